From an optimization exercise on the open Yosys and OpenROAD flow, aimed at small area and a short achievable clock period; shortcuts taken in it are not production practice.
Where RTL was checked, it was by simulation tests only, not by an equivalence proof against the original.
Runs are listed by start time; runs that overlapped did not see each other's results, and the first one shown may already differ from the original design.
The series may have gaps, and a smaller design here may also do less where the tests do not look.
For run 15, only the layout was checked, not whether the RTL still works.
Power figures rest on the tool's default switching activity, not on a simulated workload.

<file path="design.v">
module fsk_rx (
    input  wire        clk,
    input  wire        rst,           
    input  wire        in_valid,
    input  wire [15:0] in_i,
    input  wire [15:0] in_q,
    output reg         db_valid,
    output reg  [7:0]  db_level,
    output reg  [31:0] db_maxsq,
    output reg         hit_valid,
    output reg         byte_valid,
    output reg  [7:0]  byte_data,
    output reg         byte_first,
    output reg         byte_last
);
    localparam [31:0] SYNC_WORD = 32'h8E89BED6;
    localparam [7:0]  OVH       = 8'd3;
    localparam [10:0] RAW_LAST  = 11'd2047;    
    localparam [1:0] S_BEGIN   = 2'd0;
    localparam [1:0] S_HEADER  = 2'd1;
    localparam [1:0] S_PAYLOAD = 2'd2;
    function [31:0] db_threshold(input [6:0] idx);
        begin
            case (idx)
                7'd0: db_threshold = 32'd1;
                7'd1: db_threshold = 32'd2;
                7'd2: db_threshold = 32'd2;
                7'd3: db_threshold = 32'd2;
                7'd4: db_threshold = 32'd3;
                7'd5: db_threshold = 32'd3;
                7'd6: db_threshold = 32'd4;
                7'd7: db_threshold = 32'd5;
                7'd8: db_threshold = 32'd6;
                7'd9: db_threshold = 32'd7;
                7'd10: db_threshold = 32'd9;
                7'd11: db_threshold = 32'd11;
                7'd12: db_threshold = 32'd14;
                7'd13: db_threshold = 32'd18;
                7'd14: db_threshold = 32'd22;
                7'd15: db_threshold = 32'd27;
                7'd16: db_threshold = 32'd34;
                7'd17: db_threshold = 32'd43;
                7'd18: db_threshold = 32'd54;
                7'd19: db_threshold = 32'd68;
                7'd20: db_threshold = 32'd86;
                7'd21: db_threshold = 32'd108;
                7'd22: db_threshold = 32'd136;
                7'd23: db_threshold = 32'd171;
                7'd24: db_threshold = 32'd215;
                7'd25: db_threshold = 32'd270;
                7'd26: db_threshold = 32'd340;
                7'd27: db_threshold = 32'd428;
                7'd28: db_threshold = 32'd539;
                7'd29: db_threshold = 32'd678;
                7'd30: db_threshold = 32'd853;
                7'd31: db_threshold = 32'd1074;
                7'd32: db_threshold = 32'd1352;
                7'd33: db_threshold = 32'd1702;
                7'd34: db_threshold = 32'd2143;
                7'd35: db_threshold = 32'd2698;
                7'd36: db_threshold = 32'd3396;
                7'd37: db_threshold = 32'd4275;
                7'd38: db_threshold = 32'd5382;
                7'd39: db_threshold = 32'd6775;
                7'd40: db_threshold = 32'd8530;
                7'd41: db_threshold = 32'd10738;
                7'd42: db_threshold = 32'd13518;
                7'd43: db_threshold = 32'd17018;
                7'd44: db_threshold = 32'd21424;
                7'd45: db_threshold = 32'd26972;
                7'd46: db_threshold = 32'd33955;
                7'd47: db_threshold = 32'd42747;
                7'd48: db_threshold = 32'd53815;
                7'd49: db_threshold = 32'd67749;
                7'd50: db_threshold = 32'd85291;
                7'd51: db_threshold = 32'd107375;
                7'd52: db_threshold = 32'd135177;
                7'd53: db_threshold = 32'd170177;
                7'd54: db_threshold = 32'd214240;
                7'd55: db_threshold = 32'd269712;
                7'd56: db_threshold = 32'd339547;
                7'd57: db_threshold = 32'd427465;
                7'd58: db_threshold = 32'd538146;
                7'd59: db_threshold = 32'd677486;
                7'd60: db_threshold = 32'd852904;
                7'd61: db_threshold = 32'd1073742;
                7'd62: db_threshold = 32'd1351761;
                7'd63: db_threshold = 32'd1701767;
                7'd64: db_threshold = 32'd2142397;
                7'd65: db_threshold = 32'd2697118;
                7'd66: db_threshold = 32'd3395470;
                7'd67: db_threshold = 32'd4274644;
                7'd68: db_threshold = 32'd5381457;
                7'd69: db_threshold = 32'd6774853;
                7'd70: db_threshold = 32'd8529035;
                7'd71: db_threshold = 32'd10737419;
                7'd72: db_threshold = 32'd13517609;
                7'd73: db_threshold = 32'd17017662;
                7'd74: db_threshold = 32'd21423966;
                7'd75: db_threshold = 32'd26971176;
                7'd76: db_threshold = 32'd33954698;
                7'd77: db_threshold = 32'd42746432;
                7'd78: db_threshold = 32'd53814570;
                7'd79: db_threshold = 32'd67748529;
                7'd80: db_threshold = 32'd85290345;
                7'd81: db_threshold = 32'd107374183;
                7'd82: db_threshold = 32'd135176087;
                7'd83: db_threshold = 32'd170176611;
                7'd84: db_threshold = 32'd214239660;
                7'd85: db_threshold = 32'd269711752;
                7'd86: db_threshold = 32'd339546979;
                7'd87: db_threshold = 32'd427464320;
                7'd88: db_threshold = 32'd538145695;
                7'd89: db_threshold = 32'd677485290;
                7'd90: db_threshold = 32'd852903448;
                7'd91: db_threshold = 32'd1073741824;
                7'd92: db_threshold = 32'd1351760868;
                7'd93: db_threshold = 32'd1701766108;
                7'd94: db_threshold = 32'd2142396598;
                default: db_threshold = 32'hFFFFFFFF;
            endcase
        end
    endfunction
    reg               v0;
    reg signed [15:0] i0, q0;
    reg        [10:0] rawcnt;
    always @(posedge clk) begin
        if (rst) begin
            v0 <= 1'b0;
            i0 <= 16'd0;
            q0 <= 16'd0;
        end else begin
            v0 <= in_valid;
            i0 <= in_i;
            q0 <= in_q;
        end
    end
    always @(posedge clk) begin
        if (rst)
            rawcnt <= 11'd0;
        else if (v0)
            rawcnt <= rawcnt + 11'd1;
    end
    wire sym_take = v0 && (rawcnt[1:0] == 2'b11);
    wire buf_end  = v0 && (rawcnt == RAW_LAST);
    wire signed [31:0] isq = i0 * i0;
    wire signed [31:0] qsq = q0 * q0;
    wire        [31:0] mag = isq + qsq;
    reg  [31:0] curmax;
    reg  [31:0] bufmax;
    reg         bufmax_valid;
    wire [31:0] newmax = (rawcnt == 11'd0 || mag > curmax) ? mag : curmax;
    always @(posedge clk) begin
        if (rst) begin
            curmax       <= 32'd0;
            bufmax       <= 32'd0;
            bufmax_valid <= 1'b0;
        end else begin
            bufmax_valid <= buf_end;
            if (v0) begin
                curmax <= newmax;
                if (buf_end)
                    bufmax <= newmax;
            end
        end
    end
    reg [94:0] db_reach;
    reg [6:0]  db_index;
    reg [7:0]  db_next;
    integer    k;
    always @(*) begin
        for (k = 0; k < 95; k = k + 1)
            db_reach[k] = (bufmax >= db_threshold(k[6:0]));
        db_index = 7'd0;
        for (k = 0; k < 95; k = k + 1)
            if (k == 94)
                db_index = db_index | ({7{db_reach[k]}} & k[6:0]);
            else
                db_index = db_index | ({7{db_reach[k] & ~db_reach[k+1]}} & k[6:0]);
        if (bufmax == 32'd0)
            db_next = 8'h80;
        else
            db_next = {1'b0, db_index} - 8'd91;
    end
    always @(posedge clk) begin
        if (rst) begin
            db_valid <= 1'b0;
            db_level <= 8'd0;
            db_maxsq <= 32'd0;
        end else begin
            db_valid <= bufmax_valid;
            if (bufmax_valid) begin
                db_level <= db_next;
                db_maxsq <= bufmax;
            end
        end
    end
    reg signed [15:0] pi, pq;        
    reg               have_prev;
    reg               bit_valid;
    reg               bit_val;
    wire signed [31:0] xprod = pi * q0 - i0 * pq;
    always @(posedge clk) begin
        if (rst) begin
            pi        <= 16'd0;
            pq        <= 16'd0;
            have_prev <= 1'b0;
            bit_valid <= 1'b0;
            bit_val   <= 1'b0;
        end else begin
            bit_valid <= sym_take && have_prev;
            if (sym_take) begin
                pi        <= i0;
                pq        <= q0;
                have_prev <= 1'b1;
                bit_val   <= (xprod > 0);
            end
        end
    end
    reg [1:0]  state;
    reg [31:0] win;
    reg [5:0]  fill;       
    wire [31:0] win_next  = {bit_val, win[31:1]};
    wire [5:0]  fill_next = (fill == 6'd32) ? 6'd32 : fill + 6'd1;
    wire        sync_hit  = (fill_next == 6'd32) && (win_next == SYNC_WORD);
    reg [3:0] bitcnt;       
    reg [7:0] shreg;        
    reg [8:0] plen;         
    reg [8:0] bytecnt;      
    wire [7:0] byte_now = {bit_val, shreg[7:1]};
    always @(posedge clk) begin
        if (rst) begin
            state      <= S_BEGIN;
            win        <= 32'd0;
            fill       <= 6'd0;
            bitcnt     <= 4'd0;
            shreg      <= 8'd0;
            plen       <= 9'd0;
            bytecnt    <= 9'd0;
            hit_valid  <= 1'b0;
            byte_valid <= 1'b0;
            byte_data  <= 8'd0;
            byte_first <= 1'b0;
            byte_last  <= 1'b0;
        end else begin
            hit_valid  <= 1'b0;
            byte_valid <= 1'b0;
            if (bit_valid) begin
                case (state)
                    S_BEGIN: begin
                        win  <= win_next;
                        fill <= fill_next;
                        if (sync_hit) begin
                            hit_valid <= 1'b1;
                            state     <= S_HEADER;
                            bitcnt    <= 4'd0;
                        end
                    end
                    S_HEADER: begin
                        shreg  <= byte_now;
                        bitcnt <= bitcnt + 4'd1;
                        if (bitcnt[2:0] == 3'd7) begin
                            byte_valid <= 1'b1;
                            byte_data  <= byte_now;
                            byte_first <= (bitcnt == 4'd7);
                            byte_last  <= 1'b0;
                        end
                        if (bitcnt == 4'd15) begin
                            plen    <= {1'b0, byte_now} + {1'b0, OVH};
                            bytecnt <= 9'd0;
                            bitcnt  <= 4'd0;
                            state   <= S_PAYLOAD;
                        end
                    end
                    default: begin
                        shreg  <= byte_now;
                        bitcnt <= {1'b0, bitcnt[2:0] + 3'd1};
                        if (bitcnt[2:0] == 3'd7) begin
                            byte_valid <= 1'b1;
                            byte_data  <= byte_now;
                            byte_first <= 1'b0;
                            byte_last  <= (bytecnt == plen - 9'd1);
                            bytecnt    <= bytecnt + 9'd1;
                            if (bytecnt == plen - 9'd1) begin
                                state <= S_BEGIN;
                                win   <= 32'd0;
                                fill  <= 6'd0;
                            end
                        end
                    end
                endcase
            end
        end
    end
endmodule
</file>
<file path="run.sh">
#!/bin/bash
# synth_recipe.tcl (not shown) runs the flow's synth.tcl, then flattens the netlist and writes it again
# the make line also repeats each setting of config.mk as NAME=value (left out here)
make -C /OpenROAD-flow-scripts/flow DESIGN_CONFIG=/design/flow/config.mk WORK_HOME=/design/flow/orfs CLKGATE_MAP_FILE= SYNTH_SCRIPT=/design/flow/synth_recipe.tcl finish
</file>
<file path="config.mk">
export PLATFORM = sky130hd
export DESIGN_NAME = fsk_rx
export DESIGN_NICKNAME = fsk_rx
export VERILOG_FILES = /design/flow/design.v
export SDC_FILE = /design/flow/constraint.sdc
export NUM_CORES = 4
export LEC_CHECK = 0
export CAP_MARGIN = 20
export CORE_MARGIN = 2
export CORE_UTILIZATION = 40
export SLEW_MARGIN = 20
</file>
<file path="constraint.sdc">
create_clock -name core_clock -period 12.0 [get_ports {clk}]
set_input_delay 2.4000 -clock core_clock [delete_from_list [all_inputs] [get_ports {clk}]]
set_output_delay 2.4000 -clock core_clock [all_outputs]
set_load 0.01 [all_outputs]
</file>
==> flow_summary_export.csv, run 1 <==
group,metric,value,unit
floorplan,die_area,0.137,mm²
synth,async_flop_share,0,
drt,routed_wl,167000,µm
timing,finalHoldViolations,0,
drt,drc,0,
synth,yosys_warnings,1,
setup_path,r2r_start,"q0[10]",
synth,ys_top_cells_by_area,"fa_1, dfxtp_1, inv_1",
setup_path,required,12390,ps
run_status,outcome,"no timing/DRC/antenna violations",
setup_path,crit_type,"reg -> reg",
clock_network,cts_resized,0,
floorplan,die_y,370,µm
timing,rsz0062_at_grt,"no",
setup_path,timing.rr.end,"bufmax[19]",
clock_network,insertion_delay,590,ps
global_routing,antenna_found_initial,4,
synth,syn_inst,6074,
clock_network,cts.path.max_buffers,3,
synth,seq_area_frac_synth,0.0992,
setup_path,crit_end,"bufmax[19]",
power_and_ir_drop,power.density,169,mW/mm²
setup_path,crit_top_cell,"fa_1",
place,dp_hpwl,133000,µm
finish,synthToLayoutAreaGrowth,7.12,%
timing,fin_worst_skew,51.9,ps
drt,wire_per_inst,21.5,µm
drt,via_per_inst,5.47,
clock_network,cts.clk_slew.worst_paths,60,ps
setup_path,start_kind,"flip-flop",
timing,period_minus_slack,11130,ps
finish,layout-drive-gt1-share,0.0409,
synth,ys.flop_type,"dfxtp_1",
synth,syn_area,0.0535,mm²
setup_path,cp-end-kind,"flip-flop",
timing,setup_viol_count_final,0,
synth,synth_common_cells,"inv_1, fa_1, nand2_1",
global_routing,grt_pass1_wl,264000,µm
setup_path,worstPathArrival,11520,ps
job,cap_violations,0,
synth,synth_nets,7556,
drt,dr_total_vias,42500,
setup_path,cpPeakStageDelay,970,ps
synth,synth_top_area_frac,0.412,
setup_path,critPathMaxFanout,24,
drt,ant_nets,0,
clock_network,cts_tree,"done",
setup_path,reg2reg_depth,31,
floorplan,core,0.133,mm²
synth,synth_area_leader_cell,"fa_1",
finish,final_area,0.0573,mm²
place,io_buffer_count,87,
timing,slew_headroom,0.191,
setup_path,worstSetupStartpoint,"q0[10]",
drt,drtIter0Drc,3875,
global_routing,track_usage,0.250,
clock_network,numCtsBuffers,34,
finish,multi_input_area,0.0425,mm²
synth,synth_area_per_cell,8.81,µm²
clock_network,cts_sinks,265,
place,placed_area,0.0561,mm²
power_and_ir_drop,peakVddDrop,0.551,mV
timing,worst_slew_pin_slew,1200,ps
timing,fin_crit_sh,0.928,
clock_network,htreeDepth,2,
finish,stdcell_count,7762,
setup_path,cpMaxStageDelayCell,"dfxtp_1",
finish,seqCellArea,0.00531,mm²
synth,synth_cell_types,92,
clock_network,cts-hold-fix-buffers,0,
drt,firstDrtPassIters,7,
finish,nFillCells,13200,
place,dpl.cell_count,7699,
place,globalplace.congestion,1.05,
floorplan,ios,88,
global_routing,grt_start_max_net_pins,182,
clock_network,clockRootBuffer,"clkbuf_16",
synth,ys_ff_latch,265,
power_and_ir_drop,p_leak,0.0275,µW
global_routing,grt_pass1_vias,44300,
timing,slew_violations,0,
timing,fmax,89.8,MHz
clock_network,cts_setup_buffers,0,
finish,nNetsFinal,7449,
synth,yosysMostFrequentCell,"inv_1",
floorplan,dieWidth,370,µm
floorplan,rows,134,
worst_hold_path,hp-class,"reg -> reg",
synth,synth_edf_count,0,
floorplan,start_util,0.402,
timing,setup_tns,0,ps
setup_path,r2r_setup_slack,870,ps
global_routing,grt_overflow,0,
==> worst max-delay path, delay by kind of cell (launching register included) <==
kind | cells | cell delay, ps
AOI/OAI and AO/OA | 10 | 2590
and+or+nand+nor | 6 | 1320
adders and majority gates | 10 | 4800
buffers and inverters | 5 | 1210
DFF | 1 | 970
==> metal layers <==
layer,vias up,track usage,part of all wire
li1,18800,-,-
met1,21500,0.349,0.43
met2,1725,0.393,0.45
met3,352,0.0465,0.082
met4,6,0.0804,0.037
met5,-,0,0.00025
==> sequential cells by signal (all words and copies together), names as in the netlist, 8 cells and up <==
register / count
byte_data: 8
curmax: 32
db_maxsq: 32
pi: 16
plen: 9
win: 31
i0: 16
bytecnt: 9
rawcnt: 11
bufmax: 32
db_level: 8
q0: 16
pq: 16
==> placed cells by master (no fill, tap or decap), types with 86 or more instances in the layout <==
master and count:
fa_1 1101, dfxtp_1 260, nor2_1 251, a21oi_1 233, buf_4 110, ha_1 346, nand3_1 106, nand2_1 831
and2_1 258, clkdlybuf4s50_1 86, o21ai_0 92, inv_1 1177
==> kinds of logic (layout without fill, tap and decap cells) <==
family,Yosys count,count (layout),share of synthesized area
AO/OA/AOI/OAI,709,709,0.0881
flip-flops,265,265,0.0992
buffers and inverters,1520,1437,0.108
adder cells (fa/ha/maj),1447,1447,0.493
multiplexers,42,42,0.00797
AND/OR/NAND/NOR,1968,1968,0.184
other,0,3,0
XOR/XNOR,123,123,0.0201
==> how the worst min path moves through the flow <==
stage	startpoint	to	cells past startpoint
finish	byte_data[6]	byte_data[6]	2
global route	byte_data[5]	byte_data[5]	2
CTS	byte_data[6]	byte_data[6]	2
detailed placement	byte_data[6]	byte_data[6]	2
global placement	win[1]	win[1]	2
floorplan	have_prev	have_prev	2
==> final cells by class <==
cell class | instances | area share
multi-input combinational | 4289 | 0.741
sequential | 265 | 0.0927
inverter | 1179 | 0.0772
tap | 1768 | 0.0386
timing repair buffer | 198 | 0.0300
clock buffer | 47 | 0.0173
clock inverter | 13 | 0.00338
antenna | 3 | 0.000131
==> report_power, final <==
part | switching (µW) | leakage, µW | internal (µW) | total [µW]
clock network | 455 | 0.000583 | 668 | 1120
registers | 43.2 | 0.00215 | 918 | 962
logic | 4520 | 0.0248 | 3100 | 7620
==> metrics by stage <==
step / util / hold slack [ps] / power (µW) / worst slack [ps]
floorplan: - / 432 / 6620 / 2160
global placement: 0.422 / 442 / 8440 / 1400
detailed placement: 0.422 / 449 / 8540 / 1100
CTS: 0.430 / 454 / 9740 / 1040
global route: 0.430 / 477 / 10800 / 91.2
finish: 0.431 / 452 / 9700 / 867
==> inputs of run 2 (changes only) <==
==> design.v (replaced) <==
module fsk_rx (
    input  wire        clk,
    input  wire        rst,           
    input  wire        in_valid,
    input  wire [15:0] in_i,
    input  wire [15:0] in_q,
    output reg         db_valid,
    output wire [7:0]  db_level,
    output wire [31:0] db_maxsq,
    output reg         hit_valid,
    output reg         byte_valid,
    output wire [7:0]  byte_data,
    output reg         byte_first,
    output reg         byte_last
);
    localparam [31:0] SYNC_WORD = 32'h8E89BED6;
    reg        v0;
    reg        sa, sb;
    reg [14:0] ya, yb;
    reg [10:0] rawcnt;
    always @(posedge clk) begin
        v0 <= in_valid & ~rst;
        sa <= in_i[15];
        sb <= in_q[15];
        ya <= in_i[14:0] ^ {15{in_i[15]}};
        yb <= in_q[14:0] ^ {15{in_q[15]}};
    end
    always @(posedge clk) begin
        if (rst)
            rawcnt <= 11'd0;
        else if (v0)
            rawcnt <= rawcnt + 11'd1;
    end
    wire sym_take = v0 & (rawcnt[1:0] == 2'b11);
    wire [31:0] mag_s, mag_c;
  wire mt_1, mt_2, mt_3, mt_4, mt_5, mt_6, mt_7, mt_8, mt_9, mt_10, mt_11, mt_12, mt_13, mt_14, mt_15, mt_16;
  wire mt_17, mt_18, mt_19, mt_20, mt_21, mt_22, mt_23, mt_24, mt_25, mt_26, mt_27, mt_28, mt_29, mt_30, mt_31, mt_32;
  wire mt_33, mt_34, mt_35, mt_36, mt_37, mt_38, mt_39, mt_40, mt_41, mt_42, mt_43, mt_44, mt_45, mt_46, mt_47, mt_48;
  wire mt_49, mt_50, mt_51, mt_52, mt_53, mt_54, mt_55, mt_56, mt_57, mt_58, mt_59, mt_60, mt_61, mt_62, mt_63, mt_64;
  wire mt_65, mt_66, mt_67, mt_68, mt_69, mt_70, mt_71, mt_72, mt_73, mt_74, mt_75, mt_76, mt_77, mt_78, mt_79, mt_80;
  wire mt_81, mt_82, mt_83, mt_84, mt_85, mt_86, mt_87, mt_88, mt_89, mt_90, mt_91, mt_92, mt_93, mt_94, mt_95, mt_96;
  wire mt_97, mt_98, mt_99, mt_100, mt_101, mt_102, mt_103, mt_104, mt_105, mt_106, mt_107, mt_108, mt_109, mt_110, mt_111, mt_112;
  wire mt_113, mt_114, mt_115, mt_116, mt_117, mt_118, mt_119, mt_120, mt_121, mt_122, mt_123, mt_124, mt_125, mt_126, mt_127, mt_128;
  wire mt_129, mt_130, mt_131, mt_132, mt_133, mt_134, mt_135, mt_136, mt_137, mt_138, mt_139, mt_140, mt_141, mt_142, mt_143, mt_144;
  wire mt_145, mt_146, mt_147, mt_148, mt_149, mt_150, mt_151, mt_152, mt_153, mt_154, mt_155, mt_156, mt_157, mt_158, mt_159, mt_160;
  wire mt_161, mt_162, mt_163, mt_164, mt_165, mt_166, mt_167, mt_168, mt_169, mt_170, mt_171, mt_172, mt_173, mt_174, mt_175, mt_176;
  wire mt_177, mt_178, mt_179, mt_180, mt_181, mt_182, mt_183, mt_184, mt_185, mt_186, mt_187, mt_188, mt_189, mt_190, mt_191, mt_192;
  wire mt_193, mt_194, mt_195, mt_196, mt_197, mt_198, mt_199, mt_200, mt_201, mt_202, mt_203, mt_204, mt_205, mt_206, mt_207, mt_208;
  wire mt_209, mt_210, mt_211, mt_212, mt_213, mt_214, mt_215, mt_216, mt_217, mt_218, mt_219, mt_220, mt_221, mt_222, mt_223, mt_224;
  wire mt_225, mt_226, mt_227, mt_228, mt_229, mt_230, mt_231, mt_232, mt_233, mt_234, mt_235, mt_236, mt_237, mt_238, mt_239, mt_240;
  wire mt_241, mt_242, mt_243, mt_244, mt_245, mt_246, mt_247, mt_248, mt_249, mt_250, mt_251, mt_252, mt_253, mt_254, mt_255, mt_256;
  wire mt_257, mt_258, mt_259, mt_260, mt_261, mt_262, mt_263, mt_264, mt_265, mt_266, mt_267, mt_268, mt_269, mt_270, mt_271, mt_272;
  wire mt_273, mt_274, mt_275, mt_276, mt_277, mt_278, mt_279, mt_280, mt_281, mt_282, mt_283, mt_284, mt_285, mt_286, mt_287, mt_288;
  wire mt_289, mt_290, mt_291, mt_292, mt_293, mt_294, mt_295, mt_296, mt_297, mt_298, mt_299, mt_300, mt_301, mt_302, mt_303, mt_304;
  wire mt_305, mt_306, mt_307, mt_308, mt_309, mt_310, mt_311, mt_312, mt_313, mt_314, mt_315, mt_316, mt_317, mt_318, mt_319, mt_320;
  wire mt_321, mt_322, mt_323, mt_324, mt_325, mt_326, mt_327, mt_328, mt_329, mt_330, mt_331, mt_332, mt_333, mt_334, mt_335, mt_336;
  wire mt_337, mt_338, mt_339, mt_340, mt_341, mt_342, mt_343, mt_344, mt_345, mt_346, mt_347, mt_348, mt_349, mt_350, mt_351, mt_352;
  wire mt_353, mt_354, mt_355, mt_356, mt_357, mt_358, mt_359, mt_360, mt_361, mt_362, mt_363, mt_364, mt_365, mt_366, mt_367, mt_368;
  wire mt_369, mt_370, mt_371, mt_372, mt_373, mt_374, mt_375, mt_376, mt_377, mt_378, mt_379, mt_380, mt_381, mt_382, mt_383, mt_384;
  wire mt_385, mt_386, mt_387, mt_388, mt_389, mt_390, mt_391, mt_392, mt_393, mt_394, mt_395, mt_396, mt_397, mt_398, mt_399, mt_400;
  wire mt_401, mt_402, mt_403, mt_404, mt_405, mt_406, mt_407, mt_408, mt_409, mt_410, mt_411, mt_412, mt_413, mt_414, mt_415, mt_416;
  wire mt_417, mt_418, mt_419, mt_420, mt_421, mt_422, mt_423, mt_424, mt_425, mt_426, mt_427, mt_428, mt_429, mt_430, mt_431, mt_432;
  wire mt_433, mt_434, mt_435, mt_436, mt_437, mt_438, mt_439, mt_440, mt_441, mt_442, mt_443, mt_444, mt_445, mt_446, mt_447, mt_448;
  wire mt_449, mt_450, mt_451, mt_452, mt_453, mt_454, mt_455, mt_456, mt_457, mt_458, mt_459, mt_460, mt_461, mt_462, mt_463, mt_464;
  wire mt_465, mt_466, mt_467, mt_468, mt_469, mt_470, mt_471, mt_472, mt_473, mt_474, mt_475, mt_476, mt_477, mt_478, mt_479, mt_480;
  wire mt_481, mt_482;
  assign mt_1 = (ya[0] & ya[9]) ^ (ya[1] & ya[8]);
  assign mt_2 = (ya[0] & ya[9]) & (ya[1] & ya[8]);
  assign mt_3 = (ya[0] & ya[11]) ^ (ya[1] & ya[10]) ^ (ya[2] & ya[9]);
  assign mt_4 = ((ya[0] & ya[11]) & (ya[1] & ya[10])) | ((ya[0] & ya[11]) & (ya[2] & ya[9])) | ((ya[1] & ya[10]) & (ya[2] & ya[9]));
  assign mt_5 = (ya[3] & ya[8]) ^ (ya[4] & ya[7]);
  assign mt_6 = (ya[3] & ya[8]) & (ya[4] & ya[7]);
  assign mt_7 = (ya[0] & ya[12]) ^ (ya[1] & ya[11]) ^ (ya[2] & ya[10]);
  assign mt_8 = ((ya[0] & ya[12]) & (ya[1] & ya[11])) | ((ya[0] & ya[12]) & (ya[2] & ya[10])) | ((ya[1] & ya[11]) & (ya[2] & ya[10]));
  assign mt_9 = (ya[3] & ya[9]) ^ (ya[4] & ya[8]);
  assign mt_10 = (ya[3] & ya[9]) & (ya[4] & ya[8]);
  assign mt_11 = (ya[0] & ya[13]) ^ (ya[1] & ya[12]) ^ (ya[2] & ya[11]);
  assign mt_12 = ((ya[0] & ya[13]) & (ya[1] & ya[12])) | ((ya[0] & ya[13]) & (ya[2] & ya[11])) | ((ya[1] & ya[12]) & (ya[2] & ya[11]));
  assign mt_13 = (ya[3] & ya[10]) ^ (ya[4] & ya[9]) ^ (ya[5] & ya[8]);
  assign mt_14 = ((ya[3] & ya[10]) & (ya[4] & ya[9])) | ((ya[3] & ya[10]) & (ya[5] & ya[8])) | ((ya[4] & ya[9]) & (ya[5] & ya[8]));
  assign mt_15 = (ya[6] & ya[7]) ^ ya[7] ^ (ya[13] & sa);
  assign mt_16 = ((ya[6] & ya[7]) & ya[7]) | ((ya[6] & ya[7]) & (ya[13] & sa)) | (ya[7] & (ya[13] & sa));
  assign mt_17 = (yb[0] & yb[13]) ^ (yb[1] & yb[12]);
  assign mt_18 = (yb[0] & yb[13]) & (yb[1] & yb[12]);
  assign mt_19 = (ya[0] & ya[14]) ^ (ya[1] & ya[13]) ^ (ya[2] & ya[12]);
  assign mt_20 = ((ya[0] & ya[14]) & (ya[1] & ya[13])) | ((ya[0] & ya[14]) & (ya[2] & ya[12])) | ((ya[1] & ya[13]) & (ya[2] & ya[12]));
  assign mt_21 = (ya[3] & ya[11]) ^ (ya[4] & ya[10]) ^ (ya[5] & ya[9]);
  assign mt_22 = ((ya[3] & ya[11]) & (ya[4] & ya[10])) | ((ya[3] & ya[11]) & (ya[5] & ya[9])) | ((ya[4] & ya[10]) & (ya[5] & ya[9]));
  assign mt_23 = (ya[6] & ya[8]) ^ (ya[14] & sa) ^ (yb[0] & yb[14]);
  assign mt_24 = ((ya[6] & ya[8]) & (ya[14] & sa)) | ((ya[6] & ya[8]) & (yb[0] & yb[14])) | ((ya[14] & sa) & (yb[0] & yb[14]));
  assign mt_25 = (yb[1] & yb[13]) ^ (yb[2] & yb[12]);
  assign mt_26 = (yb[1] & yb[13]) & (yb[2] & yb[12]);
  assign mt_27 = (ya[1] & ya[14]) ^ (ya[2] & ya[13]) ^ (ya[3] & ya[12]);
  assign mt_28 = ((ya[1] & ya[14]) & (ya[2] & ya[13])) | ((ya[1] & ya[14]) & (ya[3] & ya[12])) | ((ya[2] & ya[13]) & (ya[3] & ya[12]));
  assign mt_29 = (ya[4] & ya[11]) ^ (ya[5] & ya[10]) ^ (ya[6] & ya[9]);
  assign mt_30 = ((ya[4] & ya[11]) & (ya[5] & ya[10])) | ((ya[4] & ya[11]) & (ya[6] & ya[9])) | ((ya[5] & ya[10]) & (ya[6] & ya[9]));
  assign mt_31 = (ya[7] & ya[8]) ^ ya[8] ^ (yb[1] & yb[14]);
  assign mt_32 = ((ya[7] & ya[8]) & ya[8]) | ((ya[7] & ya[8]) & (yb[1] & yb[14])) | (ya[8] & (yb[1] & yb[14]));
  assign mt_33 = (yb[2] & yb[13]) ^ (yb[3] & yb[12]);
  assign mt_34 = (yb[2] & yb[13]) & (yb[3] & yb[12]);
  assign mt_35 = (ya[2] & ya[14]) ^ (ya[3] & ya[13]) ^ (ya[4] & ya[12]);
  assign mt_36 = ((ya[2] & ya[14]) & (ya[3] & ya[13])) | ((ya[2] & ya[14]) & (ya[4] & ya[12])) | ((ya[3] & ya[13]) & (ya[4] & ya[12]));
  assign mt_37 = (ya[5] & ya[11]) ^ (ya[6] & ya[10]);
  assign mt_38 = (ya[5] & ya[11]) & (ya[6] & ya[10]);
  assign mt_39 = (ya[3] & ya[14]) ^ (ya[4] & ya[13]) ^ (ya[5] & ya[12]);
  assign mt_40 = ((ya[3] & ya[14]) & (ya[4] & ya[13])) | ((ya[3] & ya[14]) & (ya[5] & ya[12])) | ((ya[4] & ya[13]) & (ya[5] & ya[12]));
  assign mt_41 = (ya[6] & ya[11]) ^ (ya[7] & ya[10]);
  assign mt_42 = (ya[6] & ya[11]) & (ya[7] & ya[10]);
  assign mt_43 = (ya[0] & ya[5]) ^ (ya[1] & ya[4]);
  assign mt_44 = (ya[0] & ya[5]) & (ya[1] & ya[4]);
  assign mt_45 = (ya[0] & ya[7]) ^ (ya[1] & ya[6]) ^ (ya[2] & ya[5]);
  assign mt_46 = ((ya[0] & ya[7]) & (ya[1] & ya[6])) | ((ya[0] & ya[7]) & (ya[2] & ya[5])) | ((ya[1] & ya[6]) & (ya[2] & ya[5]));
  assign mt_47 = (ya[3] & ya[4]) ^ ya[4];
  assign mt_48 = (ya[3] & ya[4]) & ya[4];
  assign mt_49 = (ya[0] & ya[8]) ^ (ya[1] & ya[7]) ^ (ya[2] & ya[6]);
  assign mt_50 = ((ya[0] & ya[8]) & (ya[1] & ya[7])) | ((ya[0] & ya[8]) & (ya[2] & ya[6])) | ((ya[1] & ya[7]) & (ya[2] & ya[6]));
  assign mt_51 = (ya[3] & ya[5]) ^ (ya[8] & sa);
  assign mt_52 = (ya[3] & ya[5]) & (ya[8] & sa);
  assign mt_53 = mt_1 ^ (ya[2] & ya[7]) ^ (ya[3] & ya[6]);
  assign mt_54 = (mt_1 & (ya[2] & ya[7])) | (mt_1 & (ya[3] & ya[6])) | ((ya[2] & ya[7]) & (ya[3] & ya[6]));
  assign mt_55 = (ya[4] & ya[5]) ^ ya[5] ^ (ya[9] & sa);
  assign mt_56 = ((ya[4] & ya[5]) & ya[5]) | ((ya[4] & ya[5]) & (ya[9] & sa)) | (ya[5] & (ya[9] & sa));
  assign mt_57 = (yb[0] & yb[9]) ^ (yb[1] & yb[8]) ^ (yb[2] & yb[7]);
  assign mt_58 = ((yb[0] & yb[9]) & (yb[1] & yb[8])) | ((yb[0] & yb[9]) & (yb[2] & yb[7])) | ((yb[1] & yb[8]) & (yb[2] & yb[7]));
  assign mt_59 = mt_2 ^ (ya[0] & ya[10]) ^ (ya[1] & ya[9]);
  assign mt_60 = (mt_2 & (ya[0] & ya[10])) | (mt_2 & (ya[1] & ya[9])) | ((ya[0] & ya[10]) & (ya[1] & ya[9]));
  assign mt_61 = (ya[2] & ya[8]) ^ (ya[3] & ya[7]) ^ (ya[4] & ya[6]);
  assign mt_62 = ((ya[2] & ya[8]) & (ya[3] & ya[7])) | ((ya[2] & ya[8]) & (ya[4] & ya[6])) | ((ya[3] & ya[7]) & (ya[4] & ya[6]));
  assign mt_63 = (ya[10] & sa) ^ (yb[0] & yb[10]) ^ (yb[1] & yb[9]);
  assign mt_64 = ((ya[10] & sa) & (yb[0] & yb[10])) | ((ya[10] & sa) & (yb[1] & yb[9])) | ((yb[0] & yb[10]) & (yb[1] & yb[9]));
  assign mt_65 = (yb[2] & yb[8]) ^ (yb[3] & yb[7]);
  assign mt_66 = (yb[2] & yb[8]) & (yb[3] & yb[7]);
  assign mt_67 = mt_3 ^ mt_5 ^ (ya[5] & ya[6]);
  assign mt_68 = (mt_3 & mt_5) | (mt_3 & (ya[5] & ya[6])) | (mt_5 & (ya[5] & ya[6]));
  assign mt_69 = ya[6] ^ (ya[11] & sa) ^ (yb[0] & yb[11]);
  assign mt_70 = (ya[6] & (ya[11] & sa)) | (ya[6] & (yb[0] & yb[11])) | ((ya[11] & sa) & (yb[0] & yb[11]));
  assign mt_71 = (yb[1] & yb[10]) ^ (yb[2] & yb[9]) ^ (yb[3] & yb[8]);
  assign mt_72 = ((yb[1] & yb[10]) & (yb[2] & yb[9])) | ((yb[1] & yb[10]) & (yb[3] & yb[8])) | ((yb[2] & yb[9]) & (yb[3] & yb[8]));
  assign mt_73 = (yb[4] & yb[7]) ^ (yb[5] & yb[6]) ^ yb[6];
  assign mt_74 = ((yb[4] & yb[7]) & (yb[5] & yb[6])) | ((yb[4] & yb[7]) & yb[6]) | ((yb[5] & yb[6]) & yb[6]);
  assign mt_75 = mt_4 ^ mt_6 ^ mt_7;
  assign mt_76 = (mt_4 & mt_6) | (mt_4 & mt_7) | (mt_6 & mt_7);
  assign mt_77 = mt_9 ^ (ya[5] & ya[7]) ^ (ya[12] & sa);
  assign mt_78 = (mt_9 & (ya[5] & ya[7])) | (mt_9 & (ya[12] & sa)) | ((ya[5] & ya[7]) & (ya[12] & sa));
  assign mt_79 = (yb[0] & yb[12]) ^ (yb[1] & yb[11]) ^ (yb[2] & yb[10]);
  assign mt_80 = ((yb[0] & yb[12]) & (yb[1] & yb[11])) | ((yb[0] & yb[12]) & (yb[2] & yb[10])) | ((yb[1] & yb[11]) & (yb[2] & yb[10]));
  assign mt_81 = (yb[3] & yb[9]) ^ (yb[4] & yb[8]) ^ (yb[5] & yb[7]);
  assign mt_82 = ((yb[3] & yb[9]) & (yb[4] & yb[8])) | ((yb[3] & yb[9]) & (yb[5] & yb[7])) | ((yb[4] & yb[8]) & (yb[5] & yb[7]));
  assign mt_83 = mt_8 ^ mt_10 ^ mt_11;
  assign mt_84 = (mt_8 & mt_10) | (mt_8 & mt_11) | (mt_10 & mt_11);
  assign mt_85 = mt_13 ^ mt_15 ^ mt_17;
  assign mt_86 = (mt_13 & mt_15) | (mt_13 & mt_17) | (mt_15 & mt_17);
  assign mt_87 = (yb[2] & yb[11]) ^ (yb[3] & yb[10]) ^ (yb[4] & yb[9]);
  assign mt_88 = ((yb[2] & yb[11]) & (yb[3] & yb[10])) | ((yb[2] & yb[11]) & (yb[4] & yb[9])) | ((yb[3] & yb[10]) & (yb[4] & yb[9]));
  assign mt_89 = (yb[5] & yb[8]) ^ (yb[6] & yb[7]) ^ yb[7];
  assign mt_90 = ((yb[5] & yb[8]) & (yb[6] & yb[7])) | ((yb[5] & yb[8]) & yb[7]) | ((yb[6] & yb[7]) & yb[7]);
  assign mt_91 = mt_12 ^ mt_14 ^ mt_16;
  assign mt_92 = (mt_12 & mt_14) | (mt_12 & mt_16) | (mt_14 & mt_16);
  assign mt_93 = mt_18 ^ mt_19 ^ mt_21;
  assign mt_94 = (mt_18 & mt_19) | (mt_18 & mt_21) | (mt_19 & mt_21);
  assign mt_95 = mt_23 ^ mt_25 ^ (yb[3] & yb[11]);
  assign mt_96 = (mt_23 & mt_25) | (mt_23 & (yb[3] & yb[11])) | (mt_25 & (yb[3] & yb[11]));
  assign mt_97 = (yb[4] & yb[10]) ^ (yb[5] & yb[9]) ^ (yb[6] & yb[8]);
  assign mt_98 = ((yb[4] & yb[10]) & (yb[5] & yb[9])) | ((yb[4] & yb[10]) & (yb[6] & yb[8])) | ((yb[5] & yb[9]) & (yb[6] & yb[8]));
  assign mt_99 = mt_20 ^ mt_22 ^ mt_24;
  assign mt_100 = (mt_20 & mt_22) | (mt_20 & mt_24) | (mt_22 & mt_24);
  assign mt_101 = mt_26 ^ mt_27 ^ mt_29;
  assign mt_102 = (mt_26 & mt_27) | (mt_26 & mt_29) | (mt_27 & mt_29);
  assign mt_103 = mt_31 ^ mt_33 ^ (yb[4] & yb[11]);
  assign mt_104 = (mt_31 & mt_33) | (mt_31 & (yb[4] & yb[11])) | (mt_33 & (yb[4] & yb[11]));
  assign mt_105 = (yb[5] & yb[10]) ^ (yb[6] & yb[9]) ^ (yb[7] & yb[8]);
  assign mt_106 = ((yb[5] & yb[10]) & (yb[6] & yb[9])) | ((yb[5] & yb[10]) & (yb[7] & yb[8])) | ((yb[6] & yb[9]) & (yb[7] & yb[8]));
  assign mt_107 = mt_28 ^ mt_30 ^ mt_32;
  assign mt_108 = (mt_28 & mt_30) | (mt_28 & mt_32) | (mt_30 & mt_32);
  assign mt_109 = mt_34 ^ mt_35 ^ mt_37;
  assign mt_110 = (mt_34 & mt_35) | (mt_34 & mt_37) | (mt_35 & mt_37);
  assign mt_111 = (ya[7] & ya[9]) ^ (yb[2] & yb[14]) ^ (yb[3] & yb[13]);
  assign mt_112 = ((ya[7] & ya[9]) & (yb[2] & yb[14])) | ((ya[7] & ya[9]) & (yb[3] & yb[13])) | ((yb[2] & yb[14]) & (yb[3] & yb[13]));
  assign mt_113 = (yb[4] & yb[12]) ^ (yb[5] & yb[11]) ^ (yb[6] & yb[10]);
  assign mt_114 = ((yb[4] & yb[12]) & (yb[5] & yb[11])) | ((yb[4] & yb[12]) & (yb[6] & yb[10])) | ((yb[5] & yb[11]) & (yb[6] & yb[10]));
  assign mt_115 = mt_36 ^ mt_38 ^ mt_39;
  assign mt_116 = (mt_36 & mt_38) | (mt_36 & mt_39) | (mt_38 & mt_39);
  assign mt_117 = mt_41 ^ (ya[8] & ya[9]) ^ ya[9];
  assign mt_118 = (mt_41 & (ya[8] & ya[9])) | (mt_41 & ya[9]) | ((ya[8] & ya[9]) & ya[9]);
  assign mt_119 = (yb[3] & yb[14]) ^ (yb[4] & yb[13]) ^ (yb[5] & yb[12]);
  assign mt_120 = ((yb[3] & yb[14]) & (yb[4] & yb[13])) | ((yb[3] & yb[14]) & (yb[5] & yb[12])) | ((yb[4] & yb[13]) & (yb[5] & yb[12]));
  assign mt_121 = (yb[6] & yb[11]) ^ (yb[7] & yb[10]) ^ (yb[8] & yb[9]);
  assign mt_122 = ((yb[6] & yb[11]) & (yb[7] & yb[10])) | ((yb[6] & yb[11]) & (yb[8] & yb[9])) | ((yb[7] & yb[10]) & (yb[8] & yb[9]));
  assign mt_123 = mt_40 ^ mt_42 ^ (ya[4] & ya[14]);
  assign mt_124 = (mt_40 & mt_42) | (mt_40 & (ya[4] & ya[14])) | (mt_42 & (ya[4] & ya[14]));
  assign mt_125 = (ya[5] & ya[13]) ^ (ya[6] & ya[12]) ^ (ya[7] & ya[11]);
  assign mt_126 = ((ya[5] & ya[13]) & (ya[6] & ya[12])) | ((ya[5] & ya[13]) & (ya[7] & ya[11])) | ((ya[6] & ya[12]) & (ya[7] & ya[11]));
  assign mt_127 = (ya[8] & ya[10]) ^ (yb[4] & yb[14]) ^ (yb[5] & yb[13]);
  assign mt_128 = ((ya[8] & ya[10]) & (yb[4] & yb[14])) | ((ya[8] & ya[10]) & (yb[5] & yb[13])) | ((yb[4] & yb[14]) & (yb[5] & yb[13]));
  assign mt_129 = (yb[6] & yb[12]) ^ (yb[7] & yb[11]);
  assign mt_130 = (yb[6] & yb[12]) & (yb[7] & yb[11]);
  assign mt_131 = (ya[5] & ya[14]) ^ (ya[6] & ya[13]) ^ (ya[7] & ya[12]);
  assign mt_132 = ((ya[5] & ya[14]) & (ya[6] & ya[13])) | ((ya[5] & ya[14]) & (ya[7] & ya[12])) | ((ya[6] & ya[13]) & (ya[7] & ya[12]));
  assign mt_133 = (ya[8] & ya[11]) ^ (ya[9] & ya[10]) ^ ya[10];
  assign mt_134 = ((ya[8] & ya[11]) & (ya[9] & ya[10])) | ((ya[8] & ya[11]) & ya[10]) | ((ya[9] & ya[10]) & ya[10]);
  assign mt_135 = (yb[5] & yb[14]) ^ (yb[6] & yb[13]) ^ (yb[7] & yb[12]);
  assign mt_136 = ((yb[5] & yb[14]) & (yb[6] & yb[13])) | ((yb[5] & yb[14]) & (yb[7] & yb[12])) | ((yb[6] & yb[13]) & (yb[7] & yb[12]));
  assign mt_137 = (yb[8] & yb[11]) ^ (yb[9] & yb[10]);
  assign mt_138 = (yb[8] & yb[11]) & (yb[9] & yb[10]);
  assign mt_139 = (ya[6] & ya[14]) ^ (ya[7] & ya[13]) ^ (ya[8] & ya[12]);
  assign mt_140 = ((ya[6] & ya[14]) & (ya[7] & ya[13])) | ((ya[6] & ya[14]) & (ya[8] & ya[12])) | ((ya[7] & ya[13]) & (ya[8] & ya[12]));
  assign mt_141 = (ya[9] & ya[11]) ^ (yb[6] & yb[14]);
  assign mt_142 = (ya[9] & ya[11]) & (yb[6] & yb[14]);
  assign mt_143 = (ya[7] & ya[14]) ^ (ya[8] & ya[13]) ^ (ya[9] & ya[12]);
  assign mt_144 = ((ya[7] & ya[14]) & (ya[8] & ya[13])) | ((ya[7] & ya[14]) & (ya[9] & ya[12])) | ((ya[8] & ya[13]) & (ya[9] & ya[12]));
  assign mt_145 = (ya[10] & ya[11]) ^ ya[11];
  assign mt_146 = (ya[10] & ya[11]) & ya[11];
  assign mt_147 = (ya[0] & ya[3]) ^ (ya[1] & ya[2]) ^ ya[2];
  assign mt_148 = ((ya[0] & ya[3]) & (ya[1] & ya[2])) | ((ya[0] & ya[3]) & ya[2]) | ((ya[1] & ya[2]) & ya[2]);
  assign mt_149 = (ya[0] & ya[4]) ^ (ya[1] & ya[3]);
  assign mt_150 = (ya[0] & ya[4]) & (ya[1] & ya[3]);
  assign mt_151 = mt_43 ^ (ya[2] & ya[3]) ^ ya[3];
  assign mt_152 = (mt_43 & (ya[2] & ya[3])) | (mt_43 & ya[3]) | ((ya[2] & ya[3]) & ya[3]);
  assign mt_153 = (ya[5] & sa) ^ (yb[0] & yb[5]) ^ (yb[1] & yb[4]);
  assign mt_154 = ((ya[5] & sa) & (yb[0] & yb[5])) | ((ya[5] & sa) & (yb[1] & yb[4])) | ((yb[0] & yb[5]) & (yb[1] & yb[4]));
  assign mt_155 = mt_44 ^ (ya[0] & ya[6]) ^ (ya[1] & ya[5]);
  assign mt_156 = (mt_44 & (ya[0] & ya[6])) | (mt_44 & (ya[1] & ya[5])) | ((ya[0] & ya[6]) & (ya[1] & ya[5]));
  assign mt_157 = (ya[2] & ya[4]) ^ (ya[6] & sa) ^ (yb[0] & yb[6]);
  assign mt_158 = ((ya[2] & ya[4]) & (ya[6] & sa)) | ((ya[2] & ya[4]) & (yb[0] & yb[6])) | ((ya[6] & sa) & (yb[0] & yb[6]));
  assign mt_159 = (yb[1] & yb[5]) ^ (yb[2] & yb[4]);
  assign mt_160 = (yb[1] & yb[5]) & (yb[2] & yb[4]);
  assign mt_161 = mt_45 ^ mt_47 ^ (ya[7] & sa);
  assign mt_162 = (mt_45 & mt_47) | (mt_45 & (ya[7] & sa)) | (mt_47 & (ya[7] & sa));
  assign mt_163 = (yb[0] & yb[7]) ^ (yb[1] & yb[6]) ^ (yb[2] & yb[5]);
  assign mt_164 = ((yb[0] & yb[7]) & (yb[1] & yb[6])) | ((yb[0] & yb[7]) & (yb[2] & yb[5])) | ((yb[1] & yb[6]) & (yb[2] & yb[5]));
  assign mt_165 = (yb[3] & yb[4]) ^ yb[4] ^ (yb[7] & sb);
  assign mt_166 = ((yb[3] & yb[4]) & yb[4]) | ((yb[3] & yb[4]) & (yb[7] & sb)) | (yb[4] & (yb[7] & sb));
  assign mt_167 = mt_46 ^ mt_48 ^ mt_49;
  assign mt_168 = (mt_46 & mt_48) | (mt_46 & mt_49) | (mt_48 & mt_49);
  assign mt_169 = mt_51 ^ (yb[0] & yb[8]) ^ (yb[1] & yb[7]);
  assign mt_170 = (mt_51 & (yb[0] & yb[8])) | (mt_51 & (yb[1] & yb[7])) | ((yb[0] & yb[8]) & (yb[1] & yb[7]));
  assign mt_171 = (yb[2] & yb[6]) ^ (yb[3] & yb[5]) ^ (yb[8] & sb);
  assign mt_172 = ((yb[2] & yb[6]) & (yb[3] & yb[5])) | ((yb[2] & yb[6]) & (yb[8] & sb)) | ((yb[3] & yb[5]) & (yb[8] & sb));
  assign mt_173 = mt_50 ^ mt_52 ^ mt_53;
  assign mt_174 = (mt_50 & mt_52) | (mt_50 & mt_53) | (mt_52 & mt_53);
  assign mt_175 = mt_55 ^ mt_57 ^ (yb[3] & yb[6]);
  assign mt_176 = (mt_55 & mt_57) | (mt_55 & (yb[3] & yb[6])) | (mt_57 & (yb[3] & yb[6]));
  assign mt_177 = (yb[4] & yb[5]) ^ yb[5] ^ (yb[9] & sb);
  assign mt_178 = ((yb[4] & yb[5]) & yb[5]) | ((yb[4] & yb[5]) & (yb[9] & sb)) | (yb[5] & (yb[9] & sb));
  assign mt_179 = mt_54 ^ mt_56 ^ mt_58;
  assign mt_180 = (mt_54 & mt_56) | (mt_54 & mt_58) | (mt_56 & mt_58);
  assign mt_181 = mt_59 ^ mt_61 ^ mt_63;
  assign mt_182 = (mt_59 & mt_61) | (mt_59 & mt_63) | (mt_61 & mt_63);
  assign mt_183 = mt_65 ^ (yb[4] & yb[6]) ^ (yb[10] & sb);
  assign mt_184 = (mt_65 & (yb[4] & yb[6])) | (mt_65 & (yb[10] & sb)) | ((yb[4] & yb[6]) & (yb[10] & sb));
  assign mt_185 = mt_60 ^ mt_62 ^ mt_64;
  assign mt_186 = (mt_60 & mt_62) | (mt_60 & mt_64) | (mt_62 & mt_64);
  assign mt_187 = mt_66 ^ mt_67 ^ mt_69;
  assign mt_188 = (mt_66 & mt_67) | (mt_66 & mt_69) | (mt_67 & mt_69);
  assign mt_189 = mt_71 ^ mt_73 ^ (yb[11] & sb);
  assign mt_190 = (mt_71 & mt_73) | (mt_71 & (yb[11] & sb)) | (mt_73 & (yb[11] & sb));
  assign mt_191 = mt_68 ^ mt_70 ^ mt_72;
  assign mt_192 = (mt_68 & mt_70) | (mt_68 & mt_72) | (mt_70 & mt_72);
  assign mt_193 = mt_74 ^ mt_75 ^ mt_77;
  assign mt_194 = (mt_74 & mt_75) | (mt_74 & mt_77) | (mt_75 & mt_77);
  assign mt_195 = mt_79 ^ mt_81 ^ (yb[12] & sb);
  assign mt_196 = (mt_79 & mt_81) | (mt_79 & (yb[12] & sb)) | (mt_81 & (yb[12] & sb));
  assign mt_197 = mt_76 ^ mt_78 ^ mt_80;
  assign mt_198 = (mt_76 & mt_78) | (mt_76 & mt_80) | (mt_78 & mt_80);
  assign mt_199 = mt_82 ^ mt_83 ^ mt_85;
  assign mt_200 = (mt_82 & mt_83) | (mt_82 & mt_85) | (mt_83 & mt_85);
  assign mt_201 = mt_87 ^ mt_89 ^ (yb[13] & sb);
  assign mt_202 = (mt_87 & mt_89) | (mt_87 & (yb[13] & sb)) | (mt_89 & (yb[13] & sb));
  assign mt_203 = mt_84 ^ mt_86 ^ mt_88;
  assign mt_204 = (mt_84 & mt_86) | (mt_84 & mt_88) | (mt_86 & mt_88);
  assign mt_205 = mt_90 ^ mt_91 ^ mt_93;
  assign mt_206 = (mt_90 & mt_91) | (mt_90 & mt_93) | (mt_91 & mt_93);
  assign mt_207 = mt_95 ^ mt_97 ^ (yb[14] & sb);
  assign mt_208 = (mt_95 & mt_97) | (mt_95 & (yb[14] & sb)) | (mt_97 & (yb[14] & sb));
  assign mt_209 = mt_92 ^ mt_94 ^ mt_96;
  assign mt_210 = (mt_92 & mt_94) | (mt_92 & mt_96) | (mt_94 & mt_96);
  assign mt_211 = mt_98 ^ mt_99 ^ mt_101;
  assign mt_212 = (mt_98 & mt_99) | (mt_98 & mt_101) | (mt_99 & mt_101);
  assign mt_213 = mt_103 ^ mt_105 ^ yb[8];
  assign mt_214 = (mt_103 & mt_105) | (mt_103 & yb[8]) | (mt_105 & yb[8]);
  assign mt_215 = mt_100 ^ mt_102 ^ mt_104;
  assign mt_216 = (mt_100 & mt_102) | (mt_100 & mt_104) | (mt_102 & mt_104);
  assign mt_217 = mt_106 ^ mt_107 ^ mt_109;
  assign mt_218 = (mt_106 & mt_107) | (mt_106 & mt_109) | (mt_107 & mt_109);
  assign mt_219 = mt_111 ^ mt_113 ^ (yb[7] & yb[9]);
  assign mt_220 = (mt_111 & mt_113) | (mt_111 & (yb[7] & yb[9])) | (mt_113 & (yb[7] & yb[9]));
  assign mt_221 = mt_108 ^ mt_110 ^ mt_112;
  assign mt_222 = (mt_108 & mt_110) | (mt_108 & mt_112) | (mt_110 & mt_112);
  assign mt_223 = mt_114 ^ mt_115 ^ mt_117;
  assign mt_224 = (mt_114 & mt_115) | (mt_114 & mt_117) | (mt_115 & mt_117);
  assign mt_225 = mt_119 ^ mt_121 ^ yb[9];
  assign mt_226 = (mt_119 & mt_121) | (mt_119 & yb[9]) | (mt_121 & yb[9]);
  assign mt_227 = mt_116 ^ mt_118 ^ mt_120;
  assign mt_228 = (mt_116 & mt_118) | (mt_116 & mt_120) | (mt_118 & mt_120);
  assign mt_229 = mt_122 ^ mt_123 ^ mt_125;
  assign mt_230 = (mt_122 & mt_123) | (mt_122 & mt_125) | (mt_123 & mt_125);
  assign mt_231 = mt_127 ^ mt_129 ^ (yb[8] & yb[10]);
  assign mt_232 = (mt_127 & mt_129) | (mt_127 & (yb[8] & yb[10])) | (mt_129 & (yb[8] & yb[10]));
  assign mt_233 = mt_124 ^ mt_126 ^ mt_128;
  assign mt_234 = (mt_124 & mt_126) | (mt_124 & mt_128) | (mt_126 & mt_128);
  assign mt_235 = mt_130 ^ mt_131 ^ mt_133;
  assign mt_236 = (mt_130 & mt_131) | (mt_130 & mt_133) | (mt_131 & mt_133);
  assign mt_237 = mt_135 ^ mt_137 ^ yb[10];
  assign mt_238 = (mt_135 & mt_137) | (mt_135 & yb[10]) | (mt_137 & yb[10]);
  assign mt_239 = mt_132 ^ mt_134 ^ mt_136;
  assign mt_240 = (mt_132 & mt_134) | (mt_132 & mt_136) | (mt_134 & mt_136);
  assign mt_241 = mt_138 ^ mt_139 ^ mt_141;
  assign mt_242 = (mt_138 & mt_139) | (mt_138 & mt_141) | (mt_139 & mt_141);
  assign mt_243 = (yb[7] & yb[13]) ^ (yb[8] & yb[12]) ^ (yb[9] & yb[11]);
  assign mt_244 = ((yb[7] & yb[13]) & (yb[8] & yb[12])) | ((yb[7] & yb[13]) & (yb[9] & yb[11])) | ((yb[8] & yb[12]) & (yb[9] & yb[11]));
  assign mt_245 = mt_140 ^ mt_142 ^ mt_143;
  assign mt_246 = (mt_140 & mt_142) | (mt_140 & mt_143) | (mt_142 & mt_143);
  assign mt_247 = mt_145 ^ (yb[7] & yb[14]) ^ (yb[8] & yb[13]);
  assign mt_248 = (mt_145 & (yb[7] & yb[14])) | (mt_145 & (yb[8] & yb[13])) | ((yb[7] & yb[14]) & (yb[8] & yb[13]));
  assign mt_249 = (yb[9] & yb[12]) ^ (yb[10] & yb[11]) ^ yb[11];
  assign mt_250 = ((yb[9] & yb[12]) & (yb[10] & yb[11])) | ((yb[9] & yb[12]) & yb[11]) | ((yb[10] & yb[11]) & yb[11]);
  assign mt_251 = mt_144 ^ mt_146 ^ (ya[8] & ya[14]);
  assign mt_252 = (mt_144 & mt_146) | (mt_144 & (ya[8] & ya[14])) | (mt_146 & (ya[8] & ya[14]));
  assign mt_253 = (ya[9] & ya[13]) ^ (ya[10] & ya[12]) ^ (yb[8] & yb[14]);
  assign mt_254 = ((ya[9] & ya[13]) & (ya[10] & ya[12])) | ((ya[9] & ya[13]) & (yb[8] & yb[14])) | ((ya[10] & ya[12]) & (yb[8] & yb[14]));
  assign mt_255 = (yb[9] & yb[13]) ^ (yb[10] & yb[12]);
  assign mt_256 = (yb[9] & yb[13]) & (yb[10] & yb[12]);
  assign mt_257 = (ya[9] & ya[14]) ^ (ya[10] & ya[13]) ^ (ya[11] & ya[12]);
  assign mt_258 = ((ya[9] & ya[14]) & (ya[10] & ya[13])) | ((ya[9] & ya[14]) & (ya[11] & ya[12])) | ((ya[10] & ya[13]) & (ya[11] & ya[12]));
  assign mt_259 = ya[12] ^ (yb[9] & yb[14]) ^ (yb[10] & yb[13]);
  assign mt_260 = (ya[12] & (yb[9] & yb[14])) | (ya[12] & (yb[10] & yb[13])) | ((yb[9] & yb[14]) & (yb[10] & yb[13]));
  assign mt_261 = (yb[11] & yb[12]) ^ yb[12];
  assign mt_262 = (yb[11] & yb[12]) & yb[12];
  assign mt_263 = (ya[10] & ya[14]) ^ (ya[11] & ya[13]);
  assign mt_264 = (ya[10] & ya[14]) & (ya[11] & ya[13]);
  assign mt_265 = (ya[11] & ya[14]) ^ (ya[12] & ya[13]);
  assign mt_266 = (ya[11] & ya[14]) & (ya[12] & ya[13]);
  assign mt_267 = (ya[0] & ya[1]) ^ ya[1] ^ (ya[1] & sa);
  assign mt_268 = ((ya[0] & ya[1]) & ya[1]) | ((ya[0] & ya[1]) & (ya[1] & sa)) | (ya[1] & (ya[1] & sa));
  assign mt_269 = (ya[0] & ya[2]) ^ (ya[2] & sa);
  assign mt_270 = (ya[0] & ya[2]) & (ya[2] & sa);
  assign mt_271 = mt_147 ^ (ya[3] & sa) ^ (yb[0] & yb[3]);
  assign mt_272 = (mt_147 & (ya[3] & sa)) | (mt_147 & (yb[0] & yb[3])) | ((ya[3] & sa) & (yb[0] & yb[3]));
  assign mt_273 = (yb[1] & yb[2]) ^ yb[2];
  assign mt_274 = (yb[1] & yb[2]) & yb[2];
  assign mt_275 = mt_148 ^ mt_149 ^ (ya[4] & sa);
  assign mt_276 = (mt_148 & mt_149) | (mt_148 & (ya[4] & sa)) | (mt_149 & (ya[4] & sa));
  assign mt_277 = (yb[0] & yb[4]) ^ (yb[1] & yb[3]) ^ (yb[4] & sb);
  assign mt_278 = ((yb[0] & yb[4]) & (yb[1] & yb[3])) | ((yb[0] & yb[4]) & (yb[4] & sb)) | ((yb[1] & yb[3]) & (yb[4] & sb));
  assign mt_279 = mt_150 ^ mt_151 ^ mt_153;
  assign mt_280 = (mt_150 & mt_151) | (mt_150 & mt_153) | (mt_151 & mt_153);
  assign mt_281 = (yb[2] & yb[3]) ^ yb[3] ^ (yb[5] & sb);
  assign mt_282 = ((yb[2] & yb[3]) & yb[3]) | ((yb[2] & yb[3]) & (yb[5] & sb)) | (yb[3] & (yb[5] & sb));
  assign mt_283 = mt_152 ^ mt_154 ^ mt_155;
  assign mt_284 = (mt_152 & mt_154) | (mt_152 & mt_155) | (mt_154 & mt_155);
  assign mt_285 = mt_157 ^ mt_159 ^ (yb[6] & sb);
  assign mt_286 = (mt_157 & mt_159) | (mt_157 & (yb[6] & sb)) | (mt_159 & (yb[6] & sb));
  assign mt_287 = mt_156 ^ mt_158 ^ mt_160;
  assign mt_288 = (mt_156 & mt_158) | (mt_156 & mt_160) | (mt_158 & mt_160);
  assign mt_289 = mt_161 ^ mt_163 ^ mt_165;
  assign mt_290 = (mt_161 & mt_163) | (mt_161 & mt_165) | (mt_163 & mt_165);
  assign mt_291 = mt_162 ^ mt_164 ^ mt_166;
  assign mt_292 = (mt_162 & mt_164) | (mt_162 & mt_166) | (mt_164 & mt_166);
  assign mt_293 = mt_167 ^ mt_169 ^ mt_171;
  assign mt_294 = (mt_167 & mt_169) | (mt_167 & mt_171) | (mt_169 & mt_171);
  assign mt_295 = mt_168 ^ mt_170 ^ mt_172;
  assign mt_296 = (mt_168 & mt_170) | (mt_168 & mt_172) | (mt_170 & mt_172);
  assign mt_297 = mt_173 ^ mt_175 ^ mt_177;
  assign mt_298 = (mt_173 & mt_175) | (mt_173 & mt_177) | (mt_175 & mt_177);
  assign mt_299 = mt_174 ^ mt_176 ^ mt_178;
  assign mt_300 = (mt_174 & mt_176) | (mt_174 & mt_178) | (mt_176 & mt_178);
  assign mt_301 = mt_179 ^ mt_181 ^ mt_183;
  assign mt_302 = (mt_179 & mt_181) | (mt_179 & mt_183) | (mt_181 & mt_183);
  assign mt_303 = mt_180 ^ mt_182 ^ mt_184;
  assign mt_304 = (mt_180 & mt_182) | (mt_180 & mt_184) | (mt_182 & mt_184);
  assign mt_305 = mt_185 ^ mt_187 ^ mt_189;
  assign mt_306 = (mt_185 & mt_187) | (mt_185 & mt_189) | (mt_187 & mt_189);
  assign mt_307 = mt_186 ^ mt_188 ^ mt_190;
  assign mt_308 = (mt_186 & mt_188) | (mt_186 & mt_190) | (mt_188 & mt_190);
  assign mt_309 = mt_191 ^ mt_193 ^ mt_195;
  assign mt_310 = (mt_191 & mt_193) | (mt_191 & mt_195) | (mt_193 & mt_195);
  assign mt_311 = mt_192 ^ mt_194 ^ mt_196;
  assign mt_312 = (mt_192 & mt_194) | (mt_192 & mt_196) | (mt_194 & mt_196);
  assign mt_313 = mt_197 ^ mt_199 ^ mt_201;
  assign mt_314 = (mt_197 & mt_199) | (mt_197 & mt_201) | (mt_199 & mt_201);
  assign mt_315 = mt_198 ^ mt_200 ^ mt_202;
  assign mt_316 = (mt_198 & mt_200) | (mt_198 & mt_202) | (mt_200 & mt_202);
  assign mt_317 = mt_203 ^ mt_205 ^ mt_207;
  assign mt_318 = (mt_203 & mt_205) | (mt_203 & mt_207) | (mt_205 & mt_207);
  assign mt_319 = mt_204 ^ mt_206 ^ mt_208;
  assign mt_320 = (mt_204 & mt_206) | (mt_204 & mt_208) | (mt_206 & mt_208);
  assign mt_321 = mt_209 ^ mt_211 ^ mt_213;
  assign mt_322 = (mt_209 & mt_211) | (mt_209 & mt_213) | (mt_211 & mt_213);
  assign mt_323 = mt_210 ^ mt_212 ^ mt_214;
  assign mt_324 = (mt_210 & mt_212) | (mt_210 & mt_214) | (mt_212 & mt_214);
  assign mt_325 = mt_215 ^ mt_217 ^ mt_219;
  assign mt_326 = (mt_215 & mt_217) | (mt_215 & mt_219) | (mt_217 & mt_219);
  assign mt_327 = mt_216 ^ mt_218 ^ mt_220;
  assign mt_328 = (mt_216 & mt_218) | (mt_216 & mt_220) | (mt_218 & mt_220);
  assign mt_329 = mt_221 ^ mt_223 ^ mt_225;
  assign mt_330 = (mt_221 & mt_223) | (mt_221 & mt_225) | (mt_223 & mt_225);
  assign mt_331 = mt_222 ^ mt_224 ^ mt_226;
  assign mt_332 = (mt_222 & mt_224) | (mt_222 & mt_226) | (mt_224 & mt_226);
  assign mt_333 = mt_227 ^ mt_229 ^ mt_231;
  assign mt_334 = (mt_227 & mt_229) | (mt_227 & mt_231) | (mt_229 & mt_231);
  assign mt_335 = mt_228 ^ mt_230 ^ mt_232;
  assign mt_336 = (mt_228 & mt_230) | (mt_228 & mt_232) | (mt_230 & mt_232);
  assign mt_337 = mt_233 ^ mt_235 ^ mt_237;
  assign mt_338 = (mt_233 & mt_235) | (mt_233 & mt_237) | (mt_235 & mt_237);
  assign mt_339 = mt_234 ^ mt_236 ^ mt_238;
  assign mt_340 = (mt_234 & mt_236) | (mt_234 & mt_238) | (mt_236 & mt_238);
  assign mt_341 = mt_239 ^ mt_241 ^ mt_243;
  assign mt_342 = (mt_239 & mt_241) | (mt_239 & mt_243) | (mt_241 & mt_243);
  assign mt_343 = mt_240 ^ mt_242 ^ mt_244;
  assign mt_344 = (mt_240 & mt_242) | (mt_240 & mt_244) | (mt_242 & mt_244);
  assign mt_345 = mt_245 ^ mt_247 ^ mt_249;
  assign mt_346 = (mt_245 & mt_247) | (mt_245 & mt_249) | (mt_247 & mt_249);
  assign mt_347 = mt_246 ^ mt_248 ^ mt_250;
  assign mt_348 = (mt_246 & mt_248) | (mt_246 & mt_250) | (mt_248 & mt_250);
  assign mt_349 = mt_251 ^ mt_253 ^ mt_255;
  assign mt_350 = (mt_251 & mt_253) | (mt_251 & mt_255) | (mt_253 & mt_255);
  assign mt_351 = mt_252 ^ mt_254 ^ mt_256;
  assign mt_352 = (mt_252 & mt_254) | (mt_252 & mt_256) | (mt_254 & mt_256);
  assign mt_353 = mt_257 ^ mt_259 ^ mt_261;
  assign mt_354 = (mt_257 & mt_259) | (mt_257 & mt_261) | (mt_259 & mt_261);
  assign mt_355 = mt_258 ^ mt_260 ^ mt_262;
  assign mt_356 = (mt_258 & mt_260) | (mt_258 & mt_262) | (mt_260 & mt_262);
  assign mt_357 = mt_263 ^ (yb[10] & yb[14]) ^ (yb[11] & yb[13]);
  assign mt_358 = (mt_263 & (yb[10] & yb[14])) | (mt_263 & (yb[11] & yb[13])) | ((yb[10] & yb[14]) & (yb[11] & yb[13]));
  assign mt_359 = mt_264 ^ mt_265 ^ ya[13];
  assign mt_360 = (mt_264 & mt_265) | (mt_264 & ya[13]) | (mt_265 & ya[13]);
  assign mt_361 = (yb[11] & yb[14]) ^ (yb[12] & yb[13]) ^ yb[13];
  assign mt_362 = ((yb[11] & yb[14]) & (yb[12] & yb[13])) | ((yb[11] & yb[14]) & yb[13]) | ((yb[12] & yb[13]) & yb[13]);
  assign mt_363 = mt_266 ^ (ya[12] & ya[14]);
  assign mt_364 = mt_266 & (ya[12] & ya[14]);
  assign mt_365 = (ya[13] & ya[14]) ^ ya[14];
  assign mt_366 = (ya[13] & ya[14]) & ya[14];
  assign mt_367 = ya[0] ^ sa;
  assign mt_368 = ya[0] & sa;
  assign mt_369 = mt_267 ^ (yb[0] & yb[1]);
  assign mt_370 = mt_267 & (yb[0] & yb[1]);
  assign mt_371 = mt_268 ^ mt_269 ^ (yb[0] & yb[2]);
  assign mt_372 = (mt_268 & mt_269) | (mt_268 & (yb[0] & yb[2])) | (mt_269 & (yb[0] & yb[2]));
  assign mt_373 = mt_270 ^ mt_271 ^ mt_273;
  assign mt_374 = (mt_270 & mt_271) | (mt_270 & mt_273) | (mt_271 & mt_273);
  assign mt_375 = mt_272 ^ mt_274 ^ mt_275;
  assign mt_376 = (mt_272 & mt_274) | (mt_272 & mt_275) | (mt_274 & mt_275);
  assign mt_377 = mt_276 ^ mt_278 ^ mt_279;
  assign mt_378 = (mt_276 & mt_278) | (mt_276 & mt_279) | (mt_278 & mt_279);
  assign mt_379 = mt_280 ^ mt_282 ^ mt_283;
  assign mt_380 = (mt_280 & mt_282) | (mt_280 & mt_283) | (mt_282 & mt_283);
  assign mt_381 = mt_284 ^ mt_286 ^ mt_287;
  assign mt_382 = (mt_284 & mt_286) | (mt_284 & mt_287) | (mt_286 & mt_287);
  assign mt_383 = mt_288 ^ mt_290 ^ mt_291;
  assign mt_384 = (mt_288 & mt_290) | (mt_288 & mt_291) | (mt_290 & mt_291);
  assign mt_385 = mt_292 ^ mt_294 ^ mt_295;
  assign mt_386 = (mt_292 & mt_294) | (mt_292 & mt_295) | (mt_294 & mt_295);
  assign mt_387 = mt_296 ^ mt_298 ^ mt_299;
  assign mt_388 = (mt_296 & mt_298) | (mt_296 & mt_299) | (mt_298 & mt_299);
  assign mt_389 = mt_300 ^ mt_302 ^ mt_303;
  assign mt_390 = (mt_300 & mt_302) | (mt_300 & mt_303) | (mt_302 & mt_303);
  assign mt_391 = mt_304 ^ mt_306 ^ mt_307;
  assign mt_392 = (mt_304 & mt_306) | (mt_304 & mt_307) | (mt_306 & mt_307);
  assign mt_393 = mt_308 ^ mt_310 ^ mt_311;
  assign mt_394 = (mt_308 & mt_310) | (mt_308 & mt_311) | (mt_310 & mt_311);
  assign mt_395 = mt_312 ^ mt_314 ^ mt_315;
  assign mt_396 = (mt_312 & mt_314) | (mt_312 & mt_315) | (mt_314 & mt_315);
  assign mt_397 = mt_316 ^ mt_318 ^ mt_319;
  assign mt_398 = (mt_316 & mt_318) | (mt_316 & mt_319) | (mt_318 & mt_319);
  assign mt_399 = mt_320 ^ mt_322 ^ mt_323;
  assign mt_400 = (mt_320 & mt_322) | (mt_320 & mt_323) | (mt_322 & mt_323);
  assign mt_401 = mt_324 ^ mt_326 ^ mt_327;
  assign mt_402 = (mt_324 & mt_326) | (mt_324 & mt_327) | (mt_326 & mt_327);
  assign mt_403 = mt_328 ^ mt_330 ^ mt_331;
  assign mt_404 = (mt_328 & mt_330) | (mt_328 & mt_331) | (mt_330 & mt_331);
  assign mt_405 = mt_332 ^ mt_334 ^ mt_335;
  assign mt_406 = (mt_332 & mt_334) | (mt_332 & mt_335) | (mt_334 & mt_335);
  assign mt_407 = mt_336 ^ mt_338 ^ mt_339;
  assign mt_408 = (mt_336 & mt_338) | (mt_336 & mt_339) | (mt_338 & mt_339);
  assign mt_409 = mt_340 ^ mt_342 ^ mt_343;
  assign mt_410 = (mt_340 & mt_342) | (mt_340 & mt_343) | (mt_342 & mt_343);
  assign mt_411 = mt_344 ^ mt_346 ^ mt_347;
  assign mt_412 = (mt_344 & mt_346) | (mt_344 & mt_347) | (mt_346 & mt_347);
  assign mt_413 = mt_348 ^ mt_350 ^ mt_351;
  assign mt_414 = (mt_348 & mt_350) | (mt_348 & mt_351) | (mt_350 & mt_351);
  assign mt_415 = mt_352 ^ mt_354 ^ mt_355;
  assign mt_416 = (mt_352 & mt_354) | (mt_352 & mt_355) | (mt_354 & mt_355);
  assign mt_417 = mt_356 ^ mt_358 ^ mt_359;
  assign mt_418 = (mt_356 & mt_358) | (mt_356 & mt_359) | (mt_358 & mt_359);
  assign mt_419 = mt_360 ^ mt_362 ^ mt_363;
  assign mt_420 = (mt_360 & mt_362) | (mt_360 & mt_363) | (mt_362 & mt_363);
  assign mt_421 = mt_364 ^ mt_365 ^ (yb[13] & yb[14]);
  assign mt_422 = (mt_364 & mt_365) | (mt_364 & (yb[13] & yb[14])) | (mt_365 & (yb[13] & yb[14]));
  assign mt_423 = mt_367 ^ yb[0];
  assign mt_424 = mt_367 & yb[0];
  assign mt_425 = mt_368 ^ (ya[0] & sa) ^ (yb[0] & sb);
  assign mt_426 = (mt_368 & (ya[0] & sa)) | (mt_368 & (yb[0] & sb)) | ((ya[0] & sa) & (yb[0] & sb));
  assign mt_427 = mt_369 ^ yb[1] ^ (yb[1] & sb);
  assign mt_428 = (mt_369 & yb[1]) | (mt_369 & (yb[1] & sb)) | (yb[1] & (yb[1] & sb));
  assign mt_429 = mt_370 ^ mt_371 ^ (yb[2] & sb);
  assign mt_430 = (mt_370 & mt_371) | (mt_370 & (yb[2] & sb)) | (mt_371 & (yb[2] & sb));
  assign mt_431 = mt_372 ^ mt_373 ^ (yb[3] & sb);
  assign mt_432 = (mt_372 & mt_373) | (mt_372 & (yb[3] & sb)) | (mt_373 & (yb[3] & sb));
  assign mt_433 = mt_374 ^ mt_375 ^ mt_277;
  assign mt_434 = (mt_374 & mt_375) | (mt_374 & mt_277) | (mt_375 & mt_277);
  assign mt_435 = mt_376 ^ mt_377 ^ mt_281;
  assign mt_436 = (mt_376 & mt_377) | (mt_376 & mt_281) | (mt_377 & mt_281);
  assign mt_437 = mt_378 ^ mt_379 ^ mt_285;
  assign mt_438 = (mt_378 & mt_379) | (mt_378 & mt_285) | (mt_379 & mt_285);
  assign mt_439 = mt_380 ^ mt_381 ^ mt_289;
  assign mt_440 = (mt_380 & mt_381) | (mt_380 & mt_289) | (mt_381 & mt_289);
  assign mt_441 = mt_382 ^ mt_383 ^ mt_293;
  assign mt_442 = (mt_382 & mt_383) | (mt_382 & mt_293) | (mt_383 & mt_293);
  assign mt_443 = mt_384 ^ mt_385 ^ mt_297;
  assign mt_444 = (mt_384 & mt_385) | (mt_384 & mt_297) | (mt_385 & mt_297);
  assign mt_445 = mt_386 ^ mt_387 ^ mt_301;
  assign mt_446 = (mt_386 & mt_387) | (mt_386 & mt_301) | (mt_387 & mt_301);
  assign mt_447 = mt_388 ^ mt_389 ^ mt_305;
  assign mt_448 = (mt_388 & mt_389) | (mt_388 & mt_305) | (mt_389 & mt_305);
  assign mt_449 = mt_390 ^ mt_391 ^ mt_309;
  assign mt_450 = (mt_390 & mt_391) | (mt_390 & mt_309) | (mt_391 & mt_309);
  assign mt_451 = mt_392 ^ mt_393 ^ mt_313;
  assign mt_452 = (mt_392 & mt_393) | (mt_392 & mt_313) | (mt_393 & mt_313);
  assign mt_453 = mt_394 ^ mt_395 ^ mt_317;
  assign mt_454 = (mt_394 & mt_395) | (mt_394 & mt_317) | (mt_395 & mt_317);
  assign mt_455 = mt_396 ^ mt_397 ^ mt_321;
  assign mt_456 = (mt_396 & mt_397) | (mt_396 & mt_321) | (mt_397 & mt_321);
  assign mt_457 = mt_398 ^ mt_399 ^ mt_325;
  assign mt_458 = (mt_398 & mt_399) | (mt_398 & mt_325) | (mt_399 & mt_325);
  assign mt_459 = mt_400 ^ mt_401 ^ mt_329;
  assign mt_460 = (mt_400 & mt_401) | (mt_400 & mt_329) | (mt_401 & mt_329);
  assign mt_461 = mt_402 ^ mt_403 ^ mt_333;
  assign mt_462 = (mt_402 & mt_403) | (mt_402 & mt_333) | (mt_403 & mt_333);
  assign mt_463 = mt_404 ^ mt_405 ^ mt_337;
  assign mt_464 = (mt_404 & mt_405) | (mt_404 & mt_337) | (mt_405 & mt_337);
  assign mt_465 = mt_406 ^ mt_407 ^ mt_341;
  assign mt_466 = (mt_406 & mt_407) | (mt_406 & mt_341) | (mt_407 & mt_341);
  assign mt_467 = mt_408 ^ mt_409 ^ mt_345;
  assign mt_468 = (mt_408 & mt_409) | (mt_408 & mt_345) | (mt_409 & mt_345);
  assign mt_469 = mt_410 ^ mt_411 ^ mt_349;
  assign mt_470 = (mt_410 & mt_411) | (mt_410 & mt_349) | (mt_411 & mt_349);
  assign mt_471 = mt_412 ^ mt_413 ^ mt_353;
  assign mt_472 = (mt_412 & mt_413) | (mt_412 & mt_353) | (mt_413 & mt_353);
  assign mt_473 = mt_414 ^ mt_415 ^ mt_357;
  assign mt_474 = (mt_414 & mt_415) | (mt_414 & mt_357) | (mt_415 & mt_357);
  assign mt_475 = mt_416 ^ mt_417 ^ mt_361;
  assign mt_476 = (mt_416 & mt_417) | (mt_416 & mt_361) | (mt_417 & mt_361);
  assign mt_477 = mt_418 ^ mt_419 ^ (yb[12] & yb[14]);
  assign mt_478 = (mt_418 & mt_419) | (mt_418 & (yb[12] & yb[14])) | (mt_419 & (yb[12] & yb[14]));
  assign mt_479 = mt_420 ^ mt_421 ^ yb[14];
  assign mt_480 = (mt_420 & mt_421) | (mt_420 & yb[14]) | (mt_421 & yb[14]);
  assign mt_481 = mt_422 ^ mt_366;
  assign mt_482 = mt_422 & mt_366;
  assign mag_s = {1'b0, mt_482, mt_480, mt_478, mt_476, mt_474, mt_472, mt_470, mt_468, mt_466, mt_464, mt_462, mt_460, mt_458, mt_456, mt_454, mt_452, mt_450, mt_448, mt_446, mt_444, mt_442, mt_440, mt_438, mt_436, mt_434, mt_432, mt_430, mt_428, mt_426, mt_424, mt_423};
  assign mag_c = {1'b0, 1'b0, mt_481, mt_479, mt_477, mt_475, mt_473, mt_471, mt_469, mt_467, mt_465, mt_463, mt_461, mt_459, mt_457, mt_455, mt_453, mt_451, mt_449, mt_447, mt_445, mt_443, mt_441, mt_439, mt_437, mt_435, mt_433, mt_431, mt_429, mt_427, mt_425, sb};
    reg  [31:0] m_s, m_c;
    reg         v1, first1, last1;
    always @(posedge clk) begin
        v1     <= v0 & ~rst;
        first1 <= (rawcnt == 11'd0);
        last1  <= (rawcnt == 11'd2047);
        m_s    <= mag_s;
        m_c    <= mag_c;
    end
    wire [31:0] mag = m_s + m_c;
    reg  [31:0] curmax;
    reg  [31:0] xmax;
    wire        take_new = first1 | (mag > curmax);
    wire [31:0] newmax   = take_new ? mag : curmax;
    wire        buf_done = v1 & last1;
    always @(posedge clk) begin
        if (v1)
            curmax <= newmax;
        if (buf_done)
            xmax <= newmax;
    end
    assign db_maxsq = xmax;
    function [31:0] db_thr(input [7:0] r);
        begin
            case (r)
            8'd0: db_thr = 32'd0;
            8'd1: db_thr = 32'd1;
            8'd2: db_thr = 32'd1;
            8'd3: db_thr = 32'd1;
            8'd4: db_thr = 32'd1;
            8'd5: db_thr = 32'd1;
            8'd6: db_thr = 32'd1;
            8'd7: db_thr = 32'd1;
            8'd8: db_thr = 32'd1;
            8'd9: db_thr = 32'd1;
            8'd10: db_thr = 32'd1;
            8'd11: db_thr = 32'd1;
            8'd12: db_thr = 32'd1;
            8'd13: db_thr = 32'd1;
            8'd14: db_thr = 32'd1;
            8'd15: db_thr = 32'd1;
            8'd16: db_thr = 32'd1;
            8'd17: db_thr = 32'd1;
            8'd18: db_thr = 32'd1;
            8'd19: db_thr = 32'd1;
            8'd20: db_thr = 32'd1;
            8'd21: db_thr = 32'd1;
            8'd22: db_thr = 32'd1;
            8'd23: db_thr = 32'd1;
            8'd24: db_thr = 32'd1;
            8'd25: db_thr = 32'd1;
            8'd26: db_thr = 32'd1;
            8'd27: db_thr = 32'd1;
            8'd28: db_thr = 32'd1;
            8'd29: db_thr = 32'd1;
            8'd30: db_thr = 32'd1;
            8'd31: db_thr = 32'd1;
            8'd32: db_thr = 32'd1;
            8'd33: db_thr = 32'd1;
            8'd34: db_thr = 32'd1;
            8'd35: db_thr = 32'd1;
            8'd36: db_thr = 32'd1;
            8'd37: db_thr = 32'd1;
            8'd38: db_thr = 32'd2;
            8'd39: db_thr = 32'd2;
            8'd40: db_thr = 32'd2;
            8'd41: db_thr = 32'd3;
            8'd42: db_thr = 32'd3;
            8'd43: db_thr = 32'd4;
            8'd44: db_thr = 32'd5;
            8'd45: db_thr = 32'd6;
            8'd46: db_thr = 32'd7;
            8'd47: db_thr = 32'd9;
            8'd48: db_thr = 32'd11;
            8'd49: db_thr = 32'd14;
            8'd50: db_thr = 32'd18;
            8'd51: db_thr = 32'd22;
            8'd52: db_thr = 32'd27;
            8'd53: db_thr = 32'd34;
            8'd54: db_thr = 32'd43;
            8'd55: db_thr = 32'd54;
            8'd56: db_thr = 32'd68;
            8'd57: db_thr = 32'd86;
            8'd58: db_thr = 32'd108;
            8'd59: db_thr = 32'd136;
            8'd60: db_thr = 32'd171;
            8'd61: db_thr = 32'd215;
            8'd62: db_thr = 32'd270;
            8'd63: db_thr = 32'd340;
            8'd64: db_thr = 32'd428;
            8'd65: db_thr = 32'd539;
            8'd66: db_thr = 32'd678;
            8'd67: db_thr = 32'd853;
            8'd68: db_thr = 32'd1074;
            8'd69: db_thr = 32'd1352;
            8'd70: db_thr = 32'd1702;
            8'd71: db_thr = 32'd2143;
            8'd72: db_thr = 32'd2698;
            8'd73: db_thr = 32'd3396;
            8'd74: db_thr = 32'd4275;
            8'd75: db_thr = 32'd5382;
            8'd76: db_thr = 32'd6775;
            8'd77: db_thr = 32'd8530;
            8'd78: db_thr = 32'd10738;
            8'd79: db_thr = 32'd13518;
            8'd80: db_thr = 32'd17018;
            8'd81: db_thr = 32'd21424;
            8'd82: db_thr = 32'd26972;
            8'd83: db_thr = 32'd33955;
            8'd84: db_thr = 32'd42747;
            8'd85: db_thr = 32'd53815;
            8'd86: db_thr = 32'd67749;
            8'd87: db_thr = 32'd85291;
            8'd88: db_thr = 32'd107375;
            8'd89: db_thr = 32'd135177;
            8'd90: db_thr = 32'd170177;
            8'd91: db_thr = 32'd214240;
            8'd92: db_thr = 32'd269712;
            8'd93: db_thr = 32'd339547;
            8'd94: db_thr = 32'd427465;
            8'd95: db_thr = 32'd538146;
            8'd96: db_thr = 32'd677486;
            8'd97: db_thr = 32'd852904;
            8'd98: db_thr = 32'd1073742;
            8'd99: db_thr = 32'd1351761;
            8'd100: db_thr = 32'd1701767;
            8'd101: db_thr = 32'd2142397;
            8'd102: db_thr = 32'd2697118;
            8'd103: db_thr = 32'd3395470;
            8'd104: db_thr = 32'd4274644;
            8'd105: db_thr = 32'd5381457;
            8'd106: db_thr = 32'd6774853;
            8'd107: db_thr = 32'd8529035;
            8'd108: db_thr = 32'd10737419;
            8'd109: db_thr = 32'd13517609;
            8'd110: db_thr = 32'd17017662;
            8'd111: db_thr = 32'd21423966;
            8'd112: db_thr = 32'd26971176;
            8'd113: db_thr = 32'd33954698;
            8'd114: db_thr = 32'd42746432;
            8'd115: db_thr = 32'd53814570;
            8'd116: db_thr = 32'd67748529;
            8'd117: db_thr = 32'd85290345;
            8'd118: db_thr = 32'd107374183;
            8'd119: db_thr = 32'd135176087;
            8'd120: db_thr = 32'd170176611;
            8'd121: db_thr = 32'd214239660;
            8'd122: db_thr = 32'd269711752;
            8'd123: db_thr = 32'd339546979;
            8'd124: db_thr = 32'd427464320;
            8'd125: db_thr = 32'd538145695;
            8'd126: db_thr = 32'd677485290;
            8'd127: db_thr = 32'd852903448;
            8'd128: db_thr = 32'd1073741824;
            8'd129: db_thr = 32'd1351760868;
            8'd130: db_thr = 32'd1701766108;
            8'd131: db_thr = 32'd2142396598;
            default: db_thr = {32{r[7]}};    
            endcase
        end
    endfunction
    reg  [7:0] lvl;           
    reg  [7:0] sar_bit;       
    wire [7:0] r_cur   = {~lvl[7], lvl[6:0]};
    wire [7:0] r_trial = r_cur | sar_bit;
    wire       r_keep  = (xmax >= db_thr(r_trial));
    always @(posedge clk) begin
        if (rst) begin
            sar_bit  <= 8'd0;
            db_valid <= 1'b0;
        end else begin
            sar_bit  <= buf_done ? 8'h80 : {1'b0, sar_bit[7:1]};
            db_valid <= sar_bit[0];
        end
        if (buf_done)
            lvl <= 8'h80;
        else if (r_keep)
            lvl <= {~r_trial[7], r_trial[6:0]};
    end
    assign db_level = lvl;
    reg  [15:0] pi, pq;         
    reg  [16:0] na, nb;         
    reg         have_prev;
    reg  [4:0]  st;             
    reg  [21:0] acc;
    reg         acc_nz;         
    always @(posedge clk) begin
        if (sym_take) begin
            pi <= {sa, ya ^ {15{sa}}};
            pq <= {sb, yb ^ {15{sb}}};
            na <= {pi, 1'b0};
            nb <= {pq, 1'b0};
        end else begin
            na <= {4'd0, na[16:4]};
            nb <= {4'd0, nb[16:4]};
        end
    end
    always @(posedge clk) begin
        if (rst) begin
            have_prev <= 1'b0;
            st        <= 5'd0;
        end else begin
            if (sym_take)
                have_prev <= 1'b1;
            st <= {st[3:0], sym_take & have_prev};
        end
    end
    wire da0_one = na[1] ^ na[0];
    wire da0_two = (na[2] & ~na[1] & ~na[0]) | (~na[2] & na[1] & na[0]);
    wire na0     = na[2];
    wire da1_one = na[3] ^ na[2];
    wire da1_two = (na[4] & ~na[3] & ~na[2]) | (~na[4] & na[3] & na[2]);
    wire na1     = na[4];
    wire db0_one = nb[1] ^ nb[0];
    wire db0_two = (nb[2] & ~nb[1] & ~nb[0]) | (~nb[2] & nb[1] & nb[0]);
    wire nb0     = ~nb[2];
    wire db1_one = nb[3] ^ nb[2];
    wire db1_two = (nb[4] & ~nb[3] & ~nb[2]) | (~nb[4] & nb[3] & nb[2]);
    wire nb1     = ~nb[4];
    wire acc_en  = ~st[0];
    wire [21:0] xs_s, xs_c;
  wire xt_1, xt_2, xt_3, xt_4, xt_5, xt_6, xt_7, xt_8, xt_9, xt_10, xt_11, xt_12, xt_13, xt_14, xt_15, xt_16;
  wire xt_17, xt_18, xt_19, xt_20, xt_21, xt_22, xt_23, xt_24, xt_25, xt_26, xt_27, xt_28, xt_29, xt_30, xt_31, xt_32;
  wire xt_33, xt_34, xt_35, xt_36, xt_37, xt_38, xt_39, xt_40, xt_41, xt_42, xt_43, xt_44, xt_45, xt_46, xt_47, xt_48;
  wire xt_49, xt_50, xt_51, xt_52, xt_53, xt_54, xt_55, xt_56, xt_57, xt_58, xt_59, xt_60, xt_61, xt_62, xt_63, xt_64;
  wire xt_65, xt_66, xt_67, xt_68, xt_69, xt_70, xt_71, xt_72, xt_73, xt_74, xt_75, xt_76, xt_77, xt_78, xt_79, xt_80;
  wire xt_81, xt_82, xt_83, xt_84, xt_85, xt_86, xt_87, xt_88, xt_89, xt_90, xt_91, xt_92, xt_93, xt_94, xt_95, xt_96;
  wire xt_97, xt_98, xt_99, xt_100, xt_101, xt_102, xt_103, xt_104, xt_105, xt_106, xt_107, xt_108, xt_109, xt_110, xt_111, xt_112;
  wire xt_113, xt_114, xt_115, xt_116, xt_117, xt_118, xt_119, xt_120, xt_121, xt_122, xt_123, xt_124, xt_125, xt_126, xt_127, xt_128;
  wire xt_129, xt_130, xt_131, xt_132, xt_133, xt_134, xt_135, xt_136, xt_137, xt_138, xt_139, xt_140;
  assign xt_1 = (((da0_one & pq[2]) | (da0_two & pq[1])) ^ na0) ^ ((da1_one & pq[0]) ^ na1);
  assign xt_2 = (((da0_one & pq[2]) | (da0_two & pq[1])) ^ na0) & ((da1_one & pq[0]) ^ na1);
  assign xt_3 = ((da0_one & pq[0]) ^ na0) ^ na0;
  assign xt_4 = ((da0_one & pq[0]) ^ na0) & na0;
  assign xt_5 = xt_1 ^ na1 ^ (((db0_one & pi[2]) | (db0_two & pi[1])) ^ nb0);
  assign xt_6 = (xt_1 & na1) | (xt_1 & (((db0_one & pi[2]) | (db0_two & pi[1])) ^ nb0)) | (na1 & (((db0_one & pi[2]) | (db0_two & pi[1])) ^ nb0));
  assign xt_7 = xt_2 ^ (((da0_one & pq[3]) | (da0_two & pq[2])) ^ na0) ^ (((da1_one & pq[1]) | (da1_two & pq[0])) ^ na1);
  assign xt_8 = (xt_2 & (((da0_one & pq[3]) | (da0_two & pq[2])) ^ na0)) | (xt_2 & (((da1_one & pq[1]) | (da1_two & pq[0])) ^ na1)) | ((((da0_one & pq[3]) | (da0_two & pq[2])) ^ na0) & (((da1_one & pq[1]) | (da1_two & pq[0])) ^ na1));
  assign xt_9 = (((db0_one & pi[3]) | (db0_two & pi[2])) ^ nb0) ^ (((db1_one & pi[1]) | (db1_two & pi[0])) ^ nb1);
  assign xt_10 = (((db0_one & pi[3]) | (db0_two & pi[2])) ^ nb0) & (((db1_one & pi[1]) | (db1_two & pi[0])) ^ nb1);
  assign xt_11 = (((da0_one & pq[4]) | (da0_two & pq[3])) ^ na0) ^ (((da1_one & pq[2]) | (da1_two & pq[1])) ^ na1) ^ (((db0_one & pi[4]) | (db0_two & pi[3])) ^ nb0);
  assign xt_12 = ((((da0_one & pq[4]) | (da0_two & pq[3])) ^ na0) & (((da1_one & pq[2]) | (da1_two & pq[1])) ^ na1)) | ((((da0_one & pq[4]) | (da0_two & pq[3])) ^ na0) & (((db0_one & pi[4]) | (db0_two & pi[3])) ^ nb0)) | ((((da1_one & pq[2]) | (da1_two & pq[1])) ^ na1) & (((db0_one & pi[4]) | (db0_two & pi[3])) ^ nb0));
  assign xt_13 = (((db1_one & pi[2]) | (db1_two & pi[1])) ^ nb1) ^ (acc[8] & acc_en);
  assign xt_14 = (((db1_one & pi[2]) | (db1_two & pi[1])) ^ nb1) & (acc[8] & acc_en);
  assign xt_15 = (((da0_one & pq[5]) | (da0_two & pq[4])) ^ na0) ^ (((da1_one & pq[3]) | (da1_two & pq[2])) ^ na1) ^ (((db0_one & pi[5]) | (db0_two & pi[4])) ^ nb0);
  assign xt_16 = ((((da0_one & pq[5]) | (da0_two & pq[4])) ^ na0) & (((da1_one & pq[3]) | (da1_two & pq[2])) ^ na1)) | ((((da0_one & pq[5]) | (da0_two & pq[4])) ^ na0) & (((db0_one & pi[5]) | (db0_two & pi[4])) ^ nb0)) | ((((da1_one & pq[3]) | (da1_two & pq[2])) ^ na1) & (((db0_one & pi[5]) | (db0_two & pi[4])) ^ nb0));
  assign xt_17 = (((db1_one & pi[3]) | (db1_two & pi[2])) ^ nb1) ^ (acc[9] & acc_en);
  assign xt_18 = (((db1_one & pi[3]) | (db1_two & pi[2])) ^ nb1) & (acc[9] & acc_en);
  assign xt_19 = (((da0_one & pq[6]) | (da0_two & pq[5])) ^ na0) ^ (((da1_one & pq[4]) | (da1_two & pq[3])) ^ na1) ^ (((db0_one & pi[6]) | (db0_two & pi[5])) ^ nb0);
  assign xt_20 = ((((da0_one & pq[6]) | (da0_two & pq[5])) ^ na0) & (((da1_one & pq[4]) | (da1_two & pq[3])) ^ na1)) | ((((da0_one & pq[6]) | (da0_two & pq[5])) ^ na0) & (((db0_one & pi[6]) | (db0_two & pi[5])) ^ nb0)) | ((((da1_one & pq[4]) | (da1_two & pq[3])) ^ na1) & (((db0_one & pi[6]) | (db0_two & pi[5])) ^ nb0));
  assign xt_21 = (((db1_one & pi[4]) | (db1_two & pi[3])) ^ nb1) ^ (acc[10] & acc_en);
  assign xt_22 = (((db1_one & pi[4]) | (db1_two & pi[3])) ^ nb1) & (acc[10] & acc_en);
  assign xt_23 = (((da0_one & pq[7]) | (da0_two & pq[6])) ^ na0) ^ (((da1_one & pq[5]) | (da1_two & pq[4])) ^ na1) ^ (((db0_one & pi[7]) | (db0_two & pi[6])) ^ nb0);
  assign xt_24 = ((((da0_one & pq[7]) | (da0_two & pq[6])) ^ na0) & (((da1_one & pq[5]) | (da1_two & pq[4])) ^ na1)) | ((((da0_one & pq[7]) | (da0_two & pq[6])) ^ na0) & (((db0_one & pi[7]) | (db0_two & pi[6])) ^ nb0)) | ((((da1_one & pq[5]) | (da1_two & pq[4])) ^ na1) & (((db0_one & pi[7]) | (db0_two & pi[6])) ^ nb0));
  assign xt_25 = (((db1_one & pi[5]) | (db1_two & pi[4])) ^ nb1) ^ (acc[11] & acc_en);
  assign xt_26 = (((db1_one & pi[5]) | (db1_two & pi[4])) ^ nb1) & (acc[11] & acc_en);
  assign xt_27 = (((da0_one & pq[8]) | (da0_two & pq[7])) ^ na0) ^ (((da1_one & pq[6]) | (da1_two & pq[5])) ^ na1) ^ (((db0_one & pi[8]) | (db0_two & pi[7])) ^ nb0);
  assign xt_28 = ((((da0_one & pq[8]) | (da0_two & pq[7])) ^ na0) & (((da1_one & pq[6]) | (da1_two & pq[5])) ^ na1)) | ((((da0_one & pq[8]) | (da0_two & pq[7])) ^ na0) & (((db0_one & pi[8]) | (db0_two & pi[7])) ^ nb0)) | ((((da1_one & pq[6]) | (da1_two & pq[5])) ^ na1) & (((db0_one & pi[8]) | (db0_two & pi[7])) ^ nb0));
  assign xt_29 = (((db1_one & pi[6]) | (db1_two & pi[5])) ^ nb1) ^ (acc[12] & acc_en);
  assign xt_30 = (((db1_one & pi[6]) | (db1_two & pi[5])) ^ nb1) & (acc[12] & acc_en);
  assign xt_31 = (((da0_one & pq[9]) | (da0_two & pq[8])) ^ na0) ^ (((da1_one & pq[7]) | (da1_two & pq[6])) ^ na1) ^ (((db0_one & pi[9]) | (db0_two & pi[8])) ^ nb0);
  assign xt_32 = ((((da0_one & pq[9]) | (da0_two & pq[8])) ^ na0) & (((da1_one & pq[7]) | (da1_two & pq[6])) ^ na1)) | ((((da0_one & pq[9]) | (da0_two & pq[8])) ^ na0) & (((db0_one & pi[9]) | (db0_two & pi[8])) ^ nb0)) | ((((da1_one & pq[7]) | (da1_two & pq[6])) ^ na1) & (((db0_one & pi[9]) | (db0_two & pi[8])) ^ nb0));
  assign xt_33 = (((db1_one & pi[7]) | (db1_two & pi[6])) ^ nb1) ^ (acc[13] & acc_en);
  assign xt_34 = (((db1_one & pi[7]) | (db1_two & pi[6])) ^ nb1) & (acc[13] & acc_en);
  assign xt_35 = (((da0_one & pq[10]) | (da0_two & pq[9])) ^ na0) ^ (((da1_one & pq[8]) | (da1_two & pq[7])) ^ na1) ^ (((db0_one & pi[10]) | (db0_two & pi[9])) ^ nb0);
  assign xt_36 = ((((da0_one & pq[10]) | (da0_two & pq[9])) ^ na0) & (((da1_one & pq[8]) | (da1_two & pq[7])) ^ na1)) | ((((da0_one & pq[10]) | (da0_two & pq[9])) ^ na0) & (((db0_one & pi[10]) | (db0_two & pi[9])) ^ nb0)) | ((((da1_one & pq[8]) | (da1_two & pq[7])) ^ na1) & (((db0_one & pi[10]) | (db0_two & pi[9])) ^ nb0));
  assign xt_37 = (((db1_one & pi[8]) | (db1_two & pi[7])) ^ nb1) ^ (acc[14] & acc_en);
  assign xt_38 = (((db1_one & pi[8]) | (db1_two & pi[7])) ^ nb1) & (acc[14] & acc_en);
  assign xt_39 = (((da0_one & pq[11]) | (da0_two & pq[10])) ^ na0) ^ (((da1_one & pq[9]) | (da1_two & pq[8])) ^ na1) ^ (((db0_one & pi[11]) | (db0_two & pi[10])) ^ nb0);
  assign xt_40 = ((((da0_one & pq[11]) | (da0_two & pq[10])) ^ na0) & (((da1_one & pq[9]) | (da1_two & pq[8])) ^ na1)) | ((((da0_one & pq[11]) | (da0_two & pq[10])) ^ na0) & (((db0_one & pi[11]) | (db0_two & pi[10])) ^ nb0)) | ((((da1_one & pq[9]) | (da1_two & pq[8])) ^ na1) & (((db0_one & pi[11]) | (db0_two & pi[10])) ^ nb0));
  assign xt_41 = (((db1_one & pi[9]) | (db1_two & pi[8])) ^ nb1) ^ (acc[15] & acc_en);
  assign xt_42 = (((db1_one & pi[9]) | (db1_two & pi[8])) ^ nb1) & (acc[15] & acc_en);
  assign xt_43 = (((da0_one & pq[12]) | (da0_two & pq[11])) ^ na0) ^ (((da1_one & pq[10]) | (da1_two & pq[9])) ^ na1) ^ (((db0_one & pi[12]) | (db0_two & pi[11])) ^ nb0);
  assign xt_44 = ((((da0_one & pq[12]) | (da0_two & pq[11])) ^ na0) & (((da1_one & pq[10]) | (da1_two & pq[9])) ^ na1)) | ((((da0_one & pq[12]) | (da0_two & pq[11])) ^ na0) & (((db0_one & pi[12]) | (db0_two & pi[11])) ^ nb0)) | ((((da1_one & pq[10]) | (da1_two & pq[9])) ^ na1) & (((db0_one & pi[12]) | (db0_two & pi[11])) ^ nb0));
  assign xt_45 = (((db1_one & pi[10]) | (db1_two & pi[9])) ^ nb1) ^ (acc[16] & acc_en);
  assign xt_46 = (((db1_one & pi[10]) | (db1_two & pi[9])) ^ nb1) & (acc[16] & acc_en);
  assign xt_47 = (((da0_one & pq[13]) | (da0_two & pq[12])) ^ na0) ^ (((da1_one & pq[11]) | (da1_two & pq[10])) ^ na1) ^ (((db0_one & pi[13]) | (db0_two & pi[12])) ^ nb0);
  assign xt_48 = ((((da0_one & pq[13]) | (da0_two & pq[12])) ^ na0) & (((da1_one & pq[11]) | (da1_two & pq[10])) ^ na1)) | ((((da0_one & pq[13]) | (da0_two & pq[12])) ^ na0) & (((db0_one & pi[13]) | (db0_two & pi[12])) ^ nb0)) | ((((da1_one & pq[11]) | (da1_two & pq[10])) ^ na1) & (((db0_one & pi[13]) | (db0_two & pi[12])) ^ nb0));
  assign xt_49 = (((db1_one & pi[11]) | (db1_two & pi[10])) ^ nb1) ^ (acc[17] & acc_en);
  assign xt_50 = (((db1_one & pi[11]) | (db1_two & pi[10])) ^ nb1) & (acc[17] & acc_en);
  assign xt_51 = (((da0_one & pq[14]) | (da0_two & pq[13])) ^ na0) ^ (((da1_one & pq[12]) | (da1_two & pq[11])) ^ na1) ^ (((db0_one & pi[14]) | (db0_two & pi[13])) ^ nb0);
  assign xt_52 = ((((da0_one & pq[14]) | (da0_two & pq[13])) ^ na0) & (((da1_one & pq[12]) | (da1_two & pq[11])) ^ na1)) | ((((da0_one & pq[14]) | (da0_two & pq[13])) ^ na0) & (((db0_one & pi[14]) | (db0_two & pi[13])) ^ nb0)) | ((((da1_one & pq[12]) | (da1_two & pq[11])) ^ na1) & (((db0_one & pi[14]) | (db0_two & pi[13])) ^ nb0));
  assign xt_53 = (((db1_one & pi[12]) | (db1_two & pi[11])) ^ nb1) ^ (acc[18] & acc_en);
  assign xt_54 = (((db1_one & pi[12]) | (db1_two & pi[11])) ^ nb1) & (acc[18] & acc_en);
  assign xt_55 = (((da0_one & pq[15]) | (da0_two & pq[14])) ^ na0) ^ (((da1_one & pq[13]) | (da1_two & pq[12])) ^ na1) ^ (((db0_one & pi[15]) | (db0_two & pi[14])) ^ nb0);
  assign xt_56 = ((((da0_one & pq[15]) | (da0_two & pq[14])) ^ na0) & (((da1_one & pq[13]) | (da1_two & pq[12])) ^ na1)) | ((((da0_one & pq[15]) | (da0_two & pq[14])) ^ na0) & (((db0_one & pi[15]) | (db0_two & pi[14])) ^ nb0)) | ((((da1_one & pq[13]) | (da1_two & pq[12])) ^ na1) & (((db0_one & pi[15]) | (db0_two & pi[14])) ^ nb0));
  assign xt_57 = (((db1_one & pi[13]) | (db1_two & pi[12])) ^ nb1) ^ (acc[19] & acc_en);
  assign xt_58 = (((db1_one & pi[13]) | (db1_two & pi[12])) ^ nb1) & (acc[19] & acc_en);
  assign xt_59 = ~(((da0_one & pq[15]) | (da0_two & pq[15])) ^ na0) ^ (((da1_one & pq[14]) | (da1_two & pq[13])) ^ na1) ^ ~(((db0_one & pi[15]) | (db0_two & pi[15])) ^ nb0);
  assign xt_60 = (~(((da0_one & pq[15]) | (da0_two & pq[15])) ^ na0) & (((da1_one & pq[14]) | (da1_two & pq[13])) ^ na1)) | (~(((da0_one & pq[15]) | (da0_two & pq[15])) ^ na0) & ~(((db0_one & pi[15]) | (db0_two & pi[15])) ^ nb0)) | ((((da1_one & pq[14]) | (da1_two & pq[13])) ^ na1) & ~(((db0_one & pi[15]) | (db0_two & pi[15])) ^ nb0));
  assign xt_61 = (((db1_one & pi[14]) | (db1_two & pi[13])) ^ nb1) ^ (acc[20] & acc_en);
  assign xt_62 = (((db1_one & pi[14]) | (db1_two & pi[13])) ^ nb1) & (acc[20] & acc_en);
  assign xt_63 = (((da1_one & pq[15]) | (da1_two & pq[14])) ^ na1) ^ (((db1_one & pi[15]) | (db1_two & pi[14])) ^ nb1);
  assign xt_64 = (((da1_one & pq[15]) | (da1_two & pq[14])) ^ na1) & (((db1_one & pi[15]) | (db1_two & pi[14])) ^ nb1);
  assign xt_65 = xt_3 ^ ((db0_one & pi[0]) ^ nb0);
  assign xt_66 = xt_3 & ((db0_one & pi[0]) ^ nb0);
  assign xt_67 = xt_4 ^ (((da0_one & pq[1]) | (da0_two & pq[0])) ^ na0) ^ (((db0_one & pi[1]) | (db0_two & pi[0])) ^ nb0);
  assign xt_68 = (xt_4 & (((da0_one & pq[1]) | (da0_two & pq[0])) ^ na0)) | (xt_4 & (((db0_one & pi[1]) | (db0_two & pi[0])) ^ nb0)) | ((((da0_one & pq[1]) | (da0_two & pq[0])) ^ na0) & (((db0_one & pi[1]) | (db0_two & pi[0])) ^ nb0));
  assign xt_69 = xt_5 ^ ((db1_one & pi[0]) ^ nb1) ^ nb1;
  assign xt_70 = (xt_5 & ((db1_one & pi[0]) ^ nb1)) | (xt_5 & nb1) | (((db1_one & pi[0]) ^ nb1) & nb1);
  assign xt_71 = xt_6 ^ xt_7 ^ xt_9;
  assign xt_72 = (xt_6 & xt_7) | (xt_6 & xt_9) | (xt_7 & xt_9);
  assign xt_73 = xt_8 ^ xt_10 ^ xt_11;
  assign xt_74 = (xt_8 & xt_10) | (xt_8 & xt_11) | (xt_10 & xt_11);
  assign xt_75 = xt_12 ^ xt_14 ^ xt_15;
  assign xt_76 = (xt_12 & xt_14) | (xt_12 & xt_15) | (xt_14 & xt_15);
  assign xt_77 = xt_16 ^ xt_18 ^ xt_19;
  assign xt_78 = (xt_16 & xt_18) | (xt_16 & xt_19) | (xt_18 & xt_19);
  assign xt_79 = xt_20 ^ xt_22 ^ xt_23;
  assign xt_80 = (xt_20 & xt_22) | (xt_20 & xt_23) | (xt_22 & xt_23);
  assign xt_81 = xt_24 ^ xt_26 ^ xt_27;
  assign xt_82 = (xt_24 & xt_26) | (xt_24 & xt_27) | (xt_26 & xt_27);
  assign xt_83 = xt_28 ^ xt_30 ^ xt_31;
  assign xt_84 = (xt_28 & xt_30) | (xt_28 & xt_31) | (xt_30 & xt_31);
  assign xt_85 = xt_32 ^ xt_34 ^ xt_35;
  assign xt_86 = (xt_32 & xt_34) | (xt_32 & xt_35) | (xt_34 & xt_35);
  assign xt_87 = xt_36 ^ xt_38 ^ xt_39;
  assign xt_88 = (xt_36 & xt_38) | (xt_36 & xt_39) | (xt_38 & xt_39);
  assign xt_89 = xt_40 ^ xt_42 ^ xt_43;
  assign xt_90 = (xt_40 & xt_42) | (xt_40 & xt_43) | (xt_42 & xt_43);
  assign xt_91 = xt_44 ^ xt_46 ^ xt_47;
  assign xt_92 = (xt_44 & xt_46) | (xt_44 & xt_47) | (xt_46 & xt_47);
  assign xt_93 = xt_48 ^ xt_50 ^ xt_51;
  assign xt_94 = (xt_48 & xt_50) | (xt_48 & xt_51) | (xt_50 & xt_51);
  assign xt_95 = xt_52 ^ xt_54 ^ xt_55;
  assign xt_96 = (xt_52 & xt_54) | (xt_52 & xt_55) | (xt_54 & xt_55);
  assign xt_97 = xt_56 ^ xt_58 ^ xt_59;
  assign xt_98 = (xt_56 & xt_58) | (xt_56 & xt_59) | (xt_58 & xt_59);
  assign xt_99 = xt_60 ^ xt_62 ^ xt_63;
  assign xt_100 = (xt_60 & xt_62) | (xt_60 & xt_63) | (xt_62 & xt_63);
  assign xt_101 = xt_64 ^ ~(((da1_one & pq[15]) | (da1_two & pq[15])) ^ na1) ^ ~(((db1_one & pi[15]) | (db1_two & pi[15])) ^ nb1);
  assign xt_102 = (xt_64 & ~(((da1_one & pq[15]) | (da1_two & pq[15])) ^ na1)) | (xt_64 & ~(((db1_one & pi[15]) | (db1_two & pi[15])) ^ nb1)) | (~(((da1_one & pq[15]) | (da1_two & pq[15])) ^ na1) & ~(((db1_one & pi[15]) | (db1_two & pi[15])) ^ nb1));
  assign xt_103 = xt_65 ^ nb0;
  assign xt_104 = xt_65 & nb0;
  assign xt_105 = xt_66 ^ xt_67 ^ (acc[5] & acc_en);
  assign xt_106 = (xt_66 & xt_67) | (xt_66 & (acc[5] & acc_en)) | (xt_67 & (acc[5] & acc_en));
  assign xt_107 = xt_68 ^ xt_69 ^ (acc[6] & acc_en);
  assign xt_108 = (xt_68 & xt_69) | (xt_68 & (acc[6] & acc_en)) | (xt_69 & (acc[6] & acc_en));
  assign xt_109 = xt_70 ^ xt_71 ^ (acc[7] & acc_en);
  assign xt_110 = (xt_70 & xt_71) | (xt_70 & (acc[7] & acc_en)) | (xt_71 & (acc[7] & acc_en));
  assign xt_111 = xt_72 ^ xt_73 ^ xt_13;
  assign xt_112 = (xt_72 & xt_73) | (xt_72 & xt_13) | (xt_73 & xt_13);
  assign xt_113 = xt_74 ^ xt_75 ^ xt_17;
  assign xt_114 = (xt_74 & xt_75) | (xt_74 & xt_17) | (xt_75 & xt_17);
  assign xt_115 = xt_76 ^ xt_77 ^ xt_21;
  assign xt_116 = (xt_76 & xt_77) | (xt_76 & xt_21) | (xt_77 & xt_21);
  assign xt_117 = xt_78 ^ xt_79 ^ xt_25;
  assign xt_118 = (xt_78 & xt_79) | (xt_78 & xt_25) | (xt_79 & xt_25);
  assign xt_119 = xt_80 ^ xt_81 ^ xt_29;
  assign xt_120 = (xt_80 & xt_81) | (xt_80 & xt_29) | (xt_81 & xt_29);
  assign xt_121 = xt_82 ^ xt_83 ^ xt_33;
  assign xt_122 = (xt_82 & xt_83) | (xt_82 & xt_33) | (xt_83 & xt_33);
  assign xt_123 = xt_84 ^ xt_85 ^ xt_37;
  assign xt_124 = (xt_84 & xt_85) | (xt_84 & xt_37) | (xt_85 & xt_37);
  assign xt_125 = xt_86 ^ xt_87 ^ xt_41;
  assign xt_126 = (xt_86 & xt_87) | (xt_86 & xt_41) | (xt_87 & xt_41);
  assign xt_127 = xt_88 ^ xt_89 ^ xt_45;
  assign xt_128 = (xt_88 & xt_89) | (xt_88 & xt_45) | (xt_89 & xt_45);
  assign xt_129 = xt_90 ^ xt_91 ^ xt_49;
  assign xt_130 = (xt_90 & xt_91) | (xt_90 & xt_49) | (xt_91 & xt_49);
  assign xt_131 = xt_92 ^ xt_93 ^ xt_53;
  assign xt_132 = (xt_92 & xt_93) | (xt_92 & xt_53) | (xt_93 & xt_53);
  assign xt_133 = xt_94 ^ xt_95 ^ xt_57;
  assign xt_134 = (xt_94 & xt_95) | (xt_94 & xt_57) | (xt_95 & xt_57);
  assign xt_135 = xt_96 ^ xt_97 ^ xt_61;
  assign xt_136 = (xt_96 & xt_97) | (xt_96 & xt_61) | (xt_97 & xt_61);
  assign xt_137 = xt_98 ^ xt_99 ^ ~(acc[21] & acc_en);
  assign xt_138 = (xt_98 & xt_99) | (xt_98 & ~(acc[21] & acc_en)) | (xt_99 & ~(acc[21] & acc_en));
  assign xt_139 = ~(xt_100 ^ xt_101);
  assign xt_140 = xt_100 | xt_101;
  assign xs_s = {1'b1, 1'b1, xt_140, xt_138, xt_136, xt_134, xt_132, xt_130, xt_128, xt_126, xt_124, xt_122, xt_120, xt_118, xt_116, xt_114, xt_112, xt_110, xt_108, xt_106, xt_104, xt_103};
  assign xs_c = {1'b0, 1'b0, xt_102, xt_139, xt_137, xt_135, xt_133, xt_131, xt_129, xt_127, xt_125, xt_123, xt_121, xt_119, xt_117, xt_115, xt_113, xt_111, xt_109, xt_107, xt_105, (acc[4] & acc_en)};
    always @(posedge clk) begin
        acc    <= xs_s + xs_c;
        acc_nz <= (acc[3:0] != 4'd0) | (acc_nz & ~st[1]);
    end
    wire bit_valid = st[4];
    wire bit_val   = ~acc[21] & ((acc != 22'd0) | acc_nz);
    reg [31:0] win;
    reg [11:0] cnt;
    reg        in_hdr, in_pay;
    wire [31:0] win_next = {bit_val, win[31:1]};
    wire        sync_hit = (cnt[4:0] == 5'd0) && (win_next == SYNC_WORD);
    wire        byte_end = (cnt[2:0] == 3'd0);
    wire        cnt_zero = (cnt == 12'd0);
    assign byte_data = win[31:24];
    always @(posedge clk) begin
        if (bit_valid)
            win <= win_next;
    end
    always @(posedge clk) begin
        if (rst) begin
            in_hdr     <= 1'b0;
            in_pay     <= 1'b0;
            cnt        <= 12'd31;
            hit_valid  <= 1'b0;
            byte_valid <= 1'b0;
            byte_first <= 1'b0;
            byte_last  <= 1'b0;
        end else begin
            hit_valid  <= 1'b0;
            byte_valid <= 1'b0;
            if (bit_valid) begin
                if (in_hdr) begin
                    byte_valid <= byte_end;
                    byte_first <= (cnt[3:0] == 4'd8);
                    byte_last  <= 1'b0;
                    if (cnt_zero) begin
                        cnt    <= {win_next[31:24] + 9'd2, 3'b111};
                        in_hdr <= 1'b0;
                        in_pay <= 1'b1;
                    end else
                        cnt <= cnt - 12'd1;
                end else if (in_pay) begin
                    byte_valid <= byte_end;
                    byte_first <= 1'b0;
                    byte_last  <= cnt_zero;
                    if (cnt_zero) begin
                        cnt    <= 12'd31;
                        in_pay <= 1'b0;
                    end else
                        cnt <= cnt - 12'd1;
                end else begin
                    if (sync_hit) begin
                        hit_valid <= 1'b1;
                        in_hdr    <= 1'b1;
                        cnt       <= 12'd15;
                    end else if (cnt[4:0] != 5'd0)
                        cnt <= cnt - 12'd1;
                end
            end
        end
    end
endmodule
==> flow_summary_export.csv, run 2 <==
group,metric,value,unit
setup_path,r2r_setup_slack,6190,ps
synth,syn_area,0.0283,mm²
synth,seq_area_frac_synth,0.280,
timing,period_minus_slack,5810,ps
timing,finalHoldViolations,0,
drt,firstDrtPassIters,5,
synth,synth_nets,3644,
place,placed_area,0.0299,mm²
floorplan,die_y,270,µm
synth,async_flop_share,0,
timing,setup_tns,0,ps
timing,fin_ws,6190,ps
floorplan,ios,88,
drt,routed_wl,81700,µm
drt,drc,0,
synth,synth_area_leader_cell,"fa_1",
setup_path,crit_type,"reg -> reg",
drt,wire_per_inst,19.9,µm
finish,final_common_cell,"inv_1",
timing,rsz0062_at_grt,"no",
synth,ys_ff_latch,333,
global_routing,grt_pass1_vias,22100,
clock_network,cts.path.max_buffers,3,
timing,slew_violations,0,
finish,final_cell_mix,"inv_1, nand2_1, fa_1",
worst_hold_path,whs_path_depth,1,
clock_network,cts_tree,"done",
drt,via_per_inst,5.54,
finish,stdcell_count,4100,
power_and_ir_drop,p_leak,0.0132,µW
setup_path,start_kind,"flip-flop",
floorplan,dieWidth,270,µm
place,place_ws,6240,ps
global_routing,antenna_found_initial,0,
timing,fin_crit_sh,0.484,
drt,drtIter0Drc,2184,
synth,ys.flop_type,"dfxtp_1",
run_status,outcome,"no timing/DRC/antenna violations",
finish,final_area,0.0312,mm²
synth,synth_cell_types,85,
drt,dr_total_vias,22700,
synth,yosys_warnings,1,
drt,ant_nets,0,
place,io_buffer_count,87,
synth,synth_top_area_frac,0.173,
power_and_ir_drop,power.density,212,mW/mm²
synth,synth_edf_count,127,
synth,ys_top_cells_by_area,"fa_1, dfxtp_1, edfxtp_1",
setup_path,reg2reg_depth,18,
finish,nNetsFinal,3609,
clock_network,cts_setup_buffers,0,
finish,layout-drive-gt1-share,0.0576,
floorplan,die_area,0.0729,mm²
setup_path,r2r_start,"na[3]",
clock_network,htreeDepth,2,
finish,synthToLayoutAreaGrowth,10.2,%
worst_hold_path,hp-class,"reg -> reg",
timing,worst_slew_pin_slew,1320,ps
timing,slew_headroom,0.100,
clock_network,cts-hold-fix-buffers,0,
floorplan,core,0.0700,mm²
global_routing,grt_overflow,0,
finish,largestRegisters,"curmax: 32 flops, xmax: 32 flops",
timing,fmax,172,MHz
synth,syn_inst,3161,
setup_path,required,12450,ps
power_and_ir_drop,p_total,6600,µW
setup_path,cp-end-kind,"flip-flop",
global_routing,grt_start_max_net_pins,69,
worst_hold_path,min_from,"st[2]",
clock_network,clockRootBuffer,"clkbuf_16",
clock_network,insertion_delay,570,ps
timing,fin_worst_skew,16.8,ps
clock_network,cts_resized,0,
worst_hold_path,min_to,"st[3]",
global_routing,grt_pass1_wl,129000,µm
place,dpl.cell_count,4024,
clock_network,cts_sinks,333,
floorplan,rows,97,
floorplan,start_util,0.404,
synth,yosysMostFrequentCell,"inv_1",
power_and_ir_drop,peakVddDrop,0.168,mV
setup_path,critPathMaxFanout,31,
global_routing,track_usage,0.222,
setup_path,worstPathArrival,6260,ps
synth,synth_area_per_cell,8.95,µm²
clock_network,cts.clk_slew.worst_paths,60,ps
timing,setup_viol_count_final,0,
place,globalplace.congestion,0.995,
place,dp_hpwl,59700,µm
clock_network,numCtsBuffers,40,
synth,synth_common_cells,"inv_1, nand2_1, fa_1",
setup_path,timing.rr.end,"acc[18]",
job,cap_violations,0,
-- run 2: cell types whose count changed in the layout (fill, tap and decap cells not counted), moves of 47 or more --
cell / delta
ha_1: -143
nand2_1: -553
o21ai_0: +58
nand3_1: -59
buf_4: -75
nor2b_1: -47
and2_1: -113
dfxtp_1: -56
inv_1: -800
edfxtp_1: +127
fa_1: -856
-- run 2: final cells by class --
cell class	count	area, µm²
sequential	333	7940
clock buffer	53	1140
antenna	2	5.00
fill	6892	38800
clock inverter	21	196
multi-input combinational	2249	18200
inverter	380	1430
tap	940	1180
timing repair buffer	122	1130
-- run 2: cells by family (layout without fill, tap and decap cells) --
kind of cell,Yosys count,count (layout),synth area share
buf+inv,579,576,0.0786
compound gates,678,678,0.151
flops,333,333,0.280
mux,54,54,0.0214
xor+xnor,118,118,0.0365
simple gates,941,941,0.166
fa+ha+maj,458,458,0.267
other cells,0,2,0
-- run 2: worst max-delay path, stage by stage, from the launching register on --
cell and delay [ps]:
dfxtp_1 960, nand2_1 570, o22ai_1 250, nor2_1 70
nor2_1 90, a221oi_1 80, fa_1 570, inv_1 50
fa_1 500, inv_1 60, fa_1 450, ha_1 330
a21oi_1 240, o21bai_1 120, a31o_1 280, a221o_1 380
o41a_1 350, a21o_1 200, xor2_1 130
-- run 2: through the flow --
stage / hold slack, ps / utilization
global placement: 421 / 0.426
CTS: 434 / 0.445
floorplan: 404 / -
finish: 426 / 0.445
detailed placement: 427 / 0.426
global route: 446 / 0.445
-- run 2: worst max-delay path by stage --
stage | depth (start not counted) | slack, ps | start | to
floorplan | 22 | 6940 | na[2] | acc[18]
global placement | 18 | 6330 | na[3] | acc[18]
detailed placement | 18 | 6240 | na[3] | acc[18]
global route | 18 | 5820 | na[3] | acc[18]
CTS | 18 | 6230 | na[3] | acc[18]
finish | 18 | 6190 | na[3] | acc[18]
-- run 2: metal layers --
| layer | vias up | part of all wire | GRT usage |
|---|---|---|---|
| li1 | 10700 | - | - |
| met1 | 11000 | 0.45 | 0.309 |
| met2 | 843 | 0.45 | 0.348 |
| met3 | 217 | 0.065 | 0.0343 |
| met4 | 0 | 0.039 | 0.0844 |
| met5 | - | 0 | 0 |
-- run 2: power by group --
group          internal (µW)  switching, µW
Sequential              1520            141
Combinational           1660           2090
Clock                    701            501
==> inputs of run 3 (changes only) <==
==> flow/run.sh (new file) <==
#!/bin/bash
set -euo pipefail
bash standard.sh SETUP_SLACK_MARGIN=8 finish > standard.log 2>&1
==> standard.sh (new file) <==
#!/bin/bash
# synth_recipe.tcl (not shown) runs the flow's synth.tcl, then flattens the netlist and writes it again
# the make line also repeats each setting of config.mk as NAME=value (left out here)
make -C /OpenROAD-flow-scripts/flow DESIGN_CONFIG=/design/flow/config.mk WORK_HOME=/design/flow/orfs CLKGATE_MAP_FILE= SYNTH_SCRIPT=/design/flow/synth_recipe.tcl "${@:-finish}"
removed: run.sh
==> flow_summary_export.csv, run 3 <==
group,metric,value,unit
setup_path,worstSetupStartpoint,"na[2]",
finish,largestRegisters,"curmax: 32 flops, xmax: 32 flops",
place,dpl.cell_count,4024,
clock_network,cts.path.max_buffers,3,
floorplan,dieWidth,270,µm
global_routing,track_usage,0.247,
worst_hold_path,hp-class,"reg -> reg",
synth,syn_area,0.0283,mm²
timing,setup_tns,0,ps
finish,stdcell_count,4331,
synth,synth_top_area_frac,0.173,
clock_network,insertion_delay,580,ps
timing,finalHoldViolations,0,
synth,ys_ff_latch,333,
global_routing,grt_pass1_vias,24200,
setup_path,cpMaxStageDelayCell,"fa_1",
timing,fmax,210,MHz
floorplan,ios,88,
setup_path,crit_type,"reg -> reg",
job,cap_violations,0,
timing,fin_crit_sh,0.396,
power_and_ir_drop,p_switching,3180,µW
synth,yosysMostFrequentCell,"inv_1",
power_and_ir_drop,peakVddDrop,0.199,mV
floorplan,die_y,270,µm
global_routing,grt_overflow,0,
power_and_ir_drop,combPwrFrac,0.628,
finish,synthToLayoutAreaGrowth,25.9,%
place,io_buffer_count,87,
finish,nNetsFinal,3840,
floorplan,start_util,0.404,
timing,slew_headroom,0.221,
setup_path,crit_buf_inv,3,
power_and_ir_drop,p_leak,0.0152,µW
clock_network,cts_tree,"done",
synth,synth_cell_types,85,
setup_path,path_cells,"bufbuf_16 -> nand2b_1 -> o21ai_0 -> a21oi_2 -> fa_1 -> fa_1 -> inv_1 -> fa_1 -> inv_1 -> ha_1 -> a21o_1 -> a31o_1 -> a221o_1 -> o41a_1 -> a21o_1 -> xor2_1",
floorplan,rows,97,
timing,slew_violations,0,
place,globalplace.congestion,1.06,
setup_path,start_kind,"flip-flop",
synth,synth_edf_count,127,
clock_network,cts_sinks,333,
setup_path,crit_top_cell,"fa_1",
power_and_ir_drop,p_seq_frac,0.211,
setup_path,required,12460,ps
setup_path,r2r_start,"na[2]",
drt,via_per_inst,5.71,
power_and_ir_drop,power.density,220,mW/mm²
run_status,outcome,"no timing/DRC/antenna violations",
synth,synth_area_leader_cell,"fa_1",
drt,routed_wl,92200,µm
finish,layout-drive-gt1-share,0.196,
synth,yosys_warnings,1,
clock_network,cts.clk_slew.worst_paths,60,ps
power_and_ir_drop,p_int,4640,µW
drt,firstDrtPassIters,9,
timing,setup_viol_count_final,0,
global_routing,grt_start_max_net_pins,45,
clock_network,cts-hold-fix-buffers,0,
setup_path,crit_family,"adder cells",
timing,holdWs,438,ps
timing,worst_slew_pin_slew,1150,ps
setup_path,cp-end-kind,"flip-flop",
drt,ant_nets,0,
finish,final_common_cell,"inv_1",
floorplan,die_area,0.0729,mm²
synth,seq_area_frac_synth,0.280,
timing,rsz0062_at_grt,"yes",
clock_network,htreeDepth,2,
finish,final_cell_mix,"inv_1, nand2_1, fa_1",
timing,fin_ws,7250,ps
synth,syn_inst,3161,
synth,synth_area_per_cell,8.95,µm²
power_and_ir_drop,p_clk_frac,0.160,
global_routing,antenna_found_initial,0,
floorplan,core,0.0700,mm²
synth,synth_common_cells,"inv_1, nand2_1, fa_1",
timing,fin_worst_skew,24.6,ps
drt,drc,0,
synth,ys.flop_type,"dfxtp_1",
setup_path,worstPathArrival,5210,ps
setup_path,cpPeakStageDelay,540,ps
synth,ys_top_cells_by_area,"fa_1, dfxtp_1, edfxtp_1",
drt,wire_per_inst,21.3,µm
clock_network,clockRootBuffer,"clkbuf_16",
global_routing,grt_pass1_wl,141000,µm
synth,synth_nets,3644,
synth,async_flop_share,0,
power_and_ir_drop,swShare,0.406,
worst_hold_path,min_from,"st[3]",
clock_network,numCtsBuffers,41,
drt,dr_total_vias,24700,
timing,period_minus_slack,4750,ps
power_and_ir_drop,p_total,7820,µW
place,dp_hpwl,59000,µm
drt,drtIter0Drc,3001,
place,place_ws,6350,ps
setup_path,critPathMaxFanout,5,
run 3: cell count changes in the layout (fill, tap and decap cells not counted), moves of 21 or more:
cell	change
buf_12	+22
buf_4	+148
buf_6	+26
dfxtp_1	-45
dfxtp_4	+30
mux2_2	-23
mux2_4	+27
nand2_1	-24
nor2_1	-23
o21ai_0	-37
o21ai_1	+21
run 3: worst paths after layout:
check	end	slack (ps)	depth (start not counted)
worst min register to register	st[4]	440	1
worst max-delay path	acc[18]	7250	16
worst max register to register	acc[18]	7250	16
worst min-delay path	st[4]	440	1
run 3: logic make-up (layout without fill, tap and decap cells):
logic type,after synthesis,after routing,share of synthesized area
other,0,1,0
buffers and inverters,579,802,0.0786
adder cells (fa/ha/maj),458,458,0.267
XOR/XNOR,118,118,0.0365
multiplexers,54,54,0.0214
AO/OA/AOI/OAI,678,678,0.151
flip-flops,333,333,0.280
AND/OR/NAND/NOR,941,947,0.166
run 3: power by group through the flow:
stage	clock network [µW]	registers [µW]	logic, µW
4_1_cts	1290	1660	4400
2_1_floorplan	0	1600	3070
6_report	1250	1650	4910
5_1_grt	1340	1670	5550
3_3_place_gp	0	1680	3930
3_5_place_dp	0	1680	4000
run 3: layout make-up:
cell class	instances	area, µm²
clock buffer	55	1160
multi-input combinational	2255	19700
clock inverter	21	226
inverter	380	1440
antenna	1	2.50
tap	940	1180
sequential	333	8070
timing repair buffer	346	3790
fill	6435	34400
run 3: metrics by stage:
| step | util | area, µm² |
|---|---|---|
| after floorplan | - | 28600 |
| after global placement | 0.429 | 30100 |
| after detailed placement | 0.429 | 30100 |
| after CTS | 0.488 | 34200 |
| after global routing | 0.509 | 35600 |
| final | 0.509 | 35600 |
run 3: routing by layer:
metal / vias to the layer above / global-route usage / routed length (µm)
li1: 11200 / - / -
met1: 11800 / 0.324 / 37900
met2: 1279 / 0.385 / 41100
met3: 397 / 0.0610 / 8200
met4: 0 / 0.111 / 5000
met5: - / 0 / 0
run 3: timing repair:
item / CTS / global route
gates cloned: 27 / 7
resized for setup: 293 / 183
pin swaps: 71 / 79
setup endpoints to repair: 134 / 113
setup buffers: 130 / 65
==> inputs of run 4 (changes only) <==
--- a/design.v
+++ b/design.v
@@ -34,3 +34,3 @@
     wire sym_take = v0 & (rawcnt[1:0] == 2'b11);
-    wire [31:0] mag_s, mag_c;
+    wire [32:0] mag_s, mag_c;
   wire mt_1, mt_2, mt_3, mt_4, mt_5, mt_6, mt_7, mt_8, mt_9, mt_10, mt_11, mt_12, mt_13, mt_14, mt_15, mt_16;
@@ -548,5 +548,5 @@
   assign mt_482 = mt_422 & mt_366;
-  assign mag_s = {1'b0, mt_482, mt_480, mt_478, mt_476, mt_474, mt_472, mt_470, mt_468, mt_466, mt_464, mt_462, mt_460, mt_458, mt_456, mt_454, mt_452, mt_450, mt_448, mt_446, mt_444, mt_442, mt_440, mt_438, mt_436, mt_434, mt_432, mt_430, mt_428, mt_426, mt_424, mt_423};
-  assign mag_c = {1'b0, 1'b0, mt_481, mt_479, mt_477, mt_475, mt_473, mt_471, mt_469, mt_467, mt_465, mt_463, mt_461, mt_459, mt_457, mt_455, mt_453, mt_451, mt_449, mt_447, mt_445, mt_443, mt_441, mt_439, mt_437, mt_435, mt_433, mt_431, mt_429, mt_427, mt_425, sb};
-    reg  [31:0] m_s, m_c;
+  assign mag_s = {1'b0, 1'b0, mt_482, mt_480, mt_478, mt_476, mt_474, mt_472, mt_470, mt_468, mt_466, mt_464, mt_462, mt_460, mt_458, mt_456, mt_454, mt_452, mt_450, mt_448, mt_446, mt_444, mt_442, mt_440, mt_438, mt_436, mt_434, mt_432, mt_430, mt_428, mt_426, mt_424, mt_423};
+  assign mag_c = {1'b0, 1'b0, 1'b0, mt_481, mt_479, mt_477, mt_475, mt_473, mt_471, mt_469, mt_467, mt_465, mt_463, mt_461, mt_459, mt_457, mt_455, mt_453, mt_451, mt_449, mt_447, mt_445, mt_443, mt_441, mt_439, mt_437, mt_435, mt_433, mt_431, mt_429, mt_427, mt_425, sb};
+    reg  [32:0] m_s, m_c;
     reg         v1, first1, last1;
@@ -559,13 +559,15 @@
     end
-    wire [31:0] mag = m_s + m_c;
+    wire [31:0] mag    = m_s[31:0] + m_c[31:0];
+    wire [32:0] diff   = m_s + m_c + {1'b1, ~curmax};
     reg  [31:0] curmax;
     reg  [31:0] xmax;
-    wire        take_new = first1 | (mag > curmax);
-    wire [31:0] newmax   = take_new ? mag : curmax;
+    wire        take_new = first1 | ~diff[32];
     wire        buf_done = v1 & last1;
+    reg         buf_done2;
     always @(posedge clk) begin
-        if (v1)
-            curmax <= newmax;
-        if (buf_done)
-            xmax <= newmax;
+        if (v1 & take_new)
+            curmax <= mag;
+        if (buf_done2)
+            xmax <= curmax;
+        buf_done2 <= buf_done & ~rst;
     end
@@ -721,6 +723,6 @@
         end else begin
-            sar_bit  <= buf_done ? 8'h80 : {1'b0, sar_bit[7:1]};
+            sar_bit  <= buf_done2 ? 8'h80 : {1'b0, sar_bit[7:1]};
             db_valid <= sar_bit[0];
         end
-        if (buf_done)
+        if (buf_done2)
             lvl <= 8'h80;
@@ -733,3 +735,4 @@
     reg         have_prev;
-    reg  [4:0]  st;             
+    reg  [5:0]  st;             
+    reg  [21:0] ps, pc;         
     reg  [21:0] acc;
@@ -750,3 +753,3 @@
             have_prev <= 1'b0;
-            st        <= 5'd0;
+            st        <= 6'd0;
         end else begin
@@ -754,3 +757,3 @@
                 have_prev <= 1'b1;
-            st <= {st[3:0], sym_take & have_prev};
+            st <= {st[4:0], sym_take & have_prev};
         end
@@ -769,3 +772,3 @@
     wire nb1     = ~nb[4];
-    wire acc_en  = ~st[0];
+    wire acc_en  = ~st[1];
     wire [21:0] xs_s, xs_c;
@@ -777,152 +780,116 @@
   wire xt_81, xt_82, xt_83, xt_84, xt_85, xt_86, xt_87, xt_88, xt_89, xt_90, xt_91, xt_92, xt_93, xt_94, xt_95, xt_96;
-  wire xt_97, xt_98, xt_99, xt_100, xt_101, xt_102, xt_103, xt_104, xt_105, xt_106, xt_107, xt_108, xt_109, xt_110, xt_111, xt_112;
-  wire xt_113, xt_114, xt_115, xt_116, xt_117, xt_118, xt_119, xt_120, xt_121, xt_122, xt_123, xt_124, xt_125, xt_126, xt_127, xt_128;
-  wire xt_129, xt_130, xt_131, xt_132, xt_133, xt_134, xt_135, xt_136, xt_137, xt_138, xt_139, xt_140;
-  assign xt_1 = (((da0_one & pq[2]) | (da0_two & pq[1])) ^ na0) ^ ((da1_one & pq[0]) ^ na1);
-  assign xt_2 = (((da0_one & pq[2]) | (da0_two & pq[1])) ^ na0) & ((da1_one & pq[0]) ^ na1);
-  assign xt_3 = ((da0_one & pq[0]) ^ na0) ^ na0;
-  assign xt_4 = ((da0_one & pq[0]) ^ na0) & na0;
-  assign xt_5 = xt_1 ^ na1 ^ (((db0_one & pi[2]) | (db0_two & pi[1])) ^ nb0);
-  assign xt_6 = (xt_1 & na1) | (xt_1 & (((db0_one & pi[2]) | (db0_two & pi[1])) ^ nb0)) | (na1 & (((db0_one & pi[2]) | (db0_two & pi[1])) ^ nb0));
-  assign xt_7 = xt_2 ^ (((da0_one & pq[3]) | (da0_two & pq[2])) ^ na0) ^ (((da1_one & pq[1]) | (da1_two & pq[0])) ^ na1);
-  assign xt_8 = (xt_2 & (((da0_one & pq[3]) | (da0_two & pq[2])) ^ na0)) | (xt_2 & (((da1_one & pq[1]) | (da1_two & pq[0])) ^ na1)) | ((((da0_one & pq[3]) | (da0_two & pq[2])) ^ na0) & (((da1_one & pq[1]) | (da1_two & pq[0])) ^ na1));
-  assign xt_9 = (((db0_one & pi[3]) | (db0_two & pi[2])) ^ nb0) ^ (((db1_one & pi[1]) | (db1_two & pi[0])) ^ nb1);
-  assign xt_10 = (((db0_one & pi[3]) | (db0_two & pi[2])) ^ nb0) & (((db1_one & pi[1]) | (db1_two & pi[0])) ^ nb1);
-  assign xt_11 = (((da0_one & pq[4]) | (da0_two & pq[3])) ^ na0) ^ (((da1_one & pq[2]) | (da1_two & pq[1])) ^ na1) ^ (((db0_one & pi[4]) | (db0_two & pi[3])) ^ nb0);
-  assign xt_12 = ((((da0_one & pq[4]) | (da0_two & pq[3])) ^ na0) & (((da1_one & pq[2]) | (da1_two & pq[1])) ^ na1)) | ((((da0_one & pq[4]) | (da0_two & pq[3])) ^ na0) & (((db0_one & pi[4]) | (db0_two & pi[3])) ^ nb0)) | ((((da1_one & pq[2]) | (da1_two & pq[1])) ^ na1) & (((db0_one & pi[4]) | (db0_two & pi[3])) ^ nb0));
-  assign xt_13 = (((db1_one & pi[2]) | (db1_two & pi[1])) ^ nb1) ^ (acc[8] & acc_en);
-  assign xt_14 = (((db1_one & pi[2]) | (db1_two & pi[1])) ^ nb1) & (acc[8] & acc_en);
-  assign xt_15 = (((da0_one & pq[5]) | (da0_two & pq[4])) ^ na0) ^ (((da1_one & pq[3]) | (da1_two & pq[2])) ^ na1) ^ (((db0_one & pi[5]) | (db0_two & pi[4])) ^ nb0);
-  assign xt_16 = ((((da0_one & pq[5]) | (da0_two & pq[4])) ^ na0) & (((da1_one & pq[3]) | (da1_two & pq[2])) ^ na1)) | ((((da0_one & pq[5]) | (da0_two & pq[4])) ^ na0) & (((db0_one & pi[5]) | (db0_two & pi[4])) ^ nb0)) | ((((da1_one & pq[3]) | (da1_two & pq[2])) ^ na1) & (((db0_one & pi[5]) | (db0_two & pi[4])) ^ nb0));
-  assign xt_17 = (((db1_one & pi[3]) | (db1_two & pi[2])) ^ nb1) ^ (acc[9] & acc_en);
-  assign xt_18 = (((db1_one & pi[3]) | (db1_two & pi[2])) ^ nb1) & (acc[9] & acc_en);
-  assign xt_19 = (((da0_one & pq[6]) | (da0_two & pq[5])) ^ na0) ^ (((da1_one & pq[4]) | (da1_two & pq[3])) ^ na1) ^ (((db0_one & pi[6]) | (db0_two & pi[5])) ^ nb0);
-  assign xt_20 = ((((da0_one & pq[6]) | (da0_two & pq[5])) ^ na0) & (((da1_one & pq[4]) | (da1_two & pq[3])) ^ na1)) | ((((da0_one & pq[6]) | (da0_two & pq[5])) ^ na0) & (((db0_one & pi[6]) | (db0_two & pi[5])) ^ nb0)) | ((((da1_one & pq[4]) | (da1_two & pq[3])) ^ na1) & (((db0_one & pi[6]) | (db0_two & pi[5])) ^ nb0));
-  assign xt_21 = (((db1_one & pi[4]) | (db1_two & pi[3])) ^ nb1) ^ (acc[10] & acc_en);
-  assign xt_22 = (((db1_one & pi[4]) | (db1_two & pi[3])) ^ nb1) & (acc[10] & acc_en);
-  assign xt_23 = (((da0_one & pq[7]) | (da0_two & pq[6])) ^ na0) ^ (((da1_one & pq[5]) | (da1_two & pq[4])) ^ na1) ^ (((db0_one & pi[7]) | (db0_two & pi[6])) ^ nb0);
-  assign xt_24 = ((((da0_one & pq[7]) | (da0_two & pq[6])) ^ na0) & (((da1_one & pq[5]) | (da1_two & pq[4])) ^ na1)) | ((((da0_one & pq[7]) | (da0_two & pq[6])) ^ na0) & (((db0_one & pi[7]) | (db0_two & pi[6])) ^ nb0)) | ((((da1_one & pq[5]) | (da1_two & pq[4])) ^ na1) & (((db0_one & pi[7]) | (db0_two & pi[6])) ^ nb0));
-  assign xt_25 = (((db1_one & pi[5]) | (db1_two & pi[4])) ^ nb1) ^ (acc[11] & acc_en);
-  assign xt_26 = (((db1_one & pi[5]) | (db1_two & pi[4])) ^ nb1) & (acc[11] & acc_en);
-  assign xt_27 = (((da0_one & pq[8]) | (da0_two & pq[7])) ^ na0) ^ (((da1_one & pq[6]) | (da1_two & pq[5])) ^ na1) ^ (((db0_one & pi[8]) | (db0_two & pi[7])) ^ nb0);
-  assign xt_28 = ((((da0_one & pq[8]) | (da0_two & pq[7])) ^ na0) & (((da1_one & pq[6]) | (da1_two & pq[5])) ^ na1)) | ((((da0_one & pq[8]) | (da0_two & pq[7])) ^ na0) & (((db0_one & pi[8]) | (db0_two & pi[7])) ^ nb0)) | ((((da1_one & pq[6]) | (da1_two & pq[5])) ^ na1) & (((db0_one & pi[8]) | (db0_two & pi[7])) ^ nb0));
-  assign xt_29 = (((db1_one & pi[6]) | (db1_two & pi[5])) ^ nb1) ^ (acc[12] & acc_en);
-  assign xt_30 = (((db1_one & pi[6]) | (db1_two & pi[5])) ^ nb1) & (acc[12] & acc_en);
-  assign xt_31 = (((da0_one & pq[9]) | (da0_two & pq[8])) ^ na0) ^ (((da1_one & pq[7]) | (da1_two & pq[6])) ^ na1) ^ (((db0_one & pi[9]) | (db0_two & pi[8])) ^ nb0);
-  assign xt_32 = ((((da0_one & pq[9]) | (da0_two & pq[8])) ^ na0) & (((da1_one & pq[7]) | (da1_two & pq[6])) ^ na1)) | ((((da0_one & pq[9]) | (da0_two & pq[8])) ^ na0) & (((db0_one & pi[9]) | (db0_two & pi[8])) ^ nb0)) | ((((da1_one & pq[7]) | (da1_two & pq[6])) ^ na1) & (((db0_one & pi[9]) | (db0_two & pi[8])) ^ nb0));
-  assign xt_33 = (((db1_one & pi[7]) | (db1_two & pi[6])) ^ nb1) ^ (acc[13] & acc_en);
-  assign xt_34 = (((db1_one & pi[7]) | (db1_two & pi[6])) ^ nb1) & (acc[13] & acc_en);
-  assign xt_35 = (((da0_one & pq[10]) | (da0_two & pq[9])) ^ na0) ^ (((da1_one & pq[8]) | (da1_two & pq[7])) ^ na1) ^ (((db0_one & pi[10]) | (db0_two & pi[9])) ^ nb0);
-  assign xt_36 = ((((da0_one & pq[10]) | (da0_two & pq[9])) ^ na0) & (((da1_one & pq[8]) | (da1_two & pq[7])) ^ na1)) | ((((da0_one & pq[10]) | (da0_two & pq[9])) ^ na0) & (((db0_one & pi[10]) | (db0_two & pi[9])) ^ nb0)) | ((((da1_one & pq[8]) | (da1_two & pq[7])) ^ na1) & (((db0_one & pi[10]) | (db0_two & pi[9])) ^ nb0));
-  assign xt_37 = (((db1_one & pi[8]) | (db1_two & pi[7])) ^ nb1) ^ (acc[14] & acc_en);
-  assign xt_38 = (((db1_one & pi[8]) | (db1_two & pi[7])) ^ nb1) & (acc[14] & acc_en);
-  assign xt_39 = (((da0_one & pq[11]) | (da0_two & pq[10])) ^ na0) ^ (((da1_one & pq[9]) | (da1_two & pq[8])) ^ na1) ^ (((db0_one & pi[11]) | (db0_two & pi[10])) ^ nb0);
-  assign xt_40 = ((((da0_one & pq[11]) | (da0_two & pq[10])) ^ na0) & (((da1_one & pq[9]) | (da1_two & pq[8])) ^ na1)) | ((((da0_one & pq[11]) | (da0_two & pq[10])) ^ na0) & (((db0_one & pi[11]) | (db0_two & pi[10])) ^ nb0)) | ((((da1_one & pq[9]) | (da1_two & pq[8])) ^ na1) & (((db0_one & pi[11]) | (db0_two & pi[10])) ^ nb0));
-  assign xt_41 = (((db1_one & pi[9]) | (db1_two & pi[8])) ^ nb1) ^ (acc[15] & acc_en);
-  assign xt_42 = (((db1_one & pi[9]) | (db1_two & pi[8])) ^ nb1) & (acc[15] & acc_en);
-  assign xt_43 = (((da0_one & pq[12]) | (da0_two & pq[11])) ^ na0) ^ (((da1_one & pq[10]) | (da1_two & pq[9])) ^ na1) ^ (((db0_one & pi[12]) | (db0_two & pi[11])) ^ nb0);
-  assign xt_44 = ((((da0_one & pq[12]) | (da0_two & pq[11])) ^ na0) & (((da1_one & pq[10]) | (da1_two & pq[9])) ^ na1)) | ((((da0_one & pq[12]) | (da0_two & pq[11])) ^ na0) & (((db0_one & pi[12]) | (db0_two & pi[11])) ^ nb0)) | ((((da1_one & pq[10]) | (da1_two & pq[9])) ^ na1) & (((db0_one & pi[12]) | (db0_two & pi[11])) ^ nb0));
-  assign xt_45 = (((db1_one & pi[10]) | (db1_two & pi[9])) ^ nb1) ^ (acc[16] & acc_en);
-  assign xt_46 = (((db1_one & pi[10]) | (db1_two & pi[9])) ^ nb1) & (acc[16] & acc_en);
-  assign xt_47 = (((da0_one & pq[13]) | (da0_two & pq[12])) ^ na0) ^ (((da1_one & pq[11]) | (da1_two & pq[10])) ^ na1) ^ (((db0_one & pi[13]) | (db0_two & pi[12])) ^ nb0);
-  assign xt_48 = ((((da0_one & pq[13]) | (da0_two & pq[12])) ^ na0) & (((da1_one & pq[11]) | (da1_two & pq[10])) ^ na1)) | ((((da0_one & pq[13]) | (da0_two & pq[12])) ^ na0) & (((db0_one & pi[13]) | (db0_two & pi[12])) ^ nb0)) | ((((da1_one & pq[11]) | (da1_two & pq[10])) ^ na1) & (((db0_one & pi[13]) | (db0_two & pi[12])) ^ nb0));
-  assign xt_49 = (((db1_one & pi[11]) | (db1_two & pi[10])) ^ nb1) ^ (acc[17] & acc_en);
-  assign xt_50 = (((db1_one & pi[11]) | (db1_two & pi[10])) ^ nb1) & (acc[17] & acc_en);
-  assign xt_51 = (((da0_one & pq[14]) | (da0_two & pq[13])) ^ na0) ^ (((da1_one & pq[12]) | (da1_two & pq[11])) ^ na1) ^ (((db0_one & pi[14]) | (db0_two & pi[13])) ^ nb0);
-  assign xt_52 = ((((da0_one & pq[14]) | (da0_two & pq[13])) ^ na0) & (((da1_one & pq[12]) | (da1_two & pq[11])) ^ na1)) | ((((da0_one & pq[14]) | (da0_two & pq[13])) ^ na0) & (((db0_one & pi[14]) | (db0_two & pi[13])) ^ nb0)) | ((((da1_one & pq[12]) | (da1_two & pq[11])) ^ na1) & (((db0_one & pi[14]) | (db0_two & pi[13])) ^ nb0));
-  assign xt_53 = (((db1_one & pi[12]) | (db1_two & pi[11])) ^ nb1) ^ (acc[18] & acc_en);
-  assign xt_54 = (((db1_one & pi[12]) | (db1_two & pi[11])) ^ nb1) & (acc[18] & acc_en);
-  assign xt_55 = (((da0_one & pq[15]) | (da0_two & pq[14])) ^ na0) ^ (((da1_one & pq[13]) | (da1_two & pq[12])) ^ na1) ^ (((db0_one & pi[15]) | (db0_two & pi[14])) ^ nb0);
-  assign xt_56 = ((((da0_one & pq[15]) | (da0_two & pq[14])) ^ na0) & (((da1_one & pq[13]) | (da1_two & pq[12])) ^ na1)) | ((((da0_one & pq[15]) | (da0_two & pq[14])) ^ na0) & (((db0_one & pi[15]) | (db0_two & pi[14])) ^ nb0)) | ((((da1_one & pq[13]) | (da1_two & pq[12])) ^ na1) & (((db0_one & pi[15]) | (db0_two & pi[14])) ^ nb0));
-  assign xt_57 = (((db1_one & pi[13]) | (db1_two & pi[12])) ^ nb1) ^ (acc[19] & acc_en);
-  assign xt_58 = (((db1_one & pi[13]) | (db1_two & pi[12])) ^ nb1) & (acc[19] & acc_en);
-  assign xt_59 = ~(((da0_one & pq[15]) | (da0_two & pq[15])) ^ na0) ^ (((da1_one & pq[14]) | (da1_two & pq[13])) ^ na1) ^ ~(((db0_one & pi[15]) | (db0_two & pi[15])) ^ nb0);
-  assign xt_60 = (~(((da0_one & pq[15]) | (da0_two & pq[15])) ^ na0) & (((da1_one & pq[14]) | (da1_two & pq[13])) ^ na1)) | (~(((da0_one & pq[15]) | (da0_two & pq[15])) ^ na0) & ~(((db0_one & pi[15]) | (db0_two & pi[15])) ^ nb0)) | ((((da1_one & pq[14]) | (da1_two & pq[13])) ^ na1) & ~(((db0_one & pi[15]) | (db0_two & pi[15])) ^ nb0));
-  assign xt_61 = (((db1_one & pi[14]) | (db1_two & pi[13])) ^ nb1) ^ (acc[20] & acc_en);
-  assign xt_62 = (((db1_one & pi[14]) | (db1_two & pi[13])) ^ nb1) & (acc[20] & acc_en);
-  assign xt_63 = (((da1_one & pq[15]) | (da1_two & pq[14])) ^ na1) ^ (((db1_one & pi[15]) | (db1_two & pi[14])) ^ nb1);
-  assign xt_64 = (((da1_one & pq[15]) | (da1_two & pq[14])) ^ na1) & (((db1_one & pi[15]) | (db1_two & pi[14])) ^ nb1);
-  assign xt_65 = xt_3 ^ ((db0_one & pi[0]) ^ nb0);
-  assign xt_66 = xt_3 & ((db0_one & pi[0]) ^ nb0);
-  assign xt_67 = xt_4 ^ (((da0_one & pq[1]) | (da0_two & pq[0])) ^ na0) ^ (((db0_one & pi[1]) | (db0_two & pi[0])) ^ nb0);
-  assign xt_68 = (xt_4 & (((da0_one & pq[1]) | (da0_two & pq[0])) ^ na0)) | (xt_4 & (((db0_one & pi[1]) | (db0_two & pi[0])) ^ nb0)) | ((((da0_one & pq[1]) | (da0_two & pq[0])) ^ na0) & (((db0_one & pi[1]) | (db0_two & pi[0])) ^ nb0));
-  assign xt_69 = xt_5 ^ ((db1_one & pi[0]) ^ nb1) ^ nb1;
-  assign xt_70 = (xt_5 & ((db1_one & pi[0]) ^ nb1)) | (xt_5 & nb1) | (((db1_one & pi[0]) ^ nb1) & nb1);
-  assign xt_71 = xt_6 ^ xt_7 ^ xt_9;
-  assign xt_72 = (xt_6 & xt_7) | (xt_6 & xt_9) | (xt_7 & xt_9);
-  assign xt_73 = xt_8 ^ xt_10 ^ xt_11;
-  assign xt_74 = (xt_8 & xt_10) | (xt_8 & xt_11) | (xt_10 & xt_11);
-  assign xt_75 = xt_12 ^ xt_14 ^ xt_15;
-  assign xt_76 = (xt_12 & xt_14) | (xt_12 & xt_15) | (xt_14 & xt_15);
-  assign xt_77 = xt_16 ^ xt_18 ^ xt_19;
-  assign xt_78 = (xt_16 & xt_18) | (xt_16 & xt_19) | (xt_18 & xt_19);
-  assign xt_79 = xt_20 ^ xt_22 ^ xt_23;
-  assign xt_80 = (xt_20 & xt_22) | (xt_20 & xt_23) | (xt_22 & xt_23);
-  assign xt_81 = xt_24 ^ xt_26 ^ xt_27;
-  assign xt_82 = (xt_24 & xt_26) | (xt_24 & xt_27) | (xt_26 & xt_27);
-  assign xt_83 = xt_28 ^ xt_30 ^ xt_31;
-  assign xt_84 = (xt_28 & xt_30) | (xt_28 & xt_31) | (xt_30 & xt_31);
-  assign xt_85 = xt_32 ^ xt_34 ^ xt_35;
-  assign xt_86 = (xt_32 & xt_34) | (xt_32 & xt_35) | (xt_34 & xt_35);
-  assign xt_87 = xt_36 ^ xt_38 ^ xt_39;
-  assign xt_88 = (xt_36 & xt_38) | (xt_36 & xt_39) | (xt_38 & xt_39);
-  assign xt_89 = xt_40 ^ xt_42 ^ xt_43;
-  assign xt_90 = (xt_40 & xt_42) | (xt_40 & xt_43) | (xt_42 & xt_43);
-  assign xt_91 = xt_44 ^ xt_46 ^ xt_47;
-  assign xt_92 = (xt_44 & xt_46) | (xt_44 & xt_47) | (xt_46 & xt_47);
-  assign xt_93 = xt_48 ^ xt_50 ^ xt_51;
-  assign xt_94 = (xt_48 & xt_50) | (xt_48 & xt_51) | (xt_50 & xt_51);
-  assign xt_95 = xt_52 ^ xt_54 ^ xt_55;
-  assign xt_96 = (xt_52 & xt_54) | (xt_52 & xt_55) | (xt_54 & xt_55);
-  assign xt_97 = xt_56 ^ xt_58 ^ xt_59;
-  assign xt_98 = (xt_56 & xt_58) | (xt_56 & xt_59) | (xt_58 & xt_59);
-  assign xt_99 = xt_60 ^ xt_62 ^ xt_63;
-  assign xt_100 = (xt_60 & xt_62) | (xt_60 & xt_63) | (xt_62 & xt_63);
-  assign xt_101 = xt_64 ^ ~(((da1_one & pq[15]) | (da1_two & pq[15])) ^ na1) ^ ~(((db1_one & pi[15]) | (db1_two & pi[15])) ^ nb1);
-  assign xt_102 = (xt_64 & ~(((da1_one & pq[15]) | (da1_two & pq[15])) ^ na1)) | (xt_64 & ~(((db1_one & pi[15]) | (db1_two & pi[15])) ^ nb1)) | (~(((da1_one & pq[15]) | (da1_two & pq[15])) ^ na1) & ~(((db1_one & pi[15]) | (db1_two & pi[15])) ^ nb1));
-  assign xt_103 = xt_65 ^ nb0;
-  assign xt_104 = xt_65 & nb0;
-  assign xt_105 = xt_66 ^ xt_67 ^ (acc[5] & acc_en);
-  assign xt_106 = (xt_66 & xt_67) | (xt_66 & (acc[5] & acc_en)) | (xt_67 & (acc[5] & acc_en));
-  assign xt_107 = xt_68 ^ xt_69 ^ (acc[6] & acc_en);
-  assign xt_108 = (xt_68 & xt_69) | (xt_68 & (acc[6] & acc_en)) | (xt_69 & (acc[6] & acc_en));
-  assign xt_109 = xt_70 ^ xt_71 ^ (acc[7] & acc_en);
-  assign xt_110 = (xt_70 & xt_71) | (xt_70 & (acc[7] & acc_en)) | (xt_71 & (acc[7] & acc_en));
-  assign xt_111 = xt_72 ^ xt_73 ^ xt_13;
-  assign xt_112 = (xt_72 & xt_73) | (xt_72 & xt_13) | (xt_73 & xt_13);
-  assign xt_113 = xt_74 ^ xt_75 ^ xt_17;
-  assign xt_114 = (xt_74 & xt_75) | (xt_74 & xt_17) | (xt_75 & xt_17);
-  assign xt_115 = xt_76 ^ xt_77 ^ xt_21;
-  assign xt_116 = (xt_76 & xt_77) | (xt_76 & xt_21) | (xt_77 & xt_21);
-  assign xt_117 = xt_78 ^ xt_79 ^ xt_25;
-  assign xt_118 = (xt_78 & xt_79) | (xt_78 & xt_25) | (xt_79 & xt_25);
-  assign xt_119 = xt_80 ^ xt_81 ^ xt_29;
-  assign xt_120 = (xt_80 & xt_81) | (xt_80 & xt_29) | (xt_81 & xt_29);
-  assign xt_121 = xt_82 ^ xt_83 ^ xt_33;
-  assign xt_122 = (xt_82 & xt_83) | (xt_82 & xt_33) | (xt_83 & xt_33);
-  assign xt_123 = xt_84 ^ xt_85 ^ xt_37;
-  assign xt_124 = (xt_84 & xt_85) | (xt_84 & xt_37) | (xt_85 & xt_37);
-  assign xt_125 = xt_86 ^ xt_87 ^ xt_41;
-  assign xt_126 = (xt_86 & xt_87) | (xt_86 & xt_41) | (xt_87 & xt_41);
-  assign xt_127 = xt_88 ^ xt_89 ^ xt_45;
-  assign xt_128 = (xt_88 & xt_89) | (xt_88 & xt_45) | (xt_89 & xt_45);
-  assign xt_129 = xt_90 ^ xt_91 ^ xt_49;
-  assign xt_130 = (xt_90 & xt_91) | (xt_90 & xt_49) | (xt_91 & xt_49);
-  assign xt_131 = xt_92 ^ xt_93 ^ xt_53;
-  assign xt_132 = (xt_92 & xt_93) | (xt_92 & xt_53) | (xt_93 & xt_53);
-  assign xt_133 = xt_94 ^ xt_95 ^ xt_57;
-  assign xt_134 = (xt_94 & xt_95) | (xt_94 & xt_57) | (xt_95 & xt_57);
-  assign xt_135 = xt_96 ^ xt_97 ^ xt_61;
-  assign xt_136 = (xt_96 & xt_97) | (xt_96 & xt_61) | (xt_97 & xt_61);
-  assign xt_137 = xt_98 ^ xt_99 ^ ~(acc[21] & acc_en);
-  assign xt_138 = (xt_98 & xt_99) | (xt_98 & ~(acc[21] & acc_en)) | (xt_99 & ~(acc[21] & acc_en));
-  assign xt_139 = ~(xt_100 ^ xt_101);
-  assign xt_140 = xt_100 | xt_101;
-  assign xs_s = {1'b1, 1'b1, xt_140, xt_138, xt_136, xt_134, xt_132, xt_130, xt_128, xt_126, xt_124, xt_122, xt_120, xt_118, xt_116, xt_114, xt_112, xt_110, xt_108, xt_106, xt_104, xt_103};
-  assign xs_c = {1'b0, 1'b0, xt_102, xt_139, xt_137, xt_135, xt_133, xt_131, xt_129, xt_127, xt_125, xt_123, xt_121, xt_119, xt_117, xt_115, xt_113, xt_111, xt_109, xt_107, xt_105, (acc[4] & acc_en)};
+  wire xt_97, xt_98, xt_99, xt_100, xt_101, xt_102, xt_103, xt_104;
+  assign xt_1 = (((da0_one & pq[2]) | (da0_two & pq[1])) ^ na0) ^ ((da1_one & pq[0]) ^ na1) ^ na1;
+  assign xt_2 = ((((da0_one & pq[2]) | (da0_two & pq[1])) ^ na0) & ((da1_one & pq[0]) ^ na1)) | ((((da0_one & pq[2]) | (da0_two & pq[1])) ^ na0) & na1) | (((da1_one & pq[0]) ^ na1) & na1);
+  assign xt_3 = (((da0_one & pq[3]) | (da0_two & pq[2])) ^ na0) ^ (((da1_one & pq[1]) | (da1_two & pq[0])) ^ na1);
+  assign xt_4 = (((da0_one & pq[3]) | (da0_two & pq[2])) ^ na0) & (((da1_one & pq[1]) | (da1_two & pq[0])) ^ na1);
+  assign xt_5 = (((da0_one & pq[4]) | (da0_two & pq[3])) ^ na0) ^ (((da1_one & pq[2]) | (da1_two & pq[1])) ^ na1);
+  assign xt_6 = (((da0_one & pq[4]) | (da0_two & pq[3])) ^ na0) & (((da1_one & pq[2]) | (da1_two & pq[1])) ^ na1);
+  assign xt_7 = (((da0_one & pq[5]) | (da0_two & pq[4])) ^ na0) ^ (((da1_one & pq[3]) | (da1_two & pq[2])) ^ na1);
+  assign xt_8 = (((da0_one & pq[5]) | (da0_two & pq[4])) ^ na0) & (((da1_one & pq[3]) | (da1_two & pq[2])) ^ na1);
+  assign xt_9 = (((da0_one & pq[6]) | (da0_two & pq[5])) ^ na0) ^ (((da1_one & pq[4]) | (da1_two & pq[3])) ^ na1);
+  assign xt_10 = (((da0_one & pq[6]) | (da0_two & pq[5])) ^ na0) & (((da1_one & pq[4]) | (da1_two & pq[3])) ^ na1);
+  assign xt_11 = (((da0_one & pq[7]) | (da0_two & pq[6])) ^ na0) ^ (((da1_one & pq[5]) | (da1_two & pq[4])) ^ na1);
+  assign xt_12 = (((da0_one & pq[7]) | (da0_two & pq[6])) ^ na0) & (((da1_one & pq[5]) | (da1_two & pq[4])) ^ na1);
+  assign xt_13 = (((da0_one & pq[8]) | (da0_two & pq[7])) ^ na0) ^ (((da1_one & pq[6]) | (da1_two & pq[5])) ^ na1);
+  assign xt_14 = (((da0_one & pq[8]) | (da0_two & pq[7])) ^ na0) & (((da1_one & pq[6]) | (da1_two & pq[5])) ^ na1);
+  assign xt_15 = (((da0_one & pq[9]) | (da0_two & pq[8])) ^ na0) ^ (((da1_one & pq[7]) | (da1_two & pq[6])) ^ na1);
+  assign xt_16 = (((da0_one & pq[9]) | (da0_two & pq[8])) ^ na0) & (((da1_one & pq[7]) | (da1_two & pq[6])) ^ na1);
+  assign xt_17 = (((da0_one & pq[10]) | (da0_two & pq[9])) ^ na0) ^ (((da1_one & pq[8]) | (da1_two & pq[7])) ^ na1);
+  assign xt_18 = (((da0_one & pq[10]) | (da0_two & pq[9])) ^ na0) & (((da1_one & pq[8]) | (da1_two & pq[7])) ^ na1);
+  assign xt_19 = (((da0_one & pq[11]) | (da0_two & pq[10])) ^ na0) ^ (((da1_one & pq[9]) | (da1_two & pq[8])) ^ na1);
+  assign xt_20 = (((da0_one & pq[11]) | (da0_two & pq[10])) ^ na0) & (((da1_one & pq[9]) | (da1_two & pq[8])) ^ na1);
+  assign xt_21 = (((da0_one & pq[12]) | (da0_two & pq[11])) ^ na0) ^ (((da1_one & pq[10]) | (da1_two & pq[9])) ^ na1);
+  assign xt_22 = (((da0_one & pq[12]) | (da0_two & pq[11])) ^ na0) & (((da1_one & pq[10]) | (da1_two & pq[9])) ^ na1);
+  assign xt_23 = (((da0_one & pq[13]) | (da0_two & pq[12])) ^ na0) ^ (((da1_one & pq[11]) | (da1_two & pq[10])) ^ na1);
+  assign xt_24 = (((da0_one & pq[13]) | (da0_two & pq[12])) ^ na0) & (((da1_one & pq[11]) | (da1_two & pq[10])) ^ na1);
+  assign xt_25 = (((da0_one & pq[14]) | (da0_two & pq[13])) ^ na0) ^ (((da1_one & pq[12]) | (da1_two & pq[11])) ^ na1);
+  assign xt_26 = (((da0_one & pq[14]) | (da0_two & pq[13])) ^ na0) & (((da1_one & pq[12]) | (da1_two & pq[11])) ^ na1);
+  assign xt_27 = (((da0_one & pq[15]) | (da0_two & pq[14])) ^ na0) ^ (((da1_one & pq[13]) | (da1_two & pq[12])) ^ na1);
+  assign xt_28 = (((da0_one & pq[15]) | (da0_two & pq[14])) ^ na0) & (((da1_one & pq[13]) | (da1_two & pq[12])) ^ na1);
+  assign xt_29 = ~(((da0_one & pq[15]) | (da0_two & pq[15])) ^ na0) ^ (((da1_one & pq[14]) | (da1_two & pq[13])) ^ na1);
+  assign xt_30 = ~(((da0_one & pq[15]) | (da0_two & pq[15])) ^ na0) & (((da1_one & pq[14]) | (da1_two & pq[13])) ^ na1);
+  assign xt_31 = ((da0_one & pq[0]) ^ na0) ^ na0;
+  assign xt_32 = ((da0_one & pq[0]) ^ na0) & na0;
+  assign xt_33 = xt_1 ^ (((db0_one & pi[2]) | (db0_two & pi[1])) ^ nb0);
+  assign xt_34 = xt_1 & (((db0_one & pi[2]) | (db0_two & pi[1])) ^ nb0);
+  assign xt_35 = xt_2 ^ xt_3 ^ (((db0_one & pi[3]) | (db0_two & pi[2])) ^ nb0);
+  assign xt_36 = (xt_2 & xt_3) | (xt_2 & (((db0_one & pi[3]) | (db0_two & pi[2])) ^ nb0)) | (xt_3 & (((db0_one & pi[3]) | (db0_two & pi[2])) ^ nb0));
+  assign xt_37 = xt_4 ^ xt_5 ^ (((db0_one & pi[4]) | (db0_two & pi[3])) ^ nb0);
+  assign xt_38 = (xt_4 & xt_5) | (xt_4 & (((db0_one & pi[4]) | (db0_two & pi[3])) ^ nb0)) | (xt_5 & (((db0_one & pi[4]) | (db0_two & pi[3])) ^ nb0));
+  assign xt_39 = xt_6 ^ xt_7 ^ (((db0_one & pi[5]) | (db0_two & pi[4])) ^ nb0);
+  assign xt_40 = (xt_6 & xt_7) | (xt_6 & (((db0_one & pi[5]) | (db0_two & pi[4])) ^ nb0)) | (xt_7 & (((db0_one & pi[5]) | (db0_two & pi[4])) ^ nb0));
+  assign xt_41 = xt_8 ^ xt_9 ^ (((db0_one & pi[6]) | (db0_two & pi[5])) ^ nb0);
+  assign xt_42 = (xt_8 & xt_9) | (xt_8 & (((db0_one & pi[6]) | (db0_two & pi[5])) ^ nb0)) | (xt_9 & (((db0_one & pi[6]) | (db0_two & pi[5])) ^ nb0));
+  assign xt_43 = xt_10 ^ xt_11 ^ (((db0_one & pi[7]) | (db0_two & pi[6])) ^ nb0);
+  assign xt_44 = (xt_10 & xt_11) | (xt_10 & (((db0_one & pi[7]) | (db0_two & pi[6])) ^ nb0)) | (xt_11 & (((db0_one & pi[7]) | (db0_two & pi[6])) ^ nb0));
+  assign xt_45 = xt_12 ^ xt_13 ^ (((db0_one & pi[8]) | (db0_two & pi[7])) ^ nb0);
+  assign xt_46 = (xt_12 & xt_13) | (xt_12 & (((db0_one & pi[8]) | (db0_two & pi[7])) ^ nb0)) | (xt_13 & (((db0_one & pi[8]) | (db0_two & pi[7])) ^ nb0));
+  assign xt_47 = xt_14 ^ xt_15 ^ (((db0_one & pi[9]) | (db0_two & pi[8])) ^ nb0);
+  assign xt_48 = (xt_14 & xt_15) | (xt_14 & (((db0_one & pi[9]) | (db0_two & pi[8])) ^ nb0)) | (xt_15 & (((db0_one & pi[9]) | (db0_two & pi[8])) ^ nb0));
+  assign xt_49 = xt_16 ^ xt_17 ^ (((db0_one & pi[10]) | (db0_two & pi[9])) ^ nb0);
+  assign xt_50 = (xt_16 & xt_17) | (xt_16 & (((db0_one & pi[10]) | (db0_two & pi[9])) ^ nb0)) | (xt_17 & (((db0_one & pi[10]) | (db0_two & pi[9])) ^ nb0));
+  assign xt_51 = xt_18 ^ xt_19 ^ (((db0_one & pi[11]) | (db0_two & pi[10])) ^ nb0);
+  assign xt_52 = (xt_18 & xt_19) | (xt_18 & (((db0_one & pi[11]) | (db0_two & pi[10])) ^ nb0)) | (xt_19 & (((db0_one & pi[11]) | (db0_two & pi[10])) ^ nb0));
+  assign xt_53 = xt_20 ^ xt_21 ^ (((db0_one & pi[12]) | (db0_two & pi[11])) ^ nb0);
+  assign xt_54 = (xt_20 & xt_21) | (xt_20 & (((db0_one & pi[12]) | (db0_two & pi[11])) ^ nb0)) | (xt_21 & (((db0_one & pi[12]) | (db0_two & pi[11])) ^ nb0));
+  assign xt_55 = xt_22 ^ xt_23 ^ (((db0_one & pi[13]) | (db0_two & pi[12])) ^ nb0);
+  assign xt_56 = (xt_22 & xt_23) | (xt_22 & (((db0_one & pi[13]) | (db0_two & pi[12])) ^ nb0)) | (xt_23 & (((db0_one & pi[13]) | (db0_two & pi[12])) ^ nb0));
+  assign xt_57 = xt_24 ^ xt_25 ^ (((db0_one & pi[14]) | (db0_two & pi[13])) ^ nb0);
+  assign xt_58 = (xt_24 & xt_25) | (xt_24 & (((db0_one & pi[14]) | (db0_two & pi[13])) ^ nb0)) | (xt_25 & (((db0_one & pi[14]) | (db0_two & pi[13])) ^ nb0));
+  assign xt_59 = xt_26 ^ xt_27 ^ (((db0_one & pi[15]) | (db0_two & pi[14])) ^ nb0);
+  assign xt_60 = (xt_26 & xt_27) | (xt_26 & (((db0_one & pi[15]) | (db0_two & pi[14])) ^ nb0)) | (xt_27 & (((db0_one & pi[15]) | (db0_two & pi[14])) ^ nb0));
+  assign xt_61 = xt_28 ^ xt_29 ^ ~(((db0_one & pi[15]) | (db0_two & pi[15])) ^ nb0);
+  assign xt_62 = (xt_28 & xt_29) | (xt_28 & ~(((db0_one & pi[15]) | (db0_two & pi[15])) ^ nb0)) | (xt_29 & ~(((db0_one & pi[15]) | (db0_two & pi[15])) ^ nb0));
+  assign xt_63 = xt_30 ^ (((da1_one & pq[15]) | (da1_two & pq[14])) ^ na1) ^ (((db1_one & pi[15]) | (db1_two & pi[14])) ^ nb1);
+  assign xt_64 = (xt_30 & (((da1_one & pq[15]) | (da1_two & pq[14])) ^ na1)) | (xt_30 & (((db1_one & pi[15]) | (db1_two & pi[14])) ^ nb1)) | ((((da1_one & pq[15]) | (da1_two & pq[14])) ^ na1) & (((db1_one & pi[15]) | (db1_two & pi[14])) ^ nb1));
+  assign xt_65 = ~(((da1_one & pq[15]) | (da1_two & pq[15])) ^ na1) ^ ~(((db1_one & pi[15]) | (db1_two & pi[15])) ^ nb1);
+  assign xt_66 = ~(((da1_one & pq[15]) | (da1_two & pq[15])) ^ na1) & ~(((db1_one & pi[15]) | (db1_two & pi[15])) ^ nb1);
+  assign xt_67 = xt_31 ^ ((db0_one & pi[0]) ^ nb0);
+  assign xt_68 = xt_31 & ((db0_one & pi[0]) ^ nb0);
+  assign xt_69 = xt_32 ^ (((da0_one & pq[1]) | (da0_two & pq[0])) ^ na0) ^ (((db0_one & pi[1]) | (db0_two & pi[0])) ^ nb0);
+  assign xt_70 = (xt_32 & (((da0_one & pq[1]) | (da0_two & pq[0])) ^ na0)) | (xt_32 & (((db0_one & pi[1]) | (db0_two & pi[0])) ^ nb0)) | ((((da0_one & pq[1]) | (da0_two & pq[0])) ^ na0) & (((db0_one & pi[1]) | (db0_two & pi[0])) ^ nb0));
+  assign xt_71 = xt_33 ^ ((db1_one & pi[0]) ^ nb1) ^ nb1;
+  assign xt_72 = (xt_33 & ((db1_one & pi[0]) ^ nb1)) | (xt_33 & nb1) | (((db1_one & pi[0]) ^ nb1) & nb1);
+  assign xt_73 = xt_34 ^ xt_35 ^ (((db1_one & pi[1]) | (db1_two & pi[0])) ^ nb1);
+  assign xt_74 = (xt_34 & xt_35) | (xt_34 & (((db1_one & pi[1]) | (db1_two & pi[0])) ^ nb1)) | (xt_35 & (((db1_one & pi[1]) | (db1_two & pi[0])) ^ nb1));
+  assign xt_75 = xt_36 ^ xt_37 ^ (((db1_one & pi[2]) | (db1_two & pi[1])) ^ nb1);
+  assign xt_76 = (xt_36 & xt_37) | (xt_36 & (((db1_one & pi[2]) | (db1_two & pi[1])) ^ nb1)) | (xt_37 & (((db1_one & pi[2]) | (db1_two & pi[1])) ^ nb1));
+  assign xt_77 = xt_38 ^ xt_39 ^ (((db1_one & pi[3]) | (db1_two & pi[2])) ^ nb1);
+  assign xt_78 = (xt_38 & xt_39) | (xt_38 & (((db1_one & pi[3]) | (db1_two & pi[2])) ^ nb1)) | (xt_39 & (((db1_one & pi[3]) | (db1_two & pi[2])) ^ nb1));
+  assign xt_79 = xt_40 ^ xt_41 ^ (((db1_one & pi[4]) | (db1_two & pi[3])) ^ nb1);
+  assign xt_80 = (xt_40 & xt_41) | (xt_40 & (((db1_one & pi[4]) | (db1_two & pi[3])) ^ nb1)) | (xt_41 & (((db1_one & pi[4]) | (db1_two & pi[3])) ^ nb1));
+  assign xt_81 = xt_42 ^ xt_43 ^ (((db1_one & pi[5]) | (db1_two & pi[4])) ^ nb1);
+  assign xt_82 = (xt_42 & xt_43) | (xt_42 & (((db1_one & pi[5]) | (db1_two & pi[4])) ^ nb1)) | (xt_43 & (((db1_one & pi[5]) | (db1_two & pi[4])) ^ nb1));
+  assign xt_83 = xt_44 ^ xt_45 ^ (((db1_one & pi[6]) | (db1_two & pi[5])) ^ nb1);
+  assign xt_84 = (xt_44 & xt_45) | (xt_44 & (((db1_one & pi[6]) | (db1_two & pi[5])) ^ nb1)) | (xt_45 & (((db1_one & pi[6]) | (db1_two & pi[5])) ^ nb1));
+  assign xt_85 = xt_46 ^ xt_47 ^ (((db1_one & pi[7]) | (db1_two & pi[6])) ^ nb1);
+  assign xt_86 = (xt_46 & xt_47) | (xt_46 & (((db1_one & pi[7]) | (db1_two & pi[6])) ^ nb1)) | (xt_47 & (((db1_one & pi[7]) | (db1_two & pi[6])) ^ nb1));
+  assign xt_87 = xt_48 ^ xt_49 ^ (((db1_one & pi[8]) | (db1_two & pi[7])) ^ nb1);
+  assign xt_88 = (xt_48 & xt_49) | (xt_48 & (((db1_one & pi[8]) | (db1_two & pi[7])) ^ nb1)) | (xt_49 & (((db1_one & pi[8]) | (db1_two & pi[7])) ^ nb1));
+  assign xt_89 = xt_50 ^ xt_51 ^ (((db1_one & pi[9]) | (db1_two & pi[8])) ^ nb1);
+  assign xt_90 = (xt_50 & xt_51) | (xt_50 & (((db1_one & pi[9]) | (db1_two & pi[8])) ^ nb1)) | (xt_51 & (((db1_one & pi[9]) | (db1_two & pi[8])) ^ nb1));
+  assign xt_91 = xt_52 ^ xt_53 ^ (((db1_one & pi[10]) | (db1_two & pi[9])) ^ nb1);
+  assign xt_92 = (xt_52 & xt_53) | (xt_52 & (((db1_one & pi[10]) | (db1_two & pi[9])) ^ nb1)) | (xt_53 & (((db1_one & pi[10]) | (db1_two & pi[9])) ^ nb1));
+  assign xt_93 = xt_54 ^ xt_55 ^ (((db1_one & pi[11]) | (db1_two & pi[10])) ^ nb1);
+  assign xt_94 = (xt_54 & xt_55) | (xt_54 & (((db1_one & pi[11]) | (db1_two & pi[10])) ^ nb1)) | (xt_55 & (((db1_one & pi[11]) | (db1_two & pi[10])) ^ nb1));
+  assign xt_95 = xt_56 ^ xt_57 ^ (((db1_one & pi[12]) | (db1_two & pi[11])) ^ nb1);
+  assign xt_96 = (xt_56 & xt_57) | (xt_56 & (((db1_one & pi[12]) | (db1_two & pi[11])) ^ nb1)) | (xt_57 & (((db1_one & pi[12]) | (db1_two & pi[11])) ^ nb1));
+  assign xt_97 = xt_58 ^ xt_59 ^ (((db1_one & pi[13]) | (db1_two & pi[12])) ^ nb1);
+  assign xt_98 = (xt_58 & xt_59) | (xt_58 & (((db1_one & pi[13]) | (db1_two & pi[12])) ^ nb1)) | (xt_59 & (((db1_one & pi[13]) | (db1_two & pi[12])) ^ nb1));
+  assign xt_99 = xt_60 ^ xt_61 ^ (((db1_one & pi[14]) | (db1_two & pi[13])) ^ nb1);
+  assign xt_100 = (xt_60 & xt_61) | (xt_60 & (((db1_one & pi[14]) | (db1_two & pi[13])) ^ nb1)) | (xt_61 & (((db1_one & pi[14]) | (db1_two & pi[13])) ^ nb1));
+  assign xt_101 = ~(xt_62 ^ xt_63);
+  assign xt_102 = xt_62 | xt_63;
+  assign xt_103 = ~(xt_64 ^ xt_65);
+  assign xt_104 = xt_64 | xt_65;
+  assign xs_s = {1'b1, 1'b1, xt_104, xt_102, xt_100, xt_98, xt_96, xt_94, xt_92, xt_90, xt_88, xt_86, xt_84, xt_82, xt_80, xt_78, xt_76, xt_74, xt_72, xt_70, xt_68, xt_67};
+  assign xs_c = {1'b0, 1'b0, xt_66, xt_103, xt_101, xt_99, xt_97, xt_95, xt_93, xt_91, xt_89, xt_87, xt_85, xt_83, xt_81, xt_79, xt_77, xt_75, xt_73, xt_71, xt_69, nb0};
     always @(posedge clk) begin
-        acc    <= xs_s + xs_c;
-        acc_nz <= (acc[3:0] != 4'd0) | (acc_nz & ~st[1]);
+        ps     <= xs_s;
+        pc     <= xs_c;
+        acc    <= ({{4{acc[21]}}, acc[21:4]} & {22{acc_en}}) + ps + pc;
+        acc_nz <= (acc[3:0] != 4'd0) | (acc_nz & ~st[2]);
     end
-    wire bit_valid = st[4];
+    wire bit_valid = st[5];
     wire bit_val   = ~acc[21] & ((acc != 22'd0) | acc_nz);
==> run.sh (new file) <==
#!/bin/bash
# synth_recipe.tcl (not shown) runs the flow's synth.tcl, then flattens the netlist and writes it again
# the make line also repeats each setting of config.mk as NAME=value (left out here)
make -C /OpenROAD-flow-scripts/flow DESIGN_CONFIG=/design/flow/config.mk WORK_HOME=/design/flow/orfs CLKGATE_MAP_FILE= SYNTH_SCRIPT=/design/flow/synth_recipe.tcl finish
removed: flow/run.sh
removed: standard.sh
==> flow_summary_export.csv, run 4 <==
group,metric,value,unit
drt,firstDrtPassIters,6,
worst_hold_path,hp-class,"reg -> reg",
timing,slew_violations,0,
global_routing,antenna_found_initial,0,
global_routing,grt_pass1_wl,132000,µm
timing,rsz0062_at_grt,"no",
synth,synth_area_per_cell,9.25,µm²
clock_network,cts.clk_slew.worst_paths,60,ps
synth,ys_ff_latch,375,
timing,slew_headroom,0.259,
clock_network,htreeDepth,2,
finish,nNetsFinal,3668,
global_routing,grt_overflow,0,
floorplan,start_util,0.404,
drt,drc,0,
synth,yosysMostFrequentCell,"inv_1",
synth,synth_cell_types,87,
synth,yosys_warnings,1,
timing,finalHoldViolations,0,
synth,synth_edf_count,127,
synth,seq_area_frac_synth,0.298,
finish,layout.core_utilization,0.448,
timing,worst_slew_pin_slew,1100,ps
setup_path,worstPathArrival,6090,ps
place,dp_hpwl,62400,µm
finish,largestRegisters,"curmax: 32 flops, xmax: 32 flops",
setup_path,critPathMaxFanout,32,
synth,ys_top_cells_by_area,"fa_1, dfxtp_1, edfxtp_1",
setup_path,required,12490,ps
synth,async_flop_share,0,
synth,ys.flop_type,"dfxtp_1",
synth,synth_area_leader_cell,"fa_1",
power_and_ir_drop,p_clk_frac,0.228,
setup_path,crit_type,"reg -> reg",
drt,via_per_inst,5.57,
timing,fin_worst_skew,40.5,ps
clock_network,cts_sinks,375,
drt,drtIter0Drc,1883,
clock_network,cts-hold-fix-buffers,0,
floorplan,dieWidth,276,µm
timing,setup_tns,0,ps
finish,final_common_cell,"inv_1",
clock_network,cts_tree,"done",
clock_network,insertion_delay,600,ps
finish,final_cell_mix,"inv_1, fa_1, nand2_1",
global_routing,grt_pass1_vias,22400,
floorplan,die_area,0.0759,mm²
clock_network,clockRootBuffer,"clkbuf_16",
synth,syn_inst,3189,
worst_hold_path,whs_path_depth,2,
job,cap_violations,0,
timing,fin_crit_sh,0.466,
timing,period_minus_slack,5600,ps
power_and_ir_drop,p_switching,2500,µW
power_and_ir_drop,power.density,194,mW/mm²
setup_path,r2r_setup_slack,6400,ps
power_and_ir_drop,combPwrFrac,0.488,
setup_path,reg2reg_depth,17,
drt,wire_per_inst,20.2,µm
synth,syn_area,0.0295,mm²
power_and_ir_drop,swShare,0.395,
floorplan,rows,99,
drt,dr_total_vias,23100,
drt,routed_wl,84100,µm
place,io_buffer_count,87,
setup_path,cp-end-kind,"flip-flop",
floorplan,die_y,276,µm
floorplan,core,0.0730,mm²
power_and_ir_drop,p_int,3840,µW
drt,ant_nets,0,
synth,synth_common_cells,"inv_1, fa_1, dfxtp_1",
finish,synthToLayoutAreaGrowth,10.8,%
clock_network,cts_setup_buffers,0,
clock_network,cts.path.max_buffers,3,
synth,synth_nets,3701,
global_routing,track_usage,0.222,
power_and_ir_drop,p_seq_frac,0.284,
clock_network,cts_resized,0,
finish,n_antenna_cell,0,
floorplan,ios,88,
finish,layout-drive-gt1-share,0.0554,
clock_network,numCtsBuffers,46,
timing,fmax,179,MHz
power_and_ir_drop,p_leak,0.0137,µW
run_status,outcome,"no timing/DRC/antenna violations",
global_routing,grt_start_max_net_pins,85,
power_and_ir_drop,peakVddDrop,0.110,mV
setup_path,start_kind,"flip-flop",
synth,synth_top_area_frac,0.187,
timing,setup_viol_count_final,0,
finish,nFillCells,6930,
place,globalplace.congestion,0.995,
-- run 4: cell types whose count changed after synthesis, sizes merged, moves of 13 or more --
| cell | delta |
|---|---|
| dfxtp | +42 |
| o211ai | -13 |
| mux2 | -24 |
| a22oi | -18 |
| maj3 | +14 |
| o22ai | +16 |
| a221oi | +17 |
| inv | -28 |
| nand2 | -33 |
| nor2 | +19 |
| fa | +30 |
-- run 4: path summary, 6_finish.rpt --
| path | startpoint | end |
|---|---|---|
| worst max-delay path | lvl[3] | lvl[6] |
| worst min-delay path | last1 | buf_done2 |
| worst max register to register | lvl[3] | lvl[6] |
| worst min register to register | last1 | buf_done2 |
-- run 4: logic make-up after synthesis --
| group | synth area share |
|---|---|
| AOI/OAI and AO/OA | 0.149 |
| xor gates and xnor gates | 0.0336 |
| adders and majority gates | 0.280 |
| buffers and inverters | 0.0732 |
| DFF | 0.298 |
| muxes | 0.0117 |
| and+or+nand+nor | 0.154 |
-- run 4: metal layers --
| metal | GRT usage | vias up | routed length, µm |
|---|---|---|---|
| met5 | 0 | - | 0 |
| met4 | 0.0757 | 0 | 2880 |
| met3 | 0.0376 | 183 | 5980 |
| met2 | 0.336 | 891 | 36600 |
| met1 | 0.319 | 11200 | 38600 |
| li1 | - | 10800 | - |
-- run 4: final cells by class --
cell class	instances	area [µm²]	area share
clock inverter	28	353	0.0108
tap	959	1200	0.0367
sequential	375	8780	0.269
clock buffer	58	1250	0.0382
timing repair buffer	127	1170	0.0357
multi-input combinational	2254	18600	0.569
inverter	352	1320	0.0405
-- run 4: power groups by stage --
stage                     registers (µW)  clock network (µW)  logic (µW)
after floorplan                     1740                   0        2380
after global placement              1830                   0        3090
after detailed placement            1830                   0        3120
after CTS                           1810                1490        3140
after global routing                1830                1540        3600
final                               1800                1450        3090
-- run 4: worst max-delay path: stages (launching register included) --
cell and delay (ps):
dfxtp_1 370, or2_1 240, buf_4 260, nor2_2 620, a32oi_1 110, o21ai_0 380
nor4_1 150, o211a_4 280, a221o_1 350, nor3_1 390, ha_1 320, a2111o_1 440
a211oi_1 250, o21ai_0 130, a221oi_1 360, o21ai_0 180, a31o_2 370, a22o_1 240
-- run 4: through the flow --
stage	cells	hold slack (ps)	worst slack [ps]	cell area, µm²	total power, µW
4_1_cts	4153	418	6570	32700	6450
3_3_place_gp	4067	402	6710	31100	4920
3_5_place_dp	4067	408	6590	31100	4960
2_1_floorplan	3189	401	7370	29500	4120
6_report	4153	416	6400	32700	6350
5_1_grt	4153	447	6210	32700	6970
==> inputs of run 5 (changes only) <==
--- a/design.v
+++ b/design.v
@@ -34,3 +34,3 @@
     wire sym_take = v0 & (rawcnt[1:0] == 2'b11);
-    wire [32:0] mag_s, mag_c;
+    wire [32:0] mag_s, mag_c, mag_t;
   wire mt_1, mt_2, mt_3, mt_4, mt_5, mt_6, mt_7, mt_8, mt_9, mt_10, mt_11, mt_12, mt_13, mt_14, mt_15, mt_16;
@@ -61,7 +61,3 @@
   wire mt_401, mt_402, mt_403, mt_404, mt_405, mt_406, mt_407, mt_408, mt_409, mt_410, mt_411, mt_412, mt_413, mt_414, mt_415, mt_416;
-  wire mt_417, mt_418, mt_419, mt_420, mt_421, mt_422, mt_423, mt_424, mt_425, mt_426, mt_427, mt_428, mt_429, mt_430, mt_431, mt_432;
-  wire mt_433, mt_434, mt_435, mt_436, mt_437, mt_438, mt_439, mt_440, mt_441, mt_442, mt_443, mt_444, mt_445, mt_446, mt_447, mt_448;
-  wire mt_449, mt_450, mt_451, mt_452, mt_453, mt_454, mt_455, mt_456, mt_457, mt_458, mt_459, mt_460, mt_461, mt_462, mt_463, mt_464;
-  wire mt_465, mt_466, mt_467, mt_468, mt_469, mt_470, mt_471, mt_472, mt_473, mt_474, mt_475, mt_476, mt_477, mt_478, mt_479, mt_480;
-  wire mt_481, mt_482;
+  wire mt_417, mt_418, mt_419, mt_420, mt_421, mt_422;
   assign mt_1 = (ya[0] & ya[9]) ^ (ya[1] & ya[8]);
@@ -488,65 +484,6 @@
   assign mt_422 = (mt_364 & mt_365) | (mt_364 & (yb[13] & yb[14])) | (mt_365 & (yb[13] & yb[14]));
-  assign mt_423 = mt_367 ^ yb[0];
-  assign mt_424 = mt_367 & yb[0];
-  assign mt_425 = mt_368 ^ (ya[0] & sa) ^ (yb[0] & sb);
-  assign mt_426 = (mt_368 & (ya[0] & sa)) | (mt_368 & (yb[0] & sb)) | ((ya[0] & sa) & (yb[0] & sb));
-  assign mt_427 = mt_369 ^ yb[1] ^ (yb[1] & sb);
-  assign mt_428 = (mt_369 & yb[1]) | (mt_369 & (yb[1] & sb)) | (yb[1] & (yb[1] & sb));
-  assign mt_429 = mt_370 ^ mt_371 ^ (yb[2] & sb);
-  assign mt_430 = (mt_370 & mt_371) | (mt_370 & (yb[2] & sb)) | (mt_371 & (yb[2] & sb));
-  assign mt_431 = mt_372 ^ mt_373 ^ (yb[3] & sb);
-  assign mt_432 = (mt_372 & mt_373) | (mt_372 & (yb[3] & sb)) | (mt_373 & (yb[3] & sb));
-  assign mt_433 = mt_374 ^ mt_375 ^ mt_277;
-  assign mt_434 = (mt_374 & mt_375) | (mt_374 & mt_277) | (mt_375 & mt_277);
-  assign mt_435 = mt_376 ^ mt_377 ^ mt_281;
-  assign mt_436 = (mt_376 & mt_377) | (mt_376 & mt_281) | (mt_377 & mt_281);
-  assign mt_437 = mt_378 ^ mt_379 ^ mt_285;
-  assign mt_438 = (mt_378 & mt_379) | (mt_378 & mt_285) | (mt_379 & mt_285);
-  assign mt_439 = mt_380 ^ mt_381 ^ mt_289;
-  assign mt_440 = (mt_380 & mt_381) | (mt_380 & mt_289) | (mt_381 & mt_289);
-  assign mt_441 = mt_382 ^ mt_383 ^ mt_293;
-  assign mt_442 = (mt_382 & mt_383) | (mt_382 & mt_293) | (mt_383 & mt_293);
-  assign mt_443 = mt_384 ^ mt_385 ^ mt_297;
-  assign mt_444 = (mt_384 & mt_385) | (mt_384 & mt_297) | (mt_385 & mt_297);
-  assign mt_445 = mt_386 ^ mt_387 ^ mt_301;
-  assign mt_446 = (mt_386 & mt_387) | (mt_386 & mt_301) | (mt_387 & mt_301);
-  assign mt_447 = mt_388 ^ mt_389 ^ mt_305;
-  assign mt_448 = (mt_388 & mt_389) | (mt_388 & mt_305) | (mt_389 & mt_305);
-  assign mt_449 = mt_390 ^ mt_391 ^ mt_309;
-  assign mt_450 = (mt_390 & mt_391) | (mt_390 & mt_309) | (mt_391 & mt_309);
-  assign mt_451 = mt_392 ^ mt_393 ^ mt_313;
-  assign mt_452 = (mt_392 & mt_393) | (mt_392 & mt_313) | (mt_393 & mt_313);
-  assign mt_453 = mt_394 ^ mt_395 ^ mt_317;
-  assign mt_454 = (mt_394 & mt_395) | (mt_394 & mt_317) | (mt_395 & mt_317);
-  assign mt_455 = mt_396 ^ mt_397 ^ mt_321;
-  assign mt_456 = (mt_396 & mt_397) | (mt_396 & mt_321) | (mt_397 & mt_321);
-  assign mt_457 = mt_398 ^ mt_399 ^ mt_325;
-  assign mt_458 = (mt_398 & mt_399) | (mt_398 & mt_325) | (mt_399 & mt_325);
-  assign mt_459 = mt_400 ^ mt_401 ^ mt_329;
-  assign mt_460 = (mt_400 & mt_401) | (mt_400 & mt_329) | (mt_401 & mt_329);
-  assign mt_461 = mt_402 ^ mt_403 ^ mt_333;
-  assign mt_462 = (mt_402 & mt_403) | (mt_402 & mt_333) | (mt_403 & mt_333);
-  assign mt_463 = mt_404 ^ mt_405 ^ mt_337;
-  assign mt_464 = (mt_404 & mt_405) | (mt_404 & mt_337) | (mt_405 & mt_337);
-  assign mt_465 = mt_406 ^ mt_407 ^ mt_341;
-  assign mt_466 = (mt_406 & mt_407) | (mt_406 & mt_341) | (mt_407 & mt_341);
-  assign mt_467 = mt_408 ^ mt_409 ^ mt_345;
-  assign mt_468 = (mt_408 & mt_409) | (mt_408 & mt_345) | (mt_409 & mt_345);
-  assign mt_469 = mt_410 ^ mt_411 ^ mt_349;
-  assign mt_470 = (mt_410 & mt_411) | (mt_410 & mt_349) | (mt_411 & mt_349);
-  assign mt_471 = mt_412 ^ mt_413 ^ mt_353;
-  assign mt_472 = (mt_412 & mt_413) | (mt_412 & mt_353) | (mt_413 & mt_353);
-  assign mt_473 = mt_414 ^ mt_415 ^ mt_357;
-  assign mt_474 = (mt_414 & mt_415) | (mt_414 & mt_357) | (mt_415 & mt_357);
-  assign mt_475 = mt_416 ^ mt_417 ^ mt_361;
-  assign mt_476 = (mt_416 & mt_417) | (mt_416 & mt_361) | (mt_417 & mt_361);
-  assign mt_477 = mt_418 ^ mt_419 ^ (yb[12] & yb[14]);
-  assign mt_478 = (mt_418 & mt_419) | (mt_418 & (yb[12] & yb[14])) | (mt_419 & (yb[12] & yb[14]));
-  assign mt_479 = mt_420 ^ mt_421 ^ yb[14];
-  assign mt_480 = (mt_420 & mt_421) | (mt_420 & yb[14]) | (mt_421 & yb[14]);
-  assign mt_481 = mt_422 ^ mt_366;
-  assign mt_482 = mt_422 & mt_366;
-  assign mag_s = {1'b0, 1'b0, mt_482, mt_480, mt_478, mt_476, mt_474, mt_472, mt_470, mt_468, mt_466, mt_464, mt_462, mt_460, mt_458, mt_456, mt_454, mt_452, mt_450, mt_448, mt_446, mt_444, mt_442, mt_440, mt_438, mt_436, mt_434, mt_432, mt_430, mt_428, mt_426, mt_424, mt_423};
-  assign mag_c = {1'b0, 1'b0, 1'b0, mt_481, mt_479, mt_477, mt_475, mt_473, mt_471, mt_469, mt_467, mt_465, mt_463, mt_461, mt_459, mt_457, mt_455, mt_453, mt_451, mt_449, mt_447, mt_445, mt_443, mt_441, mt_439, mt_437, mt_435, mt_433, mt_431, mt_429, mt_427, mt_425, sb};
-    reg  [32:0] m_s, m_c;
+  assign mag_s = {1'b0, 1'b0, 1'b0, mt_422, mt_420, mt_418, mt_416, mt_414, mt_412, mt_410, mt_408, mt_406, mt_404, mt_402, mt_400, mt_398, mt_396, mt_394, mt_392, mt_390, mt_388, mt_386, mt_384, mt_382, mt_380, mt_378, mt_376, mt_374, mt_372, mt_370, mt_369, mt_368, mt_367};
+  assign mag_c = {1'b0, 1'b0, 1'b0, mt_366, mt_421, mt_419, mt_417, mt_415, mt_413, mt_411, mt_409, mt_407, mt_405, mt_403, mt_401, mt_399, mt_397, mt_395, mt_393, mt_391, mt_389, mt_387, mt_385, mt_383, mt_381, mt_379, mt_377, mt_375, mt_373, mt_371, yb[1], (ya[0] & sa), yb[0]};
+  assign mag_t = {1'b0, 1'b0, 1'b0, 1'b0, yb[14], (yb[12] & yb[14]), mt_361, mt_357, mt_353, mt_349, mt_345, mt_341, mt_337, mt_333, mt_329, mt_325, mt_321, mt_317, mt_313, mt_309, mt_305, mt_301, mt_297, mt_293, mt_289, mt_285, mt_281, mt_277, (yb[3] & sb), (yb[2] & sb), (yb[1] & sb), (yb[0] & sb), sb};
+    reg  [32:0] m_s, m_c, m_t;
     reg         v1, first1, last1;
@@ -558,5 +495,6 @@
         m_c    <= mag_c;
+        m_t    <= mag_t;
     end
-    wire [31:0] mag    = m_s[31:0] + m_c[31:0];
-    wire [32:0] diff   = m_s + m_c + {1'b1, ~curmax};
+    wire [31:0] mag    = m_s[31:0] + m_c[31:0] + m_t[31:0];
+    wire [32:0] diff   = m_s + m_c + m_t + {1'b1, ~curmax};
     reg  [31:0] curmax;
@@ -715,12 +653,20 @@
     reg  [7:0] sar_bit;       
+    reg        sar_cmp;       
+    reg [31:0] thr;
     wire [7:0] r_cur   = {~lvl[7], lvl[6:0]};
     wire [7:0] r_trial = r_cur | sar_bit;
-    wire       r_keep  = (xmax >= db_thr(r_trial));
+    wire       r_keep  = sar_cmp & (xmax >= thr);
     always @(posedge clk) begin
+        thr <= db_thr(r_trial);
         if (rst) begin
             sar_bit  <= 8'd0;
+            sar_cmp  <= 1'b0;
             db_valid <= 1'b0;
         end else begin
-            sar_bit  <= buf_done2 ? 8'h80 : {1'b0, sar_bit[7:1]};
-            db_valid <= sar_bit[0];
+            if (buf_done2)
+                sar_bit <= 8'h80;
+            else if (sar_cmp)
+                sar_bit <= {1'b0, sar_bit[7:1]};
+            sar_cmp  <= ~buf_done2 & ~sar_cmp & (sar_bit != 8'd0);
+            db_valid <= sar_cmp & sar_bit[0];
         end
==> flow_summary_export.csv, run 5 <==
group,metric,value,unit
run_status,outcome,"no timing/DRC/antenna violations",
global_routing,grt_pass1_wl,130000,µm
power_and_ir_drop,p_leak,0.0141,µW
place,io_buffer_count,87,
synth,ys_ff_latch,435,
place,globalplace.congestion,1.00,
setup_path,start_kind,"flip-flop",
worst_hold_path,whs_path_depth,2,
setup_path,crit_buf_inv,1,
timing,holdWs,414,ps
setup_path,crit_cells,1,
synth,ys.flop_type,"dfxtp_1",
timing,setup_tns,0,ps
clock_network,cts-hold-fix-buffers,0,
setup_path,reg2reg_depth,13,
timing,fin_crit_sh,0.350,
drt,drtIter0Drc,2168,
clock_network,insertion_delay,640,ps
timing,slew_headroom,0.350,
timing,worst_slew_pin_slew,973,ps
floorplan,die_y,280,µm
floorplan,die_area,0.0783,mm²
global_routing,track_usage,0.209,
drt,ant_nets,0,
finish,final_area,0.0338,mm²
clock_network,clockRootBuffer,"clkbuf_16",
drt,drc,0,
synth,synth_cell_types,94,
setup_path,cpPeakStageDelay,620,ps
setup_path,critPathMaxFanout,8,
finish,synthToLayoutAreaGrowth,11.1,%
worst_hold_path,hp-class,"reg -> reg",
global_routing,antenna_found_initial,0,
synth,synth_area_per_cell,9.54,µm²
floorplan,dieWidth,280,µm
timing,slew_violations,0,
synth,synth_nets,3702,
finish,final_cell_mix,"inv_1, dfxtp_1, nand2_1",
global_routing,grt_overflow,0,
drt,via_per_inst,5.53,
floorplan,rows,101,
power_and_ir_drop,power.density,232,mW/mm²
synth,syn_area,0.0304,mm²
floorplan,core,0.0756,mm²
synth,yosys_warnings,1,
job,cap_violations,0,
synth,synth_top_area_frac,0.203,
synth,synth_edf_count,127,
setup_path,crit_family,"buffers and inverters",
clock_network,cts_setup_buffers,0,
drt,wire_per_inst,19.6,µm
drt,dr_total_vias,23100,
synth,synth_common_cells,"inv_1, dfxtp_1, nand2_1",
timing,setup_viol_count_final,0,
setup_path,crit_type,"reg -> out",
synth,async_flop_share,0,
clock_network,cts.path.max_buffers,3,
timing,period_minus_slack,4200,ps
clock_network,cts_sinks,435,
power_and_ir_drop,peakVddDrop,0.138,mV
timing,fin_worst_skew,46.9,ps
clock_network,cts_resized,0,
setup_path,path_cells,"clkdlybuf4s50_1",
finish,largestRegisters,"curmax: 32 flops, thr: 32 flops, xmax: 32 flops",
floorplan,start_util,0.403,
timing,rsz0062_at_grt,"no",
finish,final_common_cell,"inv_1",
setup_path,cp-end-kind,"primary output",
timing,finalHoldViolations,0,
finish,n_antenna_cell,0,
timing,fmax,238,MHz
clock_network,numCtsBuffers,51,
clock_network,cts_tree,"done",
clock_network,htreeDepth,2,
global_routing,grt_pass1_vias,22800,
drt,firstDrtPassIters,6,
setup_path,cpMaxStageDelayCell,"clkdlybuf4s50_1",
synth,ys_top_cells_by_area,"dfxtp_1, fa_1, edfxtp_1",
place,dp_hpwl,59900,µm
synth,seq_area_frac_synth,0.328,
clock_network,cts.clk_slew.worst_paths,60,ps
place,placed_area,0.0319,mm²
setup_path,required,9600,ps
synth,syn_inst,3191,
setup_path,worstPathArrival,1800,ps
floorplan,ios,88,
synth,yosysMostFrequentCell,"inv_1",
synth,synth_area_leader_cell,"dfxtp_1",
global_routing,grt_start_max_net_pins,54,
finish,layout-drive-gt1-share,0.0556,
finish,nNetsFinal,3672,
drt,routed_wl,82000,µm
## run 5: changes by cell type after synthesis, moves of 15 or more
cell | before | now
clkbuf_1 | 164 | 147
dfxtp_1 | 248 | 308
maj3_1 | 24 | 9
nand2_1 | 246 | 299
nor2_1 | 230 | 204
o21ai_0 | 155 | 123
o22ai_1 | 66 | 47
## run 5: final cells by class
class	instances	area (µm²)
clock buffers	55	1330
clock inverters	41	558
fillers	7274	41800
inverters	356	1340
multi-input cells	2206	18300
flip-flops and latches	435	9980
well taps	978	1220
repair buffers	111	1050
## run 5: metal layers
| metal | vias up | part of all wire | track usage |
|---|---|---|---|
| met1 | 11300 | 0.45 | 0.295 |
| met3 | 204 | 0.069 | 0.0384 |
| met4 | 0 | 0.036 | 0.0724 |
| li1 | 10800 | - | - |
| met2 | 909 | 0.44 | 0.323 |
| met5 | - | 0 | 0 |
## run 5: per-stage QoR
step | std cells | worst slack [ps] | util | power (µW)
2_1_floorplan | 3191 | 8130 | - | 5130
3_3_place_gp | 4086 | 8090 | 0.422 | 6100
3_5_place_dp | 4086 | 8120 | 0.422 | 6160
4_1_cts | 4182 | 7760 | 0.447 | 7910
5_1_grt | 4182 | 7700 | 0.447 | 8580
6_report | 4182 | 7800 | 0.447 | 7850
## run 5: worst paths after layout
kind | from | end | slack (ps)
max | lvl[2] | db_level[2] | 7800
min | last1 | buf_done2 | 410
max reg2reg | st[1] | acc[21] | 8080
min reg2reg | last1 | buf_done2 | 410
## run 5: worst reg2reg max path: stages (launching register included)
cell	delay, ps
dfxtp_1	740
nor2b_1	130
fa_1	450
ha_1	210
inv_1	80
fa_1	200
nor2b_1	50
o21ai_0	200
a21boi_0	190
o31ai_1	470
o211ai_1	230
or2_2	340
a221o_1	330
o31ai_1	180
## run 5: cells by family (layout without fill, tap and decap cells)
family,after synthesis,count (layout),synth area share
AOI/OAI and AO/OA,645,645,0.139
and+or+nand+nor,936,936,0.152
buffers and inverters,550,563,0.0713
xor gates and xnor gates,105,105,0.0302
muxes,35,35,0.0125
adders and majority gates,485,485,0.267
DFF,435,435,0.328
## run 5: report_power, final
part           switching, µW  internal [µW]
Clock                    687           1020
Sequential               205           1910
Combinational           2250           1780
Total                   3140           4710
==> inputs of run 6 (changes only) <==
--- a/design.v
+++ b/design.v
@@ -841,13 +841,18 @@
     wire bit_val   = ~acc[21] & ((acc != 22'd0) | acc_nz);
-    reg [31:0] win;
+    function [5:0] sync_next(input [4:0] q, input b);
+        begin
+            sync_next = (q[4] ? (q[3] ? (q[2] ? (q[1] ? (q[0] ? (b ? 6'd32 : 6'd1) : (b ? 6'd2 : 6'd31)) : (q[0] ? (b ? 6'd2 : 6'd30) : (b ? 6'd0 : 6'd29))) : (q[1] ? (q[0] ? (b ? 6'd28 : 6'd4) : (b ? 6'd27 : 6'd1)) : (q[0] ? (b ? 6'd26 : 6'd1) : (b ? 6'd3 : 6'd25)))) : (q[2] ? (q[1] ? (q[0] ? (b ? 6'd24 : 6'd1) : (b ? 6'd2 : 6'd23)) : (q[0] ? (b ? 6'd2 : 6'd22) : (b ? 6'd3 : 6'd21))) : (q[1] ? (q[0] ? (b ? 6'd20 : 6'd1) : (b ? 6'd5 : 6'd19)) : (q[0] ? (b ? 6'd0 : 6'd18) : (b ? 6'd17 : 6'd1))))) : (q[3] ? (q[2] ? (q[1] ? (q[0] ? (b ? 6'd16 : 6'd1) : (b ? 6'd0 : 6'd15)) : (q[0] ? (b ? 6'd14 : 6'd1) : (b ? 6'd13 : 6'd1))) : (q[1] ? (q[0] ? (b ? 6'd12 : 6'd4) : (b ? 6'd11 : 6'd6)) : (q[0] ? (b ? 6'd10 : 6'd1) : (b ? 6'd0 : 6'd9)))) : (q[2] ? (q[1] ? (q[0] ? (b ? 6'd8 : 6'd1) : (b ? 6'd7 : 6'd1)) : (q[0] ? (b ? 6'd3 : 6'd6) : (b ? 6'd5 : 6'd1))) : (q[1] ? (q[0] ? (b ? 6'd0 : 6'd4) : (b ? 6'd3 : 6'd1)) : (q[0] ? (b ? 6'd2 : 6'd1) : (b ? 6'd0 : 6'd1))))));
+        end
+    endfunction
+    reg [7:0]  shreg;
     reg [11:0] cnt;
     reg        in_hdr, in_pay;
-    wire [31:0] win_next = {bit_val, win[31:1]};
-    wire        sync_hit = (cnt[4:0] == 5'd0) && (win_next == SYNC_WORD);
-    wire        byte_end = (cnt[2:0] == 3'd0);
-    wire        cnt_zero = (cnt == 12'd0);
-    assign byte_data = win[31:24];
+    wire [7:0] byte_now = {bit_val, shreg[7:1]};
+    wire [5:0] q_next   = sync_next(cnt[4:0], bit_val);
+    wire       byte_end = (cnt[2:0] == 3'd0);
+    wire       cnt_zero = (cnt == 12'd0);
+    assign byte_data = shreg;
     always @(posedge clk) begin
         if (bit_valid)
-            win <= win_next;
+            shreg <= byte_now;
     end
@@ -857,3 +862,3 @@
             in_pay     <= 1'b0;
-            cnt        <= 12'd31;
+            cnt        <= 12'd0;
             hit_valid  <= 1'b0;
@@ -871,3 +876,3 @@
                     if (cnt_zero) begin
-                        cnt    <= {win_next[31:24] + 9'd2, 3'b111};
+                        cnt    <= {byte_now + 9'd2, 3'b111};
                         in_hdr <= 1'b0;
@@ -881,3 +886,3 @@
                     if (cnt_zero) begin
-                        cnt    <= 12'd31;
+                        cnt    <= 12'd0;
                         in_pay <= 1'b0;
@@ -886,3 +891,3 @@
                 end else begin
-                    if (sync_hit) begin
+                    if (q_next[5]) begin
                         hit_valid <= 1'b1;
@@ -890,4 +895,4 @@
                         cnt       <= 12'd15;
-                    end else if (cnt[4:0] != 5'd0)
-                        cnt <= cnt - 12'd1;
+                    end else
+                        cnt       <= {7'd0, q_next[4:0]};
                 end
==> flow_summary_export.csv, run 6 <==
group,metric,value,unit
run_status,outcome,"no timing/DRC/antenna violations",
timing,fmax,242,MHz
finish,final_cell_mix,"inv_1, dfxtp_1, nand2_1",
drt,via_per_inst,5.49,
clock_network,cts.clk_slew.worst_paths,60,ps
timing,slew_headroom,0.227,
timing,setup_tns,0,ps
clock_network,cts_tree,"done",
setup_path,crit_type,"reg -> out",
synth,yosys_warnings,1,
drt,routed_wl,84400,µm
setup_path,start_kind,"flip-flop",
timing,worst_slew_pin_slew,1160,ps
synth,ys_ff_latch,412,
global_routing,grt_pass1_wl,134000,µm
synth,ys_top_cells_by_area,"dfxtp_1, fa_1, edfxtp_1",
clock_network,numCtsBuffers,48,
worst_hold_path,min_to,"buf_done2",
drt,drtIter0Drc,2645,
drt,wire_per_inst,20.0,µm
power_and_ir_drop,p_switching,3060,µW
setup_path,crit_family,"buffers and inverters",
setup_path,timing.rr.end,"acc[20]",
finish,layout-drive-gt1-share,0.0523,
synth,seq_area_frac_synth,0.311,
setup_path,required,9600,ps
power_and_ir_drop,power.density,229,mW/mm²
timing,setup_viol_count_final,0,
timing,rsz0062_at_grt,"no",
floorplan,rows,100,
setup_path,crit_buf_inv,1,
finish,final_common_cell,"inv_1",
power_and_ir_drop,p_clk_frac,0.196,
finish,largestRegisters,"curmax: 32 flops, thr: 32 flops, xmax: 32 flops",
place,globalplace.congestion,1.05,
drt,drc,0,
synth,yosysMostFrequentCell,"inv_1",
clock_network,cts_resized,0,
timing,fin_crit_sh,0.344,
synth,synth_nets,3745,
setup_path,cpMaxStageDelayCell,"clkdlybuf4s50_1",
worst_hold_path,min_from,"last1",
place,dpl.cell_count,4128,
setup_path,r2r_setup_slack,7920,ps
setup_path,reg2reg_depth,12,
power_and_ir_drop,combPwrFrac,0.537,
finish,stdcell_count,4218,
synth,synth_common_cells,"inv_1, dfxtp_1, nand2_1",
clock_network,clockRootBuffer,"clkbuf_16",
job,cap_violations,0,
clock_network,htreeDepth,2,
drt,firstDrtPassIters,8,
drt,dr_total_vias,23200,
clock_network,cts_sinks,412,
finish,synthToLayoutAreaGrowth,10.9,%
power_and_ir_drop,p_seq_frac,0.267,
synth,synth_top_area_frac,0.206,
floorplan,die_y,277,µm
synth,syn_area,0.0299,mm²
synth,syn_inst,3226,
synth,synth_cell_types,82,
worst_hold_path,whs_path_depth,2,
power_and_ir_drop,peakVddDrop,0.167,mV
timing,slew_violations,0,
power_and_ir_drop,swShare,0.403,
finish,layout.core_utilization,0.447,
synth,synth_area_per_cell,9.27,µm²
timing,holdWs,418,ps
place,dp_hpwl,62300,µm
synth,async_flop_share,0,
setup_path,worstPathArrival,1730,ps
worst_hold_path,hp-class,"reg -> reg",
setup_path,cp-end-kind,"primary output",
global_routing,antenna_found_initial,1,
floorplan,core,0.0742,mm²
floorplan,start_util,0.403,
power_and_ir_drop,p_total,7580,µW
timing,finalHoldViolations,0,
drt,ant_nets,0,
timing,period_minus_slack,4130,ps
synth,ys.flop_type,"dfxtp_1",
floorplan,dieWidth,277,µm
floorplan,die_area,0.0770,mm²
setup_path,path_cells,"clkdlybuf4s50_1",
global_routing,grt_overflow,0,
floorplan,ios,88,
synth,synth_area_leader_cell,"dfxtp_1",
global_routing,grt_start_max_net_pins,53,
global_routing,grt_pass1_vias,22700,
power_and_ir_drop,p_leak,0.0140,µW
place,io_buffer_count,87,
clock_network,cts_setup_buffers,0,
finish,n_antenna_cell,0,
synth,synth_edf_count,104,
setup_path,cpPeakStageDelay,610,ps
timing,fin_worst_skew,26.2,ps
clock_network,insertion_delay,600,ps
setup_path,critPathMaxFanout,2,
clock_network,cts.path.max_buffers,3,
finish,nNetsFinal,3728,
setup_path,r2r_start,"st[1]",
clock_network,cts-hold-fix-buffers,0,
global_routing,track_usage,0.220,
power_and_ir_drop,p_int,4530,µW
[run 6: cell count changes after synthesis, sizes merged, moves of 11 or more]
cell    change
a21oi      +17
o21ai      +32
nor3       +19
edfxtp     -23
nand3      -11
buf        -20
clkbuf     +17
nor2       +21
[run 6: area by class of cell]
type	instances	area, µm²
Timing Repair Buffer	124	1140
Clock buffer	64	1340
Fill cell	7139	41000
Multi-Input combinational cell	2264	18600
Tap cell	969	1210
Sequential cell	412	9290
Inverter	359	1350
Clock inverter	26	283
[run 6: worst max path at each step]
stage                   from           end  slack (ps)  cells after the start
CTS                 xmax[13]  db_maxsq[13]        7860                      1
global route           st[1]       acc[20]        7590                     12
floorplan            m_s[25]     curmax[0]        7940                     11
detailed placement     st[1]       acc[20]        7890                     12
finish              xmax[13]  db_maxsq[13]        7870                      1
global placement       st[1]       acc[20]        7950                     12
[run 6: cell families after synthesis]
logic type	share of synthesized area
compound gates	0.143
xor+xnor	0.0357
fa+ha+maj	0.275
buf+inv	0.0704
flops	0.311
mux	0.0150
simple gates	0.150
[run 6: stage by stage]
stage	setup WS [ps]	area (µm²)
after floorplan	7940	29900
after global placement	7950	31500
after detailed placement	7890	31500
after CTS	7860	33200
after global routing	7590	33200
final	7870	33200
[run 6: metal layers]
metal	routed length, µm	part of all wire	vias to the layer above	GRT usage
li1	-	-	10900	-
met1	39300	0.47	11200	0.319
met2	36200	0.43	921	0.329
met3	6240	0.074	192	0.0399
met4	2750	0.033	2	0.0769
met5	13	0.00015	-	0
[run 6: power by group through the flow]
stage / clock (µW) / combinational, µW / sequential (µW)
2_1_floorplan: 0 / 3110 / 1960
3_3_place_gp: 0 / 4050 / 2050
3_5_place_dp: 0 / 4070 / 2050
4_1_cts: 1530 / 4100 / 2030
5_1_grt: 1580 / 4700 / 2060
6_report: 1490 / 4070 / 2030
==> inputs of run 7 (changes only) <==
==> flow/run.sh (new file) <==
#!/bin/bash
# The standard layout, with the port buffers made from buf_2 cells.
set -euo pipefail
bash standard.sh "BUFFER_PORTS_ARGS=-buffer_cell sky130_fd_sc_hd__buf_2" finish > standard.log 2>&1
==> standard.sh (new file) <==
#!/bin/bash
# synth_recipe.tcl (not shown) runs the flow's synth.tcl, then flattens the netlist and writes it again
# the make line also repeats each setting of config.mk as NAME=value (left out here)
make -C /OpenROAD-flow-scripts/flow DESIGN_CONFIG=/design/flow/config.mk WORK_HOME=/design/flow/orfs CLKGATE_MAP_FILE= SYNTH_SCRIPT=/design/flow/synth_recipe.tcl "${@:-finish}"
removed: run.sh
==> flow_summary_export.csv, run 7 <==
group,metric,value,unit
floorplan,die_y,277,µm
timing,slew_headroom,0.292,
clock_network,cts.path.max_buffers,3,
setup_path,worstPathArrival,4550,ps
timing,period_minus_slack,4080,ps
worst_hold_path,hp-class,"reg -> reg",
worst_hold_path,min_from,"last1",
setup_path,worstSetupStartpoint,"st[1]",
power_and_ir_drop,power.density,232,mW/mm²
synth,seq_area_frac_synth,0.311,
place,io_buffer_count,87,
finish,final_area,0.0328,mm²
setup_path,crit_type,"reg -> reg",
global_routing,antenna_found_initial,0,
place,place_ws,7900,ps
finish,synthToLayoutAreaGrowth,9.51,%
timing,fin_worst_skew,17.0,ps
finish,final_cell_mix,"inv_1, dfxtp_1, nand2_1",
clock_network,numCtsBuffers,48,
synth,synth_area_leader_cell,"dfxtp_1",
synth,ys_top_cells_by_area,"dfxtp_1, fa_1, edfxtp_1",
global_routing,grt_start_max_net_pins,58,
floorplan,dieWidth,277,µm
timing,fmax,245,MHz
clock_network,cts_resized,0,
clock_network,cts_setup_buffers,0,
timing,setup_tns,0,ps
setup_path,start_kind,"flip-flop",
drt,via_per_inst,5.48,
synth,syn_area,0.0299,mm²
place,dp_hpwl,63100,µm
timing,fin_ws,7920,ps
clock_network,htreeDepth,2,
floorplan,ios,88,
global_routing,grt_pass1_wl,132000,µm
synth,synth_top_area_frac,0.206,
power_and_ir_drop,p_total,7610,µW
synth,synth_common_cells,"inv_1, dfxtp_1, nand2_1",
drt,dr_total_vias,23100,
drt,firstDrtPassIters,6,
power_and_ir_drop,p_leak,0.0140,µW
setup_path,critPathMaxFanout,19,
floorplan,die_area,0.0770,mm²
synth,yosysMostFrequentCell,"inv_1",
clock_network,cts-hold-fix-buffers,0,
drt,wire_per_inst,20.2,µm
finish,layout.core_utilization,0.441,
finish,largestRegisters,"curmax: 32 flops, thr: 32 flops, xmax: 32 flops",
run_status,outcome,"no timing/DRC/antenna violations",
synth,synth_edf_count,104,
synth,yosys_warnings,1,
synth,ys_ff_latch,412,
global_routing,grt_overflow,0,
finish,final_common_cell,"inv_1",
synth,synth_cell_types,82,
floorplan,core,0.0742,mm²
timing,worst_slew_pin_slew,1060,ps
timing,fin_crit_sh,0.340,
timing,setup_viol_count_final,0,
place,globalplace.congestion,0.987,
finish,nFillCells,7268,
timing,rsz0062_at_grt,"no",
synth,synth_area_per_cell,9.27,µm²
power_and_ir_drop,peakVddDrop,0.150,mV
global_routing,track_usage,0.218,
finish,layout-drive-gt1-share,0.0788,
global_routing,grt_pass1_vias,22300,
job,cap_violations,0,
clock_network,clockRootBuffer,"clkbuf_16",
synth,synth_nets,3745,
setup_path,r2r_start,"st[1]",
synth,async_flop_share,0,
drt,drtIter0Drc,2514,
drt,routed_wl,85000,µm
setup_path,cp-end-kind,"flip-flop",
clock_network,cts.clk_slew.worst_paths,60,ps
timing,slew_violations,0,
synth,ys.flop_type,"dfxtp_1",
clock_network,insertion_delay,590,ps
synth,syn_inst,3226,
clock_network,cts_sinks,412,
setup_path,required,12470,ps
clock_network,cts_tree,"done",
drt,drc,0,
finish,nNetsFinal,3727,
floorplan,rows,100,
timing,finalHoldViolations,0,
drt,ant_nets,0,
floorplan,start_util,0.403,
place,placed_area,0.0311,mm²
## run 7: routing by layer
metal	wire length, µm	part of all wire	track usage	vias up
met3	6530	0.077	0.0389	198
li1	-	-	-	10900
met4	2890	0.034	0.0764	0
met1	38900	0.46	0.313	11100
met2	36700	0.43	0.330	942
met5	0	0	0	-
## run 7: path summary, 6_finish.rpt
check                   end  slack [ps]  cells after the start
hold reg to reg   buf_done2         410                      2
setup / recovery    acc[20]        7920                     12
setup reg to reg    acc[20]        7920                     12
hold / removal    buf_done2         410                      2
## run 7: layout make-up
type                       instances  area (µm²)  area share
tap                              969        1210      0.0370
antenna                            1        2.50   0.0000764
multi-input combinational       2264       18600       0.567
clock inverter                    20         279     0.00852
inverter                         359        1350      0.0413
sequential                       412        9290       0.284
timing repair buffer             123         706      0.0215
clock buffer                      69        1350      0.0413
## run 7: worst max-delay path, stage by stage, from the launching register on
cell      delay, ps
dfxtp_1         780
nor2b_1         130
fa_1            470
ha_1            310
a211oi_1        280
o21ai_0         140
a31oi_1         310
nor2_1          110
o32a_1          410
a221o_1         390
a211oi_1        320
a21oi_1         140
xor2_1          160
## run 7: power by group
part	switching, µW	internal [µW]
logic	2270	1810
registers	198	1830
clock network	598	897
## run 7: logic make-up after synthesis
| group | Yosys count | synth area share |
|---|---|---|
| buffers and inverters | 550 | 0.0704 |
| flip-flops | 412 | 0.311 |
| multiplexers | 39 | 0.0150 |
| adder cells (fa/ha/maj) | 493 | 0.275 |
| AO/OA/AOI/OAI | 673 | 0.143 |
| AND/OR/NAND/NOR | 937 | 0.150 |
| XOR/XNOR | 122 | 0.0357 |
## run 7: through the flow
step,instances,hold slack [ps]
after global routing,4216,433
final,4217,414
after floorplan,3226,385
after CTS,4216,412
after global placement,4127,407
after detailed placement,4127,412
==> inputs of run 8 (changes only) <==
==> flow/run.sh (replaced) <==
#!/bin/bash
set -euo pipefail
bash standard.sh "BUFFER_PORTS_ARGS=-buffer_cell sky130_fd_sc_hd__buf_2" SETUP_SLACK_MARGIN=8.0 finish > standard.log 2>&1
==> flow_summary_export.csv, run 8 <==
group,metric,value,unit
timing,setup_tns,0,ps
floorplan,die_area,0.0770,mm²
synth,synth_area_leader_cell,"dfxtp_1",
synth,ys_ff_latch,412,
finish,n_antenna_cell,0,
clock_network,htreeDepth,2,
floorplan,rows,100,
drt,wire_per_inst,20.2,µm
place,globalplace.congestion,1.03,
clock_network,cts_tree,"done",
global_routing,grt_pass1_wl,134000,µm
clock_network,cts-hold-fix-buffers,0,
timing,worst_slew_pin_slew,1060,ps
floorplan,dieWidth,277,µm
finish,nFillCells,7139,
setup_path,crit_buf_inv,2,
timing,finalHoldViolations,0,
clock_network,clockRootBuffer,"clkbuf_16",
synth,synth_edf_count,104,
timing,fin_crit_sh,0.323,
global_routing,grt_start_max_net_pins,58,
setup_path,worstPathArrival,4310,ps
setup_path,timing.rr.end,"thr[20]",
floorplan,core,0.0742,mm²
synth,async_flop_share,0,
finish,layout-drive-gt1-share,0.0826,
timing,fmax,258,MHz
synth,seq_area_frac_synth,0.311,
setup_path,r2r_start,"sar_bit[3]",
drt,via_per_inst,5.48,
global_routing,grt_pass1_vias,22500,
setup_path,cp-end-kind,"flip-flop",
finish,final_common_cell,"inv_1",
power_and_ir_drop,p_leak,0.0141,µW
place,dp_hpwl,63100,µm
synth,ys_top_cells_by_area,"dfxtp_1, fa_1, edfxtp_1",
setup_path,worstSetupStartpoint,"sar_bit[3]",
finish,largestRegisters,"curmax: 32 flops, thr: 32 flops, xmax: 32 flops",
drt,drtIter0Drc,2612,
power_and_ir_drop,peakVddDrop,0.176,mV
finish,nNetsFinal,3725,
floorplan,ios,88,
setup_path,crit_end,"thr[20]",
setup_path,crit_cells,11,
setup_path,path_cells,"or2_1 -> buf_4 -> nand2_1 -> nor2_1 -> a21oi_1 -> nor3b_1 -> nand4_1 -> or3_1 -> inv_6 -> a31oi_2 -> o2111ai_2",
clock_network,cts.clk_slew.worst_paths,60,ps
clock_network,cts.path.max_buffers,3,
clock_network,numCtsBuffers,47,
synth,ys.flop_type,"dfxtp_1",
timing,period_minus_slack,3870,ps
timing,fin_worst_skew,31.2,ps
synth,synth_common_cells,"inv_1, dfxtp_1, nand2_1",
run_status,outcome,"no timing/DRC/antenna violations",
floorplan,start_util,0.403,
finish,final_cell_mix,"inv_1, dfxtp_1, nand2_1",
drt,routed_wl,85300,µm
setup_path,cpMaxStageDelayCell,"or3_1",
setup_path,crit_family,"simple AND/OR/NAND/NOR gates",
setup_path,r2r_setup_slack,8130,ps
drt,drc,0,
finish,final_area,0.0329,mm²
synth,yosysMostFrequentCell,"inv_1",
timing,setup_viol_count_final,0,
floorplan,die_y,277,µm
setup_path,critPathMaxFanout,38,
timing,holdWs,427,ps
finish,multi_input_area,0.0186,mm²
global_routing,grt_overflow,0,
global_routing,antenna_found_initial,2,
place,placed_area,0.0311,mm²
drt,firstDrtPassIters,8,
place,io_buffer_count,87,
synth,syn_inst,3226,
global_routing,track_usage,0.220,
synth,syn_area,0.0299,mm²
clock_network,cts_sinks,412,
timing,slew_violations,0,
job,cap_violations,0,
worst_hold_path,hp-class,"reg -> reg",
power_and_ir_drop,power.density,234,mW/mm²
setup_path,crit_type,"reg -> reg",
synth,synth_top_area_frac,0.206,
finish,layout.core_utilization,0.443,
synth,synth_cell_types,82,
setup_path,cpPeakStageDelay,620,ps
timing,rsz0062_at_grt,"yes",
timing,slew_headroom,0.291,
synth,synth_area_per_cell,9.27,µm²
clock_network,cts_setup_buffers,0,
drt,dr_total_vias,23100,
synth,synth_nets,3745,
clock_network,insertion_delay,590,ps
setup_path,reg2reg_depth,11,
synth,yosys_warnings,1,
setup_path,start_kind,"flip-flop",
finish,synthToLayoutAreaGrowth,9.93,%
finish,stdcell_count,4214,
setup_path,required,12440,ps
place,dpl.cell_count,4125,
finish,seqCellArea,0.00929,mm²
drt,ant_nets,0,
run 8: metal layers:
layer / GRT usage / wire (µm) / share of wire / vias to the layer above
li1: - / - / - / 10900
met1: 0.323 / 39600 / 0.46 / 11100
met2: 0.327 / 36700 / 0.43 / 946
met3: 0.0397 / 6420 / 0.075 / 168
met4: 0.0679 / 2570 / 0.030 / 0
met5: 0 / 0 / 0 / -
run 8: cell type report:
| type | instances | share of cell area |
|---|---|---|
| inverter | 359 | 0.0411 |
| tap | 969 | 0.0369 |
| sequential | 412 | 0.283 |
| clock inverter | 27 | 0.00978 |
| timing repair buffer | 121 | 0.0210 |
| clock buffer | 61 | 0.0421 |
| multi-input combinational | 2265 | 0.566 |
run 8: worst min path at each step:
stage / from / end / slack, ps / cells after the start
5_1_grt: last1 / buf_done2 / 440 / 2
3_5_place_dp: last1 / buf_done2 / 410 / 2
6_report: last1 / buf_done2 / 430 / 2
2_1_floorplan: yb[0] / m_c[0] / 380 / 0
3_3_place_gp: last1 / buf_done2 / 410 / 2
4_1_cts: last1 / buf_done2 / 430 / 2
run 8: stage by stage:
step	worst slack (ps)	total power, µW
floorplan	8280	5070
global placement	7930	6080
detailed placement	7850	6130
CTS	8060	7720
global route	7980	8430
finish	8130	7700
run 8: cell families (layout without fill, tap and decap cells):
logic type               count (synthesis)  in the layout  share of synthesized area
AO/OA/AOI/OAI                          673            674                      0.143
XOR/XNOR                               122            122                     0.0357
adder cells (fa/ha/maj)                493            493                      0.275
buffers and inverters                  550            568                     0.0704
flip-flops                             412            412                      0.311
multiplexers                            39             39                     0.0150
AND/OR/NAND/NOR                        937            937                      0.150
run 8: worst reg2reg max path, cell delays in order, from the launching register on:
cell and delay [ps]:
dfxtp_1 440, or2_1 150, buf_4 420, nand2_1 430
nor2_1 480, a21oi_1 210, nor3b_1 180, nand4_1 90
or3_1 620, inv_6 110, a31oi_2 420, o2111ai_2 180
run 8: timing repair:
item,4_1_cts,5_1_grt
endpoints found under the setup margin,32,41
cloned,0,1
resized for setup,1,10
pin swaps,0,1
run 8: report_power, final:
group / leakage [µW] / switching (µW) / internal [µW]
Combinational: 0.00976 / 2290 / 1830
Sequential: 0.00349 / 204 / 1830
Clock: 0.000834 / 592 / 950
==> inputs of run 9 (changes only) <==
==> flow/run.sh (replaced) <==
#!/bin/bash
# The standard layout, with the port buffers made from buf_2 cells.
set -euo pipefail
bash standard.sh "BUFFER_PORTS_ARGS=-buffer_cell sky130_fd_sc_hd__buf_2" finish > standard.log 2>&1
--- a/config.mk
+++ b/config.mk
@@ -10,2 +10,3 @@
 export CORE_UTILIZATION = 40
+export CTS_BUF_LIST = sky130_fd_sc_hd__clkbuf_4 sky130_fd_sc_hd__clkbuf_8
 export SLEW_MARGIN = 20
==> flow_summary_export.csv, run 9 <==
group,metric,value,unit
run_status,outcome,"no timing/DRC/antenna violations",
drt,via_per_inst,5.47,
synth,syn_inst,3226,
synth,synth_comb_area_leader,"adder cells",
setup_path,crit_buf_inv,1,
setup_path,required,12570,ps
synth,ys.flop_type,"dfxtp_1",
power_and_ir_drop,p_seq_frac,0.265,
synth,synth_nets,3745,
setup_path,worstSetupStartpoint,"st[1]",
finish,nNetsFinal,3755,
clock_network,insertion_delay,650,ps
global_routing,grt_start_max_net_pins,58,
synth,synthXorXnorAreaFrac,0.0357,
synth,synth_common_cells,"inv_1, dfxtp_1, nand2_1",
setup_path,crit_cells,14,
synth,synthSimpleGateAreaFrac,0.150,
timing,setup_tns,0,ps
drt,firstDrtPassIters,9,
clock_network,htreeDepth,3,
synth,syn_area,0.0299,mm²
place,place_ws,7900,ps
setup_path,timing.rr.end,"acc[19]",
synth,synth_compound_area_frac,0.143,
clock_network,cts_setup_buffers,0,
synth,synth_area_leader_cell,"dfxtp_1",
worst_hold_path,min_from,"last1",
floorplan,core,0.0742,mm²
floorplan,ios,88,
timing,period_minus_slack,4100,ps
place,dp_hpwl,63100,µm
drt,routed_wl,85400,µm
setup_path,cpPeakStageDelay,770,ps
setup_path,path_cells,"nor2b_1 -> fa_1 -> ha_1 -> inv_1 -> fa_1 -> nor2b_1 -> o21ai_0 -> a21oi_1 -> nor2_1 -> o21ai_0 -> a41oi_1 -> o31ai_1 -> o41a_1 -> xor2_1",
synth,ys_ff_latch,412,
floorplan,rows,100,
setup_path,r2r_setup_slack,7900,ps
clock_network,clockRootBuffer,"clkbuf_8",
synth,yosys_warnings,1,
job,cap_violations,0,
global_routing,grt_pass1_wl,133000,µm
timing,setup_viol_count_final,0,
clock_network,cts_tree,"done",
finish,final_common_cell,"inv_1",
timing,worst_slew_pin_slew,1080,ps
place,placed_area,0.0311,mm²
synth,async_flop_share,0,
setup_path,worstPathArrival,4680,ps
finish,final_area,0.0329,mm²
power_and_ir_drop,p_switching,3080,µW
synth,synthAdderAreaFrac,0.275,
clock_network,cts_resized,0,
finish,final_cell_mix,"inv_1, dfxtp_1, nand2_1",
drt,dr_total_vias,23300,
global_routing,antenna_found_initial,1,
setup_path,start_kind,"flip-flop",
timing,finalHoldViolations,0,
drt,drc,0,
synth,synth_area_per_cell,9.27,µm²
power_and_ir_drop,swShare,0.403,
clock_network,cts.clk_slew.worst_paths,60,ps
finish,largestRegisters,"curmax: 32 flops, thr: 32 flops, xmax: 32 flops",
power_and_ir_drop,power.density,232,mW/mm²
power_and_ir_drop,p_clk_frac,0.201,
setup_path,reg2reg_depth,14,
clock_network,cts_sinks,412,
setup_path,r2r_start,"st[1]",
finish,layout.core_utilization,0.443,
timing,fin_ws,7900,ps
synth,yosysMostFrequentCell,"inv_1",
synth,synth_top_area_frac,0.206,
timing,slew_headroom,0.278,
floorplan,start_util,0.403,
timing,rsz0062_at_grt,"no",
power_and_ir_drop,p_leak,0.0142,µW
setup_path,crit_family,"compound AO/OA/AOI/OAI gates",
clock_network,cts.path.max_buffers,3,
worst_hold_path,hp-class,"reg -> reg",
timing,fmax,244,MHz
worst_hold_path,whs_path_depth,2,
synth,synth_edf_count,104,
floorplan,dieWidth,277,µm
power_and_ir_drop,p_int,4570,µW
drt,wire_per_inst,20.0,µm
place,io_buffer_count,87,
global_routing,grt_overflow,0,
global_routing,track_usage,0.219,
synth,synth_cell_types,82,
clock_network,cts-hold-fix-buffers,0,
power_and_ir_drop,peakVddDrop,0.145,mV
worst_hold_path,min_to,"buf_done2",
setup_path,cp-end-kind,"flip-flop",
floorplan,die_y,277,µm
timing,fin_crit_sh,0.342,
timing,slew_violations,0,
clock_network,numCtsBuffers,76,
setup_path,cpMaxStageDelayCell,"dfxtp_1",
place,globalplace.congestion,0.987,
synth,seq_area_frac_synth,0.311,
floorplan,die_area,0.0770,mm²
power_and_ir_drop,combPwrFrac,0.534,
drt,ant_nets,0,
drt,drtIter0Drc,2504,
synth,ys_top_cells_by_area,"dfxtp_1, fa_1, edfxtp_1",
setup_path,critPathMaxFanout,19,
synth,muxShareOfSynthArea,0.0150,
setup_path,crit_type,"reg -> reg",
global_routing,grt_pass1_vias,22600,
finish,layout-drive-gt1-share,0.0964,
timing,fin_worst_skew,35.8,ps
finish,synthToLayoutAreaGrowth,10.0,%
-- run 9: cell types whose count changed in the layout (fill, tap and decap cells not counted), sizes merged --
cell,previous run,this run
clkbuf,61,116
inv,362,359
buf,121,123
bufinv,6,7
clkinvlp,4,3
diode,0,1
o311a,6,5
-- run 9: worst max path at each step --
stage | end | slack [ps]
finish | acc[19] | 7900
global route | acc[19] | 7610
CTS | acc[20] | 7890
detailed placement | acc[20] | 7900
global placement | acc[20] | 7930
floorplan | curmax[0] | 7940
-- run 9: per-stage QoR --
step	instances	hold WS, ps	total power, µW
2_1_floorplan	3226	385	5070
3_3_place_gp	4127	407	6100
3_5_place_dp	4127	412	6140
4_1_cts	4267	418	7720
5_1_grt	4268	443	8390
6_report	4268	414	7650
-- run 9: power groups by stage --
stage                     clock [µW]  combinational (µW)  sequential (µW)
after CTS                       1580                4110             2030
after global routing            1650                4680             2060
after floorplan                    0                3110             1960
final                           1530                4090             2030
after global placement             0                4050             2050
after detailed placement           0                4090             2060
-- run 9: kinds of logic after synthesis --
family,Yosys count
compound gates,673
mux,39
flops,412
simple gates,937
fa+ha+maj,493
buf+inv,550
xor+xnor,122
-- run 9: worst register-to-register path: stages (launching register included) --
cell and delay, ps:
dfxtp_1 770, nor2b_1 160, fa_1 510, ha_1 180
inv_1 70, fa_1 450, nor2b_1 120, o21ai_0 130
a21oi_1 150, nor2_1 70, o21ai_0 390, a41oi_1 260
o31ai_1 400, o41a_1 230, xor2_1 150
-- run 9: final cells by class --
type / instances / area (µm²)
inverters: 359 / 1350
clock buffers: 116 / 1450
repair buffers: 123 / 706
clock inverters: 24 / 337
multi-input cells: 2264 / 18600
flip-flops and latches: 412 / 9290
well taps: 969 / 1210
fillers: 7295 / 41300
diodes: 1 / 2.50
-- run 9: layer usage --
metal  track usage  vias to the layer above  part of all wire
met2         0.328                     1011              0.43
met3        0.0447                      207             0.080
met1         0.311                    11200              0.46
li1              -                    11000                 -
met4        0.0853                        0             0.034
met5             0                        -                 0
==> inputs of run 10 (changes only) <==
--- a/design.v
+++ b/design.v
@@ -654,8 +654,16 @@
     reg        sar_cmp;       
-    reg [31:0] thr;
+    reg  [3:0] b_gt;          
+    reg  [3:1] b_eq;          
     wire [7:0] r_cur   = {~lvl[7], lvl[6:0]};
     wire [7:0] r_trial = r_cur | sar_bit;
-    wire       r_keep  = sar_cmp & (xmax >= thr);
+    wire [31:0] thr    = db_thr(r_trial);
+    wire       r_keep  = sar_cmp & (b_gt[3] | (b_eq[3] & (b_gt[2] | (b_eq[2] & (b_gt[1] | (b_eq[1] & b_gt[0]))))));
     always @(posedge clk) begin
-        thr <= db_thr(r_trial);
+        b_gt[3] <= (xmax[31:24] >  thr[31:24]);
+        b_gt[2] <= (xmax[23:16] >  thr[23:16]);
+        b_gt[1] <= (xmax[15:8]  >  thr[15:8]);
+        b_gt[0] <= (xmax[7:0]   >= thr[7:0]);
+        b_eq[3] <= (xmax[31:24] == thr[31:24]);
+        b_eq[2] <= (xmax[23:16] == thr[23:16]);
+        b_eq[1] <= (xmax[15:8]  == thr[15:8]);
         if (rst) begin
@@ -718,3 +726,4 @@
     wire nb1     = ~nb[4];
-    wire acc_en  = ~st[1];
+    reg  acc_clr;               
+    wire acc_en  = ~acc_clr;
     wire [21:0] xs_s, xs_c;
@@ -834,2 +843,3 @@
     always @(posedge clk) begin
+        acc_clr <= st[0];
         ps     <= xs_s;
==> flow/run.sh (replaced) <==
#!/bin/bash
set -euo pipefail
bash standard.sh "BUFFER_PORTS_ARGS=-buffer_cell sky130_fd_sc_hd__buf_2" SETUP_SLACK_MARGIN=8.0 finish > standard.log 2>&1
--- a/config.mk
+++ b/config.mk
@@ -10,3 +10,2 @@
 export CORE_UTILIZATION = 40
-export CTS_BUF_LIST = sky130_fd_sc_hd__clkbuf_4 sky130_fd_sc_hd__clkbuf_8
 export SLEW_MARGIN = 20
==> flow_summary_export.csv, run 10 <==
group,metric,value,unit
run_status,outcome,"no timing/DRC/antenna violations",
clock_network,cts_tree,"done",
finish,synthToLayoutAreaGrowth,10.0,%
timing,rsz0062_at_grt,"yes",
floorplan,dieWidth,277,µm
timing,finalHoldViolations,0,
power_and_ir_drop,p_switching,3050,µW
drt,firstDrtPassIters,6,
timing,fin_worst_skew,30.6,ps
clock_network,numCtsBuffers,44,
synth,synth_common_cells,"dfxtp_1, inv_1, fa_1",
setup_path,worstPathArrival,4360,ps
synth,synth_nets,3713,
timing,setup_viol_count_final,0,
power_and_ir_drop,combPwrFrac,0.552,
timing,slew_violations,0,
global_routing,antenna_found_initial,1,
synth,ys_ff_latch,388,
synth,synth_area_per_cell,9.32,µm²
global_routing,grt_pass1_wl,133000,µm
synth,synth_area_leader_cell,"dfxtp_1",
finish,layout.core_utilization,0.442,
setup_path,reg2reg_depth,15,
setup_path,cp-end-kind,"flip-flop",
synth,synth_cell_types,91,
clock_network,clockRootBuffer,"clkbuf_16",
finish,n_antenna_cell,0,
floorplan,start_util,0.402,
power_and_ir_drop,p_clk_frac,0.190,
synth,ys.flop_type,"dfxtp_1",
power_and_ir_drop,swShare,0.409,
setup_path,critPathMaxFanout,8,
drt,wire_per_inst,20.2,µm
setup_path,start_kind,"flip-flop",
timing,fin_crit_sh,0.325,
timing,period_minus_slack,3900,ps
timing,setup_tns,0,ps
power_and_ir_drop,power.density,228,mW/mm²
drt,ant_nets,0,
place,dp_hpwl,62100,µm
place,io_buffer_count,87,
global_routing,grt_overflow,0,
power_and_ir_drop,p_leak,0.0137,µW
synth,synth_top_area_frac,0.191,
clock_network,insertion_delay,600,ps
job,cap_violations,0,
timing,slew_headroom,0.339,
synth,async_flop_share,0,
floorplan,core,0.0741,mm²
synth,yosys_warnings,1,
drt,drc,0,
synth,syn_inst,3194,
timing,worst_slew_pin_slew,989,ps
clock_network,cts.clk_slew.worst_paths,60,ps
global_routing,grt_pass1_vias,22800,
synth,synth_edf_count,104,
timing,holdWs,363,ps
clock_network,htreeDepth,2,
finish,largestRegisters,"curmax: 32 flops, xmax: 32 flops, m_c: 30 flops",
floorplan,die_area,0.0766,mm²
floorplan,die_y,277,µm
clock_network,cts.path.max_buffers,3,
power_and_ir_drop,peakVddDrop,0.157,mV
timing,fmax,257,MHz
drt,drtIter0Drc,1855,
global_routing,track_usage,0.220,
drt,routed_wl,84100,µm
setup_path,required,12460,ps
finish,layout-drive-gt1-share,0.0989,
synth,seq_area_frac_synth,0.296,
drt,via_per_inst,5.54,
synth,syn_area,0.0298,mm²
finish,final_common_cell,"inv_1",
synth,ys_top_cells_by_area,"dfxtp_1, fa_1, edfxtp_1",
place,globalplace.congestion,1.03,
global_routing,grt_start_max_net_pins,103,
synth,yosysMostFrequentCell,"dfxtp_1",
floorplan,rows,100,
finish,final_cell_mix,"inv_1, fa_1, dfxtp_1",
setup_path,crit_type,"reg -> reg",
clock_network,cts_sinks,388,
worst_hold_path,hp-class,"reg -> reg",
finish,nNetsFinal,3679,
power_and_ir_drop,p_int,4410,µW
floorplan,ios,88,
power_and_ir_drop,p_seq_frac,0.258,
worst_hold_path,whs_path_depth,0,
drt,dr_total_vias,23100,
## run 10: per-stage QoR
| step | cells | area (µm²) | total power (µW) | setup WS [ps] |
|---|---|---|---|---|
| after floorplan | 3194 | 29800 | 5030 | 8290 |
| after global placement | 4070 | 30900 | 5990 | 7110 |
| after detailed placement | 4070 | 30900 | 6040 | 7170 |
| after CTS | 4158 | 32600 | 7500 | 8030 |
| after global routing | 4165 | 32700 | 8190 | 7900 |
| final | 4165 | 32700 | 7460 | 8100 |
## run 10: logic make-up after synthesis
family | share of synthesized area
muxes | 0.0141
DFF | 0.296
buffers and inverters | 0.0640
and+or+nand+nor | 0.151
xor gates and xnor gates | 0.0365
AOI/OAI and AO/OA | 0.156
adders and majority gates | 0.283
## run 10: repair_timing
item | CTS | global route
hold buffers | 0 | 0
gates cloned | 1 | 0
setup buffers | 5 | 7
pin swaps | 3 | 2
hold endpoints to repair | 0 | 0
endpoints found under the setup margin | 6 | 38
gates resized for setup | 39 | 30
## run 10: final timing paths
check | start | end | slack, ps
hold reg to reg | st[0] | acc_clr | 360
setup / recovery | sar_bit[4] | b_gt[1] | 8100
setup reg to reg | sar_bit[4] | b_gt[1] | 8100
hold / removal | st[0] | acc_clr | 360
## run 10: layout make-up
| cell class | count | area, µm² |
|---|---|---|
| Fill cell | 7245 | 41300 |
| Multi-Input combinational cell | 2310 | 19200 |
| Sequential cell | 388 | 8830 |
| Clock buffer | 65 | 1270 |
| Tap cell | 969 | 1210 |
| Inverter | 284 | 1070 |
| Timing Repair Buffer | 132 | 846 |
| Clock inverter | 17 | 258 |
## run 10: critical path, cell delays in order (launching register included)
cell      delay [ps]
dfxtp_2          370
or4_1            710
nor3_1           560
nor2_1           120
o22ai_1          370
a22oi_1          170
o211ai_1         210
nor4_1           120
ha_1             300
nor2b_1          130
o21ai_0          150
nand2b_1          80
a21oi_1          150
nor2_1            50
a211oi_1         210
nor2_1            60
## run 10: power groups by stage
| stage | registers, µW | clock network [µW] | logic [µW] |
|---|---|---|---|
| global route | 1960 | 1510 | 4730 |
| global placement | 1950 | 0 | 4040 |
| floorplan | 1850 | 0 | 3180 |
| CTS | 1930 | 1460 | 4120 |
| detailed placement | 1960 | 0 | 4080 |
| finish | 1920 | 1420 | 4120 |
## run 10: per-layer routing
layer | up-vias | part of all wire | GRT usage
met5 | - | 0 | 0
met4 | 0 | 0.036 | 0.0755
met2 | 716 | 0.45 | 0.345
met3 | 184 | 0.062 | 0.0367
met1 | 11300 | 0.45 | 0.306
li1 | 10900 | - | -
==> inputs of run 11 (changes only) <==
==> flow/run.sh (replaced) <==
#!/bin/bash
set -euo pipefail
bash standard.sh "BUFFER_PORTS_ARGS=-buffer_cell sky130_fd_sc_hd__buf_2" SETUP_SLACK_MARGIN=9.0 finish > standard.log 2>&1
==> flow_summary_export.csv, run 11 <==
group,metric,value,unit
synth,synth_cell_types,91,
drt,drc,0,
clock_network,cts.path.max_buffers,3,
synth,ys_ff_latch,388,
setup_path,cpPeakStageDelay,510,ps
timing,rsz0062_at_grt,"yes",
power_and_ir_drop,p_leak,0.0150,µW
finish,largestRegisters,"curmax: 32 flops, xmax: 32 flops, m_c: 30 flops",
setup_path,worstSetupStartpoint,"xmax[9]",
synth,seq_area_frac_synth,0.296,
synth,ys.flop_type,"dfxtp_1",
synth,synth_top_area_frac,0.191,
synth,yosysMostFrequentCell,"dfxtp_1",
place,dp_hpwl,61000,µm
drt,wire_per_inst,20.8,µm
clock_network,clockRootBuffer,"clkbuf_16",
finish,final_cell_mix,"inv_1, nand2_1, fa_1, dfxtp_1, nor2_1",
setup_path,cp-end-kind,"primary output",
floorplan,die_area,0.0766,mm²
setup_path,required,9600,ps
floorplan,ios,88,
finish,nNetsFinal,3871,
global_routing,grt_overflow,0,
timing,setup_tns,0,ps
timing,setup_viol_count_final,0,
drt,routed_wl,90700,µm
power_and_ir_drop,power.density,240,mW/mm²
clock_network,htreeDepth,2,
synth,yosys_warnings,1,
timing,period_minus_slack,3690,ps
synth,async_flop_share,0,
clock_network,cts.clk_slew.worst_paths,50,ps
finish,synthToLayoutAreaGrowth,22.1,%
global_routing,antenna_found_initial,1,
drt,ant_nets,0,
timing,slew_headroom,0.326,
place,dpl.cell_count,4069,
setup_path,r2r_start,"sar_bit[2]",
drt,firstDrtPassIters,13,
finish,stdcell_count,4361,
synth,synth_area_per_cell,9.32,µm²
timing,finalHoldViolations,0,
finish,final_common_cell,"inv_1",
floorplan,core,0.0741,mm²
floorplan,die_y,277,µm
run_status,outcome,"no timing/DRC/antenna violations",
drt,via_per_inst,5.64,
timing,fmax,271,MHz
power_and_ir_drop,peakVddDrop,0.207,mV
worst_hold_path,hp-class,"reg -> reg",
clock_network,insertion_delay,600,ps
setup_path,crit_family,"flip-flops",
setup_path,worstPathArrival,1290,ps
floorplan,start_util,0.402,
timing,worst_slew_pin_slew,1010,ps
setup_path,crit_buf_inv,1,
job,cap_violations,0,
clock_network,cts_tree,"done",
synth,synth_nets,3713,
place,placed_area,0.0311,mm²
place,globalplace.congestion,1.02,
setup_path,cpMaxStageDelayCell,"edfxtp_1",
global_routing,grt_pass1_wl,140000,µm
place,io_buffer_count,87,
clock_network,cts-hold-fix-buffers,0,
worst_hold_path,min_from,"st[0]",
setup_path,critPathMaxFanout,2,
drt,dr_total_vias,24600,
finish,layout-drive-gt1-share,0.234,
clock_network,numCtsBuffers,47,
timing,slew_violations,0,
clock_network,cts_sinks,388,
timing,fin_crit_sh,0.307,
synth,synth_common_cells,"dfxtp_1, inv_1, fa_1",
finish,nFillCells,6775,
synth,synth_area_leader_cell,"dfxtp_1",
floorplan,rows,100,
setup_path,start_kind,"flip-flop",
setup_path,crit_type,"reg -> out",
floorplan,dieWidth,277,µm
timing,fin_worst_skew,23.6,ps
drt,drtIter0Drc,2237,
synth,syn_area,0.0298,mm²
synth,synth_edf_count,104,
finish,final_area,0.0363,mm²
synth,syn_inst,3194,
global_routing,track_usage,0.231,
global_routing,grt_start_max_net_pins,103,
synth,ys_top_cells_by_area,"dfxtp_1, fa_1, edfxtp_1",
setup_path,path_cells,"buf_2",
global_routing,grt_pass1_vias,23900,
[run 11: cell counts after synthesis]
Identical to the previous run, type by type.
[run 11: metal layers]
| layer | global-route usage | up-vias | wire (µm) | part of all wire |
|---|---|---|---|---|
| met2 | 0.363 | 995 | 41100 | 0.45 |
| met4 | 0.0917 | 2 | 3830 | 0.042 |
| met1 | 0.314 | 12000 | 38900 | 0.43 |
| met5 | 0 | - | 9 | 0.000099 |
| met3 | 0.0437 | 268 | 6860 | 0.076 |
| li1 | - | 11300 | - | - |
[run 11: area by class of cell]
class,instances,area (µm²),share of cell area
multi-input combinational,2314,20700,0.570
inverter,284,1070,0.0295
timing repair buffer,317,2820,0.0775
tap,969,1210,0.0334
clock inverter,30,278,0.00765
antenna,1,2.50,0.0000689
clock buffer,58,1240,0.0341
sequential,388,8980,0.247
[run 11: through the flow]
step / worst slack [ps] / hold slack (ps) / utilization / total power, µW
after floorplan: 8660 / 323 / - / 5100
after global placement: 7540 / 372 / 0.419 / 6070
after detailed placement: 7540 / 365 / 0.419 / 6120
after CTS: 8320 / 376 / 0.476 / 8200
after global routing: 8270 / 376 / 0.490 / 9470
final: 8310 / 363 / 0.490 / 8720
[run 11: what timing repair did]
item,in CTS,in global routing
endpoints found under the setup margin,188,164
pin swaps,149,84
cloned,15,1
setup buffers,143,44
resized for setup,349,165
[run 11: final timing paths]
| path | slack, ps | depth (start not counted) | to |
|---|---|---|---|
| hold reg to reg | 360 | 0 | acc_clr |
| setup reg to reg | 8320 | 18 | b_gt[0] |
| hold / removal | 360 | 0 | acc_clr |
| setup / recovery | 8310 | 1 | db_maxsq[9] |
[run 11: power by group]
| group | switching [µW] | internal, µW |
|---|---|---|
| clock network | 599 | 791 |
| logic | 2830 | 2580 |
| registers | 191 | 1730 |
| total | 3620 | 5100 |
[run 11: cells by family (layout without fill, tap and decap cells)]
group,count (synthesis),count (layout),synth area share
compound gates,719,721,0.156
xor+xnor,124,124,0.0365
fa+ha+maj,512,512,0.283
buf+inv,497,689,0.0640
flops,388,388,0.296
mux,39,39,0.0141
other cells,0,1,0
simple gates,915,918,0.151
==> inputs of run 12 (changes only) <==
==> flow/run.sh (replaced) <==
#!/bin/bash
set -euo pipefail
bash standard.sh "BUFFER_PORTS_ARGS=-buffer_cell sky130_fd_sc_hd__buf_2" SETUP_SLACK_MARGIN=8.5 finish > standard.log 2>&1
==> flow_summary_export.csv, run 12 <==
group,metric,value,unit
run_status,outcome,"no timing/DRC/antenna violations",
timing,setup_tns,0,ps
timing,slew_headroom,0.338,
drt,drc,0,
timing,setup_viol_count_final,0,
setup_path,cpPeakStageDelay,500,ps
timing,finalHoldViolations,0,
finish,nNetsFinal,3765,
finish,final_common_cell,"inv_1",
synth,synth_top_area_frac,0.191,
timing,fmax,271,MHz
synth,synth_nets,3713,
setup_path,crit_buf_inv,1,
setup_path,crit_type,"reg -> out",
finish,final_cell_mix,"inv_1, fa_1, nand2_1",
timing,fin_crit_sh,0.307,
setup_path,worstPathArrival,1280,ps
setup_path,start_kind,"flip-flop",
drt,drtIter0Drc,1738,
synth,ys_ff_latch,388,
timing,rsz0062_at_grt,"yes",
setup_path,path_cells,"buf_2",
synth,ys_top_cells_by_area,"dfxtp_1, fa_1, edfxtp_1",
global_routing,track_usage,0.224,
place,io_buffer_count,87,
synth,synth_common_cells,"dfxtp_1, inv_1, fa_1",
power_and_ir_drop,power.density,229,mW/mm²
clock_network,htreeDepth,2,
worst_hold_path,hp-class,"reg -> reg",
global_routing,antenna_found_initial,0,
clock_network,numCtsBuffers,46,
finish,n_antenna_cell,0,
power_and_ir_drop,peakVddDrop,0.183,mV
global_routing,grt_pass1_wl,136000,µm
floorplan,die_area,0.0766,mm²
synth,synth_cell_types,91,
drt,wire_per_inst,20.6,µm
drt,firstDrtPassIters,6,
clock_network,cts.clk_slew.worst_paths,60,ps
floorplan,die_y,277,µm
power_and_ir_drop,p_total,7840,µW
global_routing,grt_overflow,0,
setup_path,required,9600,ps
clock_network,cts.path.max_buffers,3,
setup_path,crit_family,"flip-flops",
synth,ys.flop_type,"dfxtp_1",
timing,fin_worst_skew,15.3,ps
global_routing,grt_pass1_vias,23300,
finish,largestRegisters,"curmax: 32 flops, xmax: 32 flops, m_c: 30 flops",
clock_network,cts_tree,"done",
setup_path,cpMaxStageDelayCell,"edfxtp_1",
setup_path,critPathMaxFanout,2,
floorplan,rows,100,
floorplan,ios,88,
clock_network,cts_sinks,388,
timing,slew_violations,0,
setup_path,cp-end-kind,"primary output",
synth,yosysMostFrequentCell,"dfxtp_1",
finish,layout-drive-gt1-share,0.146,
drt,via_per_inst,5.59,
drt,routed_wl,87500,µm
synth,synth_area_per_cell,9.32,µm²
synth,syn_inst,3194,
power_and_ir_drop,p_leak,0.0143,µW
floorplan,start_util,0.402,
global_routing,grt_start_max_net_pins,103,
synth,async_flop_share,0,
drt,dr_total_vias,23800,
job,cap_violations,0,
place,globalplace.congestion,1.01,
synth,seq_area_frac_synth,0.296,
clock_network,insertion_delay,610,ps
clock_network,cts-hold-fix-buffers,0,
synth,synth_area_leader_cell,"dfxtp_1",
drt,ant_nets,0,
place,dp_hpwl,62400,µm
timing,worst_slew_pin_slew,993,ps
synth,syn_area,0.0298,mm²
finish,synthToLayoutAreaGrowth,14.9,%
synth,yosys_warnings,1,
timing,period_minus_slack,3680,ps
finish,nFillCells,7072,
setup_path,r2r_setup_slack,8370,ps
synth,synth_edf_count,104,
clock_network,clockRootBuffer,"clkbuf_16",
floorplan,core,0.0741,mm²
floorplan,dieWidth,277,µm
## run 12: cell counts after synthesis
Identical to the previous run, type by type.
## run 12: final cells by class
| type | instances | area, µm² | area share |
|---|---|---|---|
| inverter | 284 | 1070 | 0.0312 |
| multi-input combinational | 2311 | 19600 | 0.574 |
| clock buffer | 59 | 1310 | 0.0382 |
| timing repair buffer | 215 | 1730 | 0.0505 |
| clock inverter | 27 | 354 | 0.0104 |
| sequential | 388 | 8900 | 0.260 |
| tap | 969 | 1210 | 0.0355 |
## run 12: cell families after synthesis
family	after synthesis	share of synthesized area
AND/OR/NAND/NOR	915	0.151
AO/OA/AOI/OAI	719	0.156
adder cells (fa/ha/maj)	512	0.283
buffers and inverters	497	0.0640
flip-flops	388	0.296
XOR/XNOR	124	0.0365
multiplexers	39	0.0141
## run 12: path summary, 6_finish.rpt
check                                 from          end  cells past startpoint
worst max-delay path               xmax[9]  db_maxsq[9]                      1
worst min-delay path                 st[0]      acc_clr                      0
worst max register to register  sar_bit[6]      b_gt[0]                     14
worst min register to register       st[0]      acc_clr                      0
## run 12: routing by layer
layer / part of all wire / wire [µm] / global-route usage / up-vias
met5: 0 / 0 / 0 / -
met4: 0.044 / 3860 / 0.0875 / 0
met3: 0.065 / 5720 / 0.0318 / 245
met2: 0.45 / 39100 / 0.350 / 867
met1: 0.44 / 38800 / 0.314 / 11600
li1: - / - / - / 11100
## run 12: stage by stage
step	instances	util	worst slack [ps]	hold WS [ps]	area, µm²
6_report	4253	0.462	8320	346	34200
3_5_place_dp	4071	0.417	7400	342	30900
5_1_grt	4253	0.462	8290	360	34200
4_1_cts	4220	0.453	8300	352	33600
3_3_place_gp	4070	0.417	7380	341	30900
2_1_floorplan	3194	-	8500	324	29800
## run 12: what timing repair did
action,in CTS,in global routing
endpoints found under the setup margin,147,121
cloned,4,4
setup buffers,59,29
resized for setup,150,92
pin swaps,19,44
## run 12: power breakdown
part / total (µW) / internal [µW] / switching [µW] / leakage [µW]
clock network: 1520 / 911 / 604 / 0.000797
registers: 1930 / 1730 / 205 / 0.00330
logic: 4390 / 1980 / 2410 / 0.0102
==> inputs of run 13 (changes only) <==
==> flow/run.sh (replaced) <==
#!/bin/bash
set -euo pipefail
bash standard.sh "BUFFER_PORTS_ARGS=-buffer_cell sky130_fd_sc_hd__buf_2" SETUP_SLACK_MARGIN=8.7 finish > standard.log 2>&1
==> flow_summary_export.csv, run 13 <==
group,metric,value,unit
power_and_ir_drop,p_seq_frac,0.233,
setup_path,cp-end-kind,"primary output",
drt,via_per_inst,5.59,
setup_path,cpMaxStageDelayCell,"edfxtp_1",
floorplan,die_area,0.0766,mm²
clock_network,cts_sinks,388,
synth,ys.flop_type,"dfxtp_1",
drt,ant_nets,0,
setup_path,r2r_start,"sar_bit[7]",
timing,setup_viol_count_final,0,
floorplan,ios,88,
finish,nNetsFinal,3833,
synth,synth_top_area_frac,0.191,
drt,dr_total_vias,24100,
global_routing,grt_pass1_wl,138000,µm
synth,yosysMostFrequentCell,"dfxtp_1",
drt,routed_wl,88000,µm
timing,rsz0062_at_grt,"yes",
drt,drtIter0Drc,1943,
clock_network,htreeDepth,2,
clock_network,cts_tree,"done",
drt,wire_per_inst,20.4,µm
setup_path,crit_type,"reg -> out",
finish,layout-drive-gt1-share,0.186,
setup_path,reg2reg_depth,16,
place,dp_hpwl,61100,µm
synth,async_flop_share,0,
finish,synthToLayoutAreaGrowth,18.3,%
synth,synth_nets,3713,
global_routing,grt_pass1_vias,24000,
setup_path,crit_family,"flip-flops",
timing,fin_worst_skew,29.9,ps
finish,final_common_cell,"inv_1",
clock_network,cts-hold-fix-buffers,0,
global_routing,grt_start_max_net_pins,103,
timing,fmax,273,MHz
clock_network,cts.clk_slew.worst_paths,60,ps
timing,slew_headroom,0.354,
power_and_ir_drop,p_clk_frac,0.168,
synth,synth_area_leader_cell,"dfxtp_1",
synth,synth_cell_types,91,
synth,syn_area,0.0298,mm²
clock_network,insertion_delay,600,ps
setup_path,crit_buf_inv,1,
power_and_ir_drop,swShare,0.412,
clock_network,numCtsBuffers,46,
timing,period_minus_slack,3670,ps
worst_hold_path,hp-class,"reg -> reg",
timing,fin_ws,8330,ps
setup_path,r2r_setup_slack,8330,ps
power_and_ir_drop,peakVddDrop,0.172,mV
synth,ys_ff_latch,388,
place,io_buffer_count,87,
worst_hold_path,min_from,"st[0]",
timing,worst_slew_pin_slew,967,ps
finish,final_cell_mix,"inv_1, fa_1, nand2_1",
setup_path,start_kind,"flip-flop",
place,globalplace.congestion,1.05,
power_and_ir_drop,p_int,4850,µW
finish,nFillCells,7052,
setup_path,timing.rr.end,"b_gt[0]",
job,cap_violations,0,
setup_path,path_cells,"buf_2",
synth,syn_inst,3194,
worst_hold_path,min_to,"acc_clr",
floorplan,dieWidth,277,µm
setup_path,worstPathArrival,1270,ps
power_and_ir_drop,power.density,235,mW/mm²
power_and_ir_drop,p_leak,0.0147,µW
setup_path,critPathMaxFanout,2,
timing,slew_violations,0,
synth,yosys_warnings,1,
power_and_ir_drop,p_switching,3400,µW
finish,layout.core_utilization,0.475,
timing,fin_crit_sh,0.306,
setup_path,cpPeakStageDelay,500,ps
finish,n_antenna_cell,0,
clock_network,cts.path.max_buffers,3,
place,place_ws,7560,ps
global_routing,antenna_found_initial,0,
power_and_ir_drop,combPwrFrac,0.599,
setup_path,required,9600,ps
floorplan,start_util,0.402,
floorplan,core,0.0741,mm²
synth,synth_common_cells,"dfxtp_1, inv_1, fa_1",
global_routing,grt_overflow,0,
synth,ys_top_cells_by_area,"dfxtp_1, fa_1, edfxtp_1",
floorplan,rows,100,
global_routing,track_usage,0.227,
synth,synth_edf_count,104,
drt,drc,0,
timing,finalHoldViolations,0,
timing,setup_tns,0,ps
floorplan,die_y,277,µm
clock_network,clockRootBuffer,"clkbuf_16",
run_status,outcome,"no timing/DRC/antenna violations",
drt,firstDrtPassIters,6,
power_and_ir_drop,p_total,8250,µW
synth,synth_area_per_cell,9.32,µm²
worst_hold_path,whs_path_depth,0,
synth,seq_area_frac_synth,0.296,
finish,largestRegisters,"curmax: 32 flops, xmax: 32 flops, m_c: 30 flops",
==> run 13: metrics by stage <==
| step | instance area (µm²) | std cells | hold slack [ps] |
|---|---|---|---|
| after global routing | 35200 | 4319 | 365 |
| after CTS | 34200 | 4263 | 358 |
| after global placement | 30900 | 4066 | 354 |
| final | 35200 | 4319 | 359 |
| after detailed placement | 30900 | 4066 | 349 |
| after floorplan | 29900 | 3194 | 324 |
==> run 13: cell type report <==
class	count	area, µm²	area share
clock inverters	27	278	0.00789
flip-flops and latches	388	8960	0.255
multi-input cells	2313	20000	0.569
inverters	284	1070	0.0305
well taps	969	1210	0.0345
repair buffers	281	2400	0.0682
clock buffers	57	1240	0.0353
==> run 13: worst reg2reg max path, delay by kind of cell, from the launching register on <==
kind            cells  cell delay (ps)
flops               1              410
buf+inv             2              400
fa+ha+maj           1              270
compound gates      9             1810
simple gates        4              670
==> run 13: layer usage <==
| metal | track usage | wire length (µm) | up-vias |
|---|---|---|---|
| met4 | 0.0918 | 3540 | 0 |
| li1 | - | - | 11200 |
| met1 | 0.304 | 38300 | 11800 |
| met2 | 0.365 | 40400 | 828 |
| met3 | 0.0384 | 5660 | 236 |
| met5 | 0 | 0 | - |
==> run 13: repair_timing <==
item	CTS	global route
pin swaps	70	75
cloned	11	1
setup buffers	102	54
setup endpoints to repair	163	152
endpoints found under the hold margin	0	0
gates resized for setup	243	118
==> run 13: worst max path at each step <==
| stage | slack (ps) | cells past startpoint | start | end |
|---|---|---|---|---|
| 2_1_floorplan | 8660 | 17 | sar_bit[1] | b_gt[0] |
| 5_1_grt | 8290 | 16 | lvl[5] | b_gt[0] |
| 4_1_cts | 8240 | 16 | sar_bit[4] | b_gt[0] |
| 3_5_place_dp | 7560 | 16 | sar_bit[2] | b_gt[0] |
| 3_3_place_gp | 7500 | 16 | sar_bit[2] | b_gt[0] |
| 6_report | 8330 | 1 | xmax[9] | db_maxsq[9] |
==> run 13: cells by family after synthesis <==
group,after synthesis,share of synthesized area
fa+ha+maj,512,0.283
buf+inv,497,0.0640
mux,39,0.0141
compound gates,719,0.156
simple gates,915,0.151
xor+xnor,124,0.0365
flops,388,0.296
==> run 13: power by group through the flow <==
stage	clock network (µW)	registers [µW]	logic [µW]
2_1_floorplan	0	1850	3200
3_3_place_gp	0	1950	4080
3_5_place_dp	0	1960	4130
4_1_cts	1440	1930	4590
5_1_grt	1480	1950	5570
6_report	1390	1920	4940
==> inputs of run 14 (changes only) <==
--- a/design.v
+++ b/design.v
@@ -654,16 +654,8 @@
     reg        sar_cmp;       
-    reg  [3:0] b_gt;          
-    reg  [3:1] b_eq;          
+    reg [31:0] thr;
     wire [7:0] r_cur   = {~lvl[7], lvl[6:0]};
     wire [7:0] r_trial = r_cur | sar_bit;
-    wire [31:0] thr    = db_thr(r_trial);
-    wire       r_keep  = sar_cmp & (b_gt[3] | (b_eq[3] & (b_gt[2] | (b_eq[2] & (b_gt[1] | (b_eq[1] & b_gt[0]))))));
+    wire       r_keep  = sar_cmp & (xmax >= thr);
     always @(posedge clk) begin
-        b_gt[3] <= (xmax[31:24] >  thr[31:24]);
-        b_gt[2] <= (xmax[23:16] >  thr[23:16]);
-        b_gt[1] <= (xmax[15:8]  >  thr[15:8]);
-        b_gt[0] <= (xmax[7:0]   >= thr[7:0]);
-        b_eq[3] <= (xmax[31:24] == thr[31:24]);
-        b_eq[2] <= (xmax[23:16] == thr[23:16]);
-        b_eq[1] <= (xmax[15:8]  == thr[15:8]);
+        thr <= db_thr(r_trial);
         if (rst) begin
@@ -726,4 +718,3 @@
     wire nb1     = ~nb[4];
-    reg  acc_clr;               
-    wire acc_en  = ~acc_clr;
+    wire acc_en  = ~st[1];
     wire [21:0] xs_s, xs_c;
@@ -843,3 +834,2 @@
     always @(posedge clk) begin
-        acc_clr <= st[0];
         ps     <= xs_s;
==> flow/run.sh (replaced) <==
#!/bin/bash
set -euo pipefail
bash standard.sh "BUFFER_PORTS_ARGS=-buffer_cell sky130_fd_sc_hd__buf_2" SETUP_SLACK_MARGIN=8.5 finish > standard.log 2>&1
==> flow_summary_export.csv, run 14 <==
group,metric,value,unit
setup_path,required,9600,ps
global_routing,track_usage,0.221,
job,cap_violations,0,
global_routing,grt_pass1_vias,22800,
place,globalplace.congestion,1.02,
timing,setup_tns,0,ps
synth,synth_comb_area_leader,"adder cells",
clock_network,cts-hold-fix-buffers,0,
finish,largestRegisters,"curmax: 32 flops, thr: 32 flops, xmax: 32 flops",
drt,dr_total_vias,23700,
synth,synth_edf_count,104,
finish,nFillCells,7126,
timing,fin_ws,8310,ps
timing,setup_viol_count_final,0,
drt,via_per_inst,5.55,
synth,syn_area,0.0299,mm²
timing,slew_headroom,0.346,
clock_network,cts.path.max_buffers,3,
worst_hold_path,hp-class,"reg -> reg",
finish,synthToLayoutAreaGrowth,12.6,%
drt,drc,0,
drt,firstDrtPassIters,7,
place,dp_hpwl,63000,µm
finish,layout-drive-gt1-share,0.116,
drt,highest_layer,"met4",
synth,ys_top_cells_by_area,"dfxtp_1, fa_1, edfxtp_1",
synth,synthXorXnorAreaFrac,0.0357,
timing,fin_crit_sh,0.307,
global_routing,grt_pass1_wl,134000,µm
synth,synth_area_per_cell,9.27,µm²
clock_network,htreeDepth,2,
synth,synth_area_leader_cell,"dfxtp_1",
drt,met3_length,6390,µm
synth,synth_top_area_frac,0.206,
finish,layout.core_utilization,0.454,
finish,final_common_cell,"inv_1",
global_routing,grt_start_max_net_pins,58,
clock_network,insertion_delay,590,ps
floorplan,die_area,0.0770,mm²
floorplan,start_util,0.403,
floorplan,rows,100,
floorplan,dieWidth,277,µm
synth,ys.flop_type,"dfxtp_1",
synth,synthAdderAreaFrac,0.275,
clock_network,clockRootBuffer,"clkbuf_16",
finish,n_antenna_cell,0,
timing,rsz0062_at_grt,"yes",
synth,async_flop_share,0,
synth,syn_inst,3226,
synth,yosys_warnings,1,
drt,drtIter0Drc,2277,
synth,muxShareOfSynthArea,0.0150,
global_routing,grt_overflow,0,
timing,worst_slew_pin_slew,977,ps
setup_path,critPathMaxFanout,2,
synth,synth_compound_area_frac,0.143,
timing,fmax,271,MHz
power_and_ir_drop,p_leak,0.0144,µW
setup_path,cp-end-kind,"primary output",
finish,final_cell_mix,"inv_1, nand2_1, fa_1",
clock_network,numCtsBuffers,48,
timing,slew_violations,0,
setup_path,path_cells,"buf_6",
clock_network,cts.clk_slew.worst_paths,60,ps
place,placed_area,0.0311,mm²
synth,ys_ff_latch,412,
floorplan,core,0.0742,mm²
drt,ant_nets,0,
timing,period_minus_slack,3690,ps
timing,fin_worst_skew,17.6,ps
setup_path,start_kind,"flip-flop",
power_and_ir_drop,peakVddDrop,0.157,mV
synth,seq_area_frac_synth,0.311,
synth,yosysMostFrequentCell,"inv_1",
setup_path,cpMaxStageDelayCell,"edfxtp_1",
synth,synth_cell_types,82,
setup_path,worstPathArrival,1290,ps
setup_path,crit_type,"reg -> out",
run_status,outcome,"no timing/DRC/antenna violations",
drt,wl_met1,39200,µm
drt,wl_met2,37000,µm
synth,synthSimpleGateAreaFrac,0.150,
drt,wire_per_inst,20.1,µm
global_routing,antenna_found_initial,0,
clock_network,cts_sinks,412,
power_and_ir_drop,p_total,7860,µW
setup_path,crit_family,"flip-flops",
finish,nNetsFinal,3784,
setup_path,cpPeakStageDelay,520,ps
setup_path,crit_buf_inv,1,
place,io_buffer_count,87,
synth,synth_common_cells,"inv_1, dfxtp_1, nand2_1",
place,place_ws,8110,ps
floorplan,die_y,277,µm
finish,final_area,0.0337,mm²
clock_network,cts_tree,"done",
timing,finalHoldViolations,0,
power_and_ir_drop,power.density,233,mW/mm²
floorplan,ios,88,
synth,synth_nets,3745,
drt,routed_wl,86100,µm
==> run 14: repair_timing <==
| item | in CTS | in global routing |
|---|---|---|
| setup endpoints to repair | 108 | 142 |
| gates cloned | 3 | 0 |
| pin swaps | 15 | 21 |
| resized for setup | 72 | 50 |
| setup buffers | 42 | 17 |
==> run 14: cell families (layout without fill, tap and decap cells) <==
| kind of cell | count (synthesis) | after routing |
|---|---|---|
| simple gates | 937 | 937 |
| compound gates | 673 | 676 |
| buf+inv | 550 | 625 |
| fa+ha+maj | 493 | 493 |
| flops | 412 | 412 |
| xor+xnor | 122 | 122 |
| mux | 39 | 39 |
==> run 14: metrics by stage <==
stage,std cells,hold slack [ps]
after floorplan,3226,385
after global placement,4122,405
after detailed placement,4122,421
after CTS,4256,438
after global routing,4273,453
final,4273,435
==> run 14: final cells by class <==
cell class / instances / area (µm²) / area share
multi-input cells: 2267 / 18800 / 0.558
flip-flops and latches: 412 / 9360 / 0.278
clock buffers: 60 / 1370 / 0.0407
inverters: 359 / 1350 / 0.0402
repair buffers: 177 / 1280 / 0.0379
well taps: 969 / 1210 / 0.0360
clock inverters: 29 / 309 / 0.00918
==> run 14: power breakdown <==
group / switching (µW) / total [µW] / internal (µW) / leakage, µW
clock: 609 / 1530 / 924 / 0.000824
sequential: 203 / 2030 / 1830 / 0.00349
combinational: 2370 / 4290 / 1920 / 0.0101
==> run 14: worst reg2reg max path, stage by stage, from the launching register on <==
cell and delay [ps]:
dfxtp_2 320, fa_1 570, inv_2 60, fa_1 470, inv_1 50, ha_1 270, and4b_1 200, o21a_1 180
o21a_1 160, o21a_1 160, o21ai_1 120, nand2b_1 110, a21oi_4 180, nor3_4 100, o311a_4 460
==> run 14: worst paths after layout <==
path | cells past startpoint | end | start | slack (ps)
max reg2reg | 14 | curmax[0] | m_s[2] | 8350
max | 1 | db_maxsq[28] | xmax[28] | 8310
min | 2 | buf_done2 | last1 | 440
min reg2reg | 2 | buf_done2 | last1 | 440
==> run 14: per-layer routing <==
layer,global-route usage,vias to the layer above
li1,-,11000
met1,0.321,11500
met2,0.331,1016
met3,0.0313,212
met4,0.0886,0
met5,0,-
==> inputs of run 15 (changes only) <==
--- a/design.v
+++ b/design.v
@@ -34,3 +34,3 @@
     wire sym_take = v0 & (rawcnt[1:0] == 2'b11);
-    wire [32:0] mag_s, mag_c, mag_t;
+    wire [32:0] mag_s, mag_c;
   wire mt_1, mt_2, mt_3, mt_4, mt_5, mt_6, mt_7, mt_8, mt_9, mt_10, mt_11, mt_12, mt_13, mt_14, mt_15, mt_16;
@@ -61,3 +61,7 @@
   wire mt_401, mt_402, mt_403, mt_404, mt_405, mt_406, mt_407, mt_408, mt_409, mt_410, mt_411, mt_412, mt_413, mt_414, mt_415, mt_416;
-  wire mt_417, mt_418, mt_419, mt_420, mt_421, mt_422;
+  wire mt_417, mt_418, mt_419, mt_420, mt_421, mt_422, mt_423, mt_424, mt_425, mt_426, mt_427, mt_428, mt_429, mt_430, mt_431, mt_432;
+  wire mt_433, mt_434, mt_435, mt_436, mt_437, mt_438, mt_439, mt_440, mt_441, mt_442, mt_443, mt_444, mt_445, mt_446, mt_447, mt_448;
+  wire mt_449, mt_450, mt_451, mt_452, mt_453, mt_454, mt_455, mt_456, mt_457, mt_458, mt_459, mt_460, mt_461, mt_462, mt_463, mt_464;
+  wire mt_465, mt_466, mt_467, mt_468, mt_469, mt_470, mt_471, mt_472, mt_473, mt_474, mt_475, mt_476, mt_477, mt_478, mt_479, mt_480;
+  wire mt_481, mt_482;
   assign mt_1 = (ya[0] & ya[9]) ^ (ya[1] & ya[8]);
@@ -484,6 +488,65 @@
   assign mt_422 = (mt_364 & mt_365) | (mt_364 & (yb[13] & yb[14])) | (mt_365 & (yb[13] & yb[14]));
-  assign mag_s = {1'b0, 1'b0, 1'b0, mt_422, mt_420, mt_418, mt_416, mt_414, mt_412, mt_410, mt_408, mt_406, mt_404, mt_402, mt_400, mt_398, mt_396, mt_394, mt_392, mt_390, mt_388, mt_386, mt_384, mt_382, mt_380, mt_378, mt_376, mt_374, mt_372, mt_370, mt_369, mt_368, mt_367};
-  assign mag_c = {1'b0, 1'b0, 1'b0, mt_366, mt_421, mt_419, mt_417, mt_415, mt_413, mt_411, mt_409, mt_407, mt_405, mt_403, mt_401, mt_399, mt_397, mt_395, mt_393, mt_391, mt_389, mt_387, mt_385, mt_383, mt_381, mt_379, mt_377, mt_375, mt_373, mt_371, yb[1], (ya[0] & sa), yb[0]};
-  assign mag_t = {1'b0, 1'b0, 1'b0, 1'b0, yb[14], (yb[12] & yb[14]), mt_361, mt_357, mt_353, mt_349, mt_345, mt_341, mt_337, mt_333, mt_329, mt_325, mt_321, mt_317, mt_313, mt_309, mt_305, mt_301, mt_297, mt_293, mt_289, mt_285, mt_281, mt_277, (yb[3] & sb), (yb[2] & sb), (yb[1] & sb), (yb[0] & sb), sb};
-    reg  [32:0] m_s, m_c, m_t;
+  assign mt_423 = mt_367 ^ yb[0];
+  assign mt_424 = mt_367 & yb[0];
+  assign mt_425 = mt_368 ^ (ya[0] & sa) ^ (yb[0] & sb);
+  assign mt_426 = (mt_368 & (ya[0] & sa)) | (mt_368 & (yb[0] & sb)) | ((ya[0] & sa) & (yb[0] & sb));
+  assign mt_427 = mt_369 ^ yb[1] ^ (yb[1] & sb);
+  assign mt_428 = (mt_369 & yb[1]) | (mt_369 & (yb[1] & sb)) | (yb[1] & (yb[1] & sb));
+  assign mt_429 = mt_370 ^ mt_371 ^ (yb[2] & sb);
+  assign mt_430 = (mt_370 & mt_371) | (mt_370 & (yb[2] & sb)) | (mt_371 & (yb[2] & sb));
+  assign mt_431 = mt_372 ^ mt_373 ^ (yb[3] & sb);
+  assign mt_432 = (mt_372 & mt_373) | (mt_372 & (yb[3] & sb)) | (mt_373 & (yb[3] & sb));
+  assign mt_433 = mt_374 ^ mt_375 ^ mt_277;
+  assign mt_434 = (mt_374 & mt_375) | (mt_374 & mt_277) | (mt_375 & mt_277);
+  assign mt_435 = mt_376 ^ mt_377 ^ mt_281;
+  assign mt_436 = (mt_376 & mt_377) | (mt_376 & mt_281) | (mt_377 & mt_281);
+  assign mt_437 = mt_378 ^ mt_379 ^ mt_285;
+  assign mt_438 = (mt_378 & mt_379) | (mt_378 & mt_285) | (mt_379 & mt_285);
+  assign mt_439 = mt_380 ^ mt_381 ^ mt_289;
+  assign mt_440 = (mt_380 & mt_381) | (mt_380 & mt_289) | (mt_381 & mt_289);
+  assign mt_441 = mt_382 ^ mt_383 ^ mt_293;
+  assign mt_442 = (mt_382 & mt_383) | (mt_382 & mt_293) | (mt_383 & mt_293);
+  assign mt_443 = mt_384 ^ mt_385 ^ mt_297;
+  assign mt_444 = (mt_384 & mt_385) | (mt_384 & mt_297) | (mt_385 & mt_297);
+  assign mt_445 = mt_386 ^ mt_387 ^ mt_301;
+  assign mt_446 = (mt_386 & mt_387) | (mt_386 & mt_301) | (mt_387 & mt_301);
+  assign mt_447 = mt_388 ^ mt_389 ^ mt_305;
+  assign mt_448 = (mt_388 & mt_389) | (mt_388 & mt_305) | (mt_389 & mt_305);
+  assign mt_449 = mt_390 ^ mt_391 ^ mt_309;
+  assign mt_450 = (mt_390 & mt_391) | (mt_390 & mt_309) | (mt_391 & mt_309);
+  assign mt_451 = mt_392 ^ mt_393 ^ mt_313;
+  assign mt_452 = (mt_392 & mt_393) | (mt_392 & mt_313) | (mt_393 & mt_313);
+  assign mt_453 = mt_394 ^ mt_395 ^ mt_317;
+  assign mt_454 = (mt_394 & mt_395) | (mt_394 & mt_317) | (mt_395 & mt_317);
+  assign mt_455 = mt_396 ^ mt_397 ^ mt_321;
+  assign mt_456 = (mt_396 & mt_397) | (mt_396 & mt_321) | (mt_397 & mt_321);
+  assign mt_457 = mt_398 ^ mt_399 ^ mt_325;
+  assign mt_458 = (mt_398 & mt_399) | (mt_398 & mt_325) | (mt_399 & mt_325);
+  assign mt_459 = mt_400 ^ mt_401 ^ mt_329;
+  assign mt_460 = (mt_400 & mt_401) | (mt_400 & mt_329) | (mt_401 & mt_329);
+  assign mt_461 = mt_402 ^ mt_403 ^ mt_333;
+  assign mt_462 = (mt_402 & mt_403) | (mt_402 & mt_333) | (mt_403 & mt_333);
+  assign mt_463 = mt_404 ^ mt_405 ^ mt_337;
+  assign mt_464 = (mt_404 & mt_405) | (mt_404 & mt_337) | (mt_405 & mt_337);
+  assign mt_465 = mt_406 ^ mt_407 ^ mt_341;
+  assign mt_466 = (mt_406 & mt_407) | (mt_406 & mt_341) | (mt_407 & mt_341);
+  assign mt_467 = mt_408 ^ mt_409 ^ mt_345;
+  assign mt_468 = (mt_408 & mt_409) | (mt_408 & mt_345) | (mt_409 & mt_345);
+  assign mt_469 = mt_410 ^ mt_411 ^ mt_349;
+  assign mt_470 = (mt_410 & mt_411) | (mt_410 & mt_349) | (mt_411 & mt_349);
+  assign mt_471 = mt_412 ^ mt_413 ^ mt_353;
+  assign mt_472 = (mt_412 & mt_413) | (mt_412 & mt_353) | (mt_413 & mt_353);
+  assign mt_473 = mt_414 ^ mt_415 ^ mt_357;
+  assign mt_474 = (mt_414 & mt_415) | (mt_414 & mt_357) | (mt_415 & mt_357);
+  assign mt_475 = mt_416 ^ mt_417 ^ mt_361;
+  assign mt_476 = (mt_416 & mt_417) | (mt_416 & mt_361) | (mt_417 & mt_361);
+  assign mt_477 = mt_418 ^ mt_419 ^ (yb[12] & yb[14]);
+  assign mt_478 = (mt_418 & mt_419) | (mt_418 & (yb[12] & yb[14])) | (mt_419 & (yb[12] & yb[14]));
+  assign mt_479 = mt_420 ^ mt_421 ^ yb[14];
+  assign mt_480 = (mt_420 & mt_421) | (mt_420 & yb[14]) | (mt_421 & yb[14]);
+  assign mt_481 = mt_422 ^ mt_366;
+  assign mt_482 = mt_422 & mt_366;
+  assign mag_s = {1'b0, 1'b0, mt_482, mt_480, mt_478, mt_476, mt_474, mt_472, mt_470, mt_468, mt_466, mt_464, mt_462, mt_460, mt_458, mt_456, mt_454, mt_452, mt_450, mt_448, mt_446, mt_444, mt_442, mt_440, mt_438, mt_436, mt_434, mt_432, mt_430, mt_428, mt_426, mt_424, mt_423};
+  assign mag_c = {1'b0, 1'b0, 1'b0, mt_481, mt_479, mt_477, mt_475, mt_473, mt_471, mt_469, mt_467, mt_465, mt_463, mt_461, mt_459, mt_457, mt_455, mt_453, mt_451, mt_449, mt_447, mt_445, mt_443, mt_441, mt_439, mt_437, mt_435, mt_433, mt_431, mt_429, mt_427, mt_425, sb};
+    reg  [32:0] m_s, m_c;
     reg         v1, first1, last1;
@@ -495,6 +558,5 @@
         m_c    <= mag_c;
-        m_t    <= mag_t;
     end
-    wire [31:0] mag    = m_s[31:0] + m_c[31:0] + m_t[31:0];
-    wire [32:0] diff   = m_s + m_c + m_t + {1'b1, ~curmax};
+    wire [31:0] mag    = m_s[31:0] + m_c[31:0];
+    wire [32:0] diff   = m_s + m_c + {1'b1, ~curmax};
     reg  [31:0] curmax;
@@ -654,8 +716,16 @@
     reg        sar_cmp;       
-    reg [31:0] thr;
+    reg  [3:0] b_gt;          
+    reg  [3:1] b_eq;          
     wire [7:0] r_cur   = {~lvl[7], lvl[6:0]};
     wire [7:0] r_trial = r_cur | sar_bit;
-    wire       r_keep  = sar_cmp & (xmax >= thr);
+    wire [31:0] thr    = db_thr(r_trial);
+    wire       r_keep  = sar_cmp & (b_gt[3] | (b_eq[3] & (b_gt[2] | (b_eq[2] & (b_gt[1] | (b_eq[1] & b_gt[0]))))));
     always @(posedge clk) begin
-        thr <= db_thr(r_trial);
+        b_gt[3] <= (xmax[31:24] >  thr[31:24]);
+        b_gt[2] <= (xmax[23:16] >  thr[23:16]);
+        b_gt[1] <= (xmax[15:8]  >  thr[15:8]);
+        b_gt[0] <= (xmax[7:0]   >= thr[7:0]);
+        b_eq[3] <= (xmax[31:24] == thr[31:24]);
+        b_eq[2] <= (xmax[23:16] == thr[23:16]);
+        b_eq[1] <= (xmax[15:8]  == thr[15:8]);
         if (rst) begin
@@ -718,3 +788,4 @@
     wire nb1     = ~nb[4];
-    wire acc_en  = ~st[1];
+    reg  acc_clr;               
+    wire acc_en  = ~acc_clr;
     wire [21:0] xs_s, xs_c;
@@ -834,2 +905,3 @@
     always @(posedge clk) begin
+        acc_clr <= st[0];
         ps     <= xs_s;
==> flow_summary_export.csv, run 15 <==
group,metric,value,unit
setup_path,crit_cells,19,
setup_path,start_kind,"flip-flop",
global_routing,antenna_found_initial,1,
timing,setup_viol_count_final,0,
drt,firstDrtPassIters,9,
synth,ys.flop_type,"dfxtp_1",
setup_path,cpPeakStageDelay,450,ps
timing,fmax,263,MHz
floorplan,rows,99,
synth,yosys_warnings,1,
run_status,outcome,"no timing/DRC/antenna violations",
setup_path,crit_top_cell,"a21o_1",
timing,fin_crit_sh,0.317,
drt,routed_wl,86800,µm
setup_path,cpMaxStageDelayCell,"or4_4",
setup_path,reg2reg_depth,19,
timing,worst_slew_pin_slew,979,ps
synth,synth_comb_area_leader,"adder cells",
synth,synth_area_per_cell,9.11,µm²
finish,final_common_cell,"inv_1",
drt,drtIter0Drc,2472,
worst_hold_path,min_from,"st[0]",
timing,slew_headroom,0.348,
floorplan,ios,88,
drt,dr_total_vias,24300,
power_and_ir_drop,peakVddDrop,0.119,mV
power_and_ir_drop,p_total,6470,µW
clock_network,clockRootBuffer,"clkbuf_16",
timing,finalHoldViolations,0,
worst_hold_path,hp-class,"reg -> reg",
global_routing,grt_use_met3,0.0405,
setup_path,crit_type,"reg -> reg",
timing,slew_violations,0,
floorplan,dieWidth,275,µm
global_routing,track_usage,0.228,
setup_path,crit_family,"simple AND/OR/NAND/NOR gates",
timing,fin_worst_skew,28.6,ps
timing,period_minus_slack,3810,ps
drt,wire_per_inst,19.9,µm
synth,syn_inst,3230,
global_routing,grt_pass1_vias,23400,
setup_path,timing.rr.end,"b_gt[0]",
synth,ys_top_cells_by_area,"fa_1, dfxtp_1, edfxtp_1",
drt,drc,0,
synth,ys_ff_latch,361,
timing,rsz0062_at_grt,"yes",
global_routing,met1_usage,0.319,
finish,layout-drive-gt1-share,0.190,
worst_hold_path,min_to,"acc_clr",
floorplan,die_area,0.0758,mm²
synth,synthSimpleGateAreaFrac,0.150,
global_routing,grt_start_max_net_pins,97,
clock_network,cts.clk_slew.worst_paths,60,ps
clock_network,cts_sinks,361,
finish,final_cell_mix,"inv_1, nand2_1, fa_1",
synth,synth_nets,3750,
clock_network,cts.path.max_buffers,3,
setup_path,crit_buf_inv,3,
setup_path,critPathMaxFanout,10,
setup_path,r2r_setup_slack,8190,ps
floorplan,die_y,275,µm
synth,muxShareOfSynthArea,0.0144,
global_routing,grt_util_met2,0.355,
finish,n_antenna_cell,0,
clock_network,numCtsBuffers,43,
synth,synth_compound_area_frac,0.159,
finish,synthToLayoutAreaGrowth,18.2,%
synth,synthAdderAreaFrac,0.286,
floorplan,core,0.0730,mm²
finish,nNetsFinal,3886,
synth,seq_area_frac_synth,0.281,
synth,synth_edf_count,104,
setup_path,r2r_start,"lvl[7]",
place,globalplace.congestion,0.967,
job,cap_violations,0,
place,dp_hpwl,60700,µm
synth,synthXorXnorAreaFrac,0.0363,
place,io_buffer_count,87,
synth,synth_top_area_frac,0.187,
place,place_ws,7090,ps
timing,fin_ws,8190,ps
global_routing,grt_overflow,0,
synth,yosysMostFrequentCell,"inv_1",
clock_network,insertion_delay,580,ps
setup_path,path_cells,"or2b_4 -> inv_6 -> nand4_1 -> buf_4 -> a21oi_2 -> nor4_2 -> and4b_4 -> clkinv_8 -> o211ai_4 -> or4_4 -> ha_4 -> nand2b_1 -> a21o_1 -> a21o_1 -> a21o_1 -> a21o_1 -> a21o_1 -> a21o_1 -> a21o_1",
synth,async_flop_share,0,
setup_path,worstPathArrival,4290,ps
clock_network,cts-hold-fix-buffers,0,
clock_network,htreeDepth,2,
synth,synth_common_cells,"inv_1, fa_1, dfxtp_1",
finish,largestRegisters,"curmax: 32 flops, xmax: 32 flops, m_s: 31 flops",
drt,via_per_inst,5.57,
global_routing,busiest_layer,"met2",
worst_hold_path,whs_path_depth,0,
synth,synth_area_leader_cell,"fa_1",
power_and_ir_drop,p_leak,0.0150,µW
synth,synth_cell_types,81,
clock_network,cts_tree,"done",
setup_path,required,12480,ps
drt,ant_nets,0,
global_routing,grt_pass1_wl,136000,µm
timing,setup_tns,0,ps
setup_path,cp-end-kind,"flip-flop",
synth,syn_area,0.0294,mm²
floorplan,start_util,0.403,
power_and_ir_drop,power.density,186,mW/mm²
==> run 15: cell types whose count changed after synthesis, moves of 12 or more <==
cell      previous run  this run
o21ai_0            155       137
o22ai_1             44        89
a211oi_1            19        40
a22oi_1             29        17
nand2_1            297       249
maj3_1               9        30
dfxtp_1            308       257
==> run 15: cell families after synthesis <==
logic type | after synthesis
and+or+nand+nor | 903
AOI/OAI and AO/OA | 726
muxes | 39
xor gates and xnor gates | 122
buffers and inverters | 564
DFF | 361
adders and majority gates | 515
==> run 15: what timing repair did <==
| item | 4_1_cts | 5_1_grt |
|---|---|---|
| gates cloned | 10 | 3 |
| setup endpoints to repair | 120 | 106 |
| setup buffers | 131 | 33 |
| gates resized for setup | 196 | 95 |
| pin swaps | 53 | 27 |
==> run 15: worst max-delay path by stage <==
stage,start,to,slack [ps]
after floorplan,lvl[4],b_gt[0],8200
after global placement,sar_bit[3],b_gt[0],7050
after detailed placement,sar_bit[3],b_gt[0],7090
after CTS,xmax[11],db_maxsq[11],8270
after global routing,sar_bit[7],b_gt[0],8080
final,lvl[7],b_gt[0],8190
==> run 15: cell type report <==
type	instances	area, µm²
Multi-Input combinational cell	2305	19700
Clock inverter	19	244
Clock buffer	61	1270
Fill cell	6870	38200
Sequential cell	361	8420
Tap cell	959	1200
Timing Repair Buffer	300	2660
Inverter	355	1350
==> run 15: stage by stage <==
step | area, µm² | std cells | hold slack (ps) | utilization
global route | 34800 | 4360 | 362 | 0.477
CTS | 34200 | 4324 | 347 | 0.469
detailed placement | 30800 | 4103 | 348 | 0.422
finish | 34800 | 4360 | 343 | 0.477
floorplan | 29800 | 3230 | 324 | -
global placement | 30800 | 4103 | 356 | 0.422
==> run 15: worst register-to-register path, cell delays in order (launching register included) <==
cell	delay [ps]
dfxtp_2	340
or2b_4	310
inv_6	130
nand4_1	210
buf_4	200
a21oi_2	210
nor4_2	80
and4b_4	230
clkinv_8	80
o211ai_4	90
or4_4	450
ha_4	250
nand2b_1	130
a21o_1	150
a21o_1	150
a21o_1	150
a21o_1	150
a21o_1	150
a21o_1	140
a21o_1	140
==> run 15: routing by layer <==
metal | share of wire | vias up
met2 | 0.44 | 918
met5 | 0 | -
met3 | 0.074 | 245
met4 | 0.038 | 0
met1 | 0.45 | 11800
li1 | - | 11300
==> run 15: power by group <==
part	leakage, µW	total [µW]	internal [µW]	switching [µW]
Sequential	0.00308	1740	1560	180
Combinational	0.0111	3380	1530	1860
Clock	0.000742	1350	829	524
==> inputs of run 16 (changes only) <==
==> design.v: back to that of run 6 <==
==> flow/run.sh (replaced) <==
#!/bin/bash
set -euo pipefail
bash standard.sh "BUFFER_PORTS_ARGS=-buffer_cell sky130_fd_sc_hd__buf_2" SETUP_SLACK_MARGIN=8.3 finish > standard.log 2>&1
==> flow_summary_export.csv, run 16 <==
group,metric,value,unit
run_status,outcome,"no timing/DRC/antenna violations",
synth,ys_top_cells_by_area,"dfxtp_1, fa_1, edfxtp_1",
timing,setup_viol_count_final,0,
floorplan,die_area,0.0770,mm²
power_and_ir_drop,power.density,233,mW/mm²
place,dpl.cell_count,4123,
global_routing,grt_start_max_net_pins,60,
drt,dr_total_vias,23300,
worst_hold_path,whs_path_depth,2,
setup_path,critPathMaxFanout,8,
timing,slew_headroom,0.252,
setup_path,r2r_setup_slack,8260,ps
synth,synth_nets,3745,
global_routing,grt_overflow,0,
drt,drc,0,
clock_network,cts.clk_slew.worst_paths,60,ps
synth,seq_area_frac_synth,0.311,
floorplan,dieWidth,277,µm
setup_path,required,12330,ps
floorplan,start_util,0.403,
global_routing,antenna_found_initial,0,
synth,ys.flop_type,"dfxtp_1",
finish,final_area,0.0331,mm²
synth,synth_cell_types,82,
place,place_ws,7890,ps
clock_network,numCtsBuffers,47,
finish,synthToLayoutAreaGrowth,10.6,%
timing,fmax,267,MHz
clock_network,cts_tree,"done",
finish,final_cell_mix,"inv_1, nand2_1, dfxtp_1",
timing,setup_tns,0,ps
place,dp_hpwl,62800,µm
finish,final_common_cell,"inv_1",
clock_network,cts.path.max_buffers,3,
setup_path,start_kind,"flip-flop",
timing,fin_ws,8260,ps
synth,async_flop_share,0,
place,io_buffer_count,87,
setup_path,crit_type,"reg -> reg",
synth,syn_inst,3226,
worst_hold_path,hp-class,"reg -> reg",
setup_path,path_cells,"fa_1 -> inv_2 -> fa_1 -> inv_1 -> ha_1 -> and4b_1 -> o21a_1 -> o21a_1 -> o21a_1 -> o21ai_2 -> nand2b_1 -> a21oi_2 -> nor3_4 -> buf_6 -> o311a_4",
timing,slew_violations,0,
synth,ys_ff_latch,412,
finish,nNetsFinal,3754,
setup_path,crit_buf_inv,3,
drt,wire_per_inst,20.2,µm
timing,rsz0062_at_grt,"yes",
power_and_ir_drop,p_total,7710,µW
synth,synth_top_area_frac,0.206,
clock_network,cts_sinks,412,
finish,stdcell_count,4242,
synth,yosys_warnings,1,
finish,layout-drive-gt1-share,0.0984,
clock_network,insertion_delay,590,ps
drt,drtIter0Drc,2652,
worst_hold_path,min_from,"last1",
synth,syn_area,0.0299,mm²
job,cap_violations,0,
setup_path,worstPathArrival,4070,ps
place,placed_area,0.0311,mm²
clock_network,htreeDepth,2,
synth,synth_common_cells,"inv_1, dfxtp_1, nand2_1",
floorplan,die_y,277,µm
finish,largestRegisters,"curmax: 32 flops, thr: 32 flops, xmax: 32 flops",
setup_path,r2r_start,"m_t[2]",
synth,synth_area_per_cell,9.27,µm²
setup_path,crit_family,"adder cells",
timing,fin_crit_sh,0.312,
timing,fin_worst_skew,24.5,ps
drt,routed_wl,85800,µm
floorplan,ios,88,
drt,firstDrtPassIters,6,
setup_path,crit_top_cell,"o21a_1",
synth,synth_edf_count,104,
setup_path,cp-end-kind,"flip-flop",
clock_network,clockRootBuffer,"clkbuf_16",
setup_path,reg2reg_depth,15,
clock_network,cts-hold-fix-buffers,0,
global_routing,track_usage,0.222,
power_and_ir_drop,p_leak,0.0142,µW
floorplan,core,0.0742,mm²
setup_path,cpPeakStageDelay,570,ps
power_and_ir_drop,peakVddDrop,0.168,mV
worst_hold_path,min_to,"buf_done2",
place,globalplace.congestion,1.01,
floorplan,rows,100,
drt,via_per_inst,5.48,
setup_path,timing.rr.end,"curmax[15]",
global_routing,grt_pass1_wl,134000,µm
timing,worst_slew_pin_slew,1120,ps
drt,ant_nets,0,
global_routing,grt_pass1_vias,22700,
timing,period_minus_slack,3740,ps
setup_path,cpMaxStageDelayCell,"fa_1",
synth,yosysMostFrequentCell,"inv_1",
synth,synth_area_leader_cell,"dfxtp_1",
timing,finalHoldViolations,0,
==> run 16: changes by cell type after synthesis, moves of 11 or more <==
cell / delta
o21ai_0: +18
o211ai_1: +11
a211oi_1: -21
a22oi_1: +12
dfxtp_1: +51
maj3_1: -21
nand2_1: +48
o22ai_1: -45
==> run 16: metal layers <==
metal	wire, µm	vias up	GRT usage
met2	37000	940	0.334
met1	39300	11200	0.319
met3	6450	218	0.0413
li1	-	10900	-
met5	0	-	0
met4	3020	0	0.0768
==> run 16: power breakdown <==
| part | internal (µW) | switching (µW) | total, µW | leakage, µW |
|---|---|---|---|---|
| combinational | 1880 | 2350 | 4230 | 0.00992 |
| clock | 848 | 593 | 1440 | 0.000763 |
| sequential | 1830 | 203 | 2030 | 0.00349 |
| total | 4560 | 3140 | 7710 | 0.0142 |
==> run 16: what timing repair did <==
action / in CTS / in global routing
pin swaps: 12 / 21
gates resized for setup: 16 / 35
cloned: 2 / 1
setup endpoints to repair: 69 / 90
setup buffers: 17 / 12
==> run 16: final cells by class <==
cell class	instances	area, µm²
antenna	1	2.50
clock inverter	23	228
multi-input combinational	2267	18700
fill	7232	41100
timing repair buffer	148	903
inverter	359	1350
sequential	412	9320
clock buffer	63	1330
tap	969	1210
==> run 16: how the worst max path moves through the flow <==
stage	startpoint	endpoint	cells past startpoint
after global routing	m_t[2]	curmax[15]	15
after CTS	m_s[2]	curmax[15]	15
final	m_t[2]	curmax[15]	15
after global placement	st[1]	acc[20]	12
after detailed placement	st[1]	acc[20]	12
after floorplan	st[1]	acc[20]	13
==> run 16: tightest hold or removal path, cell delays in order, from the launching register on <==
cell and delay, ps:
dfxtp_1 300, nand2_1 50, nor2_1 30
==> run 16: per-stage QoR <==
| stage | hold slack (ps) | utilization |
|---|---|---|
| floorplan | 385 | - |
| global placement | 411 | 0.419 |
| detailed placement | 412 | 0.419 |
| CTS | 423 | 0.443 |
| global route | 432 | 0.446 |
| finish | 415 | 0.446 |
==> run 16: cell families (layout without fill, tap and decap cells) <==
kind of cell | Yosys count | count (layout) | synth area share
xor gates and xnor gates | 122 | 122 | 0.0357
and+or+nand+nor | 937 | 937 | 0.150
adders and majority gates | 493 | 493 | 0.275
AOI/OAI and AO/OA | 673 | 676 | 0.143
other | 0 | 1 | 0
DFF | 412 | 412 | 0.311
buffers and inverters | 550 | 593 | 0.0704
muxes | 39 | 39 | 0.0150
==> inputs of run 17 (changes only) <==
==> flow/run.sh (replaced) <==
#!/bin/bash
set -euo pipefail
bash standard.sh "BUFFER_PORTS_ARGS=-buffer_cell sky130_fd_sc_hd__buf_2" SETUP_SLACK_MARGIN=8.5 finish > standard.log 2>&1
--- a/config.mk
+++ b/config.mk
@@ -10,2 +10,3 @@
 export CORE_UTILIZATION = 40
+export PLACE_DENSITY = 0.75
 export SLEW_MARGIN = 20
==> flow_summary_export.csv, run 17 <==
group,metric,value,unit
run_status,outcome,"no timing/DRC/antenna violations",
drt,dr_total_vias,24300,
finish,largestRegisters,"curmax: 32 flops, thr: 32 flops, xmax: 32 flops",
timing,fin_worst_skew,21.0,ps
drt,routed_wl,85500,µm
synth,synth_edf_count,104,
clock_network,cts.clk_slew.worst_paths,60,ps
clock_network,htreeDepth,2,
timing,setup_tns,0,ps
synth,syn_area,0.0299,mm²
clock_network,clockRootBuffer,"clkbuf_16",
finish,n_antenna_cell,0,
setup_path,cpPeakStageDelay,570,ps
timing,fin_ws,8310,ps
place,io_buffer_count,87,
synth,seq_area_frac_synth,0.311,
timing,holdWs,421,ps
timing,rsz0062_at_grt,"yes",
setup_path,crit_top_cell,"o21a_1",
synth,synth_nets,3745,
power_and_ir_drop,p_clk_frac,0.190,
finish,seqCellArea,0.00937,mm²
drt,ant_nets,0,
power_and_ir_drop,p_switching,3290,µW
synth,synth_cell_types,82,
setup_path,worstPathArrival,4010,ps
global_routing,antenna_found_initial,0,
finish,layout-drive-gt1-share,0.123,
finish,final_common_cell,"inv_1",
power_and_ir_drop,p_seq_frac,0.256,
global_routing,grt_start_max_net_pins,58,
synth,synth_top_area_frac,0.206,
setup_path,critPathMaxFanout,8,
job,cap_violations,0,
floorplan,die_y,277,µm
setup_path,path_cells,"fa_1 -> inv_2 -> fa_1 -> inv_1 -> ha_1 -> and4b_1 -> o21a_1 -> o21a_1 -> o21a_1 -> o21ai_1 -> nand2b_1 -> a21oi_2 -> nor3_4 -> o311a_4",
floorplan,rows,100,
finish,multi_input_area,0.0188,mm²
global_routing,busiest_layer,"met2",
global_routing,grt_util_met2,0.341,
global_routing,grt_use_met3,0.0438,
synth,synth_area_leader_cell,"dfxtp_1",
clock_network,cts_tree,"done",
global_routing,grt_pass1_wl,134000,µm
drt,firstDrtPassIters,6,
global_routing,grt_overflow,0,
finish,final_area,0.0337,mm²
setup_path,required,12320,ps
timing,slew_headroom,0.318,
synth,ys_ff_latch,412,
finish,final_cell_mix,"inv_1, nand2_1, fa_1",
timing,finalHoldViolations,0,
setup_path,cp-end-kind,"flip-flop",
timing,slew_violations,0,
power_and_ir_drop,combPwrFrac,0.555,
power_and_ir_drop,swShare,0.412,
setup_path,cpMaxStageDelayCell,"fa_1",
synth,syn_inst,3226,
timing,setup_viol_count_final,0,
place,place_ws,7990,ps
synth,synth_common_cells,"inv_1, dfxtp_1, nand2_1",
timing,fin_crit_sh,0.308,
drt,wire_per_inst,20.0,µm
setup_path,crit_buf_inv,2,
setup_path,crit_family,"adder cells",
floorplan,dieWidth,277,µm
place,globalplace.congestion,1.02,
power_and_ir_drop,p_int,4700,µW
drt,drtIter0Drc,2871,
floorplan,die_area,0.0770,mm²
place,dp_hpwl,60400,µm
power_and_ir_drop,peakVddDrop,0.172,mV
timing,period_minus_slack,3690,ps
clock_network,cts_sinks,412,
finish,nNetsFinal,3789,
global_routing,met1_usage,0.300,
synth,yosysMostFrequentCell,"inv_1",
power_and_ir_drop,p_leak,0.0144,µW
worst_hold_path,hp-class,"reg -> reg",
synth,yosys_warnings,1,
global_routing,track_usage,0.219,
clock_network,numCtsBuffers,47,
floorplan,core,0.0742,mm²
setup_path,start_kind,"flip-flop",
synth,async_flop_share,0,
drt,via_per_inst,5.68,
clock_network,insertion_delay,590,ps
power_and_ir_drop,power.density,237,mW/mm²
setup_path,crit_type,"reg -> reg",
power_and_ir_drop,p_total,7990,µW
clock_network,cts.path.max_buffers,3,
global_routing,grt_pass1_vias,23800,
clock_network,cts-hold-fix-buffers,0,
floorplan,start_util,0.403,
finish,nFillCells,6799,
timing,worst_slew_pin_slew,1020,ps
floorplan,ios,88,
synth,synth_area_per_cell,9.27,µm²
place,placed_area,0.0311,mm²
timing,fmax,271,MHz
synth,ys.flop_type,"dfxtp_1",
synth,ys_top_cells_by_area,"dfxtp_1, fa_1, edfxtp_1",
finish,synthToLayoutAreaGrowth,12.7,%
drt,drc,0,
==> run 17: cell counts after synthesis <==
Identical to the previous run, type by type.
==> run 17: path summary, 6_finish.rpt <==
| kind | start | endpoint | slack (ps) | depth (start not counted) |
|---|---|---|---|---|
| setup / recovery | m_t[2] | curmax[15] | 8310 | 14 |
| hold / removal | last1 | buf_done2 | 420 | 2 |
| setup reg to reg | m_t[2] | curmax[15] | 8310 | 14 |
| hold reg to reg | last1 | buf_done2 | 420 | 2 |
==> run 17: kinds of logic (layout without fill, tap and decap cells) <==
logic type,count (synthesis),count (layout),synth area share
and+or+nand+nor,937,937,0.150
buffers and inverters,550,629,0.0704
xor gates and xnor gates,122,122,0.0357
muxes,39,39,0.0150
adders and majority gates,493,493,0.275
DFF,412,412,0.311
AOI/OAI and AO/OA,673,676,0.143
==> run 17: final cells by class <==
| class | instances | area share |
|---|---|---|
| Timing Repair Buffer | 183 | 0.0385 |
| Multi-Input combinational cell | 2267 | 0.559 |
| Clock buffer | 51 | 0.0369 |
| Inverter | 359 | 0.0401 |
| Sequential cell | 412 | 0.278 |
| Tap cell | 969 | 0.0360 |
| Clock inverter | 36 | 0.0116 |
==> run 17: metal layers <==
metal  share of wire  vias up
met5               0        -
met4           0.041        0
met3           0.088      267
met2            0.44     1241
met1            0.43    11800
li1                -    11000
==> run 17: power groups by stage <==
stage                     combinational [µW]  clock (µW)  sequential (µW)
after floorplan                         3130           0             1960
after global placement                  3950           0             2050
after detailed placement                4060           0             2060
after CTS                               4240        1550             2040
after global routing                    4990        1600             2070
final                                   4430        1510             2040
==> run 17: stage by stage <==
step	cells	util
floorplan	3226	-
finish	4277	0.454
global route	4277	0.454
detailed placement	4117	0.419
global placement	4117	0.419
CTS	4254	0.449
==> run 17: what timing repair did <==
| item | in CTS | in global routing |
|---|---|---|
| gates resized for setup | 75 | 56 |
| gates cloned | 3 | 0 |
| pin swaps | 17 | 18 |
| setup buffers | 47 | 23 |
| endpoints found under the setup margin | 127 | 136 |
==> run 17: worst reg2reg max path, delay by kind of cell (launching register included) <==
family	cells	cell delay, ps
adder cells (fa/ha/maj)	3	1330
AND/OR/NAND/NOR	3	390
AO/OA/AOI/OAI	6	1280
buffers and inverters	2	100
flip-flops	1	320
==> inputs of run 18 (changes only) <==
==> design.v (replaced) <==
module fsk_rx (
    input  wire        clk,
    input  wire        rst,           
    input  wire        in_valid,
    input  wire [15:0] in_i,
    input  wire [15:0] in_q,
    output reg         db_valid,
    output wire [7:0]  db_level,
    output wire [31:0] db_maxsq,
    output reg         hit_valid,
    output reg         byte_valid,
    output wire [7:0]  byte_data,
    output reg         byte_first,
    output reg         byte_last
);
    localparam [31:0] SYNC_WORD = 32'h8E89BED6;
    reg        v0;
    reg [15:0] i0, q0;
    reg [10:0] rawcnt;
    always @(posedge clk) begin
        v0 <= in_valid & ~rst;
        i0 <= in_i;
        q0 <= in_q;
    end
    always @(posedge clk) begin
        if (rst)
            rawcnt <= 11'd0;
        else if (v0)
            rawcnt <= rawcnt + 11'd1;
    end
    wire sym_take = v0 & (rawcnt[1:0] == 2'b11);
    wire [32:0] mag_s, mag_c, mag_t;
  wire mt_1, mt_2, mt_3, mt_4, mt_5, mt_6, mt_7, mt_8, mt_9, mt_10, mt_11, mt_12, mt_13, mt_14, mt_15, mt_16;
  wire mt_17, mt_18, mt_19, mt_20, mt_21, mt_22, mt_23, mt_24, mt_25, mt_26, mt_27, mt_28, mt_29, mt_30, mt_31, mt_32;
  wire mt_33, mt_34, mt_35, mt_36, mt_37, mt_38, mt_39, mt_40, mt_41, mt_42, mt_43, mt_44, mt_45, mt_46, mt_47, mt_48;
  wire mt_49, mt_50, mt_51, mt_52, mt_53, mt_54, mt_55, mt_56, mt_57, mt_58, mt_59, mt_60, mt_61, mt_62, mt_63, mt_64;
  wire mt_65, mt_66, mt_67, mt_68, mt_69, mt_70, mt_71, mt_72, mt_73, mt_74, mt_75, mt_76, mt_77, mt_78, mt_79, mt_80;
  wire mt_81, mt_82, mt_83, mt_84, mt_85, mt_86, mt_87, mt_88, mt_89, mt_90, mt_91, mt_92, mt_93, mt_94, mt_95, mt_96;
  wire mt_97, mt_98, mt_99, mt_100, mt_101, mt_102, mt_103, mt_104, mt_105, mt_106, mt_107, mt_108, mt_109, mt_110, mt_111, mt_112;
  wire mt_113, mt_114, mt_115, mt_116, mt_117, mt_118, mt_119, mt_120, mt_121, mt_122, mt_123, mt_124, mt_125, mt_126, mt_127, mt_128;
  wire mt_129, mt_130, mt_131, mt_132, mt_133, mt_134, mt_135, mt_136, mt_137, mt_138, mt_139, mt_140, mt_141, mt_142, mt_143, mt_144;
  wire mt_145, mt_146, mt_147, mt_148, mt_149, mt_150, mt_151, mt_152, mt_153, mt_154, mt_155, mt_156, mt_157, mt_158, mt_159, mt_160;
  wire mt_161, mt_162, mt_163, mt_164, mt_165, mt_166, mt_167, mt_168, mt_169, mt_170, mt_171, mt_172, mt_173, mt_174, mt_175, mt_176;
  wire mt_177, mt_178, mt_179, mt_180, mt_181, mt_182, mt_183, mt_184, mt_185, mt_186, mt_187, mt_188, mt_189, mt_190, mt_191, mt_192;
  wire mt_193, mt_194, mt_195, mt_196, mt_197, mt_198, mt_199, mt_200, mt_201, mt_202, mt_203, mt_204, mt_205, mt_206, mt_207, mt_208;
  wire mt_209, mt_210, mt_211, mt_212, mt_213, mt_214, mt_215, mt_216, mt_217, mt_218, mt_219, mt_220, mt_221, mt_222, mt_223, mt_224;
  wire mt_225, mt_226, mt_227, mt_228, mt_229, mt_230, mt_231, mt_232, mt_233, mt_234, mt_235, mt_236, mt_237, mt_238, mt_239, mt_240;
  wire mt_241, mt_242, mt_243, mt_244, mt_245, mt_246, mt_247, mt_248, mt_249, mt_250, mt_251, mt_252, mt_253, mt_254, mt_255, mt_256;
  wire mt_257, mt_258, mt_259, mt_260, mt_261, mt_262, mt_263, mt_264, mt_265, mt_266, mt_267, mt_268, mt_269, mt_270, mt_271, mt_272;
  wire mt_273, mt_274, mt_275, mt_276, mt_277, mt_278, mt_279, mt_280, mt_281, mt_282, mt_283, mt_284, mt_285, mt_286, mt_287, mt_288;
  wire mt_289, mt_290, mt_291, mt_292, mt_293, mt_294, mt_295, mt_296, mt_297, mt_298, mt_299, mt_300, mt_301, mt_302, mt_303, mt_304;
  wire mt_305, mt_306, mt_307, mt_308, mt_309, mt_310, mt_311, mt_312, mt_313, mt_314, mt_315, mt_316, mt_317, mt_318, mt_319, mt_320;
  wire mt_321, mt_322, mt_323, mt_324, mt_325, mt_326, mt_327, mt_328, mt_329, mt_330, mt_331, mt_332, mt_333, mt_334, mt_335, mt_336;
  wire mt_337, mt_338, mt_339, mt_340, mt_341, mt_342, mt_343, mt_344, mt_345, mt_346, mt_347, mt_348, mt_349, mt_350, mt_351, mt_352;
  wire mt_353, mt_354, mt_355, mt_356, mt_357, mt_358, mt_359, mt_360, mt_361, mt_362, mt_363, mt_364, mt_365, mt_366, mt_367, mt_368;
  wire mt_369, mt_370, mt_371, mt_372, mt_373, mt_374, mt_375, mt_376, mt_377, mt_378, mt_379, mt_380, mt_381, mt_382, mt_383, mt_384;
  wire mt_385, mt_386, mt_387, mt_388, mt_389, mt_390, mt_391, mt_392, mt_393, mt_394;
  assign mt_1 = (i0[0] & i0[11]) ^ (i0[1] & i0[10]);
  assign mt_2 = (i0[0] & i0[11]) & (i0[1] & i0[10]);
  assign mt_3 = (i0[0] & i0[13]) ^ (i0[1] & i0[12]) ^ (i0[2] & i0[11]);
  assign mt_4 = ((i0[0] & i0[13]) & (i0[1] & i0[12])) | ((i0[0] & i0[13]) & (i0[2] & i0[11])) | ((i0[1] & i0[12]) & (i0[2] & i0[11]));
  assign mt_5 = (i0[3] & i0[10]) ^ (i0[4] & i0[9]);
  assign mt_6 = (i0[3] & i0[10]) & (i0[4] & i0[9]);
  assign mt_7 = (i0[0] & i0[14]) ^ (i0[1] & i0[13]) ^ (i0[2] & i0[12]);
  assign mt_8 = ((i0[0] & i0[14]) & (i0[1] & i0[13])) | ((i0[0] & i0[14]) & (i0[2] & i0[12])) | ((i0[1] & i0[13]) & (i0[2] & i0[12]));
  assign mt_9 = (i0[3] & i0[11]) ^ (i0[4] & i0[10]);
  assign mt_10 = (i0[3] & i0[11]) & (i0[4] & i0[10]);
  assign mt_11 = (i0[1] & i0[14]) ^ (i0[2] & i0[13]) ^ (i0[3] & i0[12]);
  assign mt_12 = ((i0[1] & i0[14]) & (i0[2] & i0[13])) | ((i0[1] & i0[14]) & (i0[3] & i0[12])) | ((i0[2] & i0[13]) & (i0[3] & i0[12]));
  assign mt_13 = (i0[4] & i0[11]) ^ (i0[5] & i0[10]) ^ (i0[6] & i0[9]);
  assign mt_14 = ((i0[4] & i0[11]) & (i0[5] & i0[10])) | ((i0[4] & i0[11]) & (i0[6] & i0[9])) | ((i0[5] & i0[10]) & (i0[6] & i0[9]));
  assign mt_15 = (i0[7] & i0[8]) ^ i0[8] ^ ~(i0[15] & i0[0]);
  assign mt_16 = ((i0[7] & i0[8]) & i0[8]) | ((i0[7] & i0[8]) & ~(i0[15] & i0[0])) | (i0[8] & ~(i0[15] & i0[0]));
  assign mt_17 = (q0[1] & q0[14]) ^ (q0[2] & q0[13]);
  assign mt_18 = (q0[1] & q0[14]) & (q0[2] & q0[13]);
  assign mt_19 = (i0[2] & i0[14]) ^ (i0[3] & i0[13]) ^ (i0[4] & i0[12]);
  assign mt_20 = ((i0[2] & i0[14]) & (i0[3] & i0[13])) | ((i0[2] & i0[14]) & (i0[4] & i0[12])) | ((i0[3] & i0[13]) & (i0[4] & i0[12]));
  assign mt_21 = (i0[5] & i0[11]) ^ (i0[6] & i0[10]) ^ (i0[7] & i0[9]);
  assign mt_22 = ((i0[5] & i0[11]) & (i0[6] & i0[10])) | ((i0[5] & i0[11]) & (i0[7] & i0[9])) | ((i0[6] & i0[10]) & (i0[7] & i0[9]));
  assign mt_23 = ~(i0[15] & i0[1]) ^ (q0[2] & q0[14]) ^ (q0[3] & q0[13]);
  assign mt_24 = (~(i0[15] & i0[1]) & (q0[2] & q0[14])) | (~(i0[15] & i0[1]) & (q0[3] & q0[13])) | ((q0[2] & q0[14]) & (q0[3] & q0[13]));
  assign mt_25 = (i0[3] & i0[14]) ^ (i0[4] & i0[13]) ^ (i0[5] & i0[12]);
  assign mt_26 = ((i0[3] & i0[14]) & (i0[4] & i0[13])) | ((i0[3] & i0[14]) & (i0[5] & i0[12])) | ((i0[4] & i0[13]) & (i0[5] & i0[12]));
  assign mt_27 = (i0[6] & i0[11]) ^ (i0[7] & i0[10]) ^ (i0[8] & i0[9]);
  assign mt_28 = ((i0[6] & i0[11]) & (i0[7] & i0[10])) | ((i0[6] & i0[11]) & (i0[8] & i0[9])) | ((i0[7] & i0[10]) & (i0[8] & i0[9]));
  assign mt_29 = i0[9] ^ ~(i0[15] & i0[2]) ^ (q0[3] & q0[14]);
  assign mt_30 = (i0[9] & ~(i0[15] & i0[2])) | (i0[9] & (q0[3] & q0[14])) | (~(i0[15] & i0[2]) & (q0[3] & q0[14]));
  assign mt_31 = (i0[4] & i0[14]) ^ (i0[5] & i0[13]) ^ (i0[6] & i0[12]);
  assign mt_32 = ((i0[4] & i0[14]) & (i0[5] & i0[13])) | ((i0[4] & i0[14]) & (i0[6] & i0[12])) | ((i0[5] & i0[13]) & (i0[6] & i0[12]));
  assign mt_33 = (i0[5] & i0[14]) ^ (i0[6] & i0[13]) ^ (i0[7] & i0[12]);
  assign mt_34 = ((i0[5] & i0[14]) & (i0[6] & i0[13])) | ((i0[5] & i0[14]) & (i0[7] & i0[12])) | ((i0[6] & i0[13]) & (i0[7] & i0[12]));
  assign mt_35 = (i0[0] & i0[7]) ^ (i0[1] & i0[6]);
  assign mt_36 = (i0[0] & i0[7]) & (i0[1] & i0[6]);
  assign mt_37 = (i0[0] & i0[9]) ^ (i0[1] & i0[8]) ^ (i0[2] & i0[7]);
  assign mt_38 = ((i0[0] & i0[9]) & (i0[1] & i0[8])) | ((i0[0] & i0[9]) & (i0[2] & i0[7])) | ((i0[1] & i0[8]) & (i0[2] & i0[7]));
  assign mt_39 = (i0[3] & i0[6]) ^ (i0[4] & i0[5]);
  assign mt_40 = (i0[3] & i0[6]) & (i0[4] & i0[5]);
  assign mt_41 = (i0[0] & i0[10]) ^ (i0[1] & i0[9]) ^ (i0[2] & i0[8]);
  assign mt_42 = ((i0[0] & i0[10]) & (i0[1] & i0[9])) | ((i0[0] & i0[10]) & (i0[2] & i0[8])) | ((i0[1] & i0[9]) & (i0[2] & i0[8]));
  assign mt_43 = (i0[3] & i0[7]) ^ (i0[4] & i0[6]);
  assign mt_44 = (i0[3] & i0[7]) & (i0[4] & i0[6]);
  assign mt_45 = mt_1 ^ (i0[2] & i0[9]) ^ (i0[3] & i0[8]);
  assign mt_46 = (mt_1 & (i0[2] & i0[9])) | (mt_1 & (i0[3] & i0[8])) | ((i0[2] & i0[9]) & (i0[3] & i0[8]));
  assign mt_47 = (i0[4] & i0[7]) ^ (i0[5] & i0[6]) ^ i0[6];
  assign mt_48 = ((i0[4] & i0[7]) & (i0[5] & i0[6])) | ((i0[4] & i0[7]) & i0[6]) | ((i0[5] & i0[6]) & i0[6]);
  assign mt_49 = (q0[0] & q0[11]) ^ (q0[1] & q0[10]) ^ (q0[2] & q0[9]);
  assign mt_50 = ((q0[0] & q0[11]) & (q0[1] & q0[10])) | ((q0[0] & q0[11]) & (q0[2] & q0[9])) | ((q0[1] & q0[10]) & (q0[2] & q0[9]));
  assign mt_51 = mt_2 ^ (i0[0] & i0[12]) ^ (i0[1] & i0[11]);
  assign mt_52 = (mt_2 & (i0[0] & i0[12])) | (mt_2 & (i0[1] & i0[11])) | ((i0[0] & i0[12]) & (i0[1] & i0[11]));
  assign mt_53 = (i0[2] & i0[10]) ^ (i0[3] & i0[9]) ^ (i0[4] & i0[8]);
  assign mt_54 = ((i0[2] & i0[10]) & (i0[3] & i0[9])) | ((i0[2] & i0[10]) & (i0[4] & i0[8])) | ((i0[3] & i0[9]) & (i0[4] & i0[8]));
  assign mt_55 = (i0[5] & i0[7]) ^ (q0[0] & q0[12]) ^ (q0[1] & q0[11]);
  assign mt_56 = ((i0[5] & i0[7]) & (q0[0] & q0[12])) | ((i0[5] & i0[7]) & (q0[1] & q0[11])) | ((q0[0] & q0[12]) & (q0[1] & q0[11]));
  assign mt_57 = (q0[2] & q0[10]) ^ (q0[3] & q0[9]);
  assign mt_58 = (q0[2] & q0[10]) & (q0[3] & q0[9]);
  assign mt_59 = mt_3 ^ mt_5 ^ (i0[5] & i0[8]);
  assign mt_60 = (mt_3 & mt_5) | (mt_3 & (i0[5] & i0[8])) | (mt_5 & (i0[5] & i0[8]));
  assign mt_61 = (i0[6] & i0[7]) ^ i0[7] ^ (q0[0] & q0[13]);
  assign mt_62 = ((i0[6] & i0[7]) & i0[7]) | ((i0[6] & i0[7]) & (q0[0] & q0[13])) | (i0[7] & (q0[0] & q0[13]));
  assign mt_63 = (q0[1] & q0[12]) ^ (q0[2] & q0[11]) ^ (q0[3] & q0[10]);
  assign mt_64 = ((q0[1] & q0[12]) & (q0[2] & q0[11])) | ((q0[1] & q0[12]) & (q0[3] & q0[10])) | ((q0[2] & q0[11]) & (q0[3] & q0[10]));
  assign mt_65 = (q0[4] & q0[9]) ^ (q0[5] & q0[8]) ^ (q0[6] & q0[7]);
  assign mt_66 = ((q0[4] & q0[9]) & (q0[5] & q0[8])) | ((q0[4] & q0[9]) & (q0[6] & q0[7])) | ((q0[5] & q0[8]) & (q0[6] & q0[7]));
  assign mt_67 = mt_4 ^ mt_6 ^ mt_7;
  assign mt_68 = (mt_4 & mt_6) | (mt_4 & mt_7) | (mt_6 & mt_7);
  assign mt_69 = mt_9 ^ (i0[5] & i0[9]) ^ (i0[6] & i0[8]);
  assign mt_70 = (mt_9 & (i0[5] & i0[9])) | (mt_9 & (i0[6] & i0[8])) | ((i0[5] & i0[9]) & (i0[6] & i0[8]));
  assign mt_71 = (q0[0] & q0[14]) ^ (q0[1] & q0[13]) ^ (q0[2] & q0[12]);
  assign mt_72 = ((q0[0] & q0[14]) & (q0[1] & q0[13])) | ((q0[0] & q0[14]) & (q0[2] & q0[12])) | ((q0[1] & q0[13]) & (q0[2] & q0[12]));
  assign mt_73 = (q0[3] & q0[11]) ^ (q0[4] & q0[10]) ^ (q0[5] & q0[9]);
  assign mt_74 = ((q0[3] & q0[11]) & (q0[4] & q0[10])) | ((q0[3] & q0[11]) & (q0[5] & q0[9])) | ((q0[4] & q0[10]) & (q0[5] & q0[9]));
  assign mt_75 = mt_8 ^ mt_10 ^ mt_11;
  assign mt_76 = (mt_8 & mt_10) | (mt_8 & mt_11) | (mt_10 & mt_11);
  assign mt_77 = mt_13 ^ mt_15 ^ mt_17;
  assign mt_78 = (mt_13 & mt_15) | (mt_13 & mt_17) | (mt_15 & mt_17);
  assign mt_79 = (q0[3] & q0[12]) ^ (q0[4] & q0[11]) ^ (q0[5] & q0[10]);
  assign mt_80 = ((q0[3] & q0[12]) & (q0[4] & q0[11])) | ((q0[3] & q0[12]) & (q0[5] & q0[10])) | ((q0[4] & q0[11]) & (q0[5] & q0[10]));
  assign mt_81 = (q0[6] & q0[9]) ^ (q0[7] & q0[8]) ^ q0[8];
  assign mt_82 = ((q0[6] & q0[9]) & (q0[7] & q0[8])) | ((q0[6] & q0[9]) & q0[8]) | ((q0[7] & q0[8]) & q0[8]);
  assign mt_83 = mt_12 ^ mt_14 ^ mt_16;
  assign mt_84 = (mt_12 & mt_14) | (mt_12 & mt_16) | (mt_14 & mt_16);
  assign mt_85 = mt_18 ^ mt_19 ^ mt_21;
  assign mt_86 = (mt_18 & mt_19) | (mt_18 & mt_21) | (mt_19 & mt_21);
  assign mt_87 = mt_23 ^ (q0[4] & q0[12]) ^ (q0[5] & q0[11]);
  assign mt_88 = (mt_23 & (q0[4] & q0[12])) | (mt_23 & (q0[5] & q0[11])) | ((q0[4] & q0[12]) & (q0[5] & q0[11]));
  assign mt_89 = (q0[6] & q0[10]) ^ (q0[7] & q0[9]) ^ ~(q0[15] & q0[1]);
  assign mt_90 = ((q0[6] & q0[10]) & (q0[7] & q0[9])) | ((q0[6] & q0[10]) & ~(q0[15] & q0[1])) | ((q0[7] & q0[9]) & ~(q0[15] & q0[1]));
  assign mt_91 = mt_20 ^ mt_22 ^ mt_24;
  assign mt_92 = (mt_20 & mt_22) | (mt_20 & mt_24) | (mt_22 & mt_24);
  assign mt_93 = mt_25 ^ mt_27 ^ mt_29;
  assign mt_94 = (mt_25 & mt_27) | (mt_25 & mt_29) | (mt_27 & mt_29);
  assign mt_95 = (q0[4] & q0[13]) ^ (q0[5] & q0[12]) ^ (q0[6] & q0[11]);
  assign mt_96 = ((q0[4] & q0[13]) & (q0[5] & q0[12])) | ((q0[4] & q0[13]) & (q0[6] & q0[11])) | ((q0[5] & q0[12]) & (q0[6] & q0[11]));
  assign mt_97 = (q0[7] & q0[10]) ^ (q0[8] & q0[9]) ^ q0[9];
  assign mt_98 = ((q0[7] & q0[10]) & (q0[8] & q0[9])) | ((q0[7] & q0[10]) & q0[9]) | ((q0[8] & q0[9]) & q0[9]);
  assign mt_99 = mt_26 ^ mt_28 ^ mt_30;
  assign mt_100 = (mt_26 & mt_28) | (mt_26 & mt_30) | (mt_28 & mt_30);
  assign mt_101 = mt_31 ^ (i0[7] & i0[11]) ^ (i0[8] & i0[10]);
  assign mt_102 = (mt_31 & (i0[7] & i0[11])) | (mt_31 & (i0[8] & i0[10])) | ((i0[7] & i0[11]) & (i0[8] & i0[10]));
  assign mt_103 = ~(i0[15] & i0[3]) ^ (q0[4] & q0[14]) ^ (q0[5] & q0[13]);
  assign mt_104 = (~(i0[15] & i0[3]) & (q0[4] & q0[14])) | (~(i0[15] & i0[3]) & (q0[5] & q0[13])) | ((q0[4] & q0[14]) & (q0[5] & q0[13]));
  assign mt_105 = (q0[6] & q0[12]) ^ (q0[7] & q0[11]) ^ (q0[8] & q0[10]);
  assign mt_106 = ((q0[6] & q0[12]) & (q0[7] & q0[11])) | ((q0[6] & q0[12]) & (q0[8] & q0[10])) | ((q0[7] & q0[11]) & (q0[8] & q0[10]));
  assign mt_107 = mt_32 ^ mt_33 ^ (i0[8] & i0[11]);
  assign mt_108 = (mt_32 & mt_33) | (mt_32 & (i0[8] & i0[11])) | (mt_33 & (i0[8] & i0[11]));
  assign mt_109 = (i0[9] & i0[10]) ^ i0[10] ^ ~(i0[15] & i0[4]);
  assign mt_110 = ((i0[9] & i0[10]) & i0[10]) | ((i0[9] & i0[10]) & ~(i0[15] & i0[4])) | (i0[10] & ~(i0[15] & i0[4]));
  assign mt_111 = (q0[5] & q0[14]) ^ (q0[6] & q0[13]) ^ (q0[7] & q0[12]);
  assign mt_112 = ((q0[5] & q0[14]) & (q0[6] & q0[13])) | ((q0[5] & q0[14]) & (q0[7] & q0[12])) | ((q0[6] & q0[13]) & (q0[7] & q0[12]));
  assign mt_113 = (q0[8] & q0[11]) ^ (q0[9] & q0[10]) ^ q0[10];
  assign mt_114 = ((q0[8] & q0[11]) & (q0[9] & q0[10])) | ((q0[8] & q0[11]) & q0[10]) | ((q0[9] & q0[10]) & q0[10]);
  assign mt_115 = mt_34 ^ (i0[6] & i0[14]) ^ (i0[7] & i0[13]);
  assign mt_116 = (mt_34 & (i0[6] & i0[14])) | (mt_34 & (i0[7] & i0[13])) | ((i0[6] & i0[14]) & (i0[7] & i0[13]));
  assign mt_117 = (i0[8] & i0[12]) ^ (i0[9] & i0[11]) ^ ~(i0[15] & i0[5]);
  assign mt_118 = ((i0[8] & i0[12]) & (i0[9] & i0[11])) | ((i0[8] & i0[12]) & ~(i0[15] & i0[5])) | ((i0[9] & i0[11]) & ~(i0[15] & i0[5]));
  assign mt_119 = (q0[6] & q0[14]) ^ (q0[7] & q0[13]) ^ (q0[8] & q0[12]);
  assign mt_120 = ((q0[6] & q0[14]) & (q0[7] & q0[13])) | ((q0[6] & q0[14]) & (q0[8] & q0[12])) | ((q0[7] & q0[13]) & (q0[8] & q0[12]));
  assign mt_121 = (i0[7] & i0[14]) ^ (i0[8] & i0[13]) ^ (i0[9] & i0[12]);
  assign mt_122 = ((i0[7] & i0[14]) & (i0[8] & i0[13])) | ((i0[7] & i0[14]) & (i0[9] & i0[12])) | ((i0[8] & i0[13]) & (i0[9] & i0[12]));
  assign mt_123 = (i0[10] & i0[11]) ^ i0[11] ^ ~(i0[15] & i0[6]);
  assign mt_124 = ((i0[10] & i0[11]) & i0[11]) | ((i0[10] & i0[11]) & ~(i0[15] & i0[6])) | (i0[11] & ~(i0[15] & i0[6]));
  assign mt_125 = (q0[7] & q0[14]) ^ (q0[8] & q0[13]) ^ (q0[9] & q0[12]);
  assign mt_126 = ((q0[7] & q0[14]) & (q0[8] & q0[13])) | ((q0[7] & q0[14]) & (q0[9] & q0[12])) | ((q0[8] & q0[13]) & (q0[9] & q0[12]));
  assign mt_127 = (i0[8] & i0[14]) ^ (i0[9] & i0[13]) ^ (i0[10] & i0[12]);
  assign mt_128 = ((i0[8] & i0[14]) & (i0[9] & i0[13])) | ((i0[8] & i0[14]) & (i0[10] & i0[12])) | ((i0[9] & i0[13]) & (i0[10] & i0[12]));
  assign mt_129 = (i0[9] & i0[14]) ^ (i0[10] & i0[13]) ^ (i0[11] & i0[12]);
  assign mt_130 = ((i0[9] & i0[14]) & (i0[10] & i0[13])) | ((i0[9] & i0[14]) & (i0[11] & i0[12])) | ((i0[10] & i0[13]) & (i0[11] & i0[12]));
  assign mt_131 = (i0[0] & i0[5]) ^ (i0[1] & i0[4]) ^ (i0[2] & i0[3]);
  assign mt_132 = ((i0[0] & i0[5]) & (i0[1] & i0[4])) | ((i0[0] & i0[5]) & (i0[2] & i0[3])) | ((i0[1] & i0[4]) & (i0[2] & i0[3]));
  assign mt_133 = (i0[0] & i0[6]) ^ (i0[1] & i0[5]);
  assign mt_134 = (i0[0] & i0[6]) & (i0[1] & i0[5]);
  assign mt_135 = mt_35 ^ (i0[2] & i0[5]) ^ (i0[3] & i0[4]);
  assign mt_136 = (mt_35 & (i0[2] & i0[5])) | (mt_35 & (i0[3] & i0[4])) | ((i0[2] & i0[5]) & (i0[3] & i0[4]));
  assign mt_137 = i0[4] ^ (q0[0] & q0[7]) ^ (q0[1] & q0[6]);
  assign mt_138 = (i0[4] & (q0[0] & q0[7])) | (i0[4] & (q0[1] & q0[6])) | ((q0[0] & q0[7]) & (q0[1] & q0[6]));
  assign mt_139 = mt_36 ^ (i0[0] & i0[8]) ^ (i0[1] & i0[7]);
  assign mt_140 = (mt_36 & (i0[0] & i0[8])) | (mt_36 & (i0[1] & i0[7])) | ((i0[0] & i0[8]) & (i0[1] & i0[7]));
  assign mt_141 = (i0[2] & i0[6]) ^ (i0[3] & i0[5]) ^ (q0[0] & q0[8]);
  assign mt_142 = ((i0[2] & i0[6]) & (i0[3] & i0[5])) | ((i0[2] & i0[6]) & (q0[0] & q0[8])) | ((i0[3] & i0[5]) & (q0[0] & q0[8]));
  assign mt_143 = (q0[1] & q0[7]) ^ (q0[2] & q0[6]);
  assign mt_144 = (q0[1] & q0[7]) & (q0[2] & q0[6]);
  assign mt_145 = mt_37 ^ mt_39 ^ i0[5];
  assign mt_146 = (mt_37 & mt_39) | (mt_37 & i0[5]) | (mt_39 & i0[5]);
  assign mt_147 = (q0[0] & q0[9]) ^ (q0[1] & q0[8]) ^ (q0[2] & q0[7]);
  assign mt_148 = ((q0[0] & q0[9]) & (q0[1] & q0[8])) | ((q0[0] & q0[9]) & (q0[2] & q0[7])) | ((q0[1] & q0[8]) & (q0[2] & q0[7]));
  assign mt_149 = (q0[3] & q0[6]) ^ (q0[4] & q0[5]) ^ q0[5];
  assign mt_150 = ((q0[3] & q0[6]) & (q0[4] & q0[5])) | ((q0[3] & q0[6]) & q0[5]) | ((q0[4] & q0[5]) & q0[5]);
  assign mt_151 = mt_38 ^ mt_40 ^ mt_41;
  assign mt_152 = (mt_38 & mt_40) | (mt_38 & mt_41) | (mt_40 & mt_41);
  assign mt_153 = mt_43 ^ (q0[0] & q0[10]) ^ (q0[1] & q0[9]);
  assign mt_154 = (mt_43 & (q0[0] & q0[10])) | (mt_43 & (q0[1] & q0[9])) | ((q0[0] & q0[10]) & (q0[1] & q0[9]));
  assign mt_155 = (q0[2] & q0[8]) ^ (q0[3] & q0[7]) ^ (q0[4] & q0[6]);
  assign mt_156 = ((q0[2] & q0[8]) & (q0[3] & q0[7])) | ((q0[2] & q0[8]) & (q0[4] & q0[6])) | ((q0[3] & q0[7]) & (q0[4] & q0[6]));
  assign mt_157 = mt_42 ^ mt_44 ^ mt_45;
  assign mt_158 = (mt_42 & mt_44) | (mt_42 & mt_45) | (mt_44 & mt_45);
  assign mt_159 = mt_47 ^ mt_49 ^ (q0[3] & q0[8]);
  assign mt_160 = (mt_47 & mt_49) | (mt_47 & (q0[3] & q0[8])) | (mt_49 & (q0[3] & q0[8]));
  assign mt_161 = (q0[4] & q0[7]) ^ (q0[5] & q0[6]) ^ q0[6];
  assign mt_162 = ((q0[4] & q0[7]) & (q0[5] & q0[6])) | ((q0[4] & q0[7]) & q0[6]) | ((q0[5] & q0[6]) & q0[6]);
  assign mt_163 = mt_46 ^ mt_48 ^ mt_50;
  assign mt_164 = (mt_46 & mt_48) | (mt_46 & mt_50) | (mt_48 & mt_50);
  assign mt_165 = mt_51 ^ mt_53 ^ mt_55;
  assign mt_166 = (mt_51 & mt_53) | (mt_51 & mt_55) | (mt_53 & mt_55);
  assign mt_167 = mt_57 ^ (q0[4] & q0[8]) ^ (q0[5] & q0[7]);
  assign mt_168 = (mt_57 & (q0[4] & q0[8])) | (mt_57 & (q0[5] & q0[7])) | ((q0[4] & q0[8]) & (q0[5] & q0[7]));
  assign mt_169 = mt_52 ^ mt_54 ^ mt_56;
  assign mt_170 = (mt_52 & mt_54) | (mt_52 & mt_56) | (mt_54 & mt_56);
  assign mt_171 = mt_58 ^ mt_59 ^ mt_61;
  assign mt_172 = (mt_58 & mt_59) | (mt_58 & mt_61) | (mt_59 & mt_61);
  assign mt_173 = mt_63 ^ mt_65 ^ q0[7];
  assign mt_174 = (mt_63 & mt_65) | (mt_63 & q0[7]) | (mt_65 & q0[7]);
  assign mt_175 = mt_60 ^ mt_62 ^ mt_64;
  assign mt_176 = (mt_60 & mt_62) | (mt_60 & mt_64) | (mt_62 & mt_64);
  assign mt_177 = mt_66 ^ mt_67 ^ mt_69;
  assign mt_178 = (mt_66 & mt_67) | (mt_66 & mt_69) | (mt_67 & mt_69);
  assign mt_179 = mt_71 ^ mt_73 ^ (q0[6] & q0[8]);
  assign mt_180 = (mt_71 & mt_73) | (mt_71 & (q0[6] & q0[8])) | (mt_73 & (q0[6] & q0[8]));
  assign mt_181 = mt_68 ^ mt_70 ^ mt_72;
  assign mt_182 = (mt_68 & mt_70) | (mt_68 & mt_72) | (mt_70 & mt_72);
  assign mt_183 = mt_74 ^ mt_75 ^ mt_77;
  assign mt_184 = (mt_74 & mt_75) | (mt_74 & mt_77) | (mt_75 & mt_77);
  assign mt_185 = mt_79 ^ mt_81 ^ ~(q0[15] & q0[0]);
  assign mt_186 = (mt_79 & mt_81) | (mt_79 & ~(q0[15] & q0[0])) | (mt_81 & ~(q0[15] & q0[0]));
  assign mt_187 = mt_76 ^ mt_78 ^ mt_80;
  assign mt_188 = (mt_76 & mt_78) | (mt_76 & mt_80) | (mt_78 & mt_80);
  assign mt_189 = mt_82 ^ mt_83 ^ mt_85;
  assign mt_190 = (mt_82 & mt_83) | (mt_82 & mt_85) | (mt_83 & mt_85);
  assign mt_191 = ~(mt_87 ^ mt_89);
  assign mt_192 = mt_87 | mt_89;
  assign mt_193 = mt_84 ^ mt_86 ^ mt_88;
  assign mt_194 = (mt_84 & mt_86) | (mt_84 & mt_88) | (mt_86 & mt_88);
  assign mt_195 = mt_90 ^ mt_91 ^ mt_93;
  assign mt_196 = (mt_90 & mt_91) | (mt_90 & mt_93) | (mt_91 & mt_93);
  assign mt_197 = mt_95 ^ mt_97 ^ ~(q0[15] & q0[2]);
  assign mt_198 = (mt_95 & mt_97) | (mt_95 & ~(q0[15] & q0[2])) | (mt_97 & ~(q0[15] & q0[2]));
  assign mt_199 = mt_92 ^ mt_94 ^ mt_96;
  assign mt_200 = (mt_92 & mt_94) | (mt_92 & mt_96) | (mt_94 & mt_96);
  assign mt_201 = mt_98 ^ mt_99 ^ mt_101;
  assign mt_202 = (mt_98 & mt_99) | (mt_98 & mt_101) | (mt_99 & mt_101);
  assign mt_203 = mt_103 ^ mt_105 ^ ~(q0[15] & q0[3]);
  assign mt_204 = (mt_103 & mt_105) | (mt_103 & ~(q0[15] & q0[3])) | (mt_105 & ~(q0[15] & q0[3]));
  assign mt_205 = mt_100 ^ mt_102 ^ mt_104;
  assign mt_206 = (mt_100 & mt_102) | (mt_100 & mt_104) | (mt_102 & mt_104);
  assign mt_207 = mt_106 ^ mt_107 ^ mt_109;
  assign mt_208 = (mt_106 & mt_107) | (mt_106 & mt_109) | (mt_107 & mt_109);
  assign mt_209 = mt_111 ^ mt_113 ^ ~(q0[15] & q0[4]);
  assign mt_210 = (mt_111 & mt_113) | (mt_111 & ~(q0[15] & q0[4])) | (mt_113 & ~(q0[15] & q0[4]));
  assign mt_211 = mt_108 ^ mt_110 ^ mt_112;
  assign mt_212 = (mt_108 & mt_110) | (mt_108 & mt_112) | (mt_110 & mt_112);
  assign mt_213 = mt_114 ^ mt_115 ^ mt_117;
  assign mt_214 = (mt_114 & mt_115) | (mt_114 & mt_117) | (mt_115 & mt_117);
  assign mt_215 = mt_119 ^ (q0[9] & q0[11]) ^ ~(q0[15] & q0[5]);
  assign mt_216 = (mt_119 & (q0[9] & q0[11])) | (mt_119 & ~(q0[15] & q0[5])) | ((q0[9] & q0[11]) & ~(q0[15] & q0[5]));
  assign mt_217 = mt_116 ^ mt_118 ^ mt_120;
  assign mt_218 = (mt_116 & mt_118) | (mt_116 & mt_120) | (mt_118 & mt_120);
  assign mt_219 = mt_121 ^ mt_123 ^ mt_125;
  assign mt_220 = (mt_121 & mt_123) | (mt_121 & mt_125) | (mt_123 & mt_125);
  assign mt_221 = (q0[10] & q0[11]) ^ q0[11] ^ ~(q0[15] & q0[6]);
  assign mt_222 = ((q0[10] & q0[11]) & q0[11]) | ((q0[10] & q0[11]) & ~(q0[15] & q0[6])) | (q0[11] & ~(q0[15] & q0[6]));
  assign mt_223 = mt_122 ^ mt_124 ^ mt_126;
  assign mt_224 = (mt_122 & mt_124) | (mt_122 & mt_126) | (mt_124 & mt_126);
  assign mt_225 = mt_127 ^ ~(i0[15] & i0[7]) ^ (q0[8] & q0[14]);
  assign mt_226 = (mt_127 & ~(i0[15] & i0[7])) | (mt_127 & (q0[8] & q0[14])) | (~(i0[15] & i0[7]) & (q0[8] & q0[14]));
  assign mt_227 = (q0[9] & q0[13]) ^ (q0[10] & q0[12]) ^ ~(q0[15] & q0[7]);
  assign mt_228 = ((q0[9] & q0[13]) & (q0[10] & q0[12])) | ((q0[9] & q0[13]) & ~(q0[15] & q0[7])) | ((q0[10] & q0[12]) & ~(q0[15] & q0[7]));
  assign mt_229 = mt_128 ^ mt_129 ^ i0[12];
  assign mt_230 = (mt_128 & mt_129) | (mt_128 & i0[12]) | (mt_129 & i0[12]);
  assign mt_231 = ~(i0[15] & i0[8]) ^ (q0[9] & q0[14]) ^ (q0[10] & q0[13]);
  assign mt_232 = (~(i0[15] & i0[8]) & (q0[9] & q0[14])) | (~(i0[15] & i0[8]) & (q0[10] & q0[13])) | ((q0[9] & q0[14]) & (q0[10] & q0[13]));
  assign mt_233 = (q0[11] & q0[12]) ^ q0[12] ^ ~(q0[15] & q0[8]);
  assign mt_234 = ((q0[11] & q0[12]) & q0[12]) | ((q0[11] & q0[12]) & ~(q0[15] & q0[8])) | (q0[12] & ~(q0[15] & q0[8]));
  assign mt_235 = mt_130 ^ (i0[10] & i0[14]) ^ (i0[11] & i0[13]);
  assign mt_236 = (mt_130 & (i0[10] & i0[14])) | (mt_130 & (i0[11] & i0[13])) | ((i0[10] & i0[14]) & (i0[11] & i0[13]));
  assign mt_237 = ~(i0[15] & i0[9]) ^ (q0[10] & q0[14]) ^ (q0[11] & q0[13]);
  assign mt_238 = (~(i0[15] & i0[9]) & (q0[10] & q0[14])) | (~(i0[15] & i0[9]) & (q0[11] & q0[13])) | ((q0[10] & q0[14]) & (q0[11] & q0[13]));
  assign mt_239 = (i0[11] & i0[14]) ^ (i0[12] & i0[13]) ^ i0[13];
  assign mt_240 = ((i0[11] & i0[14]) & (i0[12] & i0[13])) | ((i0[11] & i0[14]) & i0[13]) | ((i0[12] & i0[13]) & i0[13]);
  assign mt_241 = ~(i0[15] & i0[10]) ^ (q0[11] & q0[14]) ^ (q0[12] & q0[13]);
  assign mt_242 = (~(i0[15] & i0[10]) & (q0[11] & q0[14])) | (~(i0[15] & i0[10]) & (q0[12] & q0[13])) | ((q0[11] & q0[14]) & (q0[12] & q0[13]));
  assign mt_243 = (i0[0] & i0[3]) ^ (i0[1] & i0[2]) ^ i0[2];
  assign mt_244 = ((i0[0] & i0[3]) & (i0[1] & i0[2])) | ((i0[0] & i0[3]) & i0[2]) | ((i0[1] & i0[2]) & i0[2]);
  assign mt_245 = (i0[0] & i0[4]) ^ (i0[1] & i0[3]);
  assign mt_246 = (i0[0] & i0[4]) & (i0[1] & i0[3]);
  assign mt_247 = mt_131 ^ i0[3] ^ (q0[0] & q0[5]);
  assign mt_248 = (mt_131 & i0[3]) | (mt_131 & (q0[0] & q0[5])) | (i0[3] & (q0[0] & q0[5]));
  assign mt_249 = (q0[1] & q0[4]) ^ (q0[2] & q0[3]);
  assign mt_250 = (q0[1] & q0[4]) & (q0[2] & q0[3]);
  assign mt_251 = mt_132 ^ mt_133 ^ (i0[2] & i0[4]);
  assign mt_252 = (mt_132 & mt_133) | (mt_132 & (i0[2] & i0[4])) | (mt_133 & (i0[2] & i0[4]));
  assign mt_253 = (q0[0] & q0[6]) ^ (q0[1] & q0[5]) ^ (q0[2] & q0[4]);
  assign mt_254 = ((q0[0] & q0[6]) & (q0[1] & q0[5])) | ((q0[0] & q0[6]) & (q0[2] & q0[4])) | ((q0[1] & q0[5]) & (q0[2] & q0[4]));
  assign mt_255 = mt_134 ^ mt_135 ^ mt_137;
  assign mt_256 = (mt_134 & mt_135) | (mt_134 & mt_137) | (mt_135 & mt_137);
  assign mt_257 = (q0[2] & q0[5]) ^ (q0[3] & q0[4]) ^ q0[4];
  assign mt_258 = ((q0[2] & q0[5]) & (q0[3] & q0[4])) | ((q0[2] & q0[5]) & q0[4]) | ((q0[3] & q0[4]) & q0[4]);
  assign mt_259 = mt_136 ^ mt_138 ^ mt_139;
  assign mt_260 = (mt_136 & mt_138) | (mt_136 & mt_139) | (mt_138 & mt_139);
  assign mt_261 = mt_141 ^ mt_143 ^ (q0[3] & q0[5]);
  assign mt_262 = (mt_141 & mt_143) | (mt_141 & (q0[3] & q0[5])) | (mt_143 & (q0[3] & q0[5]));
  assign mt_263 = mt_140 ^ mt_142 ^ mt_144;
  assign mt_264 = (mt_140 & mt_142) | (mt_140 & mt_144) | (mt_142 & mt_144);
  assign mt_265 = mt_145 ^ mt_147 ^ mt_149;
  assign mt_266 = (mt_145 & mt_147) | (mt_145 & mt_149) | (mt_147 & mt_149);
  assign mt_267 = mt_146 ^ mt_148 ^ mt_150;
  assign mt_268 = (mt_146 & mt_148) | (mt_146 & mt_150) | (mt_148 & mt_150);
  assign mt_269 = mt_151 ^ mt_153 ^ mt_155;
  assign mt_270 = (mt_151 & mt_153) | (mt_151 & mt_155) | (mt_153 & mt_155);
  assign mt_271 = mt_152 ^ mt_154 ^ mt_156;
  assign mt_272 = (mt_152 & mt_154) | (mt_152 & mt_156) | (mt_154 & mt_156);
  assign mt_273 = mt_157 ^ mt_159 ^ mt_161;
  assign mt_274 = (mt_157 & mt_159) | (mt_157 & mt_161) | (mt_159 & mt_161);
  assign mt_275 = mt_158 ^ mt_160 ^ mt_162;
  assign mt_276 = (mt_158 & mt_160) | (mt_158 & mt_162) | (mt_160 & mt_162);
  assign mt_277 = mt_163 ^ mt_165 ^ mt_167;
  assign mt_278 = (mt_163 & mt_165) | (mt_163 & mt_167) | (mt_165 & mt_167);
  assign mt_279 = mt_164 ^ mt_166 ^ mt_168;
  assign mt_280 = (mt_164 & mt_166) | (mt_164 & mt_168) | (mt_166 & mt_168);
  assign mt_281 = mt_169 ^ mt_171 ^ mt_173;
  assign mt_282 = (mt_169 & mt_171) | (mt_169 & mt_173) | (mt_171 & mt_173);
  assign mt_283 = mt_170 ^ mt_172 ^ mt_174;
  assign mt_284 = (mt_170 & mt_172) | (mt_170 & mt_174) | (mt_172 & mt_174);
  assign mt_285 = mt_175 ^ mt_177 ^ mt_179;
  assign mt_286 = (mt_175 & mt_177) | (mt_175 & mt_179) | (mt_177 & mt_179);
  assign mt_287 = mt_176 ^ mt_178 ^ mt_180;
  assign mt_288 = (mt_176 & mt_178) | (mt_176 & mt_180) | (mt_178 & mt_180);
  assign mt_289 = mt_181 ^ mt_183 ^ mt_185;
  assign mt_290 = (mt_181 & mt_183) | (mt_181 & mt_185) | (mt_183 & mt_185);
  assign mt_291 = mt_182 ^ mt_184 ^ mt_186;
  assign mt_292 = (mt_182 & mt_184) | (mt_182 & mt_186) | (mt_184 & mt_186);
  assign mt_293 = mt_187 ^ mt_189 ^ mt_191;
  assign mt_294 = (mt_187 & mt_189) | (mt_187 & mt_191) | (mt_189 & mt_191);
  assign mt_295 = mt_188 ^ mt_190 ^ mt_192;
  assign mt_296 = (mt_188 & mt_190) | (mt_188 & mt_192) | (mt_190 & mt_192);
  assign mt_297 = mt_193 ^ mt_195 ^ mt_197;
  assign mt_298 = (mt_193 & mt_195) | (mt_193 & mt_197) | (mt_195 & mt_197);
  assign mt_299 = mt_194 ^ mt_196 ^ mt_198;
  assign mt_300 = (mt_194 & mt_196) | (mt_194 & mt_198) | (mt_196 & mt_198);
  assign mt_301 = mt_199 ^ mt_201 ^ mt_203;
  assign mt_302 = (mt_199 & mt_201) | (mt_199 & mt_203) | (mt_201 & mt_203);
  assign mt_303 = mt_200 ^ mt_202 ^ mt_204;
  assign mt_304 = (mt_200 & mt_202) | (mt_200 & mt_204) | (mt_202 & mt_204);
  assign mt_305 = mt_205 ^ mt_207 ^ mt_209;
  assign mt_306 = (mt_205 & mt_207) | (mt_205 & mt_209) | (mt_207 & mt_209);
  assign mt_307 = mt_206 ^ mt_208 ^ mt_210;
  assign mt_308 = (mt_206 & mt_208) | (mt_206 & mt_210) | (mt_208 & mt_210);
  assign mt_309 = mt_211 ^ mt_213 ^ mt_215;
  assign mt_310 = (mt_211 & mt_213) | (mt_211 & mt_215) | (mt_213 & mt_215);
  assign mt_311 = mt_212 ^ mt_214 ^ mt_216;
  assign mt_312 = (mt_212 & mt_214) | (mt_212 & mt_216) | (mt_214 & mt_216);
  assign mt_313 = mt_217 ^ mt_219 ^ mt_221;
  assign mt_314 = (mt_217 & mt_219) | (mt_217 & mt_221) | (mt_219 & mt_221);
  assign mt_315 = mt_218 ^ mt_220 ^ mt_222;
  assign mt_316 = (mt_218 & mt_220) | (mt_218 & mt_222) | (mt_220 & mt_222);
  assign mt_317 = mt_223 ^ mt_225 ^ mt_227;
  assign mt_318 = (mt_223 & mt_225) | (mt_223 & mt_227) | (mt_225 & mt_227);
  assign mt_319 = mt_224 ^ mt_226 ^ mt_228;
  assign mt_320 = (mt_224 & mt_226) | (mt_224 & mt_228) | (mt_226 & mt_228);
  assign mt_321 = mt_229 ^ mt_231 ^ mt_233;
  assign mt_322 = (mt_229 & mt_231) | (mt_229 & mt_233) | (mt_231 & mt_233);
  assign mt_323 = mt_230 ^ mt_232 ^ mt_234;
  assign mt_324 = (mt_230 & mt_232) | (mt_230 & mt_234) | (mt_232 & mt_234);
  assign mt_325 = mt_235 ^ mt_237 ^ ~(q0[15] & q0[9]);
  assign mt_326 = (mt_235 & mt_237) | (mt_235 & ~(q0[15] & q0[9])) | (mt_237 & ~(q0[15] & q0[9]));
  assign mt_327 = mt_236 ^ mt_238 ^ mt_239;
  assign mt_328 = (mt_236 & mt_238) | (mt_236 & mt_239) | (mt_238 & mt_239);
  assign mt_329 = mt_241 ^ q0[13] ^ ~(q0[15] & q0[10]);
  assign mt_330 = (mt_241 & q0[13]) | (mt_241 & ~(q0[15] & q0[10])) | (q0[13] & ~(q0[15] & q0[10]));
  assign mt_331 = mt_240 ^ mt_242 ^ (i0[12] & i0[14]);
  assign mt_332 = (mt_240 & mt_242) | (mt_240 & (i0[12] & i0[14])) | (mt_242 & (i0[12] & i0[14]));
  assign mt_333 = ~(i0[15] & i0[11]) ^ (q0[12] & q0[14]) ^ ~(q0[15] & q0[11]);
  assign mt_334 = (~(i0[15] & i0[11]) & (q0[12] & q0[14])) | (~(i0[15] & i0[11]) & ~(q0[15] & q0[11])) | ((q0[12] & q0[14]) & ~(q0[15] & q0[11]));
  assign mt_335 = (i0[13] & i0[14]) ^ i0[14] ^ ~(i0[15] & i0[12]);
  assign mt_336 = ((i0[13] & i0[14]) & i0[14]) | ((i0[13] & i0[14]) & ~(i0[15] & i0[12])) | (i0[14] & ~(i0[15] & i0[12]));
  assign mt_337 = (q0[13] & q0[14]) ^ q0[14] ^ ~(q0[15] & q0[12]);
  assign mt_338 = ((q0[13] & q0[14]) & q0[14]) | ((q0[13] & q0[14]) & ~(q0[15] & q0[12])) | (q0[14] & ~(q0[15] & q0[12]));
  assign mt_339 = (i0[0] & i0[1]) ^ i0[1];
  assign mt_340 = (i0[0] & i0[1]) & i0[1];
  assign mt_341 = mt_243 ^ (q0[0] & q0[3]);
  assign mt_342 = mt_243 & (q0[0] & q0[3]);
  assign mt_343 = mt_244 ^ mt_245 ^ (q0[0] & q0[4]);
  assign mt_344 = (mt_244 & mt_245) | (mt_244 & (q0[0] & q0[4])) | (mt_245 & (q0[0] & q0[4]));
  assign mt_345 = mt_246 ^ mt_247 ^ mt_249;
  assign mt_346 = (mt_246 & mt_247) | (mt_246 & mt_249) | (mt_247 & mt_249);
  assign mt_347 = mt_248 ^ mt_250 ^ mt_251;
  assign mt_348 = (mt_248 & mt_250) | (mt_248 & mt_251) | (mt_250 & mt_251);
  assign mt_349 = mt_252 ^ mt_254 ^ mt_255;
  assign mt_350 = (mt_252 & mt_254) | (mt_252 & mt_255) | (mt_254 & mt_255);
  assign mt_351 = mt_256 ^ mt_258 ^ mt_259;
  assign mt_352 = (mt_256 & mt_258) | (mt_256 & mt_259) | (mt_258 & mt_259);
  assign mt_353 = mt_260 ^ mt_262 ^ mt_263;
  assign mt_354 = (mt_260 & mt_262) | (mt_260 & mt_263) | (mt_262 & mt_263);
  assign mt_355 = mt_264 ^ mt_266 ^ mt_267;
  assign mt_356 = (mt_264 & mt_266) | (mt_264 & mt_267) | (mt_266 & mt_267);
  assign mt_357 = mt_268 ^ mt_270 ^ mt_271;
  assign mt_358 = (mt_268 & mt_270) | (mt_268 & mt_271) | (mt_270 & mt_271);
  assign mt_359 = mt_272 ^ mt_274 ^ mt_275;
  assign mt_360 = (mt_272 & mt_274) | (mt_272 & mt_275) | (mt_274 & mt_275);
  assign mt_361 = mt_276 ^ mt_278 ^ mt_279;
  assign mt_362 = (mt_276 & mt_278) | (mt_276 & mt_279) | (mt_278 & mt_279);
  assign mt_363 = mt_280 ^ mt_282 ^ mt_283;
  assign mt_364 = (mt_280 & mt_282) | (mt_280 & mt_283) | (mt_282 & mt_283);
  assign mt_365 = mt_284 ^ mt_286 ^ mt_287;
  assign mt_366 = (mt_284 & mt_286) | (mt_284 & mt_287) | (mt_286 & mt_287);
  assign mt_367 = mt_288 ^ mt_290 ^ mt_291;
  assign mt_368 = (mt_288 & mt_290) | (mt_288 & mt_291) | (mt_290 & mt_291);
  assign mt_369 = mt_292 ^ mt_294 ^ mt_295;
  assign mt_370 = (mt_292 & mt_294) | (mt_292 & mt_295) | (mt_294 & mt_295);
  assign mt_371 = mt_296 ^ mt_298 ^ mt_299;
  assign mt_372 = (mt_296 & mt_298) | (mt_296 & mt_299) | (mt_298 & mt_299);
  assign mt_373 = mt_300 ^ mt_302 ^ mt_303;
  assign mt_374 = (mt_300 & mt_302) | (mt_300 & mt_303) | (mt_302 & mt_303);
  assign mt_375 = mt_304 ^ mt_306 ^ mt_307;
  assign mt_376 = (mt_304 & mt_306) | (mt_304 & mt_307) | (mt_306 & mt_307);
  assign mt_377 = mt_308 ^ mt_310 ^ mt_311;
  assign mt_378 = (mt_308 & mt_310) | (mt_308 & mt_311) | (mt_310 & mt_311);
  assign mt_379 = mt_312 ^ mt_314 ^ mt_315;
  assign mt_380 = (mt_312 & mt_314) | (mt_312 & mt_315) | (mt_314 & mt_315);
  assign mt_381 = mt_316 ^ mt_318 ^ mt_319;
  assign mt_382 = (mt_316 & mt_318) | (mt_316 & mt_319) | (mt_318 & mt_319);
  assign mt_383 = mt_320 ^ mt_322 ^ mt_323;
  assign mt_384 = (mt_320 & mt_322) | (mt_320 & mt_323) | (mt_322 & mt_323);
  assign mt_385 = mt_324 ^ mt_326 ^ mt_327;
  assign mt_386 = (mt_324 & mt_326) | (mt_324 & mt_327) | (mt_326 & mt_327);
  assign mt_387 = mt_328 ^ mt_330 ^ mt_331;
  assign mt_388 = (mt_328 & mt_330) | (mt_328 & mt_331) | (mt_330 & mt_331);
  assign mt_389 = mt_332 ^ mt_334 ^ mt_335;
  assign mt_390 = (mt_332 & mt_334) | (mt_332 & mt_335) | (mt_334 & mt_335);
  assign mt_391 = mt_336 ^ mt_338 ^ ~(i0[15] & i0[13]);
  assign mt_392 = (mt_336 & mt_338) | (mt_336 & ~(i0[15] & i0[13])) | (mt_338 & ~(i0[15] & i0[13]));
  assign mt_393 = ~(i0[15] & i0[14]) ^ i0[15] ^ ~(q0[15] & q0[14]);
  assign mt_394 = (~(i0[15] & i0[14]) & i0[15]) | (~(i0[15] & i0[14]) & ~(q0[15] & q0[14])) | (i0[15] & ~(q0[15] & q0[14]));
  assign mag_s = {1'b1, mt_394, mt_392, mt_390, mt_388, mt_386, mt_384, mt_382, mt_380, mt_378, mt_376, mt_374, mt_372, mt_370, mt_368, mt_366, mt_364, mt_362, mt_360, mt_358, mt_356, mt_354, mt_352, mt_350, mt_348, mt_346, mt_344, mt_342, mt_341, mt_340, mt_339, 1'b0, i0[0]};
  assign mag_c = {1'b0, 1'b0, mt_393, mt_391, mt_389, mt_387, mt_385, mt_383, mt_381, mt_379, mt_377, mt_375, mt_373, mt_371, mt_369, mt_367, mt_365, mt_363, mt_361, mt_359, mt_357, mt_355, mt_353, mt_351, mt_349, mt_347, mt_345, mt_343, (q0[1] & q0[2]), (i0[0] & i0[2]), (q0[0] & q0[1]), 1'b0, q0[0]};
  assign mag_t = {1'b0, 1'b0, q0[15], ~(q0[15] & q0[13]), mt_337, mt_333, mt_329, mt_325, mt_321, mt_317, mt_313, mt_309, mt_305, mt_301, mt_297, mt_293, mt_289, mt_285, mt_281, mt_277, mt_273, mt_269, mt_265, mt_261, mt_257, mt_253, q0[3], (q0[1] & q0[3]), q0[2], (q0[0] & q0[2]), q0[1], 1'b0, 1'b0};
    reg  [32:0] m_s, m_c, m_t;
    reg         v1, first1, last1;
    always @(posedge clk) begin
        v1     <= v0 & ~rst;
        first1 <= (rawcnt == 11'd0);
        last1  <= (rawcnt == 11'd2047);
        m_s    <= mag_s;
        m_c    <= mag_c;
        m_t    <= mag_t;
    end
    wire [31:0] mag    = m_s[31:0] + m_c[31:0] + m_t[31:0];
    wire [32:0] diff   = m_s + m_c + m_t + {1'b1, ~curmax};
    reg  [31:0] curmax;
    reg  [31:0] xmax;
    wire        take_new = first1 | ~diff[32];
    wire        buf_done = v1 & last1;
    reg         buf_done2;
    always @(posedge clk) begin
        if (v1 & take_new)
            curmax <= mag;
        if (buf_done2)
            xmax <= curmax;
        buf_done2 <= buf_done & ~rst;
    end
    assign db_maxsq = xmax;
    function [31:0] db_thr(input [7:0] r);
        begin
            case (r)
            8'd0: db_thr = 32'd0;
            8'd1: db_thr = 32'd1;
            8'd2: db_thr = 32'd1;
            8'd3: db_thr = 32'd1;
            8'd4: db_thr = 32'd1;
            8'd5: db_thr = 32'd1;
            8'd6: db_thr = 32'd1;
            8'd7: db_thr = 32'd1;
            8'd8: db_thr = 32'd1;
            8'd9: db_thr = 32'd1;
            8'd10: db_thr = 32'd1;
            8'd11: db_thr = 32'd1;
            8'd12: db_thr = 32'd1;
            8'd13: db_thr = 32'd1;
            8'd14: db_thr = 32'd1;
            8'd15: db_thr = 32'd1;
            8'd16: db_thr = 32'd1;
            8'd17: db_thr = 32'd1;
            8'd18: db_thr = 32'd1;
            8'd19: db_thr = 32'd1;
            8'd20: db_thr = 32'd1;
            8'd21: db_thr = 32'd1;
            8'd22: db_thr = 32'd1;
            8'd23: db_thr = 32'd1;
            8'd24: db_thr = 32'd1;
            8'd25: db_thr = 32'd1;
            8'd26: db_thr = 32'd1;
            8'd27: db_thr = 32'd1;
            8'd28: db_thr = 32'd1;
            8'd29: db_thr = 32'd1;
            8'd30: db_thr = 32'd1;
            8'd31: db_thr = 32'd1;
            8'd32: db_thr = 32'd1;
            8'd33: db_thr = 32'd1;
            8'd34: db_thr = 32'd1;
            8'd35: db_thr = 32'd1;
            8'd36: db_thr = 32'd1;
            8'd37: db_thr = 32'd1;
            8'd38: db_thr = 32'd2;
            8'd39: db_thr = 32'd2;
            8'd40: db_thr = 32'd2;
            8'd41: db_thr = 32'd3;
            8'd42: db_thr = 32'd3;
            8'd43: db_thr = 32'd4;
            8'd44: db_thr = 32'd5;
            8'd45: db_thr = 32'd6;
            8'd46: db_thr = 32'd7;
            8'd47: db_thr = 32'd9;
            8'd48: db_thr = 32'd11;
            8'd49: db_thr = 32'd14;
            8'd50: db_thr = 32'd18;
            8'd51: db_thr = 32'd22;
            8'd52: db_thr = 32'd27;
            8'd53: db_thr = 32'd34;
            8'd54: db_thr = 32'd43;
            8'd55: db_thr = 32'd54;
            8'd56: db_thr = 32'd68;
            8'd57: db_thr = 32'd86;
            8'd58: db_thr = 32'd108;
            8'd59: db_thr = 32'd136;
            8'd60: db_thr = 32'd171;
            8'd61: db_thr = 32'd215;
            8'd62: db_thr = 32'd270;
            8'd63: db_thr = 32'd340;
            8'd64: db_thr = 32'd428;
            8'd65: db_thr = 32'd539;
            8'd66: db_thr = 32'd678;
            8'd67: db_thr = 32'd853;
            8'd68: db_thr = 32'd1074;
            8'd69: db_thr = 32'd1352;
            8'd70: db_thr = 32'd1702;
            8'd71: db_thr = 32'd2143;
            8'd72: db_thr = 32'd2698;
            8'd73: db_thr = 32'd3396;
            8'd74: db_thr = 32'd4275;
            8'd75: db_thr = 32'd5382;
            8'd76: db_thr = 32'd6775;
            8'd77: db_thr = 32'd8530;
            8'd78: db_thr = 32'd10738;
            8'd79: db_thr = 32'd13518;
            8'd80: db_thr = 32'd17018;
            8'd81: db_thr = 32'd21424;
            8'd82: db_thr = 32'd26972;
            8'd83: db_thr = 32'd33955;
            8'd84: db_thr = 32'd42747;
            8'd85: db_thr = 32'd53815;
            8'd86: db_thr = 32'd67749;
            8'd87: db_thr = 32'd85291;
            8'd88: db_thr = 32'd107375;
            8'd89: db_thr = 32'd135177;
            8'd90: db_thr = 32'd170177;
            8'd91: db_thr = 32'd214240;
            8'd92: db_thr = 32'd269712;
            8'd93: db_thr = 32'd339547;
            8'd94: db_thr = 32'd427465;
            8'd95: db_thr = 32'd538146;
            8'd96: db_thr = 32'd677486;
            8'd97: db_thr = 32'd852904;
            8'd98: db_thr = 32'd1073742;
            8'd99: db_thr = 32'd1351761;
            8'd100: db_thr = 32'd1701767;
            8'd101: db_thr = 32'd2142397;
            8'd102: db_thr = 32'd2697118;
            8'd103: db_thr = 32'd3395470;
            8'd104: db_thr = 32'd4274644;
            8'd105: db_thr = 32'd5381457;
            8'd106: db_thr = 32'd6774853;
            8'd107: db_thr = 32'd8529035;
            8'd108: db_thr = 32'd10737419;
            8'd109: db_thr = 32'd13517609;
            8'd110: db_thr = 32'd17017662;
            8'd111: db_thr = 32'd21423966;
            8'd112: db_thr = 32'd26971176;
            8'd113: db_thr = 32'd33954698;
            8'd114: db_thr = 32'd42746432;
            8'd115: db_thr = 32'd53814570;
            8'd116: db_thr = 32'd67748529;
            8'd117: db_thr = 32'd85290345;
            8'd118: db_thr = 32'd107374183;
            8'd119: db_thr = 32'd135176087;
            8'd120: db_thr = 32'd170176611;
            8'd121: db_thr = 32'd214239660;
            8'd122: db_thr = 32'd269711752;
            8'd123: db_thr = 32'd339546979;
            8'd124: db_thr = 32'd427464320;
            8'd125: db_thr = 32'd538145695;
            8'd126: db_thr = 32'd677485290;
            8'd127: db_thr = 32'd852903448;
            8'd128: db_thr = 32'd1073741824;
            8'd129: db_thr = 32'd1351760868;
            8'd130: db_thr = 32'd1701766108;
            8'd131: db_thr = 32'd2142396598;
            default: db_thr = {32{r[7]}};    
            endcase
        end
    endfunction
    reg  [7:0] lvl;           
    reg  [7:0] sar_bit;       
    reg        sar_cmp;       
    reg  [3:0] b_gt;          
    reg  [3:1] b_eq;          
    wire [7:0] r_cur   = {~lvl[7], lvl[6:0]};
    wire [7:0] r_trial = r_cur | sar_bit;
    wire [31:0] thr    = db_thr(r_trial);
    wire       r_keep  = sar_cmp & (b_gt[3] | (b_eq[3] & (b_gt[2] | (b_eq[2] & (b_gt[1] | (b_eq[1] & b_gt[0]))))));
    always @(posedge clk) begin
        b_gt[3] <= (xmax[31:24] >  thr[31:24]);
        b_gt[2] <= (xmax[23:16] >  thr[23:16]);
        b_gt[1] <= (xmax[15:8]  >  thr[15:8]);
        b_gt[0] <= (xmax[7:0]   >= thr[7:0]);
        b_eq[3] <= (xmax[31:24] == thr[31:24]);
        b_eq[2] <= (xmax[23:16] == thr[23:16]);
        b_eq[1] <= (xmax[15:8]  == thr[15:8]);
        if (rst) begin
            sar_bit  <= 8'd0;
            sar_cmp  <= 1'b0;
            db_valid <= 1'b0;
        end else begin
            if (buf_done2)
                sar_bit <= 8'h80;
            else if (sar_cmp)
                sar_bit <= {1'b0, sar_bit[7:1]};
            sar_cmp  <= ~buf_done2 & ~sar_cmp & (sar_bit != 8'd0);
            db_valid <= sar_cmp & sar_bit[0];
        end
        if (buf_done2)
            lvl <= 8'h80;
        else if (r_keep)
            lvl <= {~r_trial[7], r_trial[6:0]};
    end
    assign db_level = lvl;
    reg  [15:0] pi, pq;         
    reg  [16:0] na, nb;         
    reg         have_prev;
    reg  [5:0]  st;             
    reg  [21:0] ps, pc;         
    reg  [21:0] acc;
    reg         acc_nz;         
    always @(posedge clk) begin
        if (sym_take) begin
            pi <= i0;
            pq <= q0;
            na <= {pi, 1'b0};
            nb <= {pq, 1'b0};
        end else begin
            na <= {4'd0, na[16:4]};
            nb <= {4'd0, nb[16:4]};
        end
    end
    always @(posedge clk) begin
        if (rst) begin
            have_prev <= 1'b0;
            st        <= 6'd0;
        end else begin
            if (sym_take)
                have_prev <= 1'b1;
            st <= {st[4:0], sym_take & have_prev};
        end
    end
    wire da0_one = na[1] ^ na[0];
    wire da0_two = (na[2] & ~na[1] & ~na[0]) | (~na[2] & na[1] & na[0]);
    wire na0     = na[2];
    wire da1_one = na[3] ^ na[2];
    wire da1_two = (na[4] & ~na[3] & ~na[2]) | (~na[4] & na[3] & na[2]);
    wire na1     = na[4];
    wire db0_one = nb[1] ^ nb[0];
    wire db0_two = (nb[2] & ~nb[1] & ~nb[0]) | (~nb[2] & nb[1] & nb[0]);
    wire nb0     = ~nb[2];
    wire db1_one = nb[3] ^ nb[2];
    wire db1_two = (nb[4] & ~nb[3] & ~nb[2]) | (~nb[4] & nb[3] & nb[2]);
    wire nb1     = ~nb[4];
    reg  acc_clr;               
    wire acc_en  = ~acc_clr;
    wire [21:0] xs_s, xs_c;
  wire xt_1, xt_2, xt_3, xt_4, xt_5, xt_6, xt_7, xt_8, xt_9, xt_10, xt_11, xt_12, xt_13, xt_14, xt_15, xt_16;
  wire xt_17, xt_18, xt_19, xt_20, xt_21, xt_22, xt_23, xt_24, xt_25, xt_26, xt_27, xt_28, xt_29, xt_30, xt_31, xt_32;
  wire xt_33, xt_34, xt_35, xt_36, xt_37, xt_38, xt_39, xt_40, xt_41, xt_42, xt_43, xt_44, xt_45, xt_46, xt_47, xt_48;
  wire xt_49, xt_50, xt_51, xt_52, xt_53, xt_54, xt_55, xt_56, xt_57, xt_58, xt_59, xt_60, xt_61, xt_62, xt_63, xt_64;
  wire xt_65, xt_66, xt_67, xt_68, xt_69, xt_70, xt_71, xt_72, xt_73, xt_74, xt_75, xt_76, xt_77, xt_78, xt_79, xt_80;
  wire xt_81, xt_82, xt_83, xt_84, xt_85, xt_86, xt_87, xt_88, xt_89, xt_90, xt_91, xt_92, xt_93, xt_94, xt_95, xt_96;
  wire xt_97, xt_98, xt_99, xt_100, xt_101, xt_102, xt_103, xt_104;
  assign xt_1 = (((da0_one & pq[2]) | (da0_two & pq[1])) ^ na0) ^ ((da1_one & pq[0]) ^ na1) ^ na1;
  assign xt_2 = ((((da0_one & pq[2]) | (da0_two & pq[1])) ^ na0) & ((da1_one & pq[0]) ^ na1)) | ((((da0_one & pq[2]) | (da0_two & pq[1])) ^ na0) & na1) | (((da1_one & pq[0]) ^ na1) & na1);
  assign xt_3 = (((da0_one & pq[3]) | (da0_two & pq[2])) ^ na0) ^ (((da1_one & pq[1]) | (da1_two & pq[0])) ^ na1);
  assign xt_4 = (((da0_one & pq[3]) | (da0_two & pq[2])) ^ na0) & (((da1_one & pq[1]) | (da1_two & pq[0])) ^ na1);
  assign xt_5 = (((da0_one & pq[4]) | (da0_two & pq[3])) ^ na0) ^ (((da1_one & pq[2]) | (da1_two & pq[1])) ^ na1);
  assign xt_6 = (((da0_one & pq[4]) | (da0_two & pq[3])) ^ na0) & (((da1_one & pq[2]) | (da1_two & pq[1])) ^ na1);
  assign xt_7 = (((da0_one & pq[5]) | (da0_two & pq[4])) ^ na0) ^ (((da1_one & pq[3]) | (da1_two & pq[2])) ^ na1);
  assign xt_8 = (((da0_one & pq[5]) | (da0_two & pq[4])) ^ na0) & (((da1_one & pq[3]) | (da1_two & pq[2])) ^ na1);
  assign xt_9 = (((da0_one & pq[6]) | (da0_two & pq[5])) ^ na0) ^ (((da1_one & pq[4]) | (da1_two & pq[3])) ^ na1);
  assign xt_10 = (((da0_one & pq[6]) | (da0_two & pq[5])) ^ na0) & (((da1_one & pq[4]) | (da1_two & pq[3])) ^ na1);
  assign xt_11 = (((da0_one & pq[7]) | (da0_two & pq[6])) ^ na0) ^ (((da1_one & pq[5]) | (da1_two & pq[4])) ^ na1);
  assign xt_12 = (((da0_one & pq[7]) | (da0_two & pq[6])) ^ na0) & (((da1_one & pq[5]) | (da1_two & pq[4])) ^ na1);
  assign xt_13 = (((da0_one & pq[8]) | (da0_two & pq[7])) ^ na0) ^ (((da1_one & pq[6]) | (da1_two & pq[5])) ^ na1);
  assign xt_14 = (((da0_one & pq[8]) | (da0_two & pq[7])) ^ na0) & (((da1_one & pq[6]) | (da1_two & pq[5])) ^ na1);
  assign xt_15 = (((da0_one & pq[9]) | (da0_two & pq[8])) ^ na0) ^ (((da1_one & pq[7]) | (da1_two & pq[6])) ^ na1);
  assign xt_16 = (((da0_one & pq[9]) | (da0_two & pq[8])) ^ na0) & (((da1_one & pq[7]) | (da1_two & pq[6])) ^ na1);
  assign xt_17 = (((da0_one & pq[10]) | (da0_two & pq[9])) ^ na0) ^ (((da1_one & pq[8]) | (da1_two & pq[7])) ^ na1);
  assign xt_18 = (((da0_one & pq[10]) | (da0_two & pq[9])) ^ na0) & (((da1_one & pq[8]) | (da1_two & pq[7])) ^ na1);
  assign xt_19 = (((da0_one & pq[11]) | (da0_two & pq[10])) ^ na0) ^ (((da1_one & pq[9]) | (da1_two & pq[8])) ^ na1);
  assign xt_20 = (((da0_one & pq[11]) | (da0_two & pq[10])) ^ na0) & (((da1_one & pq[9]) | (da1_two & pq[8])) ^ na1);
  assign xt_21 = (((da0_one & pq[12]) | (da0_two & pq[11])) ^ na0) ^ (((da1_one & pq[10]) | (da1_two & pq[9])) ^ na1);
  assign xt_22 = (((da0_one & pq[12]) | (da0_two & pq[11])) ^ na0) & (((da1_one & pq[10]) | (da1_two & pq[9])) ^ na1);
  assign xt_23 = (((da0_one & pq[13]) | (da0_two & pq[12])) ^ na0) ^ (((da1_one & pq[11]) | (da1_two & pq[10])) ^ na1);
  assign xt_24 = (((da0_one & pq[13]) | (da0_two & pq[12])) ^ na0) & (((da1_one & pq[11]) | (da1_two & pq[10])) ^ na1);
  assign xt_25 = (((da0_one & pq[14]) | (da0_two & pq[13])) ^ na0) ^ (((da1_one & pq[12]) | (da1_two & pq[11])) ^ na1);
  assign xt_26 = (((da0_one & pq[14]) | (da0_two & pq[13])) ^ na0) & (((da1_one & pq[12]) | (da1_two & pq[11])) ^ na1);
  assign xt_27 = (((da0_one & pq[15]) | (da0_two & pq[14])) ^ na0) ^ (((da1_one & pq[13]) | (da1_two & pq[12])) ^ na1);
  assign xt_28 = (((da0_one & pq[15]) | (da0_two & pq[14])) ^ na0) & (((da1_one & pq[13]) | (da1_two & pq[12])) ^ na1);
  assign xt_29 = ~(((da0_one & pq[15]) | (da0_two & pq[15])) ^ na0) ^ (((da1_one & pq[14]) | (da1_two & pq[13])) ^ na1);
  assign xt_30 = ~(((da0_one & pq[15]) | (da0_two & pq[15])) ^ na0) & (((da1_one & pq[14]) | (da1_two & pq[13])) ^ na1);
  assign xt_31 = ((da0_one & pq[0]) ^ na0) ^ na0;
  assign xt_32 = ((da0_one & pq[0]) ^ na0) & na0;
  assign xt_33 = xt_1 ^ (((db0_one & pi[2]) | (db0_two & pi[1])) ^ nb0);
  assign xt_34 = xt_1 & (((db0_one & pi[2]) | (db0_two & pi[1])) ^ nb0);
  assign xt_35 = xt_2 ^ xt_3 ^ (((db0_one & pi[3]) | (db0_two & pi[2])) ^ nb0);
  assign xt_36 = (xt_2 & xt_3) | (xt_2 & (((db0_one & pi[3]) | (db0_two & pi[2])) ^ nb0)) | (xt_3 & (((db0_one & pi[3]) | (db0_two & pi[2])) ^ nb0));
  assign xt_37 = xt_4 ^ xt_5 ^ (((db0_one & pi[4]) | (db0_two & pi[3])) ^ nb0);
  assign xt_38 = (xt_4 & xt_5) | (xt_4 & (((db0_one & pi[4]) | (db0_two & pi[3])) ^ nb0)) | (xt_5 & (((db0_one & pi[4]) | (db0_two & pi[3])) ^ nb0));
  assign xt_39 = xt_6 ^ xt_7 ^ (((db0_one & pi[5]) | (db0_two & pi[4])) ^ nb0);
  assign xt_40 = (xt_6 & xt_7) | (xt_6 & (((db0_one & pi[5]) | (db0_two & pi[4])) ^ nb0)) | (xt_7 & (((db0_one & pi[5]) | (db0_two & pi[4])) ^ nb0));
  assign xt_41 = xt_8 ^ xt_9 ^ (((db0_one & pi[6]) | (db0_two & pi[5])) ^ nb0);
  assign xt_42 = (xt_8 & xt_9) | (xt_8 & (((db0_one & pi[6]) | (db0_two & pi[5])) ^ nb0)) | (xt_9 & (((db0_one & pi[6]) | (db0_two & pi[5])) ^ nb0));
  assign xt_43 = xt_10 ^ xt_11 ^ (((db0_one & pi[7]) | (db0_two & pi[6])) ^ nb0);
  assign xt_44 = (xt_10 & xt_11) | (xt_10 & (((db0_one & pi[7]) | (db0_two & pi[6])) ^ nb0)) | (xt_11 & (((db0_one & pi[7]) | (db0_two & pi[6])) ^ nb0));
  assign xt_45 = xt_12 ^ xt_13 ^ (((db0_one & pi[8]) | (db0_two & pi[7])) ^ nb0);
  assign xt_46 = (xt_12 & xt_13) | (xt_12 & (((db0_one & pi[8]) | (db0_two & pi[7])) ^ nb0)) | (xt_13 & (((db0_one & pi[8]) | (db0_two & pi[7])) ^ nb0));
  assign xt_47 = xt_14 ^ xt_15 ^ (((db0_one & pi[9]) | (db0_two & pi[8])) ^ nb0);
  assign xt_48 = (xt_14 & xt_15) | (xt_14 & (((db0_one & pi[9]) | (db0_two & pi[8])) ^ nb0)) | (xt_15 & (((db0_one & pi[9]) | (db0_two & pi[8])) ^ nb0));
  assign xt_49 = xt_16 ^ xt_17 ^ (((db0_one & pi[10]) | (db0_two & pi[9])) ^ nb0);
  assign xt_50 = (xt_16 & xt_17) | (xt_16 & (((db0_one & pi[10]) | (db0_two & pi[9])) ^ nb0)) | (xt_17 & (((db0_one & pi[10]) | (db0_two & pi[9])) ^ nb0));
  assign xt_51 = xt_18 ^ xt_19 ^ (((db0_one & pi[11]) | (db0_two & pi[10])) ^ nb0);
  assign xt_52 = (xt_18 & xt_19) | (xt_18 & (((db0_one & pi[11]) | (db0_two & pi[10])) ^ nb0)) | (xt_19 & (((db0_one & pi[11]) | (db0_two & pi[10])) ^ nb0));
  assign xt_53 = xt_20 ^ xt_21 ^ (((db0_one & pi[12]) | (db0_two & pi[11])) ^ nb0);
  assign xt_54 = (xt_20 & xt_21) | (xt_20 & (((db0_one & pi[12]) | (db0_two & pi[11])) ^ nb0)) | (xt_21 & (((db0_one & pi[12]) | (db0_two & pi[11])) ^ nb0));
  assign xt_55 = xt_22 ^ xt_23 ^ (((db0_one & pi[13]) | (db0_two & pi[12])) ^ nb0);
  assign xt_56 = (xt_22 & xt_23) | (xt_22 & (((db0_one & pi[13]) | (db0_two & pi[12])) ^ nb0)) | (xt_23 & (((db0_one & pi[13]) | (db0_two & pi[12])) ^ nb0));
  assign xt_57 = xt_24 ^ xt_25 ^ (((db0_one & pi[14]) | (db0_two & pi[13])) ^ nb0);
  assign xt_58 = (xt_24 & xt_25) | (xt_24 & (((db0_one & pi[14]) | (db0_two & pi[13])) ^ nb0)) | (xt_25 & (((db0_one & pi[14]) | (db0_two & pi[13])) ^ nb0));
  assign xt_59 = xt_26 ^ xt_27 ^ (((db0_one & pi[15]) | (db0_two & pi[14])) ^ nb0);
  assign xt_60 = (xt_26 & xt_27) | (xt_26 & (((db0_one & pi[15]) | (db0_two & pi[14])) ^ nb0)) | (xt_27 & (((db0_one & pi[15]) | (db0_two & pi[14])) ^ nb0));
  assign xt_61 = xt_28 ^ xt_29 ^ ~(((db0_one & pi[15]) | (db0_two & pi[15])) ^ nb0);
  assign xt_62 = (xt_28 & xt_29) | (xt_28 & ~(((db0_one & pi[15]) | (db0_two & pi[15])) ^ nb0)) | (xt_29 & ~(((db0_one & pi[15]) | (db0_two & pi[15])) ^ nb0));
  assign xt_63 = xt_30 ^ (((da1_one & pq[15]) | (da1_two & pq[14])) ^ na1) ^ (((db1_one & pi[15]) | (db1_two & pi[14])) ^ nb1);
  assign xt_64 = (xt_30 & (((da1_one & pq[15]) | (da1_two & pq[14])) ^ na1)) | (xt_30 & (((db1_one & pi[15]) | (db1_two & pi[14])) ^ nb1)) | ((((da1_one & pq[15]) | (da1_two & pq[14])) ^ na1) & (((db1_one & pi[15]) | (db1_two & pi[14])) ^ nb1));
  assign xt_65 = ~(((da1_one & pq[15]) | (da1_two & pq[15])) ^ na1) ^ ~(((db1_one & pi[15]) | (db1_two & pi[15])) ^ nb1);
  assign xt_66 = ~(((da1_one & pq[15]) | (da1_two & pq[15])) ^ na1) & ~(((db1_one & pi[15]) | (db1_two & pi[15])) ^ nb1);
  assign xt_67 = xt_31 ^ ((db0_one & pi[0]) ^ nb0);
  assign xt_68 = xt_31 & ((db0_one & pi[0]) ^ nb0);
  assign xt_69 = xt_32 ^ (((da0_one & pq[1]) | (da0_two & pq[0])) ^ na0) ^ (((db0_one & pi[1]) | (db0_two & pi[0])) ^ nb0);
  assign xt_70 = (xt_32 & (((da0_one & pq[1]) | (da0_two & pq[0])) ^ na0)) | (xt_32 & (((db0_one & pi[1]) | (db0_two & pi[0])) ^ nb0)) | ((((da0_one & pq[1]) | (da0_two & pq[0])) ^ na0) & (((db0_one & pi[1]) | (db0_two & pi[0])) ^ nb0));
  assign xt_71 = xt_33 ^ ((db1_one & pi[0]) ^ nb1) ^ nb1;
  assign xt_72 = (xt_33 & ((db1_one & pi[0]) ^ nb1)) | (xt_33 & nb1) | (((db1_one & pi[0]) ^ nb1) & nb1);
  assign xt_73 = xt_34 ^ xt_35 ^ (((db1_one & pi[1]) | (db1_two & pi[0])) ^ nb1);
  assign xt_74 = (xt_34 & xt_35) | (xt_34 & (((db1_one & pi[1]) | (db1_two & pi[0])) ^ nb1)) | (xt_35 & (((db1_one & pi[1]) | (db1_two & pi[0])) ^ nb1));
  assign xt_75 = xt_36 ^ xt_37 ^ (((db1_one & pi[2]) | (db1_two & pi[1])) ^ nb1);
  assign xt_76 = (xt_36 & xt_37) | (xt_36 & (((db1_one & pi[2]) | (db1_two & pi[1])) ^ nb1)) | (xt_37 & (((db1_one & pi[2]) | (db1_two & pi[1])) ^ nb1));
  assign xt_77 = xt_38 ^ xt_39 ^ (((db1_one & pi[3]) | (db1_two & pi[2])) ^ nb1);
  assign xt_78 = (xt_38 & xt_39) | (xt_38 & (((db1_one & pi[3]) | (db1_two & pi[2])) ^ nb1)) | (xt_39 & (((db1_one & pi[3]) | (db1_two & pi[2])) ^ nb1));
  assign xt_79 = xt_40 ^ xt_41 ^ (((db1_one & pi[4]) | (db1_two & pi[3])) ^ nb1);
  assign xt_80 = (xt_40 & xt_41) | (xt_40 & (((db1_one & pi[4]) | (db1_two & pi[3])) ^ nb1)) | (xt_41 & (((db1_one & pi[4]) | (db1_two & pi[3])) ^ nb1));
  assign xt_81 = xt_42 ^ xt_43 ^ (((db1_one & pi[5]) | (db1_two & pi[4])) ^ nb1);
  assign xt_82 = (xt_42 & xt_43) | (xt_42 & (((db1_one & pi[5]) | (db1_two & pi[4])) ^ nb1)) | (xt_43 & (((db1_one & pi[5]) | (db1_two & pi[4])) ^ nb1));
  assign xt_83 = xt_44 ^ xt_45 ^ (((db1_one & pi[6]) | (db1_two & pi[5])) ^ nb1);
  assign xt_84 = (xt_44 & xt_45) | (xt_44 & (((db1_one & pi[6]) | (db1_two & pi[5])) ^ nb1)) | (xt_45 & (((db1_one & pi[6]) | (db1_two & pi[5])) ^ nb1));
  assign xt_85 = xt_46 ^ xt_47 ^ (((db1_one & pi[7]) | (db1_two & pi[6])) ^ nb1);
  assign xt_86 = (xt_46 & xt_47) | (xt_46 & (((db1_one & pi[7]) | (db1_two & pi[6])) ^ nb1)) | (xt_47 & (((db1_one & pi[7]) | (db1_two & pi[6])) ^ nb1));
  assign xt_87 = xt_48 ^ xt_49 ^ (((db1_one & pi[8]) | (db1_two & pi[7])) ^ nb1);
  assign xt_88 = (xt_48 & xt_49) | (xt_48 & (((db1_one & pi[8]) | (db1_two & pi[7])) ^ nb1)) | (xt_49 & (((db1_one & pi[8]) | (db1_two & pi[7])) ^ nb1));
  assign xt_89 = xt_50 ^ xt_51 ^ (((db1_one & pi[9]) | (db1_two & pi[8])) ^ nb1);
  assign xt_90 = (xt_50 & xt_51) | (xt_50 & (((db1_one & pi[9]) | (db1_two & pi[8])) ^ nb1)) | (xt_51 & (((db1_one & pi[9]) | (db1_two & pi[8])) ^ nb1));
  assign xt_91 = xt_52 ^ xt_53 ^ (((db1_one & pi[10]) | (db1_two & pi[9])) ^ nb1);
  assign xt_92 = (xt_52 & xt_53) | (xt_52 & (((db1_one & pi[10]) | (db1_two & pi[9])) ^ nb1)) | (xt_53 & (((db1_one & pi[10]) | (db1_two & pi[9])) ^ nb1));
  assign xt_93 = xt_54 ^ xt_55 ^ (((db1_one & pi[11]) | (db1_two & pi[10])) ^ nb1);
  assign xt_94 = (xt_54 & xt_55) | (xt_54 & (((db1_one & pi[11]) | (db1_two & pi[10])) ^ nb1)) | (xt_55 & (((db1_one & pi[11]) | (db1_two & pi[10])) ^ nb1));
  assign xt_95 = xt_56 ^ xt_57 ^ (((db1_one & pi[12]) | (db1_two & pi[11])) ^ nb1);
  assign xt_96 = (xt_56 & xt_57) | (xt_56 & (((db1_one & pi[12]) | (db1_two & pi[11])) ^ nb1)) | (xt_57 & (((db1_one & pi[12]) | (db1_two & pi[11])) ^ nb1));
  assign xt_97 = xt_58 ^ xt_59 ^ (((db1_one & pi[13]) | (db1_two & pi[12])) ^ nb1);
  assign xt_98 = (xt_58 & xt_59) | (xt_58 & (((db1_one & pi[13]) | (db1_two & pi[12])) ^ nb1)) | (xt_59 & (((db1_one & pi[13]) | (db1_two & pi[12])) ^ nb1));
  assign xt_99 = xt_60 ^ xt_61 ^ (((db1_one & pi[14]) | (db1_two & pi[13])) ^ nb1);
  assign xt_100 = (xt_60 & xt_61) | (xt_60 & (((db1_one & pi[14]) | (db1_two & pi[13])) ^ nb1)) | (xt_61 & (((db1_one & pi[14]) | (db1_two & pi[13])) ^ nb1));
  assign xt_101 = ~(xt_62 ^ xt_63);
  assign xt_102 = xt_62 | xt_63;
  assign xt_103 = ~(xt_64 ^ xt_65);
  assign xt_104 = xt_64 | xt_65;
  assign xs_s = {1'b1, 1'b1, xt_104, xt_102, xt_100, xt_98, xt_96, xt_94, xt_92, xt_90, xt_88, xt_86, xt_84, xt_82, xt_80, xt_78, xt_76, xt_74, xt_72, xt_70, xt_68, xt_67};
  assign xs_c = {1'b0, 1'b0, xt_66, xt_103, xt_101, xt_99, xt_97, xt_95, xt_93, xt_91, xt_89, xt_87, xt_85, xt_83, xt_81, xt_79, xt_77, xt_75, xt_73, xt_71, xt_69, nb0};
    always @(posedge clk) begin
        acc_clr <= st[0];
        ps     <= xs_s;
        pc     <= xs_c;
        acc    <= ({{4{acc[21]}}, acc[21:4]} & {22{acc_en}}) + ps + pc;
        acc_nz <= (acc[3:0] != 4'd0) | (acc_nz & ~st[2]);
    end
    wire bit_valid = st[5];
    wire bit_val   = ~acc[21] & ((acc != 22'd0) | acc_nz);
    function [5:0] sync_next(input [4:0] q, input b);
        begin
            sync_next = (q[4] ? (q[3] ? (q[2] ? (q[1] ? (q[0] ? (b ? 6'd32 : 6'd1) : (b ? 6'd2 : 6'd31)) : (q[0] ? (b ? 6'd2 : 6'd30) : (b ? 6'd0 : 6'd29))) : (q[1] ? (q[0] ? (b ? 6'd28 : 6'd4) : (b ? 6'd27 : 6'd1)) : (q[0] ? (b ? 6'd26 : 6'd1) : (b ? 6'd3 : 6'd25)))) : (q[2] ? (q[1] ? (q[0] ? (b ? 6'd24 : 6'd1) : (b ? 6'd2 : 6'd23)) : (q[0] ? (b ? 6'd2 : 6'd22) : (b ? 6'd3 : 6'd21))) : (q[1] ? (q[0] ? (b ? 6'd20 : 6'd1) : (b ? 6'd5 : 6'd19)) : (q[0] ? (b ? 6'd0 : 6'd18) : (b ? 6'd17 : 6'd1))))) : (q[3] ? (q[2] ? (q[1] ? (q[0] ? (b ? 6'd16 : 6'd1) : (b ? 6'd0 : 6'd15)) : (q[0] ? (b ? 6'd14 : 6'd1) : (b ? 6'd13 : 6'd1))) : (q[1] ? (q[0] ? (b ? 6'd12 : 6'd4) : (b ? 6'd11 : 6'd6)) : (q[0] ? (b ? 6'd10 : 6'd1) : (b ? 6'd0 : 6'd9)))) : (q[2] ? (q[1] ? (q[0] ? (b ? 6'd8 : 6'd1) : (b ? 6'd7 : 6'd1)) : (q[0] ? (b ? 6'd3 : 6'd6) : (b ? 6'd5 : 6'd1))) : (q[1] ? (q[0] ? (b ? 6'd0 : 6'd4) : (b ? 6'd3 : 6'd1)) : (q[0] ? (b ? 6'd2 : 6'd1) : (b ? 6'd0 : 6'd1))))));
        end
    endfunction
    reg [7:0]  shreg;
    reg [11:0] cnt;
    reg        in_hdr, in_pay;
    wire [7:0] byte_now = {bit_val, shreg[7:1]};
    wire [5:0] q_next   = sync_next(cnt[4:0], bit_val);
    wire       byte_end = (cnt[2:0] == 3'd0);
    wire       cnt_zero = (cnt == 12'd0);
    assign byte_data = shreg;
    always @(posedge clk) begin
        if (bit_valid)
            shreg <= byte_now;
    end
    always @(posedge clk) begin
        if (rst) begin
            in_hdr     <= 1'b0;
            in_pay     <= 1'b0;
            cnt        <= 12'd0;
            hit_valid  <= 1'b0;
            byte_valid <= 1'b0;
            byte_first <= 1'b0;
            byte_last  <= 1'b0;
        end else begin
            hit_valid  <= 1'b0;
            byte_valid <= 1'b0;
            if (bit_valid) begin
                if (in_hdr) begin
                    byte_valid <= byte_end;
                    byte_first <= (cnt[3:0] == 4'd8);
                    byte_last  <= 1'b0;
                    if (cnt_zero) begin
                        cnt    <= {byte_now + 9'd2, 3'b111};
                        in_hdr <= 1'b0;
                        in_pay <= 1'b1;
                    end else
                        cnt <= cnt - 12'd1;
                end else if (in_pay) begin
                    byte_valid <= byte_end;
                    byte_first <= 1'b0;
                    byte_last  <= cnt_zero;
                    if (cnt_zero) begin
                        cnt    <= 12'd0;
                        in_pay <= 1'b0;
                    end else
                        cnt <= cnt - 12'd1;
                end else begin
                    if (q_next[5]) begin
                        hit_valid <= 1'b1;
                        in_hdr    <= 1'b1;
                        cnt       <= 12'd15;
                    end else
                        cnt       <= {7'd0, q_next[4:0]};
                end
            end
        end
    end
endmodule
--- a/config.mk
+++ b/config.mk
@@ -10,3 +10,2 @@
 export CORE_UTILIZATION = 40
-export PLACE_DENSITY = 0.75
 export SLEW_MARGIN = 20
==> flow_summary_export.csv, run 18 <==
group,metric,value,unit
run_status,outcome,"no timing/DRC/antenna violations",
timing,fmax,262,MHz
global_routing,grt_start_max_net_pins,90,
timing,period_minus_slack,3820,ps
timing,fin_crit_sh,0.318,
synth,async_flop_share,0,
synth,ys_top_cells_by_area,"dfxtp_1, fa_1, edfxtp_1",
synth,synth_edf_count,104,
power_and_ir_drop,combPwrFrac,0.550,
drt,wl_met2,38200,µm
setup_path,timing.rr.end,"b_gt[0]",
clock_network,cts_sinks,390,
clock_network,cts.path.max_buffers,3,
setup_path,cpMaxStageDelayCell,"and3_2",
drt,highest_layer,"met4",
synth,seq_area_frac_synth,0.304,
floorplan,rows,98,
finish,nNetsFinal,3754,
place,dp_hpwl,59300,µm
timing,fin_worst_skew,14.9,ps
floorplan,die_y,274,µm
setup_path,critPathMaxFanout,6,
synth,synth_nets,3686,
floorplan,dieWidth,274,µm
finish,synthToLayoutAreaGrowth,16.2,%
clock_network,numCtsBuffers,45,
drt,firstDrtPassIters,6,
timing,slew_headroom,0.346,
finish,nFillCells,6867,
synth,ys.flop_type,"dfxtp_1",
floorplan,start_util,0.405,
setup_path,r2r_start,"lvl[4]",
setup_path,reg2reg_depth,20,
clock_network,clockRootBuffer,"clkbuf_16",
power_and_ir_drop,p_clk_frac,0.193,
finish,largestRegisters,"curmax: 32 flops, xmax: 32 flops, m_s: 31 flops",
global_routing,grt_overflow,0,
clock_network,cts_tree,"done",
timing,finalHoldViolations,0,
drt,dr_total_vias,23800,
power_and_ir_drop,swShare,0.400,
setup_path,start_kind,"flip-flop",
finish,layout-drive-gt1-share,0.153,
synth,yosys_warnings,1,
drt,routed_wl,87700,µm
setup_path,r2r_setup_slack,8180,ps
power_and_ir_drop,p_leak,0.0140,µW
setup_path,worstPathArrival,4290,ps
finish,final_cell_mix,"nand2_1, inv_1, fa_1",
finish,layout.core_utilization,0.471,
drt,drc,0,
global_routing,antenna_found_initial,0,
power_and_ir_drop,p_int,4270,µW
power_and_ir_drop,p_switching,2840,µW
job,cap_violations,0,
place,dpl.cell_count,4062,
floorplan,core,0.0719,mm²
power_and_ir_drop,p_total,7110,µW
finish,stdcell_count,4266,
setup_path,required,12470,ps
place,io_buffer_count,87,
floorplan,die_area,0.0750,mm²
synth,synth_top_area_frac,0.197,
setup_path,crit_top_cell,"a21o_1",
setup_path,worstSetupStartpoint,"lvl[4]",
setup_path,crit_type,"reg -> reg",
clock_network,insertion_delay,590,ps
timing,rsz0062_at_grt,"yes",
drt,wl_met1,40100,µm
global_routing,track_usage,0.230,
clock_network,htreeDepth,2,
synth,synth_area_per_cell,9.08,µm²
timing,setup_tns,0,ps
global_routing,grt_pass1_wl,136000,µm
synth,synth_common_cells,"nand2_1, dfxtp_1, inv_1",
clock_network,cts.clk_slew.worst_paths,60,ps
drt,met3_length,6420,µm
setup_path,crit_end,"b_gt[0]",
drt,drtIter0Drc,2433,
drt,via_per_inst,5.58,
synth,syn_inst,3210,
synth,synth_cell_types,85,
drt,ant_nets,0,
power_and_ir_drop,peakVddDrop,0.182,mV
timing,setup_viol_count_final,0,
synth,synth_area_leader_cell,"dfxtp_1",
finish,final_common_cell,"nand2_1",
global_routing,grt_pass1_vias,23100,
timing,holdWs,335,ps
setup_path,cp-end-kind,"flip-flop",
synth,ys_ff_latch,390,
setup_path,cpPeakStageDelay,420,ps
place,globalplace.congestion,0.980,
synth,yosysMostFrequentCell,"nand2_1",
power_and_ir_drop,p_seq_frac,0.257,
timing,worst_slew_pin_slew,980,ps
power_and_ir_drop,power.density,210,mW/mm²
worst_hold_path,hp-class,"reg -> reg",
synth,syn_area,0.0291,mm²
floorplan,ios,88,
timing,slew_violations,0,
setup_path,path_cells,"buf_4 -> nor4_4 -> and3_2 -> nand3_1 -> o21ai_0 -> nand2_1 -> nand4_4 -> o31ai_4 -> nor2_1 -> nand4_1 -> ha_1 -> nand2b_1 -> a21o_1 -> a21o_1 -> a21o_1 -> a21o_1 -> a21oi_2 -> nor2b_1 -> o21ai_1 -> nand2b_1",
drt,wire_per_inst,20.5,µm
-- run 18: changes by cell type in the layout (fill, tap and decap cells not counted), moves of 25 or more --
cell | before | now
o22ai_1 | 44 | 70
nand2_1 | 296 | 321
buf_4 | 94 | 125
inv_1 | 355 | 278
ha_1 | 204 | 160
xor2_1 | 63 | 27
-- run 18: layout make-up --
class / count / area (µm²) / area share
multi-input combinational: 2315 / 19100 / 0.565
clock buffer: 60 / 1300 / 0.0383
sequential: 390 / 8960 / 0.265
inverter: 284 / 1070 / 0.0317
clock inverter: 24 / 206 / 0.00610
antenna: 1 / 2.50 / 0.0000739
timing repair buffer: 242 / 2000 / 0.0592
tap: 950 / 1190 / 0.0351
-- run 18: worst min-delay path by stage --
stage | startpoint | endpoint | depth (start not counted)
after floorplan | st[0] | acc_clr | 0
after global placement | st[0] | acc_clr | 0
after detailed placement | st[0] | acc_clr | 0
after CTS | st[0] | acc_clr | 0
after global routing | st[0] | acc_clr | 0
final | st[0] | acc_clr | 0
-- run 18: layer usage --
metal	vias up	track usage
met5	-	0
met4	0	0.0765
met3	217	0.0343
met2	926	0.350
met1	11500	0.335
li1	11200	-
-- run 18: power by group through the flow --
stage / clock (µW) / sequential, µW / combinational (µW)
2_1_floorplan: 0 / 1790 / 2630
3_3_place_gp: 0 / 1850 / 3400
3_5_place_dp: 0 / 1860 / 3410
4_1_cts: 1410 / 1830 / 3700
5_1_grt: 1460 / 1850 / 4400
6_report: 1370 / 1830 / 3910
-- run 18: kinds of logic (layout without fill, tap and decap cells) --
family | Yosys count | in the layout | synth area share
adder cells (fa/ha/maj) | 468 | 468 | 0.269
XOR/XNOR | 82 | 82 | 0.0247
buffers and inverters | 508 | 610 | 0.0667
AO/OA/AOI/OAI | 730 | 733 | 0.161
flip-flops | 390 | 390 | 0.304
other | 0 | 1 | 0
AND/OR/NAND/NOR | 1013 | 1013 | 0.167
multiplexers | 19 | 19 | 0.00704
-- run 18: worst max-delay path: cells and delay by family (launching register included) --
kind	cells	cell delay (ps)
AND/OR/NAND/NOR	10	1800
AO/OA/AOI/OAI	8	1060
flip-flops	1	360
adder cells (fa/ha/maj)	1	350
buffers and inverters	1	150
-- run 18: per-stage QoR --
stage	area [µm²]	setup WS [ps]
3_3_place_gp	30300	7040
4_1_cts	33200	8210
6_report	33800	8180
2_1_floorplan	29200	8470
3_5_place_dp	30300	7100
5_1_grt	33800	8050
-- run 18: repair_timing --
item	in CTS	in global routing
setup buffers	71	38
setup endpoints to repair	151	133
hold buffers	0	0
pin swaps	63	54
gates resized for setup	202	72
cloned	6	4
==> inputs of run 19 (changes only) <==
--- a/design.v
+++ b/design.v
@@ -621,16 +621,8 @@
     reg        sar_cmp;       
-    reg  [3:0] b_gt;          
-    reg  [3:1] b_eq;          
+    reg [31:0] thr;
     wire [7:0] r_cur   = {~lvl[7], lvl[6:0]};
     wire [7:0] r_trial = r_cur | sar_bit;
-    wire [31:0] thr    = db_thr(r_trial);
-    wire       r_keep  = sar_cmp & (b_gt[3] | (b_eq[3] & (b_gt[2] | (b_eq[2] & (b_gt[1] | (b_eq[1] & b_gt[0]))))));
+    wire       r_keep  = sar_cmp & (xmax >= thr);
     always @(posedge clk) begin
-        b_gt[3] <= (xmax[31:24] >  thr[31:24]);
-        b_gt[2] <= (xmax[23:16] >  thr[23:16]);
-        b_gt[1] <= (xmax[15:8]  >  thr[15:8]);
-        b_gt[0] <= (xmax[7:0]   >= thr[7:0]);
-        b_eq[3] <= (xmax[31:24] == thr[31:24]);
-        b_eq[2] <= (xmax[23:16] == thr[23:16]);
-        b_eq[1] <= (xmax[15:8]  == thr[15:8]);
+        thr <= db_thr(r_trial);
         if (rst) begin
@@ -693,4 +685,3 @@
     wire nb1     = ~nb[4];
-    reg  acc_clr;               
-    wire acc_en  = ~acc_clr;
+    wire acc_en  = ~st[1];
     wire [21:0] xs_s, xs_c;
@@ -810,3 +801,2 @@
     always @(posedge clk) begin
-        acc_clr <= st[0];
         ps     <= xs_s;
==> flow_summary_export.csv, run 19 <==
group,metric,value,unit
run_status,outcome,"no timing/DRC/antenna violations",
synth,async_flop_share,0,
drt,via_per_inst,5.45,
drt,wire_per_inst,19.5,µm
drt,routed_wl,83000,µm
timing,setup_tns,0,ps
finish,n_antenna_cell,0,
clock_network,numCtsBuffers,49,
power_and_ir_drop,p_int,4400,µW
clock_network,clockRootBuffer,"clkbuf_16",
drt,drtIter0Drc,2161,
place,placed_area,0.0307,mm²
timing,fin_crit_sh,0.308,
power_and_ir_drop,combPwrFrac,0.514,
synth,ys.flop_type,"dfxtp_1",
setup_path,timing.rr.end,"curmax[12]",
power_and_ir_drop,swShare,0.389,
setup_path,cpPeakStageDelay,560,ps
synth,syn_area,0.0295,mm²
finish,final_common_cell,"inv_1",
timing,fmax,271,MHz
floorplan,ios,88,
setup_path,r2r_start,"m_t[9]",
drt,wl_met1,38600,µm
setup_path,crit_family,"adder cells",
clock_network,cts_sinks,414,
clock_network,cts.clk_slew.worst_paths,60,ps
place,globalplace.congestion,0.996,
finish,largestRegisters,"curmax: 32 flops, thr: 32 flops, xmax: 32 flops",
drt,wl_met2,35800,µm
floorplan,rows,99,
place,dp_hpwl,59500,µm
synth,synth_nets,3681,
timing,finalHoldViolations,0,
drt,drc,0,
drt,met3_length,5930,µm
timing,slew_violations,0,
worst_hold_path,hp-class,"reg -> reg",
synth,syn_inst,3205,
timing,fin_worst_skew,29.5,ps
power_and_ir_drop,peakVddDrop,0.141,mV
timing,setup_viol_count_final,0,
floorplan,dieWidth,276,µm
setup_path,crit_type,"reg -> reg",
global_routing,antenna_found_initial,0,
synth,yosysMostFrequentCell,"inv_1",
synth,synth_top_area_frac,0.210,
synth,synth_edf_count,104,
place,io_buffer_count,87,
finish,layout-drive-gt1-share,0.122,
finish,nNetsFinal,3721,
synth,seq_area_frac_synth,0.316,
global_routing,grt_pass1_vias,22600,
floorplan,die_y,276,µm
global_routing,track_usage,0.220,
timing,worst_slew_pin_slew,1160,ps
finish,final_area,0.0332,mm²
setup_path,cpMaxStageDelayCell,"fa_1",
setup_path,r2r_setup_slack,8310,ps
global_routing,grt_overflow,0,
clock_network,cts-hold-fix-buffers,0,
global_routing,grt_pass1_wl,131000,µm
setup_path,crit_buf_inv,4,
floorplan,core,0.0730,mm²
timing,period_minus_slack,3690,ps
place,place_ws,8150,ps
drt,dr_total_vias,23100,
setup_path,critPathMaxFanout,16,
drt,firstDrtPassIters,7,
drt,ant_nets,0,
setup_path,worstPathArrival,3980,ps
worst_hold_path,whs_path_depth,1,
setup_path,reg2reg_depth,15,
global_routing,grt_start_max_net_pins,55,
setup_path,cp-end-kind,"flip-flop",
clock_network,cts.path.max_buffers,3,
timing,rsz0062_at_grt,"yes",
drt,highest_layer,"met4",
worst_hold_path,min_from,"st[2]",
synth,ys_top_cells_by_area,"dfxtp_1, fa_1, edfxtp_1",
power_and_ir_drop,power.density,217,mW/mm²
job,cap_violations,0,
finish,synthToLayoutAreaGrowth,12.6,%
clock_network,cts_tree,"done",
setup_path,start_kind,"flip-flop",
timing,slew_headroom,0.221,
power_and_ir_drop,p_leak,0.0142,µW
power_and_ir_drop,p_switching,2810,µW
clock_network,htreeDepth,2,
finish,stdcell_count,4245,
worst_hold_path,min_to,"acc_nz",
clock_network,insertion_delay,600,ps
synth,synth_area_per_cell,9.21,µm²
synth,ys_ff_latch,414,
power_and_ir_drop,p_seq_frac,0.271,
synth,synth_area_leader_cell,"dfxtp_1",
setup_path,required,12290,ps
synth,synth_cell_types,95,
synth,yosys_warnings,1,
place,dpl.cell_count,4095,
power_and_ir_drop,p_clk_frac,0.215,
synth,synth_common_cells,"inv_1, nand2_1, dfxtp_1",
finish,final_cell_mix,"inv_1, nand2_1, dfxtp_1",
setup_path,path_cells,"fa_1 -> inv_1 -> fa_1 -> inv_1 -> ha_1 -> a21o_1 -> a21o_1 -> a21oi_2 -> nand2_2 -> a41oi_2 -> a21oi_2 -> o311a_1 -> a311oi_4 -> buf_6 -> buf_12",
timing,fin_ws,8310,ps
floorplan,die_area,0.0760,mm²
floorplan,start_util,0.405,
run 19: logic make-up after synthesis:
family          Yosys count  share of synthesized area
compound gates          672                      0.146
xor+xnor                 92                     0.0273
fa+ha+maj               450                      0.260
buf+inv                 564                     0.0733
flops                   414                      0.316
mux                      41                     0.0162
simple gates            972                      0.162
run 19: how the worst max path moves through the flow:
stage / slack (ps) / depth (start not counted) / from / end
4_1_cts: 8310 / 1 / xmax[31] / db_maxsq[31]
5_1_grt: 8180 / 15 / m_t[9] / curmax[0]
2_1_floorplan: 8010 / 11 / m_t[3] / curmax[0]
3_5_place_dp: 8150 / 13 / m_t[21] / curmax[0]
6_report: 8310 / 15 / m_t[9] / curmax[12]
3_3_place_gp: 8190 / 13 / m_t[21] / curmax[0]
run 19: layer usage:
metal | GRT usage | up-vias
met5 | 0 | -
met4 | 0.0728 | 0
met3 | 0.0403 | 183
met2 | 0.334 | 896
met1 | 0.315 | 11200
li1 | - | 10900
run 19: power by group through the flow:
stage | combinational, µW | clock (µW) | sequential (µW)
CTS | 3630 | 1590 | 1960
floorplan | 2710 | 0 | 1910
global route | 4240 | 1660 | 1980
detailed placement | 3470 | 0 | 1990
finish | 3700 | 1550 | 1950
global placement | 3420 | 0 | 1980
run 19: area by class of cell:
cell class | count | area [µm²]
Sequential cell | 414 | 9420
Clock buffer | 66 | 1450
Multi-Input combinational cell | 2227 | 18200
Timing Repair Buffer | 179 | 1280
Tap cell | 959 | 1200
Clock inverter | 26 | 284
Fill cell | 6982 | 39700
Inverter | 374 | 1410
run 19: timing repair:
| item | in CTS | in global routing |
|---|---|---|
| setup endpoints to repair | 128 | 119 |
| setup buffers | 41 | 15 |
| resized for setup | 71 | 41 |
| pin swaps | 10 | 9 |
| cloned | 2 | 0 |
run 19: stage by stage:
stage          total power (µW)   util  hold slack (ps)
6_report                   7210  0.456              415
3_3_place_gp               5400  0.421              406
4_1_cts                    7180  0.452              422
2_1_floorplan              4620      -              386
3_5_place_dp               5450  0.421              413
5_1_grt                    7880  0.456              434
==> inputs of run 20 (changes only) <==
==> flow/run.sh (replaced) <==
#!/bin/bash
set -euo pipefail
bash standard.sh "BUFFER_PORTS_ARGS=-buffer_cell sky130_fd_sc_hd__buf_2" SETUP_SLACK_MARGIN=8.65 finish > standard.log 2>&1
==> flow_summary_export.csv, run 20 <==
group,metric,value,unit
timing,rsz0062_at_grt,"yes",
setup_path,crit_buf_inv,1,
synth,synth_common_cells,"inv_1, nand2_1, dfxtp_1",
synth,syn_inst,3205,
place,io_buffer_count,87,
clock_network,cts.path.max_buffers,3,
clock_network,cts_tree,"done",
synth,synth_top_area_frac,0.210,
timing,fin_worst_skew,30.4,ps
setup_path,cpMaxStageDelayCell,"edfxtp_1",
synth,yosysMostFrequentCell,"inv_1",
power_and_ir_drop,power.density,215,mW/mm²
setup_path,start_kind,"flip-flop",
power_and_ir_drop,p_leak,0.0144,µW
floorplan,die_y,276,µm
power_and_ir_drop,peakVddDrop,0.161,mV
setup_path,crit_family,"flip-flops",
synth,ys_top_cells_by_area,"dfxtp_1, fa_1, edfxtp_1",
job,cap_violations,0,
finish,layout-drive-gt1-share,0.139,
synth,async_flop_share,0,
synth,yosys_warnings,1,
timing,fin_crit_sh,0.307,
timing,finalHoldViolations,0,
global_routing,grt_start_max_net_pins,52,
timing,slew_headroom,0.320,
run_status,outcome,"no timing/DRC/antenna violations",
finish,n_antenna_cell,0,
drt,drc,0,
clock_network,insertion_delay,590,ps
setup_path,worstPathArrival,1280,ps
synth,syn_area,0.0295,mm²
floorplan,ios,88,
place,place_ws,8160,ps
global_routing,grt_overflow,0,
finish,final_cell_mix,"inv_1, nand2_1, dfxtp_1",
finish,largestRegisters,"curmax: 32 flops, thr: 32 flops, xmax: 32 flops",
clock_network,clockRootBuffer,"clkbuf_16",
synth,ys_ff_latch,414,
timing,slew_violations,0,
finish,nFillCells,6959,
drt,wire_per_inst,19.6,µm
synth,seq_area_frac_synth,0.316,
global_routing,grt_pass1_wl,131000,µm
timing,fmax,272,MHz
setup_path,reg2reg_depth,13,
clock_network,htreeDepth,2,
floorplan,die_area,0.0760,mm²
setup_path,required,9600,ps
global_routing,antenna_found_initial,1,
synth,ys.flop_type,"dfxtp_1",
drt,drtIter0Drc,2380,
power_and_ir_drop,p_clk_frac,0.199,
finish,final_common_cell,"inv_1",
setup_path,crit_type,"reg -> out",
setup_path,critPathMaxFanout,2,
setup_path,cpPeakStageDelay,520,ps
drt,via_per_inst,5.43,
power_and_ir_drop,p_switching,2860,µW
power_and_ir_drop,swShare,0.397,
synth,synth_edf_count,104,
floorplan,core,0.0730,mm²
clock_network,numCtsBuffers,47,
synth,synth_area_leader_cell,"dfxtp_1",
setup_path,path_cells,"buf_6",
drt,dr_total_vias,23300,
clock_network,cts-hold-fix-buffers,0,
timing,fin_ws,8320,ps
global_routing,track_usage,0.220,
clock_network,cts_sinks,414,
finish,nNetsFinal,3759,
floorplan,dieWidth,276,µm
place,dp_hpwl,59500,µm
worst_hold_path,whs_path_depth,2,
global_routing,grt_pass1_vias,22500,
floorplan,start_util,0.405,
worst_hold_path,hp-class,"reg -> reg",
finish,synthToLayoutAreaGrowth,13.8,%
power_and_ir_drop,p_int,4340,µW
clock_network,cts.clk_slew.worst_paths,60,ps
drt,routed_wl,84000,µm
floorplan,rows,99,
power_and_ir_drop,p_seq_frac,0.270,
setup_path,cp-end-kind,"primary output",
synth,synth_cell_types,95,
timing,setup_viol_count_final,0,
timing,worst_slew_pin_slew,1020,ps
power_and_ir_drop,p_total,7210,µW
timing,setup_tns,0,ps
setup_path,crit_cells,1,
drt,firstDrtPassIters,7,
timing,period_minus_slack,3680,ps
synth,synth_area_per_cell,9.21,µm²
drt,ant_nets,0,
power_and_ir_drop,combPwrFrac,0.532,
synth,synth_nets,3681,
place,globalplace.congestion,1.01,
-- run 20: changes by cell type in the layout (fill, tap and decap cells not counted), moves of 3 or more --
cell       previous run  this run
ha_1                165       161
clkbuf_16            53        50
buf_6                17        27
dfxtp_4              19        24
dfxtp_1             275       272
inv_2                 1         4
buf_4                86       118
clkbuf_8              7         4
buf_2                73        68
clkinv_2              6        12
inv_6                 5         2
inv_1               370       367
-- run 20: layer usage --
metal | share of wire | GRT usage | wire length [µm]
met4 | 0.036 | 0.0789 | 3050
met5 | 0 | 0 | 0
met2 | 0.43 | 0.329 | 36000
met1 | 0.46 | 0.319 | 38500
met3 | 0.077 | 0.0398 | 6450
-- run 20: cells by family (layout without fill, tap and decap cells) --
logic type / Yosys count / after routing / synth area share
multiplexers: 41 / 41 / 0.0162
AND/OR/NAND/NOR: 972 / 972 / 0.162
buffers and inverters: 564 / 681 / 0.0733
adder cells (fa/ha/maj): 450 / 450 / 0.260
flip-flops: 414 / 414 / 0.316
XOR/XNOR: 92 / 92 / 0.0273
AO/OA/AOI/OAI: 672 / 672 / 0.146
-- run 20: area by class of cell --
| class | count | area (µm²) | share of cell area |
|---|---|---|---|
| inverter | 374 | 1410 | 0.0419 |
| clock buffer | 62 | 1320 | 0.0392 |
| timing repair buffer | 219 | 1660 | 0.0493 |
| sequential | 414 | 9440 | 0.281 |
| multi-input combinational | 2227 | 18400 | 0.546 |
| tap | 959 | 1200 | 0.0357 |
| clock inverter | 26 | 230 | 0.00685 |
-- run 20: what timing repair did --
action                     CTS  global route
pin swaps                   12            28
setup endpoints to repair  189           166
setup buffers               48            47
gates resized for setup    103            63
cloned                       2             1
hold endpoints to repair     0             0
-- run 20: per-stage QoR --
| stage | std cells | cell area (µm²) | hold WS [ps] | utilization |
|---|---|---|---|---|
| after floorplan | 3205 | 29600 | 386 | - |
| after global placement | 4095 | 30700 | 406 | 0.421 |
| after detailed placement | 4095 | 30700 | 407 | 0.421 |
| after CTS | 4233 | 33000 | 423 | 0.452 |
| after global routing | 4281 | 33600 | 440 | 0.460 |
| final | 4281 | 33600 | 420 | 0.460 |
-- run 20: power by group through the flow --
stage          logic [µW]  clock network [µW]  registers [µW]
2_1_floorplan        2710                   0            1910
4_1_cts              3640                1470            1960
5_1_grt              4360                1530            1970
6_report             3830                1430            1940
3_3_place_gp         3420                   0            1980
3_5_place_dp         3450                   0            1990
-- run 20: final timing paths --
path | startpoint | endpoint | slack, ps
setup reg to reg | m_t[3] | curmax[20] | 8330
hold / removal | last1 | buf_done2 | 420
setup / recovery | xmax[20] | db_maxsq[20] | 8320
hold reg to reg | last1 | buf_done2 | 420
==> inputs of run 21 (changes only) <==
==> flow/run.sh (replaced) <==
#!/bin/bash
set -euo pipefail
bash standard.sh "BUFFER_PORTS_ARGS=-buffer_cell sky130_fd_sc_hd__buf_2" SETUP_SLACK_MARGIN=8.5 finish > standard.log 2>&1
--- a/config.mk
+++ b/config.mk
@@ -10,2 +10,4 @@
 export CORE_UTILIZATION = 40
+export CTS_CLUSTER_DIAMETER = 100
+export CTS_CLUSTER_SIZE = 30
 export SLEW_MARGIN = 20
==> flow_summary_export.csv, run 21 <==
group,metric,value,unit
run_status,outcome,"no timing/DRC/antenna violations",
global_routing,grt_overflow,0,
synth,ys_ff_latch,414,
power_and_ir_drop,p_int,3850,µW
setup_path,critPathMaxFanout,8,
finish,largestRegisters,"curmax: 32 flops, thr: 32 flops, xmax: 32 flops",
job,cap_violations,0,
synth,syn_area,0.0295,mm²
drt,ant_nets,0,
power_and_ir_drop,power.density,203,mW/mm²
finish,synthToLayoutAreaGrowth,9.51,%
timing,slew_headroom,0.249,
clock_network,cts.path.max_buffers,3,
drt,drtIter0Drc,2347,
timing,worst_slew_pin_slew,1120,ps
synth,synth_top_area_frac,0.210,
synth,synth_edf_count,104,
floorplan,ios,88,
setup_path,worstSetupStartpoint,"m_t[3]",
drt,via_per_inst,5.47,
floorplan,core,0.0730,mm²
floorplan,rows,99,
timing,period_minus_slack,3770,ps
finish,nFillCells,7088,
finish,n_antenna_cell,0,
synth,synth_common_cells,"inv_1, nand2_1, dfxtp_1",
power_and_ir_drop,p_seq_frac,0.297,
setup_path,start_kind,"flip-flop",
drt,routed_wl,82400,µm
synth,ys_top_cells_by_area,"dfxtp_1, fa_1, edfxtp_1",
clock_network,numCtsBuffers,22,
timing,fin_crit_sh,0.314,
timing,setup_tns,0,ps
clock_network,htreeDepth,1,
setup_path,required,12300,ps
finish,seqCellArea,0.00942,mm²
synth,synth_area_per_cell,9.21,µm²
power_and_ir_drop,combPwrFrac,0.565,
finish,layout.core_utilization,0.443,
drt,drc,0,
global_routing,antenna_found_initial,0,
drt,wire_per_inst,19.6,µm
floorplan,start_util,0.405,
synth,synth_nets,3681,
finish,final_common_cell,"inv_1",
setup_path,worstPathArrival,4070,ps
place,dp_hpwl,59500,µm
floorplan,die_area,0.0760,mm²
timing,fin_worst_skew,33.6,ps
worst_hold_path,hp-class,"reg -> reg",
power_and_ir_drop,p_leak,0.0138,µW
power_and_ir_drop,swShare,0.412,
worst_hold_path,min_from,"st[2]",
synth,synth_cell_types,95,
power_and_ir_drop,p_clk_frac,0.138,
synth,yosys_warnings,1,
drt,firstDrtPassIters,6,
synth,syn_inst,3205,
place,globalplace.congestion,0.996,
finish,nNetsFinal,3697,
clock_network,cts_tree,"done",
setup_path,r2r_start,"m_t[3]",
drt,dr_total_vias,23000,
timing,fin_ws,8230,ps
power_and_ir_drop,peakVddDrop,0.179,mV
setup_path,cp-end-kind,"flip-flop",
clock_network,cts.clk_slew.worst_paths,100,ps
clock_network,clockRootBuffer,"clkbuf_16",
global_routing,grt_pass1_wl,129000,µm
synth,async_flop_share,0,
synth,ys.flop_type,"dfxtp_1",
power_and_ir_drop,p_switching,2700,µW
timing,setup_viol_count_final,0,
setup_path,crit_type,"reg -> reg",
synth,seq_area_frac_synth,0.316,
finish,layout-drive-gt1-share,0.111,
timing,slew_violations,0,
global_routing,track_usage,0.215,
floorplan,die_y,276,µm
clock_network,cts_sinks,414,
clock_network,insertion_delay,580,ps
timing,finalHoldViolations,0,
global_routing,grt_pass1_vias,22300,
synth,synth_area_leader_cell,"dfxtp_1",
finish,multi_input_area,0.0182,mm²
global_routing,grt_start_max_net_pins,55,
floorplan,dieWidth,276,µm
power_and_ir_drop,p_total,6550,µW
finish,final_cell_mix,"inv_1, nand2_1, dfxtp_1",
place,place_ws,8150,ps
place,io_buffer_count,87,
timing,fmax,265,MHz
timing,rsz0062_at_grt,"yes",
synth,yosysMostFrequentCell,"inv_1",
-- run 21: final cells by class --
cell class | count | area share
timing repair buffer | 182 | 0.0394
sequential | 414 | 0.292
clock buffer | 28 | 0.0187
clock inverter | 12 | 0.00573
inverter | 374 | 0.0435
tap | 959 | 0.0371
multi-input combinational | 2227 | 0.564
-- run 21: stage by stage --
stage | area [µm²] | instances | hold WS (ps)
after floorplan | 29500 | 3205 | 386
after detailed placement | 30700 | 4095 | 413
final | 32300 | 4196 | 425
after global routing | 32300 | 4196 | 443
after CTS | 31900 | 4168 | 431
after global placement | 30700 | 4095 | 406
-- run 21: cells by family after synthesis --
logic type | share of synthesized area
muxes | 0.0162
DFF | 0.316
xor gates and xnor gates | 0.0273
buffers and inverters | 0.0733
and+or+nand+nor | 0.162
adders and majority gates | 0.260
AOI/OAI and AO/OA | 0.146
-- run 21: repair_timing --
| item | CTS | global route |
|---|---|---|
| pin swaps | 8 | 24 |
| hold buffers | 0 | 0 |
| cloned | 0 | 3 |
| resized for setup | 56 | 55 |
| endpoints found under the setup margin | 134 | 123 |
| hold endpoints to repair | 0 | 0 |
| setup buffers | 33 | 25 |
-- run 21: final timing paths --
path | end | slack [ps] | depth (start not counted)
setup / recovery | curmax[16] | 8230 | 13
hold / removal | acc_nz | 420 | 1
setup reg to reg | curmax[16] | 8230 | 13
hold reg to reg | acc_nz | 420 | 1
-- run 21: power groups by stage --
stage                     clock network [µW]  logic, µW  registers (µW)
after floorplan                            0       2710            1910
after global placement                     0       3420            1980
after detailed placement                   0       3470            1990
after CTS                                947       3520            1950
after global routing                     994       4250            1980
final                                    902       3700            1950
-- run 21: metal layers --
layer	vias to the layer above	part of all wire	track usage
li1	10800	-	-
met1	11100	0.47	0.312
met2	833	0.43	0.330
met3	178	0.067	0.0331
met4	0	0.032	0.0653
met5	-	0	0
-- run 21: critical path, stage by stage, from the launching register on --
cell and delay, ps:
dfxtp_2 340, fa_2 590, fa_1 400, ha_1 280
nand2_1 60, nor3_1 40, o21a_1 170, o21a_1 170
o21a_1 160, o21a_1 210, o311a_1 360, a311oi_4 360
buf_6 190, clkbuf_16 160
==> inputs of run 22 (changes only) <==
--- a/config.mk
+++ b/config.mk
@@ -11,3 +11,3 @@
 export CTS_CLUSTER_DIAMETER = 100
-export CTS_CLUSTER_SIZE = 30
+export CTS_CLUSTER_SIZE = 25
 export SLEW_MARGIN = 20
==> flow_summary_export.csv, run 22 <==
group,metric,value,unit
run_status,outcome,"no timing/DRC/antenna violations",
timing,setup_viol_count_final,0,
synth,synth_area_per_cell,9.21,µm²
synth,synth_area_leader_cell,"dfxtp_1",
place,io_buffer_count,87,
power_and_ir_drop,p_clk_frac,0.134,
setup_path,crit_family,"adder cells",
setup_path,start_kind,"flip-flop",
floorplan,dieWidth,276,µm
setup_path,critPathMaxFanout,8,
floorplan,die_y,276,µm
global_routing,grt_pass1_vias,22400,
timing,finalHoldViolations,0,
clock_network,cts_tree,"done",
clock_network,htreeDepth,1,
setup_path,cpMaxStageDelayCell,"fa_1",
global_routing,track_usage,0.216,
drt,ant_nets,0,
synth,yosysMostFrequentCell,"inv_1",
clock_network,numCtsBuffers,23,
setup_path,crit_buf_inv,4,
floorplan,core,0.0730,mm²
place,dpl.cell_count,4095,
setup_path,cp-end-kind,"flip-flop",
synth,ys_top_cells_by_area,"dfxtp_1, fa_1, edfxtp_1",
drt,drc,0,
power_and_ir_drop,swShare,0.408,
synth,synth_edf_count,104,
power_and_ir_drop,p_leak,0.0138,µW
floorplan,rows,99,
floorplan,start_util,0.405,
drt,drtIter0Drc,2120,
synth,synth_nets,3681,
synth,ys.flop_type,"dfxtp_1",
global_routing,grt_overflow,0,
drt,dr_total_vias,22900,
finish,n_antenna_cell,0,
finish,nNetsFinal,3705,
drt,firstDrtPassIters,6,
global_routing,grt_start_max_net_pins,55,
power_and_ir_drop,p_int,3900,µW
global_routing,grt_pass1_wl,130000,µm
power_and_ir_drop,power.density,204,mW/mm²
timing,setup_tns,0,ps
place,place_ws,8150,ps
finish,largestRegisters,"curmax: 32 flops, thr: 32 flops, xmax: 32 flops",
clock_network,cts_sinks,414,
timing,rsz0062_at_grt,"yes",
finish,final_cell_mix,"inv_1, nand2_1, dfxtp_1",
synth,synth_common_cells,"inv_1, nand2_1, dfxtp_1",
clock_network,clockRootBuffer,"clkbuf_16",
timing,fmax,271,MHz
drt,wire_per_inst,19.6,µm
power_and_ir_drop,combPwrFrac,0.570,
timing,slew_headroom,0.271,
synth,syn_area,0.0295,mm²
job,cap_violations,0,
synth,syn_inst,3205,
clock_network,cts.clk_slew.worst_paths,100,ps
setup_path,crit_type,"reg -> reg",
drt,via_per_inst,5.46,
timing,fin_ws,8310,ps
timing,fin_crit_sh,0.308,
synth,ys_ff_latch,414,
global_routing,antenna_found_initial,0,
floorplan,ios,88,
clock_network,cts.path.max_buffers,3,
finish,stdcell_count,4202,
setup_path,worstPathArrival,3980,ps
finish,synthToLayoutAreaGrowth,9.53,%
synth,yosys_warnings,1,
drt,routed_wl,82200,µm
power_and_ir_drop,p_seq_frac,0.296,
synth,async_flop_share,0,
timing,slew_violations,0,
synth,seq_area_frac_synth,0.316,
floorplan,die_area,0.0760,mm²
synth,synth_top_area_frac,0.210,
setup_path,cpPeakStageDelay,560,ps
place,globalplace.congestion,0.996,
finish,final_common_cell,"inv_1",
clock_network,insertion_delay,590,ps
setup_path,path_cells,"fa_1 -> inv_1 -> fa_1 -> inv_1 -> ha_1 -> a21o_1 -> a21o_1 -> a21oi_2 -> nand2_2 -> a41oi_2 -> a21oi_2 -> o311a_1 -> a311oi_4 -> buf_6 -> clkbuf_16",
setup_path,required,12290,ps
worst_hold_path,hp-class,"reg -> reg",
synth,synth_cell_types,95,
timing,worst_slew_pin_slew,1090,ps
timing,fin_worst_skew,29.6,ps
place,dp_hpwl,59500,µm
power_and_ir_drop,p_switching,2690,µW
finish,layout-drive-gt1-share,0.112,
power_and_ir_drop,peakVddDrop,0.146,mV
timing,period_minus_slack,3700,ps
clock_network,cts-hold-fix-buffers,0,
run 22: final cells by class:
type	instances	area, µm²
multi-input combinational	2227	18200
clock buffer	30	602
clock inverter	9	129
timing repair buffer	189	1350
fill	7087	40600
tap	959	1200
inverter	374	1410
sequential	414	9420
run 22: metrics by stage:
step                      area (µm²)  hold WS, ps  utilization  power [µW]
after floorplan                29500          386            -        4620
after global placement         30700          406        0.421        5400
after detailed placement       30700          413        0.421        5450
after CTS                      32000          429        0.438        6500
after global routing           32300          442        0.443        7260
final                          32300          425        0.443        6590
run 22: worst min-delay path, cell delays in order (launching register included):
cell and delay [ps]:
dfxtp_1 310, nand2_1 50, nor2_1 30
run 22: what timing repair did:
item,4_1_cts,5_1_grt
setup buffers,41,24
resized for setup,65,48
gates cloned,2,1
pin swaps,9,21
setup endpoints to repair,131,121
run 22: cells by family (layout without fill, tap and decap cells):
| logic type | count (synthesis) | after routing | share of synthesized area |
|---|---|---|---|
| flops | 414 | 414 | 0.316 |
| xor+xnor | 92 | 92 | 0.0273 |
| buf+inv | 564 | 602 | 0.0733 |
| compound gates | 672 | 672 | 0.146 |
| mux | 41 | 41 | 0.0162 |
| fa+ha+maj | 450 | 450 | 0.260 |
| simple gates | 972 | 972 | 0.162 |
run 22: worst paths after layout:
| path | startpoint | endpoint | slack, ps | cells after the start |
|---|---|---|---|---|
| worst max-delay path | m_t[9] | curmax[1] | 8310 | 15 |
| worst max register to register | m_t[9] | curmax[1] | 8310 | 15 |
| worst min-delay path | last1 | buf_done2 | 430 | 2 |
| worst min register to register | last1 | buf_done2 | 430 | 2 |
run 22: routing by layer:
layer  global-route usage  vias up  wire, µm
li1                     -    10800         -
met1                0.312    11100     38100
met2                0.332      854     35500
met3               0.0334      172      5820
met4               0.0661        0      2770
met5                    0        -         0
run 22: power by group through the flow:
stage | clock (µW) | sequential (µW) | combinational (µW)
floorplan | 0 | 1910 | 2710
global placement | 0 | 1980 | 3420
detailed placement | 0 | 1990 | 3470
CTS | 923 | 1950 | 3620
global route | 969 | 1980 | 4310
finish | 884 | 1950 | 3760
==> inputs of run 23 (changes only) <==
==> flow/run.sh (replaced) <==
#!/bin/bash
set -euo pipefail
bash standard.sh "BUFFER_PORTS_ARGS=-buffer_cell sky130_fd_sc_hd__buf_2" SETUP_SLACK_MARGIN=8.5 \
  "CTS_ARGS=-sink_clustering_enable -repair_clock_nets -sink_clustering_size 30 -sink_clustering_max_diameter 100 -dont_use_dummy_load" \
  finish > standard.log 2>&1
--- a/config.mk
+++ b/config.mk
@@ -11,3 +11,3 @@
 export CTS_CLUSTER_DIAMETER = 100
-export CTS_CLUSTER_SIZE = 25
+export CTS_CLUSTER_SIZE = 30
 export SLEW_MARGIN = 20
==> flow_summary_export.csv, run 23 <==
group,metric,value,unit
run_status,outcome,"no timing/DRC/antenna violations",
finish,final_cell_mix,"inv_1, nand2_1, dfxtp_1",
drt,drtIter0Drc,2060,
finish,final_common_cell,"inv_1",
drt,via_per_inst,5.49,
global_routing,grt_start_max_net_pins,55,
synth,synth_nets,3681,
place,dpl.cell_count,4095,
place,io_buffer_count,87,
setup_path,cpMaxStageDelayCell,"fa_2",
finish,final_area,0.0322,mm²
floorplan,core,0.0730,mm²
floorplan,rows,99,
worst_hold_path,whs_path_depth,1,
synth,synth_area_leader_cell,"dfxtp_1",
timing,period_minus_slack,3670,ps
place,globalplace.congestion,0.996,
synth,yosys_warnings,1,
timing,fin_crit_sh,0.306,
setup_path,crit_cells,14,
synth,syn_inst,3205,
synth,synth_edf_count,104,
synth,ys_top_cells_by_area,"dfxtp_1, fa_1, edfxtp_1",
finish,layout.core_utilization,0.442,
synth,async_flop_share,0,
setup_path,path_cells,"fa_2 -> inv_1 -> fa_1 -> inv_1 -> ha_1 -> a21o_1 -> a21o_1 -> a21oi_2 -> o21ai_2 -> a21oi_2 -> o311ai_4 -> a311oi_4 -> buf_6 -> clkbuf_16",
drt,drc,0,
global_routing,grt_overflow,0,
setup_path,required,12300,ps
synth,synth_common_cells,"inv_1, nand2_1, dfxtp_1",
clock_network,cts.clk_slew.worst_paths,100,ps
synth,ys_ff_latch,414,
synth,yosysMostFrequentCell,"inv_1",
drt,dr_total_vias,23000,
clock_network,htreeDepth,1,
drt,firstDrtPassIters,6,
power_and_ir_drop,peakVddDrop,0.164,mV
timing,setup_viol_count_final,0,
floorplan,dieWidth,276,µm
setup_path,cpPeakStageDelay,610,ps
setup_path,crit_buf_inv,4,
setup_path,cp-end-kind,"flip-flop",
finish,synthToLayoutAreaGrowth,9.21,%
timing,fmax,272,MHz
global_routing,track_usage,0.216,
setup_path,crit_type,"reg -> reg",
drt,wire_per_inst,19.7,µm
clock_network,cts.path.max_buffers,3,
clock_network,cts_sinks,414,
global_routing,antenna_found_initial,0,
setup_path,start_kind,"flip-flop",
power_and_ir_drop,power.density,202,mW/mm²
clock_network,insertion_delay,580,ps
clock_network,clockRootBuffer,"clkbuf_16",
timing,holdWs,388,ps
setup_path,crit_family,"adder cells",
timing,rsz0062_at_grt,"yes",
finish,layout-drive-gt1-share,0.112,
timing,setup_tns,0,ps
finish,stdcell_count,4187,
clock_network,numCtsBuffers,22,
synth,synth_cell_types,95,
finish,nNetsFinal,3705,
place,dp_hpwl,59500,µm
timing,worst_slew_pin_slew,1130,ps
synth,synth_top_area_frac,0.210,
synth,ys.flop_type,"dfxtp_1",
timing,fin_worst_skew,58.9,ps
finish,seqCellArea,0.00942,mm²
power_and_ir_drop,p_leak,0.0137,µW
drt,routed_wl,82300,µm
floorplan,die_y,276,µm
setup_path,worstPathArrival,3980,ps
floorplan,start_util,0.405,
floorplan,ios,88,
global_routing,grt_pass1_wl,130000,µm
clock_network,cts-hold-fix-buffers,0,
timing,finalHoldViolations,0,
timing,slew_headroom,0.245,
setup_path,critPathMaxFanout,8,
place,placed_area,0.0307,mm²
global_routing,grt_pass1_vias,22400,
worst_hold_path,hp-class,"reg -> reg",
job,cap_violations,0,
synth,seq_area_frac_synth,0.316,
floorplan,die_area,0.0760,mm²
timing,slew_violations,0,
synth,syn_area,0.0295,mm²
setup_path,reg2reg_depth,14,
finish,largestRegisters,"curmax: 32 flops, thr: 32 flops, xmax: 32 flops",
clock_network,cts_tree,"done",
finish,nFillCells,7090,
finish,multi_input_area,0.0183,mm²
drt,ant_nets,0,
synth,synth_area_per_cell,9.21,µm²
## run 23: logic make-up after synthesis
family                   Yosys count  synth area share
AND/OR/NAND/NOR                  972             0.162
AO/OA/AOI/OAI                    672             0.146
buffers and inverters            564            0.0733
adder cells (fa/ha/maj)          450             0.260
flip-flops                       414             0.316
XOR/XNOR                          92            0.0273
multiplexers                      41            0.0162
## run 23: final timing paths
check,from,to,slack (ps)
max,m_s[21],curmax[15],8330
min,nb[15],nb[11],390
max reg2reg,m_s[21],curmax[15],8330
min reg2reg,nb[15],nb[11],390
## run 23: area by class of cell
| type | count | share of cell area |
|---|---|---|
| Inverter | 374 | 0.0436 |
| Sequential cell | 414 | 0.292 |
| Multi-Input combinational cell | 2227 | 0.567 |
| Timing Repair Buffer | 190 | 0.0427 |
| Tap cell | 959 | 0.0372 |
| Antenna cell | 1 | 0.0000776 |
| Clock buffer | 22 | 0.0171 |
## run 23: power by group
| part | total (µW) | internal (µW) | switching (µW) | leakage (µW) |
|---|---|---|---|---|
| registers | 1950 | 1780 | 167 | 0.00352 |
| clock network | 766 | 327 | 439 | 0.000271 |
| logic | 3800 | 1730 | 2070 | 0.00995 |
| total | 6520 | 3840 | 2680 | 0.0137 |
## run 23: stage by stage
step                setup WS, ps  power (µW)
global route                8170        7180
finish                      8330        6520
detailed placement          8150        5450
floorplan                   8010        4620
CTS                         8290        6390
global placement            8190        5400
## run 23: what timing repair did
action,CTS,global route
pin swaps,10,17
setup buffers,45,21
gates resized for setup,68,57
cloned,2,1
setup endpoints to repair,138,132
## run 23: layer usage
layer  share of wire  vias to the layer above  track usage  wire, µm
met5               0                        -            0         0
met3           0.072                      172       0.0329      5950
li1                -                    10800            -         -
met4           0.031                        0       0.0663      2580
met1            0.46                    11200        0.312     38100
met2            0.43                      852        0.332     35700
==> inputs of run 24 (changes only) <==
==> flow/run.sh (replaced) <==
#!/bin/bash
set -euo pipefail
bash standard.sh "BUFFER_PORTS_ARGS=-buffer_cell sky130_fd_sc_hd__buf_2" SETUP_SLACK_MARGIN=8.5 \
  "CTS_ARGS=-sink_clustering_enable -repair_clock_nets -sink_clustering_size 25 -sink_clustering_max_diameter 100 -dont_use_dummy_load" \
  finish > standard.log 2>&1
--- a/config.mk
+++ b/config.mk
@@ -11,3 +11,3 @@
 export CTS_CLUSTER_DIAMETER = 100
-export CTS_CLUSTER_SIZE = 30
+export CTS_CLUSTER_SIZE = 25
 export SLEW_MARGIN = 20
==> flow_summary_export.csv, run 24 <==
group,metric,value,unit
run_status,outcome,"no timing/DRC/antenna violations",
synth,yosys_warnings,1,
finish,final_cell_mix,"inv_1, nand2_1, dfxtp_1",
place,globalplace.congestion,0.996,
floorplan,rows,99,
synth,syn_inst,3205,
synth,ys_top_cells_by_area,"dfxtp_1, fa_1, edfxtp_1",
synth,synth_cell_types,95,
synth,async_flop_share,0,
power_and_ir_drop,combPwrFrac,0.578,
clock_network,cts_tree,"done",
drt,dr_total_vias,22900,
clock_network,cts.clk_slew.worst_paths,90,ps
synth,synth_area_leader_cell,"dfxtp_1",
synth,synth_top_area_frac,0.210,
power_and_ir_drop,power.density,201,mW/mm²
finish,final_area,0.0321,mm²
floorplan,die_area,0.0760,mm²
timing,period_minus_slack,3750,ps
drt,drtIter0Drc,2121,
global_routing,grt_start_max_net_pins,55,
timing,fin_crit_sh,0.312,
global_routing,track_usage,0.215,
global_routing,antenna_found_initial,0,
global_routing,grt_pass1_vias,22300,
drt,drc,0,
place,dp_hpwl,59500,µm
drt,wire_per_inst,19.7,µm
clock_network,cts.path.max_buffers,3,
synth,yosysMostFrequentCell,"inv_1",
clock_network,htreeDepth,1,
timing,rsz0062_at_grt,"yes",
setup_path,start_kind,"flip-flop",
power_and_ir_drop,peakVddDrop,0.147,mV
power_and_ir_drop,p_switching,2640,µW
clock_network,cts_sinks,414,
drt,firstDrtPassIters,7,
setup_path,critPathMaxFanout,8,
global_routing,grt_overflow,0,
drt,routed_wl,82400,µm
timing,slew_headroom,0.249,
finish,nNetsFinal,3702,
power_and_ir_drop,p_leak,0.0137,µW
power_and_ir_drop,p_seq_frac,0.302,
place,placed_area,0.0307,mm²
clock_network,numCtsBuffers,23,
synth,ys_ff_latch,414,
timing,slew_violations,0,
timing,setup_viol_count_final,0,
worst_hold_path,hp-class,"reg -> reg",
job,cap_violations,0,
clock_network,clockRootBuffer,"clkbuf_16",
finish,final_common_cell,"inv_1",
setup_path,required,12280,ps
timing,finalHoldViolations,0,
timing,fmax,267,MHz
clock_network,cts-hold-fix-buffers,0,
power_and_ir_drop,swShare,0.409,
synth,ys.flop_type,"dfxtp_1",
synth,syn_area,0.0295,mm²
timing,setup_tns,0,ps
floorplan,start_util,0.405,
power_and_ir_drop,p_int,3820,µW
synth,synth_area_per_cell,9.21,µm²
finish,largestRegisters,"curmax: 32 flops, thr: 32 flops, xmax: 32 flops",
synth,synth_common_cells,"inv_1, nand2_1, dfxtp_1",
setup_path,cp-end-kind,"flip-flop",
synth,seq_area_frac_synth,0.316,
setup_path,worstPathArrival,4030,ps
finish,layout-drive-gt1-share,0.109,
power_and_ir_drop,p_clk_frac,0.121,
global_routing,grt_pass1_wl,129000,µm
floorplan,core,0.0730,mm²
drt,via_per_inst,5.48,
timing,fin_worst_skew,46.2,ps
clock_network,insertion_delay,580,ps
finish,n_antenna_cell,0,
synth,synth_nets,3681,
floorplan,die_y,276,µm
place,io_buffer_count,87,
floorplan,ios,88,
floorplan,dieWidth,276,µm
timing,worst_slew_pin_slew,1120,ps
synth,synth_edf_count,104,
setup_path,crit_type,"reg -> reg",
drt,ant_nets,0,
finish,synthToLayoutAreaGrowth,8.84,%
[run 24: through the flow]
step	instances	util	total power (µW)	hold WS, ps	setup slack [ps]
finish	4183	0.440	6470	402	8250
floorplan	3205	-	4620	386	8010
global placement	4095	0.421	5400	406	8190
CTS	4157	0.435	6310	407	8260
detailed placement	4095	0.421	5450	413	8150
global route	4183	0.440	7120	421	8090
[run 24: cells by family (layout without fill, tap and decap cells)]
kind of cell | count (synthesis) | count (layout) | synth area share
mux | 41 | 41 | 0.0162
xor+xnor | 92 | 92 | 0.0273
compound gates | 672 | 672 | 0.146
buf+inv | 564 | 583 | 0.0733
simple gates | 972 | 972 | 0.162
fa+ha+maj | 450 | 450 | 0.260
flops | 414 | 414 | 0.316
[run 24: timing repair]
| item | in CTS | in global routing |
|---|---|---|
| gates cloned | 0 | 3 |
| gates resized for setup | 55 | 52 |
| setup buffers | 39 | 23 |
| setup endpoints to repair | 130 | 123 |
| pin swaps | 10 | 21 |
[run 24: final timing paths]
path | start | endpoint | slack [ps] | cells past startpoint
worst max-delay path | m_t[3] | curmax[17] | 8250 | 13
worst min-delay path | nb[15] | nb[11] | 400 | 1
worst min register to register | nb[15] | nb[11] | 400 | 1
worst max register to register | m_t[3] | curmax[17] | 8250 | 13
[run 24: area by class of cell]
type,count,area [µm²]
Multi-Input combinational cell,2227,18200
Sequential cell,414,9410
Timing Repair Buffer,186,1300
Fill cell,7098,40800
Tap cell,959,1200
Inverter,374,1410
Clock buffer,23,576
[run 24: layer usage]
layer	vias up	routed length, µm	GRT usage
met5	-	0	0
met2	859	35800	0.330
li1	10800	-	-
met4	0	2670	0.0639
met3	169	5650	0.0335
met1	11100	38300	0.313
[run 24: worst max-delay path, stage by stage (launching register included)]
cell       delay [ps]
dfxtp_2           330
fa_2              590
fa_1              400
ha_1              280
nand2_1            60
nor3_1             40
o21a_1            170
o21a_1            170
o21a_1            160
o21a_1            200
o311a_1           360
a311oi_4          360
buf_6             180
clkbuf_16         150
[run 24: power groups by stage]
stage | Sequential [µW] | Combinational, µW | Clock (µW)
global placement | 1980 | 3420 | 0
finish | 1950 | 3740 | 781
CTS | 1950 | 3540 | 817
global route | 1980 | 4280 | 863
floorplan | 1910 | 2710 | 0
detailed placement | 1990 | 3470 | 0
==> inputs of run 25 (changes only) <==
==> flow/run.sh (replaced) <==
#!/bin/bash
set -euo pipefail
bash standard.sh "BUFFER_PORTS_ARGS=-buffer_cell sky130_fd_sc_hd__buf_2" SETUP_SLACK_MARGIN=8.3 finish > standard.log 2>&1
==> flow_summary_export.csv, run 25 <==
group,metric,value,unit
clock_network,cts.clk_slew.worst_paths,100,ps
synth,synth_common_cells,"inv_1, nand2_1, dfxtp_1",
timing,finalHoldViolations,0,
worst_hold_path,hp-class,"reg -> reg",
global_routing,grt_util_met2,0.329,
floorplan,rows,99,
setup_path,cp-end-kind,"flip-flop",
finish,seqCellArea,0.00936,mm²
finish,n_antenna_cell,0,
global_routing,grt_overflow,0,
power_and_ir_drop,p_total,6550,µW
floorplan,core,0.0730,mm²
place,dp_hpwl,59500,µm
clock_network,numCtsBuffers,23,
global_routing,grt_use_met3,0.0326,
power_and_ir_drop,peakVddDrop,0.144,mV
clock_network,htreeDepth,1,
global_routing,grt_start_max_net_pins,55,
synth,async_flop_share,0,
clock_network,insertion_delay,590,ps
clock_network,clockRootBuffer,"clkbuf_16",
finish,largestRegisters,"curmax: 32 flops, thr: 32 flops, xmax: 32 flops",
drt,drc,0,
timing,worst_slew_pin_slew,1150,ps
finish,nNetsFinal,3655,
place,globalplace.congestion,0.996,
timing,setup_viol_count_final,0,
finish,stdcell_count,4152,
synth,ys.flop_type,"dfxtp_1",
timing,period_minus_slack,3670,ps
place,place_ws,8150,ps
power_and_ir_drop,p_seq_frac,0.298,
finish,final_cell_mix,"inv_1, nand2_1, dfxtp_1",
finish,layout-drive-gt1-share,0.0902,
clock_network,cts_tree,"done",
synth,yosysMostFrequentCell,"inv_1",
setup_path,required,12290,ps
drt,dr_total_vias,22800,
floorplan,die_y,276,µm
power_and_ir_drop,p_clk_frac,0.135,
synth,synth_edf_count,104,
floorplan,die_area,0.0760,mm²
floorplan,ios,88,
power_and_ir_drop,combPwrFrac,0.567,
finish,multi_input_area,0.0182,mm²
power_and_ir_drop,swShare,0.410,
drt,firstDrtPassIters,6,
place,dpl.cell_count,4095,
finish,synthToLayoutAreaGrowth,7.68,%
setup_path,cpPeakStageDelay,560,ps
floorplan,dieWidth,276,µm
drt,ant_nets,0,
run_status,outcome,"no timing/DRC/antenna violations",
power_and_ir_drop,p_switching,2690,µW
global_routing,antenna_found_initial,0,
synth,synth_cell_types,95,
synth,synth_area_per_cell,9.21,µm²
setup_path,path_cells,"fa_2 -> fa_1 -> ha_1 -> nand2_1 -> nor3_1 -> o21a_1 -> o21a_1 -> o21a_1 -> o21a_1 -> o311a_1 -> a311oi_4 -> buf_6 -> clkbuf_16",
place,io_buffer_count,87,
power_and_ir_drop,power.density,206,mW/mm²
global_routing,grt_pass1_wl,129000,µm
timing,rsz0062_at_grt,"yes",
drt,via_per_inst,5.49,
place,placed_area,0.0307,mm²
synth,syn_area,0.0295,mm²
timing,slew_violations,0,
synth,ys_ff_latch,414,
synth,synth_top_area_frac,0.210,
synth,synth_area_leader_cell,"dfxtp_1",
timing,fmax,272,MHz
synth,yosys_warnings,1,
synth,seq_area_frac_synth,0.316,
finish,final_common_cell,"inv_1",
floorplan,start_util,0.405,
setup_path,crit_buf_inv,2,
drt,routed_wl,81900,µm
timing,fin_worst_skew,28.6,ps
power_and_ir_drop,p_int,3860,µW
synth,syn_inst,3205,
global_routing,track_usage,0.215,
setup_path,crit_top_cell,"o21a_1",
clock_network,cts.path.max_buffers,3,
clock_network,cts_sinks,414,
drt,wire_per_inst,19.7,µm
setup_path,crit_family,"compound AO/OA/AOI/OAI gates",
global_routing,met1_usage,0.312,
synth,ys_top_cells_by_area,"dfxtp_1, fa_1, edfxtp_1",
job,cap_violations,0,
power_and_ir_drop,p_leak,0.0135,µW
finish,nFillCells,7129,
timing,setup_tns,0,ps
synth,synth_nets,3681,
global_routing,grt_pass1_vias,22100,
finish,final_area,0.0318,mm²
setup_path,critPathMaxFanout,8,
timing,slew_headroom,0.228,
timing,fin_crit_sh,0.306,
setup_path,cpMaxStageDelayCell,"fa_1",
setup_path,worstPathArrival,3960,ps
setup_path,start_kind,"flip-flop",
global_routing,busiest_layer,"met2",
timing,fin_ws,8330,ps
drt,drtIter0Drc,2156,
setup_path,crit_type,"reg -> reg",
-- run 25: layout make-up --
| cell class | count | area share |
|---|---|---|
| Multi-Input combinational cell | 2227 | 0.572 |
| Sequential cell | 414 | 0.294 |
| Inverter | 374 | 0.0443 |
| Tap cell | 959 | 0.0378 |
| Timing Repair Buffer | 139 | 0.0283 |
| Clock buffer | 30 | 0.0189 |
| Clock inverter | 9 | 0.00405 |
-- run 25: worst min-delay path, cell delays in order (launching register included) --
cell and delay, ps:
dfxtp_1 310, nand2_1 50, nor2_1 30
-- run 25: path summary, 6_finish.rpt --
| path | startpoint | end | slack, ps | cells after the start |
|---|---|---|---|---|
| max | m_c[3] | curmax[1] | 8330 | 13 |
| min | last1 | buf_done2 | 430 | 2 |
| max reg2reg | m_c[3] | curmax[1] | 8330 | 13 |
| min reg2reg | last1 | buf_done2 | 430 | 2 |
-- run 25: repair_timing --
action | CTS | global route
resized for setup | 22 | 30
setup buffers | 5 | 10
gates cloned | 2 | 1
endpoints found under the setup margin | 54 | 58
hold buffers | 0 | 0
pin swaps | 1 | 14
-- run 25: layer usage --
metal / up-vias / share of wire
li1: 10700 / -
met1: 11000 / 0.47
met2: 869 / 0.43
met3: 168 / 0.069
met4: 0 / 0.032
met5: - / 0
-- run 25: stage by stage --
| stage | util | hold slack (ps) |
|---|---|---|
| floorplan | - | 386 |
| global placement | 0.421 | 406 |
| detailed placement | 0.421 | 413 |
| CTS | 0.433 | 429 |
| global route | 0.436 | 442 |
| finish | 0.436 | 426 |
-- run 25: logic make-up (layout without fill, tap and decap cells) --
family | count (synthesis) | in the layout | synth area share
DFF | 414 | 414 | 0.316
adders and majority gates | 450 | 450 | 0.260
and+or+nand+nor | 972 | 972 | 0.162
xor gates and xnor gates | 92 | 92 | 0.0273
buffers and inverters | 564 | 552 | 0.0733
AOI/OAI and AO/OA | 672 | 672 | 0.146
muxes | 41 | 41 | 0.0162
-- run 25: power by group through the flow --
stage | clock, µW | combinational, µW | sequential [µW]
global route | 968 | 4270 | 1980
global placement | 0 | 3420 | 1980
CTS | 923 | 3560 | 1960
detailed placement | 0 | 3470 | 1990
finish | 882 | 3720 | 1950
floorplan | 0 | 2710 | 1910
==> inputs of run 26 (changes only) <==
==> flow/run.sh (replaced) <==
#!/bin/bash
set -euo pipefail
bash standard.sh "BUFFER_PORTS_ARGS=-buffer_cell sky130_fd_sc_hd__buf_2" SETUP_SLACK_MARGIN=8.1 finish > standard.log 2>&1
==> flow_summary_export.csv, run 26 <==
group,metric,value,unit
run_status,outcome,"no timing/DRC/antenna violations",
power_and_ir_drop,power.density,204,mW/mm²
power_and_ir_drop,p_total,6420,µW
synth,seq_area_frac_synth,0.316,
power_and_ir_drop,p_seq_frac,0.304,
place,io_buffer_count,87,
setup_path,start_kind,"flip-flop",
synth,ys.flop_type,"dfxtp_1",
timing,setup_tns,0,ps
place,place_ws,8150,ps
synth,async_flop_share,0,
power_and_ir_drop,p_switching,2630,µW
finish,seqCellArea,0.00934,mm²
timing,setup_viol_count_final,0,
synth,syn_area,0.0295,mm²
drt,via_per_inst,5.50,
power_and_ir_drop,p_int,3790,µW
clock_network,cts.path.max_buffers,3,
timing,finalHoldViolations,0,
place,globalplace.congestion,0.996,
clock_network,htreeDepth,1,
setup_path,cp-end-kind,"flip-flop",
synth,synth_area_leader_cell,"dfxtp_1",
synth,ys_ff_latch,414,
clock_network,numCtsBuffers,23,
global_routing,grt_overflow,0,
finish,final_cell_mix,"inv_1, nand2_1, dfxtp_1",
finish,layout.core_utilization,0.432,
global_routing,track_usage,0.214,
setup_path,worstPathArrival,4050,ps
finish,nNetsFinal,3642,
synth,syn_inst,3205,
synth,synth_edf_count,104,
timing,fin_ws,8230,ps
setup_path,required,12280,ps
synth,yosys_warnings,1,
finish,synthToLayoutAreaGrowth,6.89,%
drt,firstDrtPassIters,6,
place,dp_hpwl,59500,µm
job,cap_violations,0,
timing,period_minus_slack,3770,ps
finish,largestRegisters,"curmax: 32 flops, thr: 32 flops, xmax: 32 flops",
finish,nFillCells,7147,
finish,layout-drive-gt1-share,0.0780,
finish,multi_input_area,0.0181,mm²
global_routing,antenna_found_initial,0,
synth,synth_area_per_cell,9.21,µm²
global_routing,grt_start_max_net_pins,55,
clock_network,cts_tree,"done",
synth,yosysMostFrequentCell,"inv_1",
synth,synth_top_area_frac,0.210,
power_and_ir_drop,combPwrFrac,0.559,
timing,fin_worst_skew,28.8,ps
floorplan,core,0.0730,mm²
clock_network,clockRootBuffer,"clkbuf_16",
clock_network,cts.clk_slew.worst_paths,100,ps
timing,slew_headroom,0.236,
finish,final_common_cell,"inv_1",
global_routing,grt_pass1_wl,129000,µm
power_and_ir_drop,p_clk_frac,0.137,
clock_network,cts_sinks,414,
setup_path,crit_type,"reg -> reg",
timing,worst_slew_pin_slew,1140,ps
floorplan,die_area,0.0760,mm²
synth,synth_cell_types,95,
drt,drc,0,
timing,rsz0062_at_grt,"no",
floorplan,start_util,0.405,
power_and_ir_drop,swShare,0.410,
synth,ys_top_cells_by_area,"dfxtp_1, fa_1, edfxtp_1",
synth,synth_nets,3681,
drt,drtIter0Drc,2122,
global_routing,grt_pass1_vias,22100,
drt,ant_nets,0,
clock_network,insertion_delay,590,ps
drt,routed_wl,81600,µm
floorplan,dieWidth,276,µm
power_and_ir_drop,peakVddDrop,0.145,mV
timing,fmax,266,MHz
floorplan,rows,99,
floorplan,ios,88,
setup_path,critPathMaxFanout,8,
finish,n_antenna_cell,0,
drt,dr_total_vias,22800,
timing,fin_crit_sh,0.314,
timing,slew_violations,0,
power_and_ir_drop,p_leak,0.0134,µW
synth,synth_common_cells,"inv_1, nand2_1, dfxtp_1",
worst_hold_path,hp-class,"reg -> reg",
drt,wire_per_inst,19.7,µm
floorplan,die_y,276,µm
[run 26: cell type report]
type	count	share of cell area
Multi-Input combinational cell	2227	0.574
Sequential cell	414	0.296
Inverter	374	0.0446
Tap cell	959	0.0380
Timing Repair Buffer	126	0.0242
Clock buffer	30	0.0191
Clock inverter	9	0.00409
[run 26: worst paths after layout]
kind,from,endpoint,slack (ps),cells past startpoint
max,m_t[9],curmax[19],8230,14
min,last1,buf_done2,420,2
max reg2reg,m_t[9],curmax[19],8230,14
min reg2reg,last1,buf_done2,420,2
[run 26: cell families after synthesis]
family | after synthesis | synth area share
adder cells (fa/ha/maj) | 450 | 0.260
XOR/XNOR | 92 | 0.0273
multiplexers | 41 | 0.0162
AND/OR/NAND/NOR | 972 | 0.162
buffers and inverters | 564 | 0.0733
AO/OA/AOI/OAI | 672 | 0.146
flip-flops | 414 | 0.316
[run 26: layer usage]
| layer | track usage | vias up | share of wire |
|---|---|---|---|
| li1 | - | 10700 | - |
| met3 | 0.0329 | 170 | 0.072 |
| met4 | 0.0654 | 0 | 0.033 |
| met1 | 0.312 | 11000 | 0.47 |
| met5 | 0 | - | 0 |
| met2 | 0.327 | 895 | 0.43 |
[run 26: critical path: stages (launching register included)]
cell and delay, ps:
dfxtp_1 320, fa_1 570, inv_1 60, fa_1 500, inv_1 40, ha_1 300, a21o_1 190, a21o_1 180
a21oi_1 170, nand2_2 90, a41oi_2 190, a21oi_2 60, o311a_1 180, a311oi_4 390, clkbuf_16 240
[run 26: stage by stage]
step                      instances  cell area (µm²)  hold WS (ps)
final                          4139            31500           425
after floorplan                3205            29500           386
after CTS                      4134            31400           429
after global placement         4095            30700           406
after global routing           4139            31500           442
after detailed placement       4095            30700           413
[run 26: what timing repair did]
action                                  4_1_cts  5_1_grt
setup buffers                                 0        3
endpoints found under the setup margin        0       43
resized for setup                             0       18
hold buffers                                  0        0
[run 26: power groups by stage]
stage	clock, µW	combinational [µW]	sequential (µW)
floorplan	0	2710	1910
detailed placement	0	3470	1990
global placement	0	3420	1980
finish	883	3590	1950
global route	968	4130	1980
CTS	923	3490	1960
==> inputs of run 27 (changes only) <==
==> flow/run.sh (replaced) <==
#!/bin/bash
set -euo pipefail
bash standard.sh "BUFFER_PORTS_ARGS=-buffer_cell sky130_fd_sc_hd__buf_2" SETUP_SLACK_MARGIN=8.3 finish > standard.log 2>&1
--- a/config.mk
+++ b/config.mk
@@ -9,3 +9,3 @@
 export CORE_MARGIN = 2
-export CORE_UTILIZATION = 40
+export CORE_UTILIZATION = 55
 export CTS_CLUSTER_DIAMETER = 100
==> flow_summary_export.csv, run 27 <==
group,metric,value,unit
setup_path,crit_end,"curmax[17]",
finish,synthToLayoutAreaGrowth,7.01,%
global_routing,antenna_found_initial,1,
setup_path,r2r_start,"m_s[23]",
setup_path,crit_cells,14,
global_routing,track_usage,0.302,
synth,syn_area,0.0295,mm²
synth,yosysMostFrequentCell,"inv_1",
timing,slew_violations,0,
setup_path,start_kind,"flip-flop",
timing,setup_tns,0,ps
worst_hold_path,hp-class,"reg -> reg",
synth,synth_edf_count,104,
synth,ys.flop_type,"dfxtp_1",
global_routing,grt_overflow,0,
setup_path,timing.rr.end,"curmax[17]",
setup_path,path_cells,"fa_1 -> inv_1 -> fa_1 -> inv_1 -> ha_1 -> nand4_1 -> buf_4 -> nor4_4 -> nand3b_1 -> o311ai_4 -> a311oi_4 -> buf_6 -> buf_6 -> clkbuf_16",
synth,synth_common_cells,"inv_1, nand2_1, dfxtp_1",
global_routing,grt_pass1_vias,22800,
setup_path,critPathMaxFanout,4,
timing,fin_worst_skew,28.7,ps
setup_path,crit_buf_inv,6,
synth,ys_top_cells_by_area,"dfxtp_1, fa_1, edfxtp_1",
global_routing,met1_usage,0.428,
place,io_buffer_count,87,
setup_path,crit_family,"adder cells",
place,dpl.cell_count,3824,
timing,worst_slew_pin_slew,1060,ps
setup_path,reg2reg_depth,14,
synth,synth_nets,3681,
floorplan,die_area,0.0555,mm²
setup_path,worstSetupStartpoint,"m_s[23]",
run_status,outcome,"no timing/DRC/antenna violations",
clock_network,htreeDepth,1,
floorplan,die_y,236,µm
floorplan,rows,84,
synth,yosys_warnings,1,
synth,synth_top_area_frac,0.210,
global_routing,busiest_layer,"met2",
finish,stdcell_count,3890,
drt,via_per_inst,6.07,
clock_network,cts_tree,"done",
setup_path,crit_type,"reg -> reg",
floorplan,start_util,0.559,
setup_path,required,12290,ps
clock_network,cts-hold-fix-buffers,0,
place,dp_hpwl,62500,µm
finish,final_common_cell,"inv_1",
timing,fmax,271,MHz
timing,finalHoldViolations,0,
power_and_ir_drop,power.density,213,mW/mm²
timing,fin_crit_sh,0.308,
clock_network,cts_sinks,414,
drt,routed_wl,86000,µm
setup_path,cp-end-kind,"flip-flop",
power_and_ir_drop,p_leak,0.0136,µW
job,cap_violations,0,
drt,ant_nets,0,
clock_network,cts.path.max_buffers,3,
setup_path,worstPathArrival,3980,ps
synth,ys_ff_latch,414,
place,globalplace.congestion,0.970,
synth,synth_cell_types,95,
drt,firstDrtPassIters,8,
synth,seq_area_frac_synth,0.316,
drt,drtIter0Drc,2204,
timing,slew_headroom,0.290,
setup_path,r2r_setup_slack,8310,ps
setup_path,cpPeakStageDelay,560,ps
drt,dr_total_vias,23600,
global_routing,grt_pass1_wl,132000,µm
clock_network,numCtsBuffers,23,
finish,n_antenna_cell,0,
timing,period_minus_slack,3690,ps
floorplan,dieWidth,236,µm
power_and_ir_drop,peakVddDrop,0.211,mV
global_routing,grt_use_met3,0.0407,
drt,wire_per_inst,22.1,µm
synth,syn_inst,3205,
setup_path,cpMaxStageDelayCell,"fa_1",
floorplan,ios,88,
global_routing,grt_util_met2,0.477,
finish,nNetsFinal,3662,
global_routing,grt_start_max_net_pins,54,
clock_network,cts.clk_slew.worst_paths,100,ps
finish,layout-drive-gt1-share,0.0978,
finish,largestRegisters,"curmax: 32 flops, thr: 32 flops, xmax: 32 flops",
synth,async_flop_share,0,
timing,rsz0062_at_grt,"yes",
clock_network,insertion_delay,570,ps
clock_network,clockRootBuffer,"clkbuf_16",
synth,synth_area_per_cell,9.21,µm²
synth,synth_area_leader_cell,"dfxtp_1",
drt,drc,0,
finish,final_cell_mix,"inv_1, nand2_1, dfxtp_1",
floorplan,core,0.0528,mm²
timing,setup_viol_count_final,0,
finish,nFillCells,4613,
==> run 27: what timing repair did <==
item	4_1_cts	5_1_grt
endpoints found under the setup margin	68	99
setup buffers	8	13
resized for setup	14	60
endpoints found under the hold margin	0	0
cloned	0	4
pin swaps	4	28
==> run 27: worst min-delay path by stage <==
stage          slack, ps   endpoint  depth (start not counted)  startpoint
4_1_cts              430  buf_done2                          2       last1
2_1_floorplan        390     m_c[0]                          0       q0[0]
3_5_place_dp         410  buf_done2                          2       last1
3_3_place_gp         410  buf_done2                          2       last1
6_report             430  buf_done2                          2       last1
5_1_grt              460      st[4]                          1       st[3]
==> run 27: cells by family after synthesis <==
kind of cell | after synthesis | share of synthesized area
fa+ha+maj | 450 | 0.260
xor+xnor | 92 | 0.0273
compound gates | 672 | 0.146
buf+inv | 564 | 0.0733
mux | 41 | 0.0162
flops | 414 | 0.316
simple gates | 972 | 0.162
==> run 27: layout make-up <==
class | instances | area, µm² | area share
clock buffers | 33 | 613 | 0.0194
clock inverters | 8 | 133 | 0.00420
inverters | 374 | 1410 | 0.0445
multi-input cells | 2228 | 18300 | 0.579
flip-flops and latches | 414 | 9360 | 0.296
well taps | 688 | 861 | 0.0273
repair buffers | 145 | 915 | 0.0290
==> run 27: worst reg2reg max path, cell delays in order, from the launching register on <==
cell       delay, ps
dfxtp_1          330
fa_1             560
inv_1             60
fa_1             510
inv_1             50
ha_1             310
nand4_1          140
buf_4            170
nor4_4           270
nand3b_1         200
o311ai_4         130
a311oi_4         290
buf_6            180
buf_6            120
clkbuf_16        130
==> run 27: metal layers <==
layer	vias up	routed length (µm)
met4	0	3150
met3	215	6380
met2	1097	38700
li1	10700	-
met5	-	0
met1	11600	37800
==> run 27: where the power goes <==
group	leakage (µW)	total [µW]	internal, µW	switching [µW]
clock network	0.000358	889	398	491
registers	0.00351	1950	1790	168
logic	0.00969	3890	1730	2160
==> run 27: through the flow <==
stage / area [µm²] / setup slack [ps] / hold slack [ps] / power, µW / util
after global placement: 30400 / 7690 / 406 / 5360 / 0.576
final: 31600 / 8310 / 430 / 6730 / 0.599
after CTS: 31200 / 8270 / 429 / 6430 / 0.591
after global routing: 31600 / 8210 / 465 / 7270 / 0.599
after floorplan: 29500 / 8010 / 386 / 4620 / -
after detailed placement: 30400 / 7600 / 408 / 5490 / 0.576
==> inputs of run 28 (changes only) <==
--- a/config.mk
+++ b/config.mk
@@ -9,4 +9,4 @@
 export CORE_MARGIN = 2
-export CORE_UTILIZATION = 55
-export CTS_CLUSTER_DIAMETER = 100
+export CORE_UTILIZATION = 40
+export CTS_CLUSTER_DIAMETER = 60
 export CTS_CLUSTER_SIZE = 25
==> flow_summary_export.csv, run 28 <==
group,metric,value,unit
run_status,outcome,"no timing/DRC/antenna violations",
floorplan,die_area,0.0760,mm²
timing,worst_slew_pin_slew,1130,ps
power_and_ir_drop,p_clk_frac,0.198,
timing,rsz0062_at_grt,"yes",
finish,layout-drive-gt1-share,0.103,
floorplan,start_util,0.405,
drt,dr_total_vias,23000,
floorplan,rows,99,
worst_hold_path,hp-class,"reg -> reg",
power_and_ir_drop,p_int,4200,µW
finish,largestRegisters,"curmax: 32 flops, thr: 32 flops, xmax: 32 flops",
timing,setup_tns,0,ps
drt,ant_nets,0,
synth,synth_nets,3681,
synth,synth_top_area_frac,0.210,
synth,seq_area_frac_synth,0.316,
clock_network,insertion_delay,600,ps
setup_path,worstPathArrival,1270,ps
timing,fin_worst_skew,30.9,ps
drt,routed_wl,82400,µm
drt,drtIter0Drc,2130,
drt,drc,0,
synth,ys_ff_latch,414,
timing,period_minus_slack,3670,ps
synth,yosysMostFrequentCell,"inv_1",
power_and_ir_drop,p_seq_frac,0.275,
setup_path,cpPeakStageDelay,500,ps
timing,slew_violations,0,
finish,n_antenna_cell,0,
place,io_buffer_count,87,
drt,firstDrtPassIters,8,
synth,synth_area_per_cell,9.21,µm²
clock_network,cts.path.max_buffers,3,
global_routing,grt_pass1_vias,22300,
synth,synthXorXnorAreaFrac,0.0273,
clock_network,numCtsBuffers,40,
synth,synth_common_cells,"inv_1, nand2_1, dfxtp_1",
place,globalplace.congestion,0.996,
synth,yosys_warnings,1,
clock_network,htreeDepth,2,
clock_network,clockRootBuffer,"clkbuf_16",
power_and_ir_drop,swShare,0.408,
synth,ys_top_cells_by_area,"dfxtp_1, fa_1, edfxtp_1",
global_routing,grt_start_max_net_pins,55,
timing,slew_headroom,0.242,
setup_path,cpMaxStageDelayCell,"edfxtp_1",
timing,finalHoldViolations,0,
setup_path,crit_type,"reg -> out",
job,cap_violations,0,
timing,fmax,272,MHz
synth,muxShareOfSynthArea,0.0162,
setup_path,critPathMaxFanout,2,
synth,syn_area,0.0295,mm²
power_and_ir_drop,combPwrFrac,0.527,
global_routing,antenna_found_initial,0,
synth,synth_comb_area_leader,"adder cells",
setup_path,crit_family,"flip-flops",
synth,synth_compound_area_frac,0.146,
synth,async_flop_share,0,
synth,synth_cell_types,95,
setup_path,crit_buf_inv,1,
drt,via_per_inst,5.49,
setup_path,start_kind,"flip-flop",
global_routing,track_usage,0.217,
floorplan,core,0.0730,mm²
place,dp_hpwl,59500,µm
synth,synthSimpleGateAreaFrac,0.162,
floorplan,dieWidth,276,µm
setup_path,path_cells,"buf_2",
timing,fin_crit_sh,0.306,
power_and_ir_drop,p_total,7090,µW
global_routing,grt_pass1_wl,130000,µm
global_routing,grt_overflow,0,
setup_path,required,9600,ps
power_and_ir_drop,p_switching,2890,µW
power_and_ir_drop,power.density,218,mW/mm²
setup_path,cp-end-kind,"primary output",
floorplan,ios,88,
finish,synthToLayoutAreaGrowth,10.4,%
finish,final_common_cell,"inv_1",
power_and_ir_drop,peakVddDrop,0.141,mV
synth,syn_inst,3205,
finish,final_cell_mix,"inv_1, nand2_1, dfxtp_1",
drt,wire_per_inst,19.7,µm
timing,setup_viol_count_final,0,
clock_network,cts_sinks,414,
finish,nNetsFinal,3672,
clock_network,cts.clk_slew.worst_paths,70,ps
clock_network,cts_tree,"done",
synth,ys.flop_type,"dfxtp_1",
synth,synth_area_leader_cell,"dfxtp_1",
synth,synth_edf_count,104,
clock_network,cts-hold-fix-buffers,0,
synth,synthAdderAreaFrac,0.260,
floorplan,die_y,276,µm
power_and_ir_drop,p_leak,0.0139,µW
==> run 28: cell count changes in the layout (fill, tap and decap cells not counted), sizes merged <==
| cell | previous run | this run |
|---|---|---|
| inv | 375 | 390 |
| nor4 | 20 | 19 |
| clkinv | 6 | 15 |
| clkbuf | 34 | 44 |
| buf | 144 | 137 |
==> run 28: power by group through the flow <==
stage               clock [µW]  combinational (µW)  sequential [µW]
CTS                       1440                3520             1960
finish                    1400                3740             1950
detailed placement           0                3470             1990
global route              1500                4290             1980
global placement             0                3420             1980
floorplan                    0                2710             1910
==> run 28: routing by layer <==
metal	global-route usage	share of wire	up-vias	wire [µm]
met5	0	0	-	0
met4	0.0701	0.032	0	2670
met3	0.0377	0.072	183	5950
met2	0.329	0.43	881	35600
met1	0.313	0.46	11200	38200
li1	-	-	10800	-
==> run 28: final cells by class <==
type                    instances  area (µm²)
clock inverters                32         483
well taps                     959        1200
clock buffers                  42        1030
flip-flops and latches        414        9360
repair buffers                139         897
inverters                     374        1410
multi-input cells            2227       18200
fillers                      7040       40400
==> run 28: kinds of logic after synthesis <==
kind of cell / Yosys count
xor gates and xnor gates: 92
DFF: 414
buffers and inverters: 564
and+or+nand+nor: 972
AOI/OAI and AO/OA: 672
muxes: 41
adders and majority gates: 450
==> run 28: worst paths after layout <==
| check | to | from | slack [ps] | depth (start not counted) |
|---|---|---|---|---|
| setup / recovery | db_maxsq[23] | xmax[23] | 8330 | 1 |
| hold / removal | acc_nz | st[2] | 420 | 1 |
| setup reg to reg | curmax[17] | m_c[13] | 8350 | 15 |
| hold reg to reg | acc_nz | st[2] | 420 | 1 |
==> run 28: stage by stage <==
step           hold slack (ps)  cells  cell area, µm²  setup WS [ps]   util
2_1_floorplan              386   3205           29500           8010      -
3_3_place_gp               406   4095           30700           8190  0.421
3_5_place_dp               413   4095           30700           8150  0.421
4_1_cts                    425   4173           32300           8280  0.443
5_1_grt                    437   4187           32600           8190  0.446
6_report                   422   4187           32600           8330  0.446
==> run 28: repair_timing <==
action                     CTS  global route
setup endpoints to repair   49            65
pin swaps                    1            14
cloned                       1             2
setup buffers                3            12
resized for setup           18            36

static timing again, ports no longer ideal:
In the flow no input, the clock included, has a driving cell. The finished layouts below were timed again as built, in two steps. Step 1, drivers: a clkbuf_16 drives clk and a buf_2 each remaining input, both assumed. Step 2 times the ports against the registers' clock, not the clock port: input delays grow and output delays shrink by t, the midpoint of the rising clock arrivals with the driver on. a / b / c = ideal ports / drivers / drivers and shift; a / b = the first two.
run | t, ns | setup WS [ns] | hold WS [ns]
run 1 | 0.636 | 0.867 / 0.867 / 0.867 | 0.452 / 0.452 / 0.452
run 2 | 0.621 | 6.187 / 6.187 / 6.187 | 0.426 / 0.426 / 0.426
run 3 | 0.637 | 7.249 / 7.249 / 7.249 | 0.438 / 0.438 / 0.438
run 4 | 0.639 | 6.402 / 6.402 / 6.402 | 0.416 / 0.416 / 0.416
run 5 | 0.684 | 7.801 / 7.737 / 8.079 | 0.414 / 0.414 / 0.414
run 6 | 0.654 | 7.866 / 7.802 / 7.921 | 0.418 / 0.418 / 0.418
run 7 | 0.648 | 7.920 / 7.920 / 7.920 | 0.414 / 0.414 / 0.414
run 8 | 0.645 | 8.129 / 8.129 / 8.129 | 0.427 / 0.427 / 0.427
run 9 | 0.689 | 7.897 / 7.897 / 7.897 | 0.414 / 0.414 / 0.414
run 10 | 0.649 | 8.102 / 8.102 / 8.102 | 0.363 / 0.363 / 0.363
run 11 | 0.651 | 8.312 / 8.248 / 8.322 | 0.363 / 0.363 / 0.363
run 12 | 0.651 | 8.316 / 8.259 / 8.117 | 0.346 / 0.346 / 0.346
run 13 | 0.651 | 8.331 / 8.271 / 8.332 | 0.359 / 0.359 / 0.359
run 14 | 0.645 | 8.313 / 8.251 / 8.164 | 0.435 / 0.435 / 0.435
run 15 | 0.629 | 8.193 / 8.193 / 8.034 | 0.343 / 0.343 / 0.343
run 16 | 0.643 | 8.260 / 8.243 / 8.260 | 0.415 / 0.415 / 0.415
run 17 | 0.651 | 8.306 / 8.251 / 8.157 | 0.421 / 0.421 / 0.421
run 18 | 0.633 | 8.183 / 8.183 / 8.183 | 0.335 / 0.335 / 0.335
run 19 | 0.649 | 8.309 / 8.272 / 8.309 | 0.415 / 0.415 / 0.415
run 20 | 0.635 | 8.321 / 8.265 / 8.325 | 0.420 / 0.420 / 0.420
run 21 | 0.619 | 8.233 / 8.233 / 8.233 | 0.425 / 0.425 / 0.425
run 22 | 0.633 | 8.305 / 8.288 / 8.305 | 0.425 / 0.425 / 0.425
run 23 | 0.607 | 8.325 / 8.285 / 8.325 | 0.388 / 0.388 / 0.388
run 24 | 0.617 | 8.251 / 8.251 / 8.251 | 0.402 / 0.402 / 0.402
run 25 | 0.633 | 8.330 / 8.280 / 8.330 | 0.426 / 0.426 / 0.426
run 26 | 0.633 | 8.235 / 8.235 / 8.235 | 0.425 / 0.425 / 0.425
run 27 | 0.621 | 8.307 / 8.266 / 8.307 | 0.430 / 0.430 / 0.430
run 28 | 0.638 | 8.326 / 8.269 / 8.348 | 0.422 / 0.422 / 0.422
After both steps every run listed still meets setup and hold. The setup slack of run 12, which loses most, moves by -0.057 ns with the drivers and by -0.199 ns with both steps.
